This design comes from an exercise in tuning for small area, a short achievable clock period and few clock cycles per item on the open sky130 flow, not from production work.
RTL that was checked went through simulation tests only; none was proved equivalent to the original.
The runs stand in the order in which they began. Some may have run side by side, so a run need not build on the results above it, and the first need not be the original design.
The series may have gaps, and a smaller design here may also do less where the tests do not look.
The RTL of runs 8, 10, 11, 14 to 16 and 20 was laid out without a check of its function.
Power is estimated from default activity; no workload was simulated.

===== run.sh =====
#!/bin/bash
# synth_recipe.tcl (not shown) runs the flow's synth.tcl, then flattens the netlist and writes it again
# the make line also repeats each setting of config.mk as NAME=value (left out here)
make -C /OpenROAD-flow-scripts/flow DESIGN_CONFIG=/design/flow/config.mk WORK_HOME=/design/flow/orfs CLKGATE_MAP_FILE= SYNTH_SCRIPT=/design/flow/synth_recipe.tcl finish

===== config.mk =====
export PLATFORM = sky130hd
export DESIGN_NAME = zi_sha256
export DESIGN_NICKNAME = zi_sha256
export VERILOG_FILES = /design/flow/design.v
export SDC_FILE = /design/flow/constraint.sdc
export NUM_CORES = 4
export LEC_CHECK = 0
export CAP_MARGIN = 20
export CORE_MARGIN = 2
export CORE_UTILIZATION = 40
export SLEW_MARGIN = 20

===== constraint.sdc =====
create_clock -name core_clock -period 10.0 [get_ports {clk}]
set_input_delay 2.0000 -clock core_clock [delete_from_list [all_inputs] [get_ports {clk}]]
set_output_delay 2.0000 -clock core_clock [all_outputs]
set_load 0.01 [all_outputs]

===== design.v =====
module zi_sha256 (
    input  wire         clk,
    input  wire         rst,           
    input  wire         in_valid,
    output wire         in_ready,
    input  wire [31:0]  in_data,
    input  wire         in_last,
    input  wire [2:0]   in_nbytes,     
    output reg          out_valid,
    output wire [255:0] out_digest
);
    localparam [1:0] S_LOAD  = 2'd0,   
                     S_PAD   = 2'd1,   
                     S_ROUND = 2'd2,   
                     S_FINAL = 2'd3;   
    localparam LEN_BITS = 20;          
    reg [1:0]  state;
    reg [3:0]  wcnt;                   
    reg [5:0]  rnd;                    
    reg        newmsg;                 
    reg        padding;                
    reg        pad80;                  
    reg        lenhi_done;             
    reg        final_blk;              
    reg [LEN_BITS-1:0] nbytes_tot;
    reg [31:0] H0, H1, H2, H3, H4, H5, H6, H7;
    reg [31:0] a, b, c, d, e, f, g, h;
    reg [31:0] w [0:15];
    assign out_digest = {H0, H1, H2, H3, H4, H5, H6, H7};
    assign in_ready   = (state == S_LOAD);
    wire in_fire = in_valid && (state == S_LOAD);
    wire [LEN_BITS-1:0] word_bytes = in_last ? {{(LEN_BITS-3){1'b0}}, in_nbytes}
                                             : {{(LEN_BITS-3){1'b0}}, 3'd4};
    reg [31:0] last_word;
    always @(*) begin
        case (in_nbytes)
            3'd0:    last_word = 32'h80000000;
            3'd1:    last_word = {in_data[31:24], 24'h800000};
            3'd2:    last_word = {in_data[31:16], 16'h8000};
            3'd3:    last_word = {in_data[31:8],  8'h80};
            default: last_word = in_data;
        endcase
    end
    wire [LEN_BITS+2:0] bitlen = {nbytes_tot, 3'b000};
    reg [31:0] pad_word;
    reg        pad_is_lenlo;
    always @(*) begin
        pad_is_lenlo = 1'b0;
        if (pad80)
            pad_word = 32'h80000000;
        else if (wcnt == 4'd14)
            pad_word = 32'h00000000;                   
        else if (wcnt == 4'd15 && lenhi_done) begin
            pad_word = {{(32-LEN_BITS-3){1'b0}}, bitlen};
            pad_is_lenlo = 1'b1;
        end else
            pad_word = 32'h00000000;
    end
    wire [31:0] word_in = (state == S_PAD) ? pad_word :
                          (in_last ? last_word : in_data);
    wire        word_shift = in_fire || (state == S_PAD);
    reg [31:0] k;
    always @(*) begin
        case (rnd)
            6'd0:  k = 32'h428a2f98; 6'd1:  k = 32'h71374491;
            6'd2:  k = 32'hb5c0fbcf; 6'd3:  k = 32'he9b5dba5;
            6'd4:  k = 32'h3956c25b; 6'd5:  k = 32'h59f111f1;
            6'd6:  k = 32'h923f82a4; 6'd7:  k = 32'hab1c5ed5;
            6'd8:  k = 32'hd807aa98; 6'd9:  k = 32'h12835b01;
            6'd10: k = 32'h243185be; 6'd11: k = 32'h550c7dc3;
            6'd12: k = 32'h72be5d74; 6'd13: k = 32'h80deb1fe;
            6'd14: k = 32'h9bdc06a7; 6'd15: k = 32'hc19bf174;
            6'd16: k = 32'he49b69c1; 6'd17: k = 32'hefbe4786;
            6'd18: k = 32'h0fc19dc6; 6'd19: k = 32'h240ca1cc;
            6'd20: k = 32'h2de92c6f; 6'd21: k = 32'h4a7484aa;
            6'd22: k = 32'h5cb0a9dc; 6'd23: k = 32'h76f988da;
            6'd24: k = 32'h983e5152; 6'd25: k = 32'ha831c66d;
            6'd26: k = 32'hb00327c8; 6'd27: k = 32'hbf597fc7;
            6'd28: k = 32'hc6e00bf3; 6'd29: k = 32'hd5a79147;
            6'd30: k = 32'h06ca6351; 6'd31: k = 32'h14292967;
            6'd32: k = 32'h27b70a85; 6'd33: k = 32'h2e1b2138;
            6'd34: k = 32'h4d2c6dfc; 6'd35: k = 32'h53380d13;
            6'd36: k = 32'h650a7354; 6'd37: k = 32'h766a0abb;
            6'd38: k = 32'h81c2c92e; 6'd39: k = 32'h92722c85;
            6'd40: k = 32'ha2bfe8a1; 6'd41: k = 32'ha81a664b;
            6'd42: k = 32'hc24b8b70; 6'd43: k = 32'hc76c51a3;
            6'd44: k = 32'hd192e819; 6'd45: k = 32'hd6990624;
            6'd46: k = 32'hf40e3585; 6'd47: k = 32'h106aa070;
            6'd48: k = 32'h19a4c116; 6'd49: k = 32'h1e376c08;
            6'd50: k = 32'h2748774c; 6'd51: k = 32'h34b0bcb5;
            6'd52: k = 32'h391c0cb3; 6'd53: k = 32'h4ed8aa4a;
            6'd54: k = 32'h5b9cca4f; 6'd55: k = 32'h682e6ff3;
            6'd56: k = 32'h748f82ee; 6'd57: k = 32'h78a5636f;
            6'd58: k = 32'h84c87814; 6'd59: k = 32'h8cc70208;
            6'd60: k = 32'h90befffa; 6'd61: k = 32'ha4506ceb;
            6'd62: k = 32'hbef9a3f7; default: k = 32'hc67178f2;
        endcase
    end
    wire [31:0] bsig1  = {e[5:0], e[31:6]} ^ {e[10:0], e[31:11]} ^ {e[24:0], e[31:25]};
    wire [31:0] bsig0  = {a[1:0], a[31:2]} ^ {a[12:0], a[31:13]} ^ {a[21:0], a[31:22]};
    wire [31:0] ch  = (e & f) ^ (~e & g);
    wire [31:0] maj = (a & b) ^ (a & c) ^ (b & c);
    wire [31:0] T1  = h + bsig1 + ch + k + w[0];
    wire [31:0] T2  = bsig0 + maj;
    wire [31:0] w1  = w[1];
    wire [31:0] w14 = w[14];
    wire [31:0] ssig0  = {w1[6:0], w1[31:7]} ^ {w1[17:0], w1[31:18]} ^ (w1 >> 3);
    wire [31:0] ssig1  = {w14[16:0], w14[31:17]} ^ {w14[18:0], w14[31:19]} ^ (w14 >> 10);
    wire [31:0] w_next = ssig1 + w[9] + ssig0 + w[0];
    integer i;
    always @(posedge clk) begin
        if (rst) begin
            state      <= S_LOAD;
            wcnt       <= 4'd0;
            rnd        <= 6'd0;
            newmsg     <= 1'b1;
            padding    <= 1'b0;
            pad80      <= 1'b0;
            lenhi_done <= 1'b0;
            final_blk  <= 1'b0;
            out_valid  <= 1'b0;
        end else begin
            out_valid <= 1'b0;
            case (state)
                S_LOAD, S_PAD: begin
                    if (word_shift) begin
                        for (i = 0; i < 15; i = i + 1)
                            w[i] <= w[i+1];
                        w[15] <= word_in;
                        wcnt  <= wcnt + 4'd1;
                        if (state == S_LOAD) begin
                            if (newmsg) begin
                                newmsg <= 1'b0;
                                {H0, H1, H2, H3} <= {32'h6a09e667, 32'hbb67ae85, 32'h3c6ef372, 32'ha54ff53a};
                                {H4, H5, H6, H7} <= {32'h510e527f, 32'h9b05688c, 32'h1f83d9ab, 32'h5be0cd19};
                                nbytes_tot <= word_bytes;
                            end else begin
                                nbytes_tot <= nbytes_tot + word_bytes;
                            end
                            if (in_last) begin
                                padding <= 1'b1;
                                pad80   <= (in_nbytes == 3'd4);
                            end
                        end else begin
                            if (pad80)
                                pad80 <= 1'b0;
                            else if (wcnt == 4'd14)
                                lenhi_done <= 1'b1;
                            if (pad_is_lenlo)
                                final_blk <= 1'b1;
                        end
                        if (wcnt == 4'd15) begin
                            state <= S_ROUND;
                            rnd   <= 6'd0;
                            {a, b, c, d, e, f, g, h} <= {H0, H1, H2, H3, H4, H5, H6, H7};
                        end else if (state == S_LOAD && in_last) begin
                            state <= S_PAD;
                        end
                    end
                end
                S_ROUND: begin
                    h <= g;
                    g <= f;
                    f <= e;
                    e <= d + T1;
                    d <= c;
                    c <= b;
                    b <= a;
                    a <= T1 + T2;
                    for (i = 0; i < 15; i = i + 1)
                        w[i] <= w[i+1];
                    w[15] <= w_next;
                    rnd <= rnd + 6'd1;
                    if (rnd == 6'd63)
                        state <= S_FINAL;
                end
                default: begin  
                    H0 <= H0 + a;
                    H1 <= H1 + b;
                    H2 <= H2 + c;
                    H3 <= H3 + d;
                    H4 <= H4 + e;
                    H5 <= H5 + f;
                    H6 <= H6 + g;
                    H7 <= H7 + h;
                    lenhi_done <= 1'b0;
                    if (final_blk) begin
                        final_blk <= 1'b0;
                        padding   <= 1'b0;
                        newmsg    <= 1'b1;
                        out_valid <= 1'b1;
                        state     <= S_LOAD;
                    end else begin
                        state <= padding ? S_PAD : S_LOAD;
                    end
                end
            endcase
        end
    end
endmodule

==> results of run 1 <==
==> final timing paths <==
path	end	startpoint	cells past startpoint
worst min register to register	w[2][7]$_DFFE_PP_	w[3][7]$_DFFE_PP_	0
worst max-delay path	a[31]$_DFFE_PP_	e[12]$_DFFE_PP_	29
worst max register to register	a[31]$_DFFE_PP_	e[12]$_DFFE_PP_	29
worst min-delay path	w[2][7]$_DFFE_PP_	w[3][7]$_DFFE_PP_	0
==> final cells by class <==
cell class                      instances  area share, %
Sequential cell                      1094          43.16
Multi-Input combinational cell       3918          41.40
Timing Repair Buffer                  347          4.563
Clock buffer                          138          4.151
Tap cell                             2175          3.630
Inverter                              382          1.913
Clock inverter                         86          1.167
Antenna cell                            5        0.01669
==> logic make-up (layout without fill, tap and decap cells) <==
kind of cell / Yosys count / after routing / share of synthesized area [%]
XOR/XNOR: 579 / 579 / 7.759
multiplexers: 281 / 281 / 4.796
flip-flops: 1094 / 1094 / 49.36
buffers and inverters: 587 / 953 / 3.406
AND/OR/NAND/NOR: 1151 / 1151 / 8.169
adder cells (fa/ha/maj): 617 / 617 / 13.94
AO/OA/AOI/OAI: 1290 / 1290 / 12.57
other: 0 / 5 / 0
==> per-stage QoR <==
stage | instances | utilization (%)
2_1_floorplan | 5599 | -
3_3_place_gp | 7916 | 43.60
3_5_place_dp | 7916 | 43.60
4_1_cts | 8140 | 46.05
5_1_grt | 8140 | 46.05
6_report | 8145 | 46.05
==> worst max-delay path: cells and delay by family, from the launching register on <==
| family | cells | cell delay [ps] |
|---|---|---|
| AO/OA/AOI/OAI | 14 | 2580 |
| AND/OR/NAND/NOR | 2 | 320 |
| buffers and inverters | 2 | 130 |
| flip-flops | 1 | 540 |
| adder cells (fa/ha/maj) | 7 | 2920 |
| XOR/XNOR | 4 | 1230 |
==> layer usage <==
layer	global-route usage (%)	wire length (um)	vias to the layer above
li1	-	-	20910
met1	36.22	97050	23080
met2	38.63	96350	1701
met3	3.321	13420	299
met4	7.921	6662	8
met5	0	42	-
==> cell usage in the layout (no fill, tap or decap), types with 23 or more instances in the layout <==
master / synthesis / routed
mux2_2: 264 / 264
o21ai_0: 259 / 258
nand3_1: 74 / 74
ha_1: 398 / 397
o21bai_1: 38 / 38
maj3_1: 23 / 23
and3_1: 32 / 32
nand4_1: 25 / 25
o211ai_1: 35 / 35
nand2_1: 356 / 355
nor2_1: 345 / 343
or3_1: 32 / 32
dfxtp_1: 50 / 50
xor2_1: 191 / 191
a21oi_1: 368 / 368
a211oi_1: 46 / 46
inv_1: 377 / 376
o21a_1: 53 / 53
edfxtp_1: 1044 / 1044
clkinv_2: 0 / 32
a31oi_1: 43 / 43
nand2b_1: 68 / 68
fa_1: 196 / 196
buf_4: 0 / 45
a21o_1: 177 / 177
clkdlybuf4s50_1: 0 / 296
nor3_1: 76 / 75
o21ai_1: 47 / 48
and2_1: 24 / 24
clkbuf_16: 0 / 121
o31ai_1: 27 / 27
nor2b_1: 46 / 46
xnor2_1: 387 / 386
==> power by group <==
group	internal, mW	switching (mW)
logic	4.50	7.00
clock network	2.60	1.93
registers	5.64	0.455
==> impl_results.md, run 1 <==
* Drt drc at 0
* Hold Violations, Final at 0
* Max reg flops at a little over 500
* Most flops, register: w
* Post-synth ARST share at 0%
* Slowest cell on crit path: edfxtp_1
* PwrDens at approximately 300 mW/mm^2
* Post-Place Cell Area at a little over 0.07 mm^2
* Final Cycle Share at ~80%
* Post-synthesis sequential area ratio at between 40% and 50%
* Vias in the first global route at about 44,000
* Final Power at approximately 22 mW
* Die Area at roughly 0.17 mm^2
* Leak Pwr at 27.75 nW
* RSZ-0062 raised after global routing: false
* H-tree levels at 3
* TritonRoute pass-1 iters at 6
* I/O Buffers at 296
* CP peak stage delay at between 500 and 600 ps
* Die Wd at a little over 400 um
* Fmax at 126.4 MHz
* Largest net degree at the start of global routing at between 150 and 200
* Post-CTS Hold Buffers at 0
* Syn avg cell area at 11.71 um^2
* FF+latch count, synth at between 1,000 and 1,500
* CTS tree: built
* Startpoint Class: flip-flop
* Max IR drop VDD at around 310 uV
* Final critical-path required period at between 7000 and 8000 ps
* DR vias at 46,000
* Multi-input combinational cell area at slightly above 0.03 mm^2
* Syn Std Cell Area at ~0.066 mm^2
* Design Area, Final at approximately 0.075 mm^2
* Syn Nets at around 6,200
* WS Path Type: reg -> reg
* Post-synth top cells: edfxtp_1, ha_1, xnor2_1
* Max-slew headroom at between 20 and 25%
* Antenna violations before repair at 9
* Die Y at between 400 and 500 um
* Core Region at 0.1628 mm^2
* Critical path capture point type: flip-flop
* Maximum buffer depth of the clock tree at 3
* Hold Path Class: reg -> reg
* Total wire length at around 210 mm
* R2R Setup Slk at between 2000 and 2500 ps
* Num CTS Buffers at between 100 and 150
* Post-place setup slack at between 2000 and 2500 ps
* Count of pins over their slew limit at 0
* Top cell type's share of synthesized area at 47.83%
* Antenna viol nets, final at 0
* Post-CTS Setup Bufs at 0
* Fraction of layout cells with a size suffix above 1 at 9.204%
* Status: finished clean
* CTS sink cnt at approximately 1,100
* CP max FO at 7
* Cell count after synthesis at 5,599
* Worst Path Required at 10,610 ps
* I/O pins at between 200 and 300
* Worst skew pair latency at approximately 770 ps
* FP Rows at around 150
* Grt ovf at 0
* Distinct cells, synth at 88
* Largest area contributor in the netlist: edfxtp_1
* Avg WL per Cell at between 20 and 30 um
* Most common cell in the netlist: edfxtp_1
* CP Data Arrival Time at 8520 ps
* Detailed placement HPWL at ~160 mm
* GPL Wtd Cong at 0.9479
* Setup Viol. Count Final at 0
* Setup Skew at roughly 34 ps
* Post-synth EDFFs at about 1,000
* Total number of yosys warnings at 2
* Overall Global Routing Usage at between 20% and 30%
* Initial DRC count at 4,495
* FF+latch area at 0.03235 mm^2
* First-pass GRT wire length at ~310 mm
* Worst slew pin tran at 1194 ps
* DR vias/cell at between 5 and 6
* Resize count post-CTS at 0
* # fillers at 14,890
* Final worst setup slack at around 2100 ps
* Post-synth top flop: edfxtp_1
* Initial core utilization at 40.26%
* Clk root buf: clkbuf_16
* Worst hold slack at between 300 and 400 ps
* Area growth, synth to finish at 14.38%
* Layout Nets at 6,495
* Ranking of synthesized cells by area: edfxtp_1, ha_1, fa_1
* Setup TNS at 0 ps
* Clock slew at reported path FFs at 60 ps
* Max Cap Viol at 0
Testbench counts, summed over its fixed seeds: cycles 88,460, bytes 62,061.
==> run 2: changes to the inputs <==
==> design.v (replaced) <==
module zi_sha256 (
    input  wire         clk,
    input  wire         rst,           
    input  wire         in_valid,
    output wire         in_ready,
    input  wire [31:0]  in_data,
    input  wire         in_last,
    input  wire [2:0]   in_nbytes,     
    output reg          out_valid,
    output wire [255:0] out_digest
);
    localparam [31:0] IV0 = 32'h6a09e667, IV1 = 32'hbb67ae85,
                      IV2 = 32'h3c6ef372, IV3 = 32'ha54ff53a,
                      IV4 = 32'h510e527f, IV5 = 32'h9b05688c,
                      IV6 = 32'h1f83d9ab, IV7 = 32'h5be0cd19;
    reg [31:0] w [0:15];
    reg [31:0] a, b, c, d, e, f, g, h;
    reg [31:0] H0, H1, H2, H3, H4, H5, H6, H7;
    reg [31:0] pa, pe;                 
    reg [5:0]  rnd;                    
    reg        act;                    
    reg [3:0]  nw;                     
    reg        full;                   
    reg        slot;                   
    reg        pad;                    
    reg        pad80;                  
    reg        lenblk;                 
    reg        fin_fill;               
    reg        fin_run;                
    reg [17:0] wc;                     
    reg [1:0]  lastb;                  
    wire [3:0] ph   = rnd[3:0];
    wire       q3   = (rnd[5:4] == 2'b11);
    wire       r63  = (rnd == 6'd63);
    wire       r62  = (rnd == 6'd62);
    wire       last = act & r63;
    wire       lastfin = last & fin_run;
    wire       lastnf  = last & ~fin_run;
    wire       ivld = rst | lastfin;
    assign out_digest = {H0, H1, H2, H3, H4, H5, H6, H7};
    assign in_ready   = slot & ~pad;
    wire fire = in_valid & slot & ~pad;
    wire pins = slot & pad;
    wire ins  = fire | pins;
    reg [31:0] last_word;
    always @(*) begin
        case (in_nbytes)
            3'd0:    last_word = 32'h80000000;
            3'd1:    last_word = {in_data[31:24], 24'h800000};
            3'd2:    last_word = {in_data[31:16], 16'h8000};
            3'd3:    last_word = {in_data[31:8],  8'h80};
            default: last_word = in_data;
        endcase
    end
    wire        set_fin  = pins & (nw == 4'd15) & lenblk;
    wire [31:0] pad_word = set_fin ? {9'd0, wc, lastb, 3'b000}
                                   : {pad80, 31'd0};
    wire [31:0] word = pad ? pad_word : (in_last ? last_word : in_data);
    reg [31:0] kn;
    always @(*) begin
        case (rnd)
            6'd0: kn = 32'h71374491;
            6'd1: kn = 32'hb5c0fbcf;
            6'd2: kn = 32'he9b5dba5;
            6'd3: kn = 32'h3956c25b;
            6'd4: kn = 32'h59f111f1;
            6'd5: kn = 32'h923f82a4;
            6'd6: kn = 32'hab1c5ed5;
            6'd7: kn = 32'hd807aa98;
            6'd8: kn = 32'h12835b01;
            6'd9: kn = 32'h243185be;
            6'd10: kn = 32'h550c7dc3;
            6'd11: kn = 32'h72be5d74;
            6'd12: kn = 32'h80deb1fe;
            6'd13: kn = 32'h9bdc06a7;
            6'd14: kn = 32'hc19bf174;
            6'd15: kn = 32'he49b69c1;
            6'd16: kn = 32'hefbe4786;
            6'd17: kn = 32'h0fc19dc6;
            6'd18: kn = 32'h240ca1cc;
            6'd19: kn = 32'h2de92c6f;
            6'd20: kn = 32'h4a7484aa;
            6'd21: kn = 32'h5cb0a9dc;
            6'd22: kn = 32'h76f988da;
            6'd23: kn = 32'h983e5152;
            6'd24: kn = 32'ha831c66d;
            6'd25: kn = 32'hb00327c8;
            6'd26: kn = 32'hbf597fc7;
            6'd27: kn = 32'hc6e00bf3;
            6'd28: kn = 32'hd5a79147;
            6'd29: kn = 32'h06ca6351;
            6'd30: kn = 32'h14292967;
            6'd31: kn = 32'h27b70a85;
            6'd32: kn = 32'h2e1b2138;
            6'd33: kn = 32'h4d2c6dfc;
            6'd34: kn = 32'h53380d13;
            6'd35: kn = 32'h650a7354;
            6'd36: kn = 32'h766a0abb;
            6'd37: kn = 32'h81c2c92e;
            6'd38: kn = 32'h92722c85;
            6'd39: kn = 32'ha2bfe8a1;
            6'd40: kn = 32'ha81a664b;
            6'd41: kn = 32'hc24b8b70;
            6'd42: kn = 32'hc76c51a3;
            6'd43: kn = 32'hd192e819;
            6'd44: kn = 32'hd6990624;
            6'd45: kn = 32'hf40e3585;
            6'd46: kn = 32'h106aa070;
            6'd47: kn = 32'h19a4c116;
            6'd48: kn = 32'h1e376c08;
            6'd49: kn = 32'h2748774c;
            6'd50: kn = 32'h34b0bcb5;
            6'd51: kn = 32'h391c0cb3;
            6'd52: kn = 32'h4ed8aa4a;
            6'd53: kn = 32'h5b9cca4f;
            6'd54: kn = 32'h682e6ff3;
            6'd55: kn = 32'h748f82ee;
            6'd56: kn = 32'h78a5636f;
            6'd57: kn = 32'h84c87814;
            6'd58: kn = 32'h8cc70208;
            6'd59: kn = 32'h90befffa;
            6'd60: kn = 32'ha4506ceb;
            6'd61: kn = 32'hbef9a3f7;
            6'd62: kn = 32'hc67178f2;
            6'd63: kn = 32'h428a2f98;
            default: kn = 32'h428a2f98;
        endcase
    end
    wire [31:0] bsig1 = {e[5:0], e[31:6]} ^ {e[10:0], e[31:11]} ^ {e[24:0], e[31:25]};
    wire [31:0] bsig0 = {a[1:0], a[31:2]} ^ {a[12:0], a[31:13]} ^ {a[21:0], a[31:22]};
    wire [31:0] ch    = (e & f) ^ (~e & g);
    wire [31:0] maj   = (a & b) | (a & c) | (b & c);
    wire [31:0] a1s = pa ^ ch ^ maj;
    wire [31:0] a1c = {((pa & ch) | (pa & maj) | (ch & maj)), 1'b0};
    wire [31:0] a2s = a1s ^ a1c ^ bsig1;
    wire [31:0] a2c = {((a1s & a1c) | (a1s & bsig1) | (a1c & bsig1)), 1'b0};
    wire [31:0] a3s = a2s ^ a2c ^ bsig0;
    wire [31:0] a3c = {((a2s & a2c) | (a2s & bsig0) | (a2c & bsig0)), 1'b0};
    wire [31:0] a_rnd = a3s + a3c;
    wire [31:0] e1s = pe ^ ch ^ bsig1;
    wire [31:0] e1c = {((pe & ch) | (pe & bsig1) | (ch & bsig1)), 1'b0};
    wire [31:0] e_rnd = e1s + e1c;
    wire [31:0] w1  = w[1];
    wire [31:0] w14 = w[14];
    wire [31:0] ssig0 = {w1[6:0], w1[31:7]} ^ {w1[17:0], w1[31:18]} ^ (w1 >> 3);
    wire [31:0] ssig1 = {w14[16:0], w14[31:17]} ^ {w14[18:0], w14[31:19]} ^ (w14 >> 10);
    wire [31:0] s1s = w[9] ^ w[0] ^ ssig0;
    wire [31:0] s1c = {((w[9] & w[0]) | (w[9] & ssig0) | (w[0] & ssig0)), 1'b0};
    wire [31:0] s2s = s1s ^ s1c ^ ssig1;
    wire [31:0] s2c = {((s1s & s1c) | (s1s & ssig1) | (s1c & ssig1)), 1'b0};
    wire [31:0] w_next = s2s + s2c;
    wire [31:0] sum1 = a + (last ? H1 : 32'd0);
    wire [31:0] sum2 = b + (last ? H2 : 32'd0);
    wire [31:0] sum3 = c + (last ? H3 : 32'd0);
    wire [31:0] sum5 = e + (last ? H5 : 32'd0);
    wire [31:0] sum6 = f + (last ? H6 : 32'd0);
    wire [31:0] sum7 = g + (last ? H7 : 32'd0);
    wire [31:0] gn  = lastfin ? IV7 : g;
    wire [31:0] cn  = lastfin ? IV3 : c;
    wire [31:0] hx  = lastnf ? H7 : (r62 ? H0 : 32'd0);
    wire [31:0] hy  = lastnf ? H7 : (r62 ? H4 : 32'd0);
    wire [31:0] h3g = lastnf ? H3 : 32'd0;
    wire [31:0] p1s = gn ^ hx ^ w1;
    wire [31:0] p1c = {((gn & hx) | (gn & w1) | (hx & w1)), 1'b0};
    wire [31:0] p2s = p1s ^ p1c ^ kn;
    wire [31:0] p2c = {((p1s & p1c) | (p1s & kn) | (p1c & kn)), 1'b0};
    wire [31:0] pa_n = p2s + p2c;
    wire [31:0] q1s = cn ^ gn ^ w1;
    wire [31:0] q1c = {((cn & gn) | (cn & w1) | (gn & w1)), 1'b0};
    wire [31:0] q2s = h3g ^ hy ^ kn;
    wire [31:0] q2c = {((h3g & hy) | (h3g & kn) | (hy & kn)), 1'b0};
    wire [31:0] q3s = q1s ^ q1c ^ q2s;
    wire [31:0] q3c = {((q1s & q1c) | (q1s & q2s) | (q1c & q2s)), 1'b0};
    wire [31:0] q4s = q3s ^ q3c ^ q2c;
    wire [31:0] q4c = {((q3s & q3c) | (q3s & q2c) | (q3c & q2c)), 1'b0};
    wire [31:0] pe_n = q4s + q4c;
    wire       full_ins = full | (ins & (nw == 4'd15));
    wire       start    = r63 & full_ins;
    wire [5:0] rnd_n    = r63 ? (start ? 6'd0 : 6'd48) : rnd + 6'd1;
    wire [3:0] nw_n     = ins ? nw + 4'd1 : nw;
    wire       full_n   = full_ins & ~start;
    integer i;
    always @(posedge clk) begin
        for (i = 0; i < 15; i = i + 1)
            w[i] <= w[i+1];
        w[15] <= q3 ? (ins ? word : w[0]) : w_next;
        pa <= pa_n;
        pe <= pe_n;
        if (ivld) begin
            {a, b, c, d, e, f, g, h} <= {IV0, IV1, IV2, IV3, IV4, IV5, IV6, IV7};
        end else begin
            a <= act ? a_rnd : d;
            b <= sum1;
            c <= sum2;
            d <= sum3;
            e <= act ? e_rnd : h;
            f <= sum5;
            g <= sum6;
            h <= sum7;
        end
        if (rst | out_valid) begin
            {H0, H1, H2, H3, H4, H5, H6, H7} <= {IV0, IV1, IV2, IV3, IV4, IV5, IV6, IV7};
        end else if (last) begin
            H0 <= a_rnd;
            H1 <= sum1;
            H2 <= sum2;
            H3 <= sum3;
            H4 <= e_rnd;
            H5 <= sum5;
            H6 <= sum6;
            H7 <= sum7;
        end
        if (rst) begin
            rnd       <= 6'd48;
            act       <= 1'b0;
            nw        <= 4'd0;
            full      <= 1'b0;
            slot      <= 1'b1;
            pad       <= 1'b0;
            pad80     <= 1'b0;
            lenblk    <= 1'b0;
            fin_fill  <= 1'b0;
            fin_run   <= 1'b0;
            wc        <= 18'd0;
            lastb     <= 2'd0;
            out_valid <= 1'b0;
        end else begin
            rnd       <= rnd_n;
            if (r63)
                act <= start;
            nw        <= nw_n;
            full      <= full_n;
            slot      <= (rnd_n[5:4] == 2'b11) & (rnd_n[3:0] == nw_n) & ~full_n;
            out_valid <= lastfin;
            if (fire) begin
                if (~in_last | in_nbytes[2])
                    wc <= wc + 18'd1;
                if (in_last) begin
                    pad   <= 1'b1;
                    pad80 <= in_nbytes[2];
                    lastb <= in_nbytes[1:0];
                end
            end
            if (pins) begin
                pad80 <= 1'b0;
                if (nw == 4'd14)
                    lenblk <= ~pad80;
                if (set_fin) begin
                    pad    <= 1'b0;
                    lenblk <= 1'b0;
                    wc     <= 18'd0;
                end
            end
            if (start) begin
                fin_run  <= fin_fill | set_fin;
                fin_fill <= 1'b0;
            end else if (set_fin) begin
                fin_fill <= 1'b1;
            end
        end
    end
endmodule
==> run 2 against run 1 <==
Compared with the run above: largest power group unchanged; combinational power is 22% higher; first-iteration DRC count increased by 24%; clock power grew 15%; final cell count grew 15%; cell area fell by 1.5%; sequential power increased by 1%; critical path depth fell by 5; non-clock buffer count rose by 22; die area shrank 2.1%; global-route usage up 6.6 points; flip-flop and latch count is 65 higher; critical path type unchanged; fmax is 1.9% higher.
==> impl_results.md, run 2 <==
* Post-synthesis sequential area ratio at 36.16% (was 49.36%)
* CP max FO at 74 (was 7)
* Hold Violations, Final at 0 (unchanged)
* Max reg flops at 512 (unchanged)
* TritonRoute pass-1 iters at 6 (unchanged)
* Detailed placement HPWL at 204.9 mm (was 161.4 mm)
* Max-slew headroom at 20.58% (was 20.41%)
* Critical path capture point type: flip-flop (unchanged)
* Area growth, synth to finish at 15.08% (was 14.38%)
* DR vias/cell at 5.728 (was 5.647)
* H-tree levels at 4 (was 3)
* Drt drc at 0 (unchanged)
* Most common cell in the netlist: dfxtp_1 (was edfxtp_1)
* Post-synth ARST share at 0% (unchanged)
* Top cell type's share of synthesized area at 36.16% (was 47.83%)
* Max IR drop VDD at 305.0 uV (was 307.2 uV)
* Clock power frac at 20.6% (was 20.5%)
* Post-synth top cells: dfxtp_1, nand2_1, nor2_1 (was edfxtp_1, ha_1, xnor2_1)
* Largest area contributor in the netlist: dfxtp_1 (was edfxtp_1)
* CP startpoint: rnd[0]$_SDFF_PP0_ (was e[12]$_DFFE_PP_)
* Maximum buffer depth of the clock tree at 3 (unchanged)
* Worst slew pin tran at 1183 ps (was 1194 ps)
* Resize count post-CTS at 0 (unchanged)
* Worst skew pair latency at 810 ps (was 770 ps)
* Reg-to-Reg Start: rnd[0]$_SDFF_PP0_ (was e[12]$_DFFE_PP_)
* Total number of yosys warnings at 2 (unchanged)
* Ranking of synthesized cells by area: dfxtp_1, fa_1, ha_1 (was edfxtp_1, ha_1, fa_1)
* Cell count after synthesis at 7,004 (was 5,599)
* Initial DRC count at 5,570 (was 4,495)
* Layout Nets at 7,939 (was 6,495)
* Die Y at 404.5 um (was 408.8 um)
* Worst Reg-to-Reg Cells at 24 (was 29)
* Core Region at 0.1589 mm^2 (was 0.1628 mm^2)
* Setup TNS at 0 ps (unchanged)
* Fmax at 128.8 MHz (was 126.4 MHz)
* CTS tree: built (unchanged)
* Hold Path Class: reg -> reg (unchanged)
* Syn Nets at 7,771 (was 6,232)
* Distinct cells, synth at 98 (was 88)
* GPL Wtd Cong at 1.030 (was 0.9479)
* Post-synth EDFFs at 0 (was 1,044)
* Most flops, register: w (unchanged)
* Post-CTS Hold Buffers at 0 (unchanged)
* Sw frac at 44.99% (was 42.43%)
* Flop pwr share at 24.2% (was 27.5%)
* RSZ-0062 raised after global routing: false (unchanged)
* WS Path Type: reg -> reg (unchanged)
* Fin util at 46.47% (was 46.05%)
* I/O Buffers at 296 (unchanged)
* Initial core utilization at 40.38% (was 40.26%)
* RR Endpoint: pe[28]$_DFF_P_ (was a[31]$_DFFE_PP_)
* Grt ovf at 0 (unchanged)
* Antenna viol nets, final at 0 (unchanged)
* Post-synth top flop: dfxtp_1 (was edfxtp_1)
* Total wire length at 262.0 mm (was 213.5 mm)
* Syn avg cell area at 9.162 um^2 (was 11.71 um^2)
* Clk root buf: clkbuf_16 (unchanged)
* Setup Skew at 66.57 ps (was 34.18 ps)
* Avg WL per Cell at 27.98 um (was 26.22 um)
* Placed cell count at 9,108 (was 7,916)
* Status: finished clean (unchanged)
* Startpoint Class: flip-flop (unchanged)
* FF+latch count, synth at 1,159 (was 1,094)
* First-pass GRT wire length at 372.4 mm (was 308.3 mm)
* Syn Std Cell Area at 0.06417 mm^2 (was 0.06554 mm^2)
* Worst hold path depth at 0 (unchanged)
* Final critical-path required period at 7765 ps (was 7913 ps)
* Die Area at 0.1637 mm^2 (was 0.1671 mm^2)
* Max Cap Viol at 0 (unchanged)
* Clock slew at reported path FFs at 60 ps (about the same)
* Hold_sp: w[10][5]$_DFF_P_ (was w[3][7]$_DFFE_PP_)
* Count of pins over their slew limit at 0 (unchanged)
* FP Rows at 146 (was 148)
* Leak Pwr at 32.34 nW (was 27.75 nW)
* Layout Cells excl Fill at 9,362 (was 8,145)
* Worst Path Required at 10,670 ps (was 10,610 ps)
* R2R Setup Slk at 2230 ps (was 2090 ps)
* PwrDens at 343.9 mW/mm^2 (was 295.2 mW/mm^2)
* Commonest non-fill, non-tap cells in the layout: dfxtp_1, nand2_1, inv_1 (was edfxtp_1, ha_1, xnor2_1)
* Antenna violations before repair at 22 (was 9)
* Setup Viol. Count Final at 0 (unchanged)
* Fraction of layout cells with a size suffix above 1 at 5.453% (was 9.204%)
* Commonest non-fill, non-tap cell in the layout: dfxtp_1 (was edfxtp_1)
* Post-CTS Setup Bufs at 0 (unchanged)
* Final Cycle Share at 77.65% (was 79.13%)
* Switching Power at 11.43 mW (was 9.390 mW)
* I/O pins at 297 (unchanged)
* Combinational Power Share at 55.2% (was 52.0%)
* Overall Global Routing Usage at 31.53% (was 24.97%)
* Vias in the first global route at 51,810 (was 43,970)
* Final Power at 25.40 mW (was 22.13 mW)
* CTS sink cnt at 1,159 (was 1,094)
* Die Wd at 404.5 um (was 408.8 um)
* CP Data Arrival Time at 8430 ps (was 8520 ps)
* Largest net degree at the start of global routing at 99 (was 190)
* Int Power at 13.97 mW (was 12.74 mW)
* DR vias at 53,620 (was 46,000)
* Worst Hold End: w[9][5]$_DFF_P_ (was w[2][7]$_DFFE_PP_)
* Num CTS Buffers at 134 (was 119)
run 2: worst max-delay path, cell delays in order, from the launching register on:
cell and delay, ps:
dfxtp_1 450, ha_1 350, and3_1 280, and2_4 440, nand2_4 490, nor2_4 310
buf_4 570, a22oi_1 220, fa_1 550, inv_1 50, fa_1 480, fa_1 500
ha_1 200, inv_1 70, fa_1 450, nor2b_1 210, o2111ai_1 170, nand3_1 200
nand3_1 140, a21boi_0 400, a21oi_1 250, o21ai_0 420, a21o_1 180, a21oi_1 80
xnor2_1 130
run 2: metal layers:
layer  share of wire (%)  up-vias  global-route usage, %
met5               0.017        -                      0
met4                 6.4        6                  17.81
met3                 7.6      585                  4.836
met2                  45     2446                  49.86
met1                  41    26220                  41.07
li1                    -    24370                      -
run 2: worst max path at each step:
stage | to | cells past startpoint
final | pe[28]$_DFF_P_ | 24
after global routing | pe[22]$_DFF_P_ | 24
after CTS | pe[30]$_DFF_P_ | 24
after detailed placement | pe[30]$_DFF_P_ | 24
after global placement | pe[28]$_DFF_P_ | 24
after floorplan | pe[22]$_DFF_P_ | 29
run 2: power by group through the flow:
stage               Combinational [mW]  Clock, mW  Sequential [mW]
finish                            14.0       5.23             6.16
global route                      15.2       5.50             6.20
CTS                               13.8       5.30             6.14
detailed placement                13.6          0             6.24
global placement                  13.6          0             6.23
floorplan                         9.82          0             5.80
run 2: cell families after synthesis:
family          count (synthesis)  share of synthesized area [%]
compound gates               1637                          16.42
mux                            77                          1.263
xor+xnor                      622                          8.489
fa+ha+maj                     757                          18.73
simple gates                 1913                          13.92
buf+inv                       839                          5.028
flops                        1159                          36.16
run 2: final cells by class:
cell class / instances / area [um^2]
Multi-Input combinational cell: 5006 / 37820
Clock inverter: 64 / 913.4
Sequential cell: 1159 / 23210
Fill cell: 15310 / 85080
Clock buffer: 180 / 3870
Antenna cell: 10 / 25.02
Timing Repair Buffer: 369 / 3538
Inverter: 502 / 1886
Tap cell: 2072 / 2592
run 2: per-stage QoR:
stage / hold WS [ps] / worst slack, ps / instance area, um^2
final: 308.7 / 2235 / 73850
after global routing: 312.7 / 1741 / 73820
after CTS: 303.3 / 2317 / 73820
after detailed placement: 312.1 / 2377 / 69040
after global placement: 309.8 / 2469 / 69010
after floorplan: 309.6 / 3800 / 64170
Testbench counts for the RTL of run 2, summed over its fixed seeds: cycles 70,024, bytes 62,061.
==> run 3: changes to the inputs <==
--- a/design.v
+++ b/design.v
@@ -16,7 +16,7 @@
     reg [31:0] w [0:15];
     reg [31:0] a, b, c, d, e, f, g, h;
     reg [31:0] H0, H1, H2, H3, H4, H5, H6, H7;
-    reg [31:0] pa, pe;                 
+    reg [31:0] pa;                     
     reg [5:0]  rnd;                    
     reg        act;                    
     reg [3:0]  nw;                     
@@ -32,10 +32,8 @@
     wire [3:0] ph   = rnd[3:0];
     wire       q3   = (rnd[5:4] == 2'b11);
     wire       r63  = (rnd == 6'd63);
-    wire       r62  = (rnd == 6'd62);
     wire       last = act & r63;
     wire       lastfin = last & fin_run;
-    wire       lastnf  = last & ~fin_run;
     wire       ivld = rst | lastfin;
     assign out_digest = {H0, H1, H2, H3, H4, H5, H6, H7};
     assign in_ready   = slot & ~pad;
@@ -130,16 +128,24 @@
     wire [31:0] bsig0 = {a[1:0], a[31:2]} ^ {a[12:0], a[31:13]} ^ {a[21:0], a[31:22]};
     wire [31:0] ch    = (e & f) ^ (~e & g);
     wire [31:0] maj   = (a & b) | (a & c) | (b & c);
-    wire [31:0] a1s = pa ^ ch ^ maj;
-    wire [31:0] a1c = {((pa & ch) | (pa & maj) | (ch & maj)), 1'b0};
-    wire [31:0] a2s = a1s ^ a1c ^ bsig1;
-    wire [31:0] a2c = {((a1s & a1c) | (a1s & bsig1) | (a1c & bsig1)), 1'b0};
-    wire [31:0] a3s = a2s ^ a2c ^ bsig0;
-    wire [31:0] a3c = {((a2s & a2c) | (a2s & bsig0) | (a2c & bsig0)), 1'b0};
-    wire [31:0] a_rnd = a3s + a3c;
-    wire [31:0] e1s = pe ^ ch ^ bsig1;
-    wire [31:0] e1c = {((pe & ch) | (pe & bsig1) | (ch & bsig1)), 1'b0};
-    wire [31:0] e_rnd = e1s + e1c;
+    wire [31:0] h0g = r63 ? H0 : 32'd0;
+    wire [31:0] h4g = r63 ? H4 : 32'd0;
+    wire [31:0] a1s = pa ^ h0g ^ ch;
+    wire [31:0] a1c = {((pa & h0g) | (pa & ch) | (h0g & ch)), 1'b0};
+    wire [31:0] a2s = bsig1 ^ bsig0 ^ maj;
+    wire [31:0] a2c = {((bsig1 & bsig0) | (bsig1 & maj) | (bsig0 & maj)), 1'b0};
+    wire [31:0] a3s = a1s ^ a1c ^ a2s;
+    wire [31:0] a3c = {((a1s & a1c) | (a1s & a2s) | (a1c & a2s)), 1'b0};
+    wire [31:0] a4s = a3s ^ a3c ^ a2c;
+    wire [31:0] a4c = {((a3s & a3c) | (a3s & a2c) | (a3c & a2c)), 1'b0};
+    wire [31:0] a_rnd = a4s + a4c;
+    wire [31:0] e1s = pa ^ d ^ h4g;
+    wire [31:0] e1c = {((pa & d) | (pa & h4g) | (d & h4g)), 1'b0};
+    wire [31:0] e2s = e1s ^ e1c ^ ch;
+    wire [31:0] e2c = {((e1s & e1c) | (e1s & ch) | (e1c & ch)), 1'b0};
+    wire [31:0] e3s = e2s ^ e2c ^ bsig1;
+    wire [31:0] e3c = {((e2s & e2c) | (e2s & bsig1) | (e2c & bsig1)), 1'b0};
+    wire [31:0] e_rnd = e3s + e3c;
     wire [31:0] w1  = w[1];
     wire [31:0] w14 = w[14];
     wire [31:0] ssig0 = {w1[6:0], w1[31:7]} ^ {w1[17:0], w1[31:18]} ^ (w1 >> 3);
@@ -149,31 +155,12 @@
     wire [31:0] s2s = s1s ^ s1c ^ ssig1;
     wire [31:0] s2c = {((s1s & s1c) | (s1s & ssig1) | (s1c & ssig1)), 1'b0};
     wire [31:0] w_next = s2s + s2c;
-    wire [31:0] sum1 = a + (last ? H1 : 32'd0);
-    wire [31:0] sum2 = b + (last ? H2 : 32'd0);
-    wire [31:0] sum3 = c + (last ? H3 : 32'd0);
-    wire [31:0] sum5 = e + (last ? H5 : 32'd0);
-    wire [31:0] sum6 = f + (last ? H6 : 32'd0);
-    wire [31:0] sum7 = g + (last ? H7 : 32'd0);
-    wire [31:0] gn  = lastfin ? IV7 : g;
-    wire [31:0] cn  = lastfin ? IV3 : c;
-    wire [31:0] hx  = lastnf ? H7 : (r62 ? H0 : 32'd0);
-    wire [31:0] hy  = lastnf ? H7 : (r62 ? H4 : 32'd0);
-    wire [31:0] h3g = lastnf ? H3 : 32'd0;
-    wire [31:0] p1s = gn ^ hx ^ w1;
-    wire [31:0] p1c = {((gn & hx) | (gn & w1) | (hx & w1)), 1'b0};
-    wire [31:0] p2s = p1s ^ p1c ^ kn;
-    wire [31:0] p2c = {((p1s & p1c) | (p1s & kn) | (p1c & kn)), 1'b0};
-    wire [31:0] pa_n = p2s + p2c;
-    wire [31:0] q1s = cn ^ gn ^ w1;
-    wire [31:0] q1c = {((cn & gn) | (cn & w1) | (gn & w1)), 1'b0};
-    wire [31:0] q2s = h3g ^ hy ^ kn;
-    wire [31:0] q2c = {((h3g & hy) | (h3g & kn) | (hy & kn)), 1'b0};
-    wire [31:0] q3s = q1s ^ q1c ^ q2s;
-    wire [31:0] q3c = {((q1s & q1c) | (q1s & q2s) | (q1c & q2s)), 1'b0};
-    wire [31:0] q4s = q3s ^ q3c ^ q2c;
-    wire [31:0] q4c = {((q3s & q3c) | (q3s & q2c) | (q3c & q2c)), 1'b0};
-    wire [31:0] pe_n = q4s + q4c;
+    wire [31:0] sa = a + H3;
+    wire [31:0] se = e + H7;
+    wire [31:0] h_n = lastfin ? IV7 : (last ? H6 : g);
+    wire [31:0] p1s = h_n ^ kn ^ w1;
+    wire [31:0] p1c = {((h_n & kn) | (h_n & w1) | (kn & w1)), 1'b0};
+    wire [31:0] pa_n = p1s + p1c;
     wire       full_ins = full | (ins & (nw == 4'd15));
     wire       start    = r63 & full_ins;
     wire [5:0] rnd_n    = r63 ? (start ? 6'd0 : 6'd48) : rnd + 6'd1;
@@ -185,30 +172,29 @@
             w[i] <= w[i+1];
         w[15] <= q3 ? (ins ? word : w[0]) : w_next;
         pa <= pa_n;
-        pe <= pe_n;
         if (ivld) begin
             {a, b, c, d, e, f, g, h} <= {IV0, IV1, IV2, IV3, IV4, IV5, IV6, IV7};
         end else begin
             a <= act ? a_rnd : d;
-            b <= sum1;
-            c <= sum2;
-            d <= sum3;
+            b <= last ? sa : a;
+            c <= last ? H1 : b;
+            d <= last ? H2 : c;
             e <= act ? e_rnd : h;
-            f <= sum5;
-            g <= sum6;
-            h <= sum7;
+            f <= last ? se : e;
+            g <= last ? H5 : f;
+            h <= last ? H6 : g;
         end
         if (rst | out_valid) begin
             {H0, H1, H2, H3, H4, H5, H6, H7} <= {IV0, IV1, IV2, IV3, IV4, IV5, IV6, IV7};
-        end else if (last) begin
-            H0 <= a_rnd;
-            H1 <= sum1;
-            H2 <= sum2;
-            H3 <= sum3;
-            H4 <= e_rnd;
-            H5 <= sum5;
-            H6 <= sum6;
-            H7 <= sum7;
+        end else begin
+            if (act & (rnd[5:2] == 4'hf) & (rnd[1:0] != 2'd0)) begin
+                H1 <= sa;  H2 <= H1;  H3 <= H2;
+                H5 <= se;  H6 <= H5;  H7 <= H6;
+            end
+            if (last) begin
+                H0 <= a_rnd;
+                H4 <= e_rnd;
+            end
         end
         if (rst) begin
             rnd       <= 6'd48;
==> run 3 against run 2 <==
Compared with the run above: still clean; fmax grew 4.1%; final cell count shrank 16%; worst hold slack gained 10 ps; synthesized cell count shrank 16%.
==> impl_results.md, run 3 <==
* Fmax at 134.1 MHz (was 128.8 MHz)
* Die Y at 372.0 um (was 404.5 um)
* Core Region at 0.1350 mm^2 (was 0.1589 mm^2)
* Post-synthesis sequential area ratio at 41.64% (was 36.16%)
* Sw frac at 43.81% (was 44.99%)
* Max reg flops at 512 (unchanged)
* Die Area at 0.1384 mm^2 (was 0.1637 mm^2)
* Status: finished clean (unchanged)
* Die Wd at 372.0 um (was 404.5 um)
* Post-synth top cells: dfxtp_1, nand2_1, a21oi_1 (was dfxtp_1, nand2_1, nor2_1)
* Setup Skew at 81.42 ps (was 66.57 ps)
* I/O Buffers at 296 (unchanged)
* Largest net degree at the start of global routing at 181 (was 99)
* GPL Wtd Cong at 0.9451 (was 1.030)
* Post-CTS Setup Bufs at 0 (unchanged)
* RSZ-0062 raised after global routing: false (unchanged)
* Syn Nets at 6,437 (was 7,771)
* First-pass GRT wire length at 272.5 mm (was 372.4 mm)
* Post-synth ARST share at 0% (unchanged)
* Clock power frac at 19.7% (was 20.6%)
* Post-CTS Hold Buffers at 0 (unchanged)
* Total wire length at 186.7 mm (was 262.0 mm)
* Maximum buffer depth of the clock tree at 3 (unchanged)
* Antenna viol nets, final at 0 (unchanged)
* Leak Pwr at 26.29 nW (was 32.34 nW)
* Most common cell in the netlist: dfxtp_1 (unchanged)
* Detailed placement HPWL at 140.8 mm (was 204.9 mm)
* I/O pins at 297 (unchanged)
* Worst slew pin tran at 1368 ps (was 1183 ps)
* Hold Path Class: reg -> reg (unchanged)
* FP Rows at 135 (was 146)
* Post-synth EDFFs at 0 (unchanged)
* Resize count post-CTS at 0 (unchanged)
* CTS sink cnt at 1,127 (was 1,159)
* R2R Setup Slk at 2540 ps (was 2230 ps)
* Initial DRC count at 4,068 (was 5,570)
* WS Path Type: reg -> reg (unchanged)
* Final Power at 23.80 mW (was 25.40 mW)
* Max Cap Viol at 0 (unchanged)
* Clock slew at reported path FFs at 80 ps (was 60 ps)
* Clk root buf: clkbuf_16 (unchanged)
* Commonest non-fill, non-tap cell in the layout: dfxtp_1 (unchanged)
* Num CTS Buffers at 116 (was 134)
* Max-slew headroom at 8.777% (was 20.58%)
* Overall Global Routing Usage at 26.58% (was 31.53%)
* Flop pwr share at 24.4% (was 24.2%)
* Worst skew pair latency at 790 ps (was 810 ps)
* Int Power at 13.37 mW (was 13.97 mW)
* Post-synth top flop: dfxtp_1 (unchanged)
* Switching Power at 10.43 mW (was 11.43 mW)
* Top cell type's share of synthesized area at 41.64% (was 36.16%)
* Final Cycle Share at 74.60% (was 77.65%)
* Grt ovf at 0 (unchanged)
* CP max FO at 23 (was 74)
* PwrDens at 379.3 mW/mm^2 (was 343.9 mW/mm^2)
* Worst Path Required at 10,570 ps (was 10,670 ps)
* Ranking of synthesized cells by area: dfxtp_1, fa_1, nand2_1 (was dfxtp_1, fa_1, ha_1)
* Setup Viol. Count Final at 0 (unchanged)
* TritonRoute pass-1 iters at 5 (was 6)
* CP Data Arrival Time at 8030 ps (was 8430 ps)
* Area growth, synth to finish at 15.81% (was 15.08%)
* Distinct cells, synth at 84 (was 98)
* Most flops, register: w (unchanged)
* DR vias/cell at 5.445 (was 5.728)
* H-tree levels at 3 (was 4)
* Max IR drop VDD at 276.3 uV (was 305.0 uV)
* Fraction of layout cells with a size suffix above 1 at 5.482% (was 5.453%)
* Avg WL per Cell at 23.71 um (was 27.98 um)
* Cell count after synthesis at 5,877 (was 7,004)
* Critical path capture point type: flip-flop (unchanged)
* Setup TNS at 0 ps (unchanged)
* Hold Violations, Final at 0 (unchanged)
* DR vias at 42,880 (was 53,620)
* Commonest non-fill, non-tap cells in the layout: dfxtp_1, nand2_1, a21oi_1 (was dfxtp_1, nand2_1, inv_1)
* Fin util at 46.50% (was 46.47%)
* Total number of yosys warnings at 2 (unchanged)
* Antenna violations before repair at 6 (was 22)
* Combinational Power Share at 56.0% (was 55.2%)
* Largest area contributor in the netlist: dfxtp_1 (unchanged)
* Layout Nets at 6,555 (was 7,939)
* Count of pins over their slew limit at 0 (unchanged)
* Initial core utilization at 40.15% (was 40.38%)
* CTS tree: built (unchanged)
* Startpoint Class: flip-flop (unchanged)
* Syn Std Cell Area at 0.05418 mm^2 (was 0.06417 mm^2)
* Drt drc at 0 (unchanged)
* Syn avg cell area at 9.219 um^2 (was 9.162 um^2)
* FF+latch count, synth at 1,127 (was 1,159)
* Final critical-path required period at 7460 ps (was 7765 ps)
* Vias in the first global route at 41,020 (was 51,810)
==> run 3: cell types whose count changed in the layout (fill, tap and decap cells not counted), moves of 38 or more <==
cell | previous run | this run
and3_1 | 214 | 84
fa_1 | 349 | 311
ha_1 | 379 | 210
inv_1 | 497 | 388
nand2_1 | 648 | 933
nand3_1 | 122 | 223
nor2_1 | 491 | 253
nor2b_1 | 64 | 20
o211ai_1 | 138 | 94
o21ai_0 | 354 | 253
xnor2_1 | 423 | 322
xor2_1 | 199 | 115
==> run 3: through the flow <==
stage	std cells	setup WS (ps)	hold slack [ps]	cell area, um^2
2_1_floorplan	5877	4217	309.6	54180
3_3_place_gp	7658	2983	309.6	58540
3_5_place_dp	7658	2771	312.1	58540
4_1_cts	7874	2634	316.2	62740
5_1_grt	7874	2116	325.6	62750
6_report	7875	2540	319.1	62750
==> run 3: worst paths after layout <==
check                                  startpoint          endpoint  depth (start not counted)
worst max-delay path            rnd[4]$_SDFF_PP1_  e[30]$_SDFF_PP1_                         19
worst min-delay path              w[3][5]$_DFF_P_   w[2][5]$_DFF_P_                          0
worst max register to register  rnd[4]$_SDFF_PP1_  e[30]$_SDFF_PP1_                         19
worst min register to register    w[3][5]$_DFF_P_   w[2][5]$_DFF_P_                          0
==> run 3: power groups by stage <==
stage	registers [mW]	clock network, mW	logic, mW
detailed placement	5.88	0	13.0
floorplan	5.56	0	9.81
global placement	5.87	0	12.9
global route	5.86	4.93	14.6
CTS	5.80	4.76	13.1
finish	5.80	4.68	13.3
==> run 3: critical path, cell delays in order (launching register included) <==
cell,delay (ps)
dfxtp_1,420
nand2_1,600
nor2_2,630
buf_4,310
nand2_1,90
fa_1,500
inv_1,60
fa_1,540
fa_1,460
ha_1,330
a211oi_1,310
o211ai_1,210
a41oi_1,420
o21ai_0,250
a221oi_1,800
o211ai_1,250
o41ai_1,510
o21ai_0,210
xnor2_1,220
o211ai_1,100
==> run 3: final cells by class <==
| cell class | instances | area, um^2 |
|---|---|---|
| Tap cell | 1781 | 2228 |
| Clock buffer | 152 | 3249 |
| Multi-Input combinational cell | 4014 | 28950 |
| Fill cell | 12770 | 72210 |
| Inverter | 393 | 1475 |
| Clock inverter | 64 | 949.7 |
| Antenna cell | 1 | 2.502 |
| Timing Repair Buffer | 343 | 3326 |
| Sequential cell | 1127 | 22570 |
==> run 3: kinds of logic after synthesis <==
kind of cell / share of synthesized area [%]
DFF: 41.64
and+or+nand+nor: 14.06
AOI/OAI and AO/OA: 14.41
buffers and inverters: 5.117
xor gates and xnor gates: 7.080
muxes: 1.325
adders and majority gates: 16.36
==> run 3: layer usage <==
metal | vias up | routed length, um | track usage (%)
met5 | - | 40 | 0
met2 | 1710 | 82650 | 41.18
met1 | 20900 | 82360 | 36.78
met4 | 6 | 7688 | 10.44
li1 | 19920 | - | -
met3 | 354 | 13990 | 4.642
Testbench counts for the RTL of run 3, summed over its fixed seeds: cycles 70,024, bytes 62,061.
==> run 4: changes to the inputs <==
--- a/design.v
+++ b/design.v
@@ -32,8 +32,7 @@
     wire [3:0] ph   = rnd[3:0];
     wire       q3   = (rnd[5:4] == 2'b11);
     wire       r63  = (rnd == 6'd63);
-    wire       last = act & r63;
-    wire       lastfin = last & fin_run;
+    reg        r63q, last, lastfin, hsh;
     wire       ivld = rst | lastfin;
     assign out_digest = {H0, H1, H2, H3, H4, H5, H6, H7};
     assign in_ready   = slot & ~pad;
@@ -128,8 +127,8 @@
     wire [31:0] bsig0 = {a[1:0], a[31:2]} ^ {a[12:0], a[31:13]} ^ {a[21:0], a[31:22]};
     wire [31:0] ch    = (e & f) ^ (~e & g);
     wire [31:0] maj   = (a & b) | (a & c) | (b & c);
-    wire [31:0] h0g = r63 ? H0 : 32'd0;
-    wire [31:0] h4g = r63 ? H4 : 32'd0;
+    wire [31:0] h0g = r63q ? H0 : 32'd0;
+    wire [31:0] h4g = r63q ? H4 : 32'd0;
     wire [31:0] a1s = pa ^ h0g ^ ch;
     wire [31:0] a1c = {((pa & h0g) | (pa & ch) | (h0g & ch)), 1'b0};
     wire [31:0] a2s = bsig1 ^ bsig0 ^ maj;
@@ -187,7 +186,7 @@
         if (rst | out_valid) begin
             {H0, H1, H2, H3, H4, H5, H6, H7} <= {IV0, IV1, IV2, IV3, IV4, IV5, IV6, IV7};
         end else begin
-            if (act & (rnd[5:2] == 4'hf) & (rnd[1:0] != 2'd0)) begin
+            if (hsh) begin
                 H1 <= sa;  H2 <= H1;  H3 <= H2;
                 H5 <= se;  H6 <= H5;  H7 <= H6;
             end
@@ -196,6 +195,10 @@
                 H4 <= e_rnd;
             end
         end
+        r63q    <= ~rst & (rnd == 6'd62);
+        last    <= ~rst & act & (rnd == 6'd62);
+        lastfin <= ~rst & act & fin_run & (rnd == 6'd62);
+        hsh     <= ~rst & act & (rnd[5:2] == 4'hf) & (rnd[1:0] != 2'd3);
         if (rst) begin
             rnd       <= 6'd48;
             act       <= 1'b0;
--- a/config.mk
+++ b/config.mk
@@ -8,4 +8,5 @@
 export CAP_MARGIN = 20
 export CORE_MARGIN = 2
 export CORE_UTILIZATION = 40
+export SETUP_SLACK_MARGIN = 5
 export SLEW_MARGIN = 20
==> run 4 against run 3 <==
Compared with the run above: highest routed layer is now met4; sequential power about the same; critical path type unchanged; largest power group unchanged; global-route usage down 0.51 points; synthesized cell count up 0.10%.
==> impl_results.md, run 4 <==
* Antenna violations before repair at 5 (was 6)
* Most common cell in the netlist: dfxtp_1 (unchanged)
* Initial core utilization at 40.31% (was 40.15%)
* Placed cell count at 7,794 (was 7,658)
* DR vias at 42,880 (about the same)
* Fmax at 202.8 MHz (was 134.1 MHz)
* CP max FO at 6 (was 23)
* Post-synthesis sequential area ratio at 40.25% (was 41.64%)
* Top cell type's share of synthesized area at 40.25% (was 41.64%)
* Final Cycle Share at 49.32% (was 74.60%)
* Hold Violations, Final at 0 (unchanged)
* H-tree levels at 3 (unchanged)
* Num CTS Buffers at 119 (was 116)
* Most flops, register: w (unchanged)
* Drt drc at 0 (unchanged)
* I/O Buffers at 296 (unchanged)
* Antenna viol nets, final at 0 (unchanged)
* WS Path Type: reg -> reg (unchanged)
* Worst Path Required at 10,650 ps (was 10,570 ps)
* Final worst setup slack at 5068 ps (was 2540 ps)
* Detailed placement HPWL at 142.1 mm (was 140.8 mm)
* Maximum buffer depth of the clock tree at 3 (unchanged)
* Hold Path Class: reg -> reg (unchanged)
* Largest area contributor in the netlist: dfxtp_1 (unchanged)
* Ranking of synthesized cells by area: dfxtp_1, fa_1, mux2i_1 (was dfxtp_1, fa_1, nand2_1)
* Setup Skew at 75.25 ps (was 81.42 ps)
* GPL Wtd Cong at 0.9541 (was 0.9451)
* Post-place setup slack at 3377 ps (was 2771 ps)
* Count of pins over their slew limit at 0 (unchanged)
* CP peak stage delay at 540 ps (was 800 ps)
* Layout Cells excl Fill at 8,042 (was 7,875)
* Max reg flops at 512 (unchanged)
* Post-synth EDFFs at 0 (unchanged)
* Worst skew pair latency at 800 ps (was 790 ps)
* Worst hold path depth at 0 (unchanged)
* Sw frac at 44.06% (was 43.81%)
* Post-Place Cell Area at 0.06081 mm^2 (was 0.05854 mm^2)
* TritonRoute pass-1 iters at 6 (was 5)
* Max IR drop VDD at 253.3 uV (was 276.3 uV)
* Setup TNS at 0 ps (unchanged)
* Slowest cell on crit path: fa_1 (was a221oi_1)
* Clock power frac at 19.4% (was 19.7%)
* Design Area, Final at 0.06591 mm^2 (was 0.06275 mm^2)
* FP Rows at 137 (was 135)
* Post-synth top flop: dfxtp_1 (unchanged)
* Total wire length at 190.4 mm (was 186.7 mm)
* RSZ-0062 raised after global routing: true (was false)
* Die Y at 379.0 um (was 372.0 um)
* Die Wd at 379.0 um (was 372.0 um)
* Leak Pwr at 26.97 nW (was 26.29 nW)
* Post-synth ARST share at 0% (unchanged)
* Die Area at 0.1436 mm^2 (was 0.1384 mm^2)
* Final critical-path required period at 4932 ps (was 7460 ps)
* Status: finished clean (unchanged)
* Area growth, synth to finish at 17.19% (was 15.81%)
* Vias in the first global route at 41,210 (was 41,020)
* Worst Reg-to-Reg Cells at 20 (was 19)
* Layout Nets at 6,618 (was 6,555)
* Avg WL per Cell at 23.67 um (was 23.71 um)
* PwrDens at 372.4 mW/mm^2 (was 379.3 mW/mm^2)
* Commonest non-fill, non-tap cells in the layout: dfxtp_1, inv_1, nand2_1 (was dfxtp_1, nand2_1, a21oi_1)
* Largest net degree at the start of global routing at 72 (was 181)
* Startpoint Class: flip-flop (unchanged)
* CP Data Arrival Time at 5580 ps (was 8030 ps)
* Commonest non-fill, non-tap cell in the layout: dfxtp_1 (unchanged)
* Distinct cells, synth at 93 (was 84)
* Setup Viol. Count Final at 0 (unchanged)
* Syn avg cell area at 9.561 um^2 (was 9.219 um^2)
* Flop pwr share at 23.8% (was 24.4%)
* FF+latch count, synth at 1,131 (was 1,127)
* Fraction of layout cells with a size suffix above 1 at 8.097% (was 5.482%)
* Combinational Power Share at 56.8% (was 56.0%)
* Fin util at 47.24% (was 46.50%)
* Total number of yosys warnings at 2 (unchanged)
* Cell count after synthesis at 5,883 (was 5,877)
* Grt ovf at 0 (unchanged)
* Worst hold slack at 301.5 ps (was 319.1 ps)
* Critical path capture point type: flip-flop (unchanged)
* Switching Power at 10.82 mW (was 10.43 mW)
* First-pass GRT wire length at 277.1 mm (was 272.5 mm)
* CTS sink cnt at 1,131 (was 1,127)
* Final Power at 24.55 mW (was 23.80 mW)
* Overall Global Routing Usage at 26.08% (was 26.58%)
* Post-synth top cells: dfxtp_1, inv_1, nand2_1 (was dfxtp_1, nand2_1, a21oi_1)
* Worst slew pin tran at 1122 ps (was 1368 ps)
* I/O pins at 297 (unchanged)
* Crit-path cells: xnor2_4 > xnor2_2 > buf_4 > inv_1 > fa_1 > fa_1 > inv_1 > fa_1 > ha_1 > inv_1 > fa_2 > nor2b_4 > o2111ai_2 > a21bo_2 > o2111ai_4 > nand3_4 > a31oi_4 > a31oi_1 > xnor2_1 > a21bo_2 (was nand2_1 > nor2_2 > buf_4 > nand2_1 > fa_1 > inv_1 > fa_1 > fa_1 > ha_1 > a211oi_1 > o211ai_1 > a41oi_1 > o21ai_0 > a221oi_1 > o211ai_1 > o41ai_1 > o21ai_0 > xnor2_1 > o211ai_1)
* Syn Nets at 6,443 (was 6,437)
* Core Region at 0.1395 mm^2 (was 0.1350 mm^2)
* DR vias/cell at 5.333 (was 5.445)
* Max-slew headroom at 25.23% (was 8.777%)
* Int Power at 13.73 mW (was 13.37 mW)
* Syn Std Cell Area at 0.05625 mm^2 (was 0.05418 mm^2)
* Clk root buf: clkbuf_16 (unchanged)
* Clock slew at reported path FFs at 60 ps (was 80 ps)
* Initial DRC count at 3,805 (was 4,068)
* CTS tree: built (unchanged)
* Max Cap Viol at 0 (unchanged)
## run 4: logic make-up after synthesis
| logic type | Yosys count | share of synthesized area (%) |
|---|---|---|
| adders and majority gates | 523 | 15.78 |
| and+or+nand+nor | 1372 | 10.93 |
| AOI/OAI and AO/OA | 1156 | 13.50 |
| muxes | 388 | 7.034 |
| DFF | 1131 | 40.25 |
| buffers and inverters | 898 | 6.037 |
| xor gates and xnor gates | 415 | 6.462 |
## run 4: final timing paths
kind                    start             endpoint  slack (ps)
max          e[13]$_SDFF_PP0_  H0[30]$_SDFFE_PP1P_        5070
min          w[2][17]$_DFF_P_     w[1][17]$_DFF_P_         300
max reg2reg  e[13]$_SDFF_PP0_  H0[30]$_SDFFE_PP1P_        5070
min reg2reg  w[2][17]$_DFF_P_     w[1][17]$_DFF_P_         300
## run 4: per-layer routing
layer / share of wire (%) / vias up / global-route usage [%]
met5: 0 / - / 0
met4: 3.7 / 0 / 9.441
met3: 6.4 / 307 / 3.552
met2: 45 / 1556 / 41.29
met1: 45 / 20980 / 36.25
li1: - / 20040 / -
## run 4: power by group through the flow
stage	sequential, mW	clock, mW	combinational [mW]
final	5.83	4.77	13.9
after detailed placement	5.92	0	13.1
after global placement	5.90	0	13.0
after global routing	5.88	5.02	15.4
after floorplan	5.57	0	10.1
after CTS	5.83	4.84	13.5
## run 4: final cells by class
cell class / count / area [um^2]
diodes: 3 / 7.507
clock buffers: 153 / 3276
clock inverters: 73 / 1003
fillers: 13230 / 73620
inverters: 581 / 2183
multi-input cells: 3856 / 30760
flip-flops and latches: 1131 / 22720
well taps: 1876 / 2347
repair buffers: 369 / 3618
## run 4: what timing repair did
action                                  4_1_cts  5_1_grt
hold buffers                                  0        0
gates cloned                                  3        1
pin swaps                                    13       10
setup buffers                                 8        6
endpoints found under the setup margin      100       65
resized for setup                            71       73
## run 4: critical path: cells and delay by family (launching register included)
family | cells | cell delay, ps
simple gates | 2 | 280
compound gates | 6 | 1260
flops | 1 | 390
fa+ha+maj | 5 | 2090
xor+xnor | 3 | 510
buf+inv | 4 | 330
Testbench counts for the RTL of run 4, summed over its fixed seeds: cycles 70,024, bytes 62,061.
==> run 5: changes to the inputs <==
--- a/config.mk
+++ b/config.mk
@@ -7,6 +7,7 @@
 export LEC_CHECK = 0
 export CAP_MARGIN = 20
 export CORE_MARGIN = 2
-export CORE_UTILIZATION = 40
+export CORE_UTILIZATION = 60
+export CTS_BUF_LIST = sky130_fd_sc_hd__clkbuf_4 sky130_fd_sc_hd__clkbuf_8
 export SETUP_SLACK_MARGIN = 5
 export SLEW_MARGIN = 20
==> run 5 against run 4 <==
Compared with the run above: via count up 2.9%; flip-flop and latch count unchanged; synthesized cell count unchanged; critical path depth down 8; area after synthesis unchanged; largest cell class unchanged; wire length down 4.2%; clock power down 4%; cell area down 1.5%; still clean on timing, DRC and antenna; fmax down 1.4%.
==> impl_results.md, run 5 <==
* Most common cell in the netlist: dfxtp_1 (unchanged)
* Worst hold path depth at 0 (unchanged)
* FP Rows at 112 (was 137)
* Maximum buffer depth of the clock tree at 3 (unchanged)
* Post-CTS Hold Buffers at 0 (unchanged)
* Synthesized-area fraction occupied by and/or/nand/nor cells at 10.93% (unchanged)
* XOR/XNOR Fraction of Synth Area at 6.462% (unchanged)
* Largest net degree at the start of global routing at 87 (was 72)
* Initial core utilization at 60.45% (was 40.31%)
* Setup Skew at 50.51 ps (was 75.25 ps)
* Fin util at 69.80% (was 47.24%)
* TritonRoute pass-1 iters at 8 (was 6)
* Top cell type's share of synthesized area at 40.25% (unchanged)
* Clock slew at reported path FFs at 70 ps (was 60 ps)
* RSZ-0062 raised after global routing: true (unchanged)
* Critical path capture point type: flip-flop (unchanged)
* Hold Path Class: reg -> reg (unchanged)
* Syn Std Cell Area at 0.05625 mm^2 (unchanged)
* Combinational family with the most area after synthesis: adder cells (unchanged)
* Post-synth EDFFs at 0 (unchanged)
* Fraction of layout cells with a size suffix above 1 at 9.490% (was 8.097%)
* Startpoint Class: flip-flop (unchanged)
* Worst slew pin tran at 1245 ps (was 1122 ps)
* Hold Violations, Final at 0 (unchanged)
* Layout Nets at 6,670 (was 6,618)
* CP Data Arrival Time at 5800 ps (was 5580 ps)
* Final Power at 24.35 mW (was 24.55 mW)
* Setup Viol. Count Final at 0 (unchanged)
* Vias in the first global route at 43,990 (was 41,210)
* Status: finished clean (unchanged)
* I/O Buffers at 296 (unchanged)
* Die Y at 310.2 um (was 379.0 um)
* Ranking of synthesized cells by area: dfxtp_1, fa_1, mux2i_1 (unchanged)
* Worst Path Required at 10,800 ps (was 10,650 ps)
* Num CTS Buffers at 180 (was 119)
* Count of pins over their slew limit at 0 (unchanged)
* Most flops, register: w (unchanged)
* Overall Global Routing Usage at 37.90% (was 26.08%)
* Antenna viol nets, final at 0 (unchanged)
* Initial DRC count at 4,347 (was 3,805)
* I/O pins at 297 (unchanged)
* GPL Wtd Cong at 0.9808 (was 0.9541)
* Die Area at 0.09621 mm^2 (was 0.1436 mm^2)
* FF+latch count, synth at 1,131 (unchanged)
* Max Cap Viol at 0 (unchanged)
* Grt ovf at 0 (unchanged)
* CTS sink cnt at 1,131 (unchanged)
* Area growth, synth to finish at 15.47% (was 17.19%)
* WS Path Type: reg -> reg (unchanged)
* Max IR drop VDD at 842.1 uV (was 253.3 uV)
* Post-place setup slack at 4018 ps (was 3377 ps)
* Post-synth top cells: dfxtp_1, inv_1, nand2_1 (unchanged)
* Adder-cell area share of the yosys netlist at 15.78% (unchanged)
* Antenna violations before repair at 1 (was 5)
* Syn avg cell area at 9.561 um^2 (unchanged)
* Post-synth top flop: dfxtp_1 (unchanged)
* Cell count after synthesis at 5,883 (unchanged)
* Die Wd at 310.2 um (was 379.0 um)
* Mux cell area share after synthesis at 7.034% (unchanged)
* Leak Pwr at 27.12 nW (was 26.97 nW)
* DR vias at 44,120 (was 42,880)
* Setup TNS at 0 ps (unchanged)
* CTS tree: built (unchanged)
* Post-synth ARST share at 0% (unchanged)
* Largest area contributor in the netlist: dfxtp_1 (unchanged)
* Worst skew pair latency at 890 ps (was 800 ps)
* Drt drc at 0 (unchanged)
* Final critical-path required period at 5001 ps (was 4932 ps)
* Worst Reg-to-Reg Cells at 12 (was 20)
* Final Cycle Share at 50.01% (was 49.32%)
* Fmax at 200.0 MHz (was 202.8 MHz)
* First-pass GRT wire length at 270.9 mm (was 277.1 mm)
* H-tree levels at 4 (was 3)
* # fillers at 7,098 (was 13,230)
* Final worst setup slack at 4999 ps (was 5068 ps)
* Syn Nets at 6,443 (unchanged)
* CP max FO at 6 (unchanged)
* PwrDens at 374.9 mW/mm^2 (was 372.4 mW/mm^2)
* Commonest non-fill, non-tap cells in the layout: dfxtp_1, inv_1, nand2_1 (unchanged)
* Core Region at 0.09305 mm^2 (was 0.1395 mm^2)
* Max reg flops at 512 (unchanged)
* Max-slew headroom at 16.40% (was 25.23%)
* Detailed placement HPWL at 134.4 mm (was 142.1 mm)
* Complex-gate fraction of the synthesized area at 13.50% (unchanged)
* Post-synthesis sequential area ratio at 40.25% (unchanged)
* Total wire length at 182.4 mm (was 190.4 mm)
* DR vias/cell at 5.871 (was 5.333)
* Clk root buf: clkbuf_8 (was clkbuf_16)
* Total number of yosys warnings at 2 (unchanged)
* Distinct cells, synth at 93 (unchanged)
* Avg WL per Cell at 24.27 um (was 23.67 um)
* Commonest non-fill, non-tap cell in the layout: dfxtp_1 (unchanged)
[run 5: report_power, final]
group          total, mW  leakage, nW  switching, mW  internal, mW
combinational       13.9         15.5           8.16          5.76
sequential          5.85         9.38          0.632          5.22
clock               4.57         2.25           1.97          2.60
[run 5: path summary, 6_finish.rpt]
| check | from | to | slack (ps) |
|---|---|---|---|
| setup / recovery | e[20]$_SDFF_PP0_ | a[31]$_SDFF_PP0_ | 5000 |
| hold / removal | w[11][7]$_DFF_P_ | w[10][7]$_DFF_P_ | 300 |
| setup reg to reg | e[20]$_SDFF_PP0_ | a[31]$_SDFF_PP0_ | 5000 |
| hold reg to reg | w[11][7]$_DFF_P_ | w[10][7]$_DFF_P_ | 300 |
[run 5: logic make-up after synthesis]
kind of cell / count (synthesis)
xor gates and xnor gates: 415
adders and majority gates: 523
and+or+nand+nor: 1372
DFF: 1131
buffers and inverters: 898
muxes: 388
AOI/OAI and AO/OA: 1156
[run 5: metrics by stage]
stage	instance area, um^2	cells	hold WS, ps
floorplan	56250	5883	309.6
global placement	60030	7169	309.6
detailed placement	60030	7169	312.1
CTS	64620	7507	294.4
global route	64950	7516	301.3
finish	64950	7516	301.3
[run 5: routing by layer]
metal	global-route usage, %	vias to the layer above	wire (um)
met3	7.192	546	14250
met2	60.93	2002	83780
met4	25.30	0	13640
li1	-	20210	-
met5	0	-	0
met1	46.52	21370	70720
[run 5: critical path: stages (launching register included)]
cell and delay (ps):
dfxtp_2 500, xor2_1 150, xnor2_1 980, fa_1 610, fa_1 440, inv_1 80
fa_1 420, ha_1 410, a21o_1 190, a21oi_1 180, or3b_2 490, o2111a_1 260
a211oi_1 180
[run 5: final cells by class]
| type | count | area, um^2 | area share (%) |
|---|---|---|---|
| Clock buffer | 288 | 3645 | 5.612 |
| Tap cell | 1254 | 1569 | 2.416 |
| Timing Repair Buffer | 362 | 3550 | 5.465 |
| Antenna cell | 3 | 7.507 | 0.01156 |
| Inverter | 581 | 2185 | 3.364 |
| Sequential cell | 1131 | 22700 | 34.96 |
| Clock inverter | 43 | 606.8 | 0.9343 |
| Multi-Input combinational cell | 3854 | 30680 | 47.24 |
[run 5: repair_timing]
| item | 4_1_cts | 5_1_grt |
|---|---|---|
| pin swaps | 12 | 19 |
| cloned | 1 | 1 |
| gates resized for setup | 60 | 66 |
| endpoints found under the setup margin | 63 | 73 |
| setup buffers | 6 | 5 |
==> run 6: changes to the inputs <==
--- a/design.v
+++ b/design.v
@@ -15,7 +15,7 @@
                       IV6 = 32'h1f83d9ab, IV7 = 32'h5be0cd19;
     reg [31:0] w [0:15];
     reg [31:0] a, b, c, d, e, f, g, h;
-    reg [31:0] H0, H1, H2, H3, H4, H5, H6, H7;
+    reg [31:0] ra0, ra1, ra2, ra3, re0, re1, re2, re3;
     reg [31:0] pa;                     
     reg [5:0]  rnd;                    
     reg        act;                    
@@ -34,7 +34,7 @@
     wire       r63  = (rnd == 6'd63);
     reg        r63q, last, lastfin, hsh;
     wire       ivld = rst | lastfin;
-    assign out_digest = {H0, H1, H2, H3, H4, H5, H6, H7};
+    assign out_digest = {ra0, ra3, ra2, ra1, re0, re3, re2, re1};
     assign in_ready   = slot & ~pad;
     wire fire = in_valid & slot & ~pad;
     wire pins = slot & pad;
@@ -127,8 +127,8 @@
     wire [31:0] bsig0 = {a[1:0], a[31:2]} ^ {a[12:0], a[31:13]} ^ {a[21:0], a[31:22]};
     wire [31:0] ch    = (e & f) ^ (~e & g);
     wire [31:0] maj   = (a & b) | (a & c) | (b & c);
-    wire [31:0] h0g = r63q ? H0 : 32'd0;
-    wire [31:0] h4g = r63q ? H4 : 32'd0;
+    wire [31:0] h0g = r63q ? ra1 : 32'd0;
+    wire [31:0] h4g = r63q ? re1 : 32'd0;
     wire [31:0] a1s = pa ^ h0g ^ ch;
     wire [31:0] a1c = {((pa & h0g) | (pa & ch) | (h0g & ch)), 1'b0};
     wire [31:0] a2s = bsig1 ^ bsig0 ^ maj;
@@ -154,9 +154,9 @@
     wire [31:0] s2s = s1s ^ s1c ^ ssig1;
     wire [31:0] s2c = {((s1s & s1c) | (s1s & ssig1) | (s1c & ssig1)), 1'b0};
     wire [31:0] w_next = s2s + s2c;
-    wire [31:0] sa = a + H3;
-    wire [31:0] se = e + H7;
-    wire [31:0] h_n = lastfin ? IV7 : (last ? H6 : g);
+    wire [31:0] sa = a + ra0;
+    wire [31:0] se = e + re0;
+    wire [31:0] h_n = lastfin ? IV7 : (last ? re2 : g);
     wire [31:0] p1s = h_n ^ kn ^ w1;
     wire [31:0] p1c = {((h_n & kn) | (h_n & w1) | (kn & w1)), 1'b0};
     wire [31:0] pa_n = p1s + p1c;
@@ -176,24 +176,28 @@
         end else begin
             a <= act ? a_rnd : d;
             b <= last ? sa : a;
-            c <= last ? H1 : b;
-            d <= last ? H2 : c;
+            c <= last ? ra3 : b;
+            d <= last ? ra2 : c;
             e <= act ? e_rnd : h;
             f <= last ? se : e;
-            g <= last ? H5 : f;
-            h <= last ? H6 : g;
+            g <= last ? re3 : f;
+            h <= last ? re2 : g;
         end
-        if (rst | out_valid) begin
-            {H0, H1, H2, H3, H4, H5, H6, H7} <= {IV0, IV1, IV2, IV3, IV4, IV5, IV6, IV7};
+        if (rst) begin
+            {ra0, ra1, ra2, ra3} <= {IV0, IV3, IV2, IV1};
+            {re0, re1, re2, re3} <= {IV4, IV7, IV6, IV5};
+        end else if (out_valid) begin
+            {ra0, ra1, ra2, ra3} <= {IV3, IV2, IV1, IV0};
+            {re0, re1, re2, re3} <= {IV7, IV6, IV5, IV4};
         end else begin
-            if (hsh) begin
-                H1 <= sa;  H2 <= H1;  H3 <= H2;
-                H5 <= se;  H6 <= H5;  H7 <= H6;
-            end
-            if (last) begin
-                H0 <= a_rnd;
-                H4 <= e_rnd;
-            end
+            ra0 <= last ? a_rnd : ra1;
+            ra1 <= ra2;
+            ra2 <= ra3;
+            ra3 <= hsh ? sa : ra0;
+            re0 <= last ? e_rnd : re1;
+            re1 <= re2;
+            re2 <= re3;
+            re3 <= hsh ? se : re0;
         end
         r63q    <= ~rst & (rnd == 6'd62);
         last    <= ~rst & act & (rnd == 6'd62);
--- a/config.mk
+++ b/config.mk
@@ -7,7 +7,6 @@
 export LEC_CHECK = 0
 export CAP_MARGIN = 20
 export CORE_MARGIN = 2
-export CORE_UTILIZATION = 60
-export CTS_BUF_LIST = sky130_fd_sc_hd__clkbuf_4 sky130_fd_sc_hd__clkbuf_8
+export CORE_UTILIZATION = 40
 export SETUP_SLACK_MARGIN = 5
 export SLEW_MARGIN = 20
==> run 6 against run 5 <==
Compared with the run above: critical path type unchanged; critical path depth rose by 7; first-iteration DRC count fell by 6.6%; utilization shrank 22 points; largest cell class unchanged; flip-flop and latch count is the same.
==> impl_results.md, run 6 <==
* Status: finished clean (unchanged)
* CP Data Arrival Time at 5680 ps (was 5800 ps)
* I/O Buffers at 296 (unchanged)
* Ranking of synthesized cells by area: dfxtp_1, fa_1, ha_1 (was dfxtp_1, fa_1, mux2i_1)
* Detailed placement HPWL at 139.8 mm (was 134.4 mm)
* Die Area at 0.1400 mm^2 (was 0.09621 mm^2)
* H-tree levels at 3 (was 4)
* CP Capture Point: ra0[30]$_SDFF_PP1_ (was a[31]$_SDFF_PP0_)
* Layout Nets at 6,429 (was 6,670)
* # fillers at 12,680 (was 7,098)
* Fmax at 197.5 MHz (was 200.0 MHz)
* First-pass GRT wire length at 272.7 mm (was 270.9 mm)
* Post-synth ARST share at 0% (unchanged)
* Initial DRC count at 4,059 (was 4,347)
* Largest net degree at the start of global routing at 76 (was 87)
* DR vias/cell at 5.396 (was 5.871)
* Area growth, synth to finish at 18.23% (was 15.47%)
* I/O pins at 297 (unchanged)
* Antenna violations before repair at 5 (was 1)
* Clock slew at reported path FFs at 60 ps (was 70 ps)
* Most common cell in the netlist: dfxtp_1 (unchanged)
* Most flops, register: w (unchanged)
* FF+latch count, synth at 1,131 (unchanged)
* Hold Path Class: reg -> reg (unchanged)
* Worst slew pin tran at 1133 ps (was 1245 ps)
* Maximum buffer depth of the clock tree at 3 (unchanged)
* Reg-to-Reg Start: a[24]$_SDFF_PP0_ (was e[20]$_SDFF_PP0_)
* Post-synth EDFFs at 0 (unchanged)
* Die Wd at 374.2 um (was 310.2 um)
* Max-slew headroom at 24.19% (was 16.40%)
* Syn Nets at 6,229 (was 6,443)
* CTS tree: built (unchanged)
* Final Cycle Share at 50.63% (was 50.01%)
* Worst Reg-to-Reg Cells at 19 (was 12)
* Die Y at 374.2 um (was 310.2 um)
* Distinct cells, synth at 86 (was 93)
* Clk root buf: clkbuf_16 (was clkbuf_8)
* Commonest non-fill, non-tap cell in the layout: dfxtp_1 (unchanged)
* Final critical-path required period at 5063 ps (was 5001 ps)
* RR Endpoint: ra0[30]$_SDFF_PP1_ (was a[31]$_SDFF_PP0_)
* Initial core utilization at 40.36% (was 60.45%)
* Post-synthesis sequential area ratio at 41.31% (was 40.25%)
* Cell count after synthesis at 5,669 (was 5,883)
* CTS sink cnt at 1,131 (unchanged)
* Total wire length at 188.1 mm (was 182.4 mm)
* Drt drc at 0 (unchanged)
* Startpoint Class: flip-flop (unchanged)
* Syn avg cell area at 9.669 um^2 (was 9.561 um^2)
* R2R Setup Slk at 4940 ps (was 5000 ps)
* Hold Violations, Final at 0 (unchanged)
* RSZ-0062 raised after global routing: true (unchanged)
* Total number of yosys warnings at 2 (unchanged)
* GPL Wtd Cong at 0.9854 (was 0.9808)
* WS Path Type: reg -> reg (unchanged)
* Syn Std Cell Area at 0.05482 mm^2 (was 0.05625 mm^2)
* Worst skew pair latency at 780 ps (was 890 ps)
* Setup Skew at 64.02 ps (was 50.51 ps)
* Setup TNS at 0 ps (unchanged)
* Largest area contributor in the netlist: dfxtp_1 (unchanged)
* Vias in the first global route at 40,120 (was 43,990)
* Commonest non-fill, non-tap cells in the layout: dfxtp_1, inv_1, nand2_1 (unchanged)
* CP max FO at 6 (unchanged)
* Worst Path Required at 10,610 ps (was 10,800 ps)
* Num CTS Buffers at 116 (was 180)
* Setup Viol. Count Final at 0 (unchanged)
* Count of pins over their slew limit at 0 (unchanged)
* CP startpoint: a[24]$_SDFF_PP0_ (was e[20]$_SDFF_PP0_)
* Max reg flops at 512 (unchanged)
* Post-synth top cells: dfxtp_1, inv_1, nand2_1 (unchanged)
* Top cell type's share of synthesized area at 41.31% (was 40.25%)
* TritonRoute pass-1 iters at 6 (was 8)
* Overall Global Routing Usage at 26.16% (was 37.90%)
* Antenna viol nets, final at 0 (unchanged)
* Avg WL per Cell at 24.27 um (about the same)
* Fraction of layout cells with a size suffix above 1 at 9.871% (was 9.490%)
* DR vias at 41,810 (was 44,120)
* Grt ovf at 0 (unchanged)
* Core Region at 0.1358 mm^2 (was 0.09305 mm^2)
* Max Cap Viol at 0 (unchanged)
* FP Rows at 135 (was 112)
* Critical path capture point type: flip-flop (unchanged)
* Post-synth top flop: dfxtp_1 (unchanged)
[run 6: cell types whose count changed in the layout (fill, tap and decap cells not counted), moves of 35 or more]
cell       change
mux2i_1      -117
or3_1         +35
clkbuf_8     -216
dfxtp_2       +41
nor2_1        -41
clkbuf_16    +116
dfxtp_1       -57
clkbuf_4      -51
nand2_1       -84
[run 6: area by class of cell]
cell class / count / area [um^2] / area share (%)
repair buffers: 400 / 3911 / 6.035
inverters: 556 / 2103 / 3.245
flip-flops and latches: 1131 / 22810 / 35.20
clock inverters: 54 / 655.6 / 1.012
well taps: 1781 / 2228 / 3.438
clock buffers: 162 / 3307 / 5.103
diodes: 1 / 2.502 / 0.003861
multi-input cells: 3664 / 29790 / 45.96
[run 6: timing repair]
action | CTS | global route
setup buffers | 19 | 32
setup endpoints to repair | 96 | 68
gates resized for setup | 125 | 125
hold buffers | 0 | 0
pin swaps | 24 | 32
endpoints found under the hold margin | 0 | 0
gates cloned | 3 | 0
[run 6: logic make-up (layout without fill, tap and decap cells)]
logic type	count (synthesis)	in the layout	share of synthesized area (%)
xor+xnor	443	443	7.078
other cells	0	1	0
mux	269	269	4.981
buf+inv	874	1172	5.999
fa+ha+maj	522	522	16.16
simple gates	1271	1271	10.72
compound gates	1159	1159	13.76
flops	1131	1131	41.31
[run 6: layer usage]
metal	track usage, %	share of wire, %	vias to the layer above
met5	0	0.013	-
li1	-	-	19280
met3	5.875	8.4	295
met2	40.39	45	1646
met1	36.14	44	20590
met4	8.620	3.3	4
[run 6: worst max-delay path, cell delays in order, from the launching register on]
cell	delay, ps
dfxtp_4	400
xor2_4	210
xnor2_4	240
fa_1	480
fa_1	540
inv_1	50
fa_1	430
ha_2	210
fa_2	410
a21oi_2	150
o211ai_1	150
a21oi_2	190
buf_6	140
o31ai_4	70
a211o_1	320
a31oi_4	210
o21ai_2	80
a21oi_2	170
nor4_1	60
or4_1	410
[run 6: worst min path at each step]
| stage | cells past startpoint | startpoint | slack [ps] | endpoint |
|---|---|---|---|---|
| 5_1_grt | 0 | w[2][22]$_DFF_P_ | 300 | w[1][22]$_DFF_P_ |
| 3_3_place_gp | 0 | w[8][30]$_DFF_P_ | 310 | w[7][30]$_DFF_P_ |
| 6_report | 0 | w[2][22]$_DFF_P_ | 280 | w[1][22]$_DFF_P_ |
| 3_5_place_dp | 0 | w[11][4]$_DFF_P_ | 310 | w[10][4]$_DFF_P_ |
| 4_1_cts | 0 | w[2][22]$_DFF_P_ | 290 | w[1][22]$_DFF_P_ |
| 2_1_floorplan | 0 | w[11][0]$_DFF_P_ | 310 | w[10][0]$_DFF_P_ |
[run 6: through the flow]
step                      instances  util, %  hold slack, ps  setup WS [ps]  area [um^2]
after floorplan                5669        -           309.6           5051        54850
after global placement         7478    43.69           309.6           3921        59330
after global routing           7748    47.72           297.5           4797        64810
after detailed placement       7478    43.69           312.1           3888        59330
after CTS                      7716    47.14           292.2           4806        64010
final                          7749    47.72           282.4           4937        64810
Testbench counts for the RTL of run 6, summed over its fixed seeds: cycles 70,024, bytes 62,061.
Power of run 6 is not shown: the default activity estimate is doubtful for this run.
==> run 7: changes to the inputs <==
==> flow/run.sh (new file) <==
#!/bin/bash
# The standard layout (standard.sh: unchanged synthesis and ORFS steps)
# with two placement/CTS options: every port still gets its own buffer, but a
# plain buf_2 instead of the delay-buffer cell buffer_ports picks by itself,
# and clock tree synthesis without dummy balancing loads. The make output goes
# to flow_make.log; each ORFS step writes its own log under orfs/logs/.
set -euo pipefail
bash standard.sh \
  "BUFFER_PORTS_ARGS=-buffer_cell sky130_fd_sc_hd__buf_2" \
  "CTS_ARGS=-sink_clustering_enable -repair_clock_nets -dont_use_dummy_load" \
  finish > flow_make.log 2>&1
==> standard.sh (new file) <==
#!/bin/bash
# synth_recipe.tcl (not shown) runs the flow's synth.tcl, then flattens the netlist and writes it again
# the make line also repeats each setting of config.mk as NAME=value (left out here)
make -C /OpenROAD-flow-scripts/flow DESIGN_CONFIG=/design/flow/config.mk WORK_HOME=/design/flow/orfs CLKGATE_MAP_FILE= SYNTH_SCRIPT=/design/flow/synth_recipe.tcl "${@:-finish}"
removed: run.sh
==> run 7 against run 6 <==
Compared with the run above: still clean on timing, DRC and antenna; cell area shrank 4.0%; setup slack lost 71 ps; worst hold slack lost 26 ps; critical path type unchanged.
==> impl_results.md, run 7 <==
* Max reg flops at 512 (unchanged)
* Post-synth ARST share at 0% (unchanged)
* Count of pins over their slew limit at 0 (unchanged)
* FP Rows at 135 (unchanged)
* Fraction of layout cells with a size suffix above 1 at 13.73% (was 9.871%)
* Reg-to-Reg Start: e[10]$_SDFF_PP0_ (was a[24]$_SDFF_PP0_)
* CTS sink cnt at 1,131 (unchanged)
* Commonest non-fill, non-tap cell in the layout: dfxtp_1 (unchanged)
* Drt drc at 0 (unchanged)
* Clk root buf: clkbuf_16 (unchanged)
* R2R Setup Slk at 4870 ps (was 4940 ps)
* # fillers at 12,920 (was 12,680)
* I/O Buffers at 296 (unchanged)
* Grt ovf at 0 (unchanged)
* Hold Path Class: reg -> reg (unchanged)
* GPL Wtd Cong at 0.9636 (was 0.9854)
* Total wire length at 186.0 mm (was 188.1 mm)
* Worst Path Required at 10,560 ps (was 10,610 ps)
* Fmax at 194.8 MHz (was 197.5 MHz)
* Post-synthesis sequential area ratio at 41.31% (unchanged)
* Post-synth EDFFs at 0 (unchanged)
* Initial DRC count at 4,034 (was 4,059)
* CP startpoint: e[10]$_SDFF_PP0_ (was a[24]$_SDFF_PP0_)
* CP max FO at 6 (unchanged)
* Core Region at 0.1358 mm^2 (unchanged)
* Setup Skew at 109.4 ps (was 64.02 ps)
* Clock slew at reported path FFs at 70 ps (was 60 ps)
* I/O pins at 297 (unchanged)
* Avg WL per Cell at 24.33 um (was 24.27 um)
* Post-synth top cells: dfxtp_1, inv_1, nand2_1 (unchanged)
* Layout Nets at 6,423 (was 6,429)
* Overall Global Routing Usage at 25.76% (was 26.16%)
* RR Endpoint: ra0[30]$_SDFF_PP1_ (unchanged)
* Num CTS Buffers at 114 (was 116)
* DR vias at 41,350 (was 41,810)
* TritonRoute pass-1 iters at 8 (was 6)
* Top cell type's share of synthesized area at 41.31% (unchanged)
* Status: finished clean (unchanged)
* Initial core utilization at 40.36% (unchanged)
* Total number of yosys warnings at 2 (unchanged)
* Most flops, register: w (unchanged)
* RSZ-0062 raised after global routing: true (unchanged)
* DR vias/cell at 5.410 (was 5.396)
* Critical path capture point type: flip-flop (unchanged)
* Die Wd at 374.2 um (unchanged)
* Worst Reg-to-Reg Cells at 18 (was 19)
* Max Cap Viol at 0 (unchanged)
* FF+latch area at 0.02284 mm^2 (was 0.02281 mm^2)
* Area growth, synth to finish at 13.48% (was 18.23%)
* Syn avg cell area at 9.669 um^2 (unchanged)
* Distinct cells, synth at 86 (unchanged)
* CTS tree: built (unchanged)
* Antenna violations before repair at 8 (was 5)
* Largest area contributor in the netlist: dfxtp_1 (unchanged)
* Worst skew pair latency at 760 ps (was 780 ps)
* Multi-input combinational cell area at 0.02980 mm^2 (was 0.02979 mm^2)
* CP Data Arrival Time at 5700 ps (was 5680 ps)
* Startpoint Class: flip-flop (unchanged)
* Most common cell in the netlist: dfxtp_1 (unchanged)
* First-pass GRT wire length at 268.5 mm (was 272.7 mm)
* Hold Violations, Final at 0 (unchanged)
* Die Y at 374.2 um (unchanged)
* Syn Nets at 6,229 (unchanged)
* Detailed placement HPWL at 138.5 mm (was 139.8 mm)
* Maximum buffer depth of the clock tree at 3 (unchanged)
* Largest net degree at the start of global routing at 104 (was 76)
* Cell count after synthesis at 5,669 (unchanged)
* Antenna viol nets, final at 0 (unchanged)
* CP Capture Point: ra0[30]$_SDFF_PP1_ (unchanged)
* Commonest non-fill, non-tap cells in the layout: dfxtp_1, inv_1, nand2_1 (unchanged)
* WS Path Type: reg -> reg (unchanged)
* FF+latch count, synth at 1,131 (unchanged)
* Final Cycle Share at 51.34% (was 50.63%)
* Setup TNS at 0 ps (unchanged)
* Final critical-path required period at 5134 ps (was 5063 ps)
* Syn Std Cell Area at 0.05482 mm^2 (unchanged)
* Ranking of synthesized cells by area: dfxtp_1, fa_1, ha_1 (unchanged)
* Vias in the first global route at 39,750 (was 40,120)
* Post-CTS Hold Buffers at 0 (unchanged)
* Post-synth top flop: dfxtp_1 (unchanged)
* H-tree levels at 3 (unchanged)
* Setup Viol. Count Final at 0 (unchanged)
* Die Area at 0.1400 mm^2 (unchanged)
* Worst slew pin tran at 1195 ps (was 1133 ps)
* Max-slew headroom at 20.16% (was 24.19%)
run 7: critical path, stage by stage (launching register included):
cell	delay, ps
dfxtp_2	400
xor2_2	220
xnor2_2	330
fa_1	510
fa_1	540
inv_1	50
fa_1	440
ha_1	360
a21oi_2	80
o211ai_1	280
a21oi_2	100
buf_6	140
o31ai_4	340
a211o_1	250
a31oi_4	110
o21ai_2	150
a21oi_2	80
and3_1	160
or4_1	480
run 7: how the worst min path moves through the flow:
| stage | start | endpoint | slack [ps] | cells after the start |
|---|---|---|---|---|
| 2_1_floorplan | w[11][0]$_DFF_P_ | w[10][0]$_DFF_P_ | 310 | 0 |
| 3_3_place_gp | w[4][26]$_DFF_P_ | w[3][26]$_DFF_P_ | 310 | 0 |
| 3_5_place_dp | w[11][11]$_DFF_P_ | w[10][11]$_DFF_P_ | 310 | 0 |
| 4_1_cts | w[5][20]$_DFF_P_ | w[4][20]$_DFF_P_ | 240 | 0 |
| 5_1_grt | w[5][20]$_DFF_P_ | w[4][20]$_DFF_P_ | 270 | 0 |
| 6_report | w[5][20]$_DFF_P_ | w[4][20]$_DFF_P_ | 260 | 0 |
run 7: per-stage QoR:
step	utilization (%)	cells	hold slack [ps]	cell area, um^2	worst slack (ps)
2_1_floorplan	-	5669	309.6	54850	5051
3_5_place_dp	42.58	7474	312.1	57820	4220
5_1_grt	45.80	7642	265.8	62200	4707
3_3_place_gp	42.58	7474	309.6	57820	4261
4_1_cts	45.21	7615	243.9	61400	4842
6_report	45.80	7643	256.7	62200	4866
run 7: cell families after synthesis:
| group | Yosys count | synth area share, % |
|---|---|---|
| DFF | 1131 | 41.31 |
| adders and majority gates | 522 | 16.16 |
| xor gates and xnor gates | 443 | 7.078 |
| AOI/OAI and AO/OA | 1159 | 13.76 |
| muxes | 269 | 4.981 |
| buffers and inverters | 874 | 5.999 |
| and+or+nand+nor | 1271 | 10.72 |
run 7: per-layer routing:
metal	routed length [um]	up-vias	GRT usage [%]
li1	-	19180	-
met5	47	-	0
met2	81660	1594	39.91
met3	15040	333	4.956
met4	6887	8	8.141
met1	82330	20240	36.14
run 7: timing repair:
action,in CTS,in global routing
gates resized for setup,128,127
gates cloned,3,2
setup buffers,24,25
pin swaps,23,42
endpoints found under the setup margin,73,52
run 7: layout make-up:
cell class	count	area share [%]
Timing Repair Buffer	394	3.834
Tap cell	1781	3.582
Inverter	556	3.357
Clock buffer	114	4.586
Antenna cell	1	0.004023
Multi-Input combinational cell	3666	47.91
Sequential cell	1131	36.72
Power of run 7 is not shown: the default activity estimate is doubtful for this run.
==> run 8: changes to the inputs <==
==> design.v (replaced) <==
module zi_sha256 (
    input  wire         clk,
    input  wire         rst,           
    input  wire         in_valid,
    output wire         in_ready,
    input  wire [31:0]  in_data,
    input  wire         in_last,
    input  wire [2:0]   in_nbytes,     
    output reg          out_valid,
    output wire [255:0] out_digest
);
    localparam [31:0] IV0 = 32'h6a09e667, IV1 = 32'hbb67ae85,
                      IV2 = 32'h3c6ef372, IV3 = 32'ha54ff53a,
                      IV4 = 32'h510e527f, IV5 = 32'h9b05688c,
                      IV6 = 32'h1f83d9ab, IV7 = 32'h5be0cd19;
    reg [31:0] w [0:15];
    reg [31:0] wn;                     
    reg [31:0] a, b, c, d, e, f, g, h;
    reg [31:0] kw;                     
    reg [31:0] pa;                     
    reg [31:0] pe;                     
    reg [31:0] t1;                     
    reg [31:0] ra0, ra1, ra2, ra3, rb0, rb1, rb2, rb3;
    reg [5:0]  rnd;                    
    reg        act;                    
    reg        act_a;                  
    reg [3:0]  nw;                     
    reg        full;                   
    reg        slot;                   
    reg        pad;                    
    reg        pad80;                  
    reg        lenblk;                 
    reg        fin_fill;               
    reg        fin_run;                
    reg [17:0] wc;                     
    reg [1:0]  lastb;                  
    reg        last, lastfin, hsh, r61q, r62q;
    reg        last_a, lastfin_a, hsh_a;
    wire [3:0] ph   = rnd[3:0];
    wire       q3   = (rnd[5:4] == 2'b11);
    wire       r63  = (rnd == 6'd63);
    assign out_digest = {ra0, ra3, ra2, ra1, rb3, rb2, rb1, rb0};
    assign in_ready   = slot & ~pad;
    wire fire = in_valid & slot & ~pad;
    wire pins = slot & pad;
    wire ins  = fire | pins;
    reg [31:0] last_word;
    always @(*) begin
        case (in_nbytes)
            3'd0:    last_word = 32'h80000000;
            3'd1:    last_word = {in_data[31:24], 24'h800000};
            3'd2:    last_word = {in_data[31:16], 16'h8000};
            3'd3:    last_word = {in_data[31:8],  8'h80};
            default: last_word = in_data;
        endcase
    end
    wire        set_fin  = pins & (nw == 4'd15) & lenblk;
    wire [31:0] pad_word = set_fin ? {9'd0, wc, lastb, 3'b000}
                                   : {pad80, 31'd0};
    wire [31:0] word = pad ? pad_word : (in_last ? last_word : in_data);
    reg [31:0] k3, kk;
    always @(*) begin
        case (rnd)
            6'd0: k3 = 32'he9b5dba5;
            6'd1: k3 = 32'h3956c25b;
            6'd2: k3 = 32'h59f111f1;
            6'd3: k3 = 32'h923f82a4;
            6'd4: k3 = 32'hab1c5ed5;
            6'd5: k3 = 32'hd807aa98;
            6'd6: k3 = 32'h12835b01;
            6'd7: k3 = 32'h243185be;
            6'd8: k3 = 32'h550c7dc3;
            6'd9: k3 = 32'h72be5d74;
            6'd10: k3 = 32'h80deb1fe;
            6'd11: k3 = 32'h9bdc06a7;
            6'd12: k3 = 32'hc19bf174;
            6'd13: k3 = 32'he49b69c1;
            6'd14: k3 = 32'hefbe4786;
            6'd15: k3 = 32'h0fc19dc6;
            6'd16: k3 = 32'h240ca1cc;
            6'd17: k3 = 32'h2de92c6f;
            6'd18: k3 = 32'h4a7484aa;
            6'd19: k3 = 32'h5cb0a9dc;
            6'd20: k3 = 32'h76f988da;
            6'd21: k3 = 32'h983e5152;
            6'd22: k3 = 32'ha831c66d;
            6'd23: k3 = 32'hb00327c8;
            6'd24: k3 = 32'hbf597fc7;
            6'd25: k3 = 32'hc6e00bf3;
            6'd26: k3 = 32'hd5a79147;
            6'd27: k3 = 32'h06ca6351;
            6'd28: k3 = 32'h14292967;
            6'd29: k3 = 32'h27b70a85;
            6'd30: k3 = 32'h2e1b2138;
            6'd31: k3 = 32'h4d2c6dfc;
            6'd32: k3 = 32'h53380d13;
            6'd33: k3 = 32'h650a7354;
            6'd34: k3 = 32'h766a0abb;
            6'd35: k3 = 32'h81c2c92e;
            6'd36: k3 = 32'h92722c85;
            6'd37: k3 = 32'ha2bfe8a1;
            6'd38: k3 = 32'ha81a664b;
            6'd39: k3 = 32'hc24b8b70;
            6'd40: k3 = 32'hc76c51a3;
            6'd41: k3 = 32'hd192e819;
            6'd42: k3 = 32'hd6990624;
            6'd43: k3 = 32'hf40e3585;
            6'd44: k3 = 32'h106aa070;
            6'd45: k3 = 32'h19a4c116;
            6'd46: k3 = 32'h1e376c08;
            6'd47: k3 = 32'h2748774c;
            6'd48: k3 = 32'h34b0bcb5;
            6'd49: k3 = 32'h391c0cb3;
            6'd50: k3 = 32'h4ed8aa4a;
            6'd51: k3 = 32'h5b9cca4f;
            6'd52: k3 = 32'h682e6ff3;
            6'd53: k3 = 32'h748f82ee;
            6'd54: k3 = 32'h78a5636f;
            6'd55: k3 = 32'h84c87814;
            6'd56: k3 = 32'h8cc70208;
            6'd57: k3 = 32'h90befffa;
            6'd58: k3 = 32'ha4506ceb;
            6'd59: k3 = 32'hbef9a3f7;
            6'd60: k3 = 32'hc67178f2;
            6'd61: k3 = 32'h428a2f98;
            6'd62: k3 = 32'h71374491;
            default: k3 = 32'hb5c0fbcf;
        endcase
    end
    wire [31:0] bsig1 = {e[5:0], e[31:6]} ^ {e[10:0], e[31:11]} ^ {e[24:0], e[31:25]};
    wire [31:0] bsig0 = {a[1:0], a[31:2]} ^ {a[12:0], a[31:13]} ^ {a[21:0], a[31:22]};
    wire [31:0] ch    = (e & f) ^ (~e & g);
    wire [31:0] maj   = (a & b) | (a & c) | (b & c);
    wire [31:0] e1s = pe ^ ch ^ bsig1;
    wire [31:0] e1c = {((pe & ch) | (pe & bsig1) | (ch & bsig1)), 1'b0};
    wire [31:0] e_rnd = e1s + e1c;
    wire [31:0] t1s = pa ^ ch ^ bsig1;
    wire [31:0] t1c = {((pa & ch) | (pa & bsig1) | (ch & bsig1)), 1'b0};
    wire [31:0] t1_n = t1s + t1c;
    wire [31:0] a1s = t1 ^ maj ^ bsig0;
    wire [31:0] a1c = {((t1 & maj) | (t1 & bsig0) | (maj & bsig0)), 1'b0};
    wire [31:0] a_rnd = a1s + a1c;
    wire [31:0] w2  = w[2];
    wire [31:0] w15 = w[15];
    wire [31:0] ssig0 = {w2[6:0], w2[31:7]} ^ {w2[17:0], w2[31:18]} ^ (w2 >> 3);
    wire [31:0] ssig1 = {w15[16:0], w15[31:17]} ^ {w15[18:0], w15[31:19]} ^ (w15 >> 10);
    wire [31:0] s1s = w[10] ^ w[1] ^ ssig0;
    wire [31:0] s1c = {((w[10] & w[1]) | (w[10] & ssig0) | (w[1] & ssig0)), 1'b0};
    wire [31:0] s2s = s1s ^ s1c ^ ssig1;
    wire [31:0] s2c = {((s1s & s1c) | (s1s & ssig1) | (s1c & ssig1)), 1'b0};
    wire [31:0] wn_n = s2s + s2c;
    wire [31:0] sa = a + ra0;
    wire [31:0] se = e + rb0;
    wire [31:0] w2k = w[2];
    wire [31:0] g4k = r61q ? rb3 : 32'd0;
    wire [31:0] k1s = kk ^ w2k ^ g4k;
    wire [31:0] k1c = {((kk & w2k) | (kk & g4k) | (w2k & g4k)), 1'b0};
    wire [31:0] kw_n = k1s + k1c;
    wire [31:0] h_n = lastfin ? IV7 : (last ? rb2 : g);
    wire [31:0] d_n = (last | last_a) ? (lastfin ? IV3 : (lastfin_a ? IV2 : ra3)) : b;
    wire [31:0] g0  = r62q ? ra3 : 32'd0;
    wire [31:0] g4n = r62q ? ~rb2 : 32'd0;
    wire [31:0] p1s = kw ^ g0 ^ g4n;
    wire [31:0] p1c = {((kw & g0) | (kw & g4n) | (g0 & g4n)), r62q};
    wire [31:0] p2s = p1s ^ p1c ^ h_n;
    wire [31:0] p2c = {((p1s & p1c) | (p1s & h_n) | (p1c & h_n)), 1'b0};
    wire [31:0] pa_n = p2s + p2c;
    wire [31:0] q1s = kw ^ d_n ^ h_n;
    wire [31:0] q1c = {((kw & d_n) | (kw & h_n) | (d_n & h_n)), 1'b0};
    wire [31:0] pe_n = q1s + q1c;
    wire       full_ins = full | (ins & (nw == 4'd15));
    wire       start    = r63 & full_ins;
    wire [5:0] rnd_n    = r63 ? (start ? 6'd0 : 6'd48) : rnd + 6'd1;
    wire [3:0] nw_n     = ins ? nw + 4'd1 : nw;
    wire       full_n   = full_ins & ~start;
    integer i;
    always @(posedge clk) begin
        for (i = 0; i < 15; i = i + 1)
            w[i] <= w[i+1];
        w[15] <= q3 ? (ins ? word : w[0]) : wn;
        wn <= wn_n;
        kk <= k3;
        kw <= kw_n;
        pa <= pa_n;
        pe <= pe_n;
        t1 <= t1_n;
        if (rst | lastfin) begin
            {e, f, g, h} <= {IV4, IV5, IV6, IV7};
        end else begin
            e <= act ? e_rnd : h;
            f <= last ? se : e;
            g <= last ? rb3 : f;
            h <= last ? rb2 : g;
        end
        if (rst) begin
            {a, b, c, d} <= {IV1, IV2, IV3, IV0};
        end else if (lastfin_a) begin
            {a, b, c, d} <= {IV0, IV1, IV2, IV3};
        end else begin
            a <= act_a ? a_rnd : d;
            b <= last_a ? sa : a;
            c <= last_a ? ra3 : b;
            d <= last_a ? ra2 : c;
        end
        if (rst) begin
            {ra0, ra1, ra2, ra3} <= {IV1, IV0, IV3, IV2};
            {rb0, rb1, rb2, rb3} <= {IV4, IV7, IV6, IV5};
        end else if (out_valid) begin
            {ra0, ra1, ra2, ra3} <= {IV3, IV2, IV1, IV0};
            {rb0, rb1, rb2, rb3} <= {IV6, IV5, IV4, IV7};
        end else begin
            ra0 <= last_a ? a_rnd : ra1;
            ra1 <= ra2;
            ra2 <= ra3;
            ra3 <= hsh_a ? sa : ra0;
            rb0 <= last ? e_rnd : rb1;
            rb1 <= rb2;
            rb2 <= rb3;
            rb3 <= hsh ? se : rb0;
        end
        r61q      <= ~rst & (rnd == 6'd60);
        r62q      <= ~rst & (rnd == 6'd61);
        last      <= ~rst & act & (rnd == 6'd62);
        lastfin   <= ~rst & act & fin_run & (rnd == 6'd62);
        hsh       <= ~rst & act & (rnd[5:2] == 4'hf) & (rnd[1:0] != 2'd3);
        last_a    <= ~rst & last;
        lastfin_a <= ~rst & lastfin;
        hsh_a     <= ~rst & hsh;
        act_a     <= ~rst & act;
        if (rst) begin
            rnd       <= 6'd48;
            act       <= 1'b0;
            nw        <= 4'd0;
            full      <= 1'b0;
            slot      <= 1'b1;
            pad       <= 1'b0;
            pad80     <= 1'b0;
            lenblk    <= 1'b0;
            fin_fill  <= 1'b0;
            fin_run   <= 1'b0;
            wc        <= 18'd0;
            lastb     <= 2'd0;
            out_valid <= 1'b0;
        end else begin
            rnd       <= rnd_n;
            if (r63)
                act <= start;
            nw        <= nw_n;
            full      <= full_n;
            slot      <= (rnd_n[5:4] == 2'b11) & (rnd_n[3:0] == nw_n) & ~full_n;
            out_valid <= lastfin_a;
            if (fire) begin
                if (~in_last | in_nbytes[2])
                    wc <= wc + 18'd1;
                if (in_last) begin
                    pad   <= 1'b1;
                    pad80 <= in_nbytes[2];
                    lastb <= in_nbytes[1:0];
                end
            end
            if (pins) begin
                pad80 <= 1'b0;
                if (nw == 4'd14)
                    lenblk <= ~pad80;
                if (set_fin) begin
                    pad    <= 1'b0;
                    lenblk <= 1'b0;
                    wc     <= 18'd0;
                end
            end
            if (start) begin
                fin_run  <= fin_fill | set_fin;
                fin_fill <= 1'b0;
            end else if (set_fin) begin
                fin_fill <= 1'b1;
            end
        end
    end
endmodule
==> flow/run.sh (replaced) <==
#!/bin/bash
# The standard layout (standard.sh: unchanged synthesis and ORFS steps)
# with these options: timing repair aims at a larger setup margin; every port
# still gets its own buffer, but a plain buf_2 instead of the delay-buffer cell
# buffer_ports picks by itself; clock tree synthesis without dummy balancing
# loads. The make output goes to flow_make.log; each ORFS step writes its own
# log under orfs/logs/.
set -euo pipefail
bash standard.sh \
  SETUP_SLACK_MARGIN=5.8 \
  "BUFFER_PORTS_ARGS=-buffer_cell sky130_fd_sc_hd__buf_2" \
  "CTS_ARGS=-sink_clustering_enable -repair_clock_nets -dont_use_dummy_load" \
  finish > flow_make.log 2>&1
--- a/config.mk
+++ b/config.mk
@@ -8,5 +8,4 @@
 export CAP_MARGIN = 20
 export CORE_MARGIN = 2
 export CORE_UTILIZATION = 40
-export SETUP_SLACK_MARGIN = 5
 export SLEW_MARGIN = 20
==> run 8 against run 7 <==
Compared with the run above: clock skew is 6.8 ps higher; utilization is 0.93 points higher; sequential share of layout area is 0.85 points lower; global-route usage is 2.6 points higher; final cell count is 14% higher; setup slack better by 580 ps; fmax is 13% higher; flip-flop and latch count is 133 higher; synthesized cell count is 12% higher; critical endpoint is now e[31]$_SDFF_PP0_.
==> impl_results.md, run 8 <==
* Status: finished clean (unchanged)
* Area growth, synth to finish at 16.02% (was 13.48%)
* Post-Place Cell Area at 0.06470 mm^2 (was 0.05782 mm^2)
* Hold Violations, Final at 0 (unchanged)
* Setup TNS at 0 ps (unchanged)
* DR vias at 47,990 (was 41,350)
* Syn avg cell area at 9.617 um^2 (was 9.669 um^2)
* Post-synth top flop: dfxtp_1 (unchanged)
* GPL Wtd Cong at 0.9715 (was 0.9636)
* Multi-input combinational cell area at 0.03440 mm^2 (was 0.02980 mm^2)
* TritonRoute pass-1 iters at 6 (was 8)
* FF+latch area at 0.02549 mm^2 (was 0.02284 mm^2)
* Worst hold slack at 236.7 ps (was 256.7 ps)
* Hold Path Class: reg -> reg (unchanged)
* Layout Cells excl Fill at 8,698 (was 7,643)
* CP max FO at 3 (was 6)
* Worst slew pin tran at 1125 ps (was 1195 ps)
* Initial core utilization at 40.28% (was 40.36%)
* Post-synth ARST share at 0% (unchanged)
* Count of pins over their slew limit at 0 (unchanged)
* First-pass GRT wire length at 322.8 mm (was 268.5 mm)
* Startpoint Class: flip-flop (unchanged)
* Setup Viol. Count Final at 0 (unchanged)
* CTS tree: built (unchanged)
* Distinct cells, synth at 80 (was 86)
* Syn Std Cell Area at 0.06125 mm^2 (was 0.05482 mm^2)
* Most common cell in the netlist: dfxtp_1 (unchanged)
* Post-synthesis sequential area ratio at 41.31% (about the same)
* Avg WL per Cell at 26.15 um (was 24.33 um)
* # fillers at 14,460 (was 12,920)
* Ranking of synthesized cells by area: dfxtp_1, fa_1, ha_1 (unchanged)
* WS Path Type: reg -> reg (unchanged)
* Grt ovf at 0 (unchanged)
* Vias in the first global route at 46,540 (was 39,750)
* H-tree levels at 4 (was 3)
* Max reg flops at 512 (unchanged)
* FP Rows at 143 (was 135)
* Worst Path Required at 10,650 ps (was 10,560 ps)
* CTS sink cnt at 1,264 (was 1,131)
* Total wire length at 227.4 mm (was 186.0 mm)
* Final Cycle Share at 45.49% (was 51.34%)
* Max-slew headroom at 24.99% (was 20.16%)
* Placed cell count at 8,441 (was 7,474)
* RSZ-0062 raised after global routing: true (unchanged)
* Detailed placement HPWL at 171.9 mm (was 138.5 mm)
* Drt drc at 0 (unchanged)
* Fmax at 219.8 MHz (was 194.8 MHz)
* Num CTS Buffers at 138 (was 114)
* Leak Pwr at 30.22 nW
* Critical path capture point type: flip-flop (unchanged)
* Commonest non-fill, non-tap cell in the layout: dfxtp_1 (unchanged)
* Largest area contributor in the netlist: dfxtp_1 (unchanged)
* Overall Global Routing Usage at 28.32% (was 25.76%)
* I/O pins at 297 (unchanged)
* I/O Buffers at 296 (unchanged)
* Max Cap Viol at 0 (unchanged)
* Total number of yosys warnings at 2 (unchanged)
* Cell count after synthesis at 6,369 (was 5,669)
* Worst skew pair latency at 840 ps (was 760 ps)
* Post-synth EDFFs at 0 (unchanged)
* Antenna violations before repair at 15 (was 8)
* Syn Nets at 6,986 (was 6,229)
* Largest net degree at the start of global routing at 179 (was 104)
* Final Power at approximately 26 mW
* Commonest non-fill, non-tap cells in the layout: dfxtp_1, nor2_1, inv_1 (was dfxtp_1, inv_1, nand2_1)
* FF+latch count, synth at 1,264 (was 1,131)
* Most flops, register: w (unchanged)
* Clk root buf: clkbuf_16 (unchanged)
* Max IR drop VDD at 379.1 uV
* Design Area, Final at 0.07107 mm^2 (was 0.06220 mm^2)
* Post-synth top cells: dfxtp_1, nor2_1, inv_1 (was dfxtp_1, inv_1, nand2_1)
* Maximum buffer depth of the clock tree at 3 (unchanged)
* Die Y at 395.3 um (was 374.2 um)
* Die Area at 0.1563 mm^2 (was 0.1400 mm^2)
* Setup Skew at 116.2 ps (was 109.4 ps)
* Initial DRC count at 4,181 (was 4,034)
* Top cell type's share of synthesized area at 41.31% (about the same)
* Fraction of layout cells with a size suffix above 1 at 14.77% (was 13.73%)
* Core Region at 0.1521 mm^2 (was 0.1358 mm^2)
* Clock slew at reported path FFs at 60 ps (was 70 ps)
* DR vias/cell at 5.518 (was 5.410)
* CP Data Arrival Time at 5200 ps (was 5700 ps)
* Final critical-path required period at 4549 ps (was 5134 ps)
* Antenna viol nets, final at 0 (unchanged)
* PwrDens at around 360 mW/mm^2
* Die Wd at 395.3 um (was 374.2 um)
* Layout Nets at 7,283 (was 6,423)
==> run 8: worst paths after layout <==
| check | from | end | slack, ps | cells past startpoint |
|---|---|---|---|---|
| max | e[26]$_SDFF_PP0_ | e[31]$_SDFF_PP0_ | 5450 | 17 |
| min | w[5][18]$_DFF_P_ | w[4][18]$_DFF_P_ | 240 | 0 |
| max reg2reg | e[26]$_SDFF_PP0_ | e[31]$_SDFF_PP0_ | 5450 | 17 |
| min reg2reg | w[5][18]$_DFF_P_ | w[4][18]$_DFF_P_ | 240 | 0 |
==> run 8: critical path, stage by stage, from the launching register on <==
cell	delay [ps]
dfxtp_4	390
xor2_4	210
xnor2_4	170
fa_1	520
inv_1	40
ha_2	190
fa_2	370
a21oi_4	200
o2bb2ai_4	100
o41a_1	440
a311o_1	320
o31a_1	350
a211oi_4	380
buf_6	150
o211ai_1	110
xnor2_1	260
mux2i_1	110
nor2_1	120
==> run 8: kinds of logic (layout without fill, tap and decap cells) <==
kind of cell             after synthesis  after routing  share of synthesized area [%]
buffers and inverters                820           1115                          5.035
multiplexers                         275            275                          4.623
AND/OR/NAND/NOR                     1487           1487                          11.20
XOR/XNOR                             518            518                          7.407
other                                  0              4                              0
AO/OA/AOI/OAI                       1420           1420                          14.98
adder cells (fa/ha/maj)              585            585                          15.44
flip-flops                          1264           1264                          41.31
==> run 8: routing by layer <==
layer	part of all wire (%)	GRT usage (%)	vias to the layer above
met4	5.6	13.84	2
met3	7.5	5.919	450
met1	40	35.19	23630
met2	47	46.63	1857
met5	0.0057	0	-
li1	-	-	22050
==> run 8: through the flow <==
| stage | setup WS [ps] | utilization, % |
|---|---|---|
| floorplan | 5762 | - |
| global placement | 4390 | 42.54 |
| detailed placement | 4385 | 42.54 |
| CTS | 5544 | 45.86 |
| global route | 5406 | 46.72 |
| finish | 5451 | 46.73 |
==> run 8: area by class of cell <==
type,instances,share of cell area (%)
sequential,1264,35.87
antenna,4,0.01408
multi-input combinational,4285,48.40
inverter,497,2.637
tap,2030,3.574
timing repair buffer,480,4.646
clock buffer,138,4.859
==> run 8: repair_timing <==
item / 4_1_cts / 5_1_grt
setup endpoints to repair: 137 / 100
resized for setup: 232 / 204
pin swaps: 77 / 103
cloned: 5 / 2
hold buffers: 0 / 0
setup buffers: 59 / 49
==> run 8: where the power goes <==
group	total [mW]	internal (mW)	switching, mW
clock network	4.31	2.41	1.91
logic	14.4	6.19	8.23
registers	7.10	6.25	0.849
==> run 9: changes to the inputs <==
--- a/design.v
+++ b/design.v
@@ -16,7 +16,6 @@
     reg [31:0] w [0:15];
     reg [31:0] wn;                     
     reg [31:0] a, b, c, d, e, f, g, h;
-    reg [31:0] kw;                     
     reg [31:0] pa;                     
     reg [31:0] pe;                     
     reg [31:0] t1;                     
@@ -34,7 +33,7 @@
     reg        fin_run;                
     reg [17:0] wc;                     
     reg [1:0]  lastb;                  
-    reg        last, lastfin, hsh, r61q, r62q;
+    reg        last, lastfin, hsh, r62q;
     reg        last_a, lastfin_a, hsh_a;
     wire [3:0] ph   = rnd[3:0];
     wire       q3   = (rnd[5:4] == 2'b11);
@@ -58,73 +57,73 @@
     wire [31:0] pad_word = set_fin ? {9'd0, wc, lastb, 3'b000}
                                    : {pad80, 31'd0};
     wire [31:0] word = pad ? pad_word : (in_last ? last_word : in_data);
-    reg [31:0] k3, kk;
+    reg [31:0] k2, kn;
     always @(*) begin
         case (rnd)
-            6'd0: k3 = 32'he9b5dba5;
-            6'd1: k3 = 32'h3956c25b;
-            6'd2: k3 = 32'h59f111f1;
-            6'd3: k3 = 32'h923f82a4;
-            6'd4: k3 = 32'hab1c5ed5;
-            6'd5: k3 = 32'hd807aa98;
-            6'd6: k3 = 32'h12835b01;
-            6'd7: k3 = 32'h243185be;
-            6'd8: k3 = 32'h550c7dc3;
-            6'd9: k3 = 32'h72be5d74;
-            6'd10: k3 = 32'h80deb1fe;
-            6'd11: k3 = 32'h9bdc06a7;
-            6'd12: k3 = 32'hc19bf174;
-            6'd13: k3 = 32'he49b69c1;
-            6'd14: k3 = 32'hefbe4786;
-            6'd15: k3 = 32'h0fc19dc6;
-            6'd16: k3 = 32'h240ca1cc;
-            6'd17: k3 = 32'h2de92c6f;
-            6'd18: k3 = 32'h4a7484aa;
-            6'd19: k3 = 32'h5cb0a9dc;
-            6'd20: k3 = 32'h76f988da;
-            6'd21: k3 = 32'h983e5152;
-            6'd22: k3 = 32'ha831c66d;
-            6'd23: k3 = 32'hb00327c8;
-            6'd24: k3 = 32'hbf597fc7;
-            6'd25: k3 = 32'hc6e00bf3;
-            6'd26: k3 = 32'hd5a79147;
-            6'd27: k3 = 32'h06ca6351;
-            6'd28: k3 = 32'h14292967;
-            6'd29: k3 = 32'h27b70a85;
-            6'd30: k3 = 32'h2e1b2138;
-            6'd31: k3 = 32'h4d2c6dfc;
-            6'd32: k3 = 32'h53380d13;
-            6'd33: k3 = 32'h650a7354;
-            6'd34: k3 = 32'h766a0abb;
-            6'd35: k3 = 32'h81c2c92e;
-            6'd36: k3 = 32'h92722c85;
-            6'd37: k3 = 32'ha2bfe8a1;
-            6'd38: k3 = 32'ha81a664b;
-            6'd39: k3 = 32'hc24b8b70;
-            6'd40: k3 = 32'hc76c51a3;
-            6'd41: k3 = 32'hd192e819;
-            6'd42: k3 = 32'hd6990624;
-            6'd43: k3 = 32'hf40e3585;
-            6'd44: k3 = 32'h106aa070;
-            6'd45: k3 = 32'h19a4c116;
-            6'd46: k3 = 32'h1e376c08;
-            6'd47: k3 = 32'h2748774c;
-            6'd48: k3 = 32'h34b0bcb5;
-            6'd49: k3 = 32'h391c0cb3;
-            6'd50: k3 = 32'h4ed8aa4a;
-            6'd51: k3 = 32'h5b9cca4f;
-            6'd52: k3 = 32'h682e6ff3;
-            6'd53: k3 = 32'h748f82ee;
-            6'd54: k3 = 32'h78a5636f;
-            6'd55: k3 = 32'h84c87814;
-            6'd56: k3 = 32'h8cc70208;
-            6'd57: k3 = 32'h90befffa;
-            6'd58: k3 = 32'ha4506ceb;
-            6'd59: k3 = 32'hbef9a3f7;
-            6'd60: k3 = 32'hc67178f2;
-            6'd61: k3 = 32'h428a2f98;
-            6'd62: k3 = 32'h71374491;
-            default: k3 = 32'hb5c0fbcf;
+            6'd0: k2 = 32'hb5c0fbcf;
+            6'd1: k2 = 32'he9b5dba5;
+            6'd2: k2 = 32'h3956c25b;
+            6'd3: k2 = 32'h59f111f1;
+            6'd4: k2 = 32'h923f82a4;
+            6'd5: k2 = 32'hab1c5ed5;
+            6'd6: k2 = 32'hd807aa98;
+            6'd7: k2 = 32'h12835b01;
+            6'd8: k2 = 32'h243185be;
+            6'd9: k2 = 32'h550c7dc3;
+            6'd10: k2 = 32'h72be5d74;
+            6'd11: k2 = 32'h80deb1fe;
+            6'd12: k2 = 32'h9bdc06a7;
+            6'd13: k2 = 32'hc19bf174;
+            6'd14: k2 = 32'he49b69c1;
+            6'd15: k2 = 32'hefbe4786;
+            6'd16: k2 = 32'h0fc19dc6;
+            6'd17: k2 = 32'h240ca1cc;
+            6'd18: k2 = 32'h2de92c6f;
+            6'd19: k2 = 32'h4a7484aa;
+            6'd20: k2 = 32'h5cb0a9dc;
+            6'd21: k2 = 32'h76f988da;
+            6'd22: k2 = 32'h983e5152;
+            6'd23: k2 = 32'ha831c66d;
+            6'd24: k2 = 32'hb00327c8;
+            6'd25: k2 = 32'hbf597fc7;
+            6'd26: k2 = 32'hc6e00bf3;
+            6'd27: k2 = 32'hd5a79147;
+            6'd28: k2 = 32'h06ca6351;
+            6'd29: k2 = 32'h14292967;
+            6'd30: k2 = 32'h27b70a85;
+            6'd31: k2 = 32'h2e1b2138;
+            6'd32: k2 = 32'h4d2c6dfc;
+            6'd33: k2 = 32'h53380d13;
+            6'd34: k2 = 32'h650a7354;
+            6'd35: k2 = 32'h766a0abb;
+            6'd36: k2 = 32'h81c2c92e;
+            6'd37: k2 = 32'h92722c85;
+            6'd38: k2 = 32'ha2bfe8a1;
+            6'd39: k2 = 32'ha81a664b;
+            6'd40: k2 = 32'hc24b8b70;
+            6'd41: k2 = 32'hc76c51a3;
+            6'd42: k2 = 32'hd192e819;
+            6'd43: k2 = 32'hd6990624;
+            6'd44: k2 = 32'hf40e3585;
+            6'd45: k2 = 32'h106aa070;
+            6'd46: k2 = 32'h19a4c116;
+            6'd47: k2 = 32'h1e376c08;
+            6'd48: k2 = 32'h2748774c;
+            6'd49: k2 = 32'h34b0bcb5;
+            6'd50: k2 = 32'h391c0cb3;
+            6'd51: k2 = 32'h4ed8aa4a;
+            6'd52: k2 = 32'h5b9cca4f;
+            6'd53: k2 = 32'h682e6ff3;
+            6'd54: k2 = 32'h748f82ee;
+            6'd55: k2 = 32'h78a5636f;
+            6'd56: k2 = 32'h84c87814;
+            6'd57: k2 = 32'h8cc70208;
+            6'd58: k2 = 32'h90befffa;
+            6'd59: k2 = 32'ha4506ceb;
+            6'd60: k2 = 32'hbef9a3f7;
+            6'd61: k2 = 32'hc67178f2;
+            6'd62: k2 = 32'h428a2f98;
+            default: k2 = 32'h71374491;
         endcase
     end
     wire [31:0] bsig1 = {e[5:0], e[31:6]} ^ {e[10:0], e[31:11]} ^ {e[24:0], e[31:25]};
@@ -151,23 +150,23 @@
     wire [31:0] wn_n = s2s + s2c;
     wire [31:0] sa = a + ra0;
     wire [31:0] se = e + rb0;
-    wire [31:0] w2k = w[2];
-    wire [31:0] g4k = r61q ? rb3 : 32'd0;
-    wire [31:0] k1s = kk ^ w2k ^ g4k;
-    wire [31:0] k1c = {((kk & w2k) | (kk & g4k) | (w2k & g4k)), 1'b0};
-    wire [31:0] kw_n = k1s + k1c;
+    wire [31:0] w1  = w[1];
     wire [31:0] h_n = lastfin ? IV7 : (last ? rb2 : g);
     wire [31:0] d_n = (last | last_a) ? (lastfin ? IV3 : (lastfin_a ? IV2 : ra3)) : b;
     wire [31:0] g0  = r62q ? ra3 : 32'd0;
-    wire [31:0] g4n = r62q ? ~rb2 : 32'd0;
-    wire [31:0] p1s = kw ^ g0 ^ g4n;
-    wire [31:0] p1c = {((kw & g0) | (kw & g4n) | (g0 & g4n)), r62q};
+    wire [31:0] g4  = r62q ? rb2 : 32'd0;
+    wire [31:0] p1s = kn ^ w1 ^ g0;
+    wire [31:0] p1c = {((kn & w1) | (kn & g0) | (w1 & g0)), 1'b0};
     wire [31:0] p2s = p1s ^ p1c ^ h_n;
     wire [31:0] p2c = {((p1s & p1c) | (p1s & h_n) | (p1c & h_n)), 1'b0};
     wire [31:0] pa_n = p2s + p2c;
-    wire [31:0] q1s = kw ^ d_n ^ h_n;
-    wire [31:0] q1c = {((kw & d_n) | (kw & h_n) | (d_n & h_n)), 1'b0};
-    wire [31:0] pe_n = q1s + q1c;
+    wire [31:0] q1s = kn ^ w1 ^ g4;
+    wire [31:0] q1c = {((kn & w1) | (kn & g4) | (w1 & g4)), 1'b0};
+    wire [31:0] q2s = q1s ^ q1c ^ d_n;
+    wire [31:0] q2c = {((q1s & q1c) | (q1s & d_n) | (q1c & d_n)), 1'b0};
+    wire [31:0] q3s = q2s ^ q2c ^ h_n;
+    wire [31:0] q3c = {((q2s & q2c) | (q2s & h_n) | (q2c & h_n)), 1'b0};
+    wire [31:0] pe_n = q3s + q3c;
     wire       full_ins = full | (ins & (nw == 4'd15));
     wire       start    = r63 & full_ins;
     wire [5:0] rnd_n    = r63 ? (start ? 6'd0 : 6'd48) : rnd + 6'd1;
@@ -179,8 +178,7 @@
             w[i] <= w[i+1];
         w[15] <= q3 ? (ins ? word : w[0]) : wn;
         wn <= wn_n;
-        kk <= k3;
-        kw <= kw_n;
+        kn <= k2;
         pa <= pa_n;
         pe <= pe_n;
         t1 <= t1_n;
@@ -218,7 +216,6 @@
             rb2 <= rb3;
             rb3 <= hsh ? se : rb0;
         end
-        r61q      <= ~rst & (rnd == 6'd60);
         r62q      <= ~rst & (rnd == 6'd61);
         last      <= ~rst & act & (rnd == 6'd62);
         lastfin   <= ~rst & act & fin_run & (rnd == 6'd62);
==> run 9 against run 8 <==
Compared with the run above: final cell count down 1.2%; sequential share of layout area shrank 0.37 points; total power is 3.1% higher; register-to-register slack better by 70 ps; critical path depth increased by 3; largest cell class unchanged; highest routed layer unchanged.
==> impl_results.md, run 9 <==
* Largest net degree at the start of global routing at 162 (was 179)
* Crit-path cells: nor2_4 > or3_4 > buf_8 > o22ai_4 > fa_1 > inv_2 > fa_1 > ha_2 > inv_2 > fa_2 > nor2b_4 > o21a_1 > o21ai_2 > a21oi_2 > o211ai_1 > o22ai_2 > a21o_1 > a211oi_2 > o21ai_2 > xor2_1 (was xor2_4 > xnor2_4 > fa_1 > inv_1 > ha_2 > fa_2 > a21oi_4 > o2bb2ai_4 > o41a_1 > a311o_1 > o31a_1 > a211oi_4 > buf_6 > o211ai_1 > xnor2_1 > mux2i_1 > nor2_1)
* Syn Std Cell Area at 0.06022 mm^2 (was 0.06125 mm^2)
* Count of pins over their slew limit at 0 (unchanged)
* Switching Power at 11.51 mW (was 10.99 mW)
* Overall Global Routing Usage at 29.02% (was 28.32%)
* Avg WL per Cell at 26.41 um (was 26.15 um)
* Reg-to-Reg Start: last_a$_DFF_P_ (was e[26]$_SDFF_PP0_)
* Post-synth top flop: dfxtp_1 (unchanged)
* Syn Nets at 6,879 (was 6,986)
* Hold Path Class: reg -> reg (unchanged)
* Total number of yosys warnings at 2 (unchanged)
* Worst slew pin tran at 1187 ps (was 1125 ps)
* Design Area, Final at 0.07005 mm^2 (was 0.07107 mm^2)
* CTS sink cnt at 1,231 (was 1,264)
* Layout Nets at 7,198 (was 7,283)
* Crit-path leading delay family: compound AO/OA/AOI/OAI gates (unchanged)
* Core Region at 0.1496 mm^2 (was 0.1521 mm^2)
* Final critical-path required period at 4476 ps (was 4549 ps)
* Critical path capture point type: flip-flop (unchanged)
* Hold Violations, Final at 0 (unchanged)
* Fmax at 223.4 MHz (was 219.8 MHz)
* I/O Buffers at 296 (unchanged)
* Post-Place Cell Area at 0.06368 mm^2 (was 0.06470 mm^2)
* Setup Skew at 100.2 ps (was 116.2 ps)
* Die Wd at 392.0 um (was 395.3 um)
* DR vias/cell at 5.472 (was 5.518)
* Slowest cell on crit path: fa_1 (unchanged)
* Drt drc at 0 (unchanged)
* Combinational Power Share at 58.3% (was 55.8%)
* Post-synth top cells: dfxtp_1, inv_1, nor2_1 (was dfxtp_1, nor2_1, inv_1)
* Clk root buf: clkbuf_16 (unchanged)
* Cell count after synthesis at 6,255 (was 6,369)
* FP Rows at 142 (was 143)
* Antenna violations before repair at 24 (was 15)
* Clock power frac at 15.8% (was 16.7%)
* RSZ-0062 raised after global routing: true (unchanged)
* CP peak stage delay at 460 ps (was 520 ps)
* Setup TNS at 0 ps (unchanged)
* H-tree levels at 4 (unchanged)
* Detailed placement HPWL at 172.2 mm (was 171.9 mm)
* Max Cap Viol at 0 (unchanged)
* DR vias at 47,030 (was 47,990)
* Fraction of layout cells with a size suffix above 1 at 15.81% (was 14.77%)
* Worst skew pair latency at 810 ps (was 840 ps)
* Setup Viol. Count Final at 0 (unchanged)
* Most flops, register: w (unchanged)
* Max reg flops at 512 (unchanged)
* GPL Wtd Cong at 0.9804 (was 0.9715)
* Num CTS Buffers at 134 (was 138)
* Die Y at 392.0 um (was 395.3 um)
* First-pass GRT wire length at 323.0 mm (was 322.8 mm)
* Flop pwr share at 25.9% (was 27.5%)
* CTS tree: built (unchanged)
* Max IR drop VDD at 308.7 uV (was 379.1 uV)
* Die Area at 0.1537 mm^2 (was 0.1563 mm^2)
* Post-synth ARST share at 0% (unchanged)
* Total wire length at 227.0 mm (was 227.4 mm)
* Worst path bufs/invs at 3 (was 2)
* Leak Pwr at 29.87 nW (was 30.22 nW)
* Post-CTS Hold Buffers at 0 (unchanged)
* Int Power at 15.11 mW (was 14.84 mW)
* Fin util at 46.82% (was 46.73%)
* WS Path Type: reg -> reg (unchanged)
* Grt ovf at 0 (unchanged)
* CP startpoint: last_a$_DFF_P_ (was e[26]$_SDFF_PP0_)
* Startpoint Class: flip-flop (unchanged)
* Ranking of synthesized cells by area: dfxtp_1, fa_1, ha_1 (unchanged)
* Worst hold slack at 250.5 ps (was 236.7 ps)
* Initial DRC count at 4,126 (was 4,181)
* CP Data Arrival Time at 5110 ps (was 5200 ps)
* CP max FO at 8 (was 3)
* PwrDens at 380.0 mW/mm^2 (was 363.4 mW/mm^2)
* Syn avg cell area at 9.628 um^2 (was 9.617 um^2)
* TritonRoute pass-1 iters at 7 (was 6)
* Maximum buffer depth of the clock tree at 3 (unchanged)
* Most common cell in the netlist: dfxtp_1 (unchanged)
* Largest area contributor in the netlist: dfxtp_1 (unchanged)
* Post-synthesis sequential area ratio at 40.92% (was 41.31%)
* Distinct cells, synth at 77 (was 80)
* I/O pins at 297 (unchanged)
* Hold_sp: w[6][9]$_DFF_P_ (was w[5][18]$_DFF_P_)
* Final Cycle Share at 44.76% (was 45.49%)
* Sw frac at 43.22% (was 42.54%)
* Antenna viol nets, final at 0 (unchanged)
* Commonest non-fill, non-tap cells in the layout: dfxtp_1, inv_1, nor2_1 (was dfxtp_1, nor2_1, inv_1)
* Initial core utilization at 40.26% (was 40.28%)
* Top cell type's share of synthesized area at 40.92% (was 41.31%)
* Vias in the first global route at 45,730 (was 46,540)
* Commonest non-fill, non-tap cell in the layout: dfxtp_1 (unchanged)
* Post-synth EDFFs at 0 (unchanged)
* FF+latch count, synth at 1,231 (was 1,264)
* Clock slew at reported path FFs at 60 ps (about the same)
* Worst Path Required at 10,630 ps (was 10,650 ps)
* Status: finished clean (unchanged)
* Area growth, synth to finish at 16.32% (was 16.02%)
* Max-slew headroom at 20.36% (was 24.99%)
-- run 9: kinds of logic after synthesis --
kind of cell               share of synthesized area (%)
buffers and inverters                              5.572
xor gates and xnor gates                           7.155
and+or+nand+nor                                    10.50
DFF                                                40.92
adders and majority gates                          16.28
AOI/OAI and AO/OA                                  14.69
muxes                                              4.872
-- run 9: cell type report --
type                    instances  area [um^2]
diodes                          7        17.52
clock buffers                 134         3353
fillers                     14180        79550
inverters                     569         2143
multi-input cells            4132        33710
flip-flops and latches       1231        24870
well taps                    2016         2522
repair buffers                506         3437
-- run 9: repair_timing --
item / 4_1_cts / 5_1_grt
setup buffers: 81 / 54
cloned: 6 / 3
setup endpoints to repair: 132 / 92
pin swaps: 98 / 105
resized for setup: 247 / 175
-- run 9: path summary, 6_finish.rpt --
check	endpoint	slack [ps]	depth (start not counted)
worst max-delay path	pe[29]$_DFF_P_	5520	20
worst min-delay path	w[5][9]$_DFF_P_	250	0
worst max register to register	pe[29]$_DFF_P_	5520	20
worst min register to register	w[5][9]$_DFF_P_	250	0
-- run 9: through the flow --
step                      instances  worst slack, ps  total power, mW
after floorplan                6255             5676            16.23
after global placement         8310             4496            20.10
after detailed placement       8310             4459            20.14
after CTS                      8531             5564            25.34
after global routing           8590             5356            28.29
final                          8595             5524            26.62
-- run 9: layer usage --
| metal | global-route usage, % | part of all wire, % | vias to the layer above |
|---|---|---|---|
| li1 | - | - | 21520 |
| met1 | 38.54 | 43 | 23220 |
| met2 | 46.07 | 45 | 1874 |
| met3 | 6.577 | 8.0 | 399 |
| met4 | 10.61 | 4.0 | 12 |
| met5 | 0 | 0.032 | - |
-- run 9: power groups by stage --
| stage | Clock, mW | Combinational [mW] | Sequential [mW] |
|---|---|---|---|
| final | 4.20 | 15.5 | 6.90 |
| after global routing | 4.46 | 16.9 | 6.97 |
| after CTS | 4.28 | 14.2 | 6.89 |
| after detailed placement | 0 | 13.2 | 6.96 |
| after global placement | 0 | 13.1 | 6.96 |
| after floorplan | 0 | 9.73 | 6.50 |
Testbench counts for the RTL of run 9, summed over its fixed seeds: cycles 70,032, bytes 62,061.
==> run 10: too many edits to list; what changed since run 9 <==
design.v: 276 -> 1199 lines; modules unchanged: 0
  zi_sha256: edited, 276 -> 1199 lines, shown in part
==> module zi_sha256, changes in run 10, first 34 of 994 lines <==
@@ -16,8 +16,7 @@
     reg [31:0] w [0:15];
     reg [31:0] wn;                     
     reg [31:0] a, b, c, d, e, f, g, h;
-    reg [31:0] pa;                     
-    reg [31:0] pe;                     
+    reg [31:0] pas, pac, pes, pec;
     reg [31:0] t1;                     
     reg [31:0] ra0, ra1, ra2, ra3, rb0, rb1, rb2, rb3;
     reg [5:0]  rnd;                    
@@ -130,15 +129,709 @@
     wire [31:0] bsig0 = {a[1:0], a[31:2]} ^ {a[12:0], a[31:13]} ^ {a[21:0], a[31:22]};
     wire [31:0] ch    = (e & f) ^ (~e & g);
     wire [31:0] maj   = (a & b) | (a & c) | (b & c);
-    wire [31:0] e1s = pe ^ ch ^ bsig1;
-    wire [31:0] e1c = {((pe & ch) | (pe & bsig1) | (ch & bsig1)), 1'b0};
-    wire [31:0] e_rnd = e1s + e1c;
-    wire [31:0] t1s = pa ^ ch ^ bsig1;
-    wire [31:0] t1c = {((pa & ch) | (pa & bsig1) | (ch & bsig1)), 1'b0};
-    wire [31:0] t1_n = t1s + t1c;
+    wire [31:0] e1s = pes ^ pec ^ ch;
+    wire [31:0] e1c = {((pes & pec) | (pes & ch) | (pec & ch)), 1'b0};
+    wire [31:0] e2s = e1s ^ e1c ^ bsig1;
+    wire [31:0] e2c = {((e1s & e1c) | (e1s & bsig1) | (e1c & bsig1)), 1'b0};
+    wire [31:0] e_rnd_p = e2s ^ e2c;
+    wire [31:0] e_rnd_t = e2s | e2c;
+    wire e_rnd_g1_1 = (e2s[1] & e2c[1]) | (e2s[1] & e2s[0] & e2c[0]) | (e2c[1] & e2s[0] & e2c[0]);
+    wire e_rnd_t1_1 = e_rnd_t[1] & e_rnd_t[0];
+    wire e_rnd_g1_2 = (e2s[2] & e2c[2]) | (e2s[2] & e2s[1] & e2c[1]) | (e2c[2] & e2s[1] & e2c[1]);
+    wire e_rnd_t1_2 = e_rnd_t[2] & e_rnd_t[1];
+    wire e_rnd_g1_3 = (e2s[3] & e2c[3]) | (e2s[3] & e2s[2] & e2c[2]) | (e2c[3] & e2s[2] & e2c[2]);
+    wire e_rnd_t1_3 = e_rnd_t[3] & e_rnd_t[2];
+    wire e_rnd_g1_4 = (e2s[4] & e2c[4]) | (e2s[4] & e2s[3] & e2c[3]) | (e2c[4] & e2s[3] & e2c[3]);
+    wire e_rnd_t1_4 = e_rnd_t[4] & e_rnd_t[3];
==> run 10 against run 9 <==
Compared with the run above: flip-flop and latch count grew 62; critical path type unchanged; still clean; wire length shrank 5.0%; sequential share of layout area grew 1.6 points; clock skew shrank 20 ps.
==> impl_results.md, run 10 <==
* Status: finished clean (unchanged)
* Die Wd at 395.2 um (was 392.0 um)
* Num CTS Buffers at 141 (was 134)
* RSZ-0062 raised after global routing: true (unchanged)
* Final critical-path required period at 4420 ps (was 4476 ps)
* Worst path bufs/invs at 2 (was 3)
* Commonest non-fill, non-tap cells in the layout: dfxtp_1, inv_1, nor2_1 (unchanged)
* Most common cell in the netlist: dfxtp_1 (unchanged)
* TritonRoute pass-1 iters at 7 (unchanged)
* Post-synth EDFFs at 0 (unchanged)
* Syn avg cell area at 10.03 um^2 (was 9.628 um^2)
* Maximum buffer depth of the clock tree at 3 (unchanged)
* Most flops, register: w (unchanged)
* DR vias/cell at 5.356 (was 5.472)
* CTS sink cnt at 1,293 (was 1,231)
* Fraction of layout cells with a size suffix above 1 at 13.81% (was 15.81%)
* Avg WL per Cell at 25.62 um (was 26.41 um)
* CP peak stage delay at 580 ps (was 460 ps)
* Syn Std Cell Area at 0.06121 mm^2 (was 0.06022 mm^2)
* Hold Path Class: reg -> reg (unchanged)
* CP Data Arrival Time at 5080 ps (was 5110 ps)
* Max-slew headroom at 30.97% (was 20.36%)
* Die Y at 395.2 um (was 392.0 um)
* Slowest cell on crit path: fa_2 (was fa_1)
* Ranking of synthesized cells by area: dfxtp_1, fa_1, ha_1 (unchanged)
* Antenna violations before repair at 13 (was 24)
* Count of pins over their slew limit at 0 (unchanged)
* Setup TNS at 0 ps (unchanged)
* FP Rows at 143 (was 142)
* Setup Skew at 80.27 ps (was 100.2 ps)
* WS Path Type: reg -> reg (unchanged)
* Largest net degree at the start of global routing at 85 (was 162)
* Initial core utilization at 40.30% (was 40.26%)
* First-pass GRT wire length at 308.1 mm (was 323.0 mm)
* # fillers at 14,280 (was 14,180)
* Hold Violations, Final at 0 (unchanged)
* Total wire length at 215.6 mm (was 227.0 mm)
* Post-synth top cells: dfxtp_1, inv_1, nor2_1 (unchanged)
* H-tree levels at 4 (unchanged)
* Grt ovf at 0 (unchanged)
* Drt drc at 0 (unchanged)
* CP max FO at 3 (was 8)
* Startpoint Class: flip-flop (unchanged)
* Area growth, synth to finish at 14.67% (was 16.32%)
* I/O pins at 297 (unchanged)
* Worst Path Required at 10,660 ps (was 10,630 ps)
* Die Area at 0.1562 mm^2 (was 0.1537 mm^2)
* Vias in the first global route at 44,460 (was 45,730)
* Total number of yosys warnings at 2 (unchanged)
* Post-synth top flop: dfxtp_1 (unchanged)
* Detailed placement HPWL at 167.0 mm (was 172.2 mm)
* Initial DRC count at 3,452 (was 4,126)
* FF+latch count, synth at 1,293 (was 1,231)
* Distinct cells, synth at 85 (was 77)
* DR vias at 45,070 (was 47,030)
* Overall Global Routing Usage at 26.95% (was 29.02%)
* I/O Buffers at 296 (unchanged)
* Post-synth ARST share at 0% (unchanged)
* Fmax at 226.2 MHz (was 223.4 MHz)
* Fin util at 46.21% (was 46.82%)
* Final Cycle Share at 44.20% (was 44.76%)
* Worst slew pin tran at 1027 ps (was 1187 ps)
* Post-synthesis sequential area ratio at 42.29% (was 40.92%)
* Antenna viol nets, final at 0 (unchanged)
* Most used cell, CP: a31oi_4
* Worst skew pair latency at 770 ps (was 810 ps)
* Top cell type's share of synthesized area at 42.29% (was 40.92%)
* CTS tree: built (unchanged)
* Clock slew at reported path FFs at 60 ps (about the same)
* Max reg flops at 512 (unchanged)
* Crit-path leading delay family: compound AO/OA/AOI/OAI gates (unchanged)
* Cell count after synthesis at 6,102 (was 6,255)
* GPL Wtd Cong at 0.9596 (was 0.9804)
* Layout Nets at 7,079 (was 7,198)
* Core Region at 0.1519 mm^2 (was 0.1496 mm^2)
* Largest area contributor in the netlist: dfxtp_1 (unchanged)
* Critical path capture point type: flip-flop (unchanged)
* Clk root buf: clkbuf_16 (unchanged)
* Commonest non-fill, non-tap cell in the layout: dfxtp_1 (unchanged)
* Syn Nets at 6,799 (was 6,879)
* Crit-path cells: mux2_4 > fa_1 > fa_2 > inv_2 > ha_4 > buf_6 > nor3b_4 > a2111oi_4 > a31oi_2 > a41o_1 > a31oi_4 > o21ai_4 > a31oi_4 > o31a_1 > or4b_1 > nand3_1 (was nor2_4 > or3_4 > buf_8 > o22ai_4 > fa_1 > inv_2 > fa_1 > ha_2 > inv_2 > fa_2 > nor2b_4 > o21a_1 > o21ai_2 > a21oi_2 > o211ai_1 > o22ai_2 > a21o_1 > a211oi_2 > o21ai_2 > xor2_1)
* Setup Viol. Count Final at 0 (unchanged)
* Max Cap Viol at 0 (unchanged)
* Worst hold slack at 291.2 ps (was 250.5 ps)
[run 10: changes by cell type in the layout (fill, tap and decap cells not counted), moves of 38 or more]
cell and change:
buf_4 -40, a21o_1 -89, dfxtp_2 -38, dfxtp_1 +102, fa_1 +46, a21oi_1 -78
[run 10: timing repair]
action,CTS,global route
pin swaps,42,73
hold buffers,0,0
setup endpoints to repair,106,80
endpoints found under the hold margin,0,0
setup buffers,29,37
gates resized for setup,131,182
[run 10: cell families after synthesis]
logic type / Yosys count / share of synthesized area, %
buffers and inverters: 863 / 5.292
adder cells (fa/ha/maj): 669 / 18.12
AND/OR/NAND/NOR: 1347 / 10.11
multiplexers: 300 / 5.147
XOR/XNOR: 469 / 6.711
flip-flops: 1293 / 42.29
AO/OA/AOI/OAI: 1161 / 12.33
[run 10: final cells by class]
cell class / count / area (um^2) / share of cell area [%]
Clock buffer: 141 / 3528 / 5.027
Multi-Input combinational cell: 3946 / 33330 / 47.49
Tap cell: 2030 / 2540 / 3.619
Antenna cell: 5 / 12.51 / 0.01783
Sequential cell: 1293 / 26050 / 37.12
Inverter: 560 / 2102 / 2.995
Timing Repair Buffer: 440 / 2620 / 3.733
[run 10: worst paths after layout]
check	start	endpoint	slack [ps]	depth (start not counted)
min reg2reg	w[12][11]$_DFF_P_	w[11][11]$_DFF_P_	290	0
max reg2reg	e[3]$_SDFF_PP1_	e[23]$_SDFF_PP0_	5580	16
min	w[12][11]$_DFF_P_	w[11][11]$_DFF_P_	290	0
max	e[3]$_SDFF_PP1_	e[23]$_SDFF_PP0_	5580	16
[run 10: routing by layer]
metal  vias up  GRT usage [%]  share of wire (%)
met5         -              0                  0
met4         0          11.28                4.8
met3       391          3.897                5.8
met2      1590          44.10                 47
met1     22340          35.60                 43
li1      20760              -                  -
[run 10: through the flow]
stage | std cells | setup slack (ps) | instance area [um^2]
floorplan | 6102 | 5689 | 61230
global placement | 8203 | 4891 | 64770
detailed placement | 8203 | 4851 | 64770
CTS | 8373 | 5413 | 69130
global route | 8410 | 5458 | 70180
finish | 8415 | 5580 | 70190
Power of run 10 is not shown: the default activity estimate is doubtful for this run.
==> run 11: changes to the inputs <==
--- a/design.v
+++ b/design.v
@@ -16,7 +16,8 @@
     reg [31:0] w [0:15];
     reg [31:0] wn;                     
     reg [31:0] a, b, c, d, e, f, g, h;
-    reg [31:0] pas, pac, pes, pec;
+    reg [31:0] pa;                     
+    reg [31:0] pe;                     
     reg [31:0] t1;                     
     reg [31:0] ra0, ra1, ra2, ra3, rb0, rb1, rb2, rb3;
     reg [5:0]  rnd;                    
@@ -129,75 +130,73 @@
     wire [31:0] bsig0 = {a[1:0], a[31:2]} ^ {a[12:0], a[31:13]} ^ {a[21:0], a[31:22]};
     wire [31:0] ch    = (e & f) ^ (~e & g);
     wire [31:0] maj   = (a & b) | (a & c) | (b & c);
-    wire [31:0] e1s = pes ^ pec ^ ch;
-    wire [31:0] e1c = {((pes & pec) | (pes & ch) | (pec & ch)), 1'b0};
-    wire [31:0] e2s = e1s ^ e1c ^ bsig1;
-    wire [31:0] e2c = {((e1s & e1c) | (e1s & bsig1) | (e1c & bsig1)), 1'b0};
-    wire [31:0] e_rnd_p = e2s ^ e2c;
-    wire [31:0] e_rnd_t = e2s | e2c;
-    wire e_rnd_g1_1 = (e2s[1] & e2c[1]) | (e2s[1] & e2s[0] & e2c[0]) | (e2c[1] & e2s[0] & e2c[0]);
+    wire [31:0] e1s = pe ^ ch ^ bsig1;
+    wire [31:0] e1c = {((pe & ch) | (pe & bsig1) | (ch & bsig1)), 1'b0};
+    wire [31:0] e_rnd_p = e1s ^ e1c;
+    wire [31:0] e_rnd_t = e1s | e1c;
+    wire e_rnd_g1_1 = (e1s[1] & e1c[1]) | (e1s[1] & e1s[0] & e1c[0]) | (e1c[1] & e1s[0] & e1c[0]);
     wire e_rnd_t1_1 = e_rnd_t[1] & e_rnd_t[0];
-    wire e_rnd_g1_2 = (e2s[2] & e2c[2]) | (e2s[2] & e2s[1] & e2c[1]) | (e2c[2] & e2s[1] & e2c[1]);
+    wire e_rnd_g1_2 = (e1s[2] & e1c[2]) | (e1s[2] & e1s[1] & e1c[1]) | (e1c[2] & e1s[1] & e1c[1]);
     wire e_rnd_t1_2 = e_rnd_t[2] & e_rnd_t[1];
-    wire e_rnd_g1_3 = (e2s[3] & e2c[3]) | (e2s[3] & e2s[2] & e2c[2]) | (e2c[3] & e2s[2] & e2c[2]);
+    wire e_rnd_g1_3 = (e1s[3] & e1c[3]) | (e1s[3] & e1s[2] & e1c[2]) | (e1c[3] & e1s[2] & e1c[2]);
     wire e_rnd_t1_3 = e_rnd_t[3] & e_rnd_t[2];
-    wire e_rnd_g1_4 = (e2s[4] & e2c[4]) | (e2s[4] & e2s[3] & e2c[3]) | (e2c[4] & e2s[3] & e2c[3]);
+    wire e_rnd_g1_4 = (e1s[4] & e1c[4]) | (e1s[4] & e1s[3] & e1c[3]) | (e1c[4] & e1s[3] & e1c[3]);
     wire e_rnd_t1_4 = e_rnd_t[4] & e_rnd_t[3];
-    wire e_rnd_g1_5 = (e2s[5] & e2c[5]) | (e2s[5] & e2s[4] & e2c[4]) | (e2c[5] & e2s[4] & e2c[4]);
+    wire e_rnd_g1_5 = (e1s[5] & e1c[5]) | (e1s[5] & e1s[4] & e1c[4]) | (e1c[5] & e1s[4] & e1c[4]);
     wire e_rnd_t1_5 = e_rnd_t[5] & e_rnd_t[4];
-    wire e_rnd_g1_6 = (e2s[6] & e2c[6]) | (e2s[6] & e2s[5] & e2c[5]) | (e2c[6] & e2s[5] & e2c[5]);
+    wire e_rnd_g1_6 = (e1s[6] & e1c[6]) | (e1s[6] & e1s[5] & e1c[5]) | (e1c[6] & e1s[5] & e1c[5]);
     wire e_rnd_t1_6 = e_rnd_t[6] & e_rnd_t[5];
-    wire e_rnd_g1_7 = (e2s[7] & e2c[7]) | (e2s[7] & e2s[6] & e2c[6]) | (e2c[7] & e2s[6] & e2c[6]);
+    wire e_rnd_g1_7 = (e1s[7] & e1c[7]) | (e1s[7] & e1s[6] & e1c[6]) | (e1c[7] & e1s[6] & e1c[6]);
     wire e_rnd_t1_7 = e_rnd_t[7] & e_rnd_t[6];
-    wire e_rnd_g1_8 = (e2s[8] & e2c[8]) | (e2s[8] & e2s[7] & e2c[7]) | (e2c[8] & e2s[7] & e2c[7]);
+    wire e_rnd_g1_8 = (e1s[8] & e1c[8]) | (e1s[8] & e1s[7] & e1c[7]) | (e1c[8] & e1s[7] & e1c[7]);
     wire e_rnd_t1_8 = e_rnd_t[8] & e_rnd_t[7];
-    wire e_rnd_g1_9 = (e2s[9] & e2c[9]) | (e2s[9] & e2s[8] & e2c[8]) | (e2c[9] & e2s[8] & e2c[8]);
+    wire e_rnd_g1_9 = (e1s[9] & e1c[9]) | (e1s[9] & e1s[8] & e1c[8]) | (e1c[9] & e1s[8] & e1c[8]);
     wire e_rnd_t1_9 = e_rnd_t[9] & e_rnd_t[8];
-    wire e_rnd_g1_10 = (e2s[10] & e2c[10]) | (e2s[10] & e2s[9] & e2c[9]) | (e2c[10] & e2s[9] & e2c[9]);
+    wire e_rnd_g1_10 = (e1s[10] & e1c[10]) | (e1s[10] & e1s[9] & e1c[9]) | (e1c[10] & e1s[9] & e1c[9]);
     wire e_rnd_t1_10 = e_rnd_t[10] & e_rnd_t[9];
-    wire e_rnd_g1_11 = (e2s[11] & e2c[11]) | (e2s[11] & e2s[10] & e2c[10]) | (e2c[11] & e2s[10] & e2c[10]);
+    wire e_rnd_g1_11 = (e1s[11] & e1c[11]) | (e1s[11] & e1s[10] & e1c[10]) | (e1c[11] & e1s[10] & e1c[10]);
     wire e_rnd_t1_11 = e_rnd_t[11] & e_rnd_t[10];
-    wire e_rnd_g1_12 = (e2s[12] & e2c[12]) | (e2s[12] & e2s[11] & e2c[11]) | (e2c[12] & e2s[11] & e2c[11]);
+    wire e_rnd_g1_12 = (e1s[12] & e1c[12]) | (e1s[12] & e1s[11] & e1c[11]) | (e1c[12] & e1s[11] & e1c[11]);
     wire e_rnd_t1_12 = e_rnd_t[12] & e_rnd_t[11];
-    wire e_rnd_g1_13 = (e2s[13] & e2c[13]) | (e2s[13] & e2s[12] & e2c[12]) | (e2c[13] & e2s[12] & e2c[12]);
+    wire e_rnd_g1_13 = (e1s[13] & e1c[13]) | (e1s[13] & e1s[12] & e1c[12]) | (e1c[13] & e1s[12] & e1c[12]);
     wire e_rnd_t1_13 = e_rnd_t[13] & e_rnd_t[12];
-    wire e_rnd_g1_14 = (e2s[14] & e2c[14]) | (e2s[14] & e2s[13] & e2c[13]) | (e2c[14] & e2s[13] & e2c[13]);
+    wire e_rnd_g1_14 = (e1s[14] & e1c[14]) | (e1s[14] & e1s[13] & e1c[13]) | (e1c[14] & e1s[13] & e1c[13]);
     wire e_rnd_t1_14 = e_rnd_t[14] & e_rnd_t[13];
-    wire e_rnd_g1_15 = (e2s[15] & e2c[15]) | (e2s[15] & e2s[14] & e2c[14]) | (e2c[15] & e2s[14] & e2c[14]);
+    wire e_rnd_g1_15 = (e1s[15] & e1c[15]) | (e1s[15] & e1s[14] & e1c[14]) | (e1c[15] & e1s[14] & e1c[14]);
     wire e_rnd_t1_15 = e_rnd_t[15] & e_rnd_t[14];
-    wire e_rnd_g1_16 = (e2s[16] & e2c[16]) | (e2s[16] & e2s[15] & e2c[15]) | (e2c[16] & e2s[15] & e2c[15]);
+    wire e_rnd_g1_16 = (e1s[16] & e1c[16]) | (e1s[16] & e1s[15] & e1c[15]) | (e1c[16] & e1s[15] & e1c[15]);
     wire e_rnd_t1_16 = e_rnd_t[16] & e_rnd_t[15];
-    wire e_rnd_g1_17 = (e2s[17] & e2c[17]) | (e2s[17] & e2s[16] & e2c[16]) | (e2c[17] & e2s[16] & e2c[16]);
+    wire e_rnd_g1_17 = (e1s[17] & e1c[17]) | (e1s[17] & e1s[16] & e1c[16]) | (e1c[17] & e1s[16] & e1c[16]);
     wire e_rnd_t1_17 = e_rnd_t[17] & e_rnd_t[16];
-    wire e_rnd_g1_18 = (e2s[18] & e2c[18]) | (e2s[18] & e2s[17] & e2c[17]) | (e2c[18] & e2s[17] & e2c[17]);
+    wire e_rnd_g1_18 = (e1s[18] & e1c[18]) | (e1s[18] & e1s[17] & e1c[17]) | (e1c[18] & e1s[17] & e1c[17]);
     wire e_rnd_t1_18 = e_rnd_t[18] & e_rnd_t[17];
-    wire e_rnd_g1_19 = (e2s[19] & e2c[19]) | (e2s[19] & e2s[18] & e2c[18]) | (e2c[19] & e2s[18] & e2c[18]);
+    wire e_rnd_g1_19 = (e1s[19] & e1c[19]) | (e1s[19] & e1s[18] & e1c[18]) | (e1c[19] & e1s[18] & e1c[18]);
     wire e_rnd_t1_19 = e_rnd_t[19] & e_rnd_t[18];
-    wire e_rnd_g1_20 = (e2s[20] & e2c[20]) | (e2s[20] & e2s[19] & e2c[19]) | (e2c[20] & e2s[19] & e2c[19]);
+    wire e_rnd_g1_20 = (e1s[20] & e1c[20]) | (e1s[20] & e1s[19] & e1c[19]) | (e1c[20] & e1s[19] & e1c[19]);
     wire e_rnd_t1_20 = e_rnd_t[20] & e_rnd_t[19];
-    wire e_rnd_g1_21 = (e2s[21] & e2c[21]) | (e2s[21] & e2s[20] & e2c[20]) | (e2c[21] & e2s[20] & e2c[20]);
+    wire e_rnd_g1_21 = (e1s[21] & e1c[21]) | (e1s[21] & e1s[20] & e1c[20]) | (e1c[21] & e1s[20] & e1c[20]);
     wire e_rnd_t1_21 = e_rnd_t[21] & e_rnd_t[20];
-    wire e_rnd_g1_22 = (e2s[22] & e2c[22]) | (e2s[22] & e2s[21] & e2c[21]) | (e2c[22] & e2s[21] & e2c[21]);
+    wire e_rnd_g1_22 = (e1s[22] & e1c[22]) | (e1s[22] & e1s[21] & e1c[21]) | (e1c[22] & e1s[21] & e1c[21]);
     wire e_rnd_t1_22 = e_rnd_t[22] & e_rnd_t[21];
-    wire e_rnd_g1_23 = (e2s[23] & e2c[23]) | (e2s[23] & e2s[22] & e2c[22]) | (e2c[23] & e2s[22] & e2c[22]);
+    wire e_rnd_g1_23 = (e1s[23] & e1c[23]) | (e1s[23] & e1s[22] & e1c[22]) | (e1c[23] & e1s[22] & e1c[22]);
     wire e_rnd_t1_23 = e_rnd_t[23] & e_rnd_t[22];
-    wire e_rnd_g1_24 = (e2s[24] & e2c[24]) | (e2s[24] & e2s[23] & e2c[23]) | (e2c[24] & e2s[23] & e2c[23]);
+    wire e_rnd_g1_24 = (e1s[24] & e1c[24]) | (e1s[24] & e1s[23] & e1c[23]) | (e1c[24] & e1s[23] & e1c[23]);
     wire e_rnd_t1_24 = e_rnd_t[24] & e_rnd_t[23];
-    wire e_rnd_g1_25 = (e2s[25] & e2c[25]) | (e2s[25] & e2s[24] & e2c[24]) | (e2c[25] & e2s[24] & e2c[24]);
+    wire e_rnd_g1_25 = (e1s[25] & e1c[25]) | (e1s[25] & e1s[24] & e1c[24]) | (e1c[25] & e1s[24] & e1c[24]);
     wire e_rnd_t1_25 = e_rnd_t[25] & e_rnd_t[24];
-    wire e_rnd_g1_26 = (e2s[26] & e2c[26]) | (e2s[26] & e2s[25] & e2c[25]) | (e2c[26] & e2s[25] & e2c[25]);
+    wire e_rnd_g1_26 = (e1s[26] & e1c[26]) | (e1s[26] & e1s[25] & e1c[25]) | (e1c[26] & e1s[25] & e1c[25]);
     wire e_rnd_t1_26 = e_rnd_t[26] & e_rnd_t[25];
-    wire e_rnd_g1_27 = (e2s[27] & e2c[27]) | (e2s[27] & e2s[26] & e2c[26]) | (e2c[27] & e2s[26] & e2c[26]);
+    wire e_rnd_g1_27 = (e1s[27] & e1c[27]) | (e1s[27] & e1s[26] & e1c[26]) | (e1c[27] & e1s[26] & e1c[26]);
     wire e_rnd_t1_27 = e_rnd_t[27] & e_rnd_t[26];
-    wire e_rnd_g1_28 = (e2s[28] & e2c[28]) | (e2s[28] & e2s[27] & e2c[27]) | (e2c[28] & e2s[27] & e2c[27]);
+    wire e_rnd_g1_28 = (e1s[28] & e1c[28]) | (e1s[28] & e1s[27] & e1c[27]) | (e1c[28] & e1s[27] & e1c[27]);
     wire e_rnd_t1_28 = e_rnd_t[28] & e_rnd_t[27];
-    wire e_rnd_g1_29 = (e2s[29] & e2c[29]) | (e2s[29] & e2s[28] & e2c[28]) | (e2c[29] & e2s[28] & e2c[28]);
+    wire e_rnd_g1_29 = (e1s[29] & e1c[29]) | (e1s[29] & e1s[28] & e1c[28]) | (e1c[29] & e1s[28] & e1c[28]);
     wire e_rnd_t1_29 = e_rnd_t[29] & e_rnd_t[28];
-    wire e_rnd_g1_30 = (e2s[30] & e2c[30]) | (e2s[30] & e2s[29] & e2c[29]) | (e2c[30] & e2s[29] & e2c[29]);
+    wire e_rnd_g1_30 = (e1s[30] & e1c[30]) | (e1s[30] & e1s[29] & e1c[29]) | (e1c[30] & e1s[29] & e1c[29]);
     wire e_rnd_t1_30 = e_rnd_t[30] & e_rnd_t[29];
-    wire e_rnd_g1_31 = (e2s[31] & e2c[31]) | (e2s[31] & e2s[30] & e2c[30]) | (e2c[31] & e2s[30] & e2c[30]);
+    wire e_rnd_g1_31 = (e1s[31] & e1c[31]) | (e1s[31] & e1s[30] & e1c[30]) | (e1c[31] & e1s[30] & e1c[30]);
     wire e_rnd_t1_31 = e_rnd_t[31] & e_rnd_t[30];
-    wire e_rnd_g2_2 = e_rnd_g1_2 | (e_rnd_t1_2 & (e2s[0] & e2c[0]));
+    wire e_rnd_g2_2 = e_rnd_g1_2 | (e_rnd_t1_2 & (e1s[0] & e1c[0]));
     wire e_rnd_g2_3 = e_rnd_g1_3 | (e_rnd_t1_3 & e_rnd_g1_1);
     wire e_rnd_g2_4 = e_rnd_g1_4 | (e_rnd_t1_4 & e_rnd_g1_2);
     wire e_rnd_t2_4 = e_rnd_t1_4 & e_rnd_t1_2;
@@ -255,7 +254,7 @@
     wire e_rnd_t2_30 = e_rnd_t1_30 & e_rnd_t1_28;
     wire e_rnd_g2_31 = e_rnd_g1_31 | (e_rnd_t1_31 & e_rnd_g1_29);
     wire e_rnd_t2_31 = e_rnd_t1_31 & e_rnd_t1_29;
-    wire e_rnd_g3_4 = e_rnd_g2_4 | (e_rnd_t2_4 & (e2s[0] & e2c[0]));
+    wire e_rnd_g3_4 = e_rnd_g2_4 | (e_rnd_t2_4 & (e1s[0] & e1c[0]));
     wire e_rnd_g3_5 = e_rnd_g2_5 | (e_rnd_t2_5 & e_rnd_g1_1);
     wire e_rnd_g3_6 = e_rnd_g2_6 | (e_rnd_t2_6 & e_rnd_g2_2);
     wire e_rnd_g3_7 = e_rnd_g2_7 | (e_rnd_t2_7 & e_rnd_g2_3);
@@ -307,7 +306,7 @@
     wire e_rnd_t3_30 = e_rnd_t2_30 & e_rnd_t2_26;
     wire e_rnd_g3_31 = e_rnd_g2_31 | (e_rnd_t2_31 & e_rnd_g2_27);
     wire e_rnd_t3_31 = e_rnd_t2_31 & e_rnd_t2_27;
-    wire e_rnd_g4_8 = e_rnd_g3_8 | (e_rnd_t3_8 & (e2s[0] & e2c[0]));
+    wire e_rnd_g4_8 = e_rnd_g3_8 | (e_rnd_t3_8 & (e1s[0] & e1c[0]));
     wire e_rnd_g4_9 = e_rnd_g3_9 | (e_rnd_t3_9 & e_rnd_g1_1);
     wire e_rnd_g4_10 = e_rnd_g3_10 | (e_rnd_t3_10 & e_rnd_g2_2);
     wire e_rnd_g4_11 = e_rnd_g3_11 | (e_rnd_t3_11 & e_rnd_g2_3);
@@ -347,7 +346,7 @@
     wire e_rnd_t4_30 = e_rnd_t3_30 & e_rnd_t3_22;
     wire e_rnd_g4_31 = e_rnd_g3_31 | (e_rnd_t3_31 & e_rnd_g3_23);
     wire e_rnd_t4_31 = e_rnd_t3_31 & e_rnd_t3_23;
-    wire e_rnd_g5_16 = e_rnd_g4_16 | (e_rnd_t4_16 & (e2s[0] & e2c[0]));
+    wire e_rnd_g5_16 = e_rnd_g4_16 | (e_rnd_t4_16 & (e1s[0] & e1c[0]));
     wire e_rnd_g5_17 = e_rnd_g4_17 | (e_rnd_t4_17 & e_rnd_g1_1);
     wire e_rnd_g5_18 = e_rnd_g4_18 | (e_rnd_t4_18 & e_rnd_g2_2);
     wire e_rnd_g5_19 = e_rnd_g4_19 | (e_rnd_t4_19 & e_rnd_g2_3);
@@ -363,76 +362,74 @@
     wire e_rnd_g5_29 = e_rnd_g4_29 | (e_rnd_t4_29 & e_rnd_g4_13);
     wire e_rnd_g5_30 = e_rnd_g4_30 | (e_rnd_t4_30 & e_rnd_g4_14);
     wire e_rnd_g5_31 = e_rnd_g4_31 | (e_rnd_t4_31 & e_rnd_g4_15);
-    wire [31:0] e_rnd = e_rnd_p ^ {e_rnd_g5_30, e_rnd_g5_29, e_rnd_g5_28, e_rnd_g5_27, e_rnd_g5_26, e_rnd_g5_25, e_rnd_g5_24, e_rnd_g5_23, e_rnd_g5_22, e_rnd_g5_21, e_rnd_g5_20, e_rnd_g5_19, e_rnd_g5_18, e_rnd_g5_17, e_rnd_g5_16, e_rnd_g4_15, e_rnd_g4_14, e_rnd_g4_13, e_rnd_g4_12, e_rnd_g4_11, e_rnd_g4_10, e_rnd_g4_9, e_rnd_g4_8, e_rnd_g3_7, e_rnd_g3_6, e_rnd_g3_5, e_rnd_g3_4, e_rnd_g2_3, e_rnd_g2_2, e_rnd_g1_1, (e2s[0] & e2c[0]), 1'b0};
-    wire [31:0] t1s = pas ^ pac ^ ch;
-    wire [31:0] t1c = {((pas & pac) | (pas & ch) | (pac & ch)), 1'b0};
-    wire [31:0] t2s = t1s ^ t1c ^ bsig1;
-    wire [31:0] t2c = {((t1s & t1c) | (t1s & bsig1) | (t1c & bsig1)), 1'b0};
-    wire [31:0] t1_n_p = t2s ^ t2c;
-    wire [31:0] t1_n_t = t2s | t2c;
-    wire t1_n_g1_1 = (t2s[1] & t2c[1]) | (t2s[1] & t2s[0] & t2c[0]) | (t2c[1] & t2s[0] & t2c[0]);
+    wire [31:0] e_rnd = e_rnd_p ^ {e_rnd_g5_30, e_rnd_g5_29, e_rnd_g5_28, e_rnd_g5_27, e_rnd_g5_26, e_rnd_g5_25, e_rnd_g5_24, e_rnd_g5_23, e_rnd_g5_22, e_rnd_g5_21, e_rnd_g5_20, e_rnd_g5_19, e_rnd_g5_18, e_rnd_g5_17, e_rnd_g5_16, e_rnd_g4_15, e_rnd_g4_14, e_rnd_g4_13, e_rnd_g4_12, e_rnd_g4_11, e_rnd_g4_10, e_rnd_g4_9, e_rnd_g4_8, e_rnd_g3_7, e_rnd_g3_6, e_rnd_g3_5, e_rnd_g3_4, e_rnd_g2_3, e_rnd_g2_2, e_rnd_g1_1, (e1s[0] & e1c[0]), 1'b0};
+    wire [31:0] t1s = pa ^ ch ^ bsig1;
+    wire [31:0] t1c = {((pa & ch) | (pa & bsig1) | (ch & bsig1)), 1'b0};
+    wire [31:0] t1_n_p = t1s ^ t1c;
+    wire [31:0] t1_n_t = t1s | t1c;
+    wire t1_n_g1_1 = (t1s[1] & t1c[1]) | (t1s[1] & t1s[0] & t1c[0]) | (t1c[1] & t1s[0] & t1c[0]);
     wire t1_n_t1_1 = t1_n_t[1] & t1_n_t[0];
-    wire t1_n_g1_2 = (t2s[2] & t2c[2]) | (t2s[2] & t2s[1] & t2c[1]) | (t2c[2] & t2s[1] & t2c[1]);
+    wire t1_n_g1_2 = (t1s[2] & t1c[2]) | (t1s[2] & t1s[1] & t1c[1]) | (t1c[2] & t1s[1] & t1c[1]);
     wire t1_n_t1_2 = t1_n_t[2] & t1_n_t[1];
-    wire t1_n_g1_3 = (t2s[3] & t2c[3]) | (t2s[3] & t2s[2] & t2c[2]) | (t2c[3] & t2s[2] & t2c[2]);
+    wire t1_n_g1_3 = (t1s[3] & t1c[3]) | (t1s[3] & t1s[2] & t1c[2]) | (t1c[3] & t1s[2] & t1c[2]);
     wire t1_n_t1_3 = t1_n_t[3] & t1_n_t[2];
-    wire t1_n_g1_4 = (t2s[4] & t2c[4]) | (t2s[4] & t2s[3] & t2c[3]) | (t2c[4] & t2s[3] & t2c[3]);
+    wire t1_n_g1_4 = (t1s[4] & t1c[4]) | (t1s[4] & t1s[3] & t1c[3]) | (t1c[4] & t1s[3] & t1c[3]);
     wire t1_n_t1_4 = t1_n_t[4] & t1_n_t[3];
-    wire t1_n_g1_5 = (t2s[5] & t2c[5]) | (t2s[5] & t2s[4] & t2c[4]) | (t2c[5] & t2s[4] & t2c[4]);
+    wire t1_n_g1_5 = (t1s[5] & t1c[5]) | (t1s[5] & t1s[4] & t1c[4]) | (t1c[5] & t1s[4] & t1c[4]);
     wire t1_n_t1_5 = t1_n_t[5] & t1_n_t[4];
-    wire t1_n_g1_6 = (t2s[6] & t2c[6]) | (t2s[6] & t2s[5] & t2c[5]) | (t2c[6] & t2s[5] & t2c[5]);
+    wire t1_n_g1_6 = (t1s[6] & t1c[6]) | (t1s[6] & t1s[5] & t1c[5]) | (t1c[6] & t1s[5] & t1c[5]);
     wire t1_n_t1_6 = t1_n_t[6] & t1_n_t[5];
-    wire t1_n_g1_7 = (t2s[7] & t2c[7]) | (t2s[7] & t2s[6] & t2c[6]) | (t2c[7] & t2s[6] & t2c[6]);
+    wire t1_n_g1_7 = (t1s[7] & t1c[7]) | (t1s[7] & t1s[6] & t1c[6]) | (t1c[7] & t1s[6] & t1c[6]);
     wire t1_n_t1_7 = t1_n_t[7] & t1_n_t[6];
-    wire t1_n_g1_8 = (t2s[8] & t2c[8]) | (t2s[8] & t2s[7] & t2c[7]) | (t2c[8] & t2s[7] & t2c[7]);
+    wire t1_n_g1_8 = (t1s[8] & t1c[8]) | (t1s[8] & t1s[7] & t1c[7]) | (t1c[8] & t1s[7] & t1c[7]);
     wire t1_n_t1_8 = t1_n_t[8] & t1_n_t[7];
-    wire t1_n_g1_9 = (t2s[9] & t2c[9]) | (t2s[9] & t2s[8] & t2c[8]) | (t2c[9] & t2s[8] & t2c[8]);
+    wire t1_n_g1_9 = (t1s[9] & t1c[9]) | (t1s[9] & t1s[8] & t1c[8]) | (t1c[9] & t1s[8] & t1c[8]);
     wire t1_n_t1_9 = t1_n_t[9] & t1_n_t[8];
-    wire t1_n_g1_10 = (t2s[10] & t2c[10]) | (t2s[10] & t2s[9] & t2c[9]) | (t2c[10] & t2s[9] & t2c[9]);
+    wire t1_n_g1_10 = (t1s[10] & t1c[10]) | (t1s[10] & t1s[9] & t1c[9]) | (t1c[10] & t1s[9] & t1c[9]);
     wire t1_n_t1_10 = t1_n_t[10] & t1_n_t[9];
-    wire t1_n_g1_11 = (t2s[11] & t2c[11]) | (t2s[11] & t2s[10] & t2c[10]) | (t2c[11] & t2s[10] & t2c[10]);
+    wire t1_n_g1_11 = (t1s[11] & t1c[11]) | (t1s[11] & t1s[10] & t1c[10]) | (t1c[11] & t1s[10] & t1c[10]);
     wire t1_n_t1_11 = t1_n_t[11] & t1_n_t[10];
-    wire t1_n_g1_12 = (t2s[12] & t2c[12]) | (t2s[12] & t2s[11] & t2c[11]) | (t2c[12] & t2s[11] & t2c[11]);
+    wire t1_n_g1_12 = (t1s[12] & t1c[12]) | (t1s[12] & t1s[11] & t1c[11]) | (t1c[12] & t1s[11] & t1c[11]);
     wire t1_n_t1_12 = t1_n_t[12] & t1_n_t[11];
-    wire t1_n_g1_13 = (t2s[13] & t2c[13]) | (t2s[13] & t2s[12] & t2c[12]) | (t2c[13] & t2s[12] & t2c[12]);
+    wire t1_n_g1_13 = (t1s[13] & t1c[13]) | (t1s[13] & t1s[12] & t1c[12]) | (t1c[13] & t1s[12] & t1c[12]);
     wire t1_n_t1_13 = t1_n_t[13] & t1_n_t[12];
-    wire t1_n_g1_14 = (t2s[14] & t2c[14]) | (t2s[14] & t2s[13] & t2c[13]) | (t2c[14] & t2s[13] & t2c[13]);
+    wire t1_n_g1_14 = (t1s[14] & t1c[14]) | (t1s[14] & t1s[13] & t1c[13]) | (t1c[14] & t1s[13] & t1c[13]);
     wire t1_n_t1_14 = t1_n_t[14] & t1_n_t[13];
-    wire t1_n_g1_15 = (t2s[15] & t2c[15]) | (t2s[15] & t2s[14] & t2c[14]) | (t2c[15] & t2s[14] & t2c[14]);
+    wire t1_n_g1_15 = (t1s[15] & t1c[15]) | (t1s[15] & t1s[14] & t1c[14]) | (t1c[15] & t1s[14] & t1c[14]);
     wire t1_n_t1_15 = t1_n_t[15] & t1_n_t[14];
-    wire t1_n_g1_16 = (t2s[16] & t2c[16]) | (t2s[16] & t2s[15] & t2c[15]) | (t2c[16] & t2s[15] & t2c[15]);
+    wire t1_n_g1_16 = (t1s[16] & t1c[16]) | (t1s[16] & t1s[15] & t1c[15]) | (t1c[16] & t1s[15] & t1c[15]);
     wire t1_n_t1_16 = t1_n_t[16] & t1_n_t[15];
-    wire t1_n_g1_17 = (t2s[17] & t2c[17]) | (t2s[17] & t2s[16] & t2c[16]) | (t2c[17] & t2s[16] & t2c[16]);
+    wire t1_n_g1_17 = (t1s[17] & t1c[17]) | (t1s[17] & t1s[16] & t1c[16]) | (t1c[17] & t1s[16] & t1c[16]);
     wire t1_n_t1_17 = t1_n_t[17] & t1_n_t[16];
-    wire t1_n_g1_18 = (t2s[18] & t2c[18]) | (t2s[18] & t2s[17] & t2c[17]) | (t2c[18] & t2s[17] & t2c[17]);
+    wire t1_n_g1_18 = (t1s[18] & t1c[18]) | (t1s[18] & t1s[17] & t1c[17]) | (t1c[18] & t1s[17] & t1c[17]);
     wire t1_n_t1_18 = t1_n_t[18] & t1_n_t[17];
-    wire t1_n_g1_19 = (t2s[19] & t2c[19]) | (t2s[19] & t2s[18] & t2c[18]) | (t2c[19] & t2s[18] & t2c[18]);
+    wire t1_n_g1_19 = (t1s[19] & t1c[19]) | (t1s[19] & t1s[18] & t1c[18]) | (t1c[19] & t1s[18] & t1c[18]);
     wire t1_n_t1_19 = t1_n_t[19] & t1_n_t[18];
-    wire t1_n_g1_20 = (t2s[20] & t2c[20]) | (t2s[20] & t2s[19] & t2c[19]) | (t2c[20] & t2s[19] & t2c[19]);
+    wire t1_n_g1_20 = (t1s[20] & t1c[20]) | (t1s[20] & t1s[19] & t1c[19]) | (t1c[20] & t1s[19] & t1c[19]);
     wire t1_n_t1_20 = t1_n_t[20] & t1_n_t[19];
-    wire t1_n_g1_21 = (t2s[21] & t2c[21]) | (t2s[21] & t2s[20] & t2c[20]) | (t2c[21] & t2s[20] & t2c[20]);
+    wire t1_n_g1_21 = (t1s[21] & t1c[21]) | (t1s[21] & t1s[20] & t1c[20]) | (t1c[21] & t1s[20] & t1c[20]);
     wire t1_n_t1_21 = t1_n_t[21] & t1_n_t[20];
-    wire t1_n_g1_22 = (t2s[22] & t2c[22]) | (t2s[22] & t2s[21] & t2c[21]) | (t2c[22] & t2s[21] & t2c[21]);
+    wire t1_n_g1_22 = (t1s[22] & t1c[22]) | (t1s[22] & t1s[21] & t1c[21]) | (t1c[22] & t1s[21] & t1c[21]);
     wire t1_n_t1_22 = t1_n_t[22] & t1_n_t[21];
-    wire t1_n_g1_23 = (t2s[23] & t2c[23]) | (t2s[23] & t2s[22] & t2c[22]) | (t2c[23] & t2s[22] & t2c[22]);
+    wire t1_n_g1_23 = (t1s[23] & t1c[23]) | (t1s[23] & t1s[22] & t1c[22]) | (t1c[23] & t1s[22] & t1c[22]);
     wire t1_n_t1_23 = t1_n_t[23] & t1_n_t[22];
-    wire t1_n_g1_24 = (t2s[24] & t2c[24]) | (t2s[24] & t2s[23] & t2c[23]) | (t2c[24] & t2s[23] & t2c[23]);
+    wire t1_n_g1_24 = (t1s[24] & t1c[24]) | (t1s[24] & t1s[23] & t1c[23]) | (t1c[24] & t1s[23] & t1c[23]);
     wire t1_n_t1_24 = t1_n_t[24] & t1_n_t[23];
-    wire t1_n_g1_25 = (t2s[25] & t2c[25]) | (t2s[25] & t2s[24] & t2c[24]) | (t2c[25] & t2s[24] & t2c[24]);
+    wire t1_n_g1_25 = (t1s[25] & t1c[25]) | (t1s[25] & t1s[24] & t1c[24]) | (t1c[25] & t1s[24] & t1c[24]);
     wire t1_n_t1_25 = t1_n_t[25] & t1_n_t[24];
-    wire t1_n_g1_26 = (t2s[26] & t2c[26]) | (t2s[26] & t2s[25] & t2c[25]) | (t2c[26] & t2s[25] & t2c[25]);
+    wire t1_n_g1_26 = (t1s[26] & t1c[26]) | (t1s[26] & t1s[25] & t1c[25]) | (t1c[26] & t1s[25] & t1c[25]);
     wire t1_n_t1_26 = t1_n_t[26] & t1_n_t[25];
-    wire t1_n_g1_27 = (t2s[27] & t2c[27]) | (t2s[27] & t2s[26] & t2c[26]) | (t2c[27] & t2s[26] & t2c[26]);
+    wire t1_n_g1_27 = (t1s[27] & t1c[27]) | (t1s[27] & t1s[26] & t1c[26]) | (t1c[27] & t1s[26] & t1c[26]);
     wire t1_n_t1_27 = t1_n_t[27] & t1_n_t[26];
-    wire t1_n_g1_28 = (t2s[28] & t2c[28]) | (t2s[28] & t2s[27] & t2c[27]) | (t2c[28] & t2s[27] & t2c[27]);
+    wire t1_n_g1_28 = (t1s[28] & t1c[28]) | (t1s[28] & t1s[27] & t1c[27]) | (t1c[28] & t1s[27] & t1c[27]);
     wire t1_n_t1_28 = t1_n_t[28] & t1_n_t[27];
-    wire t1_n_g1_29 = (t2s[29] & t2c[29]) | (t2s[29] & t2s[28] & t2c[28]) | (t2c[29] & t2s[28] & t2c[28]);
+    wire t1_n_g1_29 = (t1s[29] & t1c[29]) | (t1s[29] & t1s[28] & t1c[28]) | (t1c[29] & t1s[28] & t1c[28]);
     wire t1_n_t1_29 = t1_n_t[29] & t1_n_t[28];
-    wire t1_n_g1_30 = (t2s[30] & t2c[30]) | (t2s[30] & t2s[29] & t2c[29]) | (t2c[30] & t2s[29] & t2c[29]);
+    wire t1_n_g1_30 = (t1s[30] & t1c[30]) | (t1s[30] & t1s[29] & t1c[29]) | (t1c[30] & t1s[29] & t1c[29]);
     wire t1_n_t1_30 = t1_n_t[30] & t1_n_t[29];
-    wire t1_n_g1_31 = (t2s[31] & t2c[31]) | (t2s[31] & t2s[30] & t2c[30]) | (t2c[31] & t2s[30] & t2c[30]);
+    wire t1_n_g1_31 = (t1s[31] & t1c[31]) | (t1s[31] & t1s[30] & t1c[30]) | (t1c[31] & t1s[30] & t1c[30]);
     wire t1_n_t1_31 = t1_n_t[31] & t1_n_t[30];
-    wire t1_n_g2_2 = t1_n_g1_2 | (t1_n_t1_2 & (t2s[0] & t2c[0]));
+    wire t1_n_g2_2 = t1_n_g1_2 | (t1_n_t1_2 & (t1s[0] & t1c[0]));
     wire t1_n_g2_3 = t1_n_g1_3 | (t1_n_t1_3 & t1_n_g1_1);
     wire t1_n_g2_4 = t1_n_g1_4 | (t1_n_t1_4 & t1_n_g1_2);
     wire t1_n_t2_4 = t1_n_t1_4 & t1_n_t1_2;
@@ -490,7 +487,7 @@
     wire t1_n_t2_30 = t1_n_t1_30 & t1_n_t1_28;
     wire t1_n_g2_31 = t1_n_g1_31 | (t1_n_t1_31 & t1_n_g1_29);
     wire t1_n_t2_31 = t1_n_t1_31 & t1_n_t1_29;
-    wire t1_n_g3_4 = t1_n_g2_4 | (t1_n_t2_4 & (t2s[0] & t2c[0]));
+    wire t1_n_g3_4 = t1_n_g2_4 | (t1_n_t2_4 & (t1s[0] & t1c[0]));
     wire t1_n_g3_5 = t1_n_g2_5 | (t1_n_t2_5 & t1_n_g1_1);
     wire t1_n_g3_6 = t1_n_g2_6 | (t1_n_t2_6 & t1_n_g2_2);
     wire t1_n_g3_7 = t1_n_g2_7 | (t1_n_t2_7 & t1_n_g2_3);
@@ -542,7 +539,7 @@
     wire t1_n_t3_30 = t1_n_t2_30 & t1_n_t2_26;
     wire t1_n_g3_31 = t1_n_g2_31 | (t1_n_t2_31 & t1_n_g2_27);
     wire t1_n_t3_31 = t1_n_t2_31 & t1_n_t2_27;
-    wire t1_n_g4_8 = t1_n_g3_8 | (t1_n_t3_8 & (t2s[0] & t2c[0]));
+    wire t1_n_g4_8 = t1_n_g3_8 | (t1_n_t3_8 & (t1s[0] & t1c[0]));
     wire t1_n_g4_9 = t1_n_g3_9 | (t1_n_t3_9 & t1_n_g1_1);
     wire t1_n_g4_10 = t1_n_g3_10 | (t1_n_t3_10 & t1_n_g2_2);
     wire t1_n_g4_11 = t1_n_g3_11 | (t1_n_t3_11 & t1_n_g2_3);
@@ -582,7 +579,7 @@
     wire t1_n_t4_30 = t1_n_t3_30 & t1_n_t3_22;
     wire t1_n_g4_31 = t1_n_g3_31 | (t1_n_t3_31 & t1_n_g3_23);
     wire t1_n_t4_31 = t1_n_t3_31 & t1_n_t3_23;
-    wire t1_n_g5_16 = t1_n_g4_16 | (t1_n_t4_16 & (t2s[0] & t2c[0]));
+    wire t1_n_g5_16 = t1_n_g4_16 | (t1_n_t4_16 & (t1s[0] & t1c[0]));
     wire t1_n_g5_17 = t1_n_g4_17 | (t1_n_t4_17 & t1_n_g1_1);
     wire t1_n_g5_18 = t1_n_g4_18 | (t1_n_t4_18 & t1_n_g2_2);
     wire t1_n_g5_19 = t1_n_g4_19 | (t1_n_t4_19 & t1_n_g2_3);
@@ -598,7 +595,7 @@
     wire t1_n_g5_29 = t1_n_g4_29 | (t1_n_t4_29 & t1_n_g4_13);
     wire t1_n_g5_30 = t1_n_g4_30 | (t1_n_t4_30 & t1_n_g4_14);
     wire t1_n_g5_31 = t1_n_g4_31 | (t1_n_t4_31 & t1_n_g4_15);
-    wire [31:0] t1_n = t1_n_p ^ {t1_n_g5_30, t1_n_g5_29, t1_n_g5_28, t1_n_g5_27, t1_n_g5_26, t1_n_g5_25, t1_n_g5_24, t1_n_g5_23, t1_n_g5_22, t1_n_g5_21, t1_n_g5_20, t1_n_g5_19, t1_n_g5_18, t1_n_g5_17, t1_n_g5_16, t1_n_g4_15, t1_n_g4_14, t1_n_g4_13, t1_n_g4_12, t1_n_g4_11, t1_n_g4_10, t1_n_g4_9, t1_n_g4_8, t1_n_g3_7, t1_n_g3_6, t1_n_g3_5, t1_n_g3_4, t1_n_g2_3, t1_n_g2_2, t1_n_g1_1, (t2s[0] & t2c[0]), 1'b0};
+    wire [31:0] t1_n = t1_n_p ^ {t1_n_g5_30, t1_n_g5_29, t1_n_g5_28, t1_n_g5_27, t1_n_g5_26, t1_n_g5_25, t1_n_g5_24, t1_n_g5_23, t1_n_g5_22, t1_n_g5_21, t1_n_g5_20, t1_n_g5_19, t1_n_g5_18, t1_n_g5_17, t1_n_g5_16, t1_n_g4_15, t1_n_g4_14, t1_n_g4_13, t1_n_g4_12, t1_n_g4_11, t1_n_g4_10, t1_n_g4_9, t1_n_g4_8, t1_n_g3_7, t1_n_g3_6, t1_n_g3_5, t1_n_g3_4, t1_n_g2_3, t1_n_g2_2, t1_n_g1_1, (t1s[0] & t1c[0]), 1'b0};
     wire [31:0] a1s = t1 ^ maj ^ bsig0;
     wire [31:0] a1c = {((t1 & maj) | (t1 & bsig0) | (maj & bsig0)), 1'b0};
     wire [31:0] a_rnd_p = a1s ^ a1c;
@@ -1082,12 +1079,474 @@
     wire [31:0] p1c = {((kn & w1) | (kn & g0) | (w1 & g0)), 1'b0};
     wire [31:0] p2s = p1s ^ p1c ^ h_n;
     wire [31:0] p2c = {((p1s & p1c) | (p1s & h_n) | (p1c & h_n)), 1'b0};
+    wire [31:0] pa_n_p = p2s ^ p2c;
+    wire [31:0] pa_n_t = p2s | p2c;
+    wire pa_n_g1_1 = (p2s[1] & p2c[1]) | (p2s[1] & p2s[0] & p2c[0]) | (p2c[1] & p2s[0] & p2c[0]);
+    wire pa_n_t1_1 = pa_n_t[1] & pa_n_t[0];
+    wire pa_n_g1_2 = (p2s[2] & p2c[2]) | (p2s[2] & p2s[1] & p2c[1]) | (p2c[2] & p2s[1] & p2c[1]);
+    wire pa_n_t1_2 = pa_n_t[2] & pa_n_t[1];
+    wire pa_n_g1_3 = (p2s[3] & p2c[3]) | (p2s[3] & p2s[2] & p2c[2]) | (p2c[3] & p2s[2] & p2c[2]);
+    wire pa_n_t1_3 = pa_n_t[3] & pa_n_t[2];
+    wire pa_n_g1_4 = (p2s[4] & p2c[4]) | (p2s[4] & p2s[3] & p2c[3]) | (p2c[4] & p2s[3] & p2c[3]);
+    wire pa_n_t1_4 = pa_n_t[4] & pa_n_t[3];
+    wire pa_n_g1_5 = (p2s[5] & p2c[5]) | (p2s[5] & p2s[4] & p2c[4]) | (p2c[5] & p2s[4] & p2c[4]);
+    wire pa_n_t1_5 = pa_n_t[5] & pa_n_t[4];
+    wire pa_n_g1_6 = (p2s[6] & p2c[6]) | (p2s[6] & p2s[5] & p2c[5]) | (p2c[6] & p2s[5] & p2c[5]);
+    wire pa_n_t1_6 = pa_n_t[6] & pa_n_t[5];
+    wire pa_n_g1_7 = (p2s[7] & p2c[7]) | (p2s[7] & p2s[6] & p2c[6]) | (p2c[7] & p2s[6] & p2c[6]);
+    wire pa_n_t1_7 = pa_n_t[7] & pa_n_t[6];
+    wire pa_n_g1_8 = (p2s[8] & p2c[8]) | (p2s[8] & p2s[7] & p2c[7]) | (p2c[8] & p2s[7] & p2c[7]);
+    wire pa_n_t1_8 = pa_n_t[8] & pa_n_t[7];
+    wire pa_n_g1_9 = (p2s[9] & p2c[9]) | (p2s[9] & p2s[8] & p2c[8]) | (p2c[9] & p2s[8] & p2c[8]);
+    wire pa_n_t1_9 = pa_n_t[9] & pa_n_t[8];
+    wire pa_n_g1_10 = (p2s[10] & p2c[10]) | (p2s[10] & p2s[9] & p2c[9]) | (p2c[10] & p2s[9] & p2c[9]);
+    wire pa_n_t1_10 = pa_n_t[10] & pa_n_t[9];
+    wire pa_n_g1_11 = (p2s[11] & p2c[11]) | (p2s[11] & p2s[10] & p2c[10]) | (p2c[11] & p2s[10] & p2c[10]);
+    wire pa_n_t1_11 = pa_n_t[11] & pa_n_t[10];
+    wire pa_n_g1_12 = (p2s[12] & p2c[12]) | (p2s[12] & p2s[11] & p2c[11]) | (p2c[12] & p2s[11] & p2c[11]);
+    wire pa_n_t1_12 = pa_n_t[12] & pa_n_t[11];
+    wire pa_n_g1_13 = (p2s[13] & p2c[13]) | (p2s[13] & p2s[12] & p2c[12]) | (p2c[13] & p2s[12] & p2c[12]);
+    wire pa_n_t1_13 = pa_n_t[13] & pa_n_t[12];
+    wire pa_n_g1_14 = (p2s[14] & p2c[14]) | (p2s[14] & p2s[13] & p2c[13]) | (p2c[14] & p2s[13] & p2c[13]);
+    wire pa_n_t1_14 = pa_n_t[14] & pa_n_t[13];
+    wire pa_n_g1_15 = (p2s[15] & p2c[15]) | (p2s[15] & p2s[14] & p2c[14]) | (p2c[15] & p2s[14] & p2c[14]);
+    wire pa_n_t1_15 = pa_n_t[15] & pa_n_t[14];
+    wire pa_n_g1_16 = (p2s[16] & p2c[16]) | (p2s[16] & p2s[15] & p2c[15]) | (p2c[16] & p2s[15] & p2c[15]);
+    wire pa_n_t1_16 = pa_n_t[16] & pa_n_t[15];
+    wire pa_n_g1_17 = (p2s[17] & p2c[17]) | (p2s[17] & p2s[16] & p2c[16]) | (p2c[17] & p2s[16] & p2c[16]);
+    wire pa_n_t1_17 = pa_n_t[17] & pa_n_t[16];
+    wire pa_n_g1_18 = (p2s[18] & p2c[18]) | (p2s[18] & p2s[17] & p2c[17]) | (p2c[18] & p2s[17] & p2c[17]);
+    wire pa_n_t1_18 = pa_n_t[18] & pa_n_t[17];
+    wire pa_n_g1_19 = (p2s[19] & p2c[19]) | (p2s[19] & p2s[18] & p2c[18]) | (p2c[19] & p2s[18] & p2c[18]);
+    wire pa_n_t1_19 = pa_n_t[19] & pa_n_t[18];
+    wire pa_n_g1_20 = (p2s[20] & p2c[20]) | (p2s[20] & p2s[19] & p2c[19]) | (p2c[20] & p2s[19] & p2c[19]);
+    wire pa_n_t1_20 = pa_n_t[20] & pa_n_t[19];
+    wire pa_n_g1_21 = (p2s[21] & p2c[21]) | (p2s[21] & p2s[20] & p2c[20]) | (p2c[21] & p2s[20] & p2c[20]);
+    wire pa_n_t1_21 = pa_n_t[21] & pa_n_t[20];
+    wire pa_n_g1_22 = (p2s[22] & p2c[22]) | (p2s[22] & p2s[21] & p2c[21]) | (p2c[22] & p2s[21] & p2c[21]);
+    wire pa_n_t1_22 = pa_n_t[22] & pa_n_t[21];
+    wire pa_n_g1_23 = (p2s[23] & p2c[23]) | (p2s[23] & p2s[22] & p2c[22]) | (p2c[23] & p2s[22] & p2c[22]);
+    wire pa_n_t1_23 = pa_n_t[23] & pa_n_t[22];
+    wire pa_n_g1_24 = (p2s[24] & p2c[24]) | (p2s[24] & p2s[23] & p2c[23]) | (p2c[24] & p2s[23] & p2c[23]);
+    wire pa_n_t1_24 = pa_n_t[24] & pa_n_t[23];
+    wire pa_n_g1_25 = (p2s[25] & p2c[25]) | (p2s[25] & p2s[24] & p2c[24]) | (p2c[25] & p2s[24] & p2c[24]);
+    wire pa_n_t1_25 = pa_n_t[25] & pa_n_t[24];
+    wire pa_n_g1_26 = (p2s[26] & p2c[26]) | (p2s[26] & p2s[25] & p2c[25]) | (p2c[26] & p2s[25] & p2c[25]);
+    wire pa_n_t1_26 = pa_n_t[26] & pa_n_t[25];
+    wire pa_n_g1_27 = (p2s[27] & p2c[27]) | (p2s[27] & p2s[26] & p2c[26]) | (p2c[27] & p2s[26] & p2c[26]);
+    wire pa_n_t1_27 = pa_n_t[27] & pa_n_t[26];
+    wire pa_n_g1_28 = (p2s[28] & p2c[28]) | (p2s[28] & p2s[27] & p2c[27]) | (p2c[28] & p2s[27] & p2c[27]);
+    wire pa_n_t1_28 = pa_n_t[28] & pa_n_t[27];
+    wire pa_n_g1_29 = (p2s[29] & p2c[29]) | (p2s[29] & p2s[28] & p2c[28]) | (p2c[29] & p2s[28] & p2c[28]);
+    wire pa_n_t1_29 = pa_n_t[29] & pa_n_t[28];
+    wire pa_n_g1_30 = (p2s[30] & p2c[30]) | (p2s[30] & p2s[29] & p2c[29]) | (p2c[30] & p2s[29] & p2c[29]);
+    wire pa_n_t1_30 = pa_n_t[30] & pa_n_t[29];
+    wire pa_n_g1_31 = (p2s[31] & p2c[31]) | (p2s[31] & p2s[30] & p2c[30]) | (p2c[31] & p2s[30] & p2c[30]);
+    wire pa_n_t1_31 = pa_n_t[31] & pa_n_t[30];
+    wire pa_n_g2_2 = pa_n_g1_2 | (pa_n_t1_2 & (p2s[0] & p2c[0]));
+    wire pa_n_g2_3 = pa_n_g1_3 | (pa_n_t1_3 & pa_n_g1_1);
+    wire pa_n_g2_4 = pa_n_g1_4 | (pa_n_t1_4 & pa_n_g1_2);
+    wire pa_n_t2_4 = pa_n_t1_4 & pa_n_t1_2;
+    wire pa_n_g2_5 = pa_n_g1_5 | (pa_n_t1_5 & pa_n_g1_3);
+    wire pa_n_t2_5 = pa_n_t1_5 & pa_n_t1_3;
+    wire pa_n_g2_6 = pa_n_g1_6 | (pa_n_t1_6 & pa_n_g1_4);
+    wire pa_n_t2_6 = pa_n_t1_6 & pa_n_t1_4;
+    wire pa_n_g2_7 = pa_n_g1_7 | (pa_n_t1_7 & pa_n_g1_5);
+    wire pa_n_t2_7 = pa_n_t1_7 & pa_n_t1_5;
+    wire pa_n_g2_8 = pa_n_g1_8 | (pa_n_t1_8 & pa_n_g1_6);
+    wire pa_n_t2_8 = pa_n_t1_8 & pa_n_t1_6;
+    wire pa_n_g2_9 = pa_n_g1_9 | (pa_n_t1_9 & pa_n_g1_7);
+    wire pa_n_t2_9 = pa_n_t1_9 & pa_n_t1_7;
+    wire pa_n_g2_10 = pa_n_g1_10 | (pa_n_t1_10 & pa_n_g1_8);
+    wire pa_n_t2_10 = pa_n_t1_10 & pa_n_t1_8;
+    wire pa_n_g2_11 = pa_n_g1_11 | (pa_n_t1_11 & pa_n_g1_9);
+    wire pa_n_t2_11 = pa_n_t1_11 & pa_n_t1_9;
+    wire pa_n_g2_12 = pa_n_g1_12 | (pa_n_t1_12 & pa_n_g1_10);
+    wire pa_n_t2_12 = pa_n_t1_12 & pa_n_t1_10;
+    wire pa_n_g2_13 = pa_n_g1_13 | (pa_n_t1_13 & pa_n_g1_11);
+    wire pa_n_t2_13 = pa_n_t1_13 & pa_n_t1_11;
+    wire pa_n_g2_14 = pa_n_g1_14 | (pa_n_t1_14 & pa_n_g1_12);
+    wire pa_n_t2_14 = pa_n_t1_14 & pa_n_t1_12;
+    wire pa_n_g2_15 = pa_n_g1_15 | (pa_n_t1_15 & pa_n_g1_13);
+    wire pa_n_t2_15 = pa_n_t1_15 & pa_n_t1_13;
+    wire pa_n_g2_16 = pa_n_g1_16 | (pa_n_t1_16 & pa_n_g1_14);
+    wire pa_n_t2_16 = pa_n_t1_16 & pa_n_t1_14;
+    wire pa_n_g2_17 = pa_n_g1_17 | (pa_n_t1_17 & pa_n_g1_15);
+    wire pa_n_t2_17 = pa_n_t1_17 & pa_n_t1_15;
+    wire pa_n_g2_18 = pa_n_g1_18 | (pa_n_t1_18 & pa_n_g1_16);
+    wire pa_n_t2_18 = pa_n_t1_18 & pa_n_t1_16;
+    wire pa_n_g2_19 = pa_n_g1_19 | (pa_n_t1_19 & pa_n_g1_17);
+    wire pa_n_t2_19 = pa_n_t1_19 & pa_n_t1_17;
+    wire pa_n_g2_20 = pa_n_g1_20 | (pa_n_t1_20 & pa_n_g1_18);
+    wire pa_n_t2_20 = pa_n_t1_20 & pa_n_t1_18;
+    wire pa_n_g2_21 = pa_n_g1_21 | (pa_n_t1_21 & pa_n_g1_19);
+    wire pa_n_t2_21 = pa_n_t1_21 & pa_n_t1_19;
+    wire pa_n_g2_22 = pa_n_g1_22 | (pa_n_t1_22 & pa_n_g1_20);
+    wire pa_n_t2_22 = pa_n_t1_22 & pa_n_t1_20;
+    wire pa_n_g2_23 = pa_n_g1_23 | (pa_n_t1_23 & pa_n_g1_21);
+    wire pa_n_t2_23 = pa_n_t1_23 & pa_n_t1_21;
+    wire pa_n_g2_24 = pa_n_g1_24 | (pa_n_t1_24 & pa_n_g1_22);
+    wire pa_n_t2_24 = pa_n_t1_24 & pa_n_t1_22;
+    wire pa_n_g2_25 = pa_n_g1_25 | (pa_n_t1_25 & pa_n_g1_23);
+    wire pa_n_t2_25 = pa_n_t1_25 & pa_n_t1_23;
+    wire pa_n_g2_26 = pa_n_g1_26 | (pa_n_t1_26 & pa_n_g1_24);
+    wire pa_n_t2_26 = pa_n_t1_26 & pa_n_t1_24;
+    wire pa_n_g2_27 = pa_n_g1_27 | (pa_n_t1_27 & pa_n_g1_25);
+    wire pa_n_t2_27 = pa_n_t1_27 & pa_n_t1_25;
+    wire pa_n_g2_28 = pa_n_g1_28 | (pa_n_t1_28 & pa_n_g1_26);
+    wire pa_n_t2_28 = pa_n_t1_28 & pa_n_t1_26;
+    wire pa_n_g2_29 = pa_n_g1_29 | (pa_n_t1_29 & pa_n_g1_27);
+    wire pa_n_t2_29 = pa_n_t1_29 & pa_n_t1_27;
+    wire pa_n_g2_30 = pa_n_g1_30 | (pa_n_t1_30 & pa_n_g1_28);
+    wire pa_n_t2_30 = pa_n_t1_30 & pa_n_t1_28;
+    wire pa_n_g2_31 = pa_n_g1_31 | (pa_n_t1_31 & pa_n_g1_29);
+    wire pa_n_t2_31 = pa_n_t1_31 & pa_n_t1_29;
+    wire pa_n_g3_4 = pa_n_g2_4 | (pa_n_t2_4 & (p2s[0] & p2c[0]));
+    wire pa_n_g3_5 = pa_n_g2_5 | (pa_n_t2_5 & pa_n_g1_1);
+    wire pa_n_g3_6 = pa_n_g2_6 | (pa_n_t2_6 & pa_n_g2_2);
+    wire pa_n_g3_7 = pa_n_g2_7 | (pa_n_t2_7 & pa_n_g2_3);
+    wire pa_n_g3_8 = pa_n_g2_8 | (pa_n_t2_8 & pa_n_g2_4);
+    wire pa_n_t3_8 = pa_n_t2_8 & pa_n_t2_4;
+    wire pa_n_g3_9 = pa_n_g2_9 | (pa_n_t2_9 & pa_n_g2_5);
+    wire pa_n_t3_9 = pa_n_t2_9 & pa_n_t2_5;
+    wire pa_n_g3_10 = pa_n_g2_10 | (pa_n_t2_10 & pa_n_g2_6);
+    wire pa_n_t3_10 = pa_n_t2_10 & pa_n_t2_6;
+    wire pa_n_g3_11 = pa_n_g2_11 | (pa_n_t2_11 & pa_n_g2_7);
+    wire pa_n_t3_11 = pa_n_t2_11 & pa_n_t2_7;
+    wire pa_n_g3_12 = pa_n_g2_12 | (pa_n_t2_12 & pa_n_g2_8);
+    wire pa_n_t3_12 = pa_n_t2_12 & pa_n_t2_8;
+    wire pa_n_g3_13 = pa_n_g2_13 | (pa_n_t2_13 & pa_n_g2_9);
+    wire pa_n_t3_13 = pa_n_t2_13 & pa_n_t2_9;
+    wire pa_n_g3_14 = pa_n_g2_14 | (pa_n_t2_14 & pa_n_g2_10);
+    wire pa_n_t3_14 = pa_n_t2_14 & pa_n_t2_10;
+    wire pa_n_g3_15 = pa_n_g2_15 | (pa_n_t2_15 & pa_n_g2_11);
+    wire pa_n_t3_15 = pa_n_t2_15 & pa_n_t2_11;
+    wire pa_n_g3_16 = pa_n_g2_16 | (pa_n_t2_16 & pa_n_g2_12);
+    wire pa_n_t3_16 = pa_n_t2_16 & pa_n_t2_12;
+    wire pa_n_g3_17 = pa_n_g2_17 | (pa_n_t2_17 & pa_n_g2_13);
+    wire pa_n_t3_17 = pa_n_t2_17 & pa_n_t2_13;
+    wire pa_n_g3_18 = pa_n_g2_18 | (pa_n_t2_18 & pa_n_g2_14);
+    wire pa_n_t3_18 = pa_n_t2_18 & pa_n_t2_14;
+    wire pa_n_g3_19 = pa_n_g2_19 | (pa_n_t2_19 & pa_n_g2_15);
+    wire pa_n_t3_19 = pa_n_t2_19 & pa_n_t2_15;
+    wire pa_n_g3_20 = pa_n_g2_20 | (pa_n_t2_20 & pa_n_g2_16);
+    wire pa_n_t3_20 = pa_n_t2_20 & pa_n_t2_16;
+    wire pa_n_g3_21 = pa_n_g2_21 | (pa_n_t2_21 & pa_n_g2_17);
+    wire pa_n_t3_21 = pa_n_t2_21 & pa_n_t2_17;
+    wire pa_n_g3_22 = pa_n_g2_22 | (pa_n_t2_22 & pa_n_g2_18);
+    wire pa_n_t3_22 = pa_n_t2_22 & pa_n_t2_18;
+    wire pa_n_g3_23 = pa_n_g2_23 | (pa_n_t2_23 & pa_n_g2_19);
+    wire pa_n_t3_23 = pa_n_t2_23 & pa_n_t2_19;
+    wire pa_n_g3_24 = pa_n_g2_24 | (pa_n_t2_24 & pa_n_g2_20);
+    wire pa_n_t3_24 = pa_n_t2_24 & pa_n_t2_20;
+    wire pa_n_g3_25 = pa_n_g2_25 | (pa_n_t2_25 & pa_n_g2_21);
+    wire pa_n_t3_25 = pa_n_t2_25 & pa_n_t2_21;
+    wire pa_n_g3_26 = pa_n_g2_26 | (pa_n_t2_26 & pa_n_g2_22);
+    wire pa_n_t3_26 = pa_n_t2_26 & pa_n_t2_22;
+    wire pa_n_g3_27 = pa_n_g2_27 | (pa_n_t2_27 & pa_n_g2_23);
+    wire pa_n_t3_27 = pa_n_t2_27 & pa_n_t2_23;
+    wire pa_n_g3_28 = pa_n_g2_28 | (pa_n_t2_28 & pa_n_g2_24);
+    wire pa_n_t3_28 = pa_n_t2_28 & pa_n_t2_24;
+    wire pa_n_g3_29 = pa_n_g2_29 | (pa_n_t2_29 & pa_n_g2_25);
+    wire pa_n_t3_29 = pa_n_t2_29 & pa_n_t2_25;
+    wire pa_n_g3_30 = pa_n_g2_30 | (pa_n_t2_30 & pa_n_g2_26);
+    wire pa_n_t3_30 = pa_n_t2_30 & pa_n_t2_26;
+    wire pa_n_g3_31 = pa_n_g2_31 | (pa_n_t2_31 & pa_n_g2_27);
+    wire pa_n_t3_31 = pa_n_t2_31 & pa_n_t2_27;
+    wire pa_n_g4_8 = pa_n_g3_8 | (pa_n_t3_8 & (p2s[0] & p2c[0]));
+    wire pa_n_g4_9 = pa_n_g3_9 | (pa_n_t3_9 & pa_n_g1_1);
+    wire pa_n_g4_10 = pa_n_g3_10 | (pa_n_t3_10 & pa_n_g2_2);
+    wire pa_n_g4_11 = pa_n_g3_11 | (pa_n_t3_11 & pa_n_g2_3);
+    wire pa_n_g4_12 = pa_n_g3_12 | (pa_n_t3_12 & pa_n_g3_4);
+    wire pa_n_g4_13 = pa_n_g3_13 | (pa_n_t3_13 & pa_n_g3_5);
+    wire pa_n_g4_14 = pa_n_g3_14 | (pa_n_t3_14 & pa_n_g3_6);
+    wire pa_n_g4_15 = pa_n_g3_15 | (pa_n_t3_15 & pa_n_g3_7);
+    wire pa_n_g4_16 = pa_n_g3_16 | (pa_n_t3_16 & pa_n_g3_8);
+    wire pa_n_t4_16 = pa_n_t3_16 & pa_n_t3_8;
+    wire pa_n_g4_17 = pa_n_g3_17 | (pa_n_t3_17 & pa_n_g3_9);
+    wire pa_n_t4_17 = pa_n_t3_17 & pa_n_t3_9;
+    wire pa_n_g4_18 = pa_n_g3_18 | (pa_n_t3_18 & pa_n_g3_10);
+    wire pa_n_t4_18 = pa_n_t3_18 & pa_n_t3_10;
+    wire pa_n_g4_19 = pa_n_g3_19 | (pa_n_t3_19 & pa_n_g3_11);
+    wire pa_n_t4_19 = pa_n_t3_19 & pa_n_t3_11;
+    wire pa_n_g4_20 = pa_n_g3_20 | (pa_n_t3_20 & pa_n_g3_12);
+    wire pa_n_t4_20 = pa_n_t3_20 & pa_n_t3_12;
+    wire pa_n_g4_21 = pa_n_g3_21 | (pa_n_t3_21 & pa_n_g3_13);
+    wire pa_n_t4_21 = pa_n_t3_21 & pa_n_t3_13;
+    wire pa_n_g4_22 = pa_n_g3_22 | (pa_n_t3_22 & pa_n_g3_14);
+    wire pa_n_t4_22 = pa_n_t3_22 & pa_n_t3_14;
+    wire pa_n_g4_23 = pa_n_g3_23 | (pa_n_t3_23 & pa_n_g3_15);
+    wire pa_n_t4_23 = pa_n_t3_23 & pa_n_t3_15;
+    wire pa_n_g4_24 = pa_n_g3_24 | (pa_n_t3_24 & pa_n_g3_16);
+    wire pa_n_t4_24 = pa_n_t3_24 & pa_n_t3_16;
+    wire pa_n_g4_25 = pa_n_g3_25 | (pa_n_t3_25 & pa_n_g3_17);
+    wire pa_n_t4_25 = pa_n_t3_25 & pa_n_t3_17;
+    wire pa_n_g4_26 = pa_n_g3_26 | (pa_n_t3_26 & pa_n_g3_18);
+    wire pa_n_t4_26 = pa_n_t3_26 & pa_n_t3_18;
+    wire pa_n_g4_27 = pa_n_g3_27 | (pa_n_t3_27 & pa_n_g3_19);
+    wire pa_n_t4_27 = pa_n_t3_27 & pa_n_t3_19;
+    wire pa_n_g4_28 = pa_n_g3_28 | (pa_n_t3_28 & pa_n_g3_20);
+    wire pa_n_t4_28 = pa_n_t3_28 & pa_n_t3_20;
+    wire pa_n_g4_29 = pa_n_g3_29 | (pa_n_t3_29 & pa_n_g3_21);
+    wire pa_n_t4_29 = pa_n_t3_29 & pa_n_t3_21;
+    wire pa_n_g4_30 = pa_n_g3_30 | (pa_n_t3_30 & pa_n_g3_22);
+    wire pa_n_t4_30 = pa_n_t3_30 & pa_n_t3_22;
+    wire pa_n_g4_31 = pa_n_g3_31 | (pa_n_t3_31 & pa_n_g3_23);
+    wire pa_n_t4_31 = pa_n_t3_31 & pa_n_t3_23;
+    wire pa_n_g5_16 = pa_n_g4_16 | (pa_n_t4_16 & (p2s[0] & p2c[0]));
+    wire pa_n_g5_17 = pa_n_g4_17 | (pa_n_t4_17 & pa_n_g1_1);
+    wire pa_n_g5_18 = pa_n_g4_18 | (pa_n_t4_18 & pa_n_g2_2);
+    wire pa_n_g5_19 = pa_n_g4_19 | (pa_n_t4_19 & pa_n_g2_3);
+    wire pa_n_g5_20 = pa_n_g4_20 | (pa_n_t4_20 & pa_n_g3_4);
+    wire pa_n_g5_21 = pa_n_g4_21 | (pa_n_t4_21 & pa_n_g3_5);
+    wire pa_n_g5_22 = pa_n_g4_22 | (pa_n_t4_22 & pa_n_g3_6);
+    wire pa_n_g5_23 = pa_n_g4_23 | (pa_n_t4_23 & pa_n_g3_7);
+    wire pa_n_g5_24 = pa_n_g4_24 | (pa_n_t4_24 & pa_n_g4_8);
+    wire pa_n_g5_25 = pa_n_g4_25 | (pa_n_t4_25 & pa_n_g4_9);
+    wire pa_n_g5_26 = pa_n_g4_26 | (pa_n_t4_26 & pa_n_g4_10);
+    wire pa_n_g5_27 = pa_n_g4_27 | (pa_n_t4_27 & pa_n_g4_11);
+    wire pa_n_g5_28 = pa_n_g4_28 | (pa_n_t4_28 & pa_n_g4_12);
+    wire pa_n_g5_29 = pa_n_g4_29 | (pa_n_t4_29 & pa_n_g4_13);
+    wire pa_n_g5_30 = pa_n_g4_30 | (pa_n_t4_30 & pa_n_g4_14);
+    wire pa_n_g5_31 = pa_n_g4_31 | (pa_n_t4_31 & pa_n_g4_15);
+    wire [31:0] pa_n = pa_n_p ^ {pa_n_g5_30, pa_n_g5_29, pa_n_g5_28, pa_n_g5_27, pa_n_g5_26, pa_n_g5_25, pa_n_g5_24, pa_n_g5_23, pa_n_g5_22, pa_n_g5_21, pa_n_g5_20, pa_n_g5_19, pa_n_g5_18, pa_n_g5_17, pa_n_g5_16, pa_n_g4_15, pa_n_g4_14, pa_n_g4_13, pa_n_g4_12, pa_n_g4_11, pa_n_g4_10, pa_n_g4_9, pa_n_g4_8, pa_n_g3_7, pa_n_g3_6, pa_n_g3_5, pa_n_g3_4, pa_n_g2_3, pa_n_g2_2, pa_n_g1_1, (p2s[0] & p2c[0]), 1'b0};
     wire [31:0] q1s = kn ^ w1 ^ g4;
     wire [31:0] q1c = {((kn & w1) | (kn & g4) | (w1 & g4)), 1'b0};
     wire [31:0] q2s = q1s ^ q1c ^ d_n;
     wire [31:0] q2c = {((q1s & q1c) | (q1s & d_n) | (q1c & d_n)), 1'b0};
     wire [31:0] q3s = q2s ^ q2c ^ h_n;
     wire [31:0] q3c = {((q2s & q2c) | (q2s & h_n) | (q2c & h_n)), 1'b0};
+    wire [31:0] pe_n_p = q3s ^ q3c;
+    wire [31:0] pe_n_t = q3s | q3c;
+    wire pe_n_g1_1 = (q3s[1] & q3c[1]) | (q3s[1] & q3s[0] & q3c[0]) | (q3c[1] & q3s[0] & q3c[0]);
+    wire pe_n_t1_1 = pe_n_t[1] & pe_n_t[0];
+    wire pe_n_g1_2 = (q3s[2] & q3c[2]) | (q3s[2] & q3s[1] & q3c[1]) | (q3c[2] & q3s[1] & q3c[1]);
+    wire pe_n_t1_2 = pe_n_t[2] & pe_n_t[1];
+    wire pe_n_g1_3 = (q3s[3] & q3c[3]) | (q3s[3] & q3s[2] & q3c[2]) | (q3c[3] & q3s[2] & q3c[2]);
+    wire pe_n_t1_3 = pe_n_t[3] & pe_n_t[2];
+    wire pe_n_g1_4 = (q3s[4] & q3c[4]) | (q3s[4] & q3s[3] & q3c[3]) | (q3c[4] & q3s[3] & q3c[3]);
+    wire pe_n_t1_4 = pe_n_t[4] & pe_n_t[3];
+    wire pe_n_g1_5 = (q3s[5] & q3c[5]) | (q3s[5] & q3s[4] & q3c[4]) | (q3c[5] & q3s[4] & q3c[4]);
+    wire pe_n_t1_5 = pe_n_t[5] & pe_n_t[4];
+    wire pe_n_g1_6 = (q3s[6] & q3c[6]) | (q3s[6] & q3s[5] & q3c[5]) | (q3c[6] & q3s[5] & q3c[5]);
+    wire pe_n_t1_6 = pe_n_t[6] & pe_n_t[5];
+    wire pe_n_g1_7 = (q3s[7] & q3c[7]) | (q3s[7] & q3s[6] & q3c[6]) | (q3c[7] & q3s[6] & q3c[6]);
+    wire pe_n_t1_7 = pe_n_t[7] & pe_n_t[6];
+    wire pe_n_g1_8 = (q3s[8] & q3c[8]) | (q3s[8] & q3s[7] & q3c[7]) | (q3c[8] & q3s[7] & q3c[7]);
+    wire pe_n_t1_8 = pe_n_t[8] & pe_n_t[7];
+    wire pe_n_g1_9 = (q3s[9] & q3c[9]) | (q3s[9] & q3s[8] & q3c[8]) | (q3c[9] & q3s[8] & q3c[8]);
+    wire pe_n_t1_9 = pe_n_t[9] & pe_n_t[8];
+    wire pe_n_g1_10 = (q3s[10] & q3c[10]) | (q3s[10] & q3s[9] & q3c[9]) | (q3c[10] & q3s[9] & q3c[9]);
+    wire pe_n_t1_10 = pe_n_t[10] & pe_n_t[9];
+    wire pe_n_g1_11 = (q3s[11] & q3c[11]) | (q3s[11] & q3s[10] & q3c[10]) | (q3c[11] & q3s[10] & q3c[10]);
+    wire pe_n_t1_11 = pe_n_t[11] & pe_n_t[10];
+    wire pe_n_g1_12 = (q3s[12] & q3c[12]) | (q3s[12] & q3s[11] & q3c[11]) | (q3c[12] & q3s[11] & q3c[11]);
+    wire pe_n_t1_12 = pe_n_t[12] & pe_n_t[11];
+    wire pe_n_g1_13 = (q3s[13] & q3c[13]) | (q3s[13] & q3s[12] & q3c[12]) | (q3c[13] & q3s[12] & q3c[12]);
+    wire pe_n_t1_13 = pe_n_t[13] & pe_n_t[12];
+    wire pe_n_g1_14 = (q3s[14] & q3c[14]) | (q3s[14] & q3s[13] & q3c[13]) | (q3c[14] & q3s[13] & q3c[13]);
+    wire pe_n_t1_14 = pe_n_t[14] & pe_n_t[13];
+    wire pe_n_g1_15 = (q3s[15] & q3c[15]) | (q3s[15] & q3s[14] & q3c[14]) | (q3c[15] & q3s[14] & q3c[14]);
+    wire pe_n_t1_15 = pe_n_t[15] & pe_n_t[14];
+    wire pe_n_g1_16 = (q3s[16] & q3c[16]) | (q3s[16] & q3s[15] & q3c[15]) | (q3c[16] & q3s[15] & q3c[15]);
+    wire pe_n_t1_16 = pe_n_t[16] & pe_n_t[15];
+    wire pe_n_g1_17 = (q3s[17] & q3c[17]) | (q3s[17] & q3s[16] & q3c[16]) | (q3c[17] & q3s[16] & q3c[16]);
+    wire pe_n_t1_17 = pe_n_t[17] & pe_n_t[16];
+    wire pe_n_g1_18 = (q3s[18] & q3c[18]) | (q3s[18] & q3s[17] & q3c[17]) | (q3c[18] & q3s[17] & q3c[17]);
+    wire pe_n_t1_18 = pe_n_t[18] & pe_n_t[17];
+    wire pe_n_g1_19 = (q3s[19] & q3c[19]) | (q3s[19] & q3s[18] & q3c[18]) | (q3c[19] & q3s[18] & q3c[18]);
+    wire pe_n_t1_19 = pe_n_t[19] & pe_n_t[18];
+    wire pe_n_g1_20 = (q3s[20] & q3c[20]) | (q3s[20] & q3s[19] & q3c[19]) | (q3c[20] & q3s[19] & q3c[19]);
+    wire pe_n_t1_20 = pe_n_t[20] & pe_n_t[19];
+    wire pe_n_g1_21 = (q3s[21] & q3c[21]) | (q3s[21] & q3s[20] & q3c[20]) | (q3c[21] & q3s[20] & q3c[20]);
+    wire pe_n_t1_21 = pe_n_t[21] & pe_n_t[20];
+    wire pe_n_g1_22 = (q3s[22] & q3c[22]) | (q3s[22] & q3s[21] & q3c[21]) | (q3c[22] & q3s[21] & q3c[21]);
+    wire pe_n_t1_22 = pe_n_t[22] & pe_n_t[21];
+    wire pe_n_g1_23 = (q3s[23] & q3c[23]) | (q3s[23] & q3s[22] & q3c[22]) | (q3c[23] & q3s[22] & q3c[22]);
+    wire pe_n_t1_23 = pe_n_t[23] & pe_n_t[22];
+    wire pe_n_g1_24 = (q3s[24] & q3c[24]) | (q3s[24] & q3s[23] & q3c[23]) | (q3c[24] & q3s[23] & q3c[23]);
+    wire pe_n_t1_24 = pe_n_t[24] & pe_n_t[23];
+    wire pe_n_g1_25 = (q3s[25] & q3c[25]) | (q3s[25] & q3s[24] & q3c[24]) | (q3c[25] & q3s[24] & q3c[24]);
+    wire pe_n_t1_25 = pe_n_t[25] & pe_n_t[24];
+    wire pe_n_g1_26 = (q3s[26] & q3c[26]) | (q3s[26] & q3s[25] & q3c[25]) | (q3c[26] & q3s[25] & q3c[25]);
+    wire pe_n_t1_26 = pe_n_t[26] & pe_n_t[25];
+    wire pe_n_g1_27 = (q3s[27] & q3c[27]) | (q3s[27] & q3s[26] & q3c[26]) | (q3c[27] & q3s[26] & q3c[26]);
+    wire pe_n_t1_27 = pe_n_t[27] & pe_n_t[26];
+    wire pe_n_g1_28 = (q3s[28] & q3c[28]) | (q3s[28] & q3s[27] & q3c[27]) | (q3c[28] & q3s[27] & q3c[27]);
+    wire pe_n_t1_28 = pe_n_t[28] & pe_n_t[27];
+    wire pe_n_g1_29 = (q3s[29] & q3c[29]) | (q3s[29] & q3s[28] & q3c[28]) | (q3c[29] & q3s[28] & q3c[28]);
+    wire pe_n_t1_29 = pe_n_t[29] & pe_n_t[28];
+    wire pe_n_g1_30 = (q3s[30] & q3c[30]) | (q3s[30] & q3s[29] & q3c[29]) | (q3c[30] & q3s[29] & q3c[29]);
+    wire pe_n_t1_30 = pe_n_t[30] & pe_n_t[29];
+    wire pe_n_g1_31 = (q3s[31] & q3c[31]) | (q3s[31] & q3s[30] & q3c[30]) | (q3c[31] & q3s[30] & q3c[30]);
+    wire pe_n_t1_31 = pe_n_t[31] & pe_n_t[30];
+    wire pe_n_g2_2 = pe_n_g1_2 | (pe_n_t1_2 & (q3s[0] & q3c[0]));
+    wire pe_n_g2_3 = pe_n_g1_3 | (pe_n_t1_3 & pe_n_g1_1);
+    wire pe_n_g2_4 = pe_n_g1_4 | (pe_n_t1_4 & pe_n_g1_2);
+    wire pe_n_t2_4 = pe_n_t1_4 & pe_n_t1_2;
+    wire pe_n_g2_5 = pe_n_g1_5 | (pe_n_t1_5 & pe_n_g1_3);
+    wire pe_n_t2_5 = pe_n_t1_5 & pe_n_t1_3;
+    wire pe_n_g2_6 = pe_n_g1_6 | (pe_n_t1_6 & pe_n_g1_4);
+    wire pe_n_t2_6 = pe_n_t1_6 & pe_n_t1_4;
+    wire pe_n_g2_7 = pe_n_g1_7 | (pe_n_t1_7 & pe_n_g1_5);
+    wire pe_n_t2_7 = pe_n_t1_7 & pe_n_t1_5;
+    wire pe_n_g2_8 = pe_n_g1_8 | (pe_n_t1_8 & pe_n_g1_6);
+    wire pe_n_t2_8 = pe_n_t1_8 & pe_n_t1_6;
+    wire pe_n_g2_9 = pe_n_g1_9 | (pe_n_t1_9 & pe_n_g1_7);
+    wire pe_n_t2_9 = pe_n_t1_9 & pe_n_t1_7;
+    wire pe_n_g2_10 = pe_n_g1_10 | (pe_n_t1_10 & pe_n_g1_8);
+    wire pe_n_t2_10 = pe_n_t1_10 & pe_n_t1_8;
+    wire pe_n_g2_11 = pe_n_g1_11 | (pe_n_t1_11 & pe_n_g1_9);
+    wire pe_n_t2_11 = pe_n_t1_11 & pe_n_t1_9;
+    wire pe_n_g2_12 = pe_n_g1_12 | (pe_n_t1_12 & pe_n_g1_10);
+    wire pe_n_t2_12 = pe_n_t1_12 & pe_n_t1_10;
+    wire pe_n_g2_13 = pe_n_g1_13 | (pe_n_t1_13 & pe_n_g1_11);
+    wire pe_n_t2_13 = pe_n_t1_13 & pe_n_t1_11;
+    wire pe_n_g2_14 = pe_n_g1_14 | (pe_n_t1_14 & pe_n_g1_12);
+    wire pe_n_t2_14 = pe_n_t1_14 & pe_n_t1_12;
+    wire pe_n_g2_15 = pe_n_g1_15 | (pe_n_t1_15 & pe_n_g1_13);
+    wire pe_n_t2_15 = pe_n_t1_15 & pe_n_t1_13;
+    wire pe_n_g2_16 = pe_n_g1_16 | (pe_n_t1_16 & pe_n_g1_14);
+    wire pe_n_t2_16 = pe_n_t1_16 & pe_n_t1_14;
+    wire pe_n_g2_17 = pe_n_g1_17 | (pe_n_t1_17 & pe_n_g1_15);
+    wire pe_n_t2_17 = pe_n_t1_17 & pe_n_t1_15;
+    wire pe_n_g2_18 = pe_n_g1_18 | (pe_n_t1_18 & pe_n_g1_16);
+    wire pe_n_t2_18 = pe_n_t1_18 & pe_n_t1_16;
+    wire pe_n_g2_19 = pe_n_g1_19 | (pe_n_t1_19 & pe_n_g1_17);
+    wire pe_n_t2_19 = pe_n_t1_19 & pe_n_t1_17;
+    wire pe_n_g2_20 = pe_n_g1_20 | (pe_n_t1_20 & pe_n_g1_18);
+    wire pe_n_t2_20 = pe_n_t1_20 & pe_n_t1_18;
+    wire pe_n_g2_21 = pe_n_g1_21 | (pe_n_t1_21 & pe_n_g1_19);
+    wire pe_n_t2_21 = pe_n_t1_21 & pe_n_t1_19;
+    wire pe_n_g2_22 = pe_n_g1_22 | (pe_n_t1_22 & pe_n_g1_20);
+    wire pe_n_t2_22 = pe_n_t1_22 & pe_n_t1_20;
+    wire pe_n_g2_23 = pe_n_g1_23 | (pe_n_t1_23 & pe_n_g1_21);
+    wire pe_n_t2_23 = pe_n_t1_23 & pe_n_t1_21;
+    wire pe_n_g2_24 = pe_n_g1_24 | (pe_n_t1_24 & pe_n_g1_22);
+    wire pe_n_t2_24 = pe_n_t1_24 & pe_n_t1_22;
+    wire pe_n_g2_25 = pe_n_g1_25 | (pe_n_t1_25 & pe_n_g1_23);
+    wire pe_n_t2_25 = pe_n_t1_25 & pe_n_t1_23;
+    wire pe_n_g2_26 = pe_n_g1_26 | (pe_n_t1_26 & pe_n_g1_24);
+    wire pe_n_t2_26 = pe_n_t1_26 & pe_n_t1_24;
+    wire pe_n_g2_27 = pe_n_g1_27 | (pe_n_t1_27 & pe_n_g1_25);
+    wire pe_n_t2_27 = pe_n_t1_27 & pe_n_t1_25;
+    wire pe_n_g2_28 = pe_n_g1_28 | (pe_n_t1_28 & pe_n_g1_26);
+    wire pe_n_t2_28 = pe_n_t1_28 & pe_n_t1_26;
+    wire pe_n_g2_29 = pe_n_g1_29 | (pe_n_t1_29 & pe_n_g1_27);
+    wire pe_n_t2_29 = pe_n_t1_29 & pe_n_t1_27;
+    wire pe_n_g2_30 = pe_n_g1_30 | (pe_n_t1_30 & pe_n_g1_28);
+    wire pe_n_t2_30 = pe_n_t1_30 & pe_n_t1_28;
+    wire pe_n_g2_31 = pe_n_g1_31 | (pe_n_t1_31 & pe_n_g1_29);
+    wire pe_n_t2_31 = pe_n_t1_31 & pe_n_t1_29;
+    wire pe_n_g3_4 = pe_n_g2_4 | (pe_n_t2_4 & (q3s[0] & q3c[0]));
+    wire pe_n_g3_5 = pe_n_g2_5 | (pe_n_t2_5 & pe_n_g1_1);
+    wire pe_n_g3_6 = pe_n_g2_6 | (pe_n_t2_6 & pe_n_g2_2);
+    wire pe_n_g3_7 = pe_n_g2_7 | (pe_n_t2_7 & pe_n_g2_3);
+    wire pe_n_g3_8 = pe_n_g2_8 | (pe_n_t2_8 & pe_n_g2_4);
+    wire pe_n_t3_8 = pe_n_t2_8 & pe_n_t2_4;
+    wire pe_n_g3_9 = pe_n_g2_9 | (pe_n_t2_9 & pe_n_g2_5);
+    wire pe_n_t3_9 = pe_n_t2_9 & pe_n_t2_5;
+    wire pe_n_g3_10 = pe_n_g2_10 | (pe_n_t2_10 & pe_n_g2_6);
+    wire pe_n_t3_10 = pe_n_t2_10 & pe_n_t2_6;
+    wire pe_n_g3_11 = pe_n_g2_11 | (pe_n_t2_11 & pe_n_g2_7);
+    wire pe_n_t3_11 = pe_n_t2_11 & pe_n_t2_7;
+    wire pe_n_g3_12 = pe_n_g2_12 | (pe_n_t2_12 & pe_n_g2_8);
+    wire pe_n_t3_12 = pe_n_t2_12 & pe_n_t2_8;
+    wire pe_n_g3_13 = pe_n_g2_13 | (pe_n_t2_13 & pe_n_g2_9);
+    wire pe_n_t3_13 = pe_n_t2_13 & pe_n_t2_9;
+    wire pe_n_g3_14 = pe_n_g2_14 | (pe_n_t2_14 & pe_n_g2_10);
+    wire pe_n_t3_14 = pe_n_t2_14 & pe_n_t2_10;
+    wire pe_n_g3_15 = pe_n_g2_15 | (pe_n_t2_15 & pe_n_g2_11);
+    wire pe_n_t3_15 = pe_n_t2_15 & pe_n_t2_11;
+    wire pe_n_g3_16 = pe_n_g2_16 | (pe_n_t2_16 & pe_n_g2_12);
+    wire pe_n_t3_16 = pe_n_t2_16 & pe_n_t2_12;
+    wire pe_n_g3_17 = pe_n_g2_17 | (pe_n_t2_17 & pe_n_g2_13);
+    wire pe_n_t3_17 = pe_n_t2_17 & pe_n_t2_13;
+    wire pe_n_g3_18 = pe_n_g2_18 | (pe_n_t2_18 & pe_n_g2_14);
+    wire pe_n_t3_18 = pe_n_t2_18 & pe_n_t2_14;
+    wire pe_n_g3_19 = pe_n_g2_19 | (pe_n_t2_19 & pe_n_g2_15);
+    wire pe_n_t3_19 = pe_n_t2_19 & pe_n_t2_15;
+    wire pe_n_g3_20 = pe_n_g2_20 | (pe_n_t2_20 & pe_n_g2_16);
+    wire pe_n_t3_20 = pe_n_t2_20 & pe_n_t2_16;
+    wire pe_n_g3_21 = pe_n_g2_21 | (pe_n_t2_21 & pe_n_g2_17);
+    wire pe_n_t3_21 = pe_n_t2_21 & pe_n_t2_17;
+    wire pe_n_g3_22 = pe_n_g2_22 | (pe_n_t2_22 & pe_n_g2_18);
+    wire pe_n_t3_22 = pe_n_t2_22 & pe_n_t2_18;
+    wire pe_n_g3_23 = pe_n_g2_23 | (pe_n_t2_23 & pe_n_g2_19);
+    wire pe_n_t3_23 = pe_n_t2_23 & pe_n_t2_19;
+    wire pe_n_g3_24 = pe_n_g2_24 | (pe_n_t2_24 & pe_n_g2_20);
+    wire pe_n_t3_24 = pe_n_t2_24 & pe_n_t2_20;
+    wire pe_n_g3_25 = pe_n_g2_25 | (pe_n_t2_25 & pe_n_g2_21);
+    wire pe_n_t3_25 = pe_n_t2_25 & pe_n_t2_21;
+    wire pe_n_g3_26 = pe_n_g2_26 | (pe_n_t2_26 & pe_n_g2_22);
+    wire pe_n_t3_26 = pe_n_t2_26 & pe_n_t2_22;
+    wire pe_n_g3_27 = pe_n_g2_27 | (pe_n_t2_27 & pe_n_g2_23);
+    wire pe_n_t3_27 = pe_n_t2_27 & pe_n_t2_23;
+    wire pe_n_g3_28 = pe_n_g2_28 | (pe_n_t2_28 & pe_n_g2_24);
+    wire pe_n_t3_28 = pe_n_t2_28 & pe_n_t2_24;
+    wire pe_n_g3_29 = pe_n_g2_29 | (pe_n_t2_29 & pe_n_g2_25);
+    wire pe_n_t3_29 = pe_n_t2_29 & pe_n_t2_25;
+    wire pe_n_g3_30 = pe_n_g2_30 | (pe_n_t2_30 & pe_n_g2_26);
+    wire pe_n_t3_30 = pe_n_t2_30 & pe_n_t2_26;
+    wire pe_n_g3_31 = pe_n_g2_31 | (pe_n_t2_31 & pe_n_g2_27);
+    wire pe_n_t3_31 = pe_n_t2_31 & pe_n_t2_27;
+    wire pe_n_g4_8 = pe_n_g3_8 | (pe_n_t3_8 & (q3s[0] & q3c[0]));
+    wire pe_n_g4_9 = pe_n_g3_9 | (pe_n_t3_9 & pe_n_g1_1);
+    wire pe_n_g4_10 = pe_n_g3_10 | (pe_n_t3_10 & pe_n_g2_2);
+    wire pe_n_g4_11 = pe_n_g3_11 | (pe_n_t3_11 & pe_n_g2_3);
+    wire pe_n_g4_12 = pe_n_g3_12 | (pe_n_t3_12 & pe_n_g3_4);
+    wire pe_n_g4_13 = pe_n_g3_13 | (pe_n_t3_13 & pe_n_g3_5);
+    wire pe_n_g4_14 = pe_n_g3_14 | (pe_n_t3_14 & pe_n_g3_6);
+    wire pe_n_g4_15 = pe_n_g3_15 | (pe_n_t3_15 & pe_n_g3_7);
+    wire pe_n_g4_16 = pe_n_g3_16 | (pe_n_t3_16 & pe_n_g3_8);
+    wire pe_n_t4_16 = pe_n_t3_16 & pe_n_t3_8;
+    wire pe_n_g4_17 = pe_n_g3_17 | (pe_n_t3_17 & pe_n_g3_9);
+    wire pe_n_t4_17 = pe_n_t3_17 & pe_n_t3_9;
+    wire pe_n_g4_18 = pe_n_g3_18 | (pe_n_t3_18 & pe_n_g3_10);
+    wire pe_n_t4_18 = pe_n_t3_18 & pe_n_t3_10;
+    wire pe_n_g4_19 = pe_n_g3_19 | (pe_n_t3_19 & pe_n_g3_11);
+    wire pe_n_t4_19 = pe_n_t3_19 & pe_n_t3_11;
+    wire pe_n_g4_20 = pe_n_g3_20 | (pe_n_t3_20 & pe_n_g3_12);
+    wire pe_n_t4_20 = pe_n_t3_20 & pe_n_t3_12;
+    wire pe_n_g4_21 = pe_n_g3_21 | (pe_n_t3_21 & pe_n_g3_13);
+    wire pe_n_t4_21 = pe_n_t3_21 & pe_n_t3_13;
+    wire pe_n_g4_22 = pe_n_g3_22 | (pe_n_t3_22 & pe_n_g3_14);
+    wire pe_n_t4_22 = pe_n_t3_22 & pe_n_t3_14;
+    wire pe_n_g4_23 = pe_n_g3_23 | (pe_n_t3_23 & pe_n_g3_15);
+    wire pe_n_t4_23 = pe_n_t3_23 & pe_n_t3_15;
+    wire pe_n_g4_24 = pe_n_g3_24 | (pe_n_t3_24 & pe_n_g3_16);
+    wire pe_n_t4_24 = pe_n_t3_24 & pe_n_t3_16;
+    wire pe_n_g4_25 = pe_n_g3_25 | (pe_n_t3_25 & pe_n_g3_17);
+    wire pe_n_t4_25 = pe_n_t3_25 & pe_n_t3_17;
+    wire pe_n_g4_26 = pe_n_g3_26 | (pe_n_t3_26 & pe_n_g3_18);
+    wire pe_n_t4_26 = pe_n_t3_26 & pe_n_t3_18;
+    wire pe_n_g4_27 = pe_n_g3_27 | (pe_n_t3_27 & pe_n_g3_19);
+    wire pe_n_t4_27 = pe_n_t3_27 & pe_n_t3_19;
+    wire pe_n_g4_28 = pe_n_g3_28 | (pe_n_t3_28 & pe_n_g3_20);
+    wire pe_n_t4_28 = pe_n_t3_28 & pe_n_t3_20;
+    wire pe_n_g4_29 = pe_n_g3_29 | (pe_n_t3_29 & pe_n_g3_21);
+    wire pe_n_t4_29 = pe_n_t3_29 & pe_n_t3_21;
+    wire pe_n_g4_30 = pe_n_g3_30 | (pe_n_t3_30 & pe_n_g3_22);
+    wire pe_n_t4_30 = pe_n_t3_30 & pe_n_t3_22;
+    wire pe_n_g4_31 = pe_n_g3_31 | (pe_n_t3_31 & pe_n_g3_23);
+    wire pe_n_t4_31 = pe_n_t3_31 & pe_n_t3_23;
+    wire pe_n_g5_16 = pe_n_g4_16 | (pe_n_t4_16 & (q3s[0] & q3c[0]));
+    wire pe_n_g5_17 = pe_n_g4_17 | (pe_n_t4_17 & pe_n_g1_1);
+    wire pe_n_g5_18 = pe_n_g4_18 | (pe_n_t4_18 & pe_n_g2_2);
+    wire pe_n_g5_19 = pe_n_g4_19 | (pe_n_t4_19 & pe_n_g2_3);
+    wire pe_n_g5_20 = pe_n_g4_20 | (pe_n_t4_20 & pe_n_g3_4);
+    wire pe_n_g5_21 = pe_n_g4_21 | (pe_n_t4_21 & pe_n_g3_5);
+    wire pe_n_g5_22 = pe_n_g4_22 | (pe_n_t4_22 & pe_n_g3_6);
+    wire pe_n_g5_23 = pe_n_g4_23 | (pe_n_t4_23 & pe_n_g3_7);
+    wire pe_n_g5_24 = pe_n_g4_24 | (pe_n_t4_24 & pe_n_g4_8);
+    wire pe_n_g5_25 = pe_n_g4_25 | (pe_n_t4_25 & pe_n_g4_9);
+    wire pe_n_g5_26 = pe_n_g4_26 | (pe_n_t4_26 & pe_n_g4_10);
+    wire pe_n_g5_27 = pe_n_g4_27 | (pe_n_t4_27 & pe_n_g4_11);
+    wire pe_n_g5_28 = pe_n_g4_28 | (pe_n_t4_28 & pe_n_g4_12);
+    wire pe_n_g5_29 = pe_n_g4_29 | (pe_n_t4_29 & pe_n_g4_13);
+    wire pe_n_g5_30 = pe_n_g4_30 | (pe_n_t4_30 & pe_n_g4_14);
+    wire pe_n_g5_31 = pe_n_g4_31 | (pe_n_t4_31 & pe_n_g4_15);
+    wire [31:0] pe_n = pe_n_p ^ {pe_n_g5_30, pe_n_g5_29, pe_n_g5_28, pe_n_g5_27, pe_n_g5_26, pe_n_g5_25, pe_n_g5_24, pe_n_g5_23, pe_n_g5_22, pe_n_g5_21, pe_n_g5_20, pe_n_g5_19, pe_n_g5_18, pe_n_g5_17, pe_n_g5_16, pe_n_g4_15, pe_n_g4_14, pe_n_g4_13, pe_n_g4_12, pe_n_g4_11, pe_n_g4_10, pe_n_g4_9, pe_n_g4_8, pe_n_g3_7, pe_n_g3_6, pe_n_g3_5, pe_n_g3_4, pe_n_g2_3, pe_n_g2_2, pe_n_g1_1, (q3s[0] & q3c[0]), 1'b0};
     wire       full_ins = full | (ins & (nw == 4'd15));
     wire       start    = r63 & full_ins;
     wire [5:0] rnd_n    = r63 ? (start ? 6'd0 : 6'd48) : rnd + 6'd1;
@@ -1100,10 +1559,8 @@
         w[15] <= q3 ? (ins ? word : w[0]) : wn;
         wn <= wn_n;
         kn <= k2;
-        pas <= p2s;
-        pac <= p2c;
-        pes <= q3s;
-        pec <= q3c;
+        pa <= pa_n;
+        pe <= pe_n;
         t1 <= t1_n;
         if (rst | lastfin) begin
             {e, f, g, h} <= {IV4, IV5, IV6, IV7};
==> run 11 against run 10 <==
Compared with the run above: critical path type unchanged; first-iteration DRC count up 18%; still clean on timing, DRC and antenna; die area grew 2.1%; via count is 7.8% higher; utilization up 0.44 points; critical endpoint is now pe[30]$_DFF_P_; final cell count increased by 5.0%.
==> impl_results.md, run 11 <==
* Status: finished clean (unchanged)
* Count of pins over their slew limit at 0 (unchanged)
* Post-synth top flop: dfxtp_1 (unchanged)
* Largest net degree at the start of global routing at 108 (was 85)
* Fmax at 217.4 MHz (was 226.2 MHz)
* CTS tree: built (unchanged)
* FP Rows at 145 (was 143)
* Combinational family with the most area after synthesis: adder cells (unchanged)
* FF+latch count, synth at 1,231 (was 1,293)
* Post-Place Cell Area at 0.06596 mm^2 (was 0.06477 mm^2)
* DR vias at 48,600 (was 45,070)
* Max-slew headroom at 24.58% (was 30.97%)
* Total number of yosys warnings at 2 (unchanged)
* Layout Nets at 7,543 (was 7,079)
* Design Area, Final at 0.07262 mm^2 (was 0.07019 mm^2)
* DR vias/cell at 5.501 (was 5.356)
* Drt drc at 0 (unchanged)
* Most common cell in the netlist: dfxtp_1 (unchanged)
* Clk root buf: clkbuf_16 (unchanged)
* Die Area at 0.1594 mm^2 (was 0.1562 mm^2)
* Worst slew pin tran at 1120 ps (was 1027 ps)
* Worst hold path depth at 0 (unchanged)
* Post-synth ARST share at 0% (unchanged)
* CP max FO at 7 (was 3)
* Mux cell area share after synthesis at 4.899% (was 5.147%)
* R2R Setup Slk at 5400 ps (was 5580 ps)
* Initial DRC count at 4,085 (was 3,452)
* Clock slew at reported path FFs at 60 ps (about the same)
* Worst path bufs/invs at 4 (was 2)
* Antenna viol nets, final at 0 (unchanged)
* Cell count after synthesis at 6,455 (was 6,102)
* CTS sink cnt at 1,231 (was 1,293)
* I/O Buffers at 296 (unchanged)
* Max reg flops at 512 (unchanged)
* Ranking of synthesized cells by area: dfxtp_1, fa_1, ha_1 (unchanged)
* Hold_sp: w[6][19]$_DFF_P_ (was w[12][11]$_DFF_P_)
* Final critical-path required period at 4600 ps (was 4420 ps)
* Setup Skew at 77.65 ps (was 80.27 ps)
* CP peak stage delay at 580 ps (about the same)
* Setup Viol. Count Final at 0 (unchanged)
* XOR/XNOR Fraction of Synth Area at 7.386% (was 6.711%)
* Worst skew pair latency at 790 ps (was 770 ps)
* Crit-path leading delay family: compound AO/OA/AOI/OAI gates (unchanged)
* Syn avg cell area at 9.682 um^2 (was 10.03 um^2)
* Setup TNS at 0 ps (unchanged)
* Final Cycle Share at 46.00% (was 44.20%)
* Maximum buffer depth of the clock tree at 3 (unchanged)
* GPL Wtd Cong at 0.9846 (was 0.9596)
* Syn Nets at 7,223 (was 6,799)
* Reg-to-Reg Start: last_a$_DFF_P_ (was e[3]$_SDFF_PP1_)
* Antenna violations before repair at 11 (was 13)
* Hold Violations, Final at 0 (unchanged)
* Fraction of layout cells with a size suffix above 1 at 15.65% (was 13.81%)
* Startpoint Class: flip-flop (unchanged)
* Commonest non-fill, non-tap cells in the layout: dfxtp_1, inv_1, nor2_1 (unchanged)
* Worst hold slack at 294.1 ps (was 291.2 ps)
* Post-synthesis sequential area ratio at 39.43% (was 42.29%)
* Top cell type's share of synthesized area at 39.43% (was 42.29%)
* WS Path Type: reg -> reg (unchanged)
* Core Region at 0.1557 mm^2 (was 0.1519 mm^2)
* Die Y at 399.3 um (was 395.2 um)
* Avg WL per Cell at 26.72 um (was 25.62 um)
* Worst Hold End: w[5][19]$_DFF_P_ (was w[11][11]$_DFF_P_)
* Hold Path Class: reg -> reg (unchanged)
* Critical path capture point type: flip-flop (unchanged)
* Syn Std Cell Area at 0.06249 mm^2 (was 0.06121 mm^2)
* RR Endpoint: pe[30]$_DFF_P_ (was e[23]$_SDFF_PP0_)
* Vias in the first global route at 47,550 (was 44,460)
* CP Data Arrival Time at 5220 ps (was 5080 ps)
* TritonRoute pass-1 iters at 8 (was 7)
* Most flops, register: w (unchanged)
* Distinct cells, synth at 93 (was 85)
* Largest area contributor in the netlist: dfxtp_1 (unchanged)
* I/O pins at 297 (unchanged)
* Worst Path Required at 10,620 ps (was 10,660 ps)
* Initial core utilization at 40.15% (was 40.30%)
* Synthesized-area fraction occupied by and/or/nand/nor cells at 10.84% (was 10.11%)
* Post-synth top cells: dfxtp_1, inv_1, nor2_1 (unchanged)
* Complex-gate fraction of the synthesized area at 13.32% (was 12.33%)
* Slowest cell on crit path: fa_1 (was fa_2)
* Commonest non-fill, non-tap cell in the layout: dfxtp_1 (unchanged)
* Post-place setup slack at 4152 ps (was 4851 ps)
* Die Wd at 399.3 um (was 395.2 um)
* # fillers at 14,700 (was 14,280)
* Post-CTS Hold Buffers at 0 (unchanged)
* Adder-cell area share of the yosys netlist at 18.54% (was 18.12%)
* Post-synth EDFFs at 0 (unchanged)
* First-pass GRT wire length at 335.6 mm (was 308.1 mm)
* RSZ-0062 raised after global routing: true (unchanged)
* Final worst setup slack at 5400 ps (was 5580 ps)
* Overall Global Routing Usage at 29.07% (was 26.95%)
* Num CTS Buffers at 134 (was 141)
* Grt ovf at 0 (unchanged)
* Worst Reg-to-Reg Cells at 19 (was 16)
* Detailed placement HPWL at 181.4 mm (was 167.0 mm)
* Area growth, synth to finish at 16.20% (was 14.67%)
* Max Cap Viol at 0 (unchanged)
* H-tree levels at 4 (unchanged)
* Crit-path cells: nor2_4 > buf_12 > or3_4 > buf_6 > o22ai_4 > fa_1 > inv_2 > fa_2 > ha_4 > inv_12 > o31a_1 > o221a_4 > a211oi_2 > o22ai_4 > a21oi_2 > or4b_4 > a311o_1 > a211oi_2 > xnor2_1 (was mux2_4 > fa_1 > fa_2 > inv_2 > ha_4 > buf_6 > nor3b_4 > a2111oi_4 > a31oi_2 > a41o_1 > a31oi_4 > o21ai_4 > a31oi_4 > o31a_1 > or4b_1 > nand3_1)
* Total wire length at 236.0 mm (was 215.6 mm)
run 11: cell count changes after synthesis, moves of 33 or more:
cell / previous run / this run
nand2_1: 425 / 463
a21oi_1: 285 / 234
xnor2_1: 308 / 347
nor2_1: 435 / 514
inv_1: 556 / 612
fa_1: 366 / 311
dfxtp_1: 1293 / 1231
o31ai_1: 30 / 71
ha_1: 292 / 418
a31oi_1: 73 / 106
a211oi_1: 90 / 125
a221oi_1: 4 / 37
run 11: metrics by stage:
step / util, % / instances
after floorplan: - / 6455
after global placement: 42.37 / 8562
after detailed placement: 42.37 / 8562
after CTS: 45.76 / 8771
after global routing: 46.65 / 8831
final: 46.65 / 8834
run 11: final cells by class:
type / count / area [um^2] / share of cell area, %
multi-input cells: 4300 / 36100 / 49.71
clock buffers: 134 / 3353 / 4.618
inverters: 621 / 2349 / 3.234
diodes: 3 / 7.507 / 0.01034
flip-flops and latches: 1231 / 24880 / 34.26
repair buffers: 487 / 3358 / 4.625
well taps: 2058 / 2575 / 3.546
run 11: kinds of logic after synthesis:
group | count (synthesis)
fa+ha+maj | 742
xor+xnor | 527
flops | 1231
mux | 297
buf+inv | 925
simple gates | 1493
compound gates | 1240
run 11: what timing repair did:
action / 4_1_cts / 5_1_grt
setup buffers: 66 / 59
pin swaps: 84 / 106
cloned: 9 / 1
hold endpoints to repair: 0 / 0
resized for setup: 267 / 202
setup endpoints to repair: 115 / 79
run 11: how the worst max path moves through the flow:
stage,slack (ps),cells after the start,end,from
final,5400,19,pe[30]$_DFF_P_,last_a$_DFF_P_
after global routing,5270,19,pe[30]$_DFF_P_,last_a$_DFF_P_
after CTS,5290,18,pe[30]$_DFF_P_,r62q$_DFF_P_
after detailed placement,4150,17,pe[30]$_DFF_P_,last$_DFF_P_
after global placement,4170,18,pe[30]$_DFF_P_,last$_DFF_P_
after floorplan,5660,20,pe[30]$_DFF_P_,last_a$_DFF_P_
run 11: layer usage:
| layer | global-route usage, % | routed length [um] | vias up |
|---|---|---|---|
| met5 | 0 | 101 | - |
| met4 | 12.54 | 11750 | 14 |
| met3 | 5.099 | 15620 | 481 |
| met2 | 47.79 | 109700 | 1772 |
| met1 | 37.44 | 98840 | 24110 |
| li1 | - | - | 22220 |
Power of run 11 is not shown: the default activity estimate is doubtful for this run.
==> run 12: changes to the inputs <==
--- a/design.v
+++ b/design.v
@@ -15,9 +15,8 @@
                       IV6 = 32'h1f83d9ab, IV7 = 32'h5be0cd19;
     reg [31:0] w [0:15];
     reg [31:0] wn;                     
-    reg [31:0] a, b, c, d, e, f, g, h;
-    reg [31:0] pa;                     
-    reg [31:0] pe;                     
+    reg [31:0] a, b, c, e, f, g;
+    reg [31:0] pas, pac, pes, pec;
     reg [31:0] t1;                     
     reg [31:0] ra0, ra1, ra2, ra3, rb0, rb1, rb2, rb3;
     reg [5:0]  rnd;                    
@@ -35,6 +34,7 @@
     reg [1:0]  lastb;                  
     reg        last, lastfin, hsh, r62q;
     reg        last_a, lastfin_a, hsh_a;
+    reg        bnd;                    
     wire [3:0] ph   = rnd[3:0];
     wire       q3   = (rnd[5:4] == 2'b11);
     wire       r63  = (rnd == 6'd63);
@@ -130,73 +130,75 @@
     wire [31:0] bsig0 = {a[1:0], a[31:2]} ^ {a[12:0], a[31:13]} ^ {a[21:0], a[31:22]};
     wire [31:0] ch    = (e & f) ^ (~e & g);
     wire [31:0] maj   = (a & b) | (a & c) | (b & c);
-    wire [31:0] e1s = pe ^ ch ^ bsig1;
-    wire [31:0] e1c = {((pe & ch) | (pe & bsig1) | (ch & bsig1)), 1'b0};
-    wire [31:0] e_rnd_p = e1s ^ e1c;
-    wire [31:0] e_rnd_t = e1s | e1c;
-    wire e_rnd_g1_1 = (e1s[1] & e1c[1]) | (e1s[1] & e1s[0] & e1c[0]) | (e1c[1] & e1s[0] & e1c[0]);
+    wire [31:0] e1s = pes ^ pec ^ ch;
+    wire [31:0] e1c = {((pes & pec) | (pes & ch) | (pec & ch)), 1'b0};
+    wire [31:0] e2s = e1s ^ e1c ^ bsig1;
+    wire [31:0] e2c = {((e1s & e1c) | (e1s & bsig1) | (e1c & bsig1)), 1'b0};
+    wire [31:0] e_rnd_p = e2s ^ e2c;
+    wire [31:0] e_rnd_t = e2s | e2c;
+    wire e_rnd_g1_1 = (e2s[1] & e2c[1]) | (e2s[1] & e2s[0] & e2c[0]) | (e2c[1] & e2s[0] & e2c[0]);
     wire e_rnd_t1_1 = e_rnd_t[1] & e_rnd_t[0];
-    wire e_rnd_g1_2 = (e1s[2] & e1c[2]) | (e1s[2] & e1s[1] & e1c[1]) | (e1c[2] & e1s[1] & e1c[1]);
+    wire e_rnd_g1_2 = (e2s[2] & e2c[2]) | (e2s[2] & e2s[1] & e2c[1]) | (e2c[2] & e2s[1] & e2c[1]);
     wire e_rnd_t1_2 = e_rnd_t[2] & e_rnd_t[1];
-    wire e_rnd_g1_3 = (e1s[3] & e1c[3]) | (e1s[3] & e1s[2] & e1c[2]) | (e1c[3] & e1s[2] & e1c[2]);
+    wire e_rnd_g1_3 = (e2s[3] & e2c[3]) | (e2s[3] & e2s[2] & e2c[2]) | (e2c[3] & e2s[2] & e2c[2]);
     wire e_rnd_t1_3 = e_rnd_t[3] & e_rnd_t[2];
-    wire e_rnd_g1_4 = (e1s[4] & e1c[4]) | (e1s[4] & e1s[3] & e1c[3]) | (e1c[4] & e1s[3] & e1c[3]);
+    wire e_rnd_g1_4 = (e2s[4] & e2c[4]) | (e2s[4] & e2s[3] & e2c[3]) | (e2c[4] & e2s[3] & e2c[3]);
     wire e_rnd_t1_4 = e_rnd_t[4] & e_rnd_t[3];
-    wire e_rnd_g1_5 = (e1s[5] & e1c[5]) | (e1s[5] & e1s[4] & e1c[4]) | (e1c[5] & e1s[4] & e1c[4]);
+    wire e_rnd_g1_5 = (e2s[5] & e2c[5]) | (e2s[5] & e2s[4] & e2c[4]) | (e2c[5] & e2s[4] & e2c[4]);
     wire e_rnd_t1_5 = e_rnd_t[5] & e_rnd_t[4];
-    wire e_rnd_g1_6 = (e1s[6] & e1c[6]) | (e1s[6] & e1s[5] & e1c[5]) | (e1c[6] & e1s[5] & e1c[5]);
+    wire e_rnd_g1_6 = (e2s[6] & e2c[6]) | (e2s[6] & e2s[5] & e2c[5]) | (e2c[6] & e2s[5] & e2c[5]);
     wire e_rnd_t1_6 = e_rnd_t[6] & e_rnd_t[5];
-    wire e_rnd_g1_7 = (e1s[7] & e1c[7]) | (e1s[7] & e1s[6] & e1c[6]) | (e1c[7] & e1s[6] & e1c[6]);
+    wire e_rnd_g1_7 = (e2s[7] & e2c[7]) | (e2s[7] & e2s[6] & e2c[6]) | (e2c[7] & e2s[6] & e2c[6]);
     wire e_rnd_t1_7 = e_rnd_t[7] & e_rnd_t[6];
-    wire e_rnd_g1_8 = (e1s[8] & e1c[8]) | (e1s[8] & e1s[7] & e1c[7]) | (e1c[8] & e1s[7] & e1c[7]);
+    wire e_rnd_g1_8 = (e2s[8] & e2c[8]) | (e2s[8] & e2s[7] & e2c[7]) | (e2c[8] & e2s[7] & e2c[7]);
     wire e_rnd_t1_8 = e_rnd_t[8] & e_rnd_t[7];
-    wire e_rnd_g1_9 = (e1s[9] & e1c[9]) | (e1s[9] & e1s[8] & e1c[8]) | (e1c[9] & e1s[8] & e1c[8]);
+    wire e_rnd_g1_9 = (e2s[9] & e2c[9]) | (e2s[9] & e2s[8] & e2c[8]) | (e2c[9] & e2s[8] & e2c[8]);
     wire e_rnd_t1_9 = e_rnd_t[9] & e_rnd_t[8];
-    wire e_rnd_g1_10 = (e1s[10] & e1c[10]) | (e1s[10] & e1s[9] & e1c[9]) | (e1c[10] & e1s[9] & e1c[9]);
+    wire e_rnd_g1_10 = (e2s[10] & e2c[10]) | (e2s[10] & e2s[9] & e2c[9]) | (e2c[10] & e2s[9] & e2c[9]);
     wire e_rnd_t1_10 = e_rnd_t[10] & e_rnd_t[9];
-    wire e_rnd_g1_11 = (e1s[11] & e1c[11]) | (e1s[11] & e1s[10] & e1c[10]) | (e1c[11] & e1s[10] & e1c[10]);
+    wire e_rnd_g1_11 = (e2s[11] & e2c[11]) | (e2s[11] & e2s[10] & e2c[10]) | (e2c[11] & e2s[10] & e2c[10]);
     wire e_rnd_t1_11 = e_rnd_t[11] & e_rnd_t[10];
-    wire e_rnd_g1_12 = (e1s[12] & e1c[12]) | (e1s[12] & e1s[11] & e1c[11]) | (e1c[12] & e1s[11] & e1c[11]);
+    wire e_rnd_g1_12 = (e2s[12] & e2c[12]) | (e2s[12] & e2s[11] & e2c[11]) | (e2c[12] & e2s[11] & e2c[11]);
     wire e_rnd_t1_12 = e_rnd_t[12] & e_rnd_t[11];
-    wire e_rnd_g1_13 = (e1s[13] & e1c[13]) | (e1s[13] & e1s[12] & e1c[12]) | (e1c[13] & e1s[12] & e1c[12]);
+    wire e_rnd_g1_13 = (e2s[13] & e2c[13]) | (e2s[13] & e2s[12] & e2c[12]) | (e2c[13] & e2s[12] & e2c[12]);
     wire e_rnd_t1_13 = e_rnd_t[13] & e_rnd_t[12];
-    wire e_rnd_g1_14 = (e1s[14] & e1c[14]) | (e1s[14] & e1s[13] & e1c[13]) | (e1c[14] & e1s[13] & e1c[13]);
+    wire e_rnd_g1_14 = (e2s[14] & e2c[14]) | (e2s[14] & e2s[13] & e2c[13]) | (e2c[14] & e2s[13] & e2c[13]);
     wire e_rnd_t1_14 = e_rnd_t[14] & e_rnd_t[13];
-    wire e_rnd_g1_15 = (e1s[15] & e1c[15]) | (e1s[15] & e1s[14] & e1c[14]) | (e1c[15] & e1s[14] & e1c[14]);
+    wire e_rnd_g1_15 = (e2s[15] & e2c[15]) | (e2s[15] & e2s[14] & e2c[14]) | (e2c[15] & e2s[14] & e2c[14]);
     wire e_rnd_t1_15 = e_rnd_t[15] & e_rnd_t[14];
-    wire e_rnd_g1_16 = (e1s[16] & e1c[16]) | (e1s[16] & e1s[15] & e1c[15]) | (e1c[16] & e1s[15] & e1c[15]);
+    wire e_rnd_g1_16 = (e2s[16] & e2c[16]) | (e2s[16] & e2s[15] & e2c[15]) | (e2c[16] & e2s[15] & e2c[15]);
     wire e_rnd_t1_16 = e_rnd_t[16] & e_rnd_t[15];
-    wire e_rnd_g1_17 = (e1s[17] & e1c[17]) | (e1s[17] & e1s[16] & e1c[16]) | (e1c[17] & e1s[16] & e1c[16]);
+    wire e_rnd_g1_17 = (e2s[17] & e2c[17]) | (e2s[17] & e2s[16] & e2c[16]) | (e2c[17] & e2s[16] & e2c[16]);
     wire e_rnd_t1_17 = e_rnd_t[17] & e_rnd_t[16];
-    wire e_rnd_g1_18 = (e1s[18] & e1c[18]) | (e1s[18] & e1s[17] & e1c[17]) | (e1c[18] & e1s[17] & e1c[17]);
+    wire e_rnd_g1_18 = (e2s[18] & e2c[18]) | (e2s[18] & e2s[17] & e2c[17]) | (e2c[18] & e2s[17] & e2c[17]);
     wire e_rnd_t1_18 = e_rnd_t[18] & e_rnd_t[17];
-    wire e_rnd_g1_19 = (e1s[19] & e1c[19]) | (e1s[19] & e1s[18] & e1c[18]) | (e1c[19] & e1s[18] & e1c[18]);
+    wire e_rnd_g1_19 = (e2s[19] & e2c[19]) | (e2s[19] & e2s[18] & e2c[18]) | (e2c[19] & e2s[18] & e2c[18]);
     wire e_rnd_t1_19 = e_rnd_t[19] & e_rnd_t[18];
-    wire e_rnd_g1_20 = (e1s[20] & e1c[20]) | (e1s[20] & e1s[19] & e1c[19]) | (e1c[20] & e1s[19] & e1c[19]);
+    wire e_rnd_g1_20 = (e2s[20] & e2c[20]) | (e2s[20] & e2s[19] & e2c[19]) | (e2c[20] & e2s[19] & e2c[19]);
     wire e_rnd_t1_20 = e_rnd_t[20] & e_rnd_t[19];
-    wire e_rnd_g1_21 = (e1s[21] & e1c[21]) | (e1s[21] & e1s[20] & e1c[20]) | (e1c[21] & e1s[20] & e1c[20]);
+    wire e_rnd_g1_21 = (e2s[21] & e2c[21]) | (e2s[21] & e2s[20] & e2c[20]) | (e2c[21] & e2s[20] & e2c[20]);
     wire e_rnd_t1_21 = e_rnd_t[21] & e_rnd_t[20];
-    wire e_rnd_g1_22 = (e1s[22] & e1c[22]) | (e1s[22] & e1s[21] & e1c[21]) | (e1c[22] & e1s[21] & e1c[21]);
+    wire e_rnd_g1_22 = (e2s[22] & e2c[22]) | (e2s[22] & e2s[21] & e2c[21]) | (e2c[22] & e2s[21] & e2c[21]);
     wire e_rnd_t1_22 = e_rnd_t[22] & e_rnd_t[21];
-    wire e_rnd_g1_23 = (e1s[23] & e1c[23]) | (e1s[23] & e1s[22] & e1c[22]) | (e1c[23] & e1s[22] & e1c[22]);
+    wire e_rnd_g1_23 = (e2s[23] & e2c[23]) | (e2s[23] & e2s[22] & e2c[22]) | (e2c[23] & e2s[22] & e2c[22]);
     wire e_rnd_t1_23 = e_rnd_t[23] & e_rnd_t[22];
-    wire e_rnd_g1_24 = (e1s[24] & e1c[24]) | (e1s[24] & e1s[23] & e1c[23]) | (e1c[24] & e1s[23] & e1c[23]);
+    wire e_rnd_g1_24 = (e2s[24] & e2c[24]) | (e2s[24] & e2s[23] & e2c[23]) | (e2c[24] & e2s[23] & e2c[23]);
     wire e_rnd_t1_24 = e_rnd_t[24] & e_rnd_t[23];
-    wire e_rnd_g1_25 = (e1s[25] & e1c[25]) | (e1s[25] & e1s[24] & e1c[24]) | (e1c[25] & e1s[24] & e1c[24]);
+    wire e_rnd_g1_25 = (e2s[25] & e2c[25]) | (e2s[25] & e2s[24] & e2c[24]) | (e2c[25] & e2s[24] & e2c[24]);
     wire e_rnd_t1_25 = e_rnd_t[25] & e_rnd_t[24];
-    wire e_rnd_g1_26 = (e1s[26] & e1c[26]) | (e1s[26] & e1s[25] & e1c[25]) | (e1c[26] & e1s[25] & e1c[25]);
+    wire e_rnd_g1_26 = (e2s[26] & e2c[26]) | (e2s[26] & e2s[25] & e2c[25]) | (e2c[26] & e2s[25] & e2c[25]);
     wire e_rnd_t1_26 = e_rnd_t[26] & e_rnd_t[25];
-    wire e_rnd_g1_27 = (e1s[27] & e1c[27]) | (e1s[27] & e1s[26] & e1c[26]) | (e1c[27] & e1s[26] & e1c[26]);
+    wire e_rnd_g1_27 = (e2s[27] & e2c[27]) | (e2s[27] & e2s[26] & e2c[26]) | (e2c[27] & e2s[26] & e2c[26]);
     wire e_rnd_t1_27 = e_rnd_t[27] & e_rnd_t[26];
-    wire e_rnd_g1_28 = (e1s[28] & e1c[28]) | (e1s[28] & e1s[27] & e1c[27]) | (e1c[28] & e1s[27] & e1c[27]);
+    wire e_rnd_g1_28 = (e2s[28] & e2c[28]) | (e2s[28] & e2s[27] & e2c[27]) | (e2c[28] & e2s[27] & e2c[27]);
     wire e_rnd_t1_28 = e_rnd_t[28] & e_rnd_t[27];
-    wire e_rnd_g1_29 = (e1s[29] & e1c[29]) | (e1s[29] & e1s[28] & e1c[28]) | (e1c[29] & e1s[28] & e1c[28]);
+    wire e_rnd_g1_29 = (e2s[29] & e2c[29]) | (e2s[29] & e2s[28] & e2c[28]) | (e2c[29] & e2s[28] & e2c[28]);
     wire e_rnd_t1_29 = e_rnd_t[29] & e_rnd_t[28];
-    wire e_rnd_g1_30 = (e1s[30] & e1c[30]) | (e1s[30] & e1s[29] & e1c[29]) | (e1c[30] & e1s[29] & e1c[29]);
+    wire e_rnd_g1_30 = (e2s[30] & e2c[30]) | (e2s[30] & e2s[29] & e2c[29]) | (e2c[30] & e2s[29] & e2c[29]);
     wire e_rnd_t1_30 = e_rnd_t[30] & e_rnd_t[29];
-    wire e_rnd_g1_31 = (e1s[31] & e1c[31]) | (e1s[31] & e1s[30] & e1c[30]) | (e1c[31] & e1s[30] & e1c[30]);
+    wire e_rnd_g1_31 = (e2s[31] & e2c[31]) | (e2s[31] & e2s[30] & e2c[30]) | (e2c[31] & e2s[30] & e2c[30]);
     wire e_rnd_t1_31 = e_rnd_t[31] & e_rnd_t[30];
-    wire e_rnd_g2_2 = e_rnd_g1_2 | (e_rnd_t1_2 & (e1s[0] & e1c[0]));
+    wire e_rnd_g2_2 = e_rnd_g1_2 | (e_rnd_t1_2 & (e2s[0] & e2c[0]));
     wire e_rnd_g2_3 = e_rnd_g1_3 | (e_rnd_t1_3 & e_rnd_g1_1);
     wire e_rnd_g2_4 = e_rnd_g1_4 | (e_rnd_t1_4 & e_rnd_g1_2);
     wire e_rnd_t2_4 = e_rnd_t1_4 & e_rnd_t1_2;
@@ -254,7 +256,7 @@
     wire e_rnd_t2_30 = e_rnd_t1_30 & e_rnd_t1_28;
     wire e_rnd_g2_31 = e_rnd_g1_31 | (e_rnd_t1_31 & e_rnd_g1_29);
     wire e_rnd_t2_31 = e_rnd_t1_31 & e_rnd_t1_29;
-    wire e_rnd_g3_4 = e_rnd_g2_4 | (e_rnd_t2_4 & (e1s[0] & e1c[0]));
+    wire e_rnd_g3_4 = e_rnd_g2_4 | (e_rnd_t2_4 & (e2s[0] & e2c[0]));
     wire e_rnd_g3_5 = e_rnd_g2_5 | (e_rnd_t2_5 & e_rnd_g1_1);
     wire e_rnd_g3_6 = e_rnd_g2_6 | (e_rnd_t2_6 & e_rnd_g2_2);
     wire e_rnd_g3_7 = e_rnd_g2_7 | (e_rnd_t2_7 & e_rnd_g2_3);
@@ -306,7 +308,7 @@
     wire e_rnd_t3_30 = e_rnd_t2_30 & e_rnd_t2_26;
     wire e_rnd_g3_31 = e_rnd_g2_31 | (e_rnd_t2_31 & e_rnd_g2_27);
     wire e_rnd_t3_31 = e_rnd_t2_31 & e_rnd_t2_27;
-    wire e_rnd_g4_8 = e_rnd_g3_8 | (e_rnd_t3_8 & (e1s[0] & e1c[0]));
+    wire e_rnd_g4_8 = e_rnd_g3_8 | (e_rnd_t3_8 & (e2s[0] & e2c[0]));
     wire e_rnd_g4_9 = e_rnd_g3_9 | (e_rnd_t3_9 & e_rnd_g1_1);
     wire e_rnd_g4_10 = e_rnd_g3_10 | (e_rnd_t3_10 & e_rnd_g2_2);
     wire e_rnd_g4_11 = e_rnd_g3_11 | (e_rnd_t3_11 & e_rnd_g2_3);
@@ -346,7 +348,7 @@
     wire e_rnd_t4_30 = e_rnd_t3_30 & e_rnd_t3_22;
     wire e_rnd_g4_31 = e_rnd_g3_31 | (e_rnd_t3_31 & e_rnd_g3_23);
     wire e_rnd_t4_31 = e_rnd_t3_31 & e_rnd_t3_23;
-    wire e_rnd_g5_16 = e_rnd_g4_16 | (e_rnd_t4_16 & (e1s[0] & e1c[0]));
+    wire e_rnd_g5_16 = e_rnd_g4_16 | (e_rnd_t4_16 & (e2s[0] & e2c[0]));
     wire e_rnd_g5_17 = e_rnd_g4_17 | (e_rnd_t4_17 & e_rnd_g1_1);
     wire e_rnd_g5_18 = e_rnd_g4_18 | (e_rnd_t4_18 & e_rnd_g2_2);
     wire e_rnd_g5_19 = e_rnd_g4_19 | (e_rnd_t4_19 & e_rnd_g2_3);
@@ -362,74 +364,76 @@
     wire e_rnd_g5_29 = e_rnd_g4_29 | (e_rnd_t4_29 & e_rnd_g4_13);
     wire e_rnd_g5_30 = e_rnd_g4_30 | (e_rnd_t4_30 & e_rnd_g4_14);
     wire e_rnd_g5_31 = e_rnd_g4_31 | (e_rnd_t4_31 & e_rnd_g4_15);
-    wire [31:0] e_rnd = e_rnd_p ^ {e_rnd_g5_30, e_rnd_g5_29, e_rnd_g5_28, e_rnd_g5_27, e_rnd_g5_26, e_rnd_g5_25, e_rnd_g5_24, e_rnd_g5_23, e_rnd_g5_22, e_rnd_g5_21, e_rnd_g5_20, e_rnd_g5_19, e_rnd_g5_18, e_rnd_g5_17, e_rnd_g5_16, e_rnd_g4_15, e_rnd_g4_14, e_rnd_g4_13, e_rnd_g4_12, e_rnd_g4_11, e_rnd_g4_10, e_rnd_g4_9, e_rnd_g4_8, e_rnd_g3_7, e_rnd_g3_6, e_rnd_g3_5, e_rnd_g3_4, e_rnd_g2_3, e_rnd_g2_2, e_rnd_g1_1, (e1s[0] & e1c[0]), 1'b0};
-    wire [31:0] t1s = pa ^ ch ^ bsig1;
-    wire [31:0] t1c = {((pa & ch) | (pa & bsig1) | (ch & bsig1)), 1'b0};
-    wire [31:0] t1_n_p = t1s ^ t1c;
-    wire [31:0] t1_n_t = t1s | t1c;
-    wire t1_n_g1_1 = (t1s[1] & t1c[1]) | (t1s[1] & t1s[0] & t1c[0]) | (t1c[1] & t1s[0] & t1c[0]);
+    wire [31:0] e_rnd = e_rnd_p ^ {e_rnd_g5_30, e_rnd_g5_29, e_rnd_g5_28, e_rnd_g5_27, e_rnd_g5_26, e_rnd_g5_25, e_rnd_g5_24, e_rnd_g5_23, e_rnd_g5_22, e_rnd_g5_21, e_rnd_g5_20, e_rnd_g5_19, e_rnd_g5_18, e_rnd_g5_17, e_rnd_g5_16, e_rnd_g4_15, e_rnd_g4_14, e_rnd_g4_13, e_rnd_g4_12, e_rnd_g4_11, e_rnd_g4_10, e_rnd_g4_9, e_rnd_g4_8, e_rnd_g3_7, e_rnd_g3_6, e_rnd_g3_5, e_rnd_g3_4, e_rnd_g2_3, e_rnd_g2_2, e_rnd_g1_1, (e2s[0] & e2c[0]), 1'b0};
+    wire [31:0] t1s = pas ^ pac ^ ch;
+    wire [31:0] t1c = {((pas & pac) | (pas & ch) | (pac & ch)), 1'b0};
+    wire [31:0] t2s = t1s ^ t1c ^ bsig1;
+    wire [31:0] t2c = {((t1s & t1c) | (t1s & bsig1) | (t1c & bsig1)), 1'b0};
+    wire [31:0] t1_n_p = t2s ^ t2c;
+    wire [31:0] t1_n_t = t2s | t2c;
+    wire t1_n_g1_1 = (t2s[1] & t2c[1]) | (t2s[1] & t2s[0] & t2c[0]) | (t2c[1] & t2s[0] & t2c[0]);
     wire t1_n_t1_1 = t1_n_t[1] & t1_n_t[0];
-    wire t1_n_g1_2 = (t1s[2] & t1c[2]) | (t1s[2] & t1s[1] & t1c[1]) | (t1c[2] & t1s[1] & t1c[1]);
+    wire t1_n_g1_2 = (t2s[2] & t2c[2]) | (t2s[2] & t2s[1] & t2c[1]) | (t2c[2] & t2s[1] & t2c[1]);
     wire t1_n_t1_2 = t1_n_t[2] & t1_n_t[1];
-    wire t1_n_g1_3 = (t1s[3] & t1c[3]) | (t1s[3] & t1s[2] & t1c[2]) | (t1c[3] & t1s[2] & t1c[2]);
+    wire t1_n_g1_3 = (t2s[3] & t2c[3]) | (t2s[3] & t2s[2] & t2c[2]) | (t2c[3] & t2s[2] & t2c[2]);
     wire t1_n_t1_3 = t1_n_t[3] & t1_n_t[2];
-    wire t1_n_g1_4 = (t1s[4] & t1c[4]) | (t1s[4] & t1s[3] & t1c[3]) | (t1c[4] & t1s[3] & t1c[3]);
+    wire t1_n_g1_4 = (t2s[4] & t2c[4]) | (t2s[4] & t2s[3] & t2c[3]) | (t2c[4] & t2s[3] & t2c[3]);
     wire t1_n_t1_4 = t1_n_t[4] & t1_n_t[3];
-    wire t1_n_g1_5 = (t1s[5] & t1c[5]) | (t1s[5] & t1s[4] & t1c[4]) | (t1c[5] & t1s[4] & t1c[4]);
+    wire t1_n_g1_5 = (t2s[5] & t2c[5]) | (t2s[5] & t2s[4] & t2c[4]) | (t2c[5] & t2s[4] & t2c[4]);
     wire t1_n_t1_5 = t1_n_t[5] & t1_n_t[4];
-    wire t1_n_g1_6 = (t1s[6] & t1c[6]) | (t1s[6] & t1s[5] & t1c[5]) | (t1c[6] & t1s[5] & t1c[5]);
+    wire t1_n_g1_6 = (t2s[6] & t2c[6]) | (t2s[6] & t2s[5] & t2c[5]) | (t2c[6] & t2s[5] & t2c[5]);
     wire t1_n_t1_6 = t1_n_t[6] & t1_n_t[5];
-    wire t1_n_g1_7 = (t1s[7] & t1c[7]) | (t1s[7] & t1s[6] & t1c[6]) | (t1c[7] & t1s[6] & t1c[6]);
+    wire t1_n_g1_7 = (t2s[7] & t2c[7]) | (t2s[7] & t2s[6] & t2c[6]) | (t2c[7] & t2s[6] & t2c[6]);
     wire t1_n_t1_7 = t1_n_t[7] & t1_n_t[6];
-    wire t1_n_g1_8 = (t1s[8] & t1c[8]) | (t1s[8] & t1s[7] & t1c[7]) | (t1c[8] & t1s[7] & t1c[7]);
+    wire t1_n_g1_8 = (t2s[8] & t2c[8]) | (t2s[8] & t2s[7] & t2c[7]) | (t2c[8] & t2s[7] & t2c[7]);
     wire t1_n_t1_8 = t1_n_t[8] & t1_n_t[7];
-    wire t1_n_g1_9 = (t1s[9] & t1c[9]) | (t1s[9] & t1s[8] & t1c[8]) | (t1c[9] & t1s[8] & t1c[8]);
+    wire t1_n_g1_9 = (t2s[9] & t2c[9]) | (t2s[9] & t2s[8] & t2c[8]) | (t2c[9] & t2s[8] & t2c[8]);
     wire t1_n_t1_9 = t1_n_t[9] & t1_n_t[8];
-    wire t1_n_g1_10 = (t1s[10] & t1c[10]) | (t1s[10] & t1s[9] & t1c[9]) | (t1c[10] & t1s[9] & t1c[9]);
+    wire t1_n_g1_10 = (t2s[10] & t2c[10]) | (t2s[10] & t2s[9] & t2c[9]) | (t2c[10] & t2s[9] & t2c[9]);
     wire t1_n_t1_10 = t1_n_t[10] & t1_n_t[9];
-    wire t1_n_g1_11 = (t1s[11] & t1c[11]) | (t1s[11] & t1s[10] & t1c[10]) | (t1c[11] & t1s[10] & t1c[10]);
+    wire t1_n_g1_11 = (t2s[11] & t2c[11]) | (t2s[11] & t2s[10] & t2c[10]) | (t2c[11] & t2s[10] & t2c[10]);
     wire t1_n_t1_11 = t1_n_t[11] & t1_n_t[10];
-    wire t1_n_g1_12 = (t1s[12] & t1c[12]) | (t1s[12] & t1s[11] & t1c[11]) | (t1c[12] & t1s[11] & t1c[11]);
+    wire t1_n_g1_12 = (t2s[12] & t2c[12]) | (t2s[12] & t2s[11] & t2c[11]) | (t2c[12] & t2s[11] & t2c[11]);
     wire t1_n_t1_12 = t1_n_t[12] & t1_n_t[11];
-    wire t1_n_g1_13 = (t1s[13] & t1c[13]) | (t1s[13] & t1s[12] & t1c[12]) | (t1c[13] & t1s[12] & t1c[12]);
+    wire t1_n_g1_13 = (t2s[13] & t2c[13]) | (t2s[13] & t2s[12] & t2c[12]) | (t2c[13] & t2s[12] & t2c[12]);
     wire t1_n_t1_13 = t1_n_t[13] & t1_n_t[12];
-    wire t1_n_g1_14 = (t1s[14] & t1c[14]) | (t1s[14] & t1s[13] & t1c[13]) | (t1c[14] & t1s[13] & t1c[13]);
+    wire t1_n_g1_14 = (t2s[14] & t2c[14]) | (t2s[14] & t2s[13] & t2c[13]) | (t2c[14] & t2s[13] & t2c[13]);
     wire t1_n_t1_14 = t1_n_t[14] & t1_n_t[13];
-    wire t1_n_g1_15 = (t1s[15] & t1c[15]) | (t1s[15] & t1s[14] & t1c[14]) | (t1c[15] & t1s[14] & t1c[14]);
+    wire t1_n_g1_15 = (t2s[15] & t2c[15]) | (t2s[15] & t2s[14] & t2c[14]) | (t2c[15] & t2s[14] & t2c[14]);
     wire t1_n_t1_15 = t1_n_t[15] & t1_n_t[14];
-    wire t1_n_g1_16 = (t1s[16] & t1c[16]) | (t1s[16] & t1s[15] & t1c[15]) | (t1c[16] & t1s[15] & t1c[15]);
+    wire t1_n_g1_16 = (t2s[16] & t2c[16]) | (t2s[16] & t2s[15] & t2c[15]) | (t2c[16] & t2s[15] & t2c[15]);
     wire t1_n_t1_16 = t1_n_t[16] & t1_n_t[15];
-    wire t1_n_g1_17 = (t1s[17] & t1c[17]) | (t1s[17] & t1s[16] & t1c[16]) | (t1c[17] & t1s[16] & t1c[16]);
+    wire t1_n_g1_17 = (t2s[17] & t2c[17]) | (t2s[17] & t2s[16] & t2c[16]) | (t2c[17] & t2s[16] & t2c[16]);
     wire t1_n_t1_17 = t1_n_t[17] & t1_n_t[16];
-    wire t1_n_g1_18 = (t1s[18] & t1c[18]) | (t1s[18] & t1s[17] & t1c[17]) | (t1c[18] & t1s[17] & t1c[17]);
+    wire t1_n_g1_18 = (t2s[18] & t2c[18]) | (t2s[18] & t2s[17] & t2c[17]) | (t2c[18] & t2s[17] & t2c[17]);
     wire t1_n_t1_18 = t1_n_t[18] & t1_n_t[17];
-    wire t1_n_g1_19 = (t1s[19] & t1c[19]) | (t1s[19] & t1s[18] & t1c[18]) | (t1c[19] & t1s[18] & t1c[18]);
+    wire t1_n_g1_19 = (t2s[19] & t2c[19]) | (t2s[19] & t2s[18] & t2c[18]) | (t2c[19] & t2s[18] & t2c[18]);
     wire t1_n_t1_19 = t1_n_t[19] & t1_n_t[18];
-    wire t1_n_g1_20 = (t1s[20] & t1c[20]) | (t1s[20] & t1s[19] & t1c[19]) | (t1c[20] & t1s[19] & t1c[19]);
+    wire t1_n_g1_20 = (t2s[20] & t2c[20]) | (t2s[20] & t2s[19] & t2c[19]) | (t2c[20] & t2s[19] & t2c[19]);
     wire t1_n_t1_20 = t1_n_t[20] & t1_n_t[19];
-    wire t1_n_g1_21 = (t1s[21] & t1c[21]) | (t1s[21] & t1s[20] & t1c[20]) | (t1c[21] & t1s[20] & t1c[20]);
+    wire t1_n_g1_21 = (t2s[21] & t2c[21]) | (t2s[21] & t2s[20] & t2c[20]) | (t2c[21] & t2s[20] & t2c[20]);
     wire t1_n_t1_21 = t1_n_t[21] & t1_n_t[20];
-    wire t1_n_g1_22 = (t1s[22] & t1c[22]) | (t1s[22] & t1s[21] & t1c[21]) | (t1c[22] & t1s[21] & t1c[21]);
+    wire t1_n_g1_22 = (t2s[22] & t2c[22]) | (t2s[22] & t2s[21] & t2c[21]) | (t2c[22] & t2s[21] & t2c[21]);
     wire t1_n_t1_22 = t1_n_t[22] & t1_n_t[21];
-    wire t1_n_g1_23 = (t1s[23] & t1c[23]) | (t1s[23] & t1s[22] & t1c[22]) | (t1c[23] & t1s[22] & t1c[22]);
+    wire t1_n_g1_23 = (t2s[23] & t2c[23]) | (t2s[23] & t2s[22] & t2c[22]) | (t2c[23] & t2s[22] & t2c[22]);
     wire t1_n_t1_23 = t1_n_t[23] & t1_n_t[22];
-    wire t1_n_g1_24 = (t1s[24] & t1c[24]) | (t1s[24] & t1s[23] & t1c[23]) | (t1c[24] & t1s[23] & t1c[23]);
+    wire t1_n_g1_24 = (t2s[24] & t2c[24]) | (t2s[24] & t2s[23] & t2c[23]) | (t2c[24] & t2s[23] & t2c[23]);
     wire t1_n_t1_24 = t1_n_t[24] & t1_n_t[23];
-    wire t1_n_g1_25 = (t1s[25] & t1c[25]) | (t1s[25] & t1s[24] & t1c[24]) | (t1c[25] & t1s[24] & t1c[24]);
+    wire t1_n_g1_25 = (t2s[25] & t2c[25]) | (t2s[25] & t2s[24] & t2c[24]) | (t2c[25] & t2s[24] & t2c[24]);
     wire t1_n_t1_25 = t1_n_t[25] & t1_n_t[24];
-    wire t1_n_g1_26 = (t1s[26] & t1c[26]) | (t1s[26] & t1s[25] & t1c[25]) | (t1c[26] & t1s[25] & t1c[25]);
+    wire t1_n_g1_26 = (t2s[26] & t2c[26]) | (t2s[26] & t2s[25] & t2c[25]) | (t2c[26] & t2s[25] & t2c[25]);
     wire t1_n_t1_26 = t1_n_t[26] & t1_n_t[25];
-    wire t1_n_g1_27 = (t1s[27] & t1c[27]) | (t1s[27] & t1s[26] & t1c[26]) | (t1c[27] & t1s[26] & t1c[26]);
+    wire t1_n_g1_27 = (t2s[27] & t2c[27]) | (t2s[27] & t2s[26] & t2c[26]) | (t2c[27] & t2s[26] & t2c[26]);
     wire t1_n_t1_27 = t1_n_t[27] & t1_n_t[26];
-    wire t1_n_g1_28 = (t1s[28] & t1c[28]) | (t1s[28] & t1s[27] & t1c[27]) | (t1c[28] & t1s[27] & t1c[27]);
+    wire t1_n_g1_28 = (t2s[28] & t2c[28]) | (t2s[28] & t2s[27] & t2c[27]) | (t2c[28] & t2s[27] & t2c[27]);
     wire t1_n_t1_28 = t1_n_t[28] & t1_n_t[27];
-    wire t1_n_g1_29 = (t1s[29] & t1c[29]) | (t1s[29] & t1s[28] & t1c[28]) | (t1c[29] & t1s[28] & t1c[28]);
+    wire t1_n_g1_29 = (t2s[29] & t2c[29]) | (t2s[29] & t2s[28] & t2c[28]) | (t2c[29] & t2s[28] & t2c[28]);
     wire t1_n_t1_29 = t1_n_t[29] & t1_n_t[28];
-    wire t1_n_g1_30 = (t1s[30] & t1c[30]) | (t1s[30] & t1s[29] & t1c[29]) | (t1c[30] & t1s[29] & t1c[29]);
+    wire t1_n_g1_30 = (t2s[30] & t2c[30]) | (t2s[30] & t2s[29] & t2c[29]) | (t2c[30] & t2s[29] & t2c[29]);
     wire t1_n_t1_30 = t1_n_t[30] & t1_n_t[29];
-    wire t1_n_g1_31 = (t1s[31] & t1c[31]) | (t1s[31] & t1s[30] & t1c[30]) | (t1c[31] & t1s[30] & t1c[30]);
+    wire t1_n_g1_31 = (t2s[31] & t2c[31]) | (t2s[31] & t2s[30] & t2c[30]) | (t2c[31] & t2s[30] & t2c[30]);
     wire t1_n_t1_31 = t1_n_t[31] & t1_n_t[30];
-    wire t1_n_g2_2 = t1_n_g1_2 | (t1_n_t1_2 & (t1s[0] & t1c[0]));
+    wire t1_n_g2_2 = t1_n_g1_2 | (t1_n_t1_2 & (t2s[0] & t2c[0]));
     wire t1_n_g2_3 = t1_n_g1_3 | (t1_n_t1_3 & t1_n_g1_1);
     wire t1_n_g2_4 = t1_n_g1_4 | (t1_n_t1_4 & t1_n_g1_2);
     wire t1_n_t2_4 = t1_n_t1_4 & t1_n_t1_2;
@@ -487,7 +491,7 @@
     wire t1_n_t2_30 = t1_n_t1_30 & t1_n_t1_28;
     wire t1_n_g2_31 = t1_n_g1_31 | (t1_n_t1_31 & t1_n_g1_29);
     wire t1_n_t2_31 = t1_n_t1_31 & t1_n_t1_29;
-    wire t1_n_g3_4 = t1_n_g2_4 | (t1_n_t2_4 & (t1s[0] & t1c[0]));
+    wire t1_n_g3_4 = t1_n_g2_4 | (t1_n_t2_4 & (t2s[0] & t2c[0]));
     wire t1_n_g3_5 = t1_n_g2_5 | (t1_n_t2_5 & t1_n_g1_1);
     wire t1_n_g3_6 = t1_n_g2_6 | (t1_n_t2_6 & t1_n_g2_2);
     wire t1_n_g3_7 = t1_n_g2_7 | (t1_n_t2_7 & t1_n_g2_3);
@@ -539,7 +543,7 @@
     wire t1_n_t3_30 = t1_n_t2_30 & t1_n_t2_26;
     wire t1_n_g3_31 = t1_n_g2_31 | (t1_n_t2_31 & t1_n_g2_27);
     wire t1_n_t3_31 = t1_n_t2_31 & t1_n_t2_27;
-    wire t1_n_g4_8 = t1_n_g3_8 | (t1_n_t3_8 & (t1s[0] & t1c[0]));
+    wire t1_n_g4_8 = t1_n_g3_8 | (t1_n_t3_8 & (t2s[0] & t2c[0]));
     wire t1_n_g4_9 = t1_n_g3_9 | (t1_n_t3_9 & t1_n_g1_1);
     wire t1_n_g4_10 = t1_n_g3_10 | (t1_n_t3_10 & t1_n_g2_2);
     wire t1_n_g4_11 = t1_n_g3_11 | (t1_n_t3_11 & t1_n_g2_3);
@@ -579,7 +583,7 @@
     wire t1_n_t4_30 = t1_n_t3_30 & t1_n_t3_22;
     wire t1_n_g4_31 = t1_n_g3_31 | (t1_n_t3_31 & t1_n_g3_23);
     wire t1_n_t4_31 = t1_n_t3_31 & t1_n_t3_23;
-    wire t1_n_g5_16 = t1_n_g4_16 | (t1_n_t4_16 & (t1s[0] & t1c[0]));
+    wire t1_n_g5_16 = t1_n_g4_16 | (t1_n_t4_16 & (t2s[0] & t2c[0]));
     wire t1_n_g5_17 = t1_n_g4_17 | (t1_n_t4_17 & t1_n_g1_1);
     wire t1_n_g5_18 = t1_n_g4_18 | (t1_n_t4_18 & t1_n_g2_2);
     wire t1_n_g5_19 = t1_n_g4_19 | (t1_n_t4_19 & t1_n_g2_3);
@@ -595,7 +599,7 @@
     wire t1_n_g5_29 = t1_n_g4_29 | (t1_n_t4_29 & t1_n_g4_13);
     wire t1_n_g5_30 = t1_n_g4_30 | (t1_n_t4_30 & t1_n_g4_14);
     wire t1_n_g5_31 = t1_n_g4_31 | (t1_n_t4_31 & t1_n_g4_15);
-    wire [31:0] t1_n = t1_n_p ^ {t1_n_g5_30, t1_n_g5_29, t1_n_g5_28, t1_n_g5_27, t1_n_g5_26, t1_n_g5_25, t1_n_g5_24, t1_n_g5_23, t1_n_g5_22, t1_n_g5_21, t1_n_g5_20, t1_n_g5_19, t1_n_g5_18, t1_n_g5_17, t1_n_g5_16, t1_n_g4_15, t1_n_g4_14, t1_n_g4_13, t1_n_g4_12, t1_n_g4_11, t1_n_g4_10, t1_n_g4_9, t1_n_g4_8, t1_n_g3_7, t1_n_g3_6, t1_n_g3_5, t1_n_g3_4, t1_n_g2_3, t1_n_g2_2, t1_n_g1_1, (t1s[0] & t1c[0]), 1'b0};
+    wire [31:0] t1_n = t1_n_p ^ {t1_n_g5_30, t1_n_g5_29, t1_n_g5_28, t1_n_g5_27, t1_n_g5_26, t1_n_g5_25, t1_n_g5_24, t1_n_g5_23, t1_n_g5_22, t1_n_g5_21, t1_n_g5_20, t1_n_g5_19, t1_n_g5_18, t1_n_g5_17, t1_n_g5_16, t1_n_g4_15, t1_n_g4_14, t1_n_g4_13, t1_n_g4_12, t1_n_g4_11, t1_n_g4_10, t1_n_g4_9, t1_n_g4_8, t1_n_g3_7, t1_n_g3_6, t1_n_g3_5, t1_n_g3_4, t1_n_g2_3, t1_n_g2_2, t1_n_g1_1, (t2s[0] & t2c[0]), 1'b0};
     wire [31:0] a1s = t1 ^ maj ^ bsig0;
     wire [31:0] a1c = {((t1 & maj) | (t1 & bsig0) | (maj & bsig0)), 1'b0};
     wire [31:0] a_rnd_p = a1s ^ a1c;
@@ -1072,481 +1076,19 @@
     wire [31:0] se = e + rb0;
     wire [31:0] w1  = w[1];
     wire [31:0] h_n = lastfin ? IV7 : (last ? rb2 : g);
-    wire [31:0] d_n = (last | last_a) ? (lastfin ? IV3 : (lastfin_a ? IV2 : ra3)) : b;
+    wire [31:0] d_n = bnd ? (lastfin ? IV3 : (lastfin_a ? IV2 : ra3)) : b;
     wire [31:0] g0  = r62q ? ra3 : 32'd0;
     wire [31:0] g4  = r62q ? rb2 : 32'd0;
     wire [31:0] p1s = kn ^ w1 ^ g0;
     wire [31:0] p1c = {((kn & w1) | (kn & g0) | (w1 & g0)), 1'b0};
     wire [31:0] p2s = p1s ^ p1c ^ h_n;
     wire [31:0] p2c = {((p1s & p1c) | (p1s & h_n) | (p1c & h_n)), 1'b0};
-    wire [31:0] pa_n_p = p2s ^ p2c;
-    wire [31:0] pa_n_t = p2s | p2c;
-    wire pa_n_g1_1 = (p2s[1] & p2c[1]) | (p2s[1] & p2s[0] & p2c[0]) | (p2c[1] & p2s[0] & p2c[0]);
-    wire pa_n_t1_1 = pa_n_t[1] & pa_n_t[0];
-    wire pa_n_g1_2 = (p2s[2] & p2c[2]) | (p2s[2] & p2s[1] & p2c[1]) | (p2c[2] & p2s[1] & p2c[1]);
-    wire pa_n_t1_2 = pa_n_t[2] & pa_n_t[1];
-    wire pa_n_g1_3 = (p2s[3] & p2c[3]) | (p2s[3] & p2s[2] & p2c[2]) | (p2c[3] & p2s[2] & p2c[2]);
-    wire pa_n_t1_3 = pa_n_t[3] & pa_n_t[2];
-    wire pa_n_g1_4 = (p2s[4] & p2c[4]) | (p2s[4] & p2s[3] & p2c[3]) | (p2c[4] & p2s[3] & p2c[3]);
-    wire pa_n_t1_4 = pa_n_t[4] & pa_n_t[3];
-    wire pa_n_g1_5 = (p2s[5] & p2c[5]) | (p2s[5] & p2s[4] & p2c[4]) | (p2c[5] & p2s[4] & p2c[4]);
-    wire pa_n_t1_5 = pa_n_t[5] & pa_n_t[4];
-    wire pa_n_g1_6 = (p2s[6] & p2c[6]) | (p2s[6] & p2s[5] & p2c[5]) | (p2c[6] & p2s[5] & p2c[5]);
-    wire pa_n_t1_6 = pa_n_t[6] & pa_n_t[5];
-    wire pa_n_g1_7 = (p2s[7] & p2c[7]) | (p2s[7] & p2s[6] & p2c[6]) | (p2c[7] & p2s[6] & p2c[6]);
-    wire pa_n_t1_7 = pa_n_t[7] & pa_n_t[6];
-    wire pa_n_g1_8 = (p2s[8] & p2c[8]) | (p2s[8] & p2s[7] & p2c[7]) | (p2c[8] & p2s[7] & p2c[7]);
-    wire pa_n_t1_8 = pa_n_t[8] & pa_n_t[7];
-    wire pa_n_g1_9 = (p2s[9] & p2c[9]) | (p2s[9] & p2s[8] & p2c[8]) | (p2c[9] & p2s[8] & p2c[8]);
-    wire pa_n_t1_9 = pa_n_t[9] & pa_n_t[8];
-    wire pa_n_g1_10 = (p2s[10] & p2c[10]) | (p2s[10] & p2s[9] & p2c[9]) | (p2c[10] & p2s[9] & p2c[9]);
-    wire pa_n_t1_10 = pa_n_t[10] & pa_n_t[9];
-    wire pa_n_g1_11 = (p2s[11] & p2c[11]) | (p2s[11] & p2s[10] & p2c[10]) | (p2c[11] & p2s[10] & p2c[10]);
-    wire pa_n_t1_11 = pa_n_t[11] & pa_n_t[10];
-    wire pa_n_g1_12 = (p2s[12] & p2c[12]) | (p2s[12] & p2s[11] & p2c[11]) | (p2c[12] & p2s[11] & p2c[11]);
-    wire pa_n_t1_12 = pa_n_t[12] & pa_n_t[11];
-    wire pa_n_g1_13 = (p2s[13] & p2c[13]) | (p2s[13] & p2s[12] & p2c[12]) | (p2c[13] & p2s[12] & p2c[12]);
-    wire pa_n_t1_13 = pa_n_t[13] & pa_n_t[12];
-    wire pa_n_g1_14 = (p2s[14] & p2c[14]) | (p2s[14] & p2s[13] & p2c[13]) | (p2c[14] & p2s[13] & p2c[13]);
-    wire pa_n_t1_14 = pa_n_t[14] & pa_n_t[13];
-    wire pa_n_g1_15 = (p2s[15] & p2c[15]) | (p2s[15] & p2s[14] & p2c[14]) | (p2c[15] & p2s[14] & p2c[14]);
-    wire pa_n_t1_15 = pa_n_t[15] & pa_n_t[14];
-    wire pa_n_g1_16 = (p2s[16] & p2c[16]) | (p2s[16] & p2s[15] & p2c[15]) | (p2c[16] & p2s[15] & p2c[15]);
-    wire pa_n_t1_16 = pa_n_t[16] & pa_n_t[15];
-    wire pa_n_g1_17 = (p2s[17] & p2c[17]) | (p2s[17] & p2s[16] & p2c[16]) | (p2c[17] & p2s[16] & p2c[16]);
-    wire pa_n_t1_17 = pa_n_t[17] & pa_n_t[16];
-    wire pa_n_g1_18 = (p2s[18] & p2c[18]) | (p2s[18] & p2s[17] & p2c[17]) | (p2c[18] & p2s[17] & p2c[17]);
-    wire pa_n_t1_18 = pa_n_t[18] & pa_n_t[17];
-    wire pa_n_g1_19 = (p2s[19] & p2c[19]) | (p2s[19] & p2s[18] & p2c[18]) | (p2c[19] & p2s[18] & p2c[18]);
-    wire pa_n_t1_19 = pa_n_t[19] & pa_n_t[18];
-    wire pa_n_g1_20 = (p2s[20] & p2c[20]) | (p2s[20] & p2s[19] & p2c[19]) | (p2c[20] & p2s[19] & p2c[19]);
-    wire pa_n_t1_20 = pa_n_t[20] & pa_n_t[19];
-    wire pa_n_g1_21 = (p2s[21] & p2c[21]) | (p2s[21] & p2s[20] & p2c[20]) | (p2c[21] & p2s[20] & p2c[20]);
-    wire pa_n_t1_21 = pa_n_t[21] & pa_n_t[20];
-    wire pa_n_g1_22 = (p2s[22] & p2c[22]) | (p2s[22] & p2s[21] & p2c[21]) | (p2c[22] & p2s[21] & p2c[21]);
-    wire pa_n_t1_22 = pa_n_t[22] & pa_n_t[21];
-    wire pa_n_g1_23 = (p2s[23] & p2c[23]) | (p2s[23] & p2s[22] & p2c[22]) | (p2c[23] & p2s[22] & p2c[22]);
-    wire pa_n_t1_23 = pa_n_t[23] & pa_n_t[22];
-    wire pa_n_g1_24 = (p2s[24] & p2c[24]) | (p2s[24] & p2s[23] & p2c[23]) | (p2c[24] & p2s[23] & p2c[23]);
-    wire pa_n_t1_24 = pa_n_t[24] & pa_n_t[23];
-    wire pa_n_g1_25 = (p2s[25] & p2c[25]) | (p2s[25] & p2s[24] & p2c[24]) | (p2c[25] & p2s[24] & p2c[24]);
-    wire pa_n_t1_25 = pa_n_t[25] & pa_n_t[24];
-    wire pa_n_g1_26 = (p2s[26] & p2c[26]) | (p2s[26] & p2s[25] & p2c[25]) | (p2c[26] & p2s[25] & p2c[25]);
-    wire pa_n_t1_26 = pa_n_t[26] & pa_n_t[25];
-    wire pa_n_g1_27 = (p2s[27] & p2c[27]) | (p2s[27] & p2s[26] & p2c[26]) | (p2c[27] & p2s[26] & p2c[26]);
-    wire pa_n_t1_27 = pa_n_t[27] & pa_n_t[26];
-    wire pa_n_g1_28 = (p2s[28] & p2c[28]) | (p2s[28] & p2s[27] & p2c[27]) | (p2c[28] & p2s[27] & p2c[27]);
-    wire pa_n_t1_28 = pa_n_t[28] & pa_n_t[27];
-    wire pa_n_g1_29 = (p2s[29] & p2c[29]) | (p2s[29] & p2s[28] & p2c[28]) | (p2c[29] & p2s[28] & p2c[28]);
-    wire pa_n_t1_29 = pa_n_t[29] & pa_n_t[28];
-    wire pa_n_g1_30 = (p2s[30] & p2c[30]) | (p2s[30] & p2s[29] & p2c[29]) | (p2c[30] & p2s[29] & p2c[29]);
-    wire pa_n_t1_30 = pa_n_t[30] & pa_n_t[29];
-    wire pa_n_g1_31 = (p2s[31] & p2c[31]) | (p2s[31] & p2s[30] & p2c[30]) | (p2c[31] & p2s[30] & p2c[30]);
-    wire pa_n_t1_31 = pa_n_t[31] & pa_n_t[30];
-    wire pa_n_g2_2 = pa_n_g1_2 | (pa_n_t1_2 & (p2s[0] & p2c[0]));
-    wire pa_n_g2_3 = pa_n_g1_3 | (pa_n_t1_3 & pa_n_g1_1);
-    wire pa_n_g2_4 = pa_n_g1_4 | (pa_n_t1_4 & pa_n_g1_2);
-    wire pa_n_t2_4 = pa_n_t1_4 & pa_n_t1_2;
-    wire pa_n_g2_5 = pa_n_g1_5 | (pa_n_t1_5 & pa_n_g1_3);
-    wire pa_n_t2_5 = pa_n_t1_5 & pa_n_t1_3;
-    wire pa_n_g2_6 = pa_n_g1_6 | (pa_n_t1_6 & pa_n_g1_4);
-    wire pa_n_t2_6 = pa_n_t1_6 & pa_n_t1_4;
-    wire pa_n_g2_7 = pa_n_g1_7 | (pa_n_t1_7 & pa_n_g1_5);
-    wire pa_n_t2_7 = pa_n_t1_7 & pa_n_t1_5;
-    wire pa_n_g2_8 = pa_n_g1_8 | (pa_n_t1_8 & pa_n_g1_6);
-    wire pa_n_t2_8 = pa_n_t1_8 & pa_n_t1_6;
-    wire pa_n_g2_9 = pa_n_g1_9 | (pa_n_t1_9 & pa_n_g1_7);
-    wire pa_n_t2_9 = pa_n_t1_9 & pa_n_t1_7;
-    wire pa_n_g2_10 = pa_n_g1_10 | (pa_n_t1_10 & pa_n_g1_8);
-    wire pa_n_t2_10 = pa_n_t1_10 & pa_n_t1_8;
-    wire pa_n_g2_11 = pa_n_g1_11 | (pa_n_t1_11 & pa_n_g1_9);
-    wire pa_n_t2_11 = pa_n_t1_11 & pa_n_t1_9;
-    wire pa_n_g2_12 = pa_n_g1_12 | (pa_n_t1_12 & pa_n_g1_10);
-    wire pa_n_t2_12 = pa_n_t1_12 & pa_n_t1_10;
-    wire pa_n_g2_13 = pa_n_g1_13 | (pa_n_t1_13 & pa_n_g1_11);
-    wire pa_n_t2_13 = pa_n_t1_13 & pa_n_t1_11;
-    wire pa_n_g2_14 = pa_n_g1_14 | (pa_n_t1_14 & pa_n_g1_12);
-    wire pa_n_t2_14 = pa_n_t1_14 & pa_n_t1_12;
-    wire pa_n_g2_15 = pa_n_g1_15 | (pa_n_t1_15 & pa_n_g1_13);
-    wire pa_n_t2_15 = pa_n_t1_15 & pa_n_t1_13;
-    wire pa_n_g2_16 = pa_n_g1_16 | (pa_n_t1_16 & pa_n_g1_14);
-    wire pa_n_t2_16 = pa_n_t1_16 & pa_n_t1_14;
-    wire pa_n_g2_17 = pa_n_g1_17 | (pa_n_t1_17 & pa_n_g1_15);
-    wire pa_n_t2_17 = pa_n_t1_17 & pa_n_t1_15;
-    wire pa_n_g2_18 = pa_n_g1_18 | (pa_n_t1_18 & pa_n_g1_16);
-    wire pa_n_t2_18 = pa_n_t1_18 & pa_n_t1_16;
-    wire pa_n_g2_19 = pa_n_g1_19 | (pa_n_t1_19 & pa_n_g1_17);
-    wire pa_n_t2_19 = pa_n_t1_19 & pa_n_t1_17;
-    wire pa_n_g2_20 = pa_n_g1_20 | (pa_n_t1_20 & pa_n_g1_18);
-    wire pa_n_t2_20 = pa_n_t1_20 & pa_n_t1_18;
-    wire pa_n_g2_21 = pa_n_g1_21 | (pa_n_t1_21 & pa_n_g1_19);
-    wire pa_n_t2_21 = pa_n_t1_21 & pa_n_t1_19;
-    wire pa_n_g2_22 = pa_n_g1_22 | (pa_n_t1_22 & pa_n_g1_20);
-    wire pa_n_t2_22 = pa_n_t1_22 & pa_n_t1_20;
-    wire pa_n_g2_23 = pa_n_g1_23 | (pa_n_t1_23 & pa_n_g1_21);
-    wire pa_n_t2_23 = pa_n_t1_23 & pa_n_t1_21;
-    wire pa_n_g2_24 = pa_n_g1_24 | (pa_n_t1_24 & pa_n_g1_22);
-    wire pa_n_t2_24 = pa_n_t1_24 & pa_n_t1_22;
-    wire pa_n_g2_25 = pa_n_g1_25 | (pa_n_t1_25 & pa_n_g1_23);
-    wire pa_n_t2_25 = pa_n_t1_25 & pa_n_t1_23;
-    wire pa_n_g2_26 = pa_n_g1_26 | (pa_n_t1_26 & pa_n_g1_24);
-    wire pa_n_t2_26 = pa_n_t1_26 & pa_n_t1_24;
-    wire pa_n_g2_27 = pa_n_g1_27 | (pa_n_t1_27 & pa_n_g1_25);
-    wire pa_n_t2_27 = pa_n_t1_27 & pa_n_t1_25;
-    wire pa_n_g2_28 = pa_n_g1_28 | (pa_n_t1_28 & pa_n_g1_26);
-    wire pa_n_t2_28 = pa_n_t1_28 & pa_n_t1_26;
-    wire pa_n_g2_29 = pa_n_g1_29 | (pa_n_t1_29 & pa_n_g1_27);
-    wire pa_n_t2_29 = pa_n_t1_29 & pa_n_t1_27;
-    wire pa_n_g2_30 = pa_n_g1_30 | (pa_n_t1_30 & pa_n_g1_28);
-    wire pa_n_t2_30 = pa_n_t1_30 & pa_n_t1_28;
-    wire pa_n_g2_31 = pa_n_g1_31 | (pa_n_t1_31 & pa_n_g1_29);
-    wire pa_n_t2_31 = pa_n_t1_31 & pa_n_t1_29;
-    wire pa_n_g3_4 = pa_n_g2_4 | (pa_n_t2_4 & (p2s[0] & p2c[0]));
-    wire pa_n_g3_5 = pa_n_g2_5 | (pa_n_t2_5 & pa_n_g1_1);
-    wire pa_n_g3_6 = pa_n_g2_6 | (pa_n_t2_6 & pa_n_g2_2);
-    wire pa_n_g3_7 = pa_n_g2_7 | (pa_n_t2_7 & pa_n_g2_3);
-    wire pa_n_g3_8 = pa_n_g2_8 | (pa_n_t2_8 & pa_n_g2_4);
-    wire pa_n_t3_8 = pa_n_t2_8 & pa_n_t2_4;
-    wire pa_n_g3_9 = pa_n_g2_9 | (pa_n_t2_9 & pa_n_g2_5);
-    wire pa_n_t3_9 = pa_n_t2_9 & pa_n_t2_5;
-    wire pa_n_g3_10 = pa_n_g2_10 | (pa_n_t2_10 & pa_n_g2_6);
-    wire pa_n_t3_10 = pa_n_t2_10 & pa_n_t2_6;
-    wire pa_n_g3_11 = pa_n_g2_11 | (pa_n_t2_11 & pa_n_g2_7);
-    wire pa_n_t3_11 = pa_n_t2_11 & pa_n_t2_7;
-    wire pa_n_g3_12 = pa_n_g2_12 | (pa_n_t2_12 & pa_n_g2_8);
-    wire pa_n_t3_12 = pa_n_t2_12 & pa_n_t2_8;
-    wire pa_n_g3_13 = pa_n_g2_13 | (pa_n_t2_13 & pa_n_g2_9);
-    wire pa_n_t3_13 = pa_n_t2_13 & pa_n_t2_9;
-    wire pa_n_g3_14 = pa_n_g2_14 | (pa_n_t2_14 & pa_n_g2_10);
-    wire pa_n_t3_14 = pa_n_t2_14 & pa_n_t2_10;
-    wire pa_n_g3_15 = pa_n_g2_15 | (pa_n_t2_15 & pa_n_g2_11);
-    wire pa_n_t3_15 = pa_n_t2_15 & pa_n_t2_11;
-    wire pa_n_g3_16 = pa_n_g2_16 | (pa_n_t2_16 & pa_n_g2_12);
-    wire pa_n_t3_16 = pa_n_t2_16 & pa_n_t2_12;
-    wire pa_n_g3_17 = pa_n_g2_17 | (pa_n_t2_17 & pa_n_g2_13);
-    wire pa_n_t3_17 = pa_n_t2_17 & pa_n_t2_13;
-    wire pa_n_g3_18 = pa_n_g2_18 | (pa_n_t2_18 & pa_n_g2_14);
-    wire pa_n_t3_18 = pa_n_t2_18 & pa_n_t2_14;
-    wire pa_n_g3_19 = pa_n_g2_19 | (pa_n_t2_19 & pa_n_g2_15);
-    wire pa_n_t3_19 = pa_n_t2_19 & pa_n_t2_15;
-    wire pa_n_g3_20 = pa_n_g2_20 | (pa_n_t2_20 & pa_n_g2_16);
-    wire pa_n_t3_20 = pa_n_t2_20 & pa_n_t2_16;
-    wire pa_n_g3_21 = pa_n_g2_21 | (pa_n_t2_21 & pa_n_g2_17);
-    wire pa_n_t3_21 = pa_n_t2_21 & pa_n_t2_17;
-    wire pa_n_g3_22 = pa_n_g2_22 | (pa_n_t2_22 & pa_n_g2_18);
-    wire pa_n_t3_22 = pa_n_t2_22 & pa_n_t2_18;
-    wire pa_n_g3_23 = pa_n_g2_23 | (pa_n_t2_23 & pa_n_g2_19);
-    wire pa_n_t3_23 = pa_n_t2_23 & pa_n_t2_19;
-    wire pa_n_g3_24 = pa_n_g2_24 | (pa_n_t2_24 & pa_n_g2_20);
-    wire pa_n_t3_24 = pa_n_t2_24 & pa_n_t2_20;
-    wire pa_n_g3_25 = pa_n_g2_25 | (pa_n_t2_25 & pa_n_g2_21);
-    wire pa_n_t3_25 = pa_n_t2_25 & pa_n_t2_21;
-    wire pa_n_g3_26 = pa_n_g2_26 | (pa_n_t2_26 & pa_n_g2_22);
-    wire pa_n_t3_26 = pa_n_t2_26 & pa_n_t2_22;
-    wire pa_n_g3_27 = pa_n_g2_27 | (pa_n_t2_27 & pa_n_g2_23);
-    wire pa_n_t3_27 = pa_n_t2_27 & pa_n_t2_23;
-    wire pa_n_g3_28 = pa_n_g2_28 | (pa_n_t2_28 & pa_n_g2_24);
-    wire pa_n_t3_28 = pa_n_t2_28 & pa_n_t2_24;
-    wire pa_n_g3_29 = pa_n_g2_29 | (pa_n_t2_29 & pa_n_g2_25);
-    wire pa_n_t3_29 = pa_n_t2_29 & pa_n_t2_25;
-    wire pa_n_g3_30 = pa_n_g2_30 | (pa_n_t2_30 & pa_n_g2_26);
-    wire pa_n_t3_30 = pa_n_t2_30 & pa_n_t2_26;
-    wire pa_n_g3_31 = pa_n_g2_31 | (pa_n_t2_31 & pa_n_g2_27);
-    wire pa_n_t3_31 = pa_n_t2_31 & pa_n_t2_27;
-    wire pa_n_g4_8 = pa_n_g3_8 | (pa_n_t3_8 & (p2s[0] & p2c[0]));
-    wire pa_n_g4_9 = pa_n_g3_9 | (pa_n_t3_9 & pa_n_g1_1);
-    wire pa_n_g4_10 = pa_n_g3_10 | (pa_n_t3_10 & pa_n_g2_2);
-    wire pa_n_g4_11 = pa_n_g3_11 | (pa_n_t3_11 & pa_n_g2_3);
-    wire pa_n_g4_12 = pa_n_g3_12 | (pa_n_t3_12 & pa_n_g3_4);
-    wire pa_n_g4_13 = pa_n_g3_13 | (pa_n_t3_13 & pa_n_g3_5);
-    wire pa_n_g4_14 = pa_n_g3_14 | (pa_n_t3_14 & pa_n_g3_6);
-    wire pa_n_g4_15 = pa_n_g3_15 | (pa_n_t3_15 & pa_n_g3_7);
-    wire pa_n_g4_16 = pa_n_g3_16 | (pa_n_t3_16 & pa_n_g3_8);
-    wire pa_n_t4_16 = pa_n_t3_16 & pa_n_t3_8;
-    wire pa_n_g4_17 = pa_n_g3_17 | (pa_n_t3_17 & pa_n_g3_9);
-    wire pa_n_t4_17 = pa_n_t3_17 & pa_n_t3_9;
-    wire pa_n_g4_18 = pa_n_g3_18 | (pa_n_t3_18 & pa_n_g3_10);
-    wire pa_n_t4_18 = pa_n_t3_18 & pa_n_t3_10;
-    wire pa_n_g4_19 = pa_n_g3_19 | (pa_n_t3_19 & pa_n_g3_11);
-    wire pa_n_t4_19 = pa_n_t3_19 & pa_n_t3_11;
-    wire pa_n_g4_20 = pa_n_g3_20 | (pa_n_t3_20 & pa_n_g3_12);
-    wire pa_n_t4_20 = pa_n_t3_20 & pa_n_t3_12;
-    wire pa_n_g4_21 = pa_n_g3_21 | (pa_n_t3_21 & pa_n_g3_13);
-    wire pa_n_t4_21 = pa_n_t3_21 & pa_n_t3_13;
-    wire pa_n_g4_22 = pa_n_g3_22 | (pa_n_t3_22 & pa_n_g3_14);
-    wire pa_n_t4_22 = pa_n_t3_22 & pa_n_t3_14;
-    wire pa_n_g4_23 = pa_n_g3_23 | (pa_n_t3_23 & pa_n_g3_15);
-    wire pa_n_t4_23 = pa_n_t3_23 & pa_n_t3_15;
-    wire pa_n_g4_24 = pa_n_g3_24 | (pa_n_t3_24 & pa_n_g3_16);
-    wire pa_n_t4_24 = pa_n_t3_24 & pa_n_t3_16;
-    wire pa_n_g4_25 = pa_n_g3_25 | (pa_n_t3_25 & pa_n_g3_17);
-    wire pa_n_t4_25 = pa_n_t3_25 & pa_n_t3_17;
-    wire pa_n_g4_26 = pa_n_g3_26 | (pa_n_t3_26 & pa_n_g3_18);
-    wire pa_n_t4_26 = pa_n_t3_26 & pa_n_t3_18;
-    wire pa_n_g4_27 = pa_n_g3_27 | (pa_n_t3_27 & pa_n_g3_19);
-    wire pa_n_t4_27 = pa_n_t3_27 & pa_n_t3_19;
-    wire pa_n_g4_28 = pa_n_g3_28 | (pa_n_t3_28 & pa_n_g3_20);
-    wire pa_n_t4_28 = pa_n_t3_28 & pa_n_t3_20;
-    wire pa_n_g4_29 = pa_n_g3_29 | (pa_n_t3_29 & pa_n_g3_21);
-    wire pa_n_t4_29 = pa_n_t3_29 & pa_n_t3_21;
-    wire pa_n_g4_30 = pa_n_g3_30 | (pa_n_t3_30 & pa_n_g3_22);
-    wire pa_n_t4_30 = pa_n_t3_30 & pa_n_t3_22;
-    wire pa_n_g4_31 = pa_n_g3_31 | (pa_n_t3_31 & pa_n_g3_23);
-    wire pa_n_t4_31 = pa_n_t3_31 & pa_n_t3_23;
-    wire pa_n_g5_16 = pa_n_g4_16 | (pa_n_t4_16 & (p2s[0] & p2c[0]));
-    wire pa_n_g5_17 = pa_n_g4_17 | (pa_n_t4_17 & pa_n_g1_1);
-    wire pa_n_g5_18 = pa_n_g4_18 | (pa_n_t4_18 & pa_n_g2_2);
-    wire pa_n_g5_19 = pa_n_g4_19 | (pa_n_t4_19 & pa_n_g2_3);
-    wire pa_n_g5_20 = pa_n_g4_20 | (pa_n_t4_20 & pa_n_g3_4);
-    wire pa_n_g5_21 = pa_n_g4_21 | (pa_n_t4_21 & pa_n_g3_5);
-    wire pa_n_g5_22 = pa_n_g4_22 | (pa_n_t4_22 & pa_n_g3_6);
-    wire pa_n_g5_23 = pa_n_g4_23 | (pa_n_t4_23 & pa_n_g3_7);
-    wire pa_n_g5_24 = pa_n_g4_24 | (pa_n_t4_24 & pa_n_g4_8);
-    wire pa_n_g5_25 = pa_n_g4_25 | (pa_n_t4_25 & pa_n_g4_9);
-    wire pa_n_g5_26 = pa_n_g4_26 | (pa_n_t4_26 & pa_n_g4_10);
-    wire pa_n_g5_27 = pa_n_g4_27 | (pa_n_t4_27 & pa_n_g4_11);
-    wire pa_n_g5_28 = pa_n_g4_28 | (pa_n_t4_28 & pa_n_g4_12);
-    wire pa_n_g5_29 = pa_n_g4_29 | (pa_n_t4_29 & pa_n_g4_13);
-    wire pa_n_g5_30 = pa_n_g4_30 | (pa_n_t4_30 & pa_n_g4_14);
-    wire pa_n_g5_31 = pa_n_g4_31 | (pa_n_t4_31 & pa_n_g4_15);
-    wire [31:0] pa_n = pa_n_p ^ {pa_n_g5_30, pa_n_g5_29, pa_n_g5_28, pa_n_g5_27, pa_n_g5_26, pa_n_g5_25, pa_n_g5_24, pa_n_g5_23, pa_n_g5_22, pa_n_g5_21, pa_n_g5_20, pa_n_g5_19, pa_n_g5_18, pa_n_g5_17, pa_n_g5_16, pa_n_g4_15, pa_n_g4_14, pa_n_g4_13, pa_n_g4_12, pa_n_g4_11, pa_n_g4_10, pa_n_g4_9, pa_n_g4_8, pa_n_g3_7, pa_n_g3_6, pa_n_g3_5, pa_n_g3_4, pa_n_g2_3, pa_n_g2_2, pa_n_g1_1, (p2s[0] & p2c[0]), 1'b0};
     wire [31:0] q1s = kn ^ w1 ^ g4;
     wire [31:0] q1c = {((kn & w1) | (kn & g4) | (w1 & g4)), 1'b0};
     wire [31:0] q2s = q1s ^ q1c ^ d_n;
     wire [31:0] q2c = {((q1s & q1c) | (q1s & d_n) | (q1c & d_n)), 1'b0};
     wire [31:0] q3s = q2s ^ q2c ^ h_n;
     wire [31:0] q3c = {((q2s & q2c) | (q2s & h_n) | (q2c & h_n)), 1'b0};
-    wire [31:0] pe_n_p = q3s ^ q3c;
-    wire [31:0] pe_n_t = q3s | q3c;
-    wire pe_n_g1_1 = (q3s[1] & q3c[1]) | (q3s[1] & q3s[0] & q3c[0]) | (q3c[1] & q3s[0] & q3c[0]);
-    wire pe_n_t1_1 = pe_n_t[1] & pe_n_t[0];
-    wire pe_n_g1_2 = (q3s[2] & q3c[2]) | (q3s[2] & q3s[1] & q3c[1]) | (q3c[2] & q3s[1] & q3c[1]);
-    wire pe_n_t1_2 = pe_n_t[2] & pe_n_t[1];
-    wire pe_n_g1_3 = (q3s[3] & q3c[3]) | (q3s[3] & q3s[2] & q3c[2]) | (q3c[3] & q3s[2] & q3c[2]);
-    wire pe_n_t1_3 = pe_n_t[3] & pe_n_t[2];
-    wire pe_n_g1_4 = (q3s[4] & q3c[4]) | (q3s[4] & q3s[3] & q3c[3]) | (q3c[4] & q3s[3] & q3c[3]);
-    wire pe_n_t1_4 = pe_n_t[4] & pe_n_t[3];
-    wire pe_n_g1_5 = (q3s[5] & q3c[5]) | (q3s[5] & q3s[4] & q3c[4]) | (q3c[5] & q3s[4] & q3c[4]);
-    wire pe_n_t1_5 = pe_n_t[5] & pe_n_t[4];
-    wire pe_n_g1_6 = (q3s[6] & q3c[6]) | (q3s[6] & q3s[5] & q3c[5]) | (q3c[6] & q3s[5] & q3c[5]);
-    wire pe_n_t1_6 = pe_n_t[6] & pe_n_t[5];
-    wire pe_n_g1_7 = (q3s[7] & q3c[7]) | (q3s[7] & q3s[6] & q3c[6]) | (q3c[7] & q3s[6] & q3c[6]);
-    wire pe_n_t1_7 = pe_n_t[7] & pe_n_t[6];
-    wire pe_n_g1_8 = (q3s[8] & q3c[8]) | (q3s[8] & q3s[7] & q3c[7]) | (q3c[8] & q3s[7] & q3c[7]);
-    wire pe_n_t1_8 = pe_n_t[8] & pe_n_t[7];
-    wire pe_n_g1_9 = (q3s[9] & q3c[9]) | (q3s[9] & q3s[8] & q3c[8]) | (q3c[9] & q3s[8] & q3c[8]);
-    wire pe_n_t1_9 = pe_n_t[9] & pe_n_t[8];
-    wire pe_n_g1_10 = (q3s[10] & q3c[10]) | (q3s[10] & q3s[9] & q3c[9]) | (q3c[10] & q3s[9] & q3c[9]);
-    wire pe_n_t1_10 = pe_n_t[10] & pe_n_t[9];
-    wire pe_n_g1_11 = (q3s[11] & q3c[11]) | (q3s[11] & q3s[10] & q3c[10]) | (q3c[11] & q3s[10] & q3c[10]);
-    wire pe_n_t1_11 = pe_n_t[11] & pe_n_t[10];
-    wire pe_n_g1_12 = (q3s[12] & q3c[12]) | (q3s[12] & q3s[11] & q3c[11]) | (q3c[12] & q3s[11] & q3c[11]);
-    wire pe_n_t1_12 = pe_n_t[12] & pe_n_t[11];
-    wire pe_n_g1_13 = (q3s[13] & q3c[13]) | (q3s[13] & q3s[12] & q3c[12]) | (q3c[13] & q3s[12] & q3c[12]);
-    wire pe_n_t1_13 = pe_n_t[13] & pe_n_t[12];
-    wire pe_n_g1_14 = (q3s[14] & q3c[14]) | (q3s[14] & q3s[13] & q3c[13]) | (q3c[14] & q3s[13] & q3c[13]);
-    wire pe_n_t1_14 = pe_n_t[14] & pe_n_t[13];
-    wire pe_n_g1_15 = (q3s[15] & q3c[15]) | (q3s[15] & q3s[14] & q3c[14]) | (q3c[15] & q3s[14] & q3c[14]);
-    wire pe_n_t1_15 = pe_n_t[15] & pe_n_t[14];
-    wire pe_n_g1_16 = (q3s[16] & q3c[16]) | (q3s[16] & q3s[15] & q3c[15]) | (q3c[16] & q3s[15] & q3c[15]);
-    wire pe_n_t1_16 = pe_n_t[16] & pe_n_t[15];
-    wire pe_n_g1_17 = (q3s[17] & q3c[17]) | (q3s[17] & q3s[16] & q3c[16]) | (q3c[17] & q3s[16] & q3c[16]);
-    wire pe_n_t1_17 = pe_n_t[17] & pe_n_t[16];
-    wire pe_n_g1_18 = (q3s[18] & q3c[18]) | (q3s[18] & q3s[17] & q3c[17]) | (q3c[18] & q3s[17] & q3c[17]);
-    wire pe_n_t1_18 = pe_n_t[18] & pe_n_t[17];
-    wire pe_n_g1_19 = (q3s[19] & q3c[19]) | (q3s[19] & q3s[18] & q3c[18]) | (q3c[19] & q3s[18] & q3c[18]);
-    wire pe_n_t1_19 = pe_n_t[19] & pe_n_t[18];
-    wire pe_n_g1_20 = (q3s[20] & q3c[20]) | (q3s[20] & q3s[19] & q3c[19]) | (q3c[20] & q3s[19] & q3c[19]);
-    wire pe_n_t1_20 = pe_n_t[20] & pe_n_t[19];
-    wire pe_n_g1_21 = (q3s[21] & q3c[21]) | (q3s[21] & q3s[20] & q3c[20]) | (q3c[21] & q3s[20] & q3c[20]);
-    wire pe_n_t1_21 = pe_n_t[21] & pe_n_t[20];
-    wire pe_n_g1_22 = (q3s[22] & q3c[22]) | (q3s[22] & q3s[21] & q3c[21]) | (q3c[22] & q3s[21] & q3c[21]);
-    wire pe_n_t1_22 = pe_n_t[22] & pe_n_t[21];
-    wire pe_n_g1_23 = (q3s[23] & q3c[23]) | (q3s[23] & q3s[22] & q3c[22]) | (q3c[23] & q3s[22] & q3c[22]);
-    wire pe_n_t1_23 = pe_n_t[23] & pe_n_t[22];
-    wire pe_n_g1_24 = (q3s[24] & q3c[24]) | (q3s[24] & q3s[23] & q3c[23]) | (q3c[24] & q3s[23] & q3c[23]);
-    wire pe_n_t1_24 = pe_n_t[24] & pe_n_t[23];
-    wire pe_n_g1_25 = (q3s[25] & q3c[25]) | (q3s[25] & q3s[24] & q3c[24]) | (q3c[25] & q3s[24] & q3c[24]);
-    wire pe_n_t1_25 = pe_n_t[25] & pe_n_t[24];
-    wire pe_n_g1_26 = (q3s[26] & q3c[26]) | (q3s[26] & q3s[25] & q3c[25]) | (q3c[26] & q3s[25] & q3c[25]);
-    wire pe_n_t1_26 = pe_n_t[26] & pe_n_t[25];
-    wire pe_n_g1_27 = (q3s[27] & q3c[27]) | (q3s[27] & q3s[26] & q3c[26]) | (q3c[27] & q3s[26] & q3c[26]);
-    wire pe_n_t1_27 = pe_n_t[27] & pe_n_t[26];
-    wire pe_n_g1_28 = (q3s[28] & q3c[28]) | (q3s[28] & q3s[27] & q3c[27]) | (q3c[28] & q3s[27] & q3c[27]);
-    wire pe_n_t1_28 = pe_n_t[28] & pe_n_t[27];
-    wire pe_n_g1_29 = (q3s[29] & q3c[29]) | (q3s[29] & q3s[28] & q3c[28]) | (q3c[29] & q3s[28] & q3c[28]);
-    wire pe_n_t1_29 = pe_n_t[29] & pe_n_t[28];
-    wire pe_n_g1_30 = (q3s[30] & q3c[30]) | (q3s[30] & q3s[29] & q3c[29]) | (q3c[30] & q3s[29] & q3c[29]);
-    wire pe_n_t1_30 = pe_n_t[30] & pe_n_t[29];
-    wire pe_n_g1_31 = (q3s[31] & q3c[31]) | (q3s[31] & q3s[30] & q3c[30]) | (q3c[31] & q3s[30] & q3c[30]);
-    wire pe_n_t1_31 = pe_n_t[31] & pe_n_t[30];
-    wire pe_n_g2_2 = pe_n_g1_2 | (pe_n_t1_2 & (q3s[0] & q3c[0]));
-    wire pe_n_g2_3 = pe_n_g1_3 | (pe_n_t1_3 & pe_n_g1_1);
-    wire pe_n_g2_4 = pe_n_g1_4 | (pe_n_t1_4 & pe_n_g1_2);
-    wire pe_n_t2_4 = pe_n_t1_4 & pe_n_t1_2;
-    wire pe_n_g2_5 = pe_n_g1_5 | (pe_n_t1_5 & pe_n_g1_3);
-    wire pe_n_t2_5 = pe_n_t1_5 & pe_n_t1_3;
-    wire pe_n_g2_6 = pe_n_g1_6 | (pe_n_t1_6 & pe_n_g1_4);
-    wire pe_n_t2_6 = pe_n_t1_6 & pe_n_t1_4;
-    wire pe_n_g2_7 = pe_n_g1_7 | (pe_n_t1_7 & pe_n_g1_5);
-    wire pe_n_t2_7 = pe_n_t1_7 & pe_n_t1_5;
-    wire pe_n_g2_8 = pe_n_g1_8 | (pe_n_t1_8 & pe_n_g1_6);
-    wire pe_n_t2_8 = pe_n_t1_8 & pe_n_t1_6;
-    wire pe_n_g2_9 = pe_n_g1_9 | (pe_n_t1_9 & pe_n_g1_7);
-    wire pe_n_t2_9 = pe_n_t1_9 & pe_n_t1_7;
-    wire pe_n_g2_10 = pe_n_g1_10 | (pe_n_t1_10 & pe_n_g1_8);
-    wire pe_n_t2_10 = pe_n_t1_10 & pe_n_t1_8;
-    wire pe_n_g2_11 = pe_n_g1_11 | (pe_n_t1_11 & pe_n_g1_9);
-    wire pe_n_t2_11 = pe_n_t1_11 & pe_n_t1_9;
-    wire pe_n_g2_12 = pe_n_g1_12 | (pe_n_t1_12 & pe_n_g1_10);
-    wire pe_n_t2_12 = pe_n_t1_12 & pe_n_t1_10;
-    wire pe_n_g2_13 = pe_n_g1_13 | (pe_n_t1_13 & pe_n_g1_11);
-    wire pe_n_t2_13 = pe_n_t1_13 & pe_n_t1_11;
-    wire pe_n_g2_14 = pe_n_g1_14 | (pe_n_t1_14 & pe_n_g1_12);
-    wire pe_n_t2_14 = pe_n_t1_14 & pe_n_t1_12;
-    wire pe_n_g2_15 = pe_n_g1_15 | (pe_n_t1_15 & pe_n_g1_13);
-    wire pe_n_t2_15 = pe_n_t1_15 & pe_n_t1_13;
-    wire pe_n_g2_16 = pe_n_g1_16 | (pe_n_t1_16 & pe_n_g1_14);
-    wire pe_n_t2_16 = pe_n_t1_16 & pe_n_t1_14;
-    wire pe_n_g2_17 = pe_n_g1_17 | (pe_n_t1_17 & pe_n_g1_15);
-    wire pe_n_t2_17 = pe_n_t1_17 & pe_n_t1_15;
-    wire pe_n_g2_18 = pe_n_g1_18 | (pe_n_t1_18 & pe_n_g1_16);
-    wire pe_n_t2_18 = pe_n_t1_18 & pe_n_t1_16;
-    wire pe_n_g2_19 = pe_n_g1_19 | (pe_n_t1_19 & pe_n_g1_17);
-    wire pe_n_t2_19 = pe_n_t1_19 & pe_n_t1_17;
-    wire pe_n_g2_20 = pe_n_g1_20 | (pe_n_t1_20 & pe_n_g1_18);
-    wire pe_n_t2_20 = pe_n_t1_20 & pe_n_t1_18;
-    wire pe_n_g2_21 = pe_n_g1_21 | (pe_n_t1_21 & pe_n_g1_19);
-    wire pe_n_t2_21 = pe_n_t1_21 & pe_n_t1_19;
-    wire pe_n_g2_22 = pe_n_g1_22 | (pe_n_t1_22 & pe_n_g1_20);
-    wire pe_n_t2_22 = pe_n_t1_22 & pe_n_t1_20;
-    wire pe_n_g2_23 = pe_n_g1_23 | (pe_n_t1_23 & pe_n_g1_21);
-    wire pe_n_t2_23 = pe_n_t1_23 & pe_n_t1_21;
-    wire pe_n_g2_24 = pe_n_g1_24 | (pe_n_t1_24 & pe_n_g1_22);
-    wire pe_n_t2_24 = pe_n_t1_24 & pe_n_t1_22;
-    wire pe_n_g2_25 = pe_n_g1_25 | (pe_n_t1_25 & pe_n_g1_23);
-    wire pe_n_t2_25 = pe_n_t1_25 & pe_n_t1_23;
-    wire pe_n_g2_26 = pe_n_g1_26 | (pe_n_t1_26 & pe_n_g1_24);
-    wire pe_n_t2_26 = pe_n_t1_26 & pe_n_t1_24;
-    wire pe_n_g2_27 = pe_n_g1_27 | (pe_n_t1_27 & pe_n_g1_25);
-    wire pe_n_t2_27 = pe_n_t1_27 & pe_n_t1_25;
-    wire pe_n_g2_28 = pe_n_g1_28 | (pe_n_t1_28 & pe_n_g1_26);
-    wire pe_n_t2_28 = pe_n_t1_28 & pe_n_t1_26;
-    wire pe_n_g2_29 = pe_n_g1_29 | (pe_n_t1_29 & pe_n_g1_27);
-    wire pe_n_t2_29 = pe_n_t1_29 & pe_n_t1_27;
-    wire pe_n_g2_30 = pe_n_g1_30 | (pe_n_t1_30 & pe_n_g1_28);
-    wire pe_n_t2_30 = pe_n_t1_30 & pe_n_t1_28;
-    wire pe_n_g2_31 = pe_n_g1_31 | (pe_n_t1_31 & pe_n_g1_29);
-    wire pe_n_t2_31 = pe_n_t1_31 & pe_n_t1_29;
-    wire pe_n_g3_4 = pe_n_g2_4 | (pe_n_t2_4 & (q3s[0] & q3c[0]));
-    wire pe_n_g3_5 = pe_n_g2_5 | (pe_n_t2_5 & pe_n_g1_1);
-    wire pe_n_g3_6 = pe_n_g2_6 | (pe_n_t2_6 & pe_n_g2_2);
-    wire pe_n_g3_7 = pe_n_g2_7 | (pe_n_t2_7 & pe_n_g2_3);
-    wire pe_n_g3_8 = pe_n_g2_8 | (pe_n_t2_8 & pe_n_g2_4);
-    wire pe_n_t3_8 = pe_n_t2_8 & pe_n_t2_4;
-    wire pe_n_g3_9 = pe_n_g2_9 | (pe_n_t2_9 & pe_n_g2_5);
-    wire pe_n_t3_9 = pe_n_t2_9 & pe_n_t2_5;
-    wire pe_n_g3_10 = pe_n_g2_10 | (pe_n_t2_10 & pe_n_g2_6);
-    wire pe_n_t3_10 = pe_n_t2_10 & pe_n_t2_6;
-    wire pe_n_g3_11 = pe_n_g2_11 | (pe_n_t2_11 & pe_n_g2_7);
-    wire pe_n_t3_11 = pe_n_t2_11 & pe_n_t2_7;
-    wire pe_n_g3_12 = pe_n_g2_12 | (pe_n_t2_12 & pe_n_g2_8);
-    wire pe_n_t3_12 = pe_n_t2_12 & pe_n_t2_8;
-    wire pe_n_g3_13 = pe_n_g2_13 | (pe_n_t2_13 & pe_n_g2_9);
-    wire pe_n_t3_13 = pe_n_t2_13 & pe_n_t2_9;
-    wire pe_n_g3_14 = pe_n_g2_14 | (pe_n_t2_14 & pe_n_g2_10);
-    wire pe_n_t3_14 = pe_n_t2_14 & pe_n_t2_10;
-    wire pe_n_g3_15 = pe_n_g2_15 | (pe_n_t2_15 & pe_n_g2_11);
-    wire pe_n_t3_15 = pe_n_t2_15 & pe_n_t2_11;
-    wire pe_n_g3_16 = pe_n_g2_16 | (pe_n_t2_16 & pe_n_g2_12);
-    wire pe_n_t3_16 = pe_n_t2_16 & pe_n_t2_12;
-    wire pe_n_g3_17 = pe_n_g2_17 | (pe_n_t2_17 & pe_n_g2_13);
-    wire pe_n_t3_17 = pe_n_t2_17 & pe_n_t2_13;
-    wire pe_n_g3_18 = pe_n_g2_18 | (pe_n_t2_18 & pe_n_g2_14);
-    wire pe_n_t3_18 = pe_n_t2_18 & pe_n_t2_14;
-    wire pe_n_g3_19 = pe_n_g2_19 | (pe_n_t2_19 & pe_n_g2_15);
-    wire pe_n_t3_19 = pe_n_t2_19 & pe_n_t2_15;
-    wire pe_n_g3_20 = pe_n_g2_20 | (pe_n_t2_20 & pe_n_g2_16);
-    wire pe_n_t3_20 = pe_n_t2_20 & pe_n_t2_16;
-    wire pe_n_g3_21 = pe_n_g2_21 | (pe_n_t2_21 & pe_n_g2_17);
-    wire pe_n_t3_21 = pe_n_t2_21 & pe_n_t2_17;
-    wire pe_n_g3_22 = pe_n_g2_22 | (pe_n_t2_22 & pe_n_g2_18);
-    wire pe_n_t3_22 = pe_n_t2_22 & pe_n_t2_18;
-    wire pe_n_g3_23 = pe_n_g2_23 | (pe_n_t2_23 & pe_n_g2_19);
-    wire pe_n_t3_23 = pe_n_t2_23 & pe_n_t2_19;
-    wire pe_n_g3_24 = pe_n_g2_24 | (pe_n_t2_24 & pe_n_g2_20);
-    wire pe_n_t3_24 = pe_n_t2_24 & pe_n_t2_20;
-    wire pe_n_g3_25 = pe_n_g2_25 | (pe_n_t2_25 & pe_n_g2_21);
-    wire pe_n_t3_25 = pe_n_t2_25 & pe_n_t2_21;
-    wire pe_n_g3_26 = pe_n_g2_26 | (pe_n_t2_26 & pe_n_g2_22);
-    wire pe_n_t3_26 = pe_n_t2_26 & pe_n_t2_22;
-    wire pe_n_g3_27 = pe_n_g2_27 | (pe_n_t2_27 & pe_n_g2_23);
-    wire pe_n_t3_27 = pe_n_t2_27 & pe_n_t2_23;
-    wire pe_n_g3_28 = pe_n_g2_28 | (pe_n_t2_28 & pe_n_g2_24);
-    wire pe_n_t3_28 = pe_n_t2_28 & pe_n_t2_24;
-    wire pe_n_g3_29 = pe_n_g2_29 | (pe_n_t2_29 & pe_n_g2_25);
-    wire pe_n_t3_29 = pe_n_t2_29 & pe_n_t2_25;
-    wire pe_n_g3_30 = pe_n_g2_30 | (pe_n_t2_30 & pe_n_g2_26);
-    wire pe_n_t3_30 = pe_n_t2_30 & pe_n_t2_26;
-    wire pe_n_g3_31 = pe_n_g2_31 | (pe_n_t2_31 & pe_n_g2_27);
-    wire pe_n_t3_31 = pe_n_t2_31 & pe_n_t2_27;
-    wire pe_n_g4_8 = pe_n_g3_8 | (pe_n_t3_8 & (q3s[0] & q3c[0]));
-    wire pe_n_g4_9 = pe_n_g3_9 | (pe_n_t3_9 & pe_n_g1_1);
-    wire pe_n_g4_10 = pe_n_g3_10 | (pe_n_t3_10 & pe_n_g2_2);
-    wire pe_n_g4_11 = pe_n_g3_11 | (pe_n_t3_11 & pe_n_g2_3);
-    wire pe_n_g4_12 = pe_n_g3_12 | (pe_n_t3_12 & pe_n_g3_4);
-    wire pe_n_g4_13 = pe_n_g3_13 | (pe_n_t3_13 & pe_n_g3_5);
-    wire pe_n_g4_14 = pe_n_g3_14 | (pe_n_t3_14 & pe_n_g3_6);
-    wire pe_n_g4_15 = pe_n_g3_15 | (pe_n_t3_15 & pe_n_g3_7);
-    wire pe_n_g4_16 = pe_n_g3_16 | (pe_n_t3_16 & pe_n_g3_8);
-    wire pe_n_t4_16 = pe_n_t3_16 & pe_n_t3_8;
-    wire pe_n_g4_17 = pe_n_g3_17 | (pe_n_t3_17 & pe_n_g3_9);
-    wire pe_n_t4_17 = pe_n_t3_17 & pe_n_t3_9;
-    wire pe_n_g4_18 = pe_n_g3_18 | (pe_n_t3_18 & pe_n_g3_10);
-    wire pe_n_t4_18 = pe_n_t3_18 & pe_n_t3_10;
-    wire pe_n_g4_19 = pe_n_g3_19 | (pe_n_t3_19 & pe_n_g3_11);
-    wire pe_n_t4_19 = pe_n_t3_19 & pe_n_t3_11;
-    wire pe_n_g4_20 = pe_n_g3_20 | (pe_n_t3_20 & pe_n_g3_12);
-    wire pe_n_t4_20 = pe_n_t3_20 & pe_n_t3_12;
-    wire pe_n_g4_21 = pe_n_g3_21 | (pe_n_t3_21 & pe_n_g3_13);
-    wire pe_n_t4_21 = pe_n_t3_21 & pe_n_t3_13;
-    wire pe_n_g4_22 = pe_n_g3_22 | (pe_n_t3_22 & pe_n_g3_14);
-    wire pe_n_t4_22 = pe_n_t3_22 & pe_n_t3_14;
-    wire pe_n_g4_23 = pe_n_g3_23 | (pe_n_t3_23 & pe_n_g3_15);
-    wire pe_n_t4_23 = pe_n_t3_23 & pe_n_t3_15;
-    wire pe_n_g4_24 = pe_n_g3_24 | (pe_n_t3_24 & pe_n_g3_16);
-    wire pe_n_t4_24 = pe_n_t3_24 & pe_n_t3_16;
-    wire pe_n_g4_25 = pe_n_g3_25 | (pe_n_t3_25 & pe_n_g3_17);
-    wire pe_n_t4_25 = pe_n_t3_25 & pe_n_t3_17;
-    wire pe_n_g4_26 = pe_n_g3_26 | (pe_n_t3_26 & pe_n_g3_18);
-    wire pe_n_t4_26 = pe_n_t3_26 & pe_n_t3_18;
-    wire pe_n_g4_27 = pe_n_g3_27 | (pe_n_t3_27 & pe_n_g3_19);
-    wire pe_n_t4_27 = pe_n_t3_27 & pe_n_t3_19;
-    wire pe_n_g4_28 = pe_n_g3_28 | (pe_n_t3_28 & pe_n_g3_20);
-    wire pe_n_t4_28 = pe_n_t3_28 & pe_n_t3_20;
-    wire pe_n_g4_29 = pe_n_g3_29 | (pe_n_t3_29 & pe_n_g3_21);
-    wire pe_n_t4_29 = pe_n_t3_29 & pe_n_t3_21;
-    wire pe_n_g4_30 = pe_n_g3_30 | (pe_n_t3_30 & pe_n_g3_22);
-    wire pe_n_t4_30 = pe_n_t3_30 & pe_n_t3_22;
-    wire pe_n_g4_31 = pe_n_g3_31 | (pe_n_t3_31 & pe_n_g3_23);
-    wire pe_n_t4_31 = pe_n_t3_31 & pe_n_t3_23;
-    wire pe_n_g5_16 = pe_n_g4_16 | (pe_n_t4_16 & (q3s[0] & q3c[0]));
-    wire pe_n_g5_17 = pe_n_g4_17 | (pe_n_t4_17 & pe_n_g1_1);
-    wire pe_n_g5_18 = pe_n_g4_18 | (pe_n_t4_18 & pe_n_g2_2);
-    wire pe_n_g5_19 = pe_n_g4_19 | (pe_n_t4_19 & pe_n_g2_3);
-    wire pe_n_g5_20 = pe_n_g4_20 | (pe_n_t4_20 & pe_n_g3_4);
-    wire pe_n_g5_21 = pe_n_g4_21 | (pe_n_t4_21 & pe_n_g3_5);
-    wire pe_n_g5_22 = pe_n_g4_22 | (pe_n_t4_22 & pe_n_g3_6);
-    wire pe_n_g5_23 = pe_n_g4_23 | (pe_n_t4_23 & pe_n_g3_7);
-    wire pe_n_g5_24 = pe_n_g4_24 | (pe_n_t4_24 & pe_n_g4_8);
-    wire pe_n_g5_25 = pe_n_g4_25 | (pe_n_t4_25 & pe_n_g4_9);
-    wire pe_n_g5_26 = pe_n_g4_26 | (pe_n_t4_26 & pe_n_g4_10);
-    wire pe_n_g5_27 = pe_n_g4_27 | (pe_n_t4_27 & pe_n_g4_11);
-    wire pe_n_g5_28 = pe_n_g4_28 | (pe_n_t4_28 & pe_n_g4_12);
-    wire pe_n_g5_29 = pe_n_g4_29 | (pe_n_t4_29 & pe_n_g4_13);
-    wire pe_n_g5_30 = pe_n_g4_30 | (pe_n_t4_30 & pe_n_g4_14);
-    wire pe_n_g5_31 = pe_n_g4_31 | (pe_n_t4_31 & pe_n_g4_15);
-    wire [31:0] pe_n = pe_n_p ^ {pe_n_g5_30, pe_n_g5_29, pe_n_g5_28, pe_n_g5_27, pe_n_g5_26, pe_n_g5_25, pe_n_g5_24, pe_n_g5_23, pe_n_g5_22, pe_n_g5_21, pe_n_g5_20, pe_n_g5_19, pe_n_g5_18, pe_n_g5_17, pe_n_g5_16, pe_n_g4_15, pe_n_g4_14, pe_n_g4_13, pe_n_g4_12, pe_n_g4_11, pe_n_g4_10, pe_n_g4_9, pe_n_g4_8, pe_n_g3_7, pe_n_g3_6, pe_n_g3_5, pe_n_g3_4, pe_n_g2_3, pe_n_g2_2, pe_n_g1_1, (q3s[0] & q3c[0]), 1'b0};
     wire       full_ins = full | (ins & (nw == 4'd15));
     wire       start    = r63 & full_ins;
     wire [5:0] rnd_n    = r63 ? (start ? 6'd0 : 6'd48) : rnd + 6'd1;
@@ -1559,26 +1101,24 @@
         w[15] <= q3 ? (ins ? word : w[0]) : wn;
         wn <= wn_n;
         kn <= k2;
-        pa <= pa_n;
-        pe <= pe_n;
+        pas <= p2s;
+        pac <= p2c;
+        pes <= q3s;
+        pec <= q3c;
         t1 <= t1_n;
-        if (rst | lastfin) begin
-            {e, f, g, h} <= {IV4, IV5, IV6, IV7};
+        if (lastfin) begin
+            {e, f, g} <= {IV4, IV5, IV6};
         end else begin
-            e <= act ? e_rnd : h;
+            e <= act ? e_rnd : rb1;
             f <= last ? se : e;
             g <= last ? rb3 : f;
-            h <= last ? rb2 : g;
         end
-        if (rst) begin
-            {a, b, c, d} <= {IV1, IV2, IV3, IV0};
-        end else if (lastfin_a) begin
-            {a, b, c, d} <= {IV0, IV1, IV2, IV3};
+        if (lastfin_a) begin
+            {a, b, c} <= {IV0, IV1, IV2};
         end else begin
-            a <= act_a ? a_rnd : d;
+            a <= act_a ? a_rnd : ra1;
             b <= last_a ? sa : a;
             c <= last_a ? ra3 : b;
-            d <= last_a ? ra2 : c;
         end
         if (rst) begin
             {ra0, ra1, ra2, ra3} <= {IV1, IV0, IV3, IV2};
@@ -1606,6 +1146,7 @@
         act_a     <= ~rst & act;
         if (rst) begin
             rnd       <= 6'd48;
+            bnd       <= 1'b0;
             act       <= 1'b0;
             nw        <= 4'd0;
             full      <= 1'b0;
@@ -1625,6 +1166,7 @@
             nw        <= nw_n;
             full      <= full_n;
             slot      <= (rnd_n[5:4] == 2'b11) & (rnd_n[3:0] == nw_n) & ~full_n;
+            bnd       <= (rnd_n == 6'd63) | (rnd_n == 6'd0);
             out_valid <= lastfin_a;
             if (fire) begin
                 if (~in_last | in_nbytes[2])
==> run 12 against run 11 <==
Compared with the run above: still clean; register-to-register slack better by 460 ps; non-clock buffer count fell by 92; global-route usage down 1.1 points; flip-flop and latch count fell by 1; setup slack better by 460 ps; area after synthesis down 4.3%; worst hold slack worse by 19 ps; clock-buffer cell count up 3; die area shrank 4.3%.
==> impl_results.md, run 12 <==
* Synthesized-area fraction occupied by and/or/nand/nor cells at 10.82% (was 10.84%)
* H-tree levels at 4 (unchanged)
* Layout Nets at 6,934 (was 7,543)
* Post-synthesis sequential area ratio at 41.18% (was 39.43%)
* Initial DRC count at 4,312 (was 4,085)
* Top cell type's share of synthesized area at 41.18% (was 39.43%)
* DR vias at 44,420 (was 48,600)
* Grt ovf at 0 (unchanged)
* FP Rows at 141 (was 145)
* Clock slew at reported path FFs at 60 ps (about the same)
* GPL Wtd Cong at 0.9587 (was 0.9846)
* Total wire length at 216.4 mm (was 236.0 mm)
* Max Cap Viol at 0 (unchanged)
* Syn Std Cell Area at 0.05979 mm^2 (was 0.06249 mm^2)
* CTS sink cnt at 1,230 (was 1,231)
* Adder-cell area share of the yosys netlist at 18.55% (was 18.54%)
* FF+latch count, synth at 1,230 (was 1,231)
* Syn avg cell area at 9.980 um^2 (was 9.682 um^2)
* Worst slew pin tran at 1261 ps (was 1120 ps)
* Antenna viol nets, final at 0 (unchanged)
* Num CTS Buffers at 137 (was 134)
* Worst skew pair latency at 800 ps (was 790 ps)
* Overall Global Routing Usage at 27.98% (was 29.07%)
* Clk root buf: clkbuf_16 (unchanged)
* Most flops, register: w (unchanged)
* TritonRoute pass-1 iters at 5 (was 8)
* Post-synth top flop: dfxtp_1 (unchanged)
* Fmax at 241.6 MHz (was 217.4 MHz)
* Crit-path cells: mux2_2 > fa_1 > fa_2 > inv_1 > ha_1 > o311a_1 > o31a_1 > o311ai_1 > a21oi_1 > o21a_1 > or4_1 > nand3_1 (was nor2_4 > buf_12 > or3_4 > buf_6 > o22ai_4 > fa_1 > inv_2 > fa_2 > ha_4 > inv_12 > o31a_1 > o221a_4 > a211oi_2 > o22ai_4 > a21oi_2 > or4b_4 > a311o_1 > a211oi_2 > xnor2_1)
* Syn Nets at 6,689 (was 7,223)
* Slowest cell on crit path: fa_2 (was fa_1)
* Critical path capture point type: flip-flop (unchanged)
* Mux cell area share after synthesis at 3.878% (was 4.899%)
* XOR/XNOR Fraction of Synth Area at 6.753% (was 7.386%)
* Busiest layer in global routing: met2 (unchanged)
* Antenna violations before repair at 21 (was 11)
* Final Cycle Share at 41.39% (was 46.00%)
* Met3 Usage GRT at 5.333% (was 5.099%)
* Final critical-path required period at 4139 ps (was 4600 ps)
* Die Area at 0.1526 mm^2 (was 0.1594 mm^2)
* Maximum buffer depth of the clock tree at 3 (unchanged)
* I/O pins at 297 (unchanged)
* Avg WL per Cell at 26.49 um (was 26.72 um)
* Complex-gate fraction of the synthesized area at 13.41% (was 13.32%)
* Max reg flops at 512 (unchanged)
* Max-slew headroom at 15.02% (was 24.58%)
* Post-synth EDFFs at 0 (unchanged)
* DR vias/cell at 5.438 (was 5.501)
* Drt drc at 0 (unchanged)
* Area growth, synth to finish at 12.92% (was 16.20%)
* Die Wd at 390.6 um (was 399.3 um)
* Combinational family with the most area after synthesis: adder cells (unchanged)
* Status: finished clean (unchanged)
* Worst Path Required at 10,700 ps (was 10,620 ps)
* Die Y at 390.6 um (was 399.3 um)
* Ranking of synthesized cells by area: dfxtp_1, fa_1, ha_1 (unchanged)
* Crit-path leading delay family: adder cells (was compound AO/OA/AOI/OAI gates)
* CTS tree: built (unchanged)
* Vias in the first global route at 43,160 (was 47,550)
* Hold Violations, Final at 0 (unchanged)
* CP max FO at 6 (was 7)
* RSZ-0062 raised after global routing: true (unchanged)
* Core Region at 0.1480 mm^2 (was 0.1557 mm^2)
* Most common cell in the netlist: dfxtp_1 (unchanged)
* Post-synth ARST share at 0% (unchanged)
* Post-CTS Hold Buffers at 0 (unchanged)
* WS Path Type: reg -> reg (unchanged)
* CP peak stage delay at 620 ps (was 580 ps)
* Grt met2 use at 42.41% (was 47.79%)
* Worst path bufs/invs at 1 (was 4)
* Detailed placement HPWL at 169.6 mm (was 181.4 mm)
* Multi-input combinational cell area at 0.03251 mm^2 (was 0.03610 mm^2)
* Largest area contributor in the netlist: dfxtp_1 (unchanged)
* Commonest non-fill, non-tap cell in the layout: dfxtp_1 (unchanged)
* FF+latch area at 0.02475 mm^2 (was 0.02488 mm^2)
* Cell count after synthesis at 5,991 (was 6,455)
* Startpoint Class: flip-flop (unchanged)
* I/O Buffers at 296 (unchanged)
* CP Data Arrival Time at 4830 ps (was 5220 ps)
* Largest net degree at the start of global routing at 92 (was 108)
* Distinct cells, synth at 101 (was 93)
* Total number of yosys warnings at 2 (unchanged)
* Setup TNS at 0 ps (unchanged)
* Count of pins over their slew limit at 0 (unchanged)
* Initial core utilization at 40.39% (was 40.15%)
* Fraction of layout cells with a size suffix above 1 at 12.75% (was 15.65%)
* Setup Viol. Count Final at 0 (unchanged)
* Commonest non-fill, non-tap cells in the layout: dfxtp_1, inv_1, nor2_1 (unchanged)
* Post-synth top cells: dfxtp_1, inv_1, nor2_1 (unchanged)
* Setup Skew at 98.59 ps (was 77.65 ps)
* Hold Path Class: reg -> reg (unchanged)
* First-pass GRT wire length at 308.5 mm (was 335.6 mm)
* Global Route met1 Usage at 39.56% (was 37.44%)
* # fillers at 14,000 (was 14,700)
-- run 12: cell families (layout without fill, tap and decap cells) --
| family | count (synthesis) | in the layout |
|---|---|---|
| multiplexers | 221 | 221 |
| AO/OA/AOI/OAI | 1168 | 1168 |
| XOR/XNOR | 461 | 461 |
| adder cells (fa/ha/maj) | 669 | 669 |
| buffers and inverters | 857 | 1100 |
| flip-flops | 1230 | 1230 |
| other | 0 | 5 |
| AND/OR/NAND/NOR | 1385 | 1385 |
-- run 12: what timing repair did --
action                     in CTS  in global routing
setup endpoints to repair      67                 55
setup buffers                   9                 27
pin swaps                       9                 30
gates resized for setup        71                100
-- run 12: through the flow --
stage                     setup slack, ps  hold slack (ps)  cells  instance area (um^2)  util [%]
after floorplan                      6000            309.6   5991                 59790         -
after global placement               5103            309.8   7990                 63120     42.64
after detailed placement             5113            312.1   7991                 63140     42.66
after CTS                            5801            272.5   8137                 66880     45.19
after global routing                 5766            281.2   8164                 67500     45.60
final                                5861            274.7   8169                 67510     45.61
-- run 12: layer usage --
| metal | up-vias | routed length, um |
|---|---|---|
| li1 | 20450 | - |
| met1 | 21920 | 98080 |
| met2 | 1718 | 93630 |
| met3 | 335 | 16320 |
| met4 | 4 | 8351 |
| met5 | - | 27 |
-- run 12: worst paths after layout --
check	from	end	slack, ps	depth (start not counted)
max	e[21]$_SDFF_PP0_	rb0[30]$_SDFF_PP1_	5860	12
min	w[3][10]$_DFF_P_	w[2][10]$_DFF_P_	270	0
max reg2reg	e[21]$_SDFF_PP0_	rb0[30]$_SDFF_PP1_	5860	12
min reg2reg	w[3][10]$_DFF_P_	w[2][10]$_DFF_P_	270	0
-- run 12: cell type report --
class	instances	area share [%]
Multi-Input combinational cell	3904	48.16
Sequential cell	1230	36.67
Clock buffer	137	5.078
Tap cell	1930	3.577
Timing Repair Buffer	395	3.343
Inverter	568	3.160
Antenna cell	5	0.01853
-- run 12: worst reg2reg max path: stages, from the launching register on --
cell and delay, ps:
dfxtp_4 440, mux2_2 390, fa_1 550, fa_2 620, inv_1 60, ha_1 250, o311a_1 420, o31a_1 260
o311ai_1 250, a21oi_1 140, o21a_1 240, or4_1 400, nand3_1 70
Testbench counts for the RTL of run 12, summed over its fixed seeds: cycles 70,032, bytes 62,061.
Power of run 12 is not shown: the default activity estimate is doubtful for this run.
==> run 13: changes to the inputs <==
--- a/flow/run.sh
+++ b/flow/run.sh
@@ -9,5 +9,5 @@
 bash standard.sh \
   SETUP_SLACK_MARGIN=5.8 \
   "BUFFER_PORTS_ARGS=-buffer_cell sky130_fd_sc_hd__buf_2" \
-  "CTS_ARGS=-sink_clustering_enable -repair_clock_nets -dont_use_dummy_load" \
+  "CTS_ARGS=-sink_clustering_enable -repair_clock_nets -dont_use_dummy_load -sink_clustering_size 30 -sink_clustering_max_diameter 100" \
   finish > flow_make.log 2>&1
==> run 13 against run 12 <==
Compared with the run above: still clean; clock-buffer cell count decreased by 81; setup slack improved by 5.5 ps; first-iteration DRC count decreased by 2.6%; final cell count decreased by 1.1%; global-route usage decreased by 0.41 points; worst hold slack improved by 49 ps; via count decreased by 1.2%; die area unchanged; wire length decreased by 1.0%; clock skew increased by 21 ps; cell area decreased by 3.2%; non-clock buffer count decreased by 6; critical endpoint is now rb0[27]$_SDFF_PP0_; largest cell class unchanged; highest routed layer unchanged.
==> impl_results.md, run 13 <==
* Status: finished clean (unchanged)
* Fraction of layout cells with a size suffix above 1 at 11.26% (was 12.75%)
* Num CTS Buffers at 56 (was 137)
* CP peak stage delay at 650 ps (was 620 ps)
* Most common cell in the netlist: dfxtp_1 (unchanged)
* Critical path capture point type: flip-flop (unchanged)
* Max Cap Viol at 0 (unchanged)
* Ranking of synthesized cells by area: dfxtp_1, fa_1, ha_1 (unchanged)
* Max reg flops at 512 (unchanged)
* Hold Violations, Final at 0 (unchanged)
* Post-synthesis sequential area ratio at 41.18% (unchanged)
* Die Area at 0.1526 mm^2 (unchanged)
* CP max FO at 6 (unchanged)
* CP Data Arrival Time at 4700 ps (was 4830 ps)
* Area growth, synth to finish at 9.315% (was 12.92%)
* Drt drc at 0 (unchanged)
* Clk root buf: clkbuf_16 (unchanged)
* Clock slew at reported path FFs at 110 ps (was 60 ps)
* Worst Path Required at 10,570 ps (was 10,700 ps)
* Worst skew pair latency at 740 ps (was 800 ps)
* Syn Nets at 6,689 (unchanged)
* Syn avg cell area at 9.980 um^2 (unchanged)
* First-pass GRT wire length at 305.5 mm (was 308.5 mm)
* Startpoint Class: flip-flop (unchanged)
* TritonRoute pass-1 iters at 8 (was 5)
* FP Rows at 141 (unchanged)
* Post-synth top cells: dfxtp_1, inv_1, nor2_1 (unchanged)
* Layout Cells excl Fill at 8,079 (was 8,169)
* Vias in the first global route at 42,320 (was 43,160)
* Largest net degree at the start of global routing at 92 (unchanged)
* Fmax at 241.9 MHz (was 241.6 MHz)
* Maximum buffer depth of the clock tree at 3 (unchanged)
* Final critical-path required period at 4133 ps (was 4139 ps)
* Detailed placement HPWL at 169.6 mm (unchanged)
* Count of pins over their slew limit at 0 (unchanged)
* Total wire length at 214.2 mm (was 216.4 mm)
* WS Path Type: reg -> reg (unchanged)
* Hold Path Class: reg -> reg (unchanged)
* Top cell type's share of synthesized area at 41.18% (unchanged)
* Final Cycle Share at 41.33% (was 41.39%)
* Overall Global Routing Usage at 27.57% (was 27.98%)
* FF+latch count, synth at 1,230 (unchanged)
* Most used cell, CP: fa_1
* Antenna violations before repair at 20 (was 21)
* Setup Skew at 119.7 ps (was 98.59 ps)
* Crit-path cells: mux2_2 > fa_1 > inv_1 > fa_1 > ha_1 > a211oi_1 > a211oi_2 > o31a_1 > o21ai_4 > a211oi_4 > nor2_1 > a2111oi_2 (was mux2_2 > fa_1 > fa_2 > inv_1 > ha_1 > o311a_1 > o31a_1 > o311ai_1 > a21oi_1 > o21a_1 > or4_1 > nand3_1)
* Die Wd at 390.6 um (unchanged)
* Commonest non-fill, non-tap cell in the layout: dfxtp_1 (unchanged)
* Max-slew headroom at 16.48% (was 15.02%)
* Placed cell count at 7,991 (unchanged)
* DR vias at 43,880 (was 44,420)
* Worst slew pin tran at 1240 ps (was 1261 ps)
* Setup Viol. Count Final at 0 (unchanged)
* Layout Nets at 6,847 (was 6,934)
* Post-synth top flop: dfxtp_1 (unchanged)
* Most flops, register: w (unchanged)
* Post-CTS Hold Buffers at 0 (unchanged)
* Cell count after synthesis at 5,991 (unchanged)
* DR vias/cell at 5.431 (was 5.438)
* I/O Buffers at 296 (unchanged)
* Initial DRC count at 4,201 (was 4,312)
* Syn Std Cell Area at 0.05979 mm^2 (unchanged)
* RSZ-0062 raised after global routing: true (unchanged)
* Core Region at 0.1480 mm^2 (unchanged)
* Post-synth ARST share at 0% (unchanged)
* Antenna viol nets, final at 0 (unchanged)
* Slowest cell on crit path: dfxtp_1 (was fa_2)
* Post-synth EDFFs at 0 (unchanged)
* CTS tree: built (unchanged)
* I/O pins at 297 (unchanged)
* Die Y at 390.6 um (unchanged)
* Grt ovf at 0 (unchanged)
* H-tree levels at 2 (was 4)
* Setup TNS at 0 ps (unchanged)
* Initial core utilization at 40.39% (unchanged)
* Fin util at 44.16% (was 45.61%)
* Largest area contributor in the netlist: dfxtp_1 (unchanged)
* Avg WL per Cell at 26.51 um (was 26.49 um)
* Distinct cells, synth at 101 (unchanged)
* Commonest non-fill, non-tap cells in the layout: dfxtp_1, inv_1, nor2_1 (unchanged)
* Total number of yosys warnings at 2 (unchanged)
* GPL Wtd Cong at 0.9587 (unchanged)
* CTS sink cnt at 1,230 (unchanged)
run 13: cell counts after synthesis:
Identical to the previous run, type by type.
run 13: path summary, 6_finish.rpt:
check | to | from | cells after the start | slack, ps
max | rb0[27]$_SDFF_PP0_ | e[22]$_SDFF_PP0_ | 12 | 5870
min | w[5][22]$_DFF_P_ | w[6][22]$_DFF_P_ | 0 | 320
max reg2reg | rb0[27]$_SDFF_PP0_ | e[22]$_SDFF_PP0_ | 12 | 5870
min reg2reg | w[5][22]$_DFF_P_ | w[6][22]$_DFF_P_ | 0 | 320
run 13: critical path, delay by kind of cell, from the launching register on:
family	cells	cell delay, ps
fa+ha+maj	3	1310
buf+inv	1	70
mux	1	430
compound gates	6	1390
flops	1	650
simple gates	1	110
run 13: layout make-up:
cell class	instances	area [um^2]
fill	14180	82660
inverter	568	2133
sequential	1230	24750
tap	1930	2415
clock buffer	56	1401
antenna	2	5.005
timing repair buffer	389	2225
multi-input combinational	3904	32420
run 13: kinds of logic (layout without fill, tap and decap cells):
family                   count (synthesis)  count (layout)  synth area share [%]
XOR/XNOR                               461             461                 6.753
flip-flops                            1230            1230                 41.18
AND/OR/NAND/NOR                       1385            1385                 10.82
adder cells (fa/ha/maj)                669             669                 18.55
other                                    0               2                     0
AO/OA/AOI/OAI                         1168            1168                 13.41
buffers and inverters                  857            1013                 5.399
multiplexers                           221             221                 3.878
run 13: layer usage:
layer  global-route usage, %  share of wire [%]  vias up
li1                        -                  -    20250
met1                   39.45                 45    21620
met2                   42.26                 43     1714
met3                   4.345                7.7      291
met4                   9.266                3.9        4
met5                       0              0.013        -
run 13: repair_timing:
| item | CTS | global route |
|---|---|---|
| setup buffers | 7 | 23 |
| pin swaps | 6 | 22 |
| resized for setup | 70 | 81 |
| setup endpoints to repair | 63 | 52 |
run 13: metrics by stage:
step                cell area, um^2  hold WS, ps  setup slack (ps)
floorplan                     59790        309.6              6000
global placement              63120        309.8              5103
detailed placement            63140        312.1              5113
CTS                           64870        327.3              5730
global route                  65350        331.6              5750
finish                        65360        323.4              5867
Power of run 13 is not shown: the default activity estimate is doubtful for this run.
==> run 14: changes to the inputs <==
--- a/design.v
+++ b/design.v
@@ -35,6 +35,7 @@
     reg        last, lastfin, hsh, r62q;
     reg        last_a, lastfin_a, hsh_a;
     reg        bnd;                    
+    reg        rst_d1, rst_d2;         
     wire [3:0] ph   = rnd[3:0];
     wire       q3   = (rnd[5:4] == 2'b11);
     wire       r63  = (rnd == 6'd63);
@@ -57,75 +58,39 @@
     wire [31:0] pad_word = set_fin ? {9'd0, wc, lastb, 3'b000}
                                    : {pad80, 31'd0};
     wire [31:0] word = pad ? pad_word : (in_last ? last_word : in_data);
-    reg [31:0] k2, kn;
-    always @(*) begin
-        case (rnd)
-            6'd0: k2 = 32'hb5c0fbcf;
-            6'd1: k2 = 32'he9b5dba5;
-            6'd2: k2 = 32'h3956c25b;
-            6'd3: k2 = 32'h59f111f1;
-            6'd4: k2 = 32'h923f82a4;
-            6'd5: k2 = 32'hab1c5ed5;
-            6'd6: k2 = 32'hd807aa98;
-            6'd7: k2 = 32'h12835b01;
-            6'd8: k2 = 32'h243185be;
-            6'd9: k2 = 32'h550c7dc3;
-            6'd10: k2 = 32'h72be5d74;
-            6'd11: k2 = 32'h80deb1fe;
-            6'd12: k2 = 32'h9bdc06a7;
-            6'd13: k2 = 32'hc19bf174;
-            6'd14: k2 = 32'he49b69c1;
-            6'd15: k2 = 32'hefbe4786;
-            6'd16: k2 = 32'h0fc19dc6;
-            6'd17: k2 = 32'h240ca1cc;
-            6'd18: k2 = 32'h2de92c6f;
-            6'd19: k2 = 32'h4a7484aa;
-            6'd20: k2 = 32'h5cb0a9dc;
-            6'd21: k2 = 32'h76f988da;
-            6'd22: k2 = 32'h983e5152;
-            6'd23: k2 = 32'ha831c66d;
-            6'd24: k2 = 32'hb00327c8;
-            6'd25: k2 = 32'hbf597fc7;
-            6'd26: k2 = 32'hc6e00bf3;
-            6'd27: k2 = 32'hd5a79147;
-            6'd28: k2 = 32'h06ca6351;
-            6'd29: k2 = 32'h14292967;
-            6'd30: k2 = 32'h27b70a85;
-            6'd31: k2 = 32'h2e1b2138;
-            6'd32: k2 = 32'h4d2c6dfc;
-            6'd33: k2 = 32'h53380d13;
-            6'd34: k2 = 32'h650a7354;
-            6'd35: k2 = 32'h766a0abb;
-            6'd36: k2 = 32'h81c2c92e;
-            6'd37: k2 = 32'h92722c85;
-            6'd38: k2 = 32'ha2bfe8a1;
-            6'd39: k2 = 32'ha81a664b;
-            6'd40: k2 = 32'hc24b8b70;
-            6'd41: k2 = 32'hc76c51a3;
-            6'd42: k2 = 32'hd192e819;
-            6'd43: k2 = 32'hd6990624;
-            6'd44: k2 = 32'hf40e3585;
-            6'd45: k2 = 32'h106aa070;
-            6'd46: k2 = 32'h19a4c116;
-            6'd47: k2 = 32'h1e376c08;
-            6'd48: k2 = 32'h2748774c;
-            6'd49: k2 = 32'h34b0bcb5;
-            6'd50: k2 = 32'h391c0cb3;
-            6'd51: k2 = 32'h4ed8aa4a;
-            6'd52: k2 = 32'h5b9cca4f;
-            6'd53: k2 = 32'h682e6ff3;
-            6'd54: k2 = 32'h748f82ee;
-            6'd55: k2 = 32'h78a5636f;
-            6'd56: k2 = 32'h84c87814;
-            6'd57: k2 = 32'h8cc70208;
-            6'd58: k2 = 32'h90befffa;
-            6'd59: k2 = 32'ha4506ceb;
-            6'd60: k2 = 32'hbef9a3f7;
-            6'd61: k2 = 32'hc67178f2;
-            6'd62: k2 = 32'h428a2f98;
-            default: k2 = 32'h71374491;
-        endcase
-    end
+    localparam [63:0] KB0 = 64'h316c2dd4fd08a55f;
+    localparam [63:0] KB1 = 64'h79f885345cdb360a;
+    localparam [63:0] KB2 = 64'h23a6b06ad52f7a66;
+    localparam [63:0] KB3 = 64'h9db30933037c128a;
+    localparam [63:0] KB4 = 64'hea4cca1f28e05ad9;
+    localparam [63:0] KB5 = 64'h79cc56b349187a34;
+    localparam [63:0] KB6 = 64'h79f2430a7feedc5a;
+    localparam [63:0] KB7 = 64'hf8cc24d28e77b6f7;
+    localparam [63:0] KB8 = 64'ha942a62f7ea7df16;
+    localparam [63:0] KB9 = 64'hadf21318af0121ee;
+    localparam [63:0] KB10 = 64'h984f3146071b2e41;
+    localparam [63:0] KB11 = 64'hda7d0af6cc6a8dc6;
+    localparam [63:0] KB12 = 64'h4a06240814825d56;
+    localparam [63:0] KB13 = 64'hfb5769cb662cd482;
+    localparam [63:0] KB14 = 64'h5b638daa2581cd4f;
+    localparam [63:0] KB15 = 64'h28b4caa0117652ae;
+    localparam [63:0] KB16 = 64'h65811281d74ac3b5;
+    localparam [63:0] KB17 = 64'h8cc16bf9b281d9a9;
+    localparam [63:0] KB18 = 64'h0de9a48290953ced;
+    localparam [63:0] KB19 = 64'haafa779f64cdfc60;
+    localparam [63:0] KB20 = 64'h783d19c585f1fa7d;
+    localparam [63:0] KB21 = 64'h6945c4d6d9f90a35;
+    localparam [63:0] KB22 = 64'h761246702c5a301a;
+    localparam [63:0] KB23 = 64'hafb498a0b86bf916;
+    localparam [63:0] KB24 = 64'h002a8c2e940b645f;
+    localparam [63:0] KB25 = 64'he03316d5ac532960;
+    localparam [63:0] KB26 = 64'h7697341bfc6f8602;
+    localparam [63:0] KB27 = 64'h2579810305bb20dc;
+    localparam [63:0] KB28 = 64'h29adf85456e02dbb;
+    localparam [63:0] KB29 = 64'h31ce2199874d8a4f;
+    localparam [63:0] KB30 = 64'hc1f03e1e1871cc95;
+    localparam [63:0] KB31 = 64'h7e003fe01f81f0e6;
+    wire [31:0] kn = {KB31[rnd], KB30[rnd], KB29[rnd], KB28[rnd], KB27[rnd], KB26[rnd], KB25[rnd], KB24[rnd], KB23[rnd], KB22[rnd], KB21[rnd], KB20[rnd], KB19[rnd], KB18[rnd], KB17[rnd], KB16[rnd], KB15[rnd], KB14[rnd], KB13[rnd], KB12[rnd], KB11[rnd], KB10[rnd], KB9[rnd], KB8[rnd], KB7[rnd], KB6[rnd], KB5[rnd], KB4[rnd], KB3[rnd], KB2[rnd], KB1[rnd], KB0[rnd]};
     wire [31:0] bsig1 = {e[5:0], e[31:6]} ^ {e[10:0], e[31:11]} ^ {e[24:0], e[31:25]};
     wire [31:0] bsig0 = {a[1:0], a[31:2]} ^ {a[12:0], a[31:13]} ^ {a[21:0], a[31:22]};
     wire [31:0] ch    = (e & f) ^ (~e & g);
@@ -1100,7 +1065,6 @@
             w[i] <= w[i+1];
         w[15] <= q3 ? (ins ? word : w[0]) : wn;
         wn <= wn_n;
-        kn <= k2;
         pas <= p2s;
         pac <= p2c;
         pes <= q3s;
@@ -1120,10 +1084,7 @@
             b <= last_a ? sa : a;
             c <= last_a ? ra3 : b;
         end
-        if (rst) begin
-            {ra0, ra1, ra2, ra3} <= {IV1, IV0, IV3, IV2};
-            {rb0, rb1, rb2, rb3} <= {IV4, IV7, IV6, IV5};
-        end else if (out_valid) begin
+        if (out_valid | rst_d2) begin
             {ra0, ra1, ra2, ra3} <= {IV3, IV2, IV1, IV0};
             {rb0, rb1, rb2, rb3} <= {IV6, IV5, IV4, IV7};
         end else begin
@@ -1144,6 +1105,8 @@
         lastfin_a <= ~rst & lastfin;
         hsh_a     <= ~rst & hsh;
         act_a     <= ~rst & act;
+        rst_d1    <= rst;
+        rst_d2    <= rst_d1;
         if (rst) begin
             rnd       <= 6'd48;
             bnd       <= 1'b0;
==> flow/run.sh (replaced) <==
#!/bin/bash
# The standard layout (standard.sh: unchanged synthesis and ORFS steps)
# with these options: timing repair aims at a larger setup margin; every port
# still gets its own buffer, but a plain buf_2 instead of the delay-buffer cell
# buffer_ports picks by itself; clock tree synthesis without dummy balancing
# loads and with larger sink clusters (fewer leaf buffers). The make output goes to flow_make.log; each ORFS step writes its own
# log under orfs/logs/.
set -euo pipefail
bash standard.sh \
  SETUP_SLACK_MARGIN=6.0 \
  "BUFFER_PORTS_ARGS=-buffer_cell sky130_fd_sc_hd__buf_2" \
  "CTS_ARGS=-sink_clustering_enable -repair_clock_nets -dont_use_dummy_load -sink_clustering_size 24 -sink_clustering_max_diameter 80" \
  finish > flow_make.log 2>&1
==> run 14 against run 13 <==
Compared with the run above: cell area is 1.8% higher; flip-flop and latch count down 30; worst hold slack worse by 47 ps; first-iteration DRC count fell by 11%; die area shrank 2.2%; final cell count up 0.56%; via count is 0.53% higher; utilization grew 1.6 points; fmax shrank 7.2%; highest routed layer unchanged.
==> impl_results.md, run 14 <==
* Commonest non-fill, non-tap cells in the layout: dfxtp_1, inv_1, nand2_1 (was dfxtp_1, inv_1, nor2_1)
* Post-synth ARST share at 0% (unchanged)
* Num CTS Buffers at 79 (was 56)
* Ranking of synthesized cells by area: dfxtp_1, fa_1, ha_1 (unchanged)
* Synthesized-area fraction occupied by and/or/nand/nor cells at 11.82% (was 10.82%)
* Die Area at 0.1492 mm^2 (was 0.1526 mm^2)
* Worst Path Required at 10,570 ps (about the same)
* Most flops, register: w (unchanged)
* Detailed placement HPWL at 162.5 mm (was 169.6 mm)
* WS Path Type: reg -> reg (unchanged)
* Syn Nets at 6,606 (was 6,689)
* Syn avg cell area at 9.835 um^2 (was 9.980 um^2)
* Critical path capture point type: flip-flop (unchanged)
* Complex-gate fraction of the synthesized area at 11.59% (was 13.41%)
* Hold Violations, Final at 0 (unchanged)
* Most used cell, CP: fa_1 (unchanged)
* Max-slew headroom at 20.46% (was 16.48%)
* Setup TNS at 0 ps (unchanged)
* Reg-to-Reg Start: e[6]$_SDFF_PP1_ (was e[22]$_SDFF_PP0_)
* DR vias/cell at 5.430 (was 5.431)
* I/O Buffers at 296 (unchanged)
* Count of pins over their slew limit at 0 (unchanged)
* RSZ-0062 raised after global routing: true (unchanged)
* Largest net degree at the start of global routing at 88 (was 92)
* Layout Nets at 6,868 (was 6,847)
* Slowest cell on crit path: fa_1 (was dfxtp_1)
* FF+latch count, synth at 1,200 (was 1,230)
* TritonRoute pass-1 iters at 6 (was 8)
* Commonest non-fill, non-tap cell in the layout: dfxtp_1 (unchanged)
* Post-synth top cells: dfxtp_1, inv_1, nand2_1 (was dfxtp_1, inv_1, nor2_1)
* Initial DRC count at 3,732 (was 4,201)
* Die Wd at 386.2 um (was 390.6 um)
* Hold_sp: w[3][4]$_DFF_P_ (was w[6][22]$_DFF_P_)
* Adder-cell area share of the yosys netlist at 18.48% (was 18.55%)
* Top cell type's share of synthesized area at 41.11% (was 41.18%)
* Die Y at 386.2 um (was 390.6 um)
* Fraction of layout cells with a size suffix above 1 at 15.72% (was 11.26%)
* Post-place setup slack at 4680 ps (was 5113 ps)
* Post-synthesis sequential area ratio at 41.11% (was 41.18%)
* Setup Viol. Count Final at 0 (unchanged)
* Drt drc at 0 (unchanged)
* Distinct cells, synth at 108 (was 101)
* CP max FO at 5 (was 6)
* GPL Wtd Cong at 1.030 (was 0.9587)
* CP peak stage delay at 590 ps (was 650 ps)
* CP Data Arrival Time at 5030 ps (was 4700 ps)
* Worst path bufs/invs at 2 (was 1)
* Final critical-path required period at 4455 ps (was 4133 ps)
* Total number of yosys warnings at 2 (unchanged)
* Syn Std Cell Area at 0.05844 mm^2 (was 0.05979 mm^2)
* Avg WL per Cell at 25.86 um (was 26.51 um)
* H-tree levels at 3 (was 2)
* Setup Skew at 92.95 ps (was 119.7 ps)
* Status: finished clean (unchanged)
* Fmax at 224.5 MHz (was 241.9 MHz)
* XOR/XNOR Fraction of Synth Area at 7.059% (was 6.753%)
* Most common cell in the netlist: dfxtp_1 (unchanged)
* Maximum buffer depth of the clock tree at 3 (unchanged)
* Grt ovf at 0 (unchanged)
* Initial core utilization at 40.19% (was 40.39%)
* Startpoint Class: flip-flop (unchanged)
* Crit-path leading delay family: compound AO/OA/AOI/OAI gates (unchanged)
* Core Region at 0.1454 mm^2 (was 0.1480 mm^2)
* Max reg flops at 512 (unchanged)
* Overall Global Routing Usage at 27.60% (was 27.57%)
* Total wire length at 210.1 mm (was 214.2 mm)
* CP startpoint: e[6]$_SDFF_PP1_ (was e[22]$_SDFF_PP0_)
* Mux cell area share after synthesis at 4.409% (was 3.878%)
* CTS tree: built (unchanged)
* CTS sink cnt at 1,200 (was 1,230)
* DR vias at 44,110 (was 43,880)
* Final worst setup slack at 5545 ps (was 5867 ps)
* R2R Setup Slk at 5540 ps (was 5870 ps)
* Largest area contributor in the netlist: dfxtp_1 (unchanged)
* Cell count after synthesis at 5,942 (was 5,991)
* Clock slew at reported path FFs at 90 ps (was 110 ps)
* Combinational family with the most area after synthesis: adder cells (unchanged)
* FP Rows at 140 (was 141)
* Post-synth EDFFs at 0 (unchanged)
* Max Cap Viol at 0 (unchanged)
* Crit-path cells: mux2_4 > buf_6 > fa_1 > fa_1 > inv_2 > ha_4 > o32a_1 > maj3_2 > a221o_1 > o211ai_2 > nand2_2 > a32o_2 > o31a_1 > o311a_1 (was mux2_2 > fa_1 > inv_1 > fa_1 > ha_1 > a211oi_1 > a211oi_2 > o31a_1 > o21ai_4 > a211oi_4 > nor2_1 > a2111oi_2)
* Clk root buf: clkbuf_16 (unchanged)
* Final Cycle Share at 44.55% (was 41.33%)
* Antenna violations before repair at 5 (was 20)
* Worst slew pin tran at 1192 ps (was 1240 ps)
* Post-synth top flop: dfxtp_1 (unchanged)
* Hold Path Class: reg -> reg (unchanged)
* Worst skew pair latency at 740 ps (about the same)
* Area growth, synth to finish at 13.90% (was 9.315%)
* Post-CTS Hold Buffers at 0 (unchanged)
* Vias in the first global route at 42,970 (was 42,320)
* Antenna viol nets, final at 0 (unchanged)
* I/O pins at 297 (unchanged)
* First-pass GRT wire length at 298.1 mm (was 305.5 mm)
[run 14: changes by cell type after synthesis, moves of 33 or more]
| cell | change |
|---|---|
| ha_1 | -34 |
| and2_1 | -33 |
| nand2_1 | +150 |
| a211o_1 | -43 |
| or3_1 | +38 |
| nor2_1 | -57 |
| o21ai_0 | +48 |
| a21oi_1 | -39 |
[run 14: cells by family (layout without fill, tap and decap cells)]
group           after synthesis  in the layout
compound gates             1031           1031
xor+xnor                    471            471
fa+ha+maj                   648            648
buf+inv                     849           1109
flops                      1200           1200
mux                         246            246
other cells                   0              5
simple gates               1497           1497
[run 14: cell type report]
type                            count  area [um^2]
Timing Repair Buffer              462         2868
Fill cell                       13810        78830
Tap cell                         1917         2399
Inverter                          568         2147
Sequential cell                  1200        24270
Antenna cell                        5        12.51
Multi-Input combinational cell   3893        32890
Clock buffer                       79         1977
[run 14: layer usage]
layer | up-vias | wire length [um] | track usage [%]
met5 | - | 34 | 0
met4 | 4 | 12450 | 13.98
met1 | 21860 | 87790 | 35.65
met3 | 419 | 13730 | 4.341
met2 | 1667 | 96060 | 44.76
li1 | 20160 | - | -
[run 14: path summary, 6_finish.rpt]
path,endpoint,cells past startpoint
setup / recovery,t1[30]$_DFF_P_,14
hold / removal,w[2][4]$_DFF_P_,0
setup reg to reg,t1[30]$_DFF_P_,14
hold reg to reg,w[2][4]$_DFF_P_,0
[run 14: per-stage QoR]
stage | area (um^2) | instances | hold slack (ps) | util (%)
6_report | 66560 | 8124 | 276.2 | 45.78
5_1_grt | 66550 | 8119 | 274.4 | 45.77
4_1_cts | 65070 | 8055 | 279.5 | 44.76
3_5_place_dp | 61720 | 7926 | 312.0 | 42.45
3_3_place_gp | 61720 | 7926 | 309.6 | 42.45
2_1_floorplan | 58570 | 5942 | 309.6 | -
[run 14: repair_timing]
action | in CTS | in global routing
cloned | 0 | 2
gates resized for setup | 259 | 202
endpoints found under the setup margin | 246 | 138
setup buffers | 50 | 62
pin swaps | 74 | 112
Power of run 14 is not shown: the default activity estimate is doubtful for this run.
==> run 15: changes to the inputs <==
--- a/flow/run.sh
+++ b/flow/run.sh
@@ -7,7 +7,7 @@
 # log under orfs/logs/.
 set -euo pipefail
 bash standard.sh \
-  SETUP_SLACK_MARGIN=6.0 \
+  SETUP_SLACK_MARGIN=5.8 \
   "BUFFER_PORTS_ARGS=-buffer_cell sky130_fd_sc_hd__buf_2" \
   "CTS_ARGS=-sink_clustering_enable -repair_clock_nets -dont_use_dummy_load -sink_clustering_size 24 -sink_clustering_max_diameter 80" \
   finish > flow_make.log 2>&1
==> run 15 against run 14 <==
Compared with the run above: setup slack worse by 6.1 ps; area after synthesis stayed put; clock-buffer cell count is 3 lower; fmax is 0.14% lower; clock skew is 15 ps higher; critical path depth is 2 higher; utilization is 0.64 points lower; synthesized cell count stayed put; cell area is 1.4% lower; largest cell class unchanged.
==> impl_results.md, run 15 <==
* Status: finished clean (unchanged)
* Antenna violations before repair at 11 (was 5)
* Post-synth top flop: dfxtp_1 (unchanged)
* H-tree levels at 3 (unchanged)
* FF+latch count, synth at 1,200 (unchanged)
* Num CTS Buffers at 76 (was 79)
* FF+latch area at 0.02421 mm^2 (was 0.02427 mm^2)
* DR vias at 44,030 (was 44,110)
* CP peak stage delay at 540 ps (was 590 ps)
* Hold_sp: w[9][3]$_DFF_P_ (was w[3][4]$_DFF_P_)
* Post-synth ARST share at 0% (unchanged)
* Multi-input combinational cell area at 0.03232 mm^2 (was 0.03289 mm^2)
* Post-synthesis sequential area ratio at 41.11% (unchanged)
* FP Rows at 140 (unchanged)
* Maximum buffer depth of the clock tree at 3 (unchanged)
* Max Cap Viol at 0 (unchanged)
* Placed cell count at 7,934 (was 7,926)
* Grt ovf at 0 (unchanged)
* Post-synth EDFFs at 0 (unchanged)
* Antenna viol nets, final at 0 (unchanged)
* Most flops, register: w (unchanged)
* Worst slew pin tran at 1112 ps (was 1192 ps)
* # fillers at 13,950 (was 13,810)
* TritonRoute pass-1 iters at 6 (unchanged)
* Die Area at 0.1492 mm^2 (unchanged)
* Clk root buf: clkbuf_16 (unchanged)
* DR vias/cell at 5.437 (was 5.430)
* Critical path capture point type: flip-flop (unchanged)
* Setup Viol. Count Final at 0 (unchanged)
* Syn Std Cell Area at 0.05844 mm^2 (unchanged)
* Most used cell, CP: buf_4 (was fa_1)
* GPL Wtd Cong at 0.9750 (was 1.030)
* Core Region at 0.1454 mm^2 (unchanged)
* Ranking of synthesized cells by area: dfxtp_1, fa_1, ha_1 (unchanged)
* Initial core utilization at 40.19% (unchanged)
* Setup TNS at 0 ps (unchanged)
* Largest area contributor in the netlist: dfxtp_1 (unchanged)
* Avg WL per Cell at 26.41 um (was 25.86 um)
* Hold Violations, Final at 0 (unchanged)
* Slowest cell on crit path: fa_2 (was fa_1)
* First-pass GRT wire length at 304.1 mm (was 298.1 mm)
* Drt drc at 0 (unchanged)
* Setup Skew at 107.9 ps (was 92.95 ps)
* Fmax at 224.1 MHz (was 224.5 MHz)
* Final worst setup slack at 5539 ps (was 5545 ps)
* Crit-path cells: mux2_4 > fa_2 > fa_2 > a22o_4 > a221oi_2 > a211oi_2 > buf_4 > nor4_4 > o41ai_4 > buf_4 > a211oi_4 > o31ai_4 > buf_4 > a41oi_2 > xnor2_2 > a211oi_1 (was mux2_4 > buf_6 > fa_1 > fa_1 > inv_2 > ha_4 > o32a_1 > maj3_2 > a221o_1 > o211ai_2 > nand2_2 > a32o_2 > o31a_1 > o311a_1)
* I/O Buffers at 296 (unchanged)
* Top cell type's share of synthesized area at 41.11% (unchanged)
* CP startpoint: e[5]$_SDFF_PP1_ (was e[6]$_SDFF_PP1_)
* Worst hold path depth at 0 (unchanged)
* Initial DRC count at 3,790 (was 3,732)
* CP max FO at 3 (was 5)
* Worst skew pair latency at 720 ps (was 740 ps)
* Final Cycle Share at 44.61% (was 44.55%)
* Max-slew headroom at 25.34% (was 20.46%)
* Commonest non-fill, non-tap cells in the layout: dfxtp_1, inv_1, nand2_1 (unchanged)
* I/O pins at 297 (unchanged)
* RSZ-0062 raised after global routing: true (unchanged)
* Total wire length at 213.9 mm (was 210.1 mm)
* Post-synth top cells: dfxtp_1, inv_1, nand2_1 (unchanged)
* Syn avg cell area at 9.835 um^2 (unchanged)
* Count of pins over their slew limit at 0 (unchanged)
* Layout Cells excl Fill at 8,098 (was 8,124)
* Detailed placement HPWL at 166.1 mm (was 162.5 mm)
* WS Path Type: reg -> reg (unchanged)
* Area growth, synth to finish at 12.32% (was 13.90%)
* Largest net degree at the start of global routing at 125 (was 88)
* CP Data Arrival Time at 5060 ps (was 5030 ps)
* Reg-to-Reg Start: e[5]$_SDFF_PP1_ (was e[6]$_SDFF_PP1_)
* Worst Path Required at 10,600 ps (was 10,570 ps)
* Post-CTS Hold Buffers at 0 (unchanged)
* Fraction of layout cells with a size suffix above 1 at 14.03% (was 15.72%)
* CTS sink cnt at 1,200 (unchanged)
* Commonest non-fill, non-tap cell in the layout: dfxtp_1 (unchanged)
* Cell count after synthesis at 5,942 (unchanged)
* Syn Nets at 6,606 (unchanged)
* Fin util at 45.15% (was 45.78%)
* Vias in the first global route at 42,820 (was 42,970)
* Max reg flops at 512 (unchanged)
* Layout Nets at 6,845 (was 6,868)
* Die Wd at 386.2 um (unchanged)
* Startpoint Class: flip-flop (unchanged)
* Final critical-path required period at 4461 ps (was 4455 ps)
* Die Y at 386.2 um (unchanged)
* Worst Reg-to-Reg Cells at 16 (was 14)
* Hold Path Class: reg -> reg (unchanged)
* Clock slew at reported path FFs at 90 ps (about the same)
* Most common cell in the netlist: dfxtp_1 (unchanged)
* Total number of yosys warnings at 2 (unchanged)
* Distinct cells, synth at 108 (unchanged)
* Post-place setup slack at 4767 ps (was 4680 ps)
* CTS tree: built (unchanged)
* Overall Global Routing Usage at 28.27% (was 27.60%)
[run 15: layout make-up]
type,count,share of cell area [%]
timing repair buffer,441,4.041
tap,1917,3.654
inverter,568,3.269
antenna,2,0.007625
clock buffer,76,2.897
multi-input combinational,3893,49.24
timing repair inverter,1,0.007625
sequential,1200,36.88
[run 15: what timing repair did]
item	in CTS	in global routing
gates resized for setup	191	147
endpoints found under the setup margin	202	104
setup buffers	52	33
pin swaps	70	71
gates cloned	1	0
[run 15: worst paths after layout]
check                                        end  slack [ps]
worst max-delay path            e[31]$_SDFF_PP0_        5540
worst min-delay path             w[8][3]$_DFF_P_         280
worst max register to register  e[31]$_SDFF_PP0_        5540
worst min register to register   w[8][3]$_DFF_P_         280
[run 15: cell families after synthesis]
kind of cell               synth area share [%]
muxes                                     4.409
buffers and inverters                     5.533
DFF                                       41.11
adders and majority gates                 18.48
xor gates and xnor gates                  7.059
and+or+nand+nor                           11.82
AOI/OAI and AO/OA                         11.59
[run 15: layer usage]
layer | up-vias | wire length [um] | share of wire (%) | track usage (%)
met1 | 21930 | 90260 | 42 | 37.05
met3 | 379 | 14240 | 6.7 | 4.567
met4 | 2 | 10230 | 4.8 | 11.51
li1 | 20110 | - | - | -
met2 | 1609 | 99110 | 46 | 46.39
met5 | - | 13 | 0.0061 | 0
[run 15: per-stage QoR]
step           hold slack (ps)  cell area (um^2)
2_1_floorplan            309.6             58470
3_3_place_gp             309.6             61740
3_5_place_dp             312.1             61740
4_1_cts                  280.3             64750
5_1_grt                  281.5             65630
6_report                 282.6             65640
[run 15: worst max-delay path: cells and delay by family, from the launching register on]
kind | cells | cell delay (ps)
buffers and inverters | 3 | 510
and+or+nand+nor | 1 | 310
DFF | 1 | 380
muxes | 1 | 320
AOI/OAI and AO/OA | 8 | 1690
xor gates and xnor gates | 1 | 150
adders and majority gates | 2 | 980
Power of run 15 is not shown: the default activity estimate is doubtful for this run.
==> run 16: changes to the inputs <==
--- a/design.v
+++ b/design.v
@@ -17,7 +17,7 @@
     reg [31:0] wn;                     
     reg [31:0] a, b, c, e, f, g;
     reg [31:0] pas, pac, pes, pec;
-    reg [31:0] t1;                     
+    reg [31:0] t1s, t1c;               
     reg [31:0] ra0, ra1, ra2, ra3, rb0, rb1, rb2, rb3;
     reg [5:0]  rnd;                    
     reg        act;                    
@@ -330,308 +330,79 @@
     wire e_rnd_g5_30 = e_rnd_g4_30 | (e_rnd_t4_30 & e_rnd_g4_14);
     wire e_rnd_g5_31 = e_rnd_g4_31 | (e_rnd_t4_31 & e_rnd_g4_15);
     wire [31:0] e_rnd = e_rnd_p ^ {e_rnd_g5_30, e_rnd_g5_29, e_rnd_g5_28, e_rnd_g5_27, e_rnd_g5_26, e_rnd_g5_25, e_rnd_g5_24, e_rnd_g5_23, e_rnd_g5_22, e_rnd_g5_21, e_rnd_g5_20, e_rnd_g5_19, e_rnd_g5_18, e_rnd_g5_17, e_rnd_g5_16, e_rnd_g4_15, e_rnd_g4_14, e_rnd_g4_13, e_rnd_g4_12, e_rnd_g4_11, e_rnd_g4_10, e_rnd_g4_9, e_rnd_g4_8, e_rnd_g3_7, e_rnd_g3_6, e_rnd_g3_5, e_rnd_g3_4, e_rnd_g2_3, e_rnd_g2_2, e_rnd_g1_1, (e2s[0] & e2c[0]), 1'b0};
-    wire [31:0] t1s = pas ^ pac ^ ch;
-    wire [31:0] t1c = {((pas & pac) | (pas & ch) | (pac & ch)), 1'b0};
-    wire [31:0] t2s = t1s ^ t1c ^ bsig1;
-    wire [31:0] t2c = {((t1s & t1c) | (t1s & bsig1) | (t1c & bsig1)), 1'b0};
-    wire [31:0] t1_n_p = t2s ^ t2c;
-    wire [31:0] t1_n_t = t2s | t2c;
-    wire t1_n_g1_1 = (t2s[1] & t2c[1]) | (t2s[1] & t2s[0] & t2c[0]) | (t2c[1] & t2s[0] & t2c[0]);
-    wire t1_n_t1_1 = t1_n_t[1] & t1_n_t[0];
-    wire t1_n_g1_2 = (t2s[2] & t2c[2]) | (t2s[2] & t2s[1] & t2c[1]) | (t2c[2] & t2s[1] & t2c[1]);
-    wire t1_n_t1_2 = t1_n_t[2] & t1_n_t[1];
-    wire t1_n_g1_3 = (t2s[3] & t2c[3]) | (t2s[3] & t2s[2] & t2c[2]) | (t2c[3] & t2s[2] & t2c[2]);
-    wire t1_n_t1_3 = t1_n_t[3] & t1_n_t[2];
-    wire t1_n_g1_4 = (t2s[4] & t2c[4]) | (t2s[4] & t2s[3] & t2c[3]) | (t2c[4] & t2s[3] & t2c[3]);
-    wire t1_n_t1_4 = t1_n_t[4] & t1_n_t[3];
-    wire t1_n_g1_5 = (t2s[5] & t2c[5]) | (t2s[5] & t2s[4] & t2c[4]) | (t2c[5] & t2s[4] & t2c[4]);
-    wire t1_n_t1_5 = t1_n_t[5] & t1_n_t[4];
-    wire t1_n_g1_6 = (t2s[6] & t2c[6]) | (t2s[6] & t2s[5] & t2c[5]) | (t2c[6] & t2s[5] & t2c[5]);
-    wire t1_n_t1_6 = t1_n_t[6] & t1_n_t[5];
-    wire t1_n_g1_7 = (t2s[7] & t2c[7]) | (t2s[7] & t2s[6] & t2c[6]) | (t2c[7] & t2s[6] & t2c[6]);
-    wire t1_n_t1_7 = t1_n_t[7] & t1_n_t[6];
-    wire t1_n_g1_8 = (t2s[8] & t2c[8]) | (t2s[8] & t2s[7] & t2c[7]) | (t2c[8] & t2s[7] & t2c[7]);
-    wire t1_n_t1_8 = t1_n_t[8] & t1_n_t[7];
-    wire t1_n_g1_9 = (t2s[9] & t2c[9]) | (t2s[9] & t2s[8] & t2c[8]) | (t2c[9] & t2s[8] & t2c[8]);
-    wire t1_n_t1_9 = t1_n_t[9] & t1_n_t[8];
-    wire t1_n_g1_10 = (t2s[10] & t2c[10]) | (t2s[10] & t2s[9] & t2c[9]) | (t2c[10] & t2s[9] & t2c[9]);
-    wire t1_n_t1_10 = t1_n_t[10] & t1_n_t[9];
-    wire t1_n_g1_11 = (t2s[11] & t2c[11]) | (t2s[11] & t2s[10] & t2c[10]) | (t2c[11] & t2s[10] & t2c[10]);
-    wire t1_n_t1_11 = t1_n_t[11] & t1_n_t[10];
-    wire t1_n_g1_12 = (t2s[12] & t2c[12]) | (t2s[12] & t2s[11] & t2c[11]) | (t2c[12] & t2s[11] & t2c[11]);
-    wire t1_n_t1_12 = t1_n_t[12] & t1_n_t[11];
-    wire t1_n_g1_13 = (t2s[13] & t2c[13]) | (t2s[13] & t2s[12] & t2c[12]) | (t2c[13] & t2s[12] & t2c[12]);
-    wire t1_n_t1_13 = t1_n_t[13] & t1_n_t[12];
-    wire t1_n_g1_14 = (t2s[14] & t2c[14]) | (t2s[14] & t2s[13] & t2c[13]) | (t2c[14] & t2s[13] & t2c[13]);
-    wire t1_n_t1_14 = t1_n_t[14] & t1_n_t[13];
-    wire t1_n_g1_15 = (t2s[15] & t2c[15]) | (t2s[15] & t2s[14] & t2c[14]) | (t2c[15] & t2s[14] & t2c[14]);
-    wire t1_n_t1_15 = t1_n_t[15] & t1_n_t[14];
-    wire t1_n_g1_16 = (t2s[16] & t2c[16]) | (t2s[16] & t2s[15] & t2c[15]) | (t2c[16] & t2s[15] & t2c[15]);
-    wire t1_n_t1_16 = t1_n_t[16] & t1_n_t[15];
-    wire t1_n_g1_17 = (t2s[17] & t2c[17]) | (t2s[17] & t2s[16] & t2c[16]) | (t2c[17] & t2s[16] & t2c[16]);
-    wire t1_n_t1_17 = t1_n_t[17] & t1_n_t[16];
-    wire t1_n_g1_18 = (t2s[18] & t2c[18]) | (t2s[18] & t2s[17] & t2c[17]) | (t2c[18] & t2s[17] & t2c[17]);
-    wire t1_n_t1_18 = t1_n_t[18] & t1_n_t[17];
-    wire t1_n_g1_19 = (t2s[19] & t2c[19]) | (t2s[19] & t2s[18] & t2c[18]) | (t2c[19] & t2s[18] & t2c[18]);
-    wire t1_n_t1_19 = t1_n_t[19] & t1_n_t[18];
-    wire t1_n_g1_20 = (t2s[20] & t2c[20]) | (t2s[20] & t2s[19] & t2c[19]) | (t2c[20] & t2s[19] & t2c[19]);
-    wire t1_n_t1_20 = t1_n_t[20] & t1_n_t[19];
-    wire t1_n_g1_21 = (t2s[21] & t2c[21]) | (t2s[21] & t2s[20] & t2c[20]) | (t2c[21] & t2s[20] & t2c[20]);
-    wire t1_n_t1_21 = t1_n_t[21] & t1_n_t[20];
-    wire t1_n_g1_22 = (t2s[22] & t2c[22]) | (t2s[22] & t2s[21] & t2c[21]) | (t2c[22] & t2s[21] & t2c[21]);
-    wire t1_n_t1_22 = t1_n_t[22] & t1_n_t[21];
-    wire t1_n_g1_23 = (t2s[23] & t2c[23]) | (t2s[23] & t2s[22] & t2c[22]) | (t2c[23] & t2s[22] & t2c[22]);
-    wire t1_n_t1_23 = t1_n_t[23] & t1_n_t[22];
-    wire t1_n_g1_24 = (t2s[24] & t2c[24]) | (t2s[24] & t2s[23] & t2c[23]) | (t2c[24] & t2s[23] & t2c[23]);
-    wire t1_n_t1_24 = t1_n_t[24] & t1_n_t[23];
-    wire t1_n_g1_25 = (t2s[25] & t2c[25]) | (t2s[25] & t2s[24] & t2c[24]) | (t2c[25] & t2s[24] & t2c[24]);
-    wire t1_n_t1_25 = t1_n_t[25] & t1_n_t[24];
-    wire t1_n_g1_26 = (t2s[26] & t2c[26]) | (t2s[26] & t2s[25] & t2c[25]) | (t2c[26] & t2s[25] & t2c[25]);
-    wire t1_n_t1_26 = t1_n_t[26] & t1_n_t[25];
-    wire t1_n_g1_27 = (t2s[27] & t2c[27]) | (t2s[27] & t2s[26] & t2c[26]) | (t2c[27] & t2s[26] & t2c[26]);
-    wire t1_n_t1_27 = t1_n_t[27] & t1_n_t[26];
-    wire t1_n_g1_28 = (t2s[28] & t2c[28]) | (t2s[28] & t2s[27] & t2c[27]) | (t2c[28] & t2s[27] & t2c[27]);
-    wire t1_n_t1_28 = t1_n_t[28] & t1_n_t[27];
-    wire t1_n_g1_29 = (t2s[29] & t2c[29]) | (t2s[29] & t2s[28] & t2c[28]) | (t2c[29] & t2s[28] & t2c[28]);
-    wire t1_n_t1_29 = t1_n_t[29] & t1_n_t[28];
-    wire t1_n_g1_30 = (t2s[30] & t2c[30]) | (t2s[30] & t2s[29] & t2c[29]) | (t2c[30] & t2s[29] & t2c[29]);
-    wire t1_n_t1_30 = t1_n_t[30] & t1_n_t[29];
-    wire t1_n_g1_31 = (t2s[31] & t2c[31]) | (t2s[31] & t2s[30] & t2c[30]) | (t2c[31] & t2s[30] & t2c[30]);
-    wire t1_n_t1_31 = t1_n_t[31] & t1_n_t[30];
-    wire t1_n_g2_2 = t1_n_g1_2 | (t1_n_t1_2 & (t2s[0] & t2c[0]));
-    wire t1_n_g2_3 = t1_n_g1_3 | (t1_n_t1_3 & t1_n_g1_1);
-    wire t1_n_g2_4 = t1_n_g1_4 | (t1_n_t1_4 & t1_n_g1_2);
-    wire t1_n_t2_4 = t1_n_t1_4 & t1_n_t1_2;
-    wire t1_n_g2_5 = t1_n_g1_5 | (t1_n_t1_5 & t1_n_g1_3);
-    wire t1_n_t2_5 = t1_n_t1_5 & t1_n_t1_3;
-    wire t1_n_g2_6 = t1_n_g1_6 | (t1_n_t1_6 & t1_n_g1_4);
-    wire t1_n_t2_6 = t1_n_t1_6 & t1_n_t1_4;
-    wire t1_n_g2_7 = t1_n_g1_7 | (t1_n_t1_7 & t1_n_g1_5);
-    wire t1_n_t2_7 = t1_n_t1_7 & t1_n_t1_5;
-    wire t1_n_g2_8 = t1_n_g1_8 | (t1_n_t1_8 & t1_n_g1_6);
-    wire t1_n_t2_8 = t1_n_t1_8 & t1_n_t1_6;
-    wire t1_n_g2_9 = t1_n_g1_9 | (t1_n_t1_9 & t1_n_g1_7);
-    wire t1_n_t2_9 = t1_n_t1_9 & t1_n_t1_7;
-    wire t1_n_g2_10 = t1_n_g1_10 | (t1_n_t1_10 & t1_n_g1_8);
-    wire t1_n_t2_10 = t1_n_t1_10 & t1_n_t1_8;
-    wire t1_n_g2_11 = t1_n_g1_11 | (t1_n_t1_11 & t1_n_g1_9);
-    wire t1_n_t2_11 = t1_n_t1_11 & t1_n_t1_9;
-    wire t1_n_g2_12 = t1_n_g1_12 | (t1_n_t1_12 & t1_n_g1_10);
-    wire t1_n_t2_12 = t1_n_t1_12 & t1_n_t1_10;
-    wire t1_n_g2_13 = t1_n_g1_13 | (t1_n_t1_13 & t1_n_g1_11);
-    wire t1_n_t2_13 = t1_n_t1_13 & t1_n_t1_11;
-    wire t1_n_g2_14 = t1_n_g1_14 | (t1_n_t1_14 & t1_n_g1_12);
-    wire t1_n_t2_14 = t1_n_t1_14 & t1_n_t1_12;
-    wire t1_n_g2_15 = t1_n_g1_15 | (t1_n_t1_15 & t1_n_g1_13);
-    wire t1_n_t2_15 = t1_n_t1_15 & t1_n_t1_13;
-    wire t1_n_g2_16 = t1_n_g1_16 | (t1_n_t1_16 & t1_n_g1_14);
-    wire t1_n_t2_16 = t1_n_t1_16 & t1_n_t1_14;
-    wire t1_n_g2_17 = t1_n_g1_17 | (t1_n_t1_17 & t1_n_g1_15);
-    wire t1_n_t2_17 = t1_n_t1_17 & t1_n_t1_15;
-    wire t1_n_g2_18 = t1_n_g1_18 | (t1_n_t1_18 & t1_n_g1_16);
-    wire t1_n_t2_18 = t1_n_t1_18 & t1_n_t1_16;
-    wire t1_n_g2_19 = t1_n_g1_19 | (t1_n_t1_19 & t1_n_g1_17);
-    wire t1_n_t2_19 = t1_n_t1_19 & t1_n_t1_17;
-    wire t1_n_g2_20 = t1_n_g1_20 | (t1_n_t1_20 & t1_n_g1_18);
-    wire t1_n_t2_20 = t1_n_t1_20 & t1_n_t1_18;
-    wire t1_n_g2_21 = t1_n_g1_21 | (t1_n_t1_21 & t1_n_g1_19);
-    wire t1_n_t2_21 = t1_n_t1_21 & t1_n_t1_19;
-    wire t1_n_g2_22 = t1_n_g1_22 | (t1_n_t1_22 & t1_n_g1_20);
-    wire t1_n_t2_22 = t1_n_t1_22 & t1_n_t1_20;
-    wire t1_n_g2_23 = t1_n_g1_23 | (t1_n_t1_23 & t1_n_g1_21);
-    wire t1_n_t2_23 = t1_n_t1_23 & t1_n_t1_21;
-    wire t1_n_g2_24 = t1_n_g1_24 | (t1_n_t1_24 & t1_n_g1_22);
-    wire t1_n_t2_24 = t1_n_t1_24 & t1_n_t1_22;
-    wire t1_n_g2_25 = t1_n_g1_25 | (t1_n_t1_25 & t1_n_g1_23);
-    wire t1_n_t2_25 = t1_n_t1_25 & t1_n_t1_23;
-    wire t1_n_g2_26 = t1_n_g1_26 | (t1_n_t1_26 & t1_n_g1_24);
-    wire t1_n_t2_26 = t1_n_t1_26 & t1_n_t1_24;
-    wire t1_n_g2_27 = t1_n_g1_27 | (t1_n_t1_27 & t1_n_g1_25);
-    wire t1_n_t2_27 = t1_n_t1_27 & t1_n_t1_25;
-    wire t1_n_g2_28 = t1_n_g1_28 | (t1_n_t1_28 & t1_n_g1_26);
-    wire t1_n_t2_28 = t1_n_t1_28 & t1_n_t1_26;
-    wire t1_n_g2_29 = t1_n_g1_29 | (t1_n_t1_29 & t1_n_g1_27);
-    wire t1_n_t2_29 = t1_n_t1_29 & t1_n_t1_27;
-    wire t1_n_g2_30 = t1_n_g1_30 | (t1_n_t1_30 & t1_n_g1_28);
-    wire t1_n_t2_30 = t1_n_t1_30 & t1_n_t1_28;
-    wire t1_n_g2_31 = t1_n_g1_31 | (t1_n_t1_31 & t1_n_g1_29);
-    wire t1_n_t2_31 = t1_n_t1_31 & t1_n_t1_29;
-    wire t1_n_g3_4 = t1_n_g2_4 | (t1_n_t2_4 & (t2s[0] & t2c[0]));
-    wire t1_n_g3_5 = t1_n_g2_5 | (t1_n_t2_5 & t1_n_g1_1);
-    wire t1_n_g3_6 = t1_n_g2_6 | (t1_n_t2_6 & t1_n_g2_2);
-    wire t1_n_g3_7 = t1_n_g2_7 | (t1_n_t2_7 & t1_n_g2_3);
-    wire t1_n_g3_8 = t1_n_g2_8 | (t1_n_t2_8 & t1_n_g2_4);
-    wire t1_n_t3_8 = t1_n_t2_8 & t1_n_t2_4;
-    wire t1_n_g3_9 = t1_n_g2_9 | (t1_n_t2_9 & t1_n_g2_5);
-    wire t1_n_t3_9 = t1_n_t2_9 & t1_n_t2_5;
-    wire t1_n_g3_10 = t1_n_g2_10 | (t1_n_t2_10 & t1_n_g2_6);
-    wire t1_n_t3_10 = t1_n_t2_10 & t1_n_t2_6;
-    wire t1_n_g3_11 = t1_n_g2_11 | (t1_n_t2_11 & t1_n_g2_7);
-    wire t1_n_t3_11 = t1_n_t2_11 & t1_n_t2_7;
-    wire t1_n_g3_12 = t1_n_g2_12 | (t1_n_t2_12 & t1_n_g2_8);
-    wire t1_n_t3_12 = t1_n_t2_12 & t1_n_t2_8;
-    wire t1_n_g3_13 = t1_n_g2_13 | (t1_n_t2_13 & t1_n_g2_9);
-    wire t1_n_t3_13 = t1_n_t2_13 & t1_n_t2_9;
-    wire t1_n_g3_14 = t1_n_g2_14 | (t1_n_t2_14 & t1_n_g2_10);
-    wire t1_n_t3_14 = t1_n_t2_14 & t1_n_t2_10;
-    wire t1_n_g3_15 = t1_n_g2_15 | (t1_n_t2_15 & t1_n_g2_11);
-    wire t1_n_t3_15 = t1_n_t2_15 & t1_n_t2_11;
-    wire t1_n_g3_16 = t1_n_g2_16 | (t1_n_t2_16 & t1_n_g2_12);
-    wire t1_n_t3_16 = t1_n_t2_16 & t1_n_t2_12;
-    wire t1_n_g3_17 = t1_n_g2_17 | (t1_n_t2_17 & t1_n_g2_13);
-    wire t1_n_t3_17 = t1_n_t2_17 & t1_n_t2_13;
-    wire t1_n_g3_18 = t1_n_g2_18 | (t1_n_t2_18 & t1_n_g2_14);
-    wire t1_n_t3_18 = t1_n_t2_18 & t1_n_t2_14;
-    wire t1_n_g3_19 = t1_n_g2_19 | (t1_n_t2_19 & t1_n_g2_15);
-    wire t1_n_t3_19 = t1_n_t2_19 & t1_n_t2_15;
-    wire t1_n_g3_20 = t1_n_g2_20 | (t1_n_t2_20 & t1_n_g2_16);
-    wire t1_n_t3_20 = t1_n_t2_20 & t1_n_t2_16;
-    wire t1_n_g3_21 = t1_n_g2_21 | (t1_n_t2_21 & t1_n_g2_17);
-    wire t1_n_t3_21 = t1_n_t2_21 & t1_n_t2_17;
-    wire t1_n_g3_22 = t1_n_g2_22 | (t1_n_t2_22 & t1_n_g2_18);
-    wire t1_n_t3_22 = t1_n_t2_22 & t1_n_t2_18;
-    wire t1_n_g3_23 = t1_n_g2_23 | (t1_n_t2_23 & t1_n_g2_19);
-    wire t1_n_t3_23 = t1_n_t2_23 & t1_n_t2_19;
-    wire t1_n_g3_24 = t1_n_g2_24 | (t1_n_t2_24 & t1_n_g2_20);
-    wire t1_n_t3_24 = t1_n_t2_24 & t1_n_t2_20;
-    wire t1_n_g3_25 = t1_n_g2_25 | (t1_n_t2_25 & t1_n_g2_21);
-    wire t1_n_t3_25 = t1_n_t2_25 & t1_n_t2_21;
-    wire t1_n_g3_26 = t1_n_g2_26 | (t1_n_t2_26 & t1_n_g2_22);
-    wire t1_n_t3_26 = t1_n_t2_26 & t1_n_t2_22;
-    wire t1_n_g3_27 = t1_n_g2_27 | (t1_n_t2_27 & t1_n_g2_23);
-    wire t1_n_t3_27 = t1_n_t2_27 & t1_n_t2_23;
-    wire t1_n_g3_28 = t1_n_g2_28 | (t1_n_t2_28 & t1_n_g2_24);
-    wire t1_n_t3_28 = t1_n_t2_28 & t1_n_t2_24;
-    wire t1_n_g3_29 = t1_n_g2_29 | (t1_n_t2_29 & t1_n_g2_25);
-    wire t1_n_t3_29 = t1_n_t2_29 & t1_n_t2_25;
-    wire t1_n_g3_30 = t1_n_g2_30 | (t1_n_t2_30 & t1_n_g2_26);
-    wire t1_n_t3_30 = t1_n_t2_30 & t1_n_t2_26;
-    wire t1_n_g3_31 = t1_n_g2_31 | (t1_n_t2_31 & t1_n_g2_27);
-    wire t1_n_t3_31 = t1_n_t2_31 & t1_n_t2_27;
-    wire t1_n_g4_8 = t1_n_g3_8 | (t1_n_t3_8 & (t2s[0] & t2c[0]));
-    wire t1_n_g4_9 = t1_n_g3_9 | (t1_n_t3_9 & t1_n_g1_1);
-    wire t1_n_g4_10 = t1_n_g3_10 | (t1_n_t3_10 & t1_n_g2_2);
-    wire t1_n_g4_11 = t1_n_g3_11 | (t1_n_t3_11 & t1_n_g2_3);
-    wire t1_n_g4_12 = t1_n_g3_12 | (t1_n_t3_12 & t1_n_g3_4);
-    wire t1_n_g4_13 = t1_n_g3_13 | (t1_n_t3_13 & t1_n_g3_5);
-    wire t1_n_g4_14 = t1_n_g3_14 | (t1_n_t3_14 & t1_n_g3_6);
-    wire t1_n_g4_15 = t1_n_g3_15 | (t1_n_t3_15 & t1_n_g3_7);
-    wire t1_n_g4_16 = t1_n_g3_16 | (t1_n_t3_16 & t1_n_g3_8);
-    wire t1_n_t4_16 = t1_n_t3_16 & t1_n_t3_8;
-    wire t1_n_g4_17 = t1_n_g3_17 | (t1_n_t3_17 & t1_n_g3_9);
-    wire t1_n_t4_17 = t1_n_t3_17 & t1_n_t3_9;
-    wire t1_n_g4_18 = t1_n_g3_18 | (t1_n_t3_18 & t1_n_g3_10);
-    wire t1_n_t4_18 = t1_n_t3_18 & t1_n_t3_10;
-    wire t1_n_g4_19 = t1_n_g3_19 | (t1_n_t3_19 & t1_n_g3_11);
-    wire t1_n_t4_19 = t1_n_t3_19 & t1_n_t3_11;
-    wire t1_n_g4_20 = t1_n_g3_20 | (t1_n_t3_20 & t1_n_g3_12);
-    wire t1_n_t4_20 = t1_n_t3_20 & t1_n_t3_12;
-    wire t1_n_g4_21 = t1_n_g3_21 | (t1_n_t3_21 & t1_n_g3_13);
-    wire t1_n_t4_21 = t1_n_t3_21 & t1_n_t3_13;
-    wire t1_n_g4_22 = t1_n_g3_22 | (t1_n_t3_22 & t1_n_g3_14);
-    wire t1_n_t4_22 = t1_n_t3_22 & t1_n_t3_14;
-    wire t1_n_g4_23 = t1_n_g3_23 | (t1_n_t3_23 & t1_n_g3_15);
-    wire t1_n_t4_23 = t1_n_t3_23 & t1_n_t3_15;
-    wire t1_n_g4_24 = t1_n_g3_24 | (t1_n_t3_24 & t1_n_g3_16);
-    wire t1_n_t4_24 = t1_n_t3_24 & t1_n_t3_16;
-    wire t1_n_g4_25 = t1_n_g3_25 | (t1_n_t3_25 & t1_n_g3_17);
-    wire t1_n_t4_25 = t1_n_t3_25 & t1_n_t3_17;
-    wire t1_n_g4_26 = t1_n_g3_26 | (t1_n_t3_26 & t1_n_g3_18);
-    wire t1_n_t4_26 = t1_n_t3_26 & t1_n_t3_18;
-    wire t1_n_g4_27 = t1_n_g3_27 | (t1_n_t3_27 & t1_n_g3_19);
-    wire t1_n_t4_27 = t1_n_t3_27 & t1_n_t3_19;
-    wire t1_n_g4_28 = t1_n_g3_28 | (t1_n_t3_28 & t1_n_g3_20);
-    wire t1_n_t4_28 = t1_n_t3_28 & t1_n_t3_20;
-    wire t1_n_g4_29 = t1_n_g3_29 | (t1_n_t3_29 & t1_n_g3_21);
-    wire t1_n_t4_29 = t1_n_t3_29 & t1_n_t3_21;
-    wire t1_n_g4_30 = t1_n_g3_30 | (t1_n_t3_30 & t1_n_g3_22);
-    wire t1_n_t4_30 = t1_n_t3_30 & t1_n_t3_22;
-    wire t1_n_g4_31 = t1_n_g3_31 | (t1_n_t3_31 & t1_n_g3_23);
-    wire t1_n_t4_31 = t1_n_t3_31 & t1_n_t3_23;
-    wire t1_n_g5_16 = t1_n_g4_16 | (t1_n_t4_16 & (t2s[0] & t2c[0]));
-    wire t1_n_g5_17 = t1_n_g4_17 | (t1_n_t4_17 & t1_n_g1_1);
-    wire t1_n_g5_18 = t1_n_g4_18 | (t1_n_t4_18 & t1_n_g2_2);
-    wire t1_n_g5_19 = t1_n_g4_19 | (t1_n_t4_19 & t1_n_g2_3);
-    wire t1_n_g5_20 = t1_n_g4_20 | (t1_n_t4_20 & t1_n_g3_4);
-    wire t1_n_g5_21 = t1_n_g4_21 | (t1_n_t4_21 & t1_n_g3_5);
-    wire t1_n_g5_22 = t1_n_g4_22 | (t1_n_t4_22 & t1_n_g3_6);
-    wire t1_n_g5_23 = t1_n_g4_23 | (t1_n_t4_23 & t1_n_g3_7);
-    wire t1_n_g5_24 = t1_n_g4_24 | (t1_n_t4_24 & t1_n_g4_8);
-    wire t1_n_g5_25 = t1_n_g4_25 | (t1_n_t4_25 & t1_n_g4_9);
-    wire t1_n_g5_26 = t1_n_g4_26 | (t1_n_t4_26 & t1_n_g4_10);
-    wire t1_n_g5_27 = t1_n_g4_27 | (t1_n_t4_27 & t1_n_g4_11);
-    wire t1_n_g5_28 = t1_n_g4_28 | (t1_n_t4_28 & t1_n_g4_12);
-    wire t1_n_g5_29 = t1_n_g4_29 | (t1_n_t4_29 & t1_n_g4_13);
-    wire t1_n_g5_30 = t1_n_g4_30 | (t1_n_t4_30 & t1_n_g4_14);
-    wire t1_n_g5_31 = t1_n_g4_31 | (t1_n_t4_31 & t1_n_g4_15);
-    wire [31:0] t1_n = t1_n_p ^ {t1_n_g5_30, t1_n_g5_29, t1_n_g5_28, t1_n_g5_27, t1_n_g5_26, t1_n_g5_25, t1_n_g5_24, t1_n_g5_23, t1_n_g5_22, t1_n_g5_21, t1_n_g5_20, t1_n_g5_19, t1_n_g5_18, t1_n_g5_17, t1_n_g5_16, t1_n_g4_15, t1_n_g4_14, t1_n_g4_13, t1_n_g4_12, t1_n_g4_11, t1_n_g4_10, t1_n_g4_9, t1_n_g4_8, t1_n_g3_7, t1_n_g3_6, t1_n_g3_5, t1_n_g3_4, t1_n_g2_3, t1_n_g2_2, t1_n_g1_1, (t2s[0] & t2c[0]), 1'b0};
-    wire [31:0] a1s = t1 ^ maj ^ bsig0;
-    wire [31:0] a1c = {((t1 & maj) | (t1 & bsig0) | (maj & bsig0)), 1'b0};
-    wire [31:0] a_rnd_p = a1s ^ a1c;
-    wire [31:0] a_rnd_t = a1s | a1c;
-    wire a_rnd_g1_1 = (a1s[1] & a1c[1]) | (a1s[1] & a1s[0] & a1c[0]) | (a1c[1] & a1s[0] & a1c[0]);
+    wire [31:0] u1s = pas ^ pac ^ ch;
+    wire [31:0] u1c = {((pas & pac) | (pas & ch) | (pac & ch)), 1'b0};
+    wire [31:0] u2s = u1s ^ u1c ^ bsig1;
+    wire [31:0] u2c = {((u1s & u1c) | (u1s & bsig1) | (u1c & bsig1)), 1'b0};
+    wire [31:0] a1s = t1s ^ t1c ^ maj;
+    wire [31:0] a1c = {((t1s & t1c) | (t1s & maj) | (t1c & maj)), 1'b0};
+    wire [31:0] a2s = a1s ^ a1c ^ bsig0;
+    wire [31:0] a2c = {((a1s & a1c) | (a1s & bsig0) | (a1c & bsig0)), 1'b0};
+    wire [31:0] a_rnd_p = a2s ^ a2c;
+    wire [31:0] a_rnd_t = a2s | a2c;
+    wire a_rnd_g1_1 = (a2s[1] & a2c[1]) | (a2s[1] & a2s[0] & a2c[0]) | (a2c[1] & a2s[0] & a2c[0]);
     wire a_rnd_t1_1 = a_rnd_t[1] & a_rnd_t[0];
-    wire a_rnd_g1_2 = (a1s[2] & a1c[2]) | (a1s[2] & a1s[1] & a1c[1]) | (a1c[2] & a1s[1] & a1c[1]);
+    wire a_rnd_g1_2 = (a2s[2] & a2c[2]) | (a2s[2] & a2s[1] & a2c[1]) | (a2c[2] & a2s[1] & a2c[1]);
     wire a_rnd_t1_2 = a_rnd_t[2] & a_rnd_t[1];
-    wire a_rnd_g1_3 = (a1s[3] & a1c[3]) | (a1s[3] & a1s[2] & a1c[2]) | (a1c[3] & a1s[2] & a1c[2]);
+    wire a_rnd_g1_3 = (a2s[3] & a2c[3]) | (a2s[3] & a2s[2] & a2c[2]) | (a2c[3] & a2s[2] & a2c[2]);
     wire a_rnd_t1_3 = a_rnd_t[3] & a_rnd_t[2];
-    wire a_rnd_g1_4 = (a1s[4] & a1c[4]) | (a1s[4] & a1s[3] & a1c[3]) | (a1c[4] & a1s[3] & a1c[3]);
+    wire a_rnd_g1_4 = (a2s[4] & a2c[4]) | (a2s[4] & a2s[3] & a2c[3]) | (a2c[4] & a2s[3] & a2c[3]);
     wire a_rnd_t1_4 = a_rnd_t[4] & a_rnd_t[3];
-    wire a_rnd_g1_5 = (a1s[5] & a1c[5]) | (a1s[5] & a1s[4] & a1c[4]) | (a1c[5] & a1s[4] & a1c[4]);
+    wire a_rnd_g1_5 = (a2s[5] & a2c[5]) | (a2s[5] & a2s[4] & a2c[4]) | (a2c[5] & a2s[4] & a2c[4]);
     wire a_rnd_t1_5 = a_rnd_t[5] & a_rnd_t[4];
-    wire a_rnd_g1_6 = (a1s[6] & a1c[6]) | (a1s[6] & a1s[5] & a1c[5]) | (a1c[6] & a1s[5] & a1c[5]);
+    wire a_rnd_g1_6 = (a2s[6] & a2c[6]) | (a2s[6] & a2s[5] & a2c[5]) | (a2c[6] & a2s[5] & a2c[5]);
     wire a_rnd_t1_6 = a_rnd_t[6] & a_rnd_t[5];
-    wire a_rnd_g1_7 = (a1s[7] & a1c[7]) | (a1s[7] & a1s[6] & a1c[6]) | (a1c[7] & a1s[6] & a1c[6]);
+    wire a_rnd_g1_7 = (a2s[7] & a2c[7]) | (a2s[7] & a2s[6] & a2c[6]) | (a2c[7] & a2s[6] & a2c[6]);
     wire a_rnd_t1_7 = a_rnd_t[7] & a_rnd_t[6];
-    wire a_rnd_g1_8 = (a1s[8] & a1c[8]) | (a1s[8] & a1s[7] & a1c[7]) | (a1c[8] & a1s[7] & a1c[7]);
+    wire a_rnd_g1_8 = (a2s[8] & a2c[8]) | (a2s[8] & a2s[7] & a2c[7]) | (a2c[8] & a2s[7] & a2c[7]);
     wire a_rnd_t1_8 = a_rnd_t[8] & a_rnd_t[7];
-    wire a_rnd_g1_9 = (a1s[9] & a1c[9]) | (a1s[9] & a1s[8] & a1c[8]) | (a1c[9] & a1s[8] & a1c[8]);
+    wire a_rnd_g1_9 = (a2s[9] & a2c[9]) | (a2s[9] & a2s[8] & a2c[8]) | (a2c[9] & a2s[8] & a2c[8]);
     wire a_rnd_t1_9 = a_rnd_t[9] & a_rnd_t[8];
-    wire a_rnd_g1_10 = (a1s[10] & a1c[10]) | (a1s[10] & a1s[9] & a1c[9]) | (a1c[10] & a1s[9] & a1c[9]);
+    wire a_rnd_g1_10 = (a2s[10] & a2c[10]) | (a2s[10] & a2s[9] & a2c[9]) | (a2c[10] & a2s[9] & a2c[9]);
     wire a_rnd_t1_10 = a_rnd_t[10] & a_rnd_t[9];
-    wire a_rnd_g1_11 = (a1s[11] & a1c[11]) | (a1s[11] & a1s[10] & a1c[10]) | (a1c[11] & a1s[10] & a1c[10]);
+    wire a_rnd_g1_11 = (a2s[11] & a2c[11]) | (a2s[11] & a2s[10] & a2c[10]) | (a2c[11] & a2s[10] & a2c[10]);
     wire a_rnd_t1_11 = a_rnd_t[11] & a_rnd_t[10];
-    wire a_rnd_g1_12 = (a1s[12] & a1c[12]) | (a1s[12] & a1s[11] & a1c[11]) | (a1c[12] & a1s[11] & a1c[11]);
+    wire a_rnd_g1_12 = (a2s[12] & a2c[12]) | (a2s[12] & a2s[11] & a2c[11]) | (a2c[12] & a2s[11] & a2c[11]);
     wire a_rnd_t1_12 = a_rnd_t[12] & a_rnd_t[11];
-    wire a_rnd_g1_13 = (a1s[13] & a1c[13]) | (a1s[13] & a1s[12] & a1c[12]) | (a1c[13] & a1s[12] & a1c[12]);
+    wire a_rnd_g1_13 = (a2s[13] & a2c[13]) | (a2s[13] & a2s[12] & a2c[12]) | (a2c[13] & a2s[12] & a2c[12]);
     wire a_rnd_t1_13 = a_rnd_t[13] & a_rnd_t[12];
-    wire a_rnd_g1_14 = (a1s[14] & a1c[14]) | (a1s[14] & a1s[13] & a1c[13]) | (a1c[14] & a1s[13] & a1c[13]);
+    wire a_rnd_g1_14 = (a2s[14] & a2c[14]) | (a2s[14] & a2s[13] & a2c[13]) | (a2c[14] & a2s[13] & a2c[13]);
     wire a_rnd_t1_14 = a_rnd_t[14] & a_rnd_t[13];
-    wire a_rnd_g1_15 = (a1s[15] & a1c[15]) | (a1s[15] & a1s[14] & a1c[14]) | (a1c[15] & a1s[14] & a1c[14]);
+    wire a_rnd_g1_15 = (a2s[15] & a2c[15]) | (a2s[15] & a2s[14] & a2c[14]) | (a2c[15] & a2s[14] & a2c[14]);
     wire a_rnd_t1_15 = a_rnd_t[15] & a_rnd_t[14];
-    wire a_rnd_g1_16 = (a1s[16] & a1c[16]) | (a1s[16] & a1s[15] & a1c[15]) | (a1c[16] & a1s[15] & a1c[15]);
+    wire a_rnd_g1_16 = (a2s[16] & a2c[16]) | (a2s[16] & a2s[15] & a2c[15]) | (a2c[16] & a2s[15] & a2c[15]);
     wire a_rnd_t1_16 = a_rnd_t[16] & a_rnd_t[15];
-    wire a_rnd_g1_17 = (a1s[17] & a1c[17]) | (a1s[17] & a1s[16] & a1c[16]) | (a1c[17] & a1s[16] & a1c[16]);
+    wire a_rnd_g1_17 = (a2s[17] & a2c[17]) | (a2s[17] & a2s[16] & a2c[16]) | (a2c[17] & a2s[16] & a2c[16]);
     wire a_rnd_t1_17 = a_rnd_t[17] & a_rnd_t[16];
-    wire a_rnd_g1_18 = (a1s[18] & a1c[18]) | (a1s[18] & a1s[17] & a1c[17]) | (a1c[18] & a1s[17] & a1c[17]);
+    wire a_rnd_g1_18 = (a2s[18] & a2c[18]) | (a2s[18] & a2s[17] & a2c[17]) | (a2c[18] & a2s[17] & a2c[17]);
     wire a_rnd_t1_18 = a_rnd_t[18] & a_rnd_t[17];
-    wire a_rnd_g1_19 = (a1s[19] & a1c[19]) | (a1s[19] & a1s[18] & a1c[18]) | (a1c[19] & a1s[18] & a1c[18]);
+    wire a_rnd_g1_19 = (a2s[19] & a2c[19]) | (a2s[19] & a2s[18] & a2c[18]) | (a2c[19] & a2s[18] & a2c[18]);
     wire a_rnd_t1_19 = a_rnd_t[19] & a_rnd_t[18];
-    wire a_rnd_g1_20 = (a1s[20] & a1c[20]) | (a1s[20] & a1s[19] & a1c[19]) | (a1c[20] & a1s[19] & a1c[19]);
+    wire a_rnd_g1_20 = (a2s[20] & a2c[20]) | (a2s[20] & a2s[19] & a2c[19]) | (a2c[20] & a2s[19] & a2c[19]);
     wire a_rnd_t1_20 = a_rnd_t[20] & a_rnd_t[19];
-    wire a_rnd_g1_21 = (a1s[21] & a1c[21]) | (a1s[21] & a1s[20] & a1c[20]) | (a1c[21] & a1s[20] & a1c[20]);
+    wire a_rnd_g1_21 = (a2s[21] & a2c[21]) | (a2s[21] & a2s[20] & a2c[20]) | (a2c[21] & a2s[20] & a2c[20]);
     wire a_rnd_t1_21 = a_rnd_t[21] & a_rnd_t[20];
-    wire a_rnd_g1_22 = (a1s[22] & a1c[22]) | (a1s[22] & a1s[21] & a1c[21]) | (a1c[22] & a1s[21] & a1c[21]);
+    wire a_rnd_g1_22 = (a2s[22] & a2c[22]) | (a2s[22] & a2s[21] & a2c[21]) | (a2c[22] & a2s[21] & a2c[21]);
     wire a_rnd_t1_22 = a_rnd_t[22] & a_rnd_t[21];
-    wire a_rnd_g1_23 = (a1s[23] & a1c[23]) | (a1s[23] & a1s[22] & a1c[22]) | (a1c[23] & a1s[22] & a1c[22]);
+    wire a_rnd_g1_23 = (a2s[23] & a2c[23]) | (a2s[23] & a2s[22] & a2c[22]) | (a2c[23] & a2s[22] & a2c[22]);
     wire a_rnd_t1_23 = a_rnd_t[23] & a_rnd_t[22];
-    wire a_rnd_g1_24 = (a1s[24] & a1c[24]) | (a1s[24] & a1s[23] & a1c[23]) | (a1c[24] & a1s[23] & a1c[23]);
+    wire a_rnd_g1_24 = (a2s[24] & a2c[24]) | (a2s[24] & a2s[23] & a2c[23]) | (a2c[24] & a2s[23] & a2c[23]);
     wire a_rnd_t1_24 = a_rnd_t[24] & a_rnd_t[23];
-    wire a_rnd_g1_25 = (a1s[25] & a1c[25]) | (a1s[25] & a1s[24] & a1c[24]) | (a1c[25] & a1s[24] & a1c[24]);
+    wire a_rnd_g1_25 = (a2s[25] & a2c[25]) | (a2s[25] & a2s[24] & a2c[24]) | (a2c[25] & a2s[24] & a2c[24]);
     wire a_rnd_t1_25 = a_rnd_t[25] & a_rnd_t[24];
-    wire a_rnd_g1_26 = (a1s[26] & a1c[26]) | (a1s[26] & a1s[25] & a1c[25]) | (a1c[26] & a1s[25] & a1c[25]);
+    wire a_rnd_g1_26 = (a2s[26] & a2c[26]) | (a2s[26] & a2s[25] & a2c[25]) | (a2c[26] & a2s[25] & a2c[25]);
     wire a_rnd_t1_26 = a_rnd_t[26] & a_rnd_t[25];
-    wire a_rnd_g1_27 = (a1s[27] & a1c[27]) | (a1s[27] & a1s[26] & a1c[26]) | (a1c[27] & a1s[26] & a1c[26]);
+    wire a_rnd_g1_27 = (a2s[27] & a2c[27]) | (a2s[27] & a2s[26] & a2c[26]) | (a2c[27] & a2s[26] & a2c[26]);
     wire a_rnd_t1_27 = a_rnd_t[27] & a_rnd_t[26];
-    wire a_rnd_g1_28 = (a1s[28] & a1c[28]) | (a1s[28] & a1s[27] & a1c[27]) | (a1c[28] & a1s[27] & a1c[27]);
+    wire a_rnd_g1_28 = (a2s[28] & a2c[28]) | (a2s[28] & a2s[27] & a2c[27]) | (a2c[28] & a2s[27] & a2c[27]);
     wire a_rnd_t1_28 = a_rnd_t[28] & a_rnd_t[27];
-    wire a_rnd_g1_29 = (a1s[29] & a1c[29]) | (a1s[29] & a1s[28] & a1c[28]) | (a1c[29] & a1s[28] & a1c[28]);
+    wire a_rnd_g1_29 = (a2s[29] & a2c[29]) | (a2s[29] & a2s[28] & a2c[28]) | (a2c[29] & a2s[28] & a2c[28]);
     wire a_rnd_t1_29 = a_rnd_t[29] & a_rnd_t[28];
-    wire a_rnd_g1_30 = (a1s[30] & a1c[30]) | (a1s[30] & a1s[29] & a1c[29]) | (a1c[30] & a1s[29] & a1c[29]);
+    wire a_rnd_g1_30 = (a2s[30] & a2c[30]) | (a2s[30] & a2s[29] & a2c[29]) | (a2c[30] & a2s[29] & a2c[29]);
     wire a_rnd_t1_30 = a_rnd_t[30] & a_rnd_t[29];
-    wire a_rnd_g1_31 = (a1s[31] & a1c[31]) | (a1s[31] & a1s[30] & a1c[30]) | (a1c[31] & a1s[30] & a1c[30]);
+    wire a_rnd_g1_31 = (a2s[31] & a2c[31]) | (a2s[31] & a2s[30] & a2c[30]) | (a2c[31] & a2s[30] & a2c[30]);
     wire a_rnd_t1_31 = a_rnd_t[31] & a_rnd_t[30];
-    wire a_rnd_g2_2 = a_rnd_g1_2 | (a_rnd_t1_2 & (a1s[0] & a1c[0]));
+    wire a_rnd_g2_2 = a_rnd_g1_2 | (a_rnd_t1_2 & (a2s[0] & a2c[0]));
     wire a_rnd_g2_3 = a_rnd_g1_3 | (a_rnd_t1_3 & a_rnd_g1_1);
     wire a_rnd_g2_4 = a_rnd_g1_4 | (a_rnd_t1_4 & a_rnd_g1_2);
     wire a_rnd_t2_4 = a_rnd_t1_4 & a_rnd_t1_2;
@@ -689,7 +460,7 @@
     wire a_rnd_t2_30 = a_rnd_t1_30 & a_rnd_t1_28;
     wire a_rnd_g2_31 = a_rnd_g1_31 | (a_rnd_t1_31 & a_rnd_g1_29);
     wire a_rnd_t2_31 = a_rnd_t1_31 & a_rnd_t1_29;
-    wire a_rnd_g3_4 = a_rnd_g2_4 | (a_rnd_t2_4 & (a1s[0] & a1c[0]));
+    wire a_rnd_g3_4 = a_rnd_g2_4 | (a_rnd_t2_4 & (a2s[0] & a2c[0]));
     wire a_rnd_g3_5 = a_rnd_g2_5 | (a_rnd_t2_5 & a_rnd_g1_1);
     wire a_rnd_g3_6 = a_rnd_g2_6 | (a_rnd_t2_6 & a_rnd_g2_2);
     wire a_rnd_g3_7 = a_rnd_g2_7 | (a_rnd_t2_7 & a_rnd_g2_3);
@@ -741,7 +512,7 @@
     wire a_rnd_t3_30 = a_rnd_t2_30 & a_rnd_t2_26;
     wire a_rnd_g3_31 = a_rnd_g2_31 | (a_rnd_t2_31 & a_rnd_g2_27);
     wire a_rnd_t3_31 = a_rnd_t2_31 & a_rnd_t2_27;
-    wire a_rnd_g4_8 = a_rnd_g3_8 | (a_rnd_t3_8 & (a1s[0] & a1c[0]));
+    wire a_rnd_g4_8 = a_rnd_g3_8 | (a_rnd_t3_8 & (a2s[0] & a2c[0]));
     wire a_rnd_g4_9 = a_rnd_g3_9 | (a_rnd_t3_9 & a_rnd_g1_1);
     wire a_rnd_g4_10 = a_rnd_g3_10 | (a_rnd_t3_10 & a_rnd_g2_2);
     wire a_rnd_g4_11 = a_rnd_g3_11 | (a_rnd_t3_11 & a_rnd_g2_3);
@@ -781,7 +552,7 @@
     wire a_rnd_t4_30 = a_rnd_t3_30 & a_rnd_t3_22;
     wire a_rnd_g4_31 = a_rnd_g3_31 | (a_rnd_t3_31 & a_rnd_g3_23);
     wire a_rnd_t4_31 = a_rnd_t3_31 & a_rnd_t3_23;
-    wire a_rnd_g5_16 = a_rnd_g4_16 | (a_rnd_t4_16 & (a1s[0] & a1c[0]));
+    wire a_rnd_g5_16 = a_rnd_g4_16 | (a_rnd_t4_16 & (a2s[0] & a2c[0]));
     wire a_rnd_g5_17 = a_rnd_g4_17 | (a_rnd_t4_17 & a_rnd_g1_1);
     wire a_rnd_g5_18 = a_rnd_g4_18 | (a_rnd_t4_18 & a_rnd_g2_2);
     wire a_rnd_g5_19 = a_rnd_g4_19 | (a_rnd_t4_19 & a_rnd_g2_3);
@@ -797,7 +568,7 @@
     wire a_rnd_g5_29 = a_rnd_g4_29 | (a_rnd_t4_29 & a_rnd_g4_13);
     wire a_rnd_g5_30 = a_rnd_g4_30 | (a_rnd_t4_30 & a_rnd_g4_14);
     wire a_rnd_g5_31 = a_rnd_g4_31 | (a_rnd_t4_31 & a_rnd_g4_15);
-    wire [31:0] a_rnd = a_rnd_p ^ {a_rnd_g5_30, a_rnd_g5_29, a_rnd_g5_28, a_rnd_g5_27, a_rnd_g5_26, a_rnd_g5_25, a_rnd_g5_24, a_rnd_g5_23, a_rnd_g5_22, a_rnd_g5_21, a_rnd_g5_20, a_rnd_g5_19, a_rnd_g5_18, a_rnd_g5_17, a_rnd_g5_16, a_rnd_g4_15, a_rnd_g4_14, a_rnd_g4_13, a_rnd_g4_12, a_rnd_g4_11, a_rnd_g4_10, a_rnd_g4_9, a_rnd_g4_8, a_rnd_g3_7, a_rnd_g3_6, a_rnd_g3_5, a_rnd_g3_4, a_rnd_g2_3, a_rnd_g2_2, a_rnd_g1_1, (a1s[0] & a1c[0]), 1'b0};
+    wire [31:0] a_rnd = a_rnd_p ^ {a_rnd_g5_30, a_rnd_g5_29, a_rnd_g5_28, a_rnd_g5_27, a_rnd_g5_26, a_rnd_g5_25, a_rnd_g5_24, a_rnd_g5_23, a_rnd_g5_22, a_rnd_g5_21, a_rnd_g5_20, a_rnd_g5_19, a_rnd_g5_18, a_rnd_g5_17, a_rnd_g5_16, a_rnd_g4_15, a_rnd_g4_14, a_rnd_g4_13, a_rnd_g4_12, a_rnd_g4_11, a_rnd_g4_10, a_rnd_g4_9, a_rnd_g4_8, a_rnd_g3_7, a_rnd_g3_6, a_rnd_g3_5, a_rnd_g3_4, a_rnd_g2_3, a_rnd_g2_2, a_rnd_g1_1, (a2s[0] & a2c[0]), 1'b0};
     wire [31:0] w2  = w[2];
     wire [31:0] w15 = w[15];
     wire [31:0] ssig0 = {w2[6:0], w2[31:7]} ^ {w2[17:0], w2[31:18]} ^ (w2 >> 3);
@@ -1069,7 +840,8 @@
         pac <= p2c;
         pes <= q3s;
         pec <= q3c;
-        t1 <= t1_n;
+        t1s <= u2s;
+        t1c <= u2c;
         if (lastfin) begin
             {e, f, g} <= {IV4, IV5, IV6};
         end else begin
--- a/flow/run.sh
+++ b/flow/run.sh
@@ -7,7 +7,7 @@
 # log under orfs/logs/.
 set -euo pipefail
 bash standard.sh \
-  SETUP_SLACK_MARGIN=5.8 \
+  SETUP_SLACK_MARGIN=6.0 \
   "BUFFER_PORTS_ARGS=-buffer_cell sky130_fd_sc_hd__buf_2" \
   "CTS_ARGS=-sink_clustering_enable -repair_clock_nets -dont_use_dummy_load -sink_clustering_size 24 -sink_clustering_max_diameter 80" \
   finish > flow_make.log 2>&1
==> run 16 against run 15 <==
Compared with the run above: die area decreased by 1.3%; sequential share of layout area grew 0.79 points; clock-buffer cell count is 2 lower; clock skew decreased by 25 ps; cell area grew 0.65%; global-route usage is 1.6 points lower; setup slack improved by 250 ps; area after synthesis down 1.3%; critical path depth down 1; fmax up 5.8%; flip-flop and latch count is 31 higher; wire length fell by 6.4%.
==> impl_results.md, run 16 <==
* Status: finished clean (unchanged)
* Die Area at 0.1472 mm^2 (was 0.1492 mm^2)
* I/O Buffers at 296 (unchanged)
* Overall Global Routing Usage at 26.70% (was 28.27%)
* Ranking of synthesized cells by area: dfxtp_1, fa_1, ha_1 (unchanged)
* Syn Nets at 6,388 (was 6,606)
* Synthesized-area fraction occupied by and/or/nand/nor cells at 10.24% (was 11.82%)
* Die Wd at 383.7 um (was 386.2 um)
* Complex-gate fraction of the synthesized area at 10.14% (was 11.59%)
* WS Path Type: reg -> reg (unchanged)
* Startpoint Class: flip-flop (unchanged)
* # fillers at 13,450 (was 13,950)
* Layout Nets at 6,674 (was 6,845)
* Multi-input combinational cell area at 0.03159 mm^2 (was 0.03232 mm^2)
* Adder-cell area share of the yosys netlist at 19.88% (was 18.48%)
* CP Data Arrival Time at 4880 ps (was 5060 ps)
* H-tree levels at 3 (unchanged)
* Hold Path Class: reg -> reg (unchanged)
* FP Rows at 139 (was 140)
* Final critical-path required period at 4215 ps (was 4461 ps)
* Commonest non-fill, non-tap cell in the layout: dfxtp_1 (unchanged)
* Grt ovf at 0 (unchanged)
* Largest area contributor in the netlist: dfxtp_1 (unchanged)
* Syn Std Cell Area at 0.05766 mm^2 (was 0.05844 mm^2)
* Count of pins over their slew limit at 0 (unchanged)
* Antenna viol nets, final at 0 (unchanged)
* Initial core utilization at 40.23% (was 40.19%)
* CTS tree: built (unchanged)
* Max reg flops at 512 (unchanged)
* Mux cell area share after synthesis at 4.540% (was 4.409%)
* Max-slew headroom at 23.47% (was 25.34%)
* Distinct cells, synth at 81 (was 108)
* Worst slew pin tran at 1141 ps (was 1112 ps)
* Num CTS Buffers at 74 (was 76)
* Fraction of layout cells with a size suffix above 1 at 17.04% (was 14.03%)
* Antenna violations before repair at 7 (was 11)
* CTS sink cnt at 1,231 (was 1,200)
* Final worst setup slack at 5785 ps (was 5539 ps)
* Setup Viol. Count Final at 0 (unchanged)
* Core Region at 0.1433 mm^2 (was 0.1454 mm^2)
* Worst hold path depth at 0 (unchanged)
* Initial DRC count at 3,545 (was 3,790)
* Fmax at 237.2 MHz (was 224.1 MHz)
* GPL Wtd Cong at 0.9630 (was 0.9750)
* Maximum buffer depth of the clock tree at 3 (unchanged)
* I/O pins at 297 (unchanged)
* Post-synth top flop: dfxtp_1 (unchanged)
* FF+latch count, synth at 1,231 (was 1,200)
* DR vias at 41,800 (was 44,030)
* First-pass GRT wire length at 286.5 mm (was 304.1 mm)
* Final Cycle Share at 42.15% (was 44.61%)
* Drt drc at 0 (unchanged)
* Area growth, synth to finish at 14.58% (was 12.32%)
* Most common cell in the netlist: dfxtp_1 (unchanged)
* FF+latch area at 0.02489 mm^2 (was 0.02421 mm^2)
* RSZ-0062 raised after global routing: true (unchanged)
* Clock slew at reported path FFs at 90 ps (about the same)
* Post-CTS Hold Buffers at 0 (unchanged)
* Commonest non-fill, non-tap cells in the layout: dfxtp_1, inv_1, nand2_1 (unchanged)
* Post-synth ARST share at 0% (unchanged)
* Post-synth EDFFs at 0 (unchanged)
* TritonRoute pass-1 iters at 6 (unchanged)
* Syn avg cell area at 10.12 um^2 (was 9.835 um^2)
* Post-place setup slack at 4866 ps (was 4767 ps)
* Post-Place Cell Area at 0.06093 mm^2 (was 0.06174 mm^2)
* Largest net degree at the start of global routing at 94 (was 125)
* Total number of yosys warnings at 2 (unchanged)
* Setup Skew at 83.15 ps (was 107.9 ps)
* Worst skew pair latency at 740 ps (was 720 ps)
* Max Cap Viol at 0 (unchanged)
* Most flops, register: w (unchanged)
* DR vias/cell at 5.302 (was 5.437)
* Cell count after synthesis at 5,697 (was 5,942)
* Detailed placement HPWL at 153.8 mm (was 166.1 mm)
* Hold Violations, Final at 0 (unchanged)
* Worst Path Required at 10,670 ps (was 10,600 ps)
* Total wire length at 200.2 mm (was 213.9 mm)
* XOR/XNOR Fraction of Synth Area at 6.714% (was 7.059%)
* Avg WL per Cell at 25.40 um (was 26.41 um)
* CP max FO at 4 (was 3)
* Antenna cells at 0 (was 2)
* Setup TNS at 0 ps (unchanged)
* Die Y at 383.7 um (was 386.2 um)
* Critical path capture point type: flip-flop (unchanged)
* Worst Reg-to-Reg Cells at 15 (was 16)
* Top cell type's share of synthesized area at 42.74% (was 41.11%)
* Post-synth top cells: dfxtp_1, inv_1, nand2_1 (unchanged)
* Post-synthesis sequential area ratio at 42.74% (was 41.11%)
* Combinational family with the most area after synthesis: adder cells (unchanged)
* Clk root buf: clkbuf_16 (unchanged)
* Vias in the first global route at 41,190 (was 42,820)
* Design Area, Final at 0.06607 mm^2 (was 0.06564 mm^2)
## run 16: cells by family after synthesis
| family | count (synthesis) |
|---|---|
| compound gates | 891 |
| xor+xnor | 442 |
| fa+ha+maj | 686 |
| buf+inv | 883 |
| flops | 1231 |
| mux | 250 |
| simple gates | 1314 |
## run 16: per-stage QoR
step / util [%] / cells / hold slack [ps]
after CTS: 45.30 / 7837 / 286.6
after detailed placement: 42.52 / 7666 / 312.1
after global placement: 42.51 / 7666 / 309.7
after floorplan: - / 5697 / 309.6
final: 46.10 / 7884 / 302.2
after global routing: 46.10 / 7884 / 296.0
## run 16: path summary, 6_finish.rpt
path	startpoint	slack, ps	to
worst max-delay path	w[2][25]$_DFF_P_	5780	wn[30]$_DFF_P_
worst max register to register	w[2][25]$_DFF_P_	5780	wn[30]$_DFF_P_
worst min-delay path	w[9][28]$_DFF_P_	300	w[8][28]$_DFF_P_
worst min register to register	w[9][28]$_DFF_P_	300	w[8][28]$_DFF_P_
## run 16: routing by layer
layer  track usage, %  part of all wire, %  vias up
met2            42.24                   45     1526
met3            5.015                  7.4      344
met1            35.99                   43    20800
met4            10.67                  4.6        2
met5                0               0.0065        -
li1                 -                    -    19130
## run 16: area by class of cell
type	instances	share of cell area, %
inverters	609	3.492
flip-flops and latches	1231	37.67
well taps	1903	3.604
clock buffers	74	2.803
multi-input cells	3583	47.81
repair buffers	484	4.615
## run 16: worst max-delay path, cell delays in order, from the launching register on
cell and delay [ps]:
dfxtp_4 390, xnor2_2 160, xnor2_2 170, fa_1 520, fa_2 480, or2_1 250, a31oi_1 270, o311ai_1 200
o21ai_2 190, and4_4 270, o211ai_1 80, buf_4 160, a211o_1 270, a211o_1 340, a211oi_2 240, xnor2_1 130
## run 16: what timing repair did
action	in CTS	in global routing
pin swaps	103	92
gates resized for setup	350	183
setup endpoints to repair	230	147
endpoints found under the hold margin	0	0
setup buffers	96	47
cloned	1	0
Power of run 16 is not shown: the default activity estimate is doubtful for this run.
==> run 17: changes to the inputs <==
==> design.v: back to that of run 12 <==
--- a/flow/run.sh
+++ b/flow/run.sh
@@ -7,7 +7,7 @@
 # log under orfs/logs/.
 set -euo pipefail
 bash standard.sh \
-  SETUP_SLACK_MARGIN=6.0 \
+  SETUP_SLACK_MARGIN=5.8 \
   "BUFFER_PORTS_ARGS=-buffer_cell sky130_fd_sc_hd__buf_2" \
   "CTS_ARGS=-sink_clustering_enable -repair_clock_nets -dont_use_dummy_load -sink_clustering_size 24 -sink_clustering_max_diameter 80" \
   finish > flow_make.log 2>&1
==> run 17 against run 16 <==
Compared with the run above: still clean; setup slack better by 100 ps; sequential share of layout area shrank 0.29 points; area after synthesis rose by 3.7%; flip-flop and latch count fell by 1; final cell count up 2.9%; utilization shrank 1.4 points; first-iteration DRC count increased by 16%; register-to-register slack improved by 100 ps; wire length up 7.6%; worst hold slack worse by 53 ps; via count increased by 5.7%; largest cell class unchanged; highest routed layer is now met4.
==> impl_results.md, run 17 <==
* Status: finished clean (unchanged)
* Post-synth top flop: dfxtp_1 (unchanged)
* Hold Violations, Final at 0 (unchanged)
* Setup Skew at 111.5 ps (was 83.15 ps)
* # fillers at 14,100 (was 13,450)
* Overall Global Routing Usage at 27.77% (was 26.70%)
* Detailed placement HPWL at 169.6 mm (was 153.8 mm)
* Drt drc at 0 (unchanged)
* Busiest layer in global routing: met2 (unchanged)
* Max-slew headroom at 15.02% (was 23.47%)
* Startpoint Class: flip-flop (unchanged)
* Post-synthesis sequential area ratio at 41.18% (was 42.74%)
* Total wire length at 215.5 mm (was 200.2 mm)
* WS Path Type: reg -> reg (unchanged)
* DR vias at 44,190 (was 41,800)
* Post-synth EDFFs at 0 (unchanged)
* Maximum buffer depth of the clock tree at 3 (unchanged)
* Post-synth ARST share at 0% (unchanged)
* Hold Path Class: reg -> reg (unchanged)
* Slowest cell on crit path: dfxtp_1 (was fa_1)
* Met3 Usage GRT at 4.531% (was 5.015%)
* CP Data Arrival Time at 4620 ps (was 4880 ps)
* Global Route met1 Usage at 39.53% (was 35.99%)
* Worst skew pair latency at 740 ps (about the same)
* Clock slew at reported path FFs at 90 ps (about the same)
* Worst slew pin tran at 1261 ps (was 1141 ps)
* FF+latch count, synth at 1,230 (was 1,231)
* Die Y at 390.6 um (was 383.7 um)
* Syn avg cell area at 9.980 um^2 (was 10.12 um^2)
* Area growth, synth to finish at 10.78% (was 14.58%)
* Core Region at 0.1480 mm^2 (was 0.1433 mm^2)
* FP Rows at 141 (was 139)
* Largest net degree at the start of global routing at 92 (was 94)
* Total number of yosys warnings at 2 (unchanged)
* Final critical-path required period at 4116 ps (was 4215 ps)
* GPL Wtd Cong at 0.9587 (was 0.9630)
* Vias in the first global route at 42,550 (was 41,190)
* H-tree levels at 3 (unchanged)
* Die Wd at 390.6 um (was 383.7 um)
* Post-synth top cells: dfxtp_1, inv_1, nor2_1 (was dfxtp_1, inv_1, nand2_1)
* Initial core utilization at 40.39% (was 40.23%)
* Fraction of layout cells with a size suffix above 1 at 12.23% (was 17.04%)
* Crit-path cells: ha_1 > inv_1 > fa_1 > nor2b_1 > o31ai_1 > and4b_1 > nor4b_4 > o2111ai_1 > a21oi_2 > o211ai_2 > and2_1 > a2111oi_2 (was xnor2_2 > xnor2_2 > fa_1 > fa_2 > or2_1 > a31oi_1 > o311ai_1 > o21ai_2 > and4_4 > o211ai_1 > buf_4 > a211o_1 > a211o_1 > a211oi_2 > xnor2_1)
* Setup Viol. Count Final at 0 (unchanged)
* Layout Cells excl Fill at 8,116 (was 7,884)
* Syn Nets at 6,689 (was 6,388)
* Critical path capture point type: flip-flop (unchanged)
* DR vias/cell at 5.445 (was 5.302)
* Cell count after synthesis at 5,991 (was 5,697)
* Largest area contributor in the netlist: dfxtp_1 (unchanged)
* RSZ-0062 raised after global routing: true (unchanged)
* Antenna viol nets, final at 0 (unchanged)
* CTS sink cnt at 1,230 (was 1,231)
* Fmax at 243.0 MHz (was 237.2 MHz)
* Max Cap Viol at 0 (unchanged)
* Antenna violations before repair at 16 (was 7)
* Initial DRC count at 4,124 (was 3,545)
* Num CTS Buffers at 81 (was 74)
* Worst Path Required at 10,500 ps (was 10,670 ps)
* Most common cell in the netlist: dfxtp_1 (unchanged)
* I/O Buffers at 296 (unchanged)
* Syn Std Cell Area at 0.05979 mm^2 (was 0.05766 mm^2)
* Commonest non-fill, non-tap cell in the layout: dfxtp_1 (unchanged)
* Layout Nets at 6,881 (was 6,674)
* Final Cycle Share at 41.15% (was 42.15%)
* Max reg flops at 512 (unchanged)
* TritonRoute pass-1 iters at 8 (was 6)
* Count of pins over their slew limit at 0 (unchanged)
* Top cell type's share of synthesized area at 41.18% (was 42.74%)
* CTS tree: built (unchanged)
* Grt ovf at 0 (unchanged)
* CP peak stage delay at 540 ps (was 520 ps)
* Most flops, register: w (unchanged)
* Avg WL per Cell at 26.55 um (was 25.40 um)
* CP max FO at 3 (was 4)
* First-pass GRT wire length at 306.6 mm (was 286.5 mm)
* Grt met2 use at 42.45% (was 42.24%)
* Worst hold slack at 249.6 ps (was 302.2 ps)
* Ranking of synthesized cells by area: dfxtp_1, fa_1, ha_1 (unchanged)
* I/O pins at 297 (unchanged)
* Die Area at 0.1526 mm^2 (was 0.1472 mm^2)
* Clk root buf: clkbuf_16 (unchanged)
* Placed cell count at 7,991 (was 7,666)
* Commonest non-fill, non-tap cells in the layout: dfxtp_1, inv_1, nor2_1 (was dfxtp_1, inv_1, nand2_1)
* Distinct cells, synth at 101 (was 81)
* Setup TNS at 0 ps (unchanged)
[run 17: cell count changes after synthesis, sizes merged, moves of 28 or more]
cell,previous run,this run
ha,257,293
buf,31,61
o21ai,205,238
a21oi,199,252
nand2,449,341
a21o,37,90
inv,604,562
a211o,9,58
and2,77,109
fa,395,366
a31oi,52,85
mux2i,212,184
nor2,428,516
[run 17: path summary, 6_finish.rpt]
| check | slack, ps | depth (start not counted) | startpoint | end |
|---|---|---|---|---|
| worst max register to register | 5880 | 12 | rb0[0]$_SDFF_PP1_ | rb3[30]$_SDFF_PP0_ |
| worst min register to register | 250 | 0 | w[3][10]$_DFF_P_ | w[2][10]$_DFF_P_ |
| worst min-delay path | 250 | 0 | w[3][10]$_DFF_P_ | w[2][10]$_DFF_P_ |
| worst max-delay path | 5880 | 12 | rb0[0]$_SDFF_PP1_ | rb3[30]$_SDFF_PP0_ |
[run 17: final cells by class]
cell class	count	area, um^2	share of cell area [%]
antenna	5	12.51	0.01889
clock buffer	81	2027	3.060
inverter	568	2133	3.221
multi-input combinational	3904	32610	49.23
sequential	1230	24760	37.39
tap	1930	2415	3.646
timing repair buffer	398	2276	3.436
[run 17: worst max-delay path: cells and delay by family (launching register included)]
kind	cells	cell delay, ps
adders and majority gates	2	750
DFF	1	540
buffers and inverters	1	70
AOI/OAI and AO/OA	5	1440
and+or+nand+nor	4	1140
[run 17: repair_timing]
| action | in CTS | in global routing |
|---|---|---|
| endpoints found under the setup margin | 67 | 57 |
| gates resized for setup | 80 | 114 |
| hold buffers | 0 | 0 |
| pin swaps | 11 | 37 |
| setup buffers | 13 | 26 |
[run 17: metal layers]
metal  wire length (um)  up-vias
li1                   -    20330
met4               7882        0
met1              97550    21870
met5                  0        -
met3              16210      276
met2              93860     1719
[run 17: cells by family after synthesis]
group                      after synthesis  synth area share (%)
muxes                                  221                 3.878
adders and majority gates              669                 18.55
xor gates and xnor gates               461                 6.753
AOI/OAI and AO/OA                     1168                 13.41
buffers and inverters                  857                 5.399
DFF                                   1230                 41.18
and+or+nand+nor                       1385                 10.82
[run 17: through the flow]
step	area (um^2)	setup slack, ps	utilization, %
final	66230	5885	44.75
after global routing	66220	5755	44.74
after CTS	65540	5738	44.28
after detailed placement	63140	5113	42.66
after global placement	63120	5103	42.64
after floorplan	59790	6000	-
Testbench counts for the RTL of run 17, summed over its fixed seeds: cycles 70,032, bytes 62,061.
Power of run 17 is not shown: the default activity estimate is doubtful for this run.
==> run 18: changes to the inputs <==
--- a/flow/run.sh
+++ b/flow/run.sh
@@ -7,7 +7,7 @@
 # log under orfs/logs/.
 set -euo pipefail
 bash standard.sh \
-  SETUP_SLACK_MARGIN=5.8 \
+  SETUP_SLACK_MARGIN=6.0 \
   "BUFFER_PORTS_ARGS=-buffer_cell sky130_fd_sc_hd__buf_2" \
   "CTS_ARGS=-sink_clustering_enable -repair_clock_nets -dont_use_dummy_load -sink_clustering_size 24 -sink_clustering_max_diameter 80" \
   finish > flow_make.log 2>&1
--- a/config.mk
+++ b/config.mk
@@ -7,5 +7,5 @@
 export LEC_CHECK = 0
 export CAP_MARGIN = 20
 export CORE_MARGIN = 2
-export CORE_UTILIZATION = 40
+export CORE_UTILIZATION = 55
 export SLEW_MARGIN = 20
==> run 18 against run 17 <==
Compared with the run above: wire length shrank 3.3%; clock skew shrank 54 ps; setup slack gained 87 ps; utilization grew 17 points; worst hold slack gained 57 ps; still clean; flip-flop and latch count is the same; largest cell class unchanged; first-iteration DRC count grew 8.3%; register-to-register slack gained 90 ps.
==> impl_results.md, run 18 <==
* Status: finished clean (unchanged)
* First-pass GRT wire length at 299.5 mm (was 306.6 mm)
* Die Wd at 333.7 um (was 390.6 um)
* Distinct cells, synth at 101 (unchanged)
* CTS sink cnt at 1,230 (unchanged)
* Grt ovf at 0 (unchanged)
* CTS tree: built (unchanged)
* Hold Violations, Final at 0 (unchanged)
* Post-synth top cells: dfxtp_1, inv_1, nor2_1 (unchanged)
* FF+latch count, synth at 1,230 (unchanged)
* Post-synth ARST share at 0% (unchanged)
* Die Area at 0.1114 mm^2 (was 0.1526 mm^2)
* Commonest non-fill, non-tap cell in the layout: dfxtp_1 (unchanged)
* Syn Nets at 6,689 (unchanged)
* Antenna viol nets, final at 0 (unchanged)
* Count of pins over their slew limit at 0 (unchanged)
* Total wire length at 208.3 mm (was 215.5 mm)
* Syn avg cell area at 9.980 um^2 (unchanged)
* Final Cycle Share at 40.28% (was 41.15%)
* Antenna violations before repair at 13 (was 16)
* Post-synth EDFFs at 0 (unchanged)
* Layout Nets at 6,894 (was 6,881)
* Die Y at 333.7 um (was 390.6 um)
* Largest area contributor in the netlist: dfxtp_1 (unchanged)
* Post-CTS Hold Buffers at 0 (unchanged)
* Drt drc at 0 (unchanged)
* Fmax at 248.3 MHz (was 243.0 MHz)
* Worst skew pair latency at 680 ps (was 740 ps)
* H-tree levels at 3 (unchanged)
* Setup Viol. Count Final at 0 (unchanged)
* TritonRoute pass-1 iters at 8 (unchanged)
* GPL Wtd Cong at 0.9994 (was 0.9587)
* Clock slew at reported path FFs at 90 ps (about the same)
* RSZ-0062 raised after global routing: true (unchanged)
* Vias in the first global route at 43,780 (was 42,550)
* Final critical-path required period at 4028 ps (was 4116 ps)
* Ranking of synthesized cells by area: dfxtp_1, fa_1, ha_1 (unchanged)
* Most common cell in the netlist: dfxtp_1 (unchanged)
* Setup Skew at 57.52 ps (was 111.5 ps)
* Overall Global Routing Usage at 36.85% (was 27.77%)
* Hold Path Class: reg -> reg (unchanged)
* Area growth, synth to finish at 10.23% (was 10.78%)
* CP max FO at 19 (was 3)
* Max-slew headroom at 23.46% (was 15.02%)
* Post-synth top flop: dfxtp_1 (unchanged)
* Maximum buffer depth of the clock tree at 3 (unchanged)
* Initial DRC count at 4,466 (was 4,124)
* Startpoint Class: flip-flop (unchanged)
* Most flops, register: w (unchanged)
* Initial core utilization at 55.62% (was 40.39%)
* Num CTS Buffers at 67 (was 81)
* Post-synthesis sequential area ratio at 41.18% (unchanged)
* Setup TNS at 0 ps (unchanged)
* I/O pins at 297 (unchanged)
* Syn Std Cell Area at 0.05979 mm^2 (unchanged)
* Fraction of layout cells with a size suffix above 1 at 13.72% (was 12.23%)
* Worst Path Required at 10,460 ps (was 10,500 ps)
* Max reg flops at 512 (unchanged)
* Cell count after synthesis at 5,991 (unchanged)
* Clk root buf: clkbuf_16 (unchanged)
* WS Path Type: reg -> reg (unchanged)
* Worst slew pin tran at 1140 ps (was 1261 ps)
* Core Region at 0.1075 mm^2 (was 0.1480 mm^2)
* Max Cap Viol at 0 (unchanged)
* CP Data Arrival Time at 4480 ps (was 4620 ps)
* Avg WL per Cell at 27.41 um (was 26.55 um)
* Commonest non-fill, non-tap cells in the layout: dfxtp_1, inv_1, nor2_1 (unchanged)
* DR vias/cell at 5.891 (was 5.445)
* DR vias at 44,760 (was 44,190)
* Critical path capture point type: flip-flop (unchanged)
* I/O Buffers at 296 (unchanged)
* Detailed placement HPWL at 162.3 mm (was 169.6 mm)
* FP Rows at 120 (was 141)
* Top cell type's share of synthesized area at 41.18% (unchanged)
* Total number of yosys warnings at 2 (unchanged)
* Largest net degree at the start of global routing at 124 (was 92)
## run 18: cell counts after synthesis
No cell type changed its count.
## run 18: through the flow
stage | util [%] | cell area, um^2 | std cells | hold slack (ps) | setup slack [ps]
2_1_floorplan | - | 59790 | 5991 | 309.6 | 6000
3_3_place_gp | 58.09 | 62450 | 7459 | 309.6 | 5165
3_5_place_dp | 58.09 | 62450 | 7459 | 312.1 | 5173
4_1_cts | 60.46 | 65000 | 7564 | 307.6 | 5973
5_1_grt | 61.30 | 65900 | 7597 | 309.3 | 5916
6_report | 61.30 | 65900 | 7599 | 307.0 | 5972
## run 18: area by class of cell
type                       instances  area (um^2)
multi-input combinational       3904        33010
inverter                         568         2132
sequential                      1230        24820
tap                             1403         1755
clock buffer                      67         1677
fill                            9169        41600
antenna                            2        5.005
timing repair buffer             425         2506
## run 18: layer usage
layer	global-route usage [%]	vias to the layer above	wire length [um]
met5	0	-	10
met4	18.95	2	12650
met3	6.425	426	16680
met2	58.57	1959	93900
met1	48.44	22050	85080
li1	-	20330	-
## run 18: worst max-delay path: stages (launching register included)
cell and delay, ps:
dfxtp_1 310, buf_4 220, inv_1 430, ha_1 690
inv_1 200, nor2_1 530, nand2_1 300, nand3_1 170
o21ai_0 90, o21ai_0 840
## run 18: worst paths after layout
| check | start | to | slack, ps | depth (start not counted) |
|---|---|---|---|---|
| max | rnd[1]$_SDFF_PP0_ | kn[29]$_DFF_P_ | 5970 | 9 |
| min | w[14][9]$_DFF_P_ | w[13][9]$_DFF_P_ | 310 | 0 |
| max reg2reg | rnd[1]$_SDFF_PP0_ | kn[29]$_DFF_P_ | 5970 | 9 |
| min reg2reg | w[14][9]$_DFF_P_ | w[13][9]$_DFF_P_ | 310 | 0 |
## run 18: what timing repair did
action,4_1_cts,5_1_grt
setup buffers,38,33
setup endpoints to repair,113,65
resized for setup,158,155
pin swaps,41,85
## run 18: kinds of logic (layout without fill, tap and decap cells)
| family | count (synthesis) | after routing | synth area share [%] |
|---|---|---|---|
| AND/OR/NAND/NOR | 1385 | 1385 | 10.82 |
| flip-flops | 1230 | 1230 | 41.18 |
| AO/OA/AOI/OAI | 1168 | 1168 | 13.41 |
| buffers and inverters | 857 | 1060 | 5.399 |
| adder cells (fa/ha/maj) | 669 | 669 | 18.55 |
| XOR/XNOR | 461 | 461 | 6.753 |
| multiplexers | 221 | 221 | 3.878 |
| other | 0 | 2 | 0 |
Power of run 18 is not shown: the default activity estimate is doubtful for this run.
==> run 19: changes to the inputs <==
==> flow/run.sh (replaced) <==
#!/bin/bash
# The standard layout (standard.sh: unchanged synthesis and ORFS steps)
# with these options: timing repair aims at a larger setup margin; every port
# still gets its own buffer, but a plain buf_1 instead of the delay-buffer cell
# buffer_ports picks by itself; clock tree synthesis without dummy balancing
# loads and with larger sink clusters (fewer leaf buffers). The make output goes to flow_make.log; each ORFS step writes its own
# log under orfs/logs/.
set -euo pipefail
bash standard.sh \
  SETUP_SLACK_MARGIN=5.9 \
  "BUFFER_PORTS_ARGS=-buffer_cell sky130_fd_sc_hd__buf_1" \
  "CTS_ARGS=-sink_clustering_enable -repair_clock_nets -dont_use_dummy_load -sink_clustering_size 24 -sink_clustering_max_diameter 80" \
  finish > flow_make.log 2>&1
==> run 19 against run 18 <==
Compared with the run above: clock-buffer cell count grew 1; worst hold slack lost 25 ps; area after synthesis is the same; register-to-register slack lost 80 ps; final cell count shrank 0.33%.
==> impl_results.md, run 19 <==
* CTS sink cnt at 1,230 (unchanged)
* Largest net degree at the start of global routing at 114 (was 124)
* Max-slew headroom at 23.97% (was 23.46%)
* CP startpoint: e[1]$_SDFF_PP1_ (was rnd[1]$_SDFF_PP0_)
* Commonest non-fill, non-tap cell in the layout: dfxtp_1 (unchanged)
* Most flops, register: w (unchanged)
* Critical path depth in cells at 13 (was 9)
* Status: finished clean (unchanged)
* Startpoint Class: flip-flop (unchanged)
* Post-CTS Hold Buffers at 0 (unchanged)
* I/O Buffers at 296 (unchanged)
* Design Area, Final at 0.06498 mm^2 (was 0.06590 mm^2)
* FP Rows at 120 (unchanged)
* Syn avg cell area at 9.980 um^2 (unchanged)
* Die Wd at 333.7 um (unchanged)
* Final worst setup slack at 5890 ps (was 5972 ps)
* Most common cell in the netlist: dfxtp_1 (unchanged)
* Commonest non-fill, non-tap cells in the layout: dfxtp_1, inv_1, nor2_1 (unchanged)
* Slowest cell on crit path: fa_1 (was o21ai_0)
* RSZ-0062 raised after global routing: true (unchanged)
* Worst path bufs/invs at 2 (was 3)
* Area growth, synth to finish at 8.685% (was 10.23%)
* Reg-to-Reg Start: e[1]$_SDFF_PP1_ (was rnd[1]$_SDFF_PP0_)
* Clock slew at reported path FFs at 100 ps (was 90 ps)
* Max reg flops at 512 (unchanged)
* Worst Path Required at 10,540 ps (was 10,460 ps)
* Syn Std Cell Area at 0.05979 mm^2 (unchanged)
* Total number of yosys warnings at 2 (unchanged)
* Fin util at 60.45% (was 61.30%)
* Distinct cells, synth at 101 (unchanged)
* Antenna violations before repair at 9 (was 13)
* Count of pins over their slew limit at 0 (unchanged)
* Max Cap Viol at 0 (unchanged)
* Initial DRC count at 3,832 (was 4,466)
* Hold Violations, Final at 0 (unchanged)
* Setup Viol. Count Final at 0 (unchanged)
* Crit-path leading delay family: compound AO/OA/AOI/OAI gates (was simple AND/OR/NAND/NOR gates)
* Worst skew pair latency at 720 ps (was 680 ps)
* DR vias at 44,700 (was 44,760)
* Multi-input combinational cell area at 0.03268 mm^2 (was 0.03301 mm^2)
* Layout Nets at 6,869 (was 6,894)
* Initial core utilization at 55.62% (unchanged)
* CP max FO at 5 (was 19)
* I/O pins at 297 (unchanged)
* Avg WL per Cell at 27.32 um (was 27.41 um)
* Top cell type's share of synthesized area at 41.18% (unchanged)
* Critical path capture point type: flip-flop (unchanged)
* Post-synth top cells: dfxtp_1, inv_1, nor2_1 (unchanged)
* DR vias/cell at 5.902 (was 5.891)
* Final Cycle Share at 41.10% (was 40.28%)
* Most used cell, CP: xor2_1
* Fraction of layout cells with a size suffix above 1 at 7.684% (was 13.72%)
* Drt drc at 0 (unchanged)
* Syn Nets at 6,689 (unchanged)
* Worst Reg-to-Reg Cells at 13 (was 9)
* Largest area contributor in the netlist: dfxtp_1 (unchanged)
* Post-synth top flop: dfxtp_1 (unchanged)
* Vias in the first global route at 43,450 (was 43,780)
* Fmax at 243.3 MHz (was 248.3 MHz)
* Setup TNS at 0 ps (unchanged)
* H-tree levels at 3 (unchanged)
* Die Y at 333.7 um (unchanged)
* GPL Wtd Cong at 1.014 (was 0.9994)
* Worst slew pin tran at 1134 ps (was 1140 ps)
* Antenna viol nets, final at 0 (unchanged)
* CP Capture Point: t1[29]$_DFF_P_ (was kn[29]$_DFF_P_)
* Maximum buffer depth of the clock tree at 3 (unchanged)
* Hold Path Class: reg -> reg (unchanged)
* Overall Global Routing Usage at 36.75% (was 36.85%)
* Ranking of synthesized cells by area: dfxtp_1, fa_1, ha_1 (unchanged)
* Core Region at 0.1075 mm^2 (unchanged)
* CP Data Arrival Time at 4650 ps (was 4480 ps)
* Detailed placement HPWL at 162.6 mm (was 162.3 mm)
* First-pass GRT wire length at 298.7 mm (was 299.5 mm)
* R2R Setup Slk at 5890 ps (was 5970 ps)
* FF+latch area at 0.02479 mm^2 (was 0.02482 mm^2)
* Crit-path cells: buf_4 > xor2_1 > xnor2_1 > fa_1 > inv_1 > ha_1 > a31oi_1 > nor3_1 > a311o_1 > a211oi_1 > a21boi_2 > o31ai_2 > xor2_1 (was buf_4 > inv_1 > ha_1 > inv_1 > nor2_1 > nand2_1 > nand3_1 > o21ai_0 > o21ai_0)
* Post-synth ARST share at 0% (unchanged)
* RR Endpoint: t1[29]$_DFF_P_ (was kn[29]$_DFF_P_)
* Setup Skew at 94.75 ps (was 57.52 ps)
* Grt ovf at 0 (unchanged)
* CTS tree: built (unchanged)
* # fillers at 9,283 (was 9,169)
* Total wire length at 206.9 mm (was 208.3 mm)
* Num CTS Buffers at 68 (was 67)
* FF+latch count, synth at 1,230 (unchanged)
* Cell count after synthesis at 5,991 (unchanged)
* Post-synth EDFFs at 0 (unchanged)
* Post-Place Cell Area at 0.06204 mm^2 (was 0.06245 mm^2)
* CP peak stage delay at 680 ps (was 840 ps)
* TritonRoute pass-1 iters at 6 (was 8)
* WS Path Type: reg -> reg (unchanged)
* Die Area at 0.1114 mm^2 (unchanged)
* Final critical-path required period at 4110 ps (was 4028 ps)
* Post-place setup slack at 5253 ps (was 5173 ps)
* Clk root buf: clkbuf_16 (unchanged)
* Post-synthesis sequential area ratio at 41.18% (unchanged)
[run 19: cell types whose count changed in the layout (fill, tap and decap cells not counted), sizes merged]
| cell | previous run | this run |
|---|---|---|
| clkbuf | 68 | 69 |
| buf | 424 | 398 |
[run 19: worst min-delay path by stage]
stage | start | slack [ps] | end | depth (start not counted)
3_5_place_dp | w[4][19]$_DFF_P_ | 310 | w[3][19]$_DFF_P_ | 0
6_report | w[11][7]$_DFF_P_ | 280 | w[10][7]$_DFF_P_ | 0
2_1_floorplan | w[11][0]$_DFF_P_ | 310 | w[10][0]$_DFF_P_ | 0
4_1_cts | w[11][7]$_DFF_P_ | 280 | w[10][7]$_DFF_P_ | 0
3_3_place_gp | w[7][30]$_DFF_P_ | 310 | w[6][30]$_DFF_P_ | 0
5_1_grt | w[11][7]$_DFF_P_ | 290 | w[10][7]$_DFF_P_ | 0
[run 19: cells by family (layout without fill, tap and decap cells)]
group                    after synthesis  count (layout)  synth area share (%)
buffers and inverters                857            1035                 5.399
AO/OA/AOI/OAI                       1168            1168                 13.41
AND/OR/NAND/NOR                     1385            1385                 10.82
adder cells (fa/ha/maj)              669             669                 18.55
other                                  0               2                     0
XOR/XNOR                             461             461                 6.753
multiplexers                         221             221                 3.878
flip-flops                          1230            1230                 41.18
[run 19: what timing repair did]
action	in CTS	in global routing
pin swaps	18	46
cloned	0	0
setup buffers	17	32
setup endpoints to repair	92	54
gates resized for setup	103	115
[run 19: per-stage QoR]
| step | instances | hold WS [ps] |
|---|---|---|
| 6_report | 7574 | 282.4 |
| 3_5_place_dp | 7455 | 312.1 |
| 2_1_floorplan | 5991 | 309.6 |
| 4_1_cts | 7540 | 281.7 |
| 5_1_grt | 7572 | 286.7 |
| 3_3_place_gp | 7455 | 309.5 |
[run 19: layout make-up]
type	count	share of cell area, %
repair buffers	399	2.956
flip-flops and latches	1230	38.14
inverters	568	3.281
clock buffers	68	2.619
well taps	1403	2.701
diodes	2	0.007702
multi-input cells	3904	50.29
[run 19: layer usage]
metal | part of all wire, % | track usage (%) | routed length (um)
met4 | 6.0 | 17.86 | 12320
met3 | 8.0 | 6.326 | 16550
met2 | 45 | 58.35 | 92940
met5 | 0.0073 | 0 | 15
met1 | 41 | 48.82 | 85060
Power of run 19 is not shown: the default activity estimate is doubtful for this run.
==> run 20: changes to the inputs <==
==> design.v: back to that of run 16 <==
==> flow/run.sh (replaced) <==
#!/bin/bash
# The standard layout (standard.sh: unchanged synthesis and ORFS steps)
# with these options: timing repair aims at a larger setup margin; every port
# still gets its own buffer, but a plain buf_2 instead of the delay-buffer cell
# buffer_ports picks by itself; clock tree synthesis without dummy balancing
# loads and with larger sink clusters (fewer leaf buffers). The make output goes to flow_make.log; each ORFS step writes its own
# log under orfs/logs/.
set -euo pipefail
bash standard.sh \
  SETUP_SLACK_MARGIN=5.9 \
  "BUFFER_PORTS_ARGS=-buffer_cell sky130_fd_sc_hd__buf_2" \
  "CTS_ARGS=-sink_clustering_enable -repair_clock_nets -dont_use_dummy_load -sink_clustering_size 24 -sink_clustering_max_diameter 80" \
  finish > flow_make.log 2>&1
==> run 20 against run 19 <==
Compared with the run above: worst hold slack better by 19 ps; wire length down 3.3%; register-to-register slack lost 120 ps; still clean; critical path depth increased by 5; final cell count is 3.3% lower; utilization up 2.0 points; highest routed layer unchanged; setup slack lost 120 ps; first-iteration DRC count is 5.3% lower; clock-buffer cell count is 1 lower; area after synthesis decreased by 3.6%; clock skew is essentially flat.
==> impl_results.md, run 20 <==
* Setup TNS at 0 ps (unchanged)
* Post-synth ARST share at 0% (unchanged)
* Status: finished clean (unchanged)
* Detailed placement HPWL at 153.5 mm (was 162.6 mm)
* Total number of yosys warnings at 2 (unchanged)
* RSZ-0062 raised after global routing: true (unchanged)
* FF+latch count, synth at 1,231 (was 1,230)
* Initial DRC count at 3,630 (was 3,832)
* Top cell type's share of synthesized area at 42.74% (was 41.18%)
* Syn avg cell area at 10.12 um^2 (was 9.980 um^2)
* Post-synth top flop: dfxtp_1 (unchanged)
* Worst slew pin tran at 1078 ps (was 1134 ps)
* Hold Path Class: reg -> reg (unchanged)
* Largest area contributor in the netlist: dfxtp_1 (unchanged)
* Layout Cells excl Fill at 7,322 (was 7,574)
* Grt ovf at 0 (unchanged)
* Placed cell count at 7,138 (was 7,455)
* Final Cycle Share at 42.25% (was 41.10%)
* Avg WL per Cell at 27.33 um (was 27.32 um)
* Setup Viol. Count Final at 0 (unchanged)
* CP Data Arrival Time at 4780 ps (was 4650 ps)
* Cell count after synthesis at 5,697 (was 5,991)
* Area growth, synth to finish at 12.41% (was 8.685%)
* Count of pins over their slew limit at 0 (unchanged)
* I/O Buffers at 296 (unchanged)
* Syn Nets at 6,388 (was 6,689)
* Post-synth top cells: dfxtp_1, inv_1, nand2_1 (was dfxtp_1, inv_1, nor2_1)
* Worst Path Required at 10,550 ps (was 10,540 ps)
* Clk root buf: clkbuf_16 (unchanged)
* GPL Wtd Cong at 0.9658 (was 1.014)
* FF+latch area at 0.02489 mm^2 (was 0.02479 mm^2)
* Initial core utilization at 55.55% (was 55.62%)
* Die Area at 0.1074 mm^2 (was 0.1114 mm^2)
* Clock slew at reported path FFs at 100 ps (about the same)
* FP Rows at 118 (was 120)
* TritonRoute pass-1 iters at 7 (was 6)
* Commonest non-fill, non-tap cells in the layout: dfxtp_1, inv_1, nand2_1 (was dfxtp_1, inv_1, nor2_1)
* DR vias/cell at 5.779 (was 5.902)
* Ranking of synthesized cells by area: dfxtp_1, fa_1, ha_1 (unchanged)
* CTS tree: built (unchanged)
* DR vias at 42,320 (was 44,700)
* Largest net degree at the start of global routing at 71 (was 114)
* Most flops, register: w (unchanged)
* Maximum buffer depth of the clock tree at 3 (unchanged)
* Post-synth EDFFs at 0 (unchanged)
* Startpoint Class: flip-flop (unchanged)
* Max Cap Viol at 0 (unchanged)
* Antenna viol nets, final at 0 (unchanged)
* Final critical-path required period at 4225 ps (was 4110 ps)
* Post-synthesis sequential area ratio at 42.74% (was 41.18%)
* Critical path capture point type: flip-flop (unchanged)
* Syn Std Cell Area at 0.05766 mm^2 (was 0.05979 mm^2)
* Antenna violations before repair at 9 (unchanged)
* Die Y at 327.8 um (was 333.7 um)
* I/O pins at 297 (unchanged)
* WS Path Type: reg -> reg (unchanged)
* Max-slew headroom at 28.11% (was 23.97%)
* Num CTS Buffers at 67 (was 68)
* Layout Nets at 6,635 (was 6,869)
* Die Wd at 327.8 um (was 333.7 um)
* CP max FO at 3 (was 5)
* Drt drc at 0 (unchanged)
* Fmax at 236.7 MHz (was 243.3 MHz)
* Distinct cells, synth at 81 (was 101)
* Commonest non-fill, non-tap cell in the layout: dfxtp_1 (unchanged)
* Worst skew pair latency at 700 ps (was 720 ps)
* CTS sink cnt at 1,231 (was 1,230)
* Antenna cells at 0 (was 2)
* Fraction of layout cells with a size suffix above 1 at 16.02% (was 7.684%)
* Multi-input combinational cell area at 0.03145 mm^2 (was 0.03268 mm^2)
* Total wire length at 200.1 mm (was 206.9 mm)
* Vias in the first global route at 41,560 (was 43,450)
* First-pass GRT wire length at 285.3 mm (was 298.7 mm)
* Most common cell in the netlist: dfxtp_1 (unchanged)
* Hold Violations, Final at 0 (unchanged)
* H-tree levels at 3 (unchanged)
* Max reg flops at 512 (unchanged)
* Post-CTS Hold Buffers at 0 (unchanged)
* Overall Global Routing Usage at 36.70% (was 36.75%)
* # fillers at 8,652 (was 9,283)
* Setup Skew at 94.68 ps (was 94.75 ps)
* Core Region at 0.1038 mm^2 (was 0.1075 mm^2)
-- run 20: worst paths after layout --
kind                                  startpoint  slack (ps)  cells after the start                to
worst max register to register   e[2]$_SDFF_PP1_        5770                     18  e[28]$_SDFF_PP1_
worst min-delay path            w[7][20]$_DFF_P_         300                      0  w[6][20]$_DFF_P_
worst min register to register  w[7][20]$_DFF_P_         300                      0  w[6][20]$_DFF_P_
worst max-delay path             e[2]$_SDFF_PP1_        5770                     18  e[28]$_SDFF_PP1_
-- run 20: cells by family (layout without fill, tap and decap cells) --
logic type,count (synthesis),in the layout,share of synthesized area (%)
xor gates and xnor gates,442,442,6.714
muxes,250,250,4.540
AOI/OAI and AO/OA,891,891,10.14
buffers and inverters,883,1128,5.748
DFF,1231,1231,42.74
adders and majority gates,686,686,19.88
and+or+nand+nor,1314,1314,10.24
-- run 20: layout make-up --
cell class	instances	share of cell area [%]
tap	1380	2.664
clock buffer	67	2.587
inverter	609	3.558
sequential	1231	38.40
multi-input combinational	3583	48.53
timing repair buffer	452	4.264
-- run 20: critical path, stage by stage (launching register included) --
cell and delay, ps:
dfxtp_4 380, mux2_4 310, fa_1 470, inv_1 50, fa_2 450, buf_6 150
buf_4 120, a211oi_2 260, a211oi_4 100, o31ai_4 230, a41oi_2 220, o211ai_1 210
buf_4 160, buf_6 100, a31oi_4 130, a31oi_4 250, a21oi_2 90, xnor2_2 160
a211o_1 290
-- run 20: metrics by stage --
step	area [um^2]	setup WS [ps]	hold WS, ps	util [%]
6_report	64820	5775	301.3	62.45
5_1_grt	64820	5654	313.6	62.45
2_1_floorplan	57690	5831	309.6	-
3_5_place_dp	60190	4498	311.8	57.99
3_3_place_gp	60190	4433	309.5	57.99
4_1_cts	63530	5697	303.5	61.21
-- run 20: repair_timing --
| item | CTS | global route |
|---|---|---|
| pin swaps | 88 | 115 |
| setup buffers | 73 | 44 |
| endpoints found under the setup margin | 227 | 133 |
| gates resized for setup | 296 | 219 |
-- run 20: per-layer routing --
metal | global-route usage (%) | vias up | share of wire [%]
met5 | 0 | - | 0.014
met4 | 17.27 | 4 | 5.7
met1 | 46.45 | 21110 | 40
met2 | 61.57 | 1744 | 48
met3 | 5.851 | 414 | 6.8
li1 | - | 19040 | -
Power of run 20 is not shown: the default activity estimate is doubtful for this run.
==> run 21: changes to the inputs <==
==> design.v: back to that of run 12 <==
==> run 21 against run 20 <==
Compared with the run above: global-route usage is 0.055 points higher; register-to-register slack better by 140 ps; flip-flop and latch count is 1 lower; die area is 3.6% higher; sequential share of layout area is 0.36 points lower; wire length is 3.6% higher; cell area is 0.50% higher; area after synthesis is 3.7% higher; first-iteration DRC count is 17% higher; final cell count is 3.3% higher; critical endpoint is now t1[30]$_DFF_P_.
==> impl_results.md, run 21 <==
* R2R Setup Slk at 5920 ps (was 5770 ps)
* I/O Buffers at 296 (unchanged)
* Clock slew at reported path FFs at 100 ps (about the same)
* Max Cap Viol at 0 (unchanged)
* FP Rows at 120 (was 118)
* Clk root buf: clkbuf_16 (unchanged)
* Ranking of synthesized cells by area: dfxtp_1, fa_1, ha_1 (unchanged)
* Total wire length at 207.2 mm (was 200.1 mm)
* DR vias at 44,720 (was 42,320)
* Avg WL per Cell at 27.39 um (was 27.33 um)
* TritonRoute pass-1 iters at 5 (was 7)
* Setup Viol. Count Final at 0 (unchanged)
* Commonest non-fill, non-tap cell in the layout: dfxtp_1 (unchanged)
* Setup TNS at 0 ps (unchanged)
* Most flops, register: w (unchanged)
* FF+latch count, synth at 1,230 (was 1,231)
* First-pass GRT wire length at 298.4 mm (was 285.3 mm)
* Startpoint Class: flip-flop (unchanged)
* Core Region at 0.1075 mm^2 (was 0.1038 mm^2)
* CP max FO at 4 (was 3)
* Commonest non-fill, non-tap cells in the layout: dfxtp_1, inv_1, nor2_1 (was dfxtp_1, inv_1, nand2_1)
* Layout Nets at 6,862 (was 6,635)
* Most common cell in the netlist: dfxtp_1 (unchanged)
* Max-slew headroom at 27.38% (was 28.11%)
* Num CTS Buffers at 67 (unchanged)
* # fillers at 9,262 (was 8,652)
* Post-synth top flop: dfxtp_1 (unchanged)
* CTS tree: built (unchanged)
* Overall Global Routing Usage at 36.75% (was 36.70%)
* Syn avg cell area at 9.980 um^2 (was 10.12 um^2)
* Post-synthesis sequential area ratio at 41.18% (was 42.74%)
* Largest area contributor in the netlist: dfxtp_1 (unchanged)
* Antenna violations before repair at 13 (was 9)
* RSZ-0062 raised after global routing: true (unchanged)
* Syn Nets at 6,689 (was 6,388)
* GPL Wtd Cong at 0.9994 (was 0.9658)
* Count of pins over their slew limit at 0 (unchanged)
* H-tree levels at 3 (unchanged)
* Fraction of layout cells with a size suffix above 1 at 12.07% (was 16.02%)
* Detailed placement HPWL at 162.3 mm (was 153.5 mm)
* Hold Violations, Final at 0 (unchanged)
* Worst slew pin tran at 1082 ps (was 1078 ps)
* Critical path capture point type: flip-flop (unchanged)
* Initial DRC count at 4,239 (was 3,630)
* DR vias/cell at 5.911 (was 5.779)
* Die Wd at 333.7 um (was 327.8 um)
* Die Y at 333.7 um (was 327.8 um)
* Reg-to-Reg Start: e[7]$_SDFF_PP0_ (was e[2]$_SDFF_PP1_)
* Distinct cells, synth at 101 (was 81)
* Setup Skew at 57.00 ps (was 94.68 ps)
* Post-synth EDFFs at 0 (unchanged)
* Cell count after synthesis at 5,991 (was 5,697)
* Vias in the first global route at 43,580 (was 41,560)
* RR Endpoint: t1[30]$_DFF_P_ (was e[28]$_SDFF_PP1_)
* Antenna viol nets, final at 0 (unchanged)
* Worst hold path depth at 0 (unchanged)
* WS Path Type: reg -> reg (unchanged)
* Fmax at 244.8 MHz (was 236.7 MHz)
* Syn Std Cell Area at 0.05979 mm^2 (was 0.05766 mm^2)
* Drt drc at 0 (unchanged)
* Post-synth top cells: dfxtp_1, inv_1, nor2_1 (was dfxtp_1, inv_1, nand2_1)
* Max reg flops at 512 (unchanged)
* Total number of yosys warnings at 2 (unchanged)
* Area growth, synth to finish at 8.948% (was 12.41%)
* CP Data Arrival Time at 4630 ps (was 4780 ps)
* Status: finished clean (unchanged)
* Final Cycle Share at 40.85% (was 42.25%)
* CTS sink cnt at 1,230 (was 1,231)
* Hold_sp: w[14][9]$_DFF_P_ (was w[7][20]$_DFF_P_)
* Worst Reg-to-Reg Cells at 15 (was 18)
* Final critical-path required period at 4085 ps (was 4225 ps)
* Top cell type's share of synthesized area at 41.18% (was 42.74%)
* Maximum buffer depth of the clock tree at 3 (unchanged)
* Largest net degree at the start of global routing at 124 (was 71)
* I/O pins at 297 (unchanged)
* Worst Hold End: w[13][9]$_DFF_P_ (was w[6][20]$_DFF_P_)
* Initial core utilization at 55.62% (was 55.55%)
* Hold Path Class: reg -> reg (unchanged)
* Die Area at 0.1114 mm^2 (was 0.1074 mm^2)
* Worst skew pair latency at 680 ps (was 700 ps)
* Post-synth ARST share at 0% (unchanged)
* Grt ovf at 0 (unchanged)
* Worst Path Required at 10,550 ps (about the same)
run 21: changes by cell type in the layout (fill, tap and decap cells not counted), sizes merged, moves of 36 or more:
cell | before | now
a21o | 37 | 90
inv | 602 | 563
ha | 257 | 293
nor2 | 428 | 516
a21oi | 199 | 252
buf | 452 | 392
a211o | 9 | 58
nand2 | 449 | 341
run 21: how the worst max path moves through the flow:
stage	from	end	slack, ps	depth (start not counted)
after floorplan	e[6]$_SDFF_PP1_	t1[29]$_DFF_P_	6000	15
after global placement	rst	rb3[24]$_SDFF_PP1_	5170	7
after detailed placement	rst	rb3[24]$_SDFF_PP1_	5170	7
after CTS	e[1]$_SDFF_PP1_	t1[30]$_DFF_P_	5810	16
after global routing	e[1]$_SDFF_PP1_	t1[30]$_DFF_P_	5760	16
final	e[7]$_SDFF_PP0_	t1[30]$_DFF_P_	5920	15
run 21: cell type report:
type / count / area, um^2 / share of cell area (%)
diodes: 1 / 2.502 / 0.003842
clock buffers: 67 / 1677 / 2.574
inverters: 568 / 2132 / 3.273
multi-input cells: 3904 / 32530 / 49.94
flip-flops and latches: 1230 / 24780 / 38.04
well taps: 1403 / 1755 / 2.695
repair buffers: 393 / 2262 / 3.473
run 21: worst max-delay path: stages, from the launching register on:
cell,delay (ps)
dfxtp_4,370
mux2_2,360
fa_1,560
inv_1,80
fa_1,520
inv_1,90
ha_1,150
a31oi_1,60
o31ai_2,240
buf_4,160
o2111ai_4,210
a2111oi_4,460
a21oi_2,150
o31ai_2,310
a211oi_1,130
xnor2_1,140
run 21: what timing repair did:
item / in CTS / in global routing
pin swaps: 19 / 41
setup endpoints to repair: 102 / 65
setup buffers: 20 / 19
hold buffers: 0 / 0
resized for setup: 103 / 92
run 21: metrics by stage:
step	setup slack, ps	hold slack (ps)	cells	cell area [um^2]	util, %
after floorplan	6000	309.6	5991	59790	-
after global placement	5165	309.6	7459	62450	58.09
after detailed placement	5173	312.1	7459	62450	58.09
after CTS	5812	307.6	7546	64670	60.15
after global routing	5763	309.3	7566	65140	60.59
final	5915	306.8	7566	65140	60.59
run 21: cell families (layout without fill, tap and decap cells):
group	Yosys count	count (layout)	share of synthesized area (%)
XOR/XNOR	461	461	6.753
flip-flops	1230	1230	41.18
multiplexers	221	221	3.878
AND/OR/NAND/NOR	1385	1385	10.82
buffers and inverters	857	1028	5.399
other	0	1	0
adder cells (fa/ha/maj)	669	669	18.55
AO/OA/AOI/OAI	1168	1168	13.41
run 21: routing by layer:
metal  vias up  wire, um  GRT usage, %
met2      1925     93770         58.71
met3       399     16330         6.361
met5         -        10             0
met4         2     12100         18.22
met1     22140     85040         48.34
li1      20250         -             -
Testbench counts for the RTL of run 21, summed over its fixed seeds: cycles 70,032, bytes 62,061.
Power of run 21 is not shown: the default activity estimate is doubtful for this run.
==> run 22: changes to the inputs <==
--- a/config.mk
+++ b/config.mk
@@ -7,5 +7,5 @@
 export LEC_CHECK = 0
 export CAP_MARGIN = 20
 export CORE_MARGIN = 2
-export CORE_UTILIZATION = 55
+export CORE_UTILIZATION = 65
 export SLEW_MARGIN = 20
==> run 22 against run 21 <==
Compared with the run above: non-clock buffer count grew 19; synthesized cell count unchanged; global-route usage is 7.8 points higher; highest routed layer unchanged.
==> impl_results.md, run 22 <==
* Combinational family with the most area after synthesis: adder cells (unchanged)
* TritonRoute pass-1 iters at 6 (was 5)
* I/O pins at 297 (unchanged)
* Die Area at 0.09442 mm^2 (was 0.1114 mm^2)
* # fillers at 6,656 (was 9,262)
* Vias in the first global route at 45,450 (was 43,580)
* CP peak stage delay at 760 ps (was 560 ps)
* CTS tree: built (unchanged)
* Hold Violations, Final at 0 (unchanged)
* First-pass GRT wire length at 304.8 mm (was 298.4 mm)
* Setup TNS at 0 ps (unchanged)
* DR vias/cell at 6.334 (was 5.911)
* Syn Std Cell Area at 0.05979 mm^2 (unchanged)
* Ranking of synthesized cells by area: dfxtp_1, fa_1, ha_1 (unchanged)
* Num CTS Buffers at 68 (was 67)
* I/O Buffers at 296 (unchanged)
* Worst skew pair latency at 720 ps (was 680 ps)
* Final Cycle Share at 42.50% (was 40.85%)
* Max reg flops at 512 (unchanged)
* Layout Nets at 6,882 (was 6,862)
* Clock slew at reported path FFs at 90 ps (was 100 ps)
* Synthesized-area fraction occupied by and/or/nand/nor cells at 10.82% (unchanged)
* Initial core utilization at 65.42% (was 55.62%)
* Maximum buffer depth of the clock tree at 3 (unchanged)
* Syn Nets at 6,689 (unchanged)
* Core Region at 0.09139 mm^2 (was 0.1075 mm^2)
* CTS sink cnt at 1,230 (unchanged)
* Count of pins over their slew limit at 0 (unchanged)
* Worst slew pin tran at 1167 ps (was 1082 ps)
* Die Y at 307.3 um (was 333.7 um)
* Clk root buf: clkbuf_16 (unchanged)
* CP Data Arrival Time at 4900 ps (was 4630 ps)
* FP Rows at 111 (was 120)
* Drt drc at 0 (unchanged)
* Max-slew headroom at 21.62% (was 27.38%)
* CP max FO at 4 (unchanged)
* Critical path capture point type: flip-flop (unchanged)
* Detailed placement HPWL at 161.8 mm (was 162.3 mm)
* Post-synth top cells: dfxtp_1, inv_1, nor2_1 (unchanged)
* Status: finished clean (unchanged)
* Total wire length at 213.3 mm (was 207.2 mm)
* Total number of yosys warnings at 2 (unchanged)
* Top cell type's share of synthesized area at 41.18% (unchanged)
* Crit-path cells: xnor2_1 > xnor2_1 > fa_1 > fa_1 > a31oi_1 > o31ai_1 > a211oi_4 > o41ai_2 > xor2_1 (was mux2_2 > fa_1 > inv_1 > fa_1 > inv_1 > ha_1 > a31oi_1 > o31ai_2 > buf_4 > o2111ai_4 > a2111oi_4 > a21oi_2 > o31ai_2 > a211oi_1 > xnor2_1)
* Area growth, synth to finish at 9.197% (was 8.948%)
* Setup Viol. Count Final at 0 (unchanged)
* RSZ-0062 raised after global routing: true (unchanged)
* XOR/XNOR Fraction of Synth Area at 6.753% (unchanged)
* Most common cell in the netlist: dfxtp_1 (unchanged)
* Antenna viol nets, final at 0 (unchanged)
* Overall Global Routing Usage at 44.57% (was 36.75%)
* DR vias at 46,700 (was 44,720)
* WS Path Type: reg -> reg (unchanged)
* Most flops, register: w (unchanged)
* Final critical-path required period at 4250 ps (was 4085 ps)
* Fraction of layout cells with a size suffix above 1 at 12.75% (was 12.07%)
* Post-synth EDFFs at 0 (unchanged)
* H-tree levels at 3 (unchanged)
* Setup Skew at 109.3 ps (was 57.00 ps)
* Mux cell area share after synthesis at 3.878% (unchanged)
* Largest net degree at the start of global routing at 134 (was 124)
* Slowest cell on crit path: xnor2_1 (was fa_1)
* Post-synthesis sequential area ratio at 41.18% (unchanged)
* Grt ovf at 0 (unchanged)
* Adder-cell area share of the yosys netlist at 18.55% (unchanged)
* Post-synth top flop: dfxtp_1 (unchanged)
* Distinct cells, synth at 101 (unchanged)
* Worst Path Required at 10,650 ps (was 10,550 ps)
* Syn avg cell area at 9.980 um^2 (unchanged)
* Post-synth ARST share at 0% (unchanged)
* Startpoint Class: flip-flop (unchanged)
* Hold Path Class: reg -> reg (unchanged)
* Design Area, Final at 0.06529 mm^2 (was 0.06514 mm^2)
* Avg WL per Cell at 28.93 um (was 27.39 um)
* Largest area contributor in the netlist: dfxtp_1 (unchanged)
* Commonest non-fill, non-tap cell in the layout: dfxtp_1 (unchanged)
* Initial DRC count at 5,692 (was 4,239)
* Fmax at 235.3 MHz (was 244.8 MHz)
* Die Wd at 307.3 um (was 333.7 um)
* GPL Wtd Cong at 1.067 (was 0.9994)
* Max Cap Viol at 0 (unchanged)
* Cell count after synthesis at 5,991 (unchanged)
* Commonest non-fill, non-tap cells in the layout: dfxtp_1, inv_1, nor2_1 (unchanged)
* Antenna violations before repair at 13 (unchanged)
* Post-Place Cell Area at 0.06216 mm^2 (was 0.06245 mm^2)
* FF+latch count, synth at 1,230 (unchanged)
* Complex-gate fraction of the synthesized area at 13.41% (unchanged)
-- run 22: cell counts after synthesis --
Identical to the previous run, type by type.
-- run 22: cell families (layout without fill, tap and decap cells) --
| kind of cell | Yosys count | in the layout |
|---|---|---|
| xor+xnor | 461 | 461 |
| flops | 1230 | 1230 |
| fa+ha+maj | 669 | 669 |
| buf+inv | 857 | 1048 |
| other cells | 0 | 5 |
| mux | 221 | 221 |
| simple gates | 1385 | 1385 |
| compound gates | 1168 | 1168 |
-- run 22: final cells by class --
type                    count  area, um^2  share of cell area (%)
multi-input cells        3904       32790                   50.22
diodes                      5       12.51                 0.01916
repair buffers            412        2384                   3.651
flip-flops and latches   1230       24790                   37.97
well taps                1186        1484                   2.273
clock buffers              68        1702                   2.606
inverters                 568        2132                   3.266
-- run 22: layer usage --
metal  vias to the layer above  routed length [um]  GRT usage, %
met3                       756               21690         8.540
met1                     22760               78100         55.83
met2                      2883               94060         69.33
met4                         2               19440         32.10
met5                         -                  13             0
li1                      20300                   -             -
-- run 22: worst max-delay path: cells and delay by family (launching register included) --
family / cells / cell delay, ps
xor+xnor: 3 / 1190
compound gates: 4 / 1310
flops: 1 / 500
fa+ha+maj: 2 / 1220
-- run 22: path summary, 6_finish.rpt --
check / startpoint / slack (ps) / depth (start not counted) / to
setup / recovery: w[2][26]$_DFF_P_ / 5750 / 9 / wn[29]$_DFF_P_
hold / removal: w[12][4]$_DFF_P_ / 280 / 0 / w[11][4]$_DFF_P_
setup reg to reg: w[2][26]$_DFF_P_ / 5750 / 9 / wn[29]$_DFF_P_
hold reg to reg: w[12][4]$_DFF_P_ / 280 / 0 / w[11][4]$_DFF_P_
-- run 22: what timing repair did --
| action | 4_1_cts | 5_1_grt |
|---|---|---|
| hold buffers | 0 | 0 |
| setup endpoints to repair | 86 | 67 |
| resized for setup | 118 | 112 |
| pin swaps | 32 | 51 |
| setup buffers | 24 | 34 |
-- run 22: per-stage QoR --
| stage | utilization (%) | hold WS [ps] | setup slack, ps | std cells |
|---|---|---|---|---|
| finish | 71.44 | 281.0 | 5750 | 7373 |
| global route | 71.43 | 283.3 | 5661 | 7370 |
| detailed placement | 68.02 | 312.1 | 4984 | 7242 |
| global placement | 68.02 | 309.6 | 5074 | 7242 |
| floorplan | - | 309.6 | 6000 | 5991 |
| CTS | 70.58 | 283.5 | 5842 | 7334 |
Power of run 22 is not shown: the default activity estimate is doubtful for this run.
==> run 23: changes to the inputs <==
--- a/flow/run.sh
+++ b/flow/run.sh
@@ -7,7 +7,7 @@
 # log under orfs/logs/.
 set -euo pipefail
 bash standard.sh \
-  SETUP_SLACK_MARGIN=5.9 \
+  SETUP_SLACK_MARGIN=5.95 \
   "BUFFER_PORTS_ARGS=-buffer_cell sky130_fd_sc_hd__buf_2" \
   "CTS_ARGS=-sink_clustering_enable -repair_clock_nets -dont_use_dummy_load -sink_clustering_size 24 -sink_clustering_max_diameter 80" \
   finish > flow_make.log 2>&1
--- a/config.mk
+++ b/config.mk
@@ -7,5 +7,5 @@
 export LEC_CHECK = 0
 export CAP_MARGIN = 20
 export CORE_MARGIN = 2
-export CORE_UTILIZATION = 65
+export CORE_UTILIZATION = 55
 export SLEW_MARGIN = 20
==> run 23 against run 22 <==
Compared with the run above: final cell count is 2.8% higher; sequential share of layout area is 0.15 points lower; largest cell class unchanged; global-route usage is 7.8 points lower.
==> impl_results.md, run 23 <==
* Status: finished clean (unchanged)
* Most flops, register: w (unchanged)
* Worst slew pin tran at 1132 ps (was 1167 ps)
* Initial DRC count at 4,376 (was 5,692)
* I/O pins at 297 (unchanged)
* First-pass GRT wire length at 298.9 mm (was 304.8 mm)
* FF+latch count, synth at 1,230 (unchanged)
* Commonest non-fill, non-tap cells in the layout: dfxtp_1, inv_1, nor2_1 (unchanged)
* Avg WL per Cell at 27.37 um (was 28.93 um)
* Crit-path leading delay family: compound AO/OA/AOI/OAI gates (unchanged)
* Worst path bufs/invs at 2 (was 0)
* Die Wd at 333.7 um (was 307.3 um)
* Layout Nets at 6,876 (was 6,882)
* DR vias at 44,760 (was 46,700)
* Post-synth ARST share at 0% (unchanged)
* Startpoint Class: flip-flop (unchanged)
* Hold Violations, Final at 0 (unchanged)
* GPL Wtd Cong at 0.9994 (was 1.067)
* Post-synthesis sequential area ratio at 41.18% (unchanged)
* Post-synth EDFFs at 0 (unchanged)
* Initial core utilization at 55.62% (was 65.42%)
* Core Region at 0.1075 mm^2 (was 0.09139 mm^2)
* Post-CTS Hold Buffers at 0 (unchanged)
* Largest net degree at the start of global routing at 124 (was 134)
* Largest area contributor in the netlist: dfxtp_1 (unchanged)
* Setup TNS at 0 ps (unchanged)
* Detailed placement HPWL at 162.3 mm (was 161.8 mm)
* Final critical-path required period at 4015 ps (was 4250 ps)
* Final Cycle Share at 40.15% (was 42.50%)
* Worst Path Required at 10,550 ps (was 10,650 ps)
* Crit-path cells: mux2_4 > fa_1 > fa_2 > inv_1 > ha_1 > o21bai_4 > nor2_4 > o2111ai_4 > a31oi_4 > buf_6 > o21ai_4 > a221oi_4 > o21ai_2 > and3_1 > a311o_2 (was xnor2_1 > xnor2_1 > fa_1 > fa_1 > a31oi_1 > o31ai_1 > a211oi_4 > o41ai_2 > xor2_1)
* TritonRoute pass-1 iters at 6 (unchanged)
* I/O Buffers at 296 (unchanged)
* Num CTS Buffers at 67 (was 68)
* Post-synth top cells: dfxtp_1, inv_1, nor2_1 (unchanged)
* Cell count after synthesis at 5,991 (unchanged)
* Count of pins over their slew limit at 0 (unchanged)
* Die Y at 333.7 um (was 307.3 um)
* Antenna viol nets, final at 0 (unchanged)
* Syn Std Cell Area at 0.05979 mm^2 (unchanged)
* DR vias/cell at 5.905 (was 6.334)
* Antenna violations before repair at 13 (unchanged)
* CP Data Arrival Time at 4560 ps (was 4900 ps)
* Most common cell in the netlist: dfxtp_1 (unchanged)
* Critical path capture point type: flip-flop (unchanged)
* Grt ovf at 0 (unchanged)
* # fillers at 9,193 (was 6,656)
* Die Area at 0.1114 mm^2 (was 0.09442 mm^2)
* Drt drc at 0 (unchanged)
* WS Path Type: reg -> reg (unchanged)
* Max Cap Viol at 0 (unchanged)
* Setup Viol. Count Final at 0 (unchanged)
* Max reg flops at 512 (unchanged)
* CP max FO at 4 (unchanged)
* Clk root buf: clkbuf_16 (unchanged)
* Total number of yosys warnings at 2 (unchanged)
* Vias in the first global route at 43,610 (was 45,450)
* Hold Path Class: reg -> reg (unchanged)
* Worst skew pair latency at 680 ps (was 720 ps)
* Overall Global Routing Usage at 36.80% (was 44.57%)
* CP peak stage delay at 570 ps (was 760 ps)
* Slowest cell on crit path: fa_2 (was xnor2_1)
* Fmax at 249.0 MHz (was 235.3 MHz)
* CTS sink cnt at 1,230 (unchanged)
* Syn Nets at 6,689 (unchanged)
* H-tree levels at 3 (unchanged)
* Top cell type's share of synthesized area at 41.18% (unchanged)
* CTS tree: built (unchanged)
* Clock slew at reported path FFs at 100 ps (was 90 ps)
* Max-slew headroom at 23.97% (was 21.62%)
* FP Rows at 120 (was 111)
* Commonest non-fill, non-tap cell in the layout: dfxtp_1 (unchanged)
* Setup Skew at 57.77 ps (was 109.3 ps)
* RSZ-0062 raised after global routing: true (unchanged)
* Maximum buffer depth of the clock tree at 3 (unchanged)
* Post-synth top flop: dfxtp_1 (unchanged)
* Total wire length at 207.5 mm (was 213.3 mm)
* Area growth, synth to finish at 9.710% (was 9.197%)
* Fraction of layout cells with a size suffix above 1 at 12.86% (was 12.75%)
* Syn avg cell area at 9.980 um^2 (unchanged)
* Distinct cells, synth at 101 (unchanged)
* Ranking of synthesized cells by area: dfxtp_1, fa_1, ha_1 (unchanged)
run 23: changes by cell type in the layout (fill, tap and decap cells not counted), moves of 6 or more:
cell and change:
a211oi_2 +6, buf_4 -12, buf_6 +6, dfxtp_4 +6, ha_4 +7, mux2_2 -7, mux2_4 +7
run 23: path summary, 6_finish.rpt:
kind	cells after the start	to	from	slack, ps
setup / recovery	15	rb0[21]$_SDFF_PP0_	e[9]$_SDFF_PP1_	5980
hold / removal	0	w[13][9]$_DFF_P_	w[14][9]$_DFF_P_	310
setup reg to reg	15	rb0[21]$_SDFF_PP0_	e[9]$_SDFF_PP1_	5980
hold reg to reg	0	w[13][9]$_DFF_P_	w[14][9]$_DFF_P_	310
run 23: cell type report:
type,instances,area (um^2),share of cell area [%]
Antenna cell,1,2.502,0.003815
Clock buffer,67,1677,2.556
Inverter,568,2132,3.250
Multi-Input combinational cell,3904,32850,50.08
Sequential cell,1230,24810,37.82
Tap cell,1403,1755,2.676
Timing Repair Buffer,407,2375,3.620
run 23: what timing repair did:
action                                  4_1_cts  5_1_grt
endpoints found under the setup margin      109       56
gates resized for setup                     134      131
gates cloned                                  0        0
pin swaps                                    34       67
setup buffers                                27       26
hold endpoints to repair                      0        0
run 23: cell families after synthesis:
kind of cell | after synthesis | share of synthesized area [%]
multiplexers | 221 | 3.878
XOR/XNOR | 461 | 6.753
buffers and inverters | 857 | 5.399
flip-flops | 1230 | 41.18
AO/OA/AOI/OAI | 1168 | 13.41
adder cells (fa/ha/maj) | 669 | 18.55
AND/OR/NAND/NOR | 1385 | 10.82
run 23: per-stage QoR:
step / hold WS (ps) / utilization, % / setup slack [ps] / std cells / instance area (um^2)
2_1_floorplan: 309.6 / - / 6000 / 5991 / 59790
3_3_place_gp: 309.6 / 58.09 / 5165 / 7459 / 62450
3_5_place_dp: 312.1 / 58.09 / 5173 / 7459 / 62450
4_1_cts: 307.6 / 60.31 / 5927 / 7553 / 64840
5_1_grt: 309.3 / 61.01 / 5867 / 7579 / 65590
6_report: 307.8 / 61.02 / 5985 / 7580 / 65590
run 23: per-layer routing:
metal	vias up	global-route usage (%)	routed length (um)
met5	-	0	10
met4	2	18.61	12630
met3	407	6.349	17170
met2	1964	58.63	93350
met1	22080	48.40	84320
li1	20300	-	-
Power of run 23 is not shown: the default activity estimate is doubtful for this run.
==> run 24: changes to the inputs <==
--- a/flow/run.sh
+++ b/flow/run.sh
@@ -7,7 +7,7 @@
 # log under orfs/logs/.
 set -euo pipefail
 bash standard.sh \
-  SETUP_SLACK_MARGIN=5.95 \
+  SETUP_SLACK_MARGIN=5.9 \
   "BUFFER_PORTS_ARGS=-buffer_cell sky130_fd_sc_hd__buf_2" \
   "CTS_ARGS=-sink_clustering_enable -repair_clock_nets -dont_use_dummy_load -sink_clustering_size 24 -sink_clustering_max_diameter 80" \
   finish > flow_make.log 2>&1
--- a/config.mk
+++ b/config.mk
@@ -8,4 +8,5 @@
 export CAP_MARGIN = 20
 export CORE_MARGIN = 2
 export CORE_UTILIZATION = 55
+export PLACE_DENSITY = 0.68
 export SLEW_MARGIN = 20
==> run 24 against run 23 <==
Compared with the run above: still clean on timing, DRC and antenna; register-to-register slack got worse by 30 ps; wire length decreased by 1.3%; clock skew increased by 51 ps; utilization decreased by 0.43 points; highest routed layer unchanged.
==> impl_results.md, run 24 <==
* Status: finished clean (unchanged)
* I/O pins at 297 (unchanged)
* Antenna violations before repair at 16 (was 13)
* Design Area, Final at 0.06513 mm^2 (was 0.06559 mm^2)
* FF+latch count, synth at 1,230 (unchanged)
* Total wire length at 204.8 mm (was 207.5 mm)
* Fraction of layout cells with a size suffix above 1 at 11.84% (was 12.86%)
* Startpoint Class: flip-flop (unchanged)
* Maximum buffer depth of the clock tree at 3 (unchanged)
* CP max FO at 4 (unchanged)
* Adder-cell area share of the yosys netlist at 18.55% (unchanged)
* Worst Hold End: w[12][9]$_DFF_P_ (was w[13][9]$_DFF_P_)
* Syn Std Cell Area at 0.05979 mm^2 (unchanged)
* Max-slew headroom at 27.63% (was 23.97%)
* Post-Place Cell Area at 0.06241 mm^2 (was 0.06245 mm^2)
* XOR/XNOR Fraction of Synth Area at 6.753% (unchanged)
* Distinct cells, synth at 101 (unchanged)
* Worst Path Required at 10,480 ps (was 10,550 ps)
* Clk root buf: clkbuf_16 (unchanged)
* Mux cell area share after synthesis at 3.878% (unchanged)
* Top cell type's share of synthesized area at 41.18% (unchanged)
* Reg-to-Reg Start: e[3]$_SDFF_PP1_ (was e[9]$_SDFF_PP1_)
* I/O Buffers at 296 (unchanged)
* R2R Setup Slk at 5960 ps (was 5980 ps)
* Clock slew at reported path FFs at 100 ps (about the same)
* Post-synth ARST share at 0% (unchanged)
* Final critical-path required period at 4042 ps (was 4015 ps)
* Layout Nets at 6,859 (was 6,876)
* Hold_sp: w[13][9]$_DFF_P_ (was w[14][9]$_DFF_P_)
* Max reg flops at 512 (unchanged)
* Num CTS Buffers at 69 (was 67)
* RR Endpoint: rb0[24]$_SDFF_PP1_ (was rb0[21]$_SDFF_PP0_)
* Largest area contributor in the netlist: dfxtp_1 (unchanged)
* Initial DRC count at 4,112 (was 4,376)
* Post-synth top cells: dfxtp_1, inv_1, nor2_1 (unchanged)
* Count of pins over their slew limit at 0 (unchanged)
* Setup Viol. Count Final at 0 (unchanged)
* Max Cap Viol at 0 (unchanged)
* Worst skew pair latency at 710 ps (was 680 ps)
* Ranking of synthesized cells by area: dfxtp_1, fa_1, ha_1 (unchanged)
* Largest net degree at the start of global routing at 130 (was 124)
* Most common cell in the netlist: dfxtp_1 (unchanged)
* Commonest non-fill, non-tap cell in the layout: dfxtp_1 (unchanged)
* Die Area at 0.1114 mm^2 (unchanged)
* Hold Violations, Final at 0 (unchanged)
* Complex-gate fraction of the synthesized area at 13.41% (unchanged)
* CTS tree: built (unchanged)
* Placed cell count at 7,456 (was 7,459)
* Worst Reg-to-Reg Cells at 15 (unchanged)
* CTS sink cnt at 1,230 (unchanged)
* Combinational family with the most area after synthesis: adder cells (unchanged)
* DR vias at 44,210 (was 44,760)
* Setup TNS at 0 ps (unchanged)
* Worst hold path depth at 0 (unchanged)
* CP Data Arrival Time at 4520 ps (was 4560 ps)
* Hold Path Class: reg -> reg (unchanged)
* Final Cycle Share at 40.42% (was 40.15%)
* Detailed placement HPWL at 159.9 mm (was 162.3 mm)
* Most flops, register: w (unchanged)
* DR vias/cell at 5.845 (was 5.905)
* Commonest non-fill, non-tap cells in the layout: dfxtp_1, inv_1, nor2_1 (unchanged)
* Critical path capture point type: flip-flop (unchanged)
* GPL Wtd Cong at 0.9870 (was 0.9994)
* H-tree levels at 3 (unchanged)
* Cell count after synthesis at 5,991 (unchanged)
* Synthesized-area fraction occupied by and/or/nand/nor cells at 10.82% (unchanged)
* Post-synthesis sequential area ratio at 41.18% (unchanged)
* Vias in the first global route at 42,760 (was 43,610)
* Syn avg cell area at 9.980 um^2 (unchanged)
* Fin util at 60.58% (was 61.02%)
* Syn Nets at 6,689 (unchanged)
* Avg WL per Cell at 27.08 um (was 27.37 um)
* Post-synth EDFFs at 0 (unchanged)
* Die Wd at 333.7 um (unchanged)
* Antenna viol nets, final at 0 (unchanged)
* Overall Global Routing Usage at 36.27% (was 36.80%)
* Area growth, synth to finish at 8.932% (was 9.710%)
* Post-synth top flop: dfxtp_1 (unchanged)
* Worst slew pin tran at 1078 ps (was 1132 ps)
* Drt drc at 0 (unchanged)
* Core Region at 0.1075 mm^2 (unchanged)
* Grt ovf at 0 (unchanged)
* RSZ-0062 raised after global routing: true (unchanged)
* Fmax at 247.4 MHz (was 249.0 MHz)
* Initial core utilization at 55.62% (unchanged)
* First-pass GRT wire length at 294.9 mm (was 298.9 mm)
* WS Path Type: reg -> reg (unchanged)
* TritonRoute pass-1 iters at 7 (was 6)
* Setup Skew at 108.4 ps (was 57.77 ps)
* Post-CTS Hold Buffers at 0 (unchanged)
* Layout Cells excl Fill at 7,565 (was 7,580)
* FP Rows at 120 (unchanged)
* Total number of yosys warnings at 2 (unchanged)
* Die Y at 333.7 um (unchanged)
run 24: repair_timing:
item	CTS	global route
pin swaps	18	39
endpoints found under the setup margin	87	59
setup buffers	10	27
resized for setup	83	101
gates cloned	0	0
run 24: layout make-up:
cell class                 instances  area (um^2)
timing repair buffer             388         2195
inverter                         568         2132
antenna                            3        7.507
tap                             1403         1755
sequential                      1230        24770
fill                            9272        42370
multi-input combinational       3904        32550
clock buffer                      69         1727
run 24: metrics by stage:
stage | hold slack [ps] | setup WS, ps
2_1_floorplan | 309.6 | 6000
3_3_place_gp | 309.6 | 5252
3_5_place_dp | 312.1 | 5301
4_1_cts | 273.2 | 5864
5_1_grt | 282.0 | 5833
6_report | 272.5 | 5958
run 24: cell families after synthesis:
logic type | Yosys count
AO/OA/AOI/OAI | 1168
XOR/XNOR | 461
adder cells (fa/ha/maj) | 669
buffers and inverters | 857
AND/OR/NAND/NOR | 1385
multiplexers | 221
flip-flops | 1230
run 24: critical path, stage by stage (launching register included):
cell and delay (ps):
dfxtp_4 360, mux2_4 320, fa_1 480, fa_1 530, inv_1 60, ha_2 210, nor2b_4 130, a221oi_4 100
o311ai_4 380, a21oi_2 160, a21oi_4 290, buf_6 140, a31oi_1 110, o31ai_1 330, xnor2_1 180, o211ai_1 110
run 24: layer usage:
layer | routed length, um | GRT usage [%] | up-vias | part of all wire [%]
met5 | 36 | 0 | - | 0.018
met4 | 10800 | 15.85 | 6 | 5.3
met3 | 16690 | 6.912 | 387 | 8.1
met2 | 91470 | 57.01 | 1852 | 45
met1 | 85840 | 48.94 | 21730 | 42
li1 | - | - | 20240 | -
run 24: worst max-delay path by stage:
stage,start,endpoint
detailed placement,e[1]$_SDFF_PP1_,t1[30]$_DFF_P_
CTS,e[3]$_SDFF_PP1_,rb0[20]$_SDFF_PP0_
finish,e[3]$_SDFF_PP1_,rb0[24]$_SDFF_PP1_
global route,w[2][9]$_DFF_P_,wn[30]$_DFF_P_
floorplan,e[6]$_SDFF_PP1_,t1[29]$_DFF_P_
global placement,e[1]$_SDFF_PP1_,t1[30]$_DFF_P_
Power of run 24 is not shown: the default activity estimate is doubtful for this run.
==> run 25: changes to the inputs <==
--- a/flow/run.sh
+++ b/flow/run.sh
@@ -7,7 +7,7 @@
 # log under orfs/logs/.
 set -euo pipefail
 bash standard.sh \
-  SETUP_SLACK_MARGIN=5.9 \
+  SETUP_SLACK_MARGIN=5.95 \
   "BUFFER_PORTS_ARGS=-buffer_cell sky130_fd_sc_hd__buf_2" \
   "CTS_ARGS=-sink_clustering_enable -repair_clock_nets -dont_use_dummy_load -sink_clustering_size 24 -sink_clustering_max_diameter 80" \
   finish > flow_make.log 2>&1
==> run 25 against run 24 <==
Compared with the run above: still clean on timing, DRC and antenna; flip-flop and latch count did not move; non-clock buffer count rose by 3; die area stayed put; utilization up 0.12 points; largest cell class unchanged; highest routed layer unchanged.
==> impl_results.md, run 25 <==
* Status: finished clean (unchanged)
* Total wire length at 204.8 mm (about the same)
* DR vias at 44,210 (about the same)
* I/O Buffers at 296 (unchanged)
* Final worst setup slack at 5966 ps (was 5958 ps)
* Post-synthesis sequential area ratio at 41.18% (unchanged)
* GPL Wtd Cong at 0.9870 (unchanged)
* Post-synth EDFFs at 0 (unchanged)
* Setup Skew at 110.5 ps (was 108.4 ps)
* Die Area at 0.1114 mm^2 (unchanged)
* Worst Path Required at 10,570 ps (was 10,480 ps)
* Drt drc at 0 (unchanged)
* Syn Nets at 6,689 (unchanged)
* Total number of yosys warnings at 2 (unchanged)
* Combinational family with the most area after synthesis: adder cells (unchanged)
* Hold Path Class: reg -> reg (unchanged)
* Crit-path cells: mux2_4 > fa_1 > fa_2 > inv_1 > ha_1 > o21bai_4 > nor2_4 > o2111ai_4 > a31oi_4 > a21oi_4 > o21ai_4 > buf_4 > xor2_2 > nand2_1 > a21oi_1 (was mux2_4 > fa_1 > fa_1 > inv_1 > ha_2 > nor2b_4 > a221oi_4 > o311ai_4 > a21oi_2 > a21oi_4 > buf_6 > a31oi_1 > o31ai_1 > xnor2_1 > o211ai_1)
* Antenna violations before repair at 13 (was 16)
* Worst path bufs/invs at 2 (unchanged)
* Met3 Wirelength at 16.91 mm (was 16.69 mm)
* Layout Nets at 6,862 (was 6,859)
* Distinct cells, synth at 101 (unchanged)
* Post-place setup slack at 5301 ps (unchanged)
* Final Cycle Share at 40.34% (was 40.42%)
* Initial DRC count at 4,048 (was 4,112)
* Top layer in use: met5 (unchanged)
* XOR/XNOR Fraction of Synth Area at 6.753% (unchanged)
* H-tree levels at 3 (unchanged)
* Detailed placement HPWL at 159.9 mm (unchanged)
* Max Cap Viol at 0 (unchanged)
* CTS tree: built (unchanged)
* Largest net degree at the start of global routing at 130 (unchanged)
* Maximum buffer depth of the clock tree at 3 (unchanged)
* Critical path capture point type: flip-flop (unchanged)
* Synthesized-area fraction occupied by and/or/nand/nor cells at 10.82% (unchanged)
* Post-synth top cells: dfxtp_1, inv_1, nor2_1 (unchanged)
* Mux cell area share after synthesis at 3.878% (unchanged)
* FP Rows at 120 (unchanged)
* Num CTS Buffers at 69 (unchanged)
* Largest area contributor in the netlist: dfxtp_1 (unchanged)
* Clk root buf: clkbuf_16 (unchanged)
* WL met2 at 91.71 mm (was 91.47 mm)
* First-pass GRT wire length at 295.3 mm (was 294.9 mm)
* FF+latch count, synth at 1,230 (unchanged)
* Setup TNS at 0 ps (unchanged)
* Final critical-path required period at 4034 ps (was 4042 ps)
* Area growth, synth to finish at 9.145% (was 8.932%)
* Startpoint Class: flip-flop (unchanged)
* Antenna viol nets, final at 0 (unchanged)
* Hold Violations, Final at 0 (unchanged)
* WS Path Type: reg -> reg (unchanged)
* Crit-path leading delay family: adder cells (was compound AO/OA/AOI/OAI gates)
* Die Y at 333.7 um (unchanged)
* Complex-gate fraction of the synthesized area at 13.41% (unchanged)
* Worst slew pin tran at 1090 ps (was 1078 ps)
* Die Wd at 333.7 um (unchanged)
* Most common cell in the netlist: dfxtp_1 (unchanged)
* Overall Global Routing Usage at 36.31% (was 36.27%)
* # fillers at 9,262 (was 9,272)
* Post-CTS Hold Buffers at 0 (unchanged)
* Most flops, register: w (unchanged)
* CP Data Arrival Time at 4610 ps (was 4520 ps)
* Grt ovf at 0 (unchanged)
* Post-synth ARST share at 0% (unchanged)
* CTS sink cnt at 1,230 (unchanged)
* Core Region at 0.1075 mm^2 (unchanged)
* Setup Viol. Count Final at 0 (unchanged)
* Worst skew pair latency at 710 ps (about the same)
* Commonest non-fill, non-tap cell in the layout: dfxtp_1 (unchanged)
* Post-synth top flop: dfxtp_1 (unchanged)
* Count of pins over their slew limit at 0 (unchanged)
* Commonest non-fill, non-tap cells in the layout: dfxtp_1, inv_1, nor2_1 (unchanged)
* DR vias/cell at 5.841 (was 5.845)
* Metal-1 WL at 85.80 mm (was 85.84 mm)
* Ranking of synthesized cells by area: dfxtp_1, fa_1, ha_1 (unchanged)
* TritonRoute pass-1 iters at 6 (was 7)
* Initial core utilization at 55.62% (unchanged)
* Max reg flops at 512 (unchanged)
* Clock slew at reported path FFs at 90 ps (was 100 ps)
* I/O pins at 297 (unchanged)
* Vias in the first global route at 42,800 (was 42,760)
* Fraction of layout cells with a size suffix above 1 at 12.19% (was 11.84%)
* Fmax at 247.9 MHz (was 247.4 MHz)
* Max-slew headroom at 26.82% (was 27.63%)
* CP max FO at 4 (unchanged)
* CP peak stage delay at 600 ps (was 530 ps)
* RSZ-0062 raised after global routing: true (unchanged)
* Adder-cell area share of the yosys netlist at 18.55% (unchanged)
* Syn Std Cell Area at 0.05979 mm^2 (unchanged)
* Cell count after synthesis at 5,991 (unchanged)
* Avg WL per Cell at 27.06 um (was 27.08 um)
* Syn avg cell area at 9.980 um^2 (unchanged)
* Slowest cell on crit path: fa_2 (was fa_1)
* Top cell type's share of synthesized area at 41.18% (unchanged)
-- run 25: cell counts after synthesis --
No cell type changed its count.
-- run 25: worst reg2reg max path: cells and delay by family, from the launching register on --
kind                       cells  cell delay, ps
AOI/OAI and AO/OA              6            1270
xor gates and xnor gates       1             240
adders and majority gates      3            1300
buffers and inverters          2             220
DFF                            1             360
muxes                          1             320
and+or+nand+nor                2             260
-- run 25: logic make-up after synthesis --
family / after synthesis
adders and majority gates: 669
AOI/OAI and AO/OA: 1168
xor gates and xnor gates: 461
DFF: 1230
muxes: 221
buffers and inverters: 857
and+or+nand+nor: 1385
-- run 25: path summary, 6_finish.rpt --
check        slack, ps  depth (start not counted)             start            endpoint
max               5970                         15   e[9]$_SDFF_PP1_  rb0[25]$_SDFF_PP0_
min                270                          0  w[11][1]$_DFF_P_    w[10][1]$_DFF_P_
max reg2reg       5970                         15   e[9]$_SDFF_PP1_  rb0[25]$_SDFF_PP0_
min reg2reg        270                          0  w[11][1]$_DFF_P_    w[10][1]$_DFF_P_
-- run 25: what timing repair did --
action                                  4_1_cts  5_1_grt
setup buffers                                17       23
resized for setup                           103      104
pin swaps                                    23       41
endpoints found under the setup margin       93       59
-- run 25: metal layers --
layer / GRT usage [%] / up-vias
met5: 0 / -
met4: 15.52 / 2
met3: 6.848 / 362
met2: 57.36 / 1920
met1: 48.92 / 21660
li1: - / 20270
-- run 25: stage by stage --
step	utilization, %	hold WS [ps]	area (um^2)	cells
3_3_place_gp	58.05	309.6	62410	7456
2_1_floorplan	-	309.6	59790	5991
3_5_place_dp	58.05	312.1	62410	7456
6_report	60.70	271.7	65260	7569
4_1_cts	60.13	273.2	64640	7542
5_1_grt	60.69	281.9	65250	7565
-- run 25: cell type report --
cell class,count,area (um^2),area share [%]
Inverter,568,2132,3.267
Multi-Input combinational cell,3904,32650,50.03
Clock buffer,69,1727,2.646
Timing Repair Buffer,391,2213,3.392
Antenna cell,4,10.01,0.01534
Tap cell,1403,1755,2.690
Sequential cell,1230,24770,37.96
Power of run 25 is not shown: the default activity estimate is doubtful for this run.

==> afterwards: timing with drivers on the ports <==
In the flow no input, the clock included, has a driving cell. The finished layouts below were timed again as built, in two steps.
Step 1 sets driving cells, clkbuf_16 on the clock port and buf_2 on the other inputs (assumed; they add their load-dependent delay and slew).
Step 2 adds t to the input delays and takes it off the output delays; t is the mean of the earliest and latest rising clock arrival at the registers after step 1. Input paths then give back, and output paths get back, about the clock's delay inside the block.
Three values: ideal ports, drivers, drivers and shift; two values: the first two.
run	t (ns)	setup slack, ns	clock arrival spread, ns	slew at the worst register clock pin (ns)	worst slew at a driven data input, ns
run 1	0.845	2.087 / 2.087 / 2.087	0.043 / 0.043	0.07 / 0.07	0.10
run 2	0.855	2.235 / 2.235 / 2.235	0.070 / 0.070	0.07 / 0.07	0.05
run 3	0.835	2.540 / 2.540 / 2.540	0.086 / 0.085	0.08 / 0.08	0.06
run 4	0.845	5.068 / 5.068 / 4.330	0.075 / 0.076	0.07 / 0.07	0.06
run 5	0.932	4.999 / 4.999 / 4.347	0.051 / 0.050	0.07 / 0.07	0.05
run 6	0.822	4.937 / 4.937 / 4.316	0.067 / 0.066	0.07 / 0.07	0.05
run 7	0.787	4.866 / 4.866 / 4.488	0.113 / 0.113	0.07 / 0.07	0.05
run 8	0.857	5.451 / 5.451 / 5.044	0.132 / 0.132	0.07 / 0.07	0.05
run 9	0.838	5.524 / 5.524 / 5.419	0.117 / 0.117	0.06 / 0.06	0.06
run 10	0.808	5.580 / 5.580 / 5.569	0.081 / 0.081	0.07 / 0.07	0.06
run 11	0.827	5.400 / 5.400 / 5.316	0.081 / 0.081	0.06 / 0.06	0.06
run 12	0.836	5.861 / 5.861 / 5.534	0.101 / 0.101	0.07 / 0.07	0.04
run 13	0.759	5.867 / 5.867 / 5.549	0.124 / 0.125	0.12 / 0.12	0.04
run 14	0.754	5.545 / 5.545 / 5.545	0.113 / 0.113	0.10 / 0.10	0.07
run 15	0.737	5.539 / 5.539 / 5.497	0.109 / 0.109	0.10 / 0.10	0.05
run 16	0.762	5.785 / 5.785 / 5.577	0.117 / 0.118	0.10 / 0.10	0.04
run 17	0.760	5.884 / 5.884 / 5.495	0.112 / 0.112	0.10 / 0.10	0.04
run 18	0.719	5.972 / 5.972 / 5.347	0.082 / 0.081	0.11 / 0.11	0.05
run 19	0.743	5.890 / 5.890 / 5.406	0.102 / 0.102	0.10 / 0.10	0.06
run 20	0.738	5.775 / 5.775 / 5.775	0.095 / 0.095	0.10 / 0.10	0.06
run 21	0.718	5.915 / 5.915 / 5.358	0.081 / 0.082	0.10 / 0.10	0.05
run 22	0.735	5.750 / 5.750 / 5.429	0.127 / 0.126	0.10 / 0.10	0.10
run 23	0.716	5.985 / 5.985 / 5.372	0.078 / 0.078	0.10 / 0.10	0.05
run 24	0.733	5.958 / 5.958 / 5.445	0.110 / 0.109	0.10 / 0.10	0.07
run 25	0.732	5.966 / 5.966 / 5.501	0.111 / 0.111	0.10 / 0.10	0.07
After both steps every run listed still meets setup and hold. The setup slack of run 4, which loses most, moves by 0.000 ns with the drivers and by -0.738 ns with both steps.
